From an optimization exercise on the open Yosys and OpenROAD flow, aimed at small area, a short achievable clock period and few clock cycles per item; shortcuts taken in it are not production practice.
RTL that was checked went through simulation tests only; none was proved equivalent to the original.
Runs are listed by start time; runs that overlapped did not see each other's results, and the first one shown may already differ from the original design.
Some runs may be left out. An edit can pass the tests and still lose a function that they never use.
The RTL of run 1 was laid out without a check of its function.

==> flow/design.v <==
module bcu #(
    parameter CAP = 32                   
) (
    input  wire         clk,
    input  wire         rst,             
    input  wire         cmd_valid,
    output wire         cmd_ready,
    input  wire [127:0] cmd,
    output wire         rsp_valid,
    input  wire         rsp_ready,
    output wire [127:0] rsp
);
    localparam LW = $clog2(CAP + 1);     
    localparam BW = $clog2(CAP);         
    localparam OP_CLASSIFY = 8'h01, OP_WIDTHOF = 8'h02, OP_RDF   = 8'h03, OP_WRF   = 8'h04,
               OP_DEC1     = 8'h05, OP_ENC1    = 8'h06, OP_SETPOS = 8'h07, OP_GETST = 8'h08,
               OP_GETENT   = 8'h09, OP_CLR     = 8'h0A, OP_BPUSH  = 8'h0B, OP_BPAD  = 8'h0C,
               OP_BGET     = 8'h0D;
    localparam F_INVALID_ID = 8'd1, F_VALUE_RANGE = 8'd2, F_TRUNCATED = 8'd3, F_RESERVED_SIZE = 8'd4,
               F_WIDTH_RANGE = 8'd5, F_OVERFLOW = 8'd6, F_ILLEGAL = 8'd7, F_ADDR_RANGE = 8'd8;
    localparam S_IDLE = 2'd0, S_EXEC = 2'd1, S_RSP = 2'd2;
    reg [8*CAP-1:0] mem;                 
    reg [LW-1:0]    len;                 
    reg [31:0]      pos;                 
    reg [7:0]       ent_id;
    reg [2:0]       ent_size;
    reg [31:0]      ent_value;
    reg [5:0]       ent_tlen;
    reg             ent_valid;
    reg [1:0]       state;
    reg [1:0]       step;                
    reg [127:0]     cq;                  
    reg [127:0]     rq;                  
    reg [7:0]       t_id;                
    reg [2:0]       t_sz;                
    assign cmd_ready = (state == S_IDLE);
    assign rsp_valid = (state == S_RSP);
    assign rsp       = rq;
    wire [7:0]  c_op   = cq[7:0];
    wire [15:0] c_a    = cq[23:8];
    wire [31:0] c_off  = cq[55:24];
    wire [7:0]  c_rsv  = cq[63:56];
    wire [63:0] c_data = cq[127:64];
    function [5:0] width_of;             
        input [2:0] c;
        case (c)
            3'd0: width_of = 6'd0;
            3'd1: width_of = 6'd1;
            3'd2: width_of = 6'd2;
            3'd3: width_of = 6'd4;
            3'd4: width_of = 6'd8;
            3'd5: width_of = 6'd16;
            default: width_of = 6'd32;
        endcase
    endfunction
    function [2:0] classify;             
        input [31:0] v;
        if (v == 32'd0)              classify = 3'd0;
        else if (v < 32'd2)          classify = 3'd1;
        else if (v < 32'd4)          classify = 3'd2;
        else if (v < 32'd16)         classify = 3'd3;
        else if (v < 32'd256)        classify = 3'd4;
        else if (v < 32'd65536)      classify = 3'd5;
        else                         classify = 3'd6;
    endfunction
    function [127:0] mk_rsp;
        input [7:0]  status;
        input [7:0]  id;
        input [2:0]  size;
        input [5:0]  tlen;
        input        valid;
        input [31:0] off;
        input [63:0] data;
        mk_rsp = {data, off, valid, 1'b0, tlen, 5'b0, size, id, status};
    endfunction
    function [127:0] mk_fault;
        input [7:0]  code;
        input [31:0] info;
        mk_fault = {64'd0, info, 24'd0, code};
    endfunction
    reg  [32:0] wu_off;                  
    reg  [5:0]  wu_w;                    
    reg  [55:0] wu_v;                    
    wire [29:0] wu_b    = wu_off[32:3];          
    wire [2:0]  wu_s    = wu_off[2:0];           
    wire [30:0] wu_need = {1'b0, wu_b} + 31'd8;  
    wire        wu_rd_ok = (wu_need <= {{(31-LW){1'b0}}, len});
    wire [30:0] wu_gap   = wu_need - {{(31-LW){1'b0}}, len};
    wire [31:0] wu_grown = wu_rd_ok ? {{(32-LW){1'b0}}, len}
                                    : {{(32-LW){1'b0}}, len} + {1'b0, (wu_gap + 31'd7) & ~31'd7};
    wire        wu_ovf   = (wu_grown > CAP);
    wire [BW-1:0]   wu_bi  = wu_b[BW-1:0];
    wire [8*CAP-1:0] wu_sh = mem >> {wu_bi, 3'b000};
    wire [63:0]     wu_win = wu_sh[63:0];
    wire [63:0] wu_mask  = ((64'd1 << wu_w) - 64'd1);
    wire [63:0] wu_field = (wu_win >> wu_s) & wu_mask;
    wire [63:0] wu_nwin  = (wu_win & ~(wu_mask << wu_s)) | ({8'd0, wu_v} << wu_s);
    wire [8*CAP-1:0] wu_bmask = {{(8*CAP-64){1'b0}}, 64'hFFFF_FFFF_FFFF_FFFF} << {wu_bi, 3'b000};
    wire [8*CAP-1:0] wu_bdata = {{(8*CAP-64){1'b0}}, wu_nwin} << {wu_bi, 3'b000};
    wire [8*CAP-1:0] wu_mem   = (mem & ~wu_bmask) | wu_bdata;
    reg legal;
    always @* begin
        case (c_op)
            OP_CLASSIFY: legal = (c_a == 16'd0) && (c_off == 32'd0);
            OP_WIDTHOF:  legal = (c_off == 32'd0) && (c_data == 64'd0);
            OP_RDF:      legal = (c_data == 64'd0);
            OP_WRF:      legal = 1'b1;
            OP_DEC1:     legal = (c_a == 16'd0) && (c_off == 32'd0) && (c_data == 64'd0);
            OP_ENC1:     legal = (c_off == 32'd0);
            OP_SETPOS:   legal = (c_a == 16'd0) && (c_data == 64'd0);
            OP_GETST:    legal = (c_a == 16'd0) && (c_off == 32'd0) && (c_data == 64'd0);
            OP_GETENT:   legal = (c_a == 16'd0) && (c_off == 32'd0) && (c_data == 64'd0);
            OP_CLR:      legal = (c_off == 32'd0) && (c_data == 64'd0);
            OP_BPUSH:    legal = (c_off == 32'd0) && (c_data == 64'd0);
            OP_BPAD:     legal = (c_off == 32'd0) && (c_data == 64'd0);
            OP_BGET:     legal = (c_a == 16'd0) && (c_data == 64'd0);
            default:     legal = 1'b0;
        endcase
        if (c_rsv != 8'd0) legal = 1'b0;
    end
    wire [2:0]  enc_c   = classify(c_data[31:0]);
    wire [5:0]  enc_w   = width_of(enc_c);
    wire [5:0]  dec_w   = width_of(t_sz);
    wire [31:0] cls_len = {{(32-LW){1'b0}}, len};
    reg             x_done;              
    reg [127:0]     x_rsp;
    reg [8*CAP-1:0] x_mem;
    reg [LW-1:0]    x_len;
    reg [31:0]      x_pos;
    reg             x_ent_we;            
    reg [7:0]       x_ent_id;
    reg [2:0]       x_ent_size;
    reg [31:0]      x_ent_value;
    reg [5:0]       x_ent_tlen;
    reg             x_ent_valid;
    always @* begin
        x_done      = 1'b1;
        x_rsp       = 128'd0;
        x_mem       = mem;
        x_len       = len;
        x_pos       = pos;
        x_ent_we    = 1'b0;
        x_ent_id    = 8'd0;
        x_ent_size  = 3'd0;
        x_ent_value = 32'd0;
        x_ent_tlen  = 6'd11;
        x_ent_valid = 1'b0;
        wu_off      = 33'd0;
        wu_w        = 6'd0;
        wu_v        = 56'd0;
        if (!legal) begin
            x_rsp = mk_fault(F_ILLEGAL, 32'd0);
        end else begin
            case (c_op)
            OP_CLASSIFY: begin
                if (c_data[63:32] != 32'd0)
                    x_rsp = mk_fault(F_VALUE_RANGE, 32'd0);
                else
                    x_rsp = mk_rsp(8'd0, 8'd0, enc_c, 6'd11 + enc_w, 1'b0, 32'd0, {58'd0, enc_w});
            end
            OP_WIDTHOF: begin
                if (c_a >= 16'd7)
                    x_rsp = mk_fault(F_RESERVED_SIZE, {16'd0, c_a});
                else
                    x_rsp = mk_rsp(8'd0, 8'd0, c_a[2:0], 6'd11 + width_of(c_a[2:0]), 1'b0, 32'd0,
                                   {58'd0, width_of(c_a[2:0])});
            end
            OP_RDF: begin
                wu_off = {1'b0, c_off};
                wu_w   = c_a[5:0];
                if (c_a > 16'd56)
                    x_rsp = mk_fault(F_WIDTH_RANGE, {16'd0, c_a});
                else if (!wu_rd_ok)
                    x_rsp = mk_fault(F_TRUNCATED, c_off);
                else
                    x_rsp = mk_rsp(8'd0, 8'd0, 3'd0, 6'd0, 1'b0, 32'd0, wu_field);
            end
            OP_WRF: begin
                wu_off = {1'b0, c_off};
                wu_w   = c_a[5:0];
                wu_v   = c_data[55:0];
                if (c_a > 16'd56)
                    x_rsp = mk_fault(F_WIDTH_RANGE, {16'd0, c_a});
                else if ((c_data >> c_a[5:0]) != 64'd0)
                    x_rsp = mk_fault(F_VALUE_RANGE, 32'd0);
                else if (wu_ovf)
                    x_rsp = mk_fault(F_OVERFLOW, c_off);
                else begin
                    x_mem = wu_mem;
                    x_len = wu_grown[LW-1:0];
                    x_rsp = mk_rsp(8'd0, 8'd0, 3'd0, 6'd0, 1'b0, 32'd0, 64'd0);
                end
            end
            OP_DEC1: begin
                case (step)
                2'd0: begin                      
                    wu_off = {1'b0, pos};
                    wu_w   = 6'd8;
                    if (!wu_rd_ok)
                        x_rsp = mk_fault(F_TRUNCATED, pos);
                    else if (wu_field[7:0] == 8'd0) begin
                        x_ent_we = 1'b1;         
                        x_rsp = mk_rsp(8'd0, 8'd0, 3'd0, 6'd11, 1'b0, pos + 32'd11, 64'd0);
                    end else
                        x_done = 1'b0;
                end
                2'd1: begin                      
                    wu_off = {1'b0, pos} + 33'd8;
                    wu_w   = 6'd3;
                    if (!wu_rd_ok)
                        x_rsp = mk_fault(F_TRUNCATED, pos + 32'd8);
                    else if (wu_field[2:0] == 3'd7)
                        x_rsp = mk_fault(F_RESERVED_SIZE, pos + 32'd8);
                    else
                        x_done = 1'b0;
                end
                default: begin                   
                    wu_off = {1'b0, pos} + 33'd11;
                    wu_w   = dec_w;
                    if (!wu_rd_ok)
                        x_rsp = mk_fault(F_TRUNCATED, pos + 32'd11);
                    else begin
                        x_ent_we    = 1'b1;
                        x_ent_id    = t_id;
                        x_ent_size  = t_sz;
                        x_ent_value = wu_field[31:0];
                        x_ent_tlen  = 6'd11 + dec_w;
                        x_ent_valid = 1'b1;
                        x_pos       = pos + {26'd0, 6'd11 + dec_w};
                        x_rsp = mk_rsp(8'd0, t_id, t_sz, 6'd11 + dec_w, 1'b1, x_pos,
                                       {32'd0, wu_field[31:0]});
                    end
                end
                endcase
            end
            OP_ENC1: begin
                case (step)
                2'd0: begin                      
                    wu_off = {1'b0, pos} + 33'd11;
                    if (c_a == 16'd0 || c_a > 16'd255)
                        x_rsp = mk_fault(F_INVALID_ID, {16'd0, c_a});
                    else if (c_data[63:32] != 32'd0)
                        x_rsp = mk_fault(F_VALUE_RANGE, 32'd0);
                    else if (wu_ovf)
                        x_rsp = mk_fault(F_OVERFLOW, pos);
                    else
                        x_done = 1'b0;
                end
                2'd1: begin                      
                    wu_off = {1'b0, pos};
                    wu_w   = 6'd8;
                    wu_v   = {48'd0, c_a[7:0]};
                    x_mem  = wu_mem;
                    x_len  = wu_grown[LW-1:0];
                    x_done = 1'b0;
                end
                2'd2: begin                      
                    wu_off = {1'b0, pos} + 33'd8;
                    wu_w   = 6'd3;
                    wu_v   = {53'd0, enc_c};
                    x_mem  = wu_mem;
                    x_len  = wu_grown[LW-1:0];
                    x_done = 1'b0;
                end
                default: begin                   
                    wu_off = {1'b0, pos} + 33'd11;
                    wu_w   = enc_w;
                    wu_v   = {24'd0, c_data[31:0]};
                    x_mem  = wu_mem;
                    x_len  = wu_grown[LW-1:0];
                    x_ent_we    = 1'b1;
                    x_ent_id    = c_a[7:0];
                    x_ent_size  = enc_c;
                    x_ent_value = c_data[31:0];
                    x_ent_tlen  = 6'd11 + enc_w;
                    x_ent_valid = 1'b1;
                    x_pos       = pos + {26'd0, 6'd11 + enc_w};
                    x_rsp = mk_rsp(8'd0, c_a[7:0], enc_c, 6'd11 + enc_w, 1'b1, x_pos,
                                   {32'd0, c_data[31:0]});
                end
                endcase
            end
            OP_SETPOS: begin
                x_pos = c_off;
                x_rsp = mk_rsp(8'd0, 8'd0, 3'd0, 6'd0, 1'b0, 32'd0, 64'd0);
            end
            OP_GETST: begin
                x_rsp = mk_rsp(8'd0, 8'd0, 3'd0, 6'd0, 1'b0, pos, {32'd0, cls_len});
            end
            OP_GETENT: begin
                x_rsp = mk_rsp(8'd0, ent_id, ent_size, ent_tlen, ent_valid, 32'd0, {32'd0, ent_value});
            end
            OP_CLR: begin
                if (c_a > CAP)
                    x_rsp = mk_fault(F_OVERFLOW, 32'd0);
                else begin
                    x_mem    = {(8*CAP){1'b0}};
                    x_len    = c_a[LW-1:0];
                    x_pos    = 32'd0;
                    x_ent_we = 1'b1;
                    x_rsp = mk_rsp(8'd0, 8'd0, 3'd0, 6'd0, 1'b0, 32'd0, 64'd0);
                end
            end
            OP_BPUSH: begin
                if (c_a > 16'd255)
                    x_rsp = mk_fault(F_VALUE_RANGE, 32'd0);
                else if (len == CAP)
                    x_rsp = mk_fault(F_OVERFLOW, 32'd0);
                else begin
                    x_mem[8*len[BW-1:0] +: 8] = c_a[7:0];
                    x_len = len + 1'b1;
                    x_rsp = mk_rsp(8'd0, 8'd0, 3'd0, 6'd0, 1'b0, 32'd0, 64'd0);
                end
            end
            OP_BPAD: begin
                if (cls_len + {16'd0, c_a} > CAP)
                    x_rsp = mk_fault(F_OVERFLOW, 32'd0);
                else begin
                    x_len = len + c_a[LW-1:0];   
                    x_rsp = mk_rsp(8'd0, 8'd0, 3'd0, 6'd0, 1'b0, 32'd0, 64'd0);
                end
            end
            OP_BGET: begin
                if (c_off >= cls_len)
                    x_rsp = mk_fault(F_ADDR_RANGE, c_off);
                else
                    x_rsp = mk_rsp(8'd0, 8'd0, 3'd0, 6'd0, 1'b0, 32'd0,
                                   {56'd0, mem[8*c_off[BW-1:0] +: 8]});
            end
            default: x_rsp = mk_fault(F_ILLEGAL, 32'd0);
            endcase
        end
    end
    always @(posedge clk) begin
        if (rst) begin
            state     <= S_IDLE;
            step      <= 2'd0;
            mem       <= {(8*CAP){1'b0}};
            len       <= 8;
            pos       <= 32'd0;
            ent_id    <= 8'd0;
            ent_size  <= 3'd0;
            ent_value <= 32'd0;
            ent_tlen  <= 6'd11;
            ent_valid <= 1'b0;
        end else begin
            case (state)
            S_IDLE: begin
                if (cmd_valid) begin
                    cq    <= cmd;
                    step  <= 2'd0;
                    state <= S_EXEC;
                end
            end
            S_EXEC: begin
                mem <= x_mem;
                len <= x_len;
                pos <= x_pos;
                if (x_ent_we) begin
                    ent_id    <= x_ent_id;
                    ent_size  <= x_ent_size;
                    ent_value <= x_ent_value;
                    ent_tlen  <= x_ent_tlen;
                    ent_valid <= x_ent_valid;
                end
                if (step == 2'd0) t_id <= wu_field[7:0];
                if (step == 2'd1) t_sz <= wu_field[2:0];
                if (x_done) begin
                    rq    <= x_rsp;
                    state <= S_RSP;
                end else begin
                    step  <= step + 2'd1;
                end
            end
            S_RSP: begin
                if (rsp_ready) state <= S_IDLE;
            end
            default: state <= S_IDLE;
            endcase
        end
    end
endmodule
==> flow/run.sh <==
#!/bin/bash
# synth_recipe.tcl (not shown) runs the flow's synth.tcl, then flattens the netlist and writes it again
# the make line also repeats each setting of config.mk as NAME=value (left out here)
make -C /OpenROAD-flow-scripts/flow DESIGN_CONFIG=/design/flow/config.mk WORK_HOME=/design/flow/orfs CLKGATE_MAP_FILE= SYNTH_SCRIPT=/design/flow/synth_recipe.tcl finish
==> flow/config.mk <==
export PLATFORM = sky130hd
export DESIGN_NAME = bcu
export DESIGN_NICKNAME = bcu
export VERILOG_FILES = /design/flow/design.v
export SDC_FILE = /design/flow/constraint.sdc
export NUM_CORES = 8
export LEC_CHECK = 0
export CAP_MARGIN = 20
export CORE_MARGIN = 2
export CORE_UTILIZATION = 30
export SLEW_MARGIN = 20
==> flow/constraint.sdc <==
create_clock -name core_clock -period 12.0 [get_ports {clk}]
set_input_delay 2.4000 -clock core_clock [delete_from_list [all_inputs] [get_ports {clk}]]
set_output_delay 2.4000 -clock core_clock [all_outputs]
set_load 0.01 [all_outputs]
==> results.cfg, run 1 <==
[outcome]
run_status = finished clean

[clocking]
cts_sinks = 605
ctsResizeCount = 0
clk_latency_ns = 0.82
cts_buffers = 86
cts-root-buf = clkbuf_16
cts_setup_buffers = 0
cts_buffer_depth = 3
ctsHoldBuffers = 0
cts_tree = done
path_clk_slew_ns = 0.06
cts_htree_levels = 3

[detailed_routing]
ant_nets = 0
route.detailed.drc = 0
finalWirelength_mm = 595
dr.pass1.iters = 14
avgViaCountPerCell = 7.43
wire_per_inst_um = 45.2
num_vias = 97900
drt-initial-drc-count = 20600

[sta]
post-route-period-util_pct = 93.9
final_hold_viol_count = 0
min_period_ns = 11.27
setup-violations-final = 0
fin_hold_ws_ns = 0.452
worst_pin_slew_ns = 1.42
max_freq_mhz = 88.7
clock_skew_ns = 0.0700
slew_headroom_pct = 4.55
rsz0062_at_grt = no
totalNegativeSetupSlack_ns = 0
maxSlewViolCount = 0

[critical_path]
path_class = reg -> reg
cp_data_arrival_time_ns = 11.80
critPathCaptureType = flop
critPathRequiredTime_ns = 12.53
critPathLaunchType = flop
cp_max_fo = 30
path_common_cell = buf_4
slowest_stage = o31ai_2
critPathMaxStageDelay_ns = 0.71

[floorplanning]
die_h_um = 489
io_pins = 262
coreArea_mm2 = 0.235
start_util_pct = 30.1
die_x_um = 489
die-area_mm2 = 0.239
num_rows = 178

[placement]
port_buffers = 251
gp_congestion = 1.15
hpwl_mm = 433
dpl-instance-area_mm2 = 0.0793

[logic_synthesis]
netlist_area_mm2 = 0.0705
ys_async_sr_fraction_pct = 0
syn_inst = 9812
ys_warn_count = 1
synth_edf_count = 257
synth_ff_type = dfxtp_1
synth_area_leaders = edfxtp_1 (11%), dfxtp_1 (9.9%), mux2i_1 (6.2%)
yosysTopAreaCellShare_pct = 10.9
yosysUniqueCellTypes = 124
synth-seq-area-share_pct = 20.8
ys_ff_latch = 605
syn_avg_cell_area_um2 = 7.19
yosysTopAreaCell = edfxtp_1

[finish]
final_cell_area_mm2 = 0.0827
fin_util_pct = 35.2
fin_nets = 10100
area_growth_pct = 17.2
n_fill_cell = 24900
drive_above_1_share_pct = 13.2

[grt]
grt_pass1_wl_mm = 785
antenna_found_initial = 85
grt_max_degree = 114
grt_pass1_vias = 86700
top_usage_layer = met2
overflow = 0
grt_use_met3_pct = 24.2
use_met1_pct = 56.4
grt_use_total_pct = 47.4
grt_use_met2_pct = 62.3

[hold_path]
min_path_type = reg -> reg

[run]
cap_violations = 0
## cell usage in the layout (no fill, tap or decap), types with 161 or more instances in the layout
cell type	instances
o21ai_0	724
mux2i_1	429
nand3_1	431
buf_4	592
nor2_1	998
edfxtp_1	257
nor3_1	372
a31oi_1	161
a211oi_1	246
clkdlybuf4s50_1	250
nand2_1	962
a21oi_1	815
a22oi_1	327
dfxtp_1	348
## per-layer routing
layer	vias up	part of all wire, %
met5	-	0.12
met4	52	10
met3	2942	16
met2	10100	37
met1	47100	36
li1	37700	-
## final cells by class
type	count	area (um2)	share of cell area, %
Sequential cell	605	14700	17.8
Tap cell	3150	3940	4.77
Timing Repair Buffer	888	7800	9.44
Antenna cell	66	165	0.200
Clock inverter	48	644	0.780
Clock buffer	111	2410	2.91
Multi-Input combinational cell	8174	52500	63.5
Inverter	128	488	0.590
## sequential cells by signal, indices dropped and copies added (netlist names)
register	count
cq	128
ent_id	8
ent_size	3
ent_tlen	6
ent_valid	1
ent_value	32
len	6
mem	256
pos	32
rq	118
state	2
step	2
t_id	8
t_sz	3
## through the flow
step | setup slack, ns | cells
2_1_floorplan | 0.486 | 9825
3_3_place_gp | 1.45 | 12900
3_5_place_dp | 1.30 | 12900
4_1_cts | 1.27 | 13100
5_1_grt | 0.355 | 13100
6_report | 0.730 | 13200
## final timing paths
| path | from | to | slack (ns) | cells after the start |
|---|---|---|---|---|
| setup / recovery | step[1]$_SDFFE_PP0P_ | rq[41]$_SDFFCE_PN0P_ | 0.73 | 30 |
| hold / removal | ent_id[0]$_SDFFE_PP0P_ | ent_id[0]$_SDFFE_PP0P_ | 0.45 | 2 |
| setup reg to reg | step[1]$_SDFFE_PP0P_ | rq[41]$_SDFFCE_PN0P_ | 0.73 | 30 |
| hold reg to reg | ent_id[0]$_SDFFE_PP0P_ | ent_id[0]$_SDFFE_PP0P_ | 0.45 | 2 |
## worst max-delay path: cells and delay by family, from the launching register on
kind	cells	cell delay (ns)
AOI/OAI and AO/OA	10	3.12
xor gates and xnor gates	1	0.22
adders and majority gates	2	1.10
buffers and inverters	5	1.73
DFF	1	0.43
and+or+nand+nor	12	4.32
## kinds of logic after synthesis
logic type	count (synthesis)	share of synthesized area (%)
mux	652	11.0
xor+xnor	143	1.82
compound gates	3604	34.1
buf+inv	1046	5.97
simple gates	3646	24.2
fa+ha+maj	115	2.10
other cells	1	0.00532
flops	605	20.8
## cell usage after synthesis (106+ instances only)
library cell	count
mux2_2	130
buf_1	142
ha_1	106
nand4_1	111
nor2_1	1061
edfxtp_1	257
nand3_1	436
a211oi_1	249
inv_1	117
nor3_1	385
o21ai_0	750
o211ai_1	148
mux2i_1	435
a21oi_1	826
a31oi_1	163
a22oi_1	327
nand2_1	976
o22ai_1	135
clkbuf_1	657
dfxtp_1	348
and3_1	129
Power of run 1 is not shown: the default activity estimate is doubtful for this run.
==> inputs of run 2 (changes only) <==
==> flow/design.v (replaced) <==
module bcu (
    input  wire         clk,
    input  wire         rst,             
    input  wire         cmd_valid,
    output wire         cmd_ready,
    input  wire [127:0] cmd,
    output wire         rsp_valid,
    input  wire         rsp_ready,
    output wire [127:0] rsp
);
    localparam CAP = 32;
    localparam F_INVALID_ID = 4'd1, F_VALUE_RANGE = 4'd2, F_TRUNCATED = 4'd3, F_RESERVED_SIZE = 4'd4,
               F_WIDTH_RANGE = 4'd5, F_OVERFLOW = 4'd6, F_ILLEGAL = 4'd7, F_ADDR_RANGE = 4'd8;
    reg [255:0] mem;                     
    reg [5:0]   len;                     
    reg [31:0]  pos;                     
    reg [7:0]   ent_id;
    reg [2:0]   ent_size;
    reg [31:0]  ent_value;
    reg         ent_valid;               
    reg         rv;
    reg [3:0]   r_status;
    reg [7:0]   r_id;
    reg [2:0]   r_size;
    reg         r_tl;                    
    reg         r_valid;
    reg [31:0]  r_off;
    reg [55:0]  r_data;
    function [5:0] width_of;
        input [2:0] c;
        case (c)
            3'd0: width_of = 6'd0;
            3'd1: width_of = 6'd1;
            3'd2: width_of = 6'd2;
            3'd3: width_of = 6'd4;
            3'd4: width_of = 6'd8;
            3'd5: width_of = 6'd16;
            default: width_of = 6'd32;
        endcase
    endfunction
    function [2:0] classify;
        input [31:0] v;
        if (v == 32'd0)              classify = 3'd0;
        else if (v[31:1] == 31'd0)   classify = 3'd1;
        else if (v[31:2] == 30'd0)   classify = 3'd2;
        else if (v[31:4] == 28'd0)   classify = 3'd3;
        else if (v[31:8] == 24'd0)   classify = 3'd4;
        else if (v[31:16] == 16'd0)  classify = 3'd5;
        else                         classify = 3'd6;
    endfunction
    function rd_ok;
        input       hi;
        input [7:0] lo;
        input [5:0] l;
        rd_ok = !hi && ({1'b0, lo[7:3]} + 6'd8 <= l);
    endfunction
    function [6:0] grown;                
        input [7:0] lo;
        input [5:0] l;
        reg   [5:0] need;
        reg   [5:0] gap;
        begin
            need = {1'b0, lo[7:3]} + 6'd8;
            gap  = need - l;
            if (need <= l) grown = {1'b0, l};
            else           grown = {1'b0, l} + {1'b0, (gap + 6'd7) & 6'b111000};
        end
    endfunction
    assign cmd_ready = ~rv | rsp_ready;
    assign rsp_valid = rv;
    wire   take      = cmd_valid & cmd_ready;
    wire [5:0] r_tlen = r_tl ? 6'd11 + width_of(r_size) : 6'd0;
    assign rsp = {8'd0, r_data, r_off, r_valid, 1'b0, r_tlen, 5'd0, r_size, r_id, 4'd0, r_status};
    wire [7:0]  c_op   = cmd[7:0];
    wire [15:0] c_a    = cmd[23:8];
    wire [31:0] c_off  = cmd[55:24];
    wire [7:0]  c_rsv  = cmd[63:56];
    wire [63:0] c_data = cmd[127:64];
    wire a_z = (c_a == 16'd0);
    wire o_z = (c_off == 32'd0);
    wire d_z = (c_data == 64'd0);
    wire op_cls  = (c_op == 8'h01);
    wire op_wid  = (c_op == 8'h02);
    wire op_rdf  = (c_op == 8'h03);
    wire op_wrf  = (c_op == 8'h04);
    wire op_dec  = (c_op == 8'h05);
    wire op_enc  = (c_op == 8'h06);
    wire op_setp = (c_op == 8'h07);
    wire op_gst  = (c_op == 8'h08);
    wire op_gent = (c_op == 8'h09);
    wire op_clr  = (c_op == 8'h0A);
    wire op_push = (c_op == 8'h0B);
    wire op_pad  = (c_op == 8'h0C);
    wire op_bget = (c_op == 8'h0D);
    wire legal = (c_rsv == 8'd0) && (
                 (op_cls  && a_z && o_z) ||
                 (op_wid  && o_z && d_z) ||
                 (op_rdf  && d_z) ||
                  op_wrf ||
                 (op_dec  && a_z && o_z && d_z) ||
                 (op_enc  && o_z) ||
                 (op_setp && a_z && d_z) ||
                 (op_gst  && a_z && o_z && d_z) ||
                 (op_gent && a_z && o_z && d_z) ||
                 (op_clr  && o_z && d_z) ||
                 (op_push && o_z && d_z) ||
                 (op_pad  && o_z && d_z) ||
                 (op_bget && a_z && d_z));
    wire [7:0] wo = (op_dec | op_enc) ? pos[7:0] :
                    op_bget           ? {c_off[4:0], 3'b000} :
                    op_push           ? {len[4:0], 3'b000} :
                                        c_off[7:0];
    wire [4:0] wb  = wo[7:3];            
    wire [5:0] amt = wo[5:0];            
    wire [1:0] row [0:7];
    wire [63:0] bankwin;                 
    genvar gj;
    generate
        for (gj = 0; gj < 8; gj = gj + 1) begin : g_bank
            assign row[gj] = wb[4:3] + ((gj < wb[2:0]) ? 2'd1 : 2'd0);
            assign bankwin[8*gj +: 8] = mem[64*row[gj] + 8*gj +: 8];
        end
    endgenerate
    wire [127:0] rd_sh  = {bankwin, bankwin} >> amt;
    wire [63:0]  rd_win = rd_sh[63:0];   
    wire [2:0]  enc_c = classify(c_data[31:0]);
    wire [5:0]  enc_w = width_of(enc_c);
    wire [55:0] wr_val = op_enc  ? {13'd0, c_data[31:0], enc_c, c_a[7:0]} :
                         op_push ? {48'd0, c_a[7:0]} :
                                   c_data[55:0];
    wire [5:0]  wr_w   = op_enc  ? 6'd11 + enc_w :
                         op_push ? 6'd8 :
                                   c_a[5:0];
    wire [127:0] wr_sh  = {64'd0, 8'd0, wr_val} << amt;
    wire [63:0]  wr_rot = wr_sh[63:0] | wr_sh[127:64];
    wire [6:0] wr_end = {1'b0, amt} + {1'b0, wr_w};
    wire [63:0] wr_mask;
    generate
        for (gj = 0; gj < 64; gj = gj + 1) begin : g_mask
            wire ge = (gj >= amt);
            wire lt = (gj < wr_end[5:0]);
            assign wr_mask[gj] = wr_end[6] ? (ge | lt) : (ge & lt);
        end
    endgenerate
    wire [32:0] pos8  = {1'b0, pos} + 33'd8;
    wire [32:0] pos11 = {1'b0, pos} + 33'd11;
    wire hi_p0  = (pos[31:8]   != 24'd0);
    wire hi_p1  = (pos8[32:8]  != 25'd0);
    wire hi_p2  = (pos11[32:8] != 25'd0);
    wire hi_off = (c_off[31:8] != 24'd0);
    wire ok_p0  = rd_ok(hi_p0,  pos[7:0],   len);
    wire ok_p1  = rd_ok(hi_p1,  pos8[7:0],  len);
    wire ok_p2  = rd_ok(hi_p2,  pos11[7:0], len);
    wire ok_off = rd_ok(hi_off, c_off[7:0], len);
    wire [6:0] gl_p2  = grown(pos11[7:0], len);
    wire [6:0] gl_off = grown(c_off[7:0], len);
    wire ovf_p2  = hi_p2  || (gl_p2  > CAP);
    wire ovf_off = hi_off || (gl_off > CAP);
    wire [7:0]  d_id = rd_win[7:0];
    wire [2:0]  d_sz = rd_win[10:8];
    wire [5:0]  d_w  = width_of(d_sz);
    reg  [31:0] d_vmask;
    always @* begin
        case (d_sz)
            3'd0: d_vmask = 32'h0000_0000;
            3'd1: d_vmask = 32'h0000_0001;
            3'd2: d_vmask = 32'h0000_0003;
            3'd3: d_vmask = 32'h0000_000F;
            3'd4: d_vmask = 32'h0000_00FF;
            3'd5: d_vmask = 32'h0000_FFFF;
            default: d_vmask = 32'hFFFF_FFFF;
        endcase
    end
    wire [31:0] d_val = rd_win[42:11] & d_vmask;
    wire [63:0] a_mask = (c_a[5:0] > 6'd56) ? 64'd0 : ((64'd1 << c_a[5:0]) - 64'd1);
    wire [55:0] rdf_val = rd_win[55:0] & a_mask[55:0];
    wire        wrf_big = ((c_data & ~a_mask) != 64'd0);
    wire        a_gt56  = (c_a > 16'd56);
    wire [31:0] pos_inc = pos + {26'd0, 6'd11 + (op_dec ? d_w : enc_w)};
    reg         n_write;                 
    reg         n_clear;                 
    reg         n_len_we;
    reg [5:0]   n_len;
    reg         n_pos_we;
    reg [31:0]  n_pos;
    reg         n_ent_we;
    reg [7:0]   n_ent_id;
    reg [2:0]   n_ent_size;
    reg [31:0]  n_ent_value;
    reg         n_ent_valid;
    reg [3:0]   n_status;
    reg [7:0]   n_id;
    reg [2:0]   n_size;
    reg         n_tl;
    reg         n_valid;
    reg [31:0]  n_off;
    reg [55:0]  n_data;
    always @* begin
        n_write     = 1'b0;
        n_clear     = 1'b0;
        n_len_we    = 1'b0;
        n_len       = len;
        n_pos_we    = 1'b0;
        n_pos       = pos_inc;
        n_ent_we    = 1'b0;
        n_ent_id    = 8'd0;
        n_ent_size  = 3'd0;
        n_ent_value = 32'd0;
        n_ent_valid = 1'b0;
        n_status    = 4'd0;
        n_id        = 8'd0;
        n_size      = 3'd0;
        n_tl        = 1'b0;
        n_valid     = 1'b0;
        n_off       = 32'd0;
        n_data      = 56'd0;
        if (!legal) begin
            n_status = F_ILLEGAL;
        end else if (op_cls) begin
            if (c_data[63:32] != 32'd0)
                n_status = F_VALUE_RANGE;
            else begin
                n_size = enc_c;
                n_tl   = 1'b1;
                n_data = {50'd0, enc_w};
            end
        end else if (op_wid) begin
            if (c_a >= 16'd7) begin
                n_status = F_RESERVED_SIZE;
                n_off    = {16'd0, c_a};
            end else begin
                n_size = c_a[2:0];
                n_tl   = 1'b1;
                n_data = {50'd0, width_of(c_a[2:0])};
            end
        end else if (op_rdf) begin
            if (a_gt56) begin
                n_status = F_WIDTH_RANGE;
                n_off    = {16'd0, c_a};
            end else if (!ok_off) begin
                n_status = F_TRUNCATED;
                n_off    = c_off;
            end else
                n_data = rdf_val;
        end else if (op_wrf) begin
            if (a_gt56) begin
                n_status = F_WIDTH_RANGE;
                n_off    = {16'd0, c_a};
            end else if (wrf_big)
                n_status = F_VALUE_RANGE;
            else if (ovf_off) begin
                n_status = F_OVERFLOW;
                n_off    = c_off;
            end else begin
                n_write  = 1'b1;
                n_len_we = 1'b1;
                n_len    = gl_off[5:0];
            end
        end else if (op_dec) begin
            if (!ok_p0) begin
                n_status = F_TRUNCATED;
                n_off    = pos;
            end else if (d_id == 8'd0) begin
                n_ent_we = 1'b1;                 
                n_tl     = 1'b1;
                n_off    = pos11[31:0];
            end else if (!ok_p1) begin
                n_status = F_TRUNCATED;
                n_off    = pos8[31:0];
            end else if (d_sz == 3'd7) begin
                n_status = F_RESERVED_SIZE;
                n_off    = pos8[31:0];
            end else if (!ok_p2) begin
                n_status = F_TRUNCATED;
                n_off    = pos11[31:0];
            end else begin
                n_ent_we    = 1'b1;
                n_ent_id    = d_id;
                n_ent_size  = d_sz;
                n_ent_value = d_val;
                n_ent_valid = 1'b1;
                n_pos_we    = 1'b1;
                n_id        = d_id;
                n_size      = d_sz;
                n_tl        = 1'b1;
                n_valid     = 1'b1;
                n_off       = pos_inc;
                n_data      = {24'd0, d_val};
            end
        end else if (op_enc) begin
            if (c_a == 16'd0 || c_a > 16'd255) begin
                n_status = F_INVALID_ID;
                n_off    = {16'd0, c_a};
            end else if (c_data[63:32] != 32'd0)
                n_status = F_VALUE_RANGE;
            else if (ovf_p2) begin
                n_status = F_OVERFLOW;
                n_off    = pos;
            end else begin
                n_write     = 1'b1;
                n_len_we    = 1'b1;
                n_len       = gl_p2[5:0];
                n_ent_we    = 1'b1;
                n_ent_id    = c_a[7:0];
                n_ent_size  = enc_c;
                n_ent_value = c_data[31:0];
                n_ent_valid = 1'b1;
                n_pos_we    = 1'b1;
                n_id        = c_a[7:0];
                n_size      = enc_c;
                n_tl        = 1'b1;
                n_valid     = 1'b1;
                n_off       = pos_inc;
                n_data      = {24'd0, c_data[31:0]};
            end
        end else if (op_setp) begin
            n_pos_we = 1'b1;
            n_pos    = c_off;
        end else if (op_gst) begin
            n_off  = pos;
            n_data = {50'd0, len};
        end else if (op_gent) begin
            n_id    = ent_id;
            n_size  = ent_size;
            n_tl    = 1'b1;
            n_valid = ent_valid;
            n_data  = {24'd0, ent_value};
        end else if (op_clr) begin
            if (c_a > CAP)
                n_status = F_OVERFLOW;
            else begin
                n_clear  = 1'b1;
                n_len_we = 1'b1;
                n_len    = c_a[5:0];
                n_pos_we = 1'b1;
                n_pos    = 32'd0;
                n_ent_we = 1'b1;
            end
        end else if (op_push) begin
            if (c_a > 16'd255)
                n_status = F_VALUE_RANGE;
            else if (len == CAP)
                n_status = F_OVERFLOW;
            else begin
                n_write  = 1'b1;
                n_len_we = 1'b1;
                n_len    = len + 6'd1;
            end
        end else if (op_pad) begin
            if ({10'd0, len} + c_a > CAP)
                n_status = F_OVERFLOW;
            else begin
                n_len_we = 1'b1;
                n_len    = len + c_a[5:0];
            end
        end else begin                   
            if (c_off >= {26'd0, len}) begin
                n_status = F_ADDR_RANGE;
                n_off    = c_off;
            end else
                n_data = {48'd0, rd_win[7:0]};
        end
    end
    wire do_write = take & n_write;
    wire do_clear = rst | (take & n_clear);
    genvar gr, gk;
    generate
        for (gr = 0; gr < 4; gr = gr + 1) begin : g_row
            for (gj = 0; gj < 8; gj = gj + 1) begin : g_col
                wire hit = do_write && (row[gj] == gr);
                for (gk = 0; gk < 8; gk = gk + 1) begin : g_bit
                    always @(posedge clk) begin
                        if (do_clear)
                            mem[64*gr + 8*gj + gk] <= 1'b0;
                        else if (hit && wr_mask[8*gj + gk])
                            mem[64*gr + 8*gj + gk] <= wr_rot[8*gj + gk];
                    end
                end
            end
        end
    endgenerate
    always @(posedge clk) begin
        if (rst) begin
            rv        <= 1'b0;
            len       <= 6'd8;
            pos       <= 32'd0;
            ent_id    <= 8'd0;
            ent_size  <= 3'd0;
            ent_value <= 32'd0;
            ent_valid <= 1'b0;
        end else begin
            if (take) begin
                rv <= 1'b1;
                if (n_len_we) len <= n_len;
                if (n_pos_we) pos <= n_pos;
                if (n_ent_we) begin
                    ent_id    <= n_ent_id;
                    ent_size  <= n_ent_size;
                    ent_value <= n_ent_value;
                    ent_valid <= n_ent_valid;
                end
            end else if (rsp_ready)
                rv <= 1'b0;
        end
    end
    always @(posedge clk) begin
        if (take) begin
            r_status <= n_status;
            r_id     <= n_id;
            r_size   <= n_size;
            r_tl     <= n_tl;
            r_valid  <= n_valid;
            r_off    <= n_off;
            r_data   <= n_data;
        end
    end
endmodule
==> run 2 against run 1 <==
  * Sequential share of layout area grew 0.59 points
  * Register-to-register slack better by 1.8 ns
  * Global-route usage decreased by 14 points
  * Routed wire length shrank 54%
  * Non-clock buffer count is 157 lower
  * Largest cell class unchanged
  * First-iteration DRC count fell by 60%
  * Maximum frequency down 1.3%
  * Die area shrank 35%
  * Hold slack better by 0.013 ns
  * Setup slack lost 0.15 ns
  * Synthesized area shrank 35%
==> results.cfg, run 2 <==
[floorplanning]
die_h_um = 394
die-area_mm2 = 0.155
num_rows = 143
coreArea_mm2 = 0.152
die_x_um = 394
io_pins = 262
start_util_pct = 30.1

[sta]
setup-violations-final = 0
maxSlewViolCount = 0
rsz0062_at_grt = no
max_freq_mhz = 87.6
clock_skew_ns = 0.0327
post-route-period-util_pct = 95.1
min_period_ns = 11.42
worst_pin_slew_ns = 1.28
final_hold_viol_count = 0
slew_headroom_pct = 13.8
totalNegativeSetupSlack_ns = 0

[logic_synthesis]
ys_ff_latch = 444
syn_avg_cell_area_um2 = 7.42
synth_xor_area_share_pct = 1.65
yosysUniqueCellTypes = 137
yosys.area_share.adder_pct = 3.26
ys_warn_count = 1
synth_area_leaders = dfxtp_1 (15%), a21oi_1 (7.6%), edfxtp_1 (6.9%)
yosysMostFrequentCell = a21oi_1
synth-compound-area-share_pct = 37.1
yosys.area_share.simple_pct = 20.3
ys_async_sr_fraction_pct = 0
synth_ff_type = dfxtp_1
synthMuxAreaShare_pct = 9.78
yosysTopAreaCellShare_pct = 14.9
synth_comb_area_leader = compound AO/OA/AOI/OAI gates
synth_edf_count = 105
synthTopCellsByCount = a21oi_1 (695), nand2_1 (654), nor2_1 (529)
syn_inst = 6150
synth-seq-area-share_pct = 21.8
netlist_area_mm2 = 0.0457
yosysTopAreaCell = dfxtp_1

[detailed_routing]
route.detailed.drc = 0
num_vias = 55800
ant_nets = 0
drt-initial-drc-count = 8275
avgViaCountPerCell = 6.60
finalWirelength_mm = 273
dr.pass1.iters = 7
wire_per_inst_um = 32.2

[clocking]
ctsHoldBuffers = 0
cts_tree = done
path_clk_slew_ns = 0.06
cts_buffer_depth = 3
cts_setup_buffers = 0
cts_buffers = 55
cts-root-buf = clkbuf_16
cts_sinks = 444
ctsResizeCount = 0
clk_latency_ns = 0.69
cts_htree_levels = 2

[grt]
grt_use_total_pct = 33.3
grt_max_degree = 190
overflow = 0
antenna_found_initial = 11
grt_pass1_wl_mm = 384
grt_pass1_vias = 50600

[finish]
final_cell_mix = a21oi_1 (692), nand2_1 (654), nor2_1 (518)
area_growth_pct = 18.6
fin_util_pct = 35.7
top_regs = mem: 256 flops, r_data: 56 flops
fin_nets = 6607
drive_above_1_share_pct = 13.6
top_register = mem
final_common_cell = a21oi_1
n_fill_cell = 16000
largest_reg_flops = 256

[critical_path]
cp_data_arrival_time_ns = 11.85
path_common_cell = buf_4
critPathCaptureType = flop
path_class = in -> reg
startpoint = cmd[5]
r2r_slack_ns = 2.56
critPathMaxStageDelay_ns = 0.73
critPathRequiredTime_ns = 12.44
cp_max_fo = 13
critPathLaunchType = input port
r2r-start = len[3]$_SDFFE_PP1P_
slowest_stage = or4_1
crit_family = compound AO/OA/AOI/OAI gates
crit_buf_inv = 9

[outcome]
run_status = finished clean

[placement]
hpwl_mm = 210
gp_congestion = 1.13
port_buffers = 243

[run]
cap_violations = 0

[hold_path]
min_path_type = reg -> reg
hp-start = ent_value[17]$_SDFFE_PP0P_
run 2: cell count changes after synthesis, sizes merged, moves of 64 or more:
cell	delta
edfxtp	-152
nand2	-322
clkbuf	-282
a31oi	-84
mux2i	-154
o21ai	-403
nor2	-533
o22ai	-76
nand3	-253
a21oi	-130
nor3	-252
a22oi	-198
o211ai	-64
run 2: layer usage:
layer / track usage (%) / routed length [um] / vias up
met5: 0 / 56 / -
met4: 19.7 / 19900 / 8
met3: 7.91 / 30300 / 847
met2: 49.6 / 114000 / 3934
li1: - / - / 24100
met1: 43.5 / 108000 / 27000
run 2: worst min-delay path: cells and delay by family, from the launching register on:
family          cells  cell delay (ns)
flops               1             0.31
compound gates      1             0.05
buf+inv             1             0.05
run 2: logic make-up (layout without fill, tap and decap cells):
group / Yosys count / count (layout)
AO/OA/AOI/OAI: 2458 / 2458
XOR/XNOR: 85 / 85
adder cells (fa/ha/maj): 117 / 117
buffers and inverters: 684 / 938
flip-flops: 444 / 444
multiplexers: 388 / 388
other: 1 / 21
AND/OR/NAND/NOR: 1973 / 1973
run 2: path summary, 6_finish.rpt:
path | cells after the start | end
worst max-delay path | 41 | r_off[9]$_SDFFCE_PP0P_
worst min-delay path | 2 | ent_value[17]$_SDFFE_PP0P_
worst max register to register | 37 | r_off[9]$_SDFFCE_PP0P_
worst min register to register | 2 | ent_value[17]$_SDFFE_PP0P_
run 2: stage by stage:
step / area [um2] / worst slack, ns / hold WS [ns] / std cells
CTS: 54100 / 0.800 / 0.462 / 8450
global route: 54200 / 0.0887 / 0.471 / 8451
floorplan: 45700 / 0.142 / 0.427 / 6167
global placement: 52300 / 0.0940 / 0.439 / 8348
detailed placement: 52300 / 0.121 / 0.445 / 8350
finish: 54200 / 0.582 / 0.465 / 8454
run 2: final cells by class:
cell class	instances	area (um2)	area share (%)
Inverter	107	418	0.772
Clock buffer	71	1540	2.84
Antenna cell	3	7.51	0.0139
Sequential cell	444	9940	18.3
Multi-Input combinational cell	5039	33200	61.3
Clock inverter	29	319	0.589
Timing Repair Buffer	731	6230	11.5
Tap cell	2030	2540	4.69
Testbench counts for the RTL of run 2, summed over its fixed seeds: cycles 8,054, commands 8,046.
Power of run 2 is not shown: the default activity estimate is doubtful for this run.
==> inputs of run 3 (changes only) <==
--- a/flow/design.v
+++ b/flow/design.v
@@ -20,12 +20,12 @@
     reg         ent_valid;               
     reg         rv;
     reg [3:0]   r_status;
-    reg [7:0]   r_id;
-    reg [2:0]   r_size;
+    reg         r_ent;                   
+    reg [2:0]   r_size;                  
     reg         r_tl;                    
-    reg         r_valid;
-    reg [31:0]  r_off;
-    reg [55:0]  r_data;
+    reg         r_pos;                   
+    reg         r_xoff;                  
+    reg [55:0]  r_x;                     
     function [5:0] width_of;
         input [2:0] c;
         case (c)
@@ -54,7 +54,7 @@
         input [5:0] l;
         rd_ok = !hi && ({1'b0, lo[7:3]} + 6'd8 <= l);
     endfunction
-    function [6:0] grown;                
+    function [6:0] grown;
         input [7:0] lo;
         input [5:0] l;
         reg   [5:0] need;
@@ -69,8 +69,13 @@
     assign cmd_ready = ~rv | rsp_ready;
     assign rsp_valid = rv;
     wire   take      = cmd_valid & cmd_ready;
-    wire [5:0] r_tlen = r_tl ? 6'd11 + width_of(r_size) : 6'd0;
-    assign rsp = {8'd0, r_data, r_off, r_valid, 1'b0, r_tlen, 5'd0, r_size, r_id, 4'd0, r_status};
+    wire [2:0]  o_size  = r_ent ? ent_size : r_size;
+    wire [5:0]  o_tlen  = r_tl ? 6'd11 + width_of(o_size) : 6'd0;
+    wire [7:0]  o_id    = r_ent ? ent_id : 8'd0;
+    wire        o_valid = r_ent & ent_valid;
+    wire [31:0] o_off   = r_pos ? pos : (r_xoff ? r_x[31:0] : 32'd0);
+    wire [55:0] o_data  = r_xoff ? 56'd0 : (r_ent ? {24'd0, ent_value} : r_x);
+    assign rsp = {8'd0, o_data, o_off, o_valid, 1'b0, o_tlen, 5'd0, o_size, o_id, 4'd0, r_status};
     wire [7:0]  c_op   = cmd[7:0];
     wire [15:0] c_a    = cmd[23:8];
     wire [31:0] c_off  = cmd[55:24];
@@ -106,33 +111,73 @@
                  (op_push && o_z && d_z) ||
                  (op_pad  && o_z && d_z) ||
                  (op_bget && a_z && d_z));
-    wire [7:0] wo = (op_dec | op_enc) ? pos[7:0] :
-                    op_bget           ? {c_off[4:0], 3'b000} :
-                    op_push           ? {len[4:0], 3'b000} :
-                                        c_off[7:0];
-    wire [4:0] wb  = wo[7:3];            
-    wire [5:0] amt = wo[5:0];            
-    wire [1:0] row [0:7];
-    wire [63:0] bankwin;                 
+    wire [3:0] o4     = c_op[3:0];
+    wire s_pos  = (o4 == 4'h5) || (o4 == 4'h6);             
+    wire s_bget = (o4 == 4'hD);
+    wire s_push = (o4 == 4'hB);
+    wire s_enc  = (o4 == 4'h6);
+    wire s_rd   = (o4 == 4'h3) || (o4 == 4'h5) || (o4 == 4'hD);
+    wire [4:0]  pb = pos[7:3];
+    wire [63:0] pwin;                    
     genvar gj;
     generate
+        for (gj = 0; gj < 8; gj = gj + 1) begin : g_pbank
+            wire [1:0] prow = pb[4:3] + ((gj < pb[2:0]) ? 2'd1 : 2'd0);
+            assign pwin[8*gj +: 8] = mem[64*prow + 8*gj +: 8];
+        end
+    endgenerate
+    wire [127:0] prot_sh = {pwin, pwin} >> pos[5:0];
+    wire [10:0]  pfield  = prot_sh[10:0];    
+    wire [7:0] wo_off  = c_off[7:0];
+    wire [7:0] wo_byte = {c_off[4:0], 3'b000};
+    wire [7:0] wo_len  = {len[4:0], 3'b000};
+    wire [7:0] wo_pos  = pos[7:0];
+    wire [5:0] amt = s_pos  ? wo_pos[5:0] :
+                     s_bget ? wo_byte[5:0] :
+                     s_push ? wo_len[5:0] :
+                              wo_off[5:0];
+    function [1:0] row_of;
+        input [4:0] b;
+        input [2:0] j;
+        row_of = b[4:3] + ((j < b[2:0]) ? 2'd1 : 2'd0);
+    endfunction
+    wire [1:0]  row [0:7];
+    wire [63:0] bankwin;                 
+    generate
         for (gj = 0; gj < 8; gj = gj + 1) begin : g_bank
-            assign row[gj] = wb[4:3] + ((gj < wb[2:0]) ? 2'd1 : 2'd0);
+            assign row[gj] = s_pos  ? row_of(wo_pos[7:3],  gj) :
+                             s_bget ? row_of(wo_byte[7:3], gj) :
+                             s_push ? row_of(wo_len[7:3],  gj) :
+                                      row_of(wo_off[7:3],  gj);
             assign bankwin[8*gj +: 8] = mem[64*row[gj] + 8*gj +: 8];
         end
     endgenerate
-    wire [127:0] rd_sh  = {bankwin, bankwin} >> amt;
-    wire [63:0]  rd_win = rd_sh[63:0];   
-    wire [2:0]  enc_c = classify(c_data[31:0]);
-    wire [5:0]  enc_w = width_of(enc_c);
-    wire [55:0] wr_val = op_enc  ? {13'd0, c_data[31:0], enc_c, c_a[7:0]} :
-                         op_push ? {48'd0, c_a[7:0]} :
-                                   c_data[55:0];
-    wire [5:0]  wr_w   = op_enc  ? 6'd11 + enc_w :
-                         op_push ? 6'd8 :
-                                   c_a[5:0];
-    wire [127:0] wr_sh  = {64'd0, 8'd0, wr_val} << amt;
-    wire [63:0]  wr_rot = wr_sh[63:0] | wr_sh[127:64];
+    wire [2:0]  enc_c  = classify(c_data[31:0]);
+    wire [5:0]  enc_w  = width_of(enc_c);
+    wire [55:0] wr_val = s_enc  ? {13'd0, c_data[31:0], enc_c, c_a[7:0]} :
+                         s_push ? {48'd0, c_a[7:0]} :
+                                  c_data[55:0];
+    wire [5:0]  wr_w   = s_enc  ? 6'd11 + enc_w :
+                         s_push ? 6'd8 :
+                                  c_a[5:0];
+    wire [63:0] wr_rev;
+    wire [63:0] rot_in;
+    wire [63:0] wr_rot;
+    generate
+        for (gj = 0; gj < 64; gj = gj + 1) begin : g_rev
+            if (gj < 8) assign wr_rev[gj] = 1'b0;
+            else        assign wr_rev[gj] = wr_val[63 - gj];
+        end
+    endgenerate
+    assign rot_in = s_rd ? bankwin : wr_rev;
+    wire [127:0] rot_sh = {rot_in, rot_in} >> amt;
+    wire [63:0]  rot    = rot_sh[63:0];
+    wire [63:0]  rd_win = rot;           
+    generate
+        for (gj = 0; gj < 64; gj = gj + 1) begin : g_wrot
+            assign wr_rot[gj] = rot[63 - gj];
+        end
+    endgenerate
     wire [6:0] wr_end = {1'b0, amt} + {1'b0, wr_w};
     wire [63:0] wr_mask;
     generate
@@ -156,9 +201,8 @@
     wire [6:0] gl_off = grown(c_off[7:0], len);
     wire ovf_p2  = hi_p2  || (gl_p2  > CAP);
     wire ovf_off = hi_off || (gl_off > CAP);
-    wire [7:0]  d_id = rd_win[7:0];
-    wire [2:0]  d_sz = rd_win[10:8];
-    wire [5:0]  d_w  = width_of(d_sz);
+    wire [7:0]  d_id = pfield[7:0];
+    wire [2:0]  d_sz = pfield[10:8];
     reg  [31:0] d_vmask;
     always @* begin
         case (d_sz)
@@ -176,7 +220,10 @@
     wire [55:0] rdf_val = rd_win[55:0] & a_mask[55:0];
     wire        wrf_big = ((c_data & ~a_mask) != 64'd0);
     wire        a_gt56  = (c_a > 16'd56);
-    wire [31:0] pos_inc = pos + {26'd0, 6'd11 + (op_dec ? d_w : enc_w)};
+    wire [5:0]  e_w     = s_enc ? enc_w : width_of(d_sz);
+    wire [6:0]  pn_lo   = {1'b0, pos[5:0]} + {1'b0, 6'd11 + e_w};
+    wire [25:0] pos_hi1 = pos[31:6] + 26'd1;
+    wire [31:0] pos_new = {pn_lo[6] ? pos_hi1 : pos[31:6], pn_lo[5:0]};
     reg         n_write;                 
     reg         n_clear;                 
     reg         n_len_we;
@@ -184,36 +231,32 @@
     reg         n_pos_we;
     reg [31:0]  n_pos;
     reg         n_ent_we;
-    reg [7:0]   n_ent_id;
-    reg [2:0]   n_ent_size;
-    reg [31:0]  n_ent_value;
-    reg         n_ent_valid;
+    reg         n_ent_dec;               
+    reg         n_ent_set;               
     reg [3:0]   n_status;
-    reg [7:0]   n_id;
+    reg         n_ent;
     reg [2:0]   n_size;
     reg         n_tl;
-    reg         n_valid;
-    reg [31:0]  n_off;
-    reg [55:0]  n_data;
+    reg         n_rpos;
+    reg         n_xoff;
+    reg [55:0]  n_x;
     always @* begin
-        n_write     = 1'b0;
-        n_clear     = 1'b0;
-        n_len_we    = 1'b0;
-        n_len       = len;
-        n_pos_we    = 1'b0;
-        n_pos       = pos_inc;
-        n_ent_we    = 1'b0;
-        n_ent_id    = 8'd0;
-        n_ent_size  = 3'd0;
-        n_ent_value = 32'd0;
-        n_ent_valid = 1'b0;
-        n_status    = 4'd0;
-        n_id        = 8'd0;
-        n_size      = 3'd0;
-        n_tl        = 1'b0;
-        n_valid     = 1'b0;
-        n_off       = 32'd0;
-        n_data      = 56'd0;
+        n_write   = 1'b0;
+        n_clear   = 1'b0;
+        n_len_we  = 1'b0;
+        n_len     = len;
+        n_pos_we  = 1'b0;
+        n_pos     = pos_new;
+        n_ent_we  = 1'b0;
+        n_ent_dec = 1'b0;
+        n_ent_set = 1'b0;
+        n_status  = 4'd0;
+        n_ent     = 1'b0;
+        n_size    = 3'd0;
+        n_tl      = 1'b0;
+        n_rpos    = 1'b0;
+        n_xoff    = 1'b0;
+        n_x       = 56'd0;
         if (!legal) begin
             n_status = F_ILLEGAL;
         end else if (op_cls) begin
@@ -222,35 +265,40 @@
             else begin
                 n_size = enc_c;
                 n_tl   = 1'b1;
-                n_data = {50'd0, enc_w};
+                n_x    = {50'd0, enc_w};
             end
         end else if (op_wid) begin
             if (c_a >= 16'd7) begin
                 n_status = F_RESERVED_SIZE;
-                n_off    = {16'd0, c_a};
+                n_xoff   = 1'b1;
+                n_x      = {40'd0, c_a};
             end else begin
                 n_size = c_a[2:0];
                 n_tl   = 1'b1;
-                n_data = {50'd0, width_of(c_a[2:0])};
+                n_x    = {50'd0, width_of(c_a[2:0])};
             end
         end else if (op_rdf) begin
             if (a_gt56) begin
                 n_status = F_WIDTH_RANGE;
-                n_off    = {16'd0, c_a};
+                n_xoff   = 1'b1;
+                n_x      = {40'd0, c_a};
             end else if (!ok_off) begin
                 n_status = F_TRUNCATED;
-                n_off    = c_off;
+                n_xoff   = 1'b1;
+                n_x      = {24'd0, c_off};
             end else
-                n_data = rdf_val;
+                n_x = rdf_val;
         end else if (op_wrf) begin
             if (a_gt56) begin
                 n_status = F_WIDTH_RANGE;
-                n_off    = {16'd0, c_a};
+                n_xoff   = 1'b1;
+                n_x      = {40'd0, c_a};
             end else if (wrf_big)
                 n_status = F_VALUE_RANGE;
             else if (ovf_off) begin
                 n_status = F_OVERFLOW;
-                n_off    = c_off;
+                n_xoff   = 1'b1;
+                n_x      = {24'd0, c_off};
             end else begin
                 n_write  = 1'b1;
                 n_len_we = 1'b1;
@@ -259,72 +307,64 @@
         end else if (op_dec) begin
             if (!ok_p0) begin
                 n_status = F_TRUNCATED;
-                n_off    = pos;
+                n_rpos   = 1'b1;
             end else if (d_id == 8'd0) begin
                 n_ent_we = 1'b1;                 
+                n_ent    = 1'b1;
                 n_tl     = 1'b1;
-                n_off    = pos11[31:0];
+                n_xoff   = 1'b1;
+                n_x      = {24'd0, pos11[31:0]};
             end else if (!ok_p1) begin
                 n_status = F_TRUNCATED;
-                n_off    = pos8[31:0];
+                n_xoff   = 1'b1;
+                n_x      = {24'd0, pos8[31:0]};
             end else if (d_sz == 3'd7) begin
                 n_status = F_RESERVED_SIZE;
-                n_off    = pos8[31:0];
+                n_xoff   = 1'b1;
+                n_x      = {24'd0, pos8[31:0]};
             end else if (!ok_p2) begin
                 n_status = F_TRUNCATED;
-                n_off    = pos11[31:0];
+                n_xoff   = 1'b1;
+                n_x      = {24'd0, pos11[31:0]};
             end else begin
-                n_ent_we    = 1'b1;
-                n_ent_id    = d_id;
-                n_ent_size  = d_sz;
-                n_ent_value = d_val;
-                n_ent_valid = 1'b1;
-                n_pos_we    = 1'b1;
-                n_id        = d_id;
-                n_size      = d_sz;
-                n_tl        = 1'b1;
-                n_valid     = 1'b1;
-                n_off       = pos_inc;
-                n_data      = {24'd0, d_val};
+                n_ent_we  = 1'b1;
+                n_ent_dec = 1'b1;
+                n_ent_set = 1'b1;
+                n_pos_we  = 1'b1;
+                n_ent     = 1'b1;
+                n_tl      = 1'b1;
+                n_rpos    = 1'b1;
             end
         end else if (op_enc) begin
             if (c_a == 16'd0 || c_a > 16'd255) begin
                 n_status = F_INVALID_ID;
-                n_off    = {16'd0, c_a};
+                n_xoff   = 1'b1;
+                n_x      = {40'd0, c_a};
             end else if (c_data[63:32] != 32'd0)
                 n_status = F_VALUE_RANGE;
             else if (ovf_p2) begin
                 n_status = F_OVERFLOW;
-                n_off    = pos;
+                n_rpos   = 1'b1;
             end else begin
-                n_write     = 1'b1;
-                n_len_we    = 1'b1;
-                n_len       = gl_p2[5:0];
-                n_ent_we    = 1'b1;
-                n_ent_id    = c_a[7:0];
-                n_ent_size  = enc_c;
-                n_ent_value = c_data[31:0];
-                n_ent_valid = 1'b1;
-                n_pos_we    = 1'b1;
-                n_id        = c_a[7:0];
-                n_size      = enc_c;
-                n_tl        = 1'b1;
-                n_valid     = 1'b1;
-                n_off       = pos_inc;
-                n_data      = {24'd0, c_data[31:0]};
+                n_write   = 1'b1;
+                n_len_we  = 1'b1;
+                n_len     = gl_p2[5:0];
+                n_ent_we  = 1'b1;
+                n_ent_set = 1'b1;
+                n_pos_we  = 1'b1;
+                n_ent     = 1'b1;
+                n_tl      = 1'b1;
+                n_rpos    = 1'b1;
             end
         end else if (op_setp) begin
             n_pos_we = 1'b1;
             n_pos    = c_off;
         end else if (op_gst) begin
-            n_off  = pos;
-            n_data = {50'd0, len};
+            n_rpos = 1'b1;
+            n_x    = {50'd0, len};
         end else if (op_gent) begin
-            n_id    = ent_id;
-            n_size  = ent_size;
-            n_tl    = 1'b1;
-            n_valid = ent_valid;
-            n_data  = {24'd0, ent_value};
+            n_ent = 1'b1;
+            n_tl  = 1'b1;
         end else if (op_clr) begin
             if (c_a > CAP)
                 n_status = F_OVERFLOW;
@@ -356,9 +396,10 @@
         end else begin                   
             if (c_off >= {26'd0, len}) begin
                 n_status = F_ADDR_RANGE;
-                n_off    = c_off;
+                n_xoff   = 1'b1;
+                n_x      = {24'd0, c_off};
             end else
-                n_data = {48'd0, rd_win[7:0]};
+                n_x = {48'd0, rd_win[7:0]};
         end
     end
     wire do_write = take & n_write;
@@ -394,10 +435,22 @@
                 if (n_len_we) len <= n_len;
                 if (n_pos_we) pos <= n_pos;
                 if (n_ent_we) begin
-                    ent_id    <= n_ent_id;
-                    ent_size  <= n_ent_size;
-                    ent_value <= n_ent_value;
-                    ent_valid <= n_ent_valid;
+                    if (!n_ent_set) begin
+                        ent_id    <= 8'd0;
+                        ent_size  <= 3'd0;
+                        ent_value <= 32'd0;
+                        ent_valid <= 1'b0;
+                    end else if (n_ent_dec) begin
+                        ent_id    <= d_id;
+                        ent_size  <= d_sz;
+                        ent_value <= d_val;
+                        ent_valid <= 1'b1;
+                    end else begin
+                        ent_id    <= c_a[7:0];
+                        ent_size  <= enc_c;
+                        ent_value <= c_data[31:0];
+                        ent_valid <= 1'b1;
+                    end
                 end
             end else if (rsp_ready)
                 rv <= 1'b0;
@@ -406,12 +459,12 @@
     always @(posedge clk) begin
         if (take) begin
             r_status <= n_status;
-            r_id     <= n_id;
+            r_ent    <= n_ent;
             r_size   <= n_size;
             r_tl     <= n_tl;
-            r_valid  <= n_valid;
-            r_off    <= n_off;
-            r_data   <= n_data;
+            r_pos    <= n_rpos;
+            r_xoff   <= n_xoff;
+            r_x      <= n_x;
         end
     end
 endmodule
==> run 3 against run 2 <==
  * Still clean on timing, DRC and antenna
  * Critical path depth fell by 22
  * Highest routed layer unchanged
  * Clock skew rose by 0.026 ns
  * Hold slack got worse by 0.015 ns
==> results.cfg, run 3 <==
[clocking]
cts_sinks = 406
cts-root-buf = clkbuf_16
path_clk_slew_ns = 0.06
ctsHoldBuffers = 0
cts_buffers = 51
cts_tree = done
cts_buffer_depth = 3
clk_latency_ns = 0.71
ctsResizeCount = 0
cts_htree_levels = 2
cts_setup_buffers = 0

[run]
cap_violations = 0

[sta]
max_freq_mhz = 103
final_hold_viol_count = 0
worst_pin_slew_ns = 1.28
clock_skew_ns = 0.0583
maxSlewViolCount = 0
totalNegativeSetupSlack_ns = 0
rsz0062_at_grt = no
setup_ws_ns = 2.27
min_period_ns = 9.73
slew_headroom_pct = 12.0
setup-violations-final = 0
post-route-period-util_pct = 81.0

[grt]
grt_pass1_vias = 47700
overflow = 0
grt_use_total_pct = 35.8
grt_pass1_wl_mm = 382
grt_max_degree = 85
antenna_found_initial = 20

[logic_synthesis]
yosysMostFrequentCell = nor2_1
synth_comb_area_leader = compound AO/OA/AOI/OAI gates
synth-seq-area-share_pct = 20.1
netlist_area_mm2 = 0.0437
yosys.area_share.adder_pct = 4.51
synth_xor_area_share_pct = 2.09
synth_edf_count = 67
ys_ff_latch = 406
synthTopCellsByCount = nor2_1 (656), nand2_1 (577), mux2i_1 (405)
yosysTopAreaCell = dfxtp_1
synth_area_leaders = dfxtp_1 (16%), mux2i_1 (9.3%), nor2_1 (5.6%)
yosys.area_share.simple_pct = 21.9
synth_ff_type = dfxtp_1
ys_warn_count = 1
yosysTopAreaCellShare_pct = 15.5
synth-compound-area-share_pct = 29.1
ys_async_sr_fraction_pct = 0
syn_inst = 5731
yosysUniqueCellTypes = 113
syn_avg_cell_area_um2 = 7.63
synthMuxAreaShare_pct = 16.4

[floorplanning]
start_util_pct = 30.1
die-area_mm2 = 0.149
num_rows = 140
io_pins = 262
die_x_um = 386
coreArea_mm2 = 0.145
die_h_um = 386

[detailed_routing]
num_vias = 52600
drt-initial-drc-count = 9352
finalWirelength_mm = 278
wire_per_inst_um = 35.8
avgViaCountPerCell = 6.79
dr.pass1.iters = 9
route.detailed.drc = 0
ant_nets = 0

[placement]
dp_slack_ns = 2.06
dpl-instance-area_mm2 = 0.0482
hpwl_mm = 217
gp_congestion = 1.15
port_buffers = 243

[critical_path]
startpoint = cmd[12]
critPathRequiredTime_ns = 12.60
critPathLaunchType = input port
cp_max_fo = 40
path_class = in -> reg
r2r-start = pos[4]$_SDFFE_PP0P_
cp_data_arrival_time_ns = 10.33
critPathCaptureType = flop

[finish]
n_fill_cell = 15300
largest_reg_flops = 256
drive_above_1_share_pct = 11.1
final_cell_area_mm2 = 0.0501
top_register = mem
area_growth_pct = 14.6
fin_nets = 6033
final_common_cell = nor2_1
final_cell_mix = nor2_1 (650), nand2_1 (577), o21ai_0 (397)
top_regs = mem: 256 flops, r_x: 56 flops

[hold_path]
hp-start = ent_id[1]$_SDFFE_PP0P_
min_path_type = reg -> reg

[outcome]
run_status = finished clean
-- run 3: logic make-up after synthesis --
| group | after synthesis |
|---|---|
| compound gates | 1858 |
| xor+xnor | 98 |
| fa+ha+maj | 159 |
| buf+inv | 610 |
| flops | 406 |
| mux | 581 |
| other cells | 1 |
| simple gates | 2018 |
-- run 3: per-stage QoR --
step / util, % / std cells / hold WS (ns)
finish: 34.5 / 7754 / 0.450
global route: 34.5 / 7739 / 0.481
CTS: 34.4 / 7736 / 0.453
detailed placement: 33.2 / 7640 / 0.447
global placement: 33.2 / 7638 / 0.437
floorplan: - / 5748 / 0.427
-- run 3: layer usage --
layer,track usage (%),vias up,wire (um)
met1,46.0,25500,107000
met3,13.2,911,38400
met5,0,-,308
met4,22.7,12,21500
met2,50.3,4230,111000
li1,-,21900,-
-- run 3: cell type report --
cell class	count	area, um2	share of cell area (%)
sequential	406	8800	17.6
clock inverter	22	229	0.457
inverter	144	541	1.08
multi-input combinational	4732	32600	65.2
timing repair buffer	444	3920	7.82
tap	1917	2400	4.79
clock buffer	74	1530	3.05
antenna	15	37.5	0.0749
-- run 3: final timing paths --
check / endpoint / slack (ns) / depth (start not counted)
setup / recovery: mem[103]$_SDFFE_PP0P_ / 2.27 / 19
hold / removal: ent_id[1]$_SDFFE_PP0P_ / 0.45 / 2
setup reg to reg: pos[15]$_SDFFE_PP0P_ / 2.77 / 28
hold reg to reg: ent_id[1]$_SDFFE_PP0P_ / 0.45 / 2
-- run 3: worst max-delay path: stages --
cell and delay, ns:
buf_2 0.35, or4_1 0.71, nor3_1 0.68, inv_1 0.18
ha_1 0.25, buf_4 0.23, or2_2 0.34, o2bb2a_1 0.31
o32ai_1 0.48, a21boi_0 0.21, a2111o_1 0.43, nor4_1 0.78
nand2b_1 0.16, nor3_1 0.42, a41o_1 0.27, nand2_2 0.66
nor3_2 0.95, nand2_1 0.13, a32o_1 0.29
Testbench counts for the RTL of run 3, summed over its fixed seeds: cycles 8,054, commands 8,046.
Power of run 3 is not shown: the default activity estimate is doubtful for this run.
==> inputs of run 4 (changes only) <==
--- a/flow/design.v
+++ b/flow/design.v
@@ -24,6 +24,7 @@
     reg [2:0]   r_size;                  
     reg         r_tl;                    
     reg         r_pos;                   
+    reg [1:0]   r_k;
     reg         r_xoff;                  
     reg [55:0]  r_x;                     
     function [5:0] width_of;
@@ -73,7 +74,8 @@
     wire [5:0]  o_tlen  = r_tl ? 6'd11 + width_of(o_size) : 6'd0;
     wire [7:0]  o_id    = r_ent ? ent_id : 8'd0;
     wire        o_valid = r_ent & ent_valid;
-    wire [31:0] o_off   = r_pos ? pos : (r_xoff ? r_x[31:0] : 32'd0);
+    wire [31:0] o_pos   = pos + {28'd0, r_k[1], 1'b0, r_k[0], r_k[0]};
+    wire [31:0] o_off   = r_pos ? o_pos : (r_xoff ? r_x[31:0] : 32'd0);
     wire [55:0] o_data  = r_xoff ? 56'd0 : (r_ent ? {24'd0, ent_value} : r_x);
     assign rsp = {8'd0, o_data, o_off, o_valid, 1'b0, o_tlen, 5'd0, o_size, o_id, 4'd0, r_status};
     wire [7:0]  c_op   = cmd[7:0];
@@ -111,55 +113,60 @@
                  (op_push && o_z && d_z) ||
                  (op_pad  && o_z && d_z) ||
                  (op_bget && a_z && d_z));
-    wire [3:0] o4     = c_op[3:0];
-    wire s_pos  = (o4 == 4'h5) || (o4 == 4'h6);             
-    wire s_bget = (o4 == 4'hD);
-    wire s_push = (o4 == 4'hB);
-    wire s_enc  = (o4 == 4'h6);
-    wire s_rd   = (o4 == 4'h3) || (o4 == 4'h5) || (o4 == 4'hD);
-    wire [4:0]  pb = pos[7:3];
+    wire s_l  =  c_op[3] &  c_op[1];
+    wire s_b  =  c_op[3] & ~c_op[1];
+    wire s_p  = ~c_op[3] &  c_op[2] & (c_op[1] | c_op[0]);
+    wire s_o  = ~c_op[3] & ~(c_op[2] & (c_op[1] | c_op[0]));
+    wire s_rd =  c_op[0] & ~(c_op[3] & c_op[1]);             
+    wire s_enc = ~c_op[3] & c_op[1];                          
+    function [3:0] rowoh;
+        input [4:0] b;
+        input [2:0] j;
+        reg   [7:0] oh;
+        reg         c;
+        reg   [1:0] r;
+        begin
+            oh = 8'd1 << b[2:0];
+            c  = ~|(oh & ((8'd2 << j) - 8'd1));      
+            r  = {b[4] ^ (b[3] & c), b[3] ^ c};
+            rowoh = {r == 2'd3, r == 2'd2, r == 2'd1, r == 2'd0};
+        end
+    endfunction
     wire [63:0] pwin;                    
     genvar gj;
     generate
         for (gj = 0; gj < 8; gj = gj + 1) begin : g_pbank
-            wire [1:0] prow = pb[4:3] + ((gj < pb[2:0]) ? 2'd1 : 2'd0);
-            assign pwin[8*gj +: 8] = mem[64*prow + 8*gj +: 8];
+            wire [3:0] proh = rowoh(pos[7:3], gj);
+            assign pwin[8*gj +: 8] = ({8{proh[0]}} & mem[      8*gj +: 8]) |
+                                     ({8{proh[1]}} & mem[ 64 + 8*gj +: 8]) |
+                                     ({8{proh[2]}} & mem[128 + 8*gj +: 8]) |
+                                     ({8{proh[3]}} & mem[192 + 8*gj +: 8]);
         end
     endgenerate
     wire [127:0] prot_sh = {pwin, pwin} >> pos[5:0];
     wire [10:0]  pfield  = prot_sh[10:0];    
-    wire [7:0] wo_off  = c_off[7:0];
-    wire [7:0] wo_byte = {c_off[4:0], 3'b000};
-    wire [7:0] wo_len  = {len[4:0], 3'b000};
-    wire [7:0] wo_pos  = pos[7:0];
-    wire [5:0] amt = s_pos  ? wo_pos[5:0] :
-                     s_bget ? wo_byte[5:0] :
-                     s_push ? wo_len[5:0] :
-                              wo_off[5:0];
-    function [1:0] row_of;
-        input [4:0] b;
-        input [2:0] j;
-        row_of = b[4:3] + ((j < b[2:0]) ? 2'd1 : 2'd0);
-    endfunction
-    wire [1:0]  row [0:7];
+    wire [4:0] wb_p = pos[7:3];
+    wire [4:0] wb_o = c_off[7:3];
+    wire [4:0] wb_b = c_off[4:0];
+    wire [4:0] wb_l = len[4:0];
+    wire [5:0] amt  = ({6{s_p}} & pos[5:0]) | ({6{s_o}} & c_off[5:0]) |
+                      ({6{s_b}} & {c_off[2:0], 3'b000}) | ({6{s_l}} & {len[2:0], 3'b000});
+    wire [3:0]  roh [0:7];
     wire [63:0] bankwin;                 
     generate
         for (gj = 0; gj < 8; gj = gj + 1) begin : g_bank
-            assign row[gj] = s_pos  ? row_of(wo_pos[7:3],  gj) :
-                             s_bget ? row_of(wo_byte[7:3], gj) :
-                             s_push ? row_of(wo_len[7:3],  gj) :
-                                      row_of(wo_off[7:3],  gj);
-            assign bankwin[8*gj +: 8] = mem[64*row[gj] + 8*gj +: 8];
+            assign roh[gj] = ({4{s_p}} & rowoh(wb_p, gj)) | ({4{s_o}} & rowoh(wb_o, gj)) |
+                             ({4{s_b}} & rowoh(wb_b, gj)) | ({4{s_l}} & rowoh(wb_l, gj));
+            assign bankwin[8*gj +: 8] = ({8{roh[gj][0]}} & mem[      8*gj +: 8]) |
+                                        ({8{roh[gj][1]}} & mem[ 64 + 8*gj +: 8]) |
+                                        ({8{roh[gj][2]}} & mem[128 + 8*gj +: 8]) |
+                                        ({8{roh[gj][3]}} & mem[192 + 8*gj +: 8]);
         end
     endgenerate
     wire [2:0]  enc_c  = classify(c_data[31:0]);
     wire [5:0]  enc_w  = width_of(enc_c);
-    wire [55:0] wr_val = s_enc  ? {13'd0, c_data[31:0], enc_c, c_a[7:0]} :
-                         s_push ? {48'd0, c_a[7:0]} :
-                                  c_data[55:0];
-    wire [5:0]  wr_w   = s_enc  ? 6'd11 + enc_w :
-                         s_push ? 6'd8 :
-                                  c_a[5:0];
+    wire [55:0] wr_val = s_o ? c_data[55:0] :
+                               {c_data[55:43], c_data[31:0], enc_c, c_a[7:0]};
     wire [63:0] wr_rev;
     wire [63:0] rot_in;
     wire [63:0] wr_rot;
@@ -178,26 +185,54 @@
             assign wr_rot[gj] = rot[63 - gj];
         end
     endgenerate
-    wire [6:0] wr_end = {1'b0, amt} + {1'b0, wr_w};
+    wire [6:0] ec;                       
+    generate
+        for (gj = 0; gj < 7; gj = gj + 1) begin : g_ec
+            assign ec[gj] = (enc_c == gj);
+        end
+    endgenerate
+    wire [6:0] encw_e0 = {1'b0, pos[5:0]} + 7'd11;
+    wire [6:0] encw_e1 = {1'b0, pos[5:0]} + 7'd12;
+    wire [6:0] encw_e2 = {1'b0, pos[5:0]} + 7'd13;
+    wire [6:0] encw_e3 = {1'b0, pos[5:0]} + 7'd15;
+    wire [6:0] encw_e4 = {1'b0, pos[5:0]} + 7'd19;
+    wire [6:0] encw_e5 = {1'b0, pos[5:0]} + 7'd27;
+    wire [6:0] encw_e6 = {1'b0, pos[5:0]} + 7'd43;
+    wire [6:0] encw_end = ({7{ec[0]}} & encw_e0) | ({7{ec[1]}} & encw_e1) |
+                          ({7{ec[2]}} & encw_e2) | ({7{ec[3]}} & encw_e3) |
+                          ({7{ec[4]}} & encw_e4) | ({7{ec[5]}} & encw_e5) |
+                          ({7{ec[6]}} & encw_e6);
+    wire [6:0] wrf_end  = {1'b0, c_off[5:0]} + {1'b0, c_a[5:0]};
+    wire [5:0] wr_end  = ({6{s_p}} & encw_end[5:0]) |
+                         ({6{s_o}} & wrf_end[5:0]) |
+                         ({6{s_l}} & {len[2:0] + 3'd1, 3'b000});
+    wire       wr_wrap = (s_p & encw_end[6]) | (s_o & wrf_end[6]) | (s_l & (len[2:0] == 3'd7));
+    wire [7:0] a_hi = 8'd1 << amt[5:3];
+    wire [7:0] a_lo = 8'd1 << amt[2:0];
+    wire [7:0] e_hi = 8'd1 << wr_end[5:3];
+    wire [7:0] e_lo = 8'd1 << wr_end[2:0];
     wire [63:0] wr_mask;
+    genvar gq, gb;
     generate
-        for (gj = 0; gj < 64; gj = gj + 1) begin : g_mask
-            wire ge = (gj >= amt);
-            wire lt = (gj < wr_end[5:0]);
-            assign wr_mask[gj] = wr_end[6] ? (ge | lt) : (ge & lt);
+        for (gq = 0; gq < 8; gq = gq + 1) begin : g_mq
+            for (gb = 0; gb < 8; gb = gb + 1) begin : g_mb
+                wire ge = (|a_hi[gq:0] & ~a_hi[gq]) | (a_hi[gq] & |a_lo[gb:0]);
+                wire lt = (|e_hi[7:gq] & ~e_hi[gq]) | (e_hi[gq] & ~|e_lo[gb:0]);
+                assign wr_mask[8*gq + gb] = wr_wrap ? (ge | lt) : (ge & lt);
+            end
         end
     endgenerate
-    wire [32:0] pos8  = {1'b0, pos} + 33'd8;
-    wire [32:0] pos11 = {1'b0, pos} + 33'd11;
+    wire [8:0] p8lo  = {1'b0, pos[7:0]} + 9'd8;
+    wire [8:0] p11lo = {1'b0, pos[7:0]} + 9'd11;
     wire hi_p0  = (pos[31:8]   != 24'd0);
-    wire hi_p1  = (pos8[32:8]  != 25'd0);
-    wire hi_p2  = (pos11[32:8] != 25'd0);
+    wire hi_p1  = hi_p0 | p8lo[8];
+    wire hi_p2  = hi_p0 | p11lo[8];
     wire hi_off = (c_off[31:8] != 24'd0);
     wire ok_p0  = rd_ok(hi_p0,  pos[7:0],   len);
-    wire ok_p1  = rd_ok(hi_p1,  pos8[7:0],  len);
-    wire ok_p2  = rd_ok(hi_p2,  pos11[7:0], len);
+    wire ok_p1  = rd_ok(hi_p1,  p8lo[7:0],  len);
+    wire ok_p2  = rd_ok(hi_p2,  p11lo[7:0], len);
     wire ok_off = rd_ok(hi_off, c_off[7:0], len);
-    wire [6:0] gl_p2  = grown(pos11[7:0], len);
+    wire [6:0] gl_p2  = grown(p11lo[7:0], len);
     wire [6:0] gl_off = grown(c_off[7:0], len);
     wire ovf_p2  = hi_p2  || (gl_p2  > CAP);
     wire ovf_off = hi_off || (gl_off > CAP);
@@ -220,8 +255,17 @@
     wire [55:0] rdf_val = rd_win[55:0] & a_mask[55:0];
     wire        wrf_big = ((c_data & ~a_mask) != 64'd0);
     wire        a_gt56  = (c_a > 16'd56);
-    wire [5:0]  e_w     = s_enc ? enc_w : width_of(d_sz);
-    wire [6:0]  pn_lo   = {1'b0, pos[5:0]} + {1'b0, 6'd11 + e_w};
+    wire [6:0]  dc;                      
+    generate
+        for (gj = 0; gj < 7; gj = gj + 1) begin : g_dc
+            assign dc[gj] = (d_sz == gj);
+        end
+    endgenerate
+    wire [6:0]  ncls    = s_enc ? ec : dc;
+    wire [6:0]  pn_lo   = ({7{ncls[0]}} & encw_e0) | ({7{ncls[1]}} & encw_e1) |
+                          ({7{ncls[2]}} & encw_e2) | ({7{ncls[3]}} & encw_e3) |
+                          ({7{ncls[4]}} & encw_e4) | ({7{ncls[5]}} & encw_e5) |
+                          ({7{ncls[6]}} & encw_e6);
     wire [25:0] pos_hi1 = pos[31:6] + 26'd1;
     wire [31:0] pos_new = {pn_lo[6] ? pos_hi1 : pos[31:6], pn_lo[5:0]};
     reg         n_write;                 
@@ -238,6 +282,7 @@
     reg [2:0]   n_size;
     reg         n_tl;
     reg         n_rpos;
+    reg [1:0]   n_k;                     
     reg         n_xoff;
     reg [55:0]  n_x;
     always @* begin
@@ -255,6 +300,7 @@
         n_size    = 3'd0;
         n_tl      = 1'b0;
         n_rpos    = 1'b0;
+        n_k       = 2'b00;
         n_xoff    = 1'b0;
         n_x       = 56'd0;
         if (!legal) begin
@@ -312,20 +358,20 @@
                 n_ent_we = 1'b1;                 
                 n_ent    = 1'b1;
                 n_tl     = 1'b1;
-                n_xoff   = 1'b1;
-                n_x      = {24'd0, pos11[31:0]};
+                n_rpos   = 1'b1;
+                n_k      = 2'b11;
             end else if (!ok_p1) begin
                 n_status = F_TRUNCATED;
-                n_xoff   = 1'b1;
-                n_x      = {24'd0, pos8[31:0]};
+                n_rpos   = 1'b1;
+                n_k      = 2'b10;
             end else if (d_sz == 3'd7) begin
                 n_status = F_RESERVED_SIZE;
-                n_xoff   = 1'b1;
-                n_x      = {24'd0, pos8[31:0]};
+                n_rpos   = 1'b1;
+                n_k      = 2'b10;
             end else if (!ok_p2) begin
                 n_status = F_TRUNCATED;
-                n_xoff   = 1'b1;
-                n_x      = {24'd0, pos11[31:0]};
+                n_rpos   = 1'b1;
+                n_k      = 2'b11;
             end else begin
                 n_ent_we  = 1'b1;
                 n_ent_dec = 1'b1;
@@ -408,7 +454,7 @@
     generate
         for (gr = 0; gr < 4; gr = gr + 1) begin : g_row
             for (gj = 0; gj < 8; gj = gj + 1) begin : g_col
-                wire hit = do_write && (row[gj] == gr);
+                wire hit = do_write && roh[gj][gr];
                 for (gk = 0; gk < 8; gk = gk + 1) begin : g_bit
                     always @(posedge clk) begin
                         if (do_clear)
@@ -463,6 +509,7 @@
             r_size   <= n_size;
             r_tl     <= n_tl;
             r_pos    <= n_rpos;
+            r_k      <= n_k;
             r_xoff   <= n_xoff;
             r_x      <= n_x;
         end
--- a/flow/config.mk
+++ b/flow/config.mk
@@ -7,5 +7,6 @@
 export LEC_CHECK = 0
 export CAP_MARGIN = 20
 export CORE_MARGIN = 2
-export CORE_UTILIZATION = 30
+export CORE_UTILIZATION = 50
+export SETUP_SLACK_MARGIN = 5
 export SLEW_MARGIN = 20
==> run 4 against run 3 <==
  * Still clean on timing, DRC and antenna
  * Utilization increased by 24 points
  * Cell count decreased by 3.5%
  * Global-route usage increased by 19 points
  * Via count increased by 11%
  * Setup slack improved by 2.4 ns
  * Sequential share of layout area decreased by 1.3 points
  * Die area decreased by 35%
  * Critical path depth decreased by 6
  * Register-to-register slack improved by 2.1 ns
  * Maximum frequency increased by 34%
  * Routed wire length increased by 1.4%
  * Count of clock-buffer cells in the layout decreased by 10
  * Highest routed layer unchanged
==> results.cfg, run 4 <==
[finish]
largest_reg_flops = 256
drive_above_1_share_pct = 15.0
top_regs = mem: 256 flops, r_x: 56 flops
top_register = mem
area_growth_pct = 15.9
final_cell_mix = nand2_1 (595), nor2_1 (547), mux2i_1 (348)
fin_nets = 6431
final_common_cell = nand2_1

[sta]
maxSlewViolCount = 0
worst_pin_slew_ns = 1.18
max_freq_mhz = 137
setup-violations-final = 0
totalNegativeSetupSlack_ns = 0
rsz0062_at_grt = yes
slew_headroom_pct = 21.3
post-route-period-util_pct = 60.7
final_hold_viol_count = 0
min_period_ns = 7.28
clock_skew_ns = 0.0355
fin_hold_ws_ns = 0.447

[detailed_routing]
route.detailed.drc = 0
num_vias = 58200
finalWirelength_mm = 282
avgViaCountPerCell = 7.78
ant_nets = 0
dr.pass1.iters = 14
wire_per_inst_um = 37.6
drt-initial-drc-count = 11100

[grt]
overflow = 0
grt_use_total_pct = 54.9
antenna_found_initial = 32
grt_pass1_wl_mm = 388
grt_max_degree = 121
grt_pass1_vias = 51800

[logic_synthesis]
yosysTopAreaCell = dfxtp_1
netlist_area_mm2 = 0.0471
yosysUniqueCellTypes = 128
syn_avg_cell_area_um2 = 7.68
synth_edf_count = 69
ys_async_sr_fraction_pct = 0
yosysTopAreaCellShare_pct = 14.4
synth-seq-area-share_pct = 18.8
syn_inst = 6132
synth_ff_type = dfxtp_1
yosysMostFrequentCell = nand2_1
ys_warn_count = 1
synth_area_leaders = dfxtp_1 (14%), mux2i_1 (8.2%), mux4_2 (4.8%)
synthTopCellsByCount = nand2_1 (600), nor2_1 (559), mux2i_1 (384)
ys_ff_latch = 408

[clocking]
path_clk_slew_ns = 0.06
cts_buffer_depth = 3
cts_sinks = 408
cts-root-buf = clkbuf_16
clk_latency_ns = 0.69
cts_buffers = 50
ctsHoldBuffers = 0
cts_tree = done
cts_htree_levels = 2

[outcome]
run_status = finished clean

[critical_path]
slowest_stage = a211oi_1
cp_data_arrival_time_ns = 7.68
crit_chain = clkbuf_8 -> inv_1 -> buf_6 -> nand2_1 -> buf_4 -> a211oi_1 -> o21bai_1 -> mux4_2 -> nor2_1 -> o221ai_1 -> a2bb2oi_1 -> mux2i_2 -> and4_1
critPathMaxStageDelay_ns = 0.97
critPathLaunchType = input port
crit_family = compound AO/OA/AOI/OAI gates
cp_max_fo = 44
crit_buf_inv = 4
critPathRequiredTime_ns = 12.40
critPathCaptureType = flop
path_class = in -> reg

[floorplanning]
coreArea_mm2 = 0.0933
die-area_mm2 = 0.0967
die_x_um = 311
die_h_um = 311
num_rows = 112
start_util_pct = 50.5
io_pins = 262

[run]
cap_violations = 0

[hold_path]
min_path_type = reg -> reg

[placement]
hpwl_mm = 206
port_buffers = 243
gp_congestion = 1.13
[run 4: cells by family (layout without fill, tap and decap cells)]
group	after synthesis	count (layout)	share of synthesized area, %
AOI/OAI and AO/OA	2054	2056	30.7
xor gates and xnor gates	125	125	2.65
adders and majority gates	167	167	4.42
buffers and inverters	656	698	6.42
DFF	408	408	18.8
muxes	551	552	14.5
other	1	41	0.00796
and+or+nand+nor	2170	2178	22.4
[run 4: repair_timing]
action | in CTS | in global routing
setup endpoints to repair | 418 | 407
setup buffers | 33 | 32
gates resized for setup | 193 | 197
cloned | 7 | 5
pin swaps | 16 | 27
[run 4: cell type report]
class	count	area, um2
clock buffer	64	1350
antenna	21	52.6
clock inverter	27	294
timing repair buffer	480	4600
inverter	127	484
fill	8808	38700
tap	1254	1570
multi-input combinational	5098	37400
sequential	408	8870
[run 4: worst paths after layout]
kind                                              from                     end  slack, ns  depth (start not counted)
worst max-delay path                            cmd[3]   r_x[49]$_SDFFCE_PP0P_       4.72                         13
worst min-delay path            ent_id[2]$_SDFFE_PP0P_  ent_id[2]$_SDFFE_PP0P_       0.45                          2
worst max register to register     len[1]$_SDFFE_PP0P_   mem[248]$_SDFFE_PP0P_       4.83                         16
worst min register to register  ent_id[2]$_SDFFE_PP0P_  ent_id[2]$_SDFFE_PP0P_       0.45                          2
[run 4: stage by stage]
step / cells / utilization (%) / setup slack [ns] / area, um2
after detailed placement: 7288 / 53.8 / 2.77 / 50200
after global placement: 7288 / 53.7 / 2.87 / 50100
after CTS: 7419 / 57.0 / 4.94 / 53200
final: 7479 / 58.5 / 4.72 / 54600
after floorplan: 6151 / - / 5.07 / 47200
after global routing: 7464 / 58.5 / 4.89 / 54600
[run 4: worst min-delay path: cells and delay by family (launching register included)]
kind	cells	cell delay, ns
flops	1	0.30
simple gates	1	0.05
compound gates	1	0.05
[run 4: per-layer routing]
| layer | vias to the layer above | track usage (%) | wire length, um |
|---|---|---|---|
| met5 | - | 0.988 | 287 |
| met4 | 22 | 49.7 | 33600 |
| met3 | 1648 | 25.7 | 45500 |
| met2 | 5384 | 76.3 | 109000 |
| met1 | 27300 | 62.3 | 92800 |
| li1 | 23800 | - | - |
Testbench counts for the RTL of run 4, summed over its fixed seeds: cycles 8,054, commands 8,046.
Power of run 4 is not shown: the default activity estimate is doubtful for this run.
==> inputs of run 5 (changes only) <==
--- a/flow/design.v
+++ b/flow/design.v
@@ -132,19 +132,7 @@
             rowoh = {r == 2'd3, r == 2'd2, r == 2'd1, r == 2'd0};
         end
     endfunction
-    wire [63:0] pwin;                    
     genvar gj;
-    generate
-        for (gj = 0; gj < 8; gj = gj + 1) begin : g_pbank
-            wire [3:0] proh = rowoh(pos[7:3], gj);
-            assign pwin[8*gj +: 8] = ({8{proh[0]}} & mem[      8*gj +: 8]) |
-                                     ({8{proh[1]}} & mem[ 64 + 8*gj +: 8]) |
-                                     ({8{proh[2]}} & mem[128 + 8*gj +: 8]) |
-                                     ({8{proh[3]}} & mem[192 + 8*gj +: 8]);
-        end
-    endgenerate
-    wire [127:0] prot_sh = {pwin, pwin} >> pos[5:0];
-    wire [10:0]  pfield  = prot_sh[10:0];    
     wire [4:0] wb_p = pos[7:3];
     wire [4:0] wb_o = c_off[7:3];
     wire [4:0] wb_b = c_off[4:0];
@@ -236,8 +224,8 @@
     wire [6:0] gl_off = grown(c_off[7:0], len);
     wire ovf_p2  = hi_p2  || (gl_p2  > CAP);
     wire ovf_off = hi_off || (gl_off > CAP);
-    wire [7:0]  d_id = pfield[7:0];
-    wire [2:0]  d_sz = pfield[10:8];
+    wire [7:0]  d_id = rd_win[7:0];
+    wire [2:0]  d_sz = rd_win[10:8];
     reg  [31:0] d_vmask;
     always @* begin
         case (d_sz)
@@ -450,18 +438,15 @@
     end
     wire do_write = take & n_write;
     wire do_clear = rst | (take & n_clear);
-    genvar gr, gk;
+    wire [63:0] wr_merged = do_clear ? 64'd0 : ((wr_rot & wr_mask) | (bankwin & ~wr_mask));
+    genvar gr;
     generate
         for (gr = 0; gr < 4; gr = gr + 1) begin : g_row
             for (gj = 0; gj < 8; gj = gj + 1) begin : g_col
-                wire hit = do_write && roh[gj][gr];
-                for (gk = 0; gk < 8; gk = gk + 1) begin : g_bit
-                    always @(posedge clk) begin
-                        if (do_clear)
-                            mem[64*gr + 8*gj + gk] <= 1'b0;
-                        else if (hit && wr_mask[8*gj + gk])
-                            mem[64*gr + 8*gj + gk] <= wr_rot[8*gj + gk];
-                    end
+                wire hit = do_clear | (do_write & roh[gj][gr]);
+                always @(posedge clk) begin
+                    if (hit)
+                        mem[64*gr + 8*gj +: 8] <= wr_merged[8*gj +: 8];
                 end
             end
         end
==> flow/flow/run.sh (new file) <==
#!/bin/bash
# Layout flow: the standard flow, except that synthesis maps the logic with
# the ABC script in flow/abc_area.script (an area-oriented mapping) instead of
# ORFS's. Everything else, including the registers, is the standard synthesis.
set -euo pipefail
here=$(pwd)
rm -rf "$here/cs_scripts"
cp -r "$FLOW_HOME/scripts" "$here/cs_scripts"
cp "$here/flow/abc_area.script" "$here/cs_scripts/abc_area.script"
bash standard.sh SCRIPTS_DIR="$here/cs_scripts" ABC_AREA=1 synth > "$here/synth.log" 2>&1
bash standard.sh > "$here/layout.log" 2>&1
==> flow/flow/abc_area.script (new file) <==
strash
&get -n
&fraig -x
&put
scorr
dc2
strash
&get -n
&dch -f
&nf
&put
buffer -c
topo
stime -c
upsize -c
dnsize -c
==> flow/standard.sh (new file) <==
#!/bin/bash
# synth_recipe.tcl (not shown) runs the flow's synth.tcl, then flattens the netlist and writes it again
# the make line also repeats each setting of config.mk as NAME=value (left out here)
make -C /OpenROAD-flow-scripts/flow DESIGN_CONFIG=/design/flow/config.mk WORK_HOME=/design/flow/orfs CLKGATE_MAP_FILE= SYNTH_SCRIPT=/design/flow/synth_recipe.tcl "${@:-finish}"
--- a/flow/config.mk
+++ b/flow/config.mk
@@ -5,7 +5,8 @@
 export SDC_FILE = /design/flow/constraint.sdc
 export NUM_CORES = 8
 export LEC_CHECK = 0
-export CAP_MARGIN = 20
+export ABC_AREA = 1
+export CAP_MARGIN = 30
 export CORE_MARGIN = 2
 export CORE_UTILIZATION = 50
 export SETUP_SLACK_MARGIN = 5
removed: flow/run.sh
==> run 5 against run 4 <==
  * Cell area decreased by 11%
  * Critical path type is now reg -> reg
  * Hold slack improved by 0.0032 ns
  * Critical path depth increased by 15
  * Setup slack got worse by 0.14 ns
  * First-iteration DRC count decreased by 44%
==> results.cfg, run 5 <==
[outcome]
run_status = finished clean

[sta]
setup-violations-final = 0
max_freq_mhz = 135
post-route-period-util_pct = 61.8
maxSlewViolCount = 0
clock_skew_ns = 0.0389
rsz0062_at_grt = yes
min_period_ns = 7.41
totalNegativeSetupSlack_ns = 0
slew_headroom_pct = 25.3
final_hold_viol_count = 0
worst_pin_slew_ns = 1.09

[logic_synthesis]
yosysTopAreaCellShare_pct = 26.7
yosysTopAreaCell = edfxtp_1
synthTopCellsByCount = nand2_1 (447), a21oi_1 (355), nor2_1 (352)
yosysUniqueCellTypes = 113
yosysMostFrequentCell = nand2_1
ys_ff_latch = 408
synth_edf_count = 325
synth-seq-area-share_pct = 31.3
ys_warn_count = 1
synth_area_leaders = edfxtp_1 (27%), mux2i_1 (9.0%), o31ai_1 (5.0%)
syn_avg_cell_area_um2 = 8.44
synth_ff_type = edfxtp_1
syn_inst = 4323
netlist_area_mm2 = 0.0365
ys_async_sr_fraction_pct = 0

[detailed_routing]
finalWirelength_mm = 196
avgViaCountPerCell = 7.24
wire_per_inst_um = 34.2
drt-initial-drc-count = 6269
dr.pass1.iters = 8
num_vias = 41600
ant_nets = 0
route.detailed.drc = 0

[finish]
ff_latch_area_mm2 = 0.0114
drive_above_1_share_pct = 24.7
final_cell_mix = nand2_1 (441), nor2_1 (335), buf_4 (332)
top_register = mem
area_growth_pct = 33.0
fin_util_pct = 66.8
top_regs = mem: 256 flops, r_x: 56 flops
final_cell_area_mm2 = 0.0485
multiInputGateArea_mm2 = 0.0276
final_common_cell = nand2_1
n_fill_cell = 5878
largest_reg_flops = 256
fin_nets = 5007

[hold_path]
min_path_cells = 2
min_to = ent_id[1]$_SDFFE_PP0P_
hp-start = ent_id[1]$_SDFFE_PP0P_
min_path_type = reg -> reg

[clocking]
cts-root-buf = clkbuf_16
cts_sinks = 408
ctsHoldBuffers = 0
clk_latency_ns = 0.62
cts_buffer_depth = 3
cts_htree_levels = 2
cts_buffers = 43
path_clk_slew_ns = 0.06
cts_tree = done

[critical_path]
r2r_cells = 28
critPathRequiredTime_ns = 12.53
r2r-start = pos[4]$_SDFFE_PP0P_
path_class = reg -> reg
critPathLaunchType = flop
cp_max_fo = 15
cp_data_arrival_time_ns = 7.94
slowest_stage = o21ai_2
critPathMaxStageDelay_ns = 0.71
regToRegEndpoint = pos[23]$_SDFFE_PP0P_
critPathCaptureType = flop
r2r_slack_ns = 4.59
path_common_cell = buf_4
startpoint = pos[4]$_SDFFE_PP0P_

[placement]
hpwl_mm = 135
dpl-instance-area_mm2 = 0.0397
port_buffers = 243
gp_congestion = 1.10

[grt]
antenna_found_initial = 17
grt_max_degree = 84
grt_pass1_vias = 37700
grt_use_total_pct = 49.3
overflow = 0
grt_pass1_wl_mm = 268

[floorplanning]
die_x_um = 274
num_rows = 99
die_h_um = 274
start_util_pct = 50.3
io_pins = 262
coreArea_mm2 = 0.0726
die-area_mm2 = 0.0752

[run]
cap_violations = 0
run 5: changes by cell type after synthesis, sizes merged, moves of 111 or more:
cell	change
dfxtp	-256
edfxtp	+256
nand3	-221
nor2	-205
o211ai	-175
nand2	-152
buf	-111
run 5: worst max path at each step:
stage                                 endpoint  slack, ns  cells past startpoint
after floorplan             mem[128]$_DFFE_PP_       4.84                     19
after global placement     pos[9]$_SDFFE_PP0P_       1.97                     18
after detailed placement   pos[2]$_SDFFE_PP0P_       2.08                     19
after CTS                              rsp[63]       4.95                     12
after global routing      pos[23]$_SDFFE_PP0P_       4.43                     28
final                     pos[23]$_SDFFE_PP0P_       4.59                     28
run 5: cells by family (layout without fill, tap and decap cells):
| kind of cell | count (synthesis) | count (layout) | share of synthesized area (%) |
|---|---|---|---|
| AND/OR/NAND/NOR | 1462 | 1472 | 20.5 |
| AO/OA/AOI/OAI | 1398 | 1402 | 24.8 |
| buffers and inverters | 448 | 859 | 5.83 |
| flip-flops | 408 | 408 | 31.3 |
| multiplexers | 352 | 353 | 9.87 |
| adder cells (fa/ha/maj) | 145 | 145 | 5.10 |
| XOR/XNOR | 109 | 109 | 2.64 |
| other | 1 | 36 | 0.0103 |
run 5: repair_timing:
item                       4_1_cts  5_1_grt
cloned                          19        3
gates resized for setup        721      285
setup buffers                  182       97
pin swaps                      144       77
setup endpoints to repair      661      611
run 5: through the flow:
| step | hold slack, ns | std cells | worst slack [ns] |
|---|---|---|---|
| 2_1_floorplan | 0.427 | 4343 | 4.84 |
| 3_3_place_gp | 0.436 | 5326 | 1.97 |
| 3_5_place_dp | 0.443 | 5347 | 2.08 |
| 4_1_cts | 0.449 | 5621 | 4.95 |
| 5_1_grt | 0.466 | 5734 | 4.43 |
| 6_report | 0.450 | 5743 | 4.59 |
run 5: area by class of cell:
| cell class | count | share of cell area [%] |
|---|---|---|
| timing repair buffer | 671 | 13.4 |
| sequential | 408 | 23.5 |
| multi-input combinational | 3502 | 56.9 |
| clock inverter | 21 | 0.392 |
| antenna | 15 | 0.0774 |
| inverter | 115 | 0.926 |
| clock buffer | 52 | 2.29 |
| tap | 959 | 2.47 |
run 5: layer usage:
metal / track usage [%] / vias up / wire, um
li1: - / 17400 / -
met1: 59.7 / 19600 / 67500
met2: 71.1 / 3544 / 79700
met3: 18.0 / 1071 / 28900
met4: 38.1 / 14 / 20000
met5: 0 / - / 163
run 5: critical path: cells and delay by family (launching register included):
kind	cells	cell delay [ns]
mux	7	1.19
fa+ha+maj	2	0.67
compound gates	7	2.01
buf+inv	7	1.50
simple gates	4	1.13
xor+xnor	1	0.47
flops	1	0.32
Testbench counts for the RTL of run 5, summed over its fixed seeds: cycles 8,054, commands 8,046.
Power of run 5 is not shown: the default activity estimate is doubtful for this run.
==> inputs of run 6 (changes only) <==
--- a/flow/config.mk
+++ b/flow/config.mk
@@ -8,6 +8,6 @@
 export ABC_AREA = 1
 export CAP_MARGIN = 30
 export CORE_MARGIN = 2
-export CORE_UTILIZATION = 50
-export SETUP_SLACK_MARGIN = 5
+export CORE_UTILIZATION = 40
+export SETUP_SLACK_MARGIN = 3.5
 export SLEW_MARGIN = 20
==> run 6 against run 5 <==
  * First-iteration DRC count fell by 8.6%
  * Utilization fell by 20 points
  * Hold slack got worse by 0.00056 ns
  * Synthesized area did not move
  * Via count fell by 6.6%
  * Count of clock-buffer cells in the layout rose by 8
  * Cell area fell by 13%
==> results.cfg, run 6 <==
[hold_path]
min_path_cells = 2
min_to = ent_id[0]$_SDFFE_PP0P_
hp-start = ent_id[0]$_SDFFE_PP0P_
min_path_type = reg -> reg

[finish]
stdcell_count = 5723
n_fill_cell = 8910
fin_util_pct = 47.0
fin_nets = 4766
top_regs = mem: 256 flops, r_x: 56 flops
largest_reg_flops = 256
top_register = mem
final_common_cell = nand2_1
area_growth_pct = 16.1
final_cell_mix = nand2_1 (446), a21oi_1 (354), nor2_1 (346)
drive_above_1_share_pct = 10.5

[detailed_routing]
wire_per_inst_um = 32.1
avgViaCountPerCell = 6.79
drt-initial-drc-count = 5732
dr.pass1.iters = 7
finalWirelength_mm = 184
ant_nets = 0
route.detailed.drc = 0
num_vias = 38800

[critical_path]
critPathCaptureType = flop
path_class = in -> reg
r2r_slack_ns = 4.14
regToRegEndpoint = pos[7]$_SDFFE_PP0P_
r2r_cells = 23
r2r-start = len[1]$_SDFFE_PP0P_
critPathRequiredTime_ns = 12.32
cp_max_fo = 7
startpoint = cmd[91]
cp_data_arrival_time_ns = 8.96
critPathLaunchType = input port

[floorplanning]
die_h_um = 306
io_pins = 262
start_util_pct = 40.5
die_x_um = 306
coreArea_mm2 = 0.0901
num_rows = 110
die-area_mm2 = 0.0937

[grt]
grt_pass1_vias = 36200
grt_max_degree = 72
grt_use_met3_pct = 9.46
grt_use_total_pct = 37.5
antenna_found_initial = 12
use_met1_pct = 47.0
grt_pass1_wl_mm = 259
top_usage_layer = met2
overflow = 0
grt_use_met2_pct = 57.2

[logic_synthesis]
synth_area_leaders = edfxtp_1 (27%), mux2i_1 (9.0%), o31ai_1 (5.0%)
yosysTopAreaCellShare_pct = 26.7
netlist_area_mm2 = 0.0365
ys_ff_latch = 408
syn_avg_cell_area_um2 = 8.44
ys_async_sr_fraction_pct = 0
synth-seq-area-share_pct = 31.3
syn_inst = 4323
yosysTopAreaCell = edfxtp_1
ys_warn_count = 1
synth_edf_count = 325
yosysUniqueCellTypes = 113
synthTopCellsByCount = nand2_1 (447), a21oi_1 (355), nor2_1 (352)
yosysMostFrequentCell = nand2_1
synth_ff_type = edfxtp_1

[clocking]
cts_buffers = 47
cts-root-buf = clkbuf_16
clk_latency_ns = 0.64
cts_sinks = 408
path_clk_slew_ns = 0.06
ctsHoldBuffers = 0
cts_tree = done
cts_buffer_depth = 3
cts_htree_levels = 2

[sta]
setup-violations-final = 0
final_hold_viol_count = 0
max_freq_mhz = 116
clock_skew_ns = 0.0459
slew_headroom_pct = 19.2
rsz0062_at_grt = yes
post-route-period-util_pct = 71.9
min_period_ns = 8.63
totalNegativeSetupSlack_ns = 0
worst_pin_slew_ns = 1.18
fin_hold_ws_ns = 0.449
maxSlewViolCount = 0

[placement]
placed_cells = 5597
port_buffers = 243
hpwl_mm = 138
gp_congestion = 1.08

[run]
cap_violations = 0

[outcome]
run_status = finished clean
run 6: worst max-delay path: stages:
cell	delay (ns)
clkdlybuf4s50_1	0.67
nor4_1	0.60
nand3_2	0.29
or4_1	0.76
o21ai_2	0.25
nand2_1	0.17
nor2_1	0.39
nor2_1	0.10
a21oi_1	0.13
nor2_1	0.15
o21a_1	0.37
nor2_2	0.53
inv_1	0.20
nor2_2	0.46
nor2_1	0.16
o31ai_1	0.66
o21ai_0	0.15
a21oi_1	0.49
run 6: worst max-delay path by stage:
| stage | end | slack (ns) | depth (start not counted) |
|---|---|---|---|
| 2_1_floorplan | mem[128]$_DFFE_PP_ | 4.84 | 19 |
| 3_3_place_gp | pos[6]$_SDFFE_PP0P_ | 2.32 | 22 |
| 3_5_place_dp | pos[6]$_SDFFE_PP0P_ | 2.39 | 22 |
| 4_1_cts | pos[9]$_SDFFE_PP0P_ | 3.54 | 22 |
| 5_1_grt | pos[7]$_SDFFE_PP0P_ | 3.44 | 24 |
| 6_report | mem[246]$_DFFE_PP_ | 3.37 | 18 |
run 6: layout make-up:
class	instances	area, um2	share of cell area (%)
clock buffer	60	1280	3.01
clock inverter	27	263	0.620
multi-input combinational	3489	23600	55.6
inverter	115	439	1.04
sequential	408	11400	26.9
tap	1176	1470	3.47
antenna	9	22.5	0.0531
timing repair buffer	439	3930	9.28
run 6: metal layers:
metal | share of wire [%] | vias to the layer above | routed length [um]
met4 | 7.9 | 4 | 14400
li1 | - | 16800 | -
met2 | 43 | 2885 | 78300
met1 | 37 | 18500 | 68800
met5 | 0.015 | - | 27
met3 | 12 | 710 | 22100
run 6: stage by stage:
step	instance area (um2)	setup WS (ns)
finish	42400	3.37
global route	42400	3.44
CTS	41800	3.54
detailed placement	40200	2.39
global placement	40100	2.32
floorplan	36600	4.84
run 6: kinds of logic (layout without fill, tap and decap cells):
kind of cell    Yosys count  in the layout  share of synthesized area, %
buf+inv                 448            641                          5.83
xor+xnor                109            109                          2.64
mux                     352            353                          9.87
flops                   408            408                          31.3
other cells               1             30                        0.0103
fa+ha+maj               145            145                          5.10
compound gates         1398           1398                          24.8
simple gates           1462           1463                          20.5
run 6: what timing repair did:
item                                    4_1_cts  5_1_grt
endpoints found under the hold margin         0        0
gates resized for setup                      23       61
pin swaps                                     1        7
endpoints found under the setup margin      114      143
setup buffers                                 0       18
gates cloned                                  1        1
Power of run 6 is not shown: the default activity estimate is doubtful for this run.
==> inputs of run 7 (changes only) <==
--- a/flow/config.mk
+++ b/flow/config.mk
@@ -9,5 +9,6 @@
 export CAP_MARGIN = 30
 export CORE_MARGIN = 2
 export CORE_UTILIZATION = 40
-export SETUP_SLACK_MARGIN = 3.5
+export SETUP_SLACK_MARGIN = 5
 export SLEW_MARGIN = 20
+export TNS_END_PERCENT = 0
==> run 7 against run 6 <==
  * Still clean
  * Register-to-register slack improved by 0.80 ns
  * Count of clock-buffer cells in the layout unchanged
  * Maximum frequency increased by 19%
  * Setup slack improved by 1.4 ns
  * Via count increased by 5.3%
  * Cell count increased by 3.7%
  * Synthesized cell count unchanged
  * Clock skew about the same
==> results.cfg, run 7 <==
[sta]
min_period_ns = 7.28
clock_skew_ns = 0.0460
maxSlewViolCount = 0
rsz0062_at_grt = yes
final_hold_viol_count = 0
post-route-period-util_pct = 60.6
slew_headroom_pct = 8.84
setup_ws_ns = 4.72
fin_hold_ws_ns = 0.449
max_freq_mhz = 137
setup-violations-final = 0
worst_pin_slew_ns = 1.33
totalNegativeSetupSlack_ns = 0

[grt]
overflow = 0
grt_pass1_vias = 38300
grt_pass1_wl_mm = 276
antenna_found_initial = 10
grt_max_degree = 72
grt_use_total_pct = 40.2

[logic_synthesis]
yosysTopAreaCellShare_pct = 26.7
synth_edf_count = 325
synth_ff_type = edfxtp_1
syn_avg_cell_area_um2 = 8.44
ys_ff_latch = 408
synthTopCellsByCount = nand2_1 (447), a21oi_1 (355), nor2_1 (352)
synth-seq-area-share_pct = 31.3
yosysTopAreaCell = edfxtp_1
synth_area_leaders = edfxtp_1 (27%), mux2i_1 (9.0%), o31ai_1 (5.0%)
ys_async_sr_fraction_pct = 0
netlist_area_mm2 = 0.0365
yosysUniqueCellTypes = 113
syn_inst = 4323
yosysMostFrequentCell = nand2_1
ys_warn_count = 1

[finish]
top_regs = mem: 256 flops, r_x: 56 flops
area_growth_pct = 31.4
fin_nets = 4983
drive_above_1_share_pct = 22.6
final_cell_mix = nand2_1 (440), nor2_1 (335), a21oi_1 (326)
top_register = mem
ff_latch_area_mm2 = 0.0114
stdcell_count = 5936
largest_reg_flops = 256
n_fill_cell = 8272
final_common_cell = nand2_1
multiInputGateArea_mm2 = 0.0267

[critical_path]
r2r-start = len[1]$_SDFFE_PP0P_
cp_data_arrival_time_ns = 7.58
critPathRequiredTime_ns = 12.31
regToRegEndpoint = pos[6]$_SDFFE_PP0P_
cp_max_fo = 17
r2r_cells = 26
path_class = in -> reg
critPathCaptureType = flop
r2r_slack_ns = 4.94
critPathLaunchType = input port

[clocking]
cts_tree = done
cts_buffer_depth = 3
ctsHoldBuffers = 0
cts_htree_levels = 2
cts_buffers = 47
path_clk_slew_ns = 0.06
cts_sinks = 408
cts-root-buf = clkbuf_16
clk_latency_ns = 0.64

[detailed_routing]
wire_per_inst_um = 33.1
finalWirelength_mm = 197
route.detailed.drc = 0
num_vias = 40900
dr.pass1.iters = 10
avgViaCountPerCell = 6.89
ant_nets = 0
drt-initial-drc-count = 6048

[floorplanning]
num_rows = 110
coreArea_mm2 = 0.0901
die_x_um = 306
die-area_mm2 = 0.0937
io_pins = 262
start_util_pct = 40.5
die_h_um = 306

[outcome]
run_status = finished clean

[placement]
port_buffers = 243
dp_slack_ns = 2.39
gp_congestion = 1.08
placed_cells = 5597
hpwl_mm = 138

[hold_path]
min_path_type = reg -> reg
min_to = ent_size[1]$_SDFFE_PP0P_
hp-start = ent_size[1]$_SDFFE_PP0P_
min_path_cells = 2

[run]
cap_violations = 0
run 7: cell types whose count changed in the layout (fill, tap and decap cells not counted), sizes merged:
cell           before  now
nor4b              24   25
clkdlybuf4s50     235  196
a32o               27   29
dlygate4sd2         0   21
buf               193  410
and4b               1    2
nand2b             26   27
bufbuf              0    3
diode               9    5
dlymetal6s2s        1   10
nor2b              29   30
run 7: worst max-delay path by stage:
stage | slack (ns) | to | depth (start not counted) | from
4_1_cts | 4.85 | pos[23]$_SDFFE_PP0P_ | 26 | cmd[28]
3_5_place_dp | 2.39 | pos[6]$_SDFFE_PP0P_ | 22 | cmd[29]
6_report | 4.72 | mem[199]$_DFFE_PP_ | 19 | cmd[8]
2_1_floorplan | 4.84 | mem[128]$_DFFE_PP_ | 19 | cmd[10]
5_1_grt | 4.64 | pos[11]$_SDFFE_PP0P_ | 23 | cmd[2]
3_3_place_gp | 2.32 | pos[6]$_SDFFE_PP0P_ | 22 | cmd[29]
run 7: layout make-up:
type,count,area share [%]
multi-input cells,3495,55.7
flip-flops and latches,408,23.8
repair buffers,650,13.3
well taps,1176,3.07
clock buffers,60,2.66
inverters,115,0.931
clock inverters,27,0.548
diodes,5,0.0261
run 7: logic make-up (layout without fill, tap and decap cells):
group	Yosys count	count (layout)	synth area share, %
simple gates	1462	1467	20.5
mux	352	353	9.87
xor+xnor	109	109	2.64
buf+inv	448	852	5.83
compound gates	1398	1400	24.8
fa+ha+maj	145	145	5.10
other cells	1	26	0.0103
flops	408	408	31.3
run 7: metal layers:
metal	share of wire, %	track usage [%]	wire length (um)
met1	36	48.6	70700
met2	42	60.5	83000
met3	12	12.2	24600
met4	9.3	29.2	18300
met5	0.033	0	65
run 7: worst max-delay path, cell delays in order:
cell             delay (ns)
clkdlybuf4s15_2        0.42
buf_4                  0.42
nor3b_1                0.15
buf_4                  0.23
o41ai_4                0.28
and4_1                 0.28
nand4_1                0.23
a222oi_1               0.54
nand3_1                0.16
a2111oi_2              0.30
and4_1                 0.24
nand4_1                0.24
nor3_4                 0.31
a21oi_1                0.13
a311o_2                0.49
buf_6                  0.19
buf_16                 0.16
o21ai_0                0.16
buf_4                  0.21
run 7: per-stage QoR:
step                util [%]  area (um2)
floorplan                  -       36600
global placement        44.4       40100
detailed placement      44.6       40200
CTS                     51.3       46300
global route            53.2       47900
finish                  53.2       48000
run 7: what timing repair did:
action | in CTS | in global routing
setup buffers | 154 | 69
pin swaps | 113 | 85
setup endpoints to repair | 668 | 633
cloned | 17 | 1
resized for setup | 587 | 212
Power of run 7 is not shown: the default activity estimate is doubtful for this run.
==> inputs of run 8 (changes only) <==
==> flow/flow/run.sh (replaced) <==
#!/bin/bash
# Layout flow: the standard flow (standard.sh), except that
#  - synthesis maps the logic with the ABC script in flow/abc_area.script
#    (an area-oriented mapping) instead of ORFS's; the registers and every
#    other synthesis step are the standard synthesis's;
#  - the port buffers are sky130_fd_sc_hd__buf_1 (ORFS picks a delay cell).
# Each step's full output goes to a log file in this folder (and ORFS's own
# logs under orfs/logs).
set -euo pipefail
here=$(pwd)
rm -rf "$here/cs_scripts"
cp -r "$FLOW_HOME/scripts" "$here/cs_scripts"
cp "$here/flow/abc_area.script" "$here/cs_scripts/abc_area.script"
bash standard.sh SCRIPTS_DIR="$here/cs_scripts" ABC_AREA=1 synth > "$here/synth.log" 2>&1
bash standard.sh "BUFFER_PORTS_ARGS=-buffer_cell sky130_fd_sc_hd__buf_1" finish > "$here/layout.log" 2>&1
==> flow/flow/abc_area.script (replaced) <==
strash
&get -n
&fraig -x
&put
scorr
dc2
strash
&get -n
&synch2
&nf -R 1000
&put
buffer -c
topo
stime -c
upsize -c
dnsize -c
--- a/flow/config.mk
+++ b/flow/config.mk
@@ -11,4 +11,3 @@
 export CORE_UTILIZATION = 40
 export SETUP_SLACK_MARGIN = 5
 export SLEW_MARGIN = 20
-export TNS_END_PERCENT = 0
==> run 8 against run 7 <==
  * Still clean
  * Count of clock-buffer cells in the layout shrank 6
  * Hold slack better by 0.0056 ns
  * Cell area down 9.2%
  * Register-to-register slack got worse by 0.11 ns
  * Critical path depth grew 15
  * Sequential cell count did not move
  * Sequential share of layout area up 2.4 points
  * Routed wire length shrank 7.7%
  * Global-route usage decreased by 1.6 points
==> results.cfg, run 8 <==
[outcome]
run_status = finished clean

[finish]
final_cell_mix = nand2_1 (646), nor2_1 (524), edfxtp_1 (325)
final_cell_area_mm2 = 0.0435
top_register = mem
drive_above_1_share_pct = 20.3
largest_reg_flops = 256
fin_nets = 5069
final_common_cell = nand2_1
fin_util_pct = 51.0
area_growth_pct = 25.9
top_regs = mem: 256 flops, r_x: 56 flops

[critical_path]
slowest_stage = a222oi_1
crit_buf_inv = 8
critPathRequiredTime_ns = 12.53
cp_max_fo = 6
cp_data_arrival_time_ns = 7.82
path_class = in -> reg
critPathMaxStageDelay_ns = 0.40
critPathLaunchType = input port
path_common_cell = nor2_1
crit_family = compound AO/OA/AOI/OAI gates
critPathCaptureType = flop

[clocking]
clk_latency_ns = 0.61
cts_buffer_depth = 3
cts_sinks = 408
cts_tree = done
cts-root-buf = clkbuf_16
cts_htree_levels = 2
cts_buffers = 46
path_clk_slew_ns = 0.06

[logic_synthesis]
yosysTopAreaCellShare_pct = 28.2
syn_inst = 4403
ys_ff_latch = 408
yosysMostFrequentCell = nand2_1
yosysUniqueCellTypes = 102
synth_ff_type = edfxtp_1
synth_area_leaders = edfxtp_1 (28%), nand2_1 (7.3%), mux2i_1 (6.1%)
yosysTopAreaCell = edfxtp_1
ys_async_sr_fraction_pct = 0
synthTopCellsByCount = nand2_1 (677), nor2_1 (561), a21oi_1 (359)
synth-seq-area-share_pct = 33.0
syn_avg_cell_area_um2 = 7.85
netlist_area_mm2 = 0.0346
synth_edf_count = 325
ys_warn_count = 1

[run]
cap_violations = 0

[sta]
worst_pin_slew_ns = 1.27
slew_headroom_pct = 12.9
post-route-period-util_pct = 60.8
totalNegativeSetupSlack_ns = 0
final_hold_viol_count = 0
rsz0062_at_grt = yes
max_freq_mhz = 137
min_period_ns = 7.29
clock_skew_ns = 0.0317
setup-violations-final = 0
maxSlewViolCount = 0

[detailed_routing]
ant_nets = 0
dr.pass1.iters = 7
drt-initial-drc-count = 6510
num_vias = 39400
avgViaCountPerCell = 6.58
wire_per_inst_um = 30.3
finalWirelength_mm = 181
route.detailed.drc = 0

[floorplanning]
io_pins = 262
die-area_mm2 = 0.0888
num_rows = 107
start_util_pct = 40.5
die_h_um = 298
die_x_um = 298
coreArea_mm2 = 0.0854

[hold_path]
min_path_type = reg -> reg

[grt]
grt_pass1_wl_mm = 253
antenna_found_initial = 12
grt_pass1_vias = 36200
grt_use_total_pct = 38.5
overflow = 0
grt_use_met3_pct = 9.82
grt_use_met2_pct = 57.5
use_met1_pct = 48.1
grt_max_degree = 67
top_usage_layer = met2

[placement]
hpwl_mm = 130
gp_congestion = 1.09
dpl-instance-area_mm2 = 0.0368
port_buffers = 243
## run 8: path summary, 6_finish.rpt
check / from / to / slack [ns] / cells past startpoint
hold / removal: ent_value[13]$_SDFFE_PP0P_ / ent_value[13]$_SDFFE_PP0P_ / 0.45 / 2
hold reg to reg: ent_value[13]$_SDFFE_PP0P_ / ent_value[13]$_SDFFE_PP0P_ / 0.45 / 2
setup reg to reg: pos[4]$_SDFFE_PP0P_ / ent_value[1]$_SDFFE_PP0P_ / 4.83 / 35
setup / recovery: cmd[24] / ent_value[1]$_SDFFE_PP0P_ / 4.71 / 34
## run 8: area by class of cell
cell class	count	area, um2
tap	1144	1430
inverter	102	425
clock inverter	29	375
antenna	4	10.0
sequential	408	11400
clock buffer	54	1210
multi-input combinational	3611	24000
timing repair buffer	634	4650
fill	8333	41900
## run 8: cell families (layout without fill, tap and decap cells)
kind of cell | count (synthesis) | after routing | share of synthesized area [%]
adders and majority gates | 168 | 168 | 6.05
DFF | 408 | 408 | 33.0
AOI/OAI and AO/OA | 1255 | 1262 | 22.7
buffers and inverters | 416 | 819 | 5.21
xor gates and xnor gates | 116 | 116 | 3.09
other | 1 | 25 | 0.0108
muxes | 221 | 221 | 6.50
and+or+nand+nor | 1818 | 1823 | 23.4
## run 8: per-stage QoR
stage | hold slack (ns) | std cells | setup WS (ns)
after global placement | 0.442 | 5630 | 1.93
after global routing | 0.493 | 5982 | 4.49
final | 0.455 | 5986 | 4.71
after floorplan | 0.427 | 4423 | 5.07
after CTS | 0.455 | 5886 | 4.87
after detailed placement | 0.446 | 5640 | 1.90
## run 8: what timing repair did
| action | 4_1_cts | 5_1_grt |
|---|---|---|
| setup endpoints to repair | 658 | 592 |
| hold endpoints to repair | 0 | 0 |
| hold buffers | 0 | 0 |
| setup buffers | 144 | 83 |
| cloned | 19 | 7 |
| gates resized for setup | 413 | 258 |
| pin swaps | 142 | 102 |
## run 8: worst min-delay path, stage by stage, from the launching register on
cell,delay (ns)
dfxtp_1,0.31
nand2_1,0.05
a21oi_1,0.05
## run 8: per-layer routing
| metal | routed length, um | part of all wire [%] |
|---|---|---|
| met3 | 22300 | 12 |
| met4 | 16600 | 9.2 |
| met5 | 32 | 0.018 |
| met2 | 76600 | 42 |
| met1 | 65900 | 36 |
Power of run 8 is not shown: the default activity estimate is doubtful for this run.
==> inputs of run 9 (changes only) <==
--- a/flow/config.mk
+++ b/flow/config.mk
@@ -11,3 +11,4 @@
 export CORE_UTILIZATION = 40
 export SETUP_SLACK_MARGIN = 5
 export SLEW_MARGIN = 20
+export TNS_END_PERCENT = 0
==> run 9 against run 8 <==
  * Still clean
  * Global-route usage decreased by 0.47 points
  * Cell area fell by 3.4%
  * Synthesized area is the same
  * Sequential share of layout area rose by 0.91 points
  * Critical path depth shrank 18
  * Count of clock-buffer cells in the layout did not move
  * Non-clock buffer count shrank 69
  * Setup slack worse by 0.13 ns
  * Utilization fell by 1.7 points
  * Synthesized cell count is the same
==> results.cfg, run 9 <==
[sta]
maxSlewViolCount = 0
max_freq_mhz = 135
min_period_ns = 7.42
worst_pin_slew_ns = 1.13
totalNegativeSetupSlack_ns = 0
setup-violations-final = 0
slew_headroom_pct = 24.5
clock_skew_ns = 0.0316
post-route-period-util_pct = 61.9
final_hold_viol_count = 0
rsz0062_at_grt = yes

[detailed_routing]
drt-initial-drc-count = 6204
dr.pass1.iters = 9
avgViaCountPerCell = 6.60
num_vias = 39000
route.detailed.drc = 0
wire_per_inst_um = 30.2
ant_nets = 0
finalWirelength_mm = 179

[clocking]
path_clk_slew_ns = 0.06
cts_htree_levels = 2
cts_tree = done
cts_buffers = 46
ctsHoldBuffers = 0
cts-root-buf = clkbuf_16
cts_buffer_depth = 3
clk_latency_ns = 0.61
cts_sinks = 408

[critical_path]
critPathLaunchType = input port
r2r-start = pos[1]$_SDFFE_PP0P_
critPathMaxStageDelay_ns = 0.62
critPathRequiredTime_ns = 12.29
crit_chain = buf_1 -> nor4_2 -> and4_4 -> buf_4 -> nand4_1 -> nor2_1 -> nand2_1 -> o21ai_0 -> nand2_1 -> and3_1 -> or3_1 -> nor2_1 -> o21ai_0 -> a21oi_1 -> mux2i_1 -> nor2_1
critPathCaptureType = flop
cp_data_arrival_time_ns = 7.71
path_class = in -> reg
cp_max_fo = 17
slowest_stage = o21ai_0
startpoint = cmd[82]
path_common_cell = nor2_1

[finish]
ff_latch_area_mm2 = 0.0114
area_growth_pct = 21.7
final_cell_area_mm2 = 0.0421
largest_reg_flops = 256
multiInputGateArea_mm2 = 0.0233
stdcell_count = 5916
final_cell_mix = nand2_1 (650), nor2_1 (534), a21oi_1 (329)
fin_util_pct = 49.3
final_common_cell = nand2_1
n_fill_cell = 8461
fin_nets = 4998
top_register = mem
drive_above_1_share_pct = 16.9
top_regs = mem: 256 flops, r_x: 56 flops

[logic_synthesis]
yosysUniqueCellTypes = 102
syn_inst = 4403
syn_avg_cell_area_um2 = 7.85
ys_ff_latch = 408
yosysMostFrequentCell = nand2_1
yosysTopAreaCell = edfxtp_1
synth_area_leaders = edfxtp_1 (28%), nand2_1 (7.3%), mux2i_1 (6.1%)
synth-seq-area-share_pct = 33.0
synthTopCellsByCount = nand2_1 (677), nor2_1 (561), a21oi_1 (359)
yosysTopAreaCellShare_pct = 28.2
netlist_area_mm2 = 0.0346
synth_ff_type = edfxtp_1
ys_warn_count = 1
ys_async_sr_fraction_pct = 0
synth_edf_count = 325

[grt]
overflow = 0
grt_pass1_wl_mm = 250
grt_pass1_vias = 35800
grt_max_degree = 67
grt_use_total_pct = 38.0
antenna_found_initial = 7

[floorplanning]
coreArea_mm2 = 0.0854
io_pins = 262
die-area_mm2 = 0.0888
start_util_pct = 40.5
die_x_um = 298
die_h_um = 298
num_rows = 107

[placement]
dpl-instance-area_mm2 = 0.0368
port_buffers = 243
placed_cells = 5640
hpwl_mm = 130
gp_congestion = 1.09

[hold_path]
min_path_type = reg -> reg
hp-start = ent_value[13]$_SDFFE_PP0P_

[run]
cap_violations = 0

[outcome]
run_status = finished clean
run 9: cell counts after synthesis:
No cell type changed its count.
run 9: per-stage QoR:
step | hold slack [ns] | setup WS, ns
after CTS | 0.455 | 4.83
after detailed placement | 0.446 | 1.90
after global placement | 0.442 | 1.93
final | 0.460 | 4.58
after global routing | 0.489 | 4.49
after floorplan | 0.427 | 5.07
run 9: cell type report:
type	instances	area share [%]
Sequential cell	408	27.1
Timing Repair Buffer	565	9.31
Tap cell	1144	3.40
Multi-Input combinational cell	3609	55.4
Antenna cell	5	0.0297
Inverter	102	0.934
Clock inverter	29	0.892
Clock buffer	54	2.88
run 9: worst max-delay path: cells and delay by family:
kind                   cells  cell delay (ns)
buffers and inverters      2             0.59
and+or+nand+nor           10             3.15
AOI/OAI and AO/OA          3             1.06
muxes                      1             0.49
run 9: timing repair:
action / in CTS / in global routing
resized for setup: 295 / 181
pin swaps: 100 / 139
setup endpoints to repair: 658 / 622
gates cloned: 13 / 8
setup buffers: 106 / 52
hold endpoints to repair: 0 / 0
run 9: metal layers:
metal  part of all wire, %  wire (um)  GRT usage, %  vias to the layer above
met5                     0          0             0                        -
met2                    42      75400          57.4                     2952
met1                    37      65600          48.1                    18500
li1                      -          -             -                    16800
met4                   9.1      16200          26.5                        0
met3                    12      21400          8.71                      798
run 9: worst paths after layout:
path                                                   end  slack (ns)  cells after the start
worst max register to register          mem[225]$_DFFE_PP_        4.71                     22
worst min register to register  ent_value[13]$_SDFFE_PP0P_        0.46                      2
worst max-delay path                    mem[122]$_DFFE_PP_        4.58                     16
worst min-delay path            ent_value[13]$_SDFFE_PP0P_        0.46                      2
run 9: kinds of logic after synthesis:
logic type,after synthesis,share of synthesized area (%)
AND/OR/NAND/NOR,1818,23.4
AO/OA/AOI/OAI,1255,22.7
buffers and inverters,416,5.21
flip-flops,408,33.0
multiplexers,221,6.50
adder cells (fa/ha/maj),168,6.05
XOR/XNOR,116,3.09
other,1,0.0108
Power of run 9 is not shown: the default activity estimate is doubtful for this run.
==> inputs of run 10 (changes only) <==
==> flow/flow/run.sh (replaced) <==
#!/bin/bash
# Layout flow: the standard flow (standard.sh), except that
#  - synthesis maps the logic with the ABC script in flow/abc_area.script
#    (an area-oriented mapping) instead of ORFS's; the registers and every
#    other synthesis step are the standard synthesis's;
#  - the port buffers are sky130_fd_sc_hd__buf_1 (ORFS picks a delay cell);
set -euo pipefail
here=$(pwd)
rm -rf "$here/cs_scripts"
cp -r "$FLOW_HOME/scripts" "$here/cs_scripts"
cp "$here/flow/abc_area.script" "$here/cs_scripts/abc_area.script"
bash standard.sh SCRIPTS_DIR="$here/cs_scripts" ABC_AREA=1 synth > "$here/synth.log" 2>&1
bash standard.sh "BUFFER_PORTS_ARGS=-buffer_cell sky130_fd_sc_hd__buf_1" SETUP_SLACK_MARGIN=6 finish > "$here/layout.log" 2>&1
==> run 10 against run 9 <==
  * Cell area up 0.95%
  * Highest routed layer is now met5
  * Register-to-register slack improved by 0.12 ns
  * Synthesized cell count is the same
  * Non-clock buffer count increased by 40
  * Cell count rose by 0.61%
  * Via count decreased by 1.7%
  * First-iteration DRC count down 7.0%
  * Synthesized area unchanged
  * Hold slack worse by 0.0041 ns
  * Global-route usage grew 0.80 points
  * Sequential cell count did not move
==> results.cfg, run 10 <==
[outcome]
run_status = finished clean

[detailed_routing]
dr.pass1.iters = 10
finalWirelength_mm = 181
num_vias = 38400
ant_nets = 0
avgViaCountPerCell = 6.45
route.detailed.drc = 0
drt-initial-drc-count = 5772
wire_per_inst_um = 30.4

[logic_synthesis]
synth_edf_count = 325
yosysTopAreaCell = edfxtp_1
syn_inst = 4403
synth_ff_type = edfxtp_1
yosysTopAreaCellShare_pct = 28.2
syn_avg_cell_area_um2 = 7.85
synth_area_leaders = edfxtp_1 (28%), nand2_1 (7.3%), mux2i_1 (6.1%)
yosysUniqueCellTypes = 102
yosysMostFrequentCell = nand2_1
synthTopCellsByCount = nand2_1 (677), nor2_1 (561), a21oi_1 (359)
ys_warn_count = 1
netlist_area_mm2 = 0.0346
ys_ff_latch = 408
synth-seq-area-share_pct = 33.0
ys_async_sr_fraction_pct = 0

[sta]
worst_pin_slew_ns = 1.19
totalNegativeSetupSlack_ns = 0
clock_skew_ns = 0.0414
slew_headroom_pct = 19.8
post-route-period-util_pct = 61.5
rsz0062_at_grt = yes
max_freq_mhz = 136
min_period_ns = 7.38
setup_ws_ns = 4.62
final_hold_viol_count = 0
setup-violations-final = 0
fin_hold_ws_ns = 0.456
maxSlewViolCount = 0

[clocking]
ctsHoldBuffers = 0
cts_sinks = 408
cts_tree = done
clk_latency_ns = 0.62
cts_htree_levels = 2
cts_buffers = 45
cts-root-buf = clkbuf_16
cts_buffer_depth = 3
path_clk_slew_ns = 0.06

[placement]
port_buffers = 243
hpwl_mm = 132
gp_congestion = 1.07
dp_slack_ns = 2.29

[grt]
grt_use_total_pct = 38.8
grt_pass1_vias = 35500
grt_pass1_wl_mm = 253
grt_max_degree = 67
overflow = 0
antenna_found_initial = 11

[floorplanning]
io_pins = 262
die-area_mm2 = 0.0888
num_rows = 107
coreArea_mm2 = 0.0854
die_x_um = 298
start_util_pct = 40.5
die_h_um = 298

[critical_path]
cp_data_arrival_time_ns = 7.71
cp_max_fo = 34
critPathLaunchType = input port
critPathRequiredTime_ns = 12.33
path_class = in -> reg
r2r_cells = 35
critPathCaptureType = flop

[run]
cap_violations = 0

[finish]
final_common_cell = nand2_1
top_regs = mem: 256 flops, r_x: 56 flops
area_growth_pct = 22.8
largest_reg_flops = 256
drive_above_1_share_pct = 16.8
top_register = mem
final_cell_mix = nand2_1 (652), nor2_1 (537), a21oi_1 (337)
fin_nets = 5032

[hold_path]
min_path_cells = 2
min_path_type = reg -> reg
## run 10: cell counts after synthesis
No cell type changed its count.
## run 10: worst paths after layout
| check | endpoint | startpoint | slack, ns |
|---|---|---|---|
| setup / recovery | mem[161]$_DFFE_PP_ | cmd[11] | 4.62 |
| hold / removal | ent_value[15]$_SDFFE_PP0P_ | ent_value[15]$_SDFFE_PP0P_ | 0.46 |
| setup reg to reg | ent_value[0]$_SDFFE_PP0P_ | pos[3]$_SDFFE_PP0P_ | 4.83 |
| hold reg to reg | ent_value[15]$_SDFFE_PP0P_ | ent_value[15]$_SDFFE_PP0P_ | 0.46 |
## run 10: metal layers
layer	global-route usage [%]	routed length, um	vias up
met5	0.649	166	-
met4	26.0	15300	14
met3	9.33	20100	699
met2	59.5	77500	2706
met1	48.5	67600	18100
li1	-	-	16800
## run 10: what timing repair did
| action | CTS | global route |
|---|---|---|
| cloned | 6 | 4 |
| hold endpoints to repair | 0 | 0 |
| pin swaps | 112 | 104 |
| setup buffers | 173 | 46 |
| resized for setup | 305 | 115 |
| endpoints found under the setup margin | 674 | 674 |
## run 10: final cells by class
class,count,area [um2]
Timing Repair Buffer,605,4290
Fill cell,8366,42900
Inverter,102,403
Clock inverter,26,289
Sequential cell,408,11400
Clock buffer,54,1200
Tap cell,1144,1430
Antenna cell,9,22.5
Multi-Input combinational cell,3604,23400
## run 10: cells by family (layout without fill, tap and decap cells)
logic type / count (synthesis) / after routing / share of synthesized area [%]
multiplexers: 221 / 221 / 6.50
flip-flops: 408 / 408 / 33.0
AND/OR/NAND/NOR: 1818 / 1820 / 23.4
AO/OA/AOI/OAI: 1255 / 1258 / 22.7
adder cells (fa/ha/maj): 168 / 168 / 6.05
XOR/XNOR: 116 / 116 / 3.09
other: 1 / 30 / 0.0108
buffers and inverters: 416 / 787 / 5.21
## run 10: metrics by stage
step	utilization, %	std cells	area (um2)
floorplan	-	4423	34800
global placement	43.1	5621	36800
detailed placement	43.2	5630	36900
CTS	48.5	5889	41400
global route	49.7	5943	42500
finish	49.7	5952	42500
## run 10: worst max-delay path, stage by stage
cell	delay, ns
clkbuf_2	0.38
buf_6	0.35
nor3_4	0.12
nand2_1	0.30
ha_2	0.34
o21ai_0	0.23
a311o_1	0.40
a41oi_1	0.21
xnor2_1	0.17
nand2_1	0.08
nand2_1	0.08
nand3_1	0.07
a21oi_1	0.14
nand3_1	0.14
nor3_2	0.28
and3_1	0.20
nand3_1	0.11
buf_4	0.24
nor3_2	0.27
o211ai_1	0.13
bufbuf_8	0.41
o21ai_4	0.29
buf_4	0.17
Power of run 10 is not shown: the default activity estimate is doubtful for this run.
==> inputs of run 11 (changes only) <==
--- a/flow/design.v
+++ b/flow/design.v
@@ -122,14 +122,21 @@
     function [3:0] rowoh;
         input [4:0] b;
         input [2:0] j;
-        reg   [7:0] oh;
-        reg         c;
-        reg   [1:0] r;
+        reg   [3:0] h;                   
+        reg         c;                   
         begin
-            oh = 8'd1 << b[2:0];
-            c  = ~|(oh & ((8'd2 << j) - 8'd1));      
-            r  = {b[4] ^ (b[3] & c), b[3] ^ c};
-            rowoh = {r == 2'd3, r == 2'd2, r == 2'd1, r == 2'd0};
+            h = 4'd1 << b[4:3];
+            case (j)
+                3'd0: c = |b[2:0];
+                3'd1: c = b[2] | b[1];
+                3'd2: c = b[2] | (b[1] & b[0]);
+                3'd3: c = b[2];
+                3'd4: c = b[2] & (b[1] | b[0]);
+                3'd5: c = b[2] & b[1];
+                3'd6: c = &b[2:0];
+                default: c = 1'b0;
+            endcase
+            rowoh = c ? {h[2:0], h[3]} : h;
         end
     endfunction
     genvar gj;
==> flow/flow/run.sh (replaced) <==
#!/bin/bash
# Layout flow: the standard flow (standard.sh), except that
#  - synthesis maps the logic with the ABC script in flow/abc_area.script
#    (an area-oriented mapping) instead of ORFS's; the registers and every
#    other synthesis step are the standard synthesis's;
#  - the port buffers are sky130_fd_sc_hd__buf_1 (ORFS picks a delay cell).
# Each step's full output goes to a log file in this folder (and ORFS's own
# logs under orfs/logs).
set -euo pipefail
here=$(pwd)
rm -rf "$here/cs_scripts"
cp -r "$FLOW_HOME/scripts" "$here/cs_scripts"
cp "$here/flow/abc_area.script" "$here/cs_scripts/abc_area.script"
bash standard.sh SCRIPTS_DIR="$here/cs_scripts" ABC_AREA=1 synth > "$here/synth.log" 2>&1
bash standard.sh "BUFFER_PORTS_ARGS=-buffer_cell sky130_fd_sc_hd__buf_1" finish > "$here/layout.log" 2>&1
==> run 11 against run 10 <==
  * Utilization decreased by 1.7 points
  * Synthesized area decreased by 1.2%
  * Register-to-register slack worse by 0.42 ns
  * Count of clock-buffer cells in the layout increased by 2
  * Global-route usage down 0.13 points
  * First-iteration DRC count increased by 8.1%
  * Via count grew 1.2%
  * Setup slack worse by 0.28 ns
==> results.cfg, run 11 <==
[clocking]
cts_htree_levels = 2
cts_tree = done
cts_sinks = 408
cts-root-buf = clkbuf_16
path_clk_slew_ns = 0.07
clk_latency_ns = 0.62
cts_buffer_depth = 3
cts_buffers = 46

[logic_synthesis]
ys_ff_latch = 408
yosysUniqueCellTypes = 93
syn_inst = 4447
syn_avg_cell_area_um2 = 7.69
yosysMostFrequentCell = nor2_1
yosysTopAreaCell = edfxtp_1
ys_async_sr_fraction_pct = 0
synth_xor_area_share_pct = 2.31
synthMuxAreaShare_pct = 6.99
synth-seq-area-share_pct = 33.4
synth-compound-area-share_pct = 23.9
synthTopCellsByCount = nor2_1 (672), nand2_1 (648), a21oi_1 (427)
yosysTopAreaCellShare_pct = 28.5
yosys.area_share.adder_pct = 5.16
yosys.area_share.simple_pct = 22.7
netlist_area_mm2 = 0.0342
synth_comb_area_leader = compound AO/OA/AOI/OAI gates
ys_warn_count = 1
synth_edf_count = 325
synth_area_leaders = edfxtp_1 (29%), nor2_1 (7.4%), nand2_1 (7.1%)
synth_ff_type = edfxtp_1

[placement]
port_buffers = 243
dpl-instance-area_mm2 = 0.0364
gp_congestion = 1.09
hpwl_mm = 133
placed_cells = 5658

[finish]
top_regs = mem: 256 flops, r_x: 56 flops
largest_reg_flops = 256
drive_above_1_share_pct = 14.7
final_cell_area_mm2 = 0.0408
top_register = mem
final_common_cell = nor2_1
fin_nets = 4952
stdcell_count = 5896
final_cell_mix = nor2_1 (649), nand2_1 (614), a21oi_1 (391)
area_growth_pct = 19.3

[detailed_routing]
ant_nets = 0
drt-initial-drc-count = 6238
avgViaCountPerCell = 6.59
finalWirelength_mm = 181
dr.pass1.iters = 9
wire_per_inst_um = 30.6
num_vias = 38800
route.detailed.drc = 0

[sta]
final_hold_viol_count = 0
rsz0062_at_grt = yes
worst_pin_slew_ns = 1.25
min_period_ns = 7.66
clock_skew_ns = 0.0419
maxSlewViolCount = 0
fin_hold_ws_ns = 0.472
max_freq_mhz = 131
slew_headroom_pct = 16.9
post-route-period-util_pct = 63.8
totalNegativeSetupSlack_ns = 0
setup-violations-final = 0

[grt]
antenna_found_initial = 13
grt_pass1_wl_mm = 248
overflow = 0
grt_use_total_pct = 38.7
grt_pass1_vias = 34900
grt_max_degree = 80

[floorplanning]
die_h_um = 296
io_pins = 262
start_util_pct = 40.3
die_x_um = 296
coreArea_mm2 = 0.0849
num_rows = 107
die-area_mm2 = 0.0878

[critical_path]
cp_max_fo = 10
r2r_cells = 27
path_common_cell = nand2_1
slowest_stage = nor2_2
cp_data_arrival_time_ns = 8.21
crit_family = simple AND/OR/NAND/NOR gates
critPathMaxStageDelay_ns = 0.44
critPathCaptureType = flop
critPathRequiredTime_ns = 12.55
r2r-start = len[1]$_SDFFE_PP0P_
r2r_slack_ns = 4.41
regToRegEndpoint = pos[27]$_SDFFE_PP0P_
path_class = in -> reg
crit_buf_inv = 4
critPathLaunchType = input port

[hold_path]
hp-start = ent_size[0]$_SDFFE_PP0P_
min_to = ent_size[0]$_SDFFE_PP0P_
min_path_type = reg -> reg
min_path_cells = 2

[run]
cap_violations = 0

[outcome]
run_status = finished clean
-- run 11: changes by cell type after synthesis, sizes merged, moves of 16 or more --
| cell | previous run | this run |
|---|---|---|
| xor2 | 56 | 24 |
| nor2 | 566 | 679 |
| a31oi | 62 | 97 |
| o211ai | 39 | 23 |
| o22ai | 22 | 41 |
| a21oi | 372 | 436 |
| nand3 | 132 | 104 |
| and3 | 41 | 16 |
| nor3 | 151 | 93 |
| mux2i | 214 | 231 |
| ha | 124 | 97 |
| nand2 | 683 | 653 |
-- run 11: how the worst max path moves through the flow --
stage                 from              endpoint  depth (start not counted)
floorplan           cmd[8]    mem[240]$_DFFE_PP_                         24
detailed placement  cmd[2]  pos[27]$_SDFFE_PP0P_                         30
global route        cmd[0]  pos[27]$_SDFFE_PP0P_                         32
global placement    cmd[1]  pos[27]$_SDFFE_PP0P_                         33
CTS                 cmd[1]  pos[27]$_SDFFE_PP0P_                         31
finish              cmd[2]  pos[27]$_SDFFE_PP0P_                         33
-- run 11: area by class of cell --
type | instances | area (um2)
well taps | 1144 | 1430
fillers | 8503 | 44100
clock buffers | 56 | 1260
inverters | 113 | 448
repair buffers | 524 | 3480
multi-input cells | 3620 | 22400
flip-flops and latches | 408 | 11400
clock inverters | 28 | 307
diodes | 3 | 7.51
-- run 11: tightest hold or removal path, cell delays in order, from the launching register on --
cell	delay, ns
dfxtp_1	0.32
nand2_1	0.05
a21oi_1	0.05
-- run 11: cells by family (layout without fill, tap and decap cells) --
| family | Yosys count | after routing |
|---|---|---|
| other | 1 | 21 |
| XOR/XNOR | 90 | 90 |
| multiplexers | 238 | 238 |
| AO/OA/AOI/OAI | 1334 | 1338 |
| AND/OR/NAND/NOR | 1791 | 1794 |
| buffers and inverters | 443 | 721 |
| adder cells (fa/ha/maj) | 142 | 142 |
| flip-flops | 408 | 408 |
-- run 11: metal layers --
layer	GRT usage [%]	vias up	routed length, um
met5	0	-	81
met4	26.1	12	16200
met3	9.59	783	22500
met2	58.4	3002	75700
met1	49.0	18300	66000
li1	-	16700	-
-- run 11: through the flow --
step                worst slack [ns]  utilization (%)
global placement                1.86             42.7
CTS                             4.55             46.7
detailed placement              2.13             42.8
floorplan                       4.87                -
finish                          4.34             48.1
global route                    4.21             48.0
-- run 11: repair_timing --
item                       in CTS  in global routing
hold buffers                    0                  0
pin swaps                      62                 73
setup buffers                  83                 50
gates resized for setup       242                154
gates cloned                    5                  6
setup endpoints to repair     661                638
Testbench counts for the RTL of run 11, summed over its fixed seeds: cycles 8,054, commands 8,046.
Power of run 11 is not shown: the default activity estimate is doubtful for this run.
==> inputs of run 12 (changes only) <==
--- a/flow/design.v
+++ b/flow/design.v
@@ -122,21 +122,14 @@
     function [3:0] rowoh;
         input [4:0] b;
         input [2:0] j;
-        reg   [3:0] h;                   
-        reg         c;                   
+        reg   [7:0] oh;
+        reg         c;
+        reg   [1:0] r;
         begin
-            h = 4'd1 << b[4:3];
-            case (j)
-                3'd0: c = |b[2:0];
-                3'd1: c = b[2] | b[1];
-                3'd2: c = b[2] | (b[1] & b[0]);
-                3'd3: c = b[2];
-                3'd4: c = b[2] & (b[1] | b[0]);
-                3'd5: c = b[2] & b[1];
-                3'd6: c = &b[2:0];
-                default: c = 1'b0;
-            endcase
-            rowoh = c ? {h[2:0], h[3]} : h;
+            oh = 8'd1 << b[2:0];
+            c  = ~|(oh & ((8'd2 << j) - 8'd1));      
+            r  = {b[4] ^ (b[3] & c), b[3] ^ c};
+            rowoh = {r == 2'd3, r == 2'd2, r == 2'd1, r == 2'd0};
         end
     endfunction
     genvar gj;
--- a/flow/config.mk
+++ b/flow/config.mk
@@ -9,6 +9,7 @@
 export CAP_MARGIN = 30
 export CORE_MARGIN = 2
 export CORE_UTILIZATION = 40
+export CTS_BUF_LIST = sky130_fd_sc_hd__clkbuf_8
 export SETUP_SLACK_MARGIN = 5
 export SLEW_MARGIN = 20
 export TNS_END_PERCENT = 0
==> run 12 against run 11 <==
  * Synthesized area up 1.2%
  * Critical endpoint is now r_tl$_SDFFCE_PN0P_
  * Still clean on timing, DRC and antenna
  * Count of clock-buffer cells in the layout is 22 higher
  * Die area increased by 1.2%
  * Register-to-register slack gained 0.36 ns
==> results.cfg, run 12 <==
[outcome]
run_status = finished clean

[grt]
grt_max_degree = 67
grt_pass1_vias = 35700
grt_use_total_pct = 37.9
overflow = 0
antenna_found_initial = 10
grt_pass1_wl_mm = 249

[logic_synthesis]
ys_ff_latch = 408
ys_async_sr_fraction_pct = 0
synth-seq-area-share_pct = 33.0
synth_area_leaders = edfxtp_1 (28%), nand2_1 (7.3%), mux2i_1 (6.1%)
yosysTopAreaCellShare_pct = 28.2
syn_avg_cell_area_um2 = 7.85
ys_warn_count = 1
synthTopCellsByCount = nand2_1 (677), nor2_1 (561), a21oi_1 (359)
synth_edf_count = 325
syn_inst = 4403
synth_ff_type = edfxtp_1
netlist_area_mm2 = 0.0346
yosysUniqueCellTypes = 102
yosysTopAreaCell = edfxtp_1
yosysMostFrequentCell = nand2_1

[detailed_routing]
num_vias = 38500
drt-initial-drc-count = 6202
ant_nets = 0
dr.pass1.iters = 8
route.detailed.drc = 0
finalWirelength_mm = 176
wire_per_inst_um = 29.8
avgViaCountPerCell = 6.51

[floorplanning]
die_h_um = 298
die_x_um = 298
start_util_pct = 40.5
io_pins = 262
num_rows = 107
coreArea_mm2 = 0.0854
die-area_mm2 = 0.0888

[sta]
totalNegativeSetupSlack_ns = 0
post-route-period-util_pct = 61.3
slew_headroom_pct = 20.6
clock_skew_ns = 0.0627
worst_pin_slew_ns = 1.19
maxSlewViolCount = 0
rsz0062_at_grt = yes
max_freq_mhz = 136
setup-violations-final = 0
min_period_ns = 7.36
final_hold_viol_count = 0

[finish]
area_growth_pct = 18.4
largest_reg_flops = 256
top_regs = mem: 256 flops, r_x: 56 flops
final_common_cell = nand2_1
final_cell_mix = nand2_1 (654), nor2_1 (545), a21oi_1 (336)
fin_nets = 4980
drive_above_1_share_pct = 15.1
top_register = mem

[placement]
port_buffers = 243
gp_congestion = 1.09
hpwl_mm = 130

[critical_path]
slowest_stage = a21oi_1
critPathRequiredTime_ns = 12.43
critPathCaptureType = flop
path_class = in -> reg
critPathMaxStageDelay_ns = 0.52
r2r_cells = 22
cp_max_fo = 12
critPathLaunchType = input port
cp_data_arrival_time_ns = 7.79

[clocking]
cts_buffer_depth = 3
cts_tree = done
ctsHoldBuffers = 0
cts_sinks = 408
path_clk_slew_ns = 0.06
cts-root-buf = clkbuf_8
cts_htree_levels = 3
clk_latency_ns = 0.73
cts_buffers = 73

[hold_path]
min_path_cells = 2
min_path_type = reg -> reg

[run]
cap_violations = 0
[run 12: cell count changes in the layout (fill, tap and decap cells not counted), sizes merged, moves of 21 or more]
cell   previous run  this run
inv             108       129
nand3           104       133
a31oi            97        62
nor2            679       566
nand2           654       683
nor3             93       151
a21oi           437       373
xor2             24        56
and3             16        41
ha               97       124
[run 12: path summary, 6_finish.rpt]
kind | from | end | slack [ns]
worst min register to register | ent_value[13]$_SDFFE_PP0P_ | ent_value[13]$_SDFFE_PP0P_ | 0.45
worst min-delay path | ent_value[13]$_SDFFE_PP0P_ | ent_value[13]$_SDFFE_PP0P_ | 0.45
worst max-delay path | cmd[26] | r_tl$_SDFFCE_PN0P_ | 4.64
worst max register to register | pos[1]$_SDFFE_PP0P_ | mem[225]$_DFFE_PP_ | 4.77
[run 12: area by class of cell]
type,instances,area [um2]
Tap cell,1144,1430
Sequential cell,408,11400
Clock buffer,78,1070
Timing Repair Buffer,520,3350
Inverter,102,389
Fill cell,8654,44500
Clock inverter,52,335
Antenna cell,5,12.5
Multi-Input combinational cell,3609,22900
[run 12: cell families (layout without fill, tap and decap cells)]
kind of cell	after synthesis	count (layout)	share of synthesized area [%]
buffers and inverters	416	752	5.21
adder cells (fa/ha/maj)	168	168	6.05
AND/OR/NAND/NOR	1818	1821	23.4
AO/OA/AOI/OAI	1255	1262	22.7
other	1	26	0.0108
XOR/XNOR	116	116	3.09
multiplexers	221	221	6.50
flip-flops	408	408	33.0
[run 12: routing by layer]
| layer | wire, um | vias up | track usage, % |
|---|---|---|---|
| met4 | 15000 | 2 | 26.8 |
| met2 | 74700 | 2805 | 56.8 |
| li1 | - | 16700 | - |
| met3 | 21400 | 695 | 8.60 |
| met1 | 65000 | 18300 | 48.1 |
| met5 | 10 | - | 0 |
[run 12: timing repair]
action,in CTS,in global routing
endpoints found under the setup margin,657,621
cloned,10,2
gates resized for setup,261,103
setup buffers,89,33
pin swaps,84,56
[run 12: through the flow]
stage	utilization [%]	hold WS, ns	cell area, um2	setup WS [ns]	std cells
after CTS	46.9	0.454	40100	4.86	5869
after global routing	47.9	0.485	40900	4.51	5914
after global placement	43.0	0.442	36700	1.93	5630
after detailed placement	43.1	0.446	36800	1.90	5640
after floorplan	-	0.427	34700	5.07	4423
final	47.9	0.452	41000	4.64	5918
[run 12: critical path, delay by kind of cell]
family | cells | cell delay [ns]
AND/OR/NAND/NOR | 8 | 1.33
buffers and inverters | 4 | 0.63
AO/OA/AOI/OAI | 14 | 2.97
adder cells (fa/ha/maj) | 1 | 0.24
XOR/XNOR | 1 | 0.20
Testbench counts for the RTL of run 12, summed over its fixed seeds: cycles 8,054, commands 8,046.
Power of run 12 is not shown: the default activity estimate is doubtful for this run.
==> inputs of run 13 (changes only) <==
--- a/flow/config.mk
+++ b/flow/config.mk
@@ -9,7 +9,7 @@
 export CAP_MARGIN = 30
 export CORE_MARGIN = 2
 export CORE_UTILIZATION = 40
-export CTS_BUF_LIST = sky130_fd_sc_hd__clkbuf_8
+export CTS_BUF_LIST = sky130_fd_sc_hd__clkbuf_4
 export SETUP_SLACK_MARGIN = 5
 export SLEW_MARGIN = 20
 export TNS_END_PERCENT = 0
==> run 13 against run 12 <==
  * Still clean on timing, DRC and antenna
  * Critical path type unchanged
  * Sequential share of layout area is 0.31 points lower
  * Die area unchanged
  * Global-route usage shrank 0.61 points
  * Maximum frequency up 3.9%
==> results.cfg, run 13 <==
[logic_synthesis]
synth_edf_count = 325
ys_async_sr_fraction_pct = 0
netlist_area_mm2 = 0.0346
synth_xor_area_share_pct = 3.09
yosys.area_share.adder_pct = 6.05
ys_warn_count = 1
yosysTopAreaCellShare_pct = 28.2
synth_ff_type = edfxtp_1
synthMuxAreaShare_pct = 6.50
synth-compound-area-share_pct = 22.7
ys_ff_latch = 408
syn_inst = 4403
syn_avg_cell_area_um2 = 7.85
synth-seq-area-share_pct = 33.0
yosys.area_share.simple_pct = 23.4
yosysTopAreaCell = edfxtp_1
synth_area_leaders = edfxtp_1 (28%), nand2_1 (7.3%), mux2i_1 (6.1%)
yosysMostFrequentCell = nand2_1
synth_comb_area_leader = simple AND/OR/NAND/NOR gates
yosysUniqueCellTypes = 102
synthTopCellsByCount = nand2_1 (677), nor2_1 (561), a21oi_1 (359)

[floorplanning]
num_rows = 107
die_h_um = 298
io_pins = 262
start_util_pct = 40.5
die_x_um = 298
coreArea_mm2 = 0.0854
die-area_mm2 = 0.0888

[finish]
n_fill_cell = 8611
final_common_cell = nand2_1
largest_reg_flops = 256
area_growth_pct = 19.8
fin_nets = 5034
final_cell_mix = nand2_1 (653), nor2_1 (535), a21oi_1 (332)
top_regs = mem: 256 flops, r_x: 56 flops
drive_above_1_share_pct = 17.6
top_register = mem

[hold_path]
min_path_type = reg -> reg
hp-start = ent_value[13]$_SDFFE_PP0P_
min_path_cells = 2
min_to = ent_value[13]$_SDFFE_PP0P_

[sta]
rsz0062_at_grt = yes
max_freq_mhz = 141
slew_headroom_pct = 17.4
setup-violations-final = 0
totalNegativeSetupSlack_ns = 0
maxSlewViolCount = 0
worst_pin_slew_ns = 1.23
post-route-period-util_pct = 59.0
clock_skew_ns = 0.117
final_hold_viol_count = 0
min_period_ns = 7.08

[clocking]
ctsHoldBuffers = 0
cts_tree = done
cts_buffers = 110
cts-root-buf = clkbuf_4
cts_htree_levels = 3
cts_sinks = 408
path_clk_slew_ns = 0.06
clk_latency_ns = 1.01
cts_buffer_depth = 3

[critical_path]
r2r_slack_ns = 4.93
r2r_cells = 32
slowest_stage = a31oi_4
crit_family = compound AO/OA/AOI/OAI gates
critPathMaxStageDelay_ns = 0.37
path_class = in -> reg
cp_data_arrival_time_ns = 7.98
cp_max_fo = 22
crit_buf_inv = 4
regToRegEndpoint = ent_id[0]$_SDFFE_PP0P_
critPathLaunchType = input port
r2r-start = pos[4]$_SDFFE_PP0P_
critPathRequiredTime_ns = 12.90
critPathCaptureType = flop

[grt]
antenna_found_initial = 11
grt_pass1_wl_mm = 246
overflow = 0
grt_use_total_pct = 37.3
grt_pass1_vias = 35600
grt_max_degree = 67

[placement]
gp_congestion = 1.09
hpwl_mm = 130
port_buffers = 243

[detailed_routing]
drt-initial-drc-count = 6381
met2_length_mm = 75.0
wire_per_inst_um = 29.5
route.detailed.drc = 0
avgViaCountPerCell = 6.53
num_vias = 39200
dr.pass1.iters = 9
top_layer_used = met5
wl_met3_mm = 21.6
wl_met1_mm = 64.9
finalWirelength_mm = 177
ant_nets = 0

[run]
cap_violations = 0

[outcome]
run_status = finished clean
==> run 13: cell counts after synthesis <==
No cell type changed its count.
==> run 13: stage by stage <==
step | setup WS [ns] | hold WS [ns] | utilization (%) | cells | cell area, um2
floorplan | 5.07 | 0.427 | - | 4423 | 34700
global placement | 1.93 | 0.442 | 43.0 | 5630 | 36700
detailed placement | 1.90 | 0.446 | 43.1 | 5640 | 36800
CTS | 4.89 | 0.455 | 45.8 | 5879 | 39100
global route | 4.72 | 0.487 | 48.5 | 5993 | 41400
finish | 4.92 | 0.457 | 48.5 | 6000 | 41400
==> run 13: routing by layer <==
metal	track usage, %	vias up
met2	56.1	3000
met1	47.2	18500
met3	8.23	766
met5	0	-
met4	26.5	2
li1	-	16900
==> run 13: kinds of logic after synthesis <==
group | count (synthesis)
adder cells (fa/ha/maj) | 168
AO/OA/AOI/OAI | 1255
multiplexers | 221
XOR/XNOR | 116
flip-flops | 408
buffers and inverters | 416
AND/OR/NAND/NOR | 1818
other | 1
==> run 13: how the worst max path moves through the flow <==
| stage | start | to | slack, ns | depth (start not counted) |
|---|---|---|---|---|
| global placement | cmd[1] | pos[15]$_SDFFE_PP0P_ | 1.93 | 29 |
| global route | cmd[26] | ent_value[10]$_SDFFE_PP0P_ | 4.72 | 34 |
| CTS | cmd[26] | pos[23]$_SDFFE_PP0P_ | 4.89 | 33 |
| finish | cmd[26] | ent_id[0]$_SDFFE_PP0P_ | 4.92 | 30 |
| floorplan | cmd[25] | pos[23]$_SDFFE_PP0P_ | 5.07 | 30 |
| detailed placement | cmd[1] | pos[15]$_SDFFE_PP0P_ | 1.90 | 29 |
==> run 13: layout make-up <==
type	count	area, um2	area share, %
multi-input cells	3611	23300	56.2
diodes	8	20.0	0.0483
well taps	1144	1430	3.46
clock buffers	153	1150	2.77
repair buffers	535	3510	8.48
clock inverters	39	221	0.535
inverters	102	402	0.970
flip-flops and latches	408	11400	27.6
==> run 13: worst reg2reg max path, delay by kind of cell (launching register included) <==
family,cells,cell delay [ns]
xor+xnor,1,0.21
flops,1,0.50
fa+ha+maj,2,0.69
buf+inv,3,0.61
compound gates,14,2.97
simple gates,12,2.00
==> run 13: what timing repair did <==
item	in CTS	in global routing
setup buffers	43	94
resized for setup	151	280
endpoints found under the setup margin	614	594
gates cloned	4	12
pin swaps	21	117
Power of run 13 is not shown: the default activity estimate is doubtful for this run.
==> inputs of run 14 (changes only) <==
--- a/flow/config.mk
+++ b/flow/config.mk
@@ -8,8 +8,8 @@
 export ABC_AREA = 1
 export CAP_MARGIN = 30
 export CORE_MARGIN = 2
-export CORE_UTILIZATION = 40
-export CTS_BUF_LIST = sky130_fd_sc_hd__clkbuf_4
+export CORE_UTILIZATION = 50
+export CTS_BUF_LIST = sky130_fd_sc_hd__clkbuf_8
 export SETUP_SLACK_MARGIN = 5
 export SLEW_MARGIN = 20
 export TNS_END_PERCENT = 0
==> run 14 against run 13 <==
  * Synthesized area is the same
  * Non-clock buffer count grew 49
  * Register-to-register slack is essentially flat
  * Maximum frequency shrank 3.0%
  * Sequential share of layout area shrank 0.20 points
  * Via count is essentially flat
  * Setup slack lost 0.22 ns
  * Utilization grew 12 points
  * Global-route usage grew 8.7 points
  * Critical path depth grew 3
  * Critical path type unchanged
  * Critical endpoint is now ent_value[28]$_SDFFE_PP0P_
==> results.cfg, run 14 <==
[hold_path]
min_path_type = reg -> reg

[detailed_routing]
wire_per_inst_um = 30.1
num_vias = 39100
avgViaCountPerCell = 6.80
drt-initial-drc-count = 6107
dr.pass1.iters = 7
ant_nets = 0
route.detailed.drc = 0
finalWirelength_mm = 173

[logic_synthesis]
synth_area_leaders = edfxtp_1 (28%), nand2_1 (7.3%), mux2i_1 (6.1%)
yosysTopAreaCell = edfxtp_1
synth_edf_count = 325
synthTopCellsByCount = nand2_1 (677), nor2_1 (561), a21oi_1 (359)
ys_async_sr_fraction_pct = 0
yosysMostFrequentCell = nand2_1
synth_ff_type = edfxtp_1
ys_warn_count = 1
yosysTopAreaCellShare_pct = 28.2
yosysUniqueCellTypes = 102
syn_inst = 4403
netlist_area_mm2 = 0.0346
ys_ff_latch = 408
syn_avg_cell_area_um2 = 7.85
synth-seq-area-share_pct = 33.0

[grt]
grt_pass1_vias = 34800
antenna_found_initial = 11
overflow = 0
grt_max_degree = 67
grt_pass1_wl_mm = 238
grt_use_total_pct = 45.9

[critical_path]
r2r_slack_ns = 4.94
critPathLaunchType = input port
crit_buf_inv = 8
critical_path_depth = 33
startpoint = cmd[3]
regToRegEndpoint = ent_value[28]$_SDFFE_PP0P_
r2r_cells = 32
crit_family = compound AO/OA/AOI/OAI gates
critPathCaptureType = flop
critPathMaxStageDelay_ns = 0.44
crit_end = ent_value[28]$_SDFFE_PP0P_
critPathRequiredTime_ns = 12.61
cp_max_fo = 7
path_class = in -> reg
cp_data_arrival_time_ns = 7.91
slowest_stage = a222oi_1
path_common_cell = buf_6
r2r-start = pos[4]$_SDFFE_PP0P_

[sta]
max_freq_mhz = 137
slew_headroom_pct = 11.9
totalNegativeSetupSlack_ns = 0
setup-violations-final = 0
final_hold_viol_count = 0
post-route-period-util_pct = 60.9
worst_pin_slew_ns = 1.31
maxSlewViolCount = 0
rsz0062_at_grt = yes
min_period_ns = 7.30
setup_ws_ns = 4.70
clock_skew_ns = 0.0650

[finish]
final_common_cell = nand2_1
top_regs = mem: 256 flops, r_x: 56 flops
stdcell_count = 5756
n_fill_cell = 6363
largest_reg_flops = 256
fin_nets = 5036
final_cell_mix = nand2_1 (654), nor2_1 (535), a21oi_1 (327)
drive_above_1_share_pct = 17.4
area_growth_pct = 20.6
top_register = mem

[run]
cap_violations = 0

[floorplanning]
num_rows = 96
start_util_pct = 50.4
coreArea_mm2 = 0.0686
die_h_um = 267
io_pins = 262
die-area_mm2 = 0.0713
die_x_um = 267

[clocking]
cts_buffers = 70
cts_buffer_depth = 3
cts-root-buf = clkbuf_8
path_clk_slew_ns = 0.06
cts_sinks = 408
ctsHoldBuffers = 0
cts_tree = done
clk_latency_ns = 0.73
cts_htree_levels = 3

[placement]
hpwl_mm = 126
port_buffers = 243
placed_cells = 5432
gp_congestion = 1.09
dp_slack_ns = 2.04

[outcome]
run_status = finished clean
[run 14: cell counts after synthesis]
Identical to the previous run, type by type.
[run 14: per-stage QoR]
| stage | util [%] | hold slack (ns) | instance area, um2 |
|---|---|---|---|
| after CTS | 57.6 | 0.451 | 39500 |
| final | 60.8 | 0.455 | 41700 |
| after global placement | 53.2 | 0.442 | 36500 |
| after global routing | 60.8 | 0.482 | 41700 |
| after detailed placement | 53.4 | 0.445 | 36600 |
| after floorplan | - | 0.427 | 34700 |
[run 14: cells by family (layout without fill, tap and decap cells)]
group | count (synthesis) | after routing | share of synthesized area (%)
AO/OA/AOI/OAI | 1255 | 1259 | 22.7
other | 1 | 28 | 0.0108
AND/OR/NAND/NOR | 1818 | 1819 | 23.4
flip-flops | 408 | 408 | 33.0
multiplexers | 221 | 221 | 6.50
buffers and inverters | 416 | 806 | 5.21
adder cells (fa/ha/maj) | 168 | 168 | 6.05
XOR/XNOR | 116 | 116 | 3.09
[run 14: worst min-delay path: cells and delay by family (launching register included)]
| family | cells | cell delay [ns] |
|---|---|---|
| AO/OA/AOI/OAI | 1 | 0.05 |
| flip-flops | 1 | 0.31 |
| AND/OR/NAND/NOR | 1 | 0.05 |
[run 14: layer usage]
layer  wire length [um]  vias to the layer above  GRT usage, %
li1                   -                    16800             -
met1              62500                    18400          57.4
met2              72600                     3074          68.7
met3              21000                      849          10.8
met4              16900                        6          35.2
met5                 84                        -             0
[run 14: repair_timing]
| item | in CTS | in global routing |
|---|---|---|
| gates cloned | 3 | 14 |
| setup endpoints to repair | 651 | 552 |
| resized for setup | 239 | 245 |
| setup buffers | 63 | 113 |
| pin swaps | 43 | 153 |
[run 14: final cells by class]
| class | instances | area (um2) | area share, % |
|---|---|---|---|
| Multi-Input combinational cell | 3604 | 23400 | 56.1 |
| Sequential cell | 408 | 11400 | 27.4 |
| Timing Repair Buffer | 584 | 3920 | 9.39 |
| Tap cell | 931 | 1160 | 2.79 |
| Clock buffer | 74 | 1020 | 2.44 |
| Inverter | 102 | 404 | 0.969 |
| Clock inverter | 46 | 362 | 0.867 |
| Antenna cell | 7 | 17.5 | 0.0420 |
[run 14: worst min-delay path by stage]
stage	startpoint	end	slack [ns]	cells past startpoint
detailed placement	ent_value[13]$_SDFFE_PP0P_	ent_value[13]$_SDFFE_PP0P_	0.44	2
CTS	ent_value[13]$_SDFFE_PP0P_	ent_value[13]$_SDFFE_PP0P_	0.45	2
global route	ent_value[15]$_SDFFE_PP0P_	ent_value[15]$_SDFFE_PP0P_	0.48	2
floorplan	ent_id[0]$_SDFFE_PP0P_	ent_id[0]$_SDFFE_PP0P_	0.43	2
global placement	ent_value[27]$_SDFFE_PP0P_	ent_value[27]$_SDFFE_PP0P_	0.44	2
finish	ent_value[13]$_SDFFE_PP0P_	ent_value[13]$_SDFFE_PP0P_	0.45	2
Power of run 14 is not shown: the default activity estimate is doubtful for this run.
==> inputs of run 15 (changes only) <==
--- a/flow/config.mk
+++ b/flow/config.mk
@@ -8,8 +8,8 @@
 export ABC_AREA = 1
 export CAP_MARGIN = 30
 export CORE_MARGIN = 2
-export CORE_UTILIZATION = 50
-export CTS_BUF_LIST = sky130_fd_sc_hd__clkbuf_8
+export CORE_UTILIZATION = 40
+export CTS_BUF_LIST = sky130_fd_sc_hd__clkbuf_2 sky130_fd_sc_hd__clkbuf_4
 export SETUP_SLACK_MARGIN = 5
 export SLEW_MARGIN = 20
 export TNS_END_PERCENT = 0
==> run 15 against run 14 <==
  * Global-route usage fell by 8.7 points
  * Die area rose by 25%
  * Synthesized cell count did not move
  * Register-to-register slack barely moved
  * Setup slack improved by 0.22 ns
  * Via count barely moved
  * First-iteration DRC count rose by 4.5%
  * Critical path depth fell by 3
==> results.cfg, run 15 <==
[outcome]
run_status = finished clean

[clocking]
cts_tree = done
cts_buffers = 110
cts_buffer_depth = 3
cts-root-buf = clkbuf_4
clk_latency_ns = 1.01
path_clk_slew_ns = 0.06
cts_sinks = 408
cts_htree_levels = 3
ctsHoldBuffers = 0

[sta]
fin_hold_ws_ns = 0.457
final_hold_viol_count = 0
totalNegativeSetupSlack_ns = 0
post-route-period-util_pct = 59.0
slew_headroom_pct = 17.4
maxSlewViolCount = 0
min_period_ns = 7.08
worst_pin_slew_ns = 1.23
rsz0062_at_grt = yes
clock_skew_ns = 0.117
max_freq_mhz = 141
setup-violations-final = 0

[logic_synthesis]
synth-seq-area-share_pct = 33.0
yosysUniqueCellTypes = 102
synth_area_leaders = edfxtp_1 (28%), nand2_1 (7.3%), mux2i_1 (6.1%)
ys_warn_count = 1
syn_avg_cell_area_um2 = 7.85
synth_edf_count = 325
yosysMostFrequentCell = nand2_1
netlist_area_mm2 = 0.0346
syn_inst = 4403
ys_ff_latch = 408
ys_async_sr_fraction_pct = 0
synth_ff_type = edfxtp_1
yosysTopAreaCellShare_pct = 28.2
yosysTopAreaCell = edfxtp_1
synthTopCellsByCount = nand2_1 (677), nor2_1 (561), a21oi_1 (359)

[detailed_routing]
finalWirelength_mm = 177
ant_nets = 0
avgViaCountPerCell = 6.53
dr.pass1.iters = 9
wire_per_inst_um = 29.5
drt-initial-drc-count = 6381
num_vias = 39200
route.detailed.drc = 0

[floorplanning]
die-area_mm2 = 0.0888
start_util_pct = 40.5
die_h_um = 298
io_pins = 262
coreArea_mm2 = 0.0854
die_x_um = 298
num_rows = 107

[finish]
top_regs = mem: 256 flops, r_x: 56 flops
fin_nets = 5034
final_common_cell = nand2_1
final_cell_mix = nand2_1 (653), nor2_1 (535), a21oi_1 (332)
n_fill_cell = 8611
final_cell_area_mm2 = 0.0414
largest_reg_flops = 256
area_growth_pct = 19.8
drive_above_1_share_pct = 17.6
stdcell_count = 6000
top_register = mem

[grt]
grt_pass1_wl_mm = 246
overflow = 0
grt_max_degree = 67
grt_use_met2_pct = 56.1
grt_use_total_pct = 37.3
grt_pass1_vias = 35600
antenna_found_initial = 11
grt_use_met3_pct = 8.23
top_usage_layer = met2
use_met1_pct = 47.2

[critical_path]
cp_max_fo = 22
critPathMaxStageDelay_ns = 0.37
critPathLaunchType = input port
critPathRequiredTime_ns = 12.90
slowest_stage = a31oi_4
cp_data_arrival_time_ns = 7.98
path_class = in -> reg
critPathCaptureType = flop

[placement]
dpl-instance-area_mm2 = 0.0368
port_buffers = 243
gp_congestion = 1.09
placed_cells = 5640
hpwl_mm = 130

[run]
cap_violations = 0

[hold_path]
min_path_type = reg -> reg
## run 15: logic make-up (layout without fill, tap and decap cells)
| group | count (synthesis) | after routing | synth area share, % |
|---|---|---|---|
| simple gates | 1818 | 1821 | 23.4 |
| compound gates | 1255 | 1264 | 22.7 |
| buf+inv | 416 | 829 | 5.21 |
| flops | 408 | 408 | 33.0 |
| mux | 221 | 221 | 6.50 |
| fa+ha+maj | 168 | 168 | 6.05 |
| xor+xnor | 116 | 116 | 3.09 |
| other cells | 1 | 29 | 0.0108 |
## run 15: area by class of cell
class,instances,area (um2),area share [%]
multi-input combinational,3611,23300,56.2
clock inverter,39,221,0.535
inverter,102,402,0.970
timing repair buffer,535,3510,8.48
tap,1144,1430,3.46
clock buffer,153,1150,2.77
sequential,408,11400,27.6
antenna,8,20.0,0.0483
## run 15: stage by stage
stage	worst slack, ns	utilization (%)
floorplan	5.07	-
global placement	1.93	43.0
detailed placement	1.90	43.1
CTS	4.89	45.8
global route	4.72	48.5
finish	4.92	48.5
## run 15: repair_timing
item | CTS | global route
cloned | 4 | 12
setup endpoints to repair | 614 | 594
gates resized for setup | 151 | 280
setup buffers | 43 | 94
pin swaps | 21 | 117
## run 15: worst paths after layout
kind | start | end | slack (ns) | depth (start not counted)
max | cmd[26] | ent_id[0]$_SDFFE_PP0P_ | 4.92 | 30
min | ent_value[13]$_SDFFE_PP0P_ | ent_value[13]$_SDFFE_PP0P_ | 0.46 | 2
max reg2reg | pos[4]$_SDFFE_PP0P_ | ent_id[0]$_SDFFE_PP0P_ | 4.93 | 32
min reg2reg | ent_value[13]$_SDFFE_PP0P_ | ent_value[13]$_SDFFE_PP0P_ | 0.46 | 2
## run 15: critical path: cells and delay by family
family,cells,cell delay (ns)
AND/OR/NAND/NOR,10,1.68
adder cells (fa/ha/maj),1,0.23
buffers and inverters,4,0.70
XOR/XNOR,1,0.19
AO/OA/AOI/OAI,14,2.73
## run 15: layer usage
metal / vias to the layer above / wire (um)
met5: - / 16
met3: 766 / 21600
met4: 2 / 15700
met2: 3000 / 75000
li1: 16900 / -
met1: 18500 / 64900
Power of run 15 is not shown: the default activity estimate is doubtful for this run.
==> inputs of run 16 (changes only) <==
==> flow/flow/abc_area.script (replaced) <==
strash
&get -n
&fraig -x
&put
scorr
dc2
strash
&get -n
&dc2
&synch2
&nf -R 1000
&put
buffer -c
topo
stime -c
upsize -c
dnsize -c
--- a/flow/config.mk
+++ b/flow/config.mk
@@ -9,7 +9,7 @@
 export CAP_MARGIN = 30
 export CORE_MARGIN = 2
 export CORE_UTILIZATION = 40
-export CTS_BUF_LIST = sky130_fd_sc_hd__clkbuf_2 sky130_fd_sc_hd__clkbuf_4
+export CTS_BUF_LIST = sky130_fd_sc_hd__clkbuf_4
 export SETUP_SLACK_MARGIN = 5
 export SLEW_MARGIN = 20
 export TNS_END_PERCENT = 0
==> run 16 against run 15 <==
  * Still clean on timing, DRC and antenna
  * Synthesized cell count shrank 3.0%
  * Clock skew is 0.011 ns lower
  * Register-to-register slack better by 0.14 ns
  * Critical endpoint is now mem[35]$_DFFE_PP_
==> results.cfg, run 16 <==
[detailed_routing]
num_vias = 37200
finalWirelength_mm = 172
wire_per_inst_um = 29.5
drt-initial-drc-count = 5528
route.detailed.drc = 0
dr.pass1.iters = 7
avgViaCountPerCell = 6.36
ant_nets = 0

[floorplanning]
num_rows = 107
io_pins = 262
die_x_um = 296
die_h_um = 296
start_util_pct = 40.2
coreArea_mm2 = 0.0849
die-area_mm2 = 0.0877

[critical_path]
critPathLaunchType = input port
critPathCaptureType = flop
critPathRequiredTime_ns = 12.66
path_class = in -> reg
slowest_stage = a221o_1
cp_data_arrival_time_ns = 7.82
critPathMaxStageDelay_ns = 0.61
r2r_slack_ns = 5.07
regToRegEndpoint = pos[6]$_SDFFE_PP0P_
r2r_cells = 23
r2r-start = pos[0]$_SDFFE_PP0P_
crit_chain = buf_1 -> nor4_2 -> nand2_1 -> nor3_4 -> nor2_1 -> a31oi_1 -> nand2b_1 -> nand2b_1 -> a21oi_1 -> a221o_1 -> nand2_1 -> o21ai_0 -> nor3_1 -> o21ai_1 -> mux2i_1 -> nor2_1
cp_max_fo = 12

[hold_path]
min_path_type = reg -> reg
min_path_cells = 2
min_to = ent_value[12]$_SDFFE_PP0P_
hp-start = ent_value[12]$_SDFFE_PP0P_

[logic_synthesis]
yosys.area_share.simple_pct = 21.4
ys_ff_latch = 408
ys_async_sr_fraction_pct = 0
netlist_area_mm2 = 0.0342
synth_ff_type = edfxtp_1
syn_avg_cell_area_um2 = 8.00
synth_comb_area_leader = compound AO/OA/AOI/OAI gates
synth_xor_area_share_pct = 3.26
synth-seq-area-share_pct = 33.4
syn_inst = 4271
synth-compound-area-share_pct = 23.4
yosysTopAreaCell = edfxtp_1
synth_edf_count = 325
synthTopCellsByCount = nand2_1 (614), nor2_1 (494), o21ai_0 (362)
synthMuxAreaShare_pct = 7.08
yosysMostFrequentCell = nand2_1
ys_warn_count = 1
yosys.area_share.adder_pct = 6.30
yosysTopAreaCellShare_pct = 28.6
yosysUniqueCellTypes = 98
synth_area_leaders = edfxtp_1 (29%), mux2i_1 (6.9%), nand2_1 (6.7%)

[grt]
antenna_found_initial = 10
grt_pass1_vias = 33700
grt_max_degree = 84
overflow = 0
grt_pass1_wl_mm = 238
grt_use_total_pct = 37.5

[finish]
largest_reg_flops = 256
drive_above_1_share_pct = 15.7
fin_nets = 4884
fin_util_pct = 48.1
final_common_cell = nand2_1
area_growth_pct = 19.5
n_fill_cell = 8480
final_cell_mix = nand2_1 (589), nor2_1 (475), a21oi_1 (329)
top_register = mem
top_regs = mem: 256 flops, r_x: 56 flops

[sta]
totalNegativeSetupSlack_ns = 0
rsz0062_at_grt = yes
worst_pin_slew_ns = 1.11
min_period_ns = 7.15
final_hold_viol_count = 0
maxSlewViolCount = 0
max_freq_mhz = 140
setup-violations-final = 0
slew_headroom_pct = 25.0
clock_skew_ns = 0.106
post-route-period-util_pct = 59.6

[placement]
hpwl_mm = 126
gp_congestion = 1.06
port_buffers = 243

[clocking]
cts_buffers = 110
cts_sinks = 408
cts_tree = done
cts_buffer_depth = 3
clk_latency_ns = 1.04
cts-root-buf = clkbuf_4
ctsHoldBuffers = 0
cts_htree_levels = 3
path_clk_slew_ns = 0.06

[run]
cap_violations = 0

[outcome]
run_status = finished clean
run 16: cell types whose count changed after synthesis, moves of 16 or more:
cell      before  now
o21ai_0      282  362
o21ai_1      131   63
nor2_1       561  494
nand2_1      677  614
a22oi_1       47  108
a222oi_1      65    7
nor3_1       147   93
nand3_1      130  102
mux2i_1      211  236
a221o_1        3   21
xnor2_1       60   78
clkbuf_1     190  173
a21oi_1      359  343
run 16: area by class of cell:
cell class              instances  area [um2]  share of cell area (%)
inverters                     104         399                   0.977
diodes                          9        22.5                  0.0552
flip-flops and latches        408       11400                    28.0
clock buffers                 157        1180                    2.89
clock inverters                31         171                   0.420
multi-input cells            3487       22700                    55.6
repair buffers                507        3480                    8.53
well taps                    1144        1430                    3.51
run 16: worst max-delay path by stage:
stage | end | start | slack (ns)
global route | ent_id[3]$_SDFFE_PP0P_ | pos[4]$_SDFFE_PP0P_ | 4.79
CTS | pos[10]$_SDFFE_PP0P_ | cmd[28] | 4.87
detailed placement | ent_id[7]$_SDFFE_PP0P_ | cmd[0] | 2.19
floorplan | pos[10]$_SDFFE_PP0P_ | cmd[28] | 4.89
finish | mem[35]$_DFFE_PP_ | cmd[79] | 4.85
global placement | pos[10]$_SDFFE_PP0P_ | cmd[0] | 2.19
run 16: per-stage QoR:
| stage | cell area (um2) | setup WS [ns] | hold slack [ns] | std cells |
|---|---|---|---|---|
| detailed placement | 36500 | 2.19 | 0.446 | 5497 |
| global placement | 36400 | 2.19 | 0.440 | 5485 |
| floorplan | 34400 | 4.89 | 0.427 | 4291 |
| CTS | 39400 | 4.87 | 0.455 | 5760 |
| finish | 40800 | 4.85 | 0.454 | 5847 |
| global route | 40800 | 4.79 | 0.468 | 5841 |
run 16: metal layers:
layer | vias up | GRT usage, % | part of all wire, %
li1 | 16400 | - | -
met1 | 17700 | 48.6 | 38
met2 | 2525 | 56.4 | 43
met3 | 595 | 8.45 | 11
met4 | 4 | 23.7 | 7.7
met5 | - | 0 | 0.0099
run 16: kinds of logic (layout without fill, tap and decap cells):
group | count (synthesis) | after routing
AND/OR/NAND/NOR | 1629 | 1639
adder cells (fa/ha/maj) | 174 | 174
flip-flops | 408 | 408
other | 1 | 30
buffers and inverters | 408 | 799
AO/OA/AOI/OAI | 1284 | 1286
multiplexers | 240 | 240
XOR/XNOR | 127 | 127
run 16: worst max-delay path, delay by kind of cell:
kind	cells	cell delay (ns)
AO/OA/AOI/OAI	5	2.21
buffers and inverters	1	0.33
multiplexers	1	0.25
AND/OR/NAND/NOR	9	2.59
run 16: what timing repair did:
item | 4_1_cts | 5_1_grt
pin swaps | 46 | 72
setup buffers | 64 | 67
gates resized for setup | 166 | 179
endpoints found under the setup margin | 479 | 429
gates cloned | 11 | 6
Power of run 16 is not shown: the default activity estimate is doubtful for this run.
==> inputs of run 17 (changes only) <==
--- a/flow/design.v
+++ b/flow/design.v
@@ -70,13 +70,16 @@
     assign cmd_ready = ~rv | rsp_ready;
     assign rsp_valid = rv;
     wire   take      = cmd_valid & cmd_ready;
-    wire [2:0]  o_size  = r_ent ? ent_size : r_size;
+    wire        o_entv  = r_ent & ent_valid;
+    wire [2:0]  o_size  = o_entv ? ent_size : (r_ent ? 3'd0 : r_size);
     wire [5:0]  o_tlen  = r_tl ? 6'd11 + width_of(o_size) : 6'd0;
-    wire [7:0]  o_id    = r_ent ? ent_id : 8'd0;
-    wire        o_valid = r_ent & ent_valid;
-    wire [31:0] o_pos   = pos + {28'd0, r_k[1], 1'b0, r_k[0], r_k[0]};
+    wire [7:0]  o_id    = o_entv ? ent_id : 8'd0;
+    wire        o_valid = o_entv;
+    wire [25:0] pos_hi1 = pos[31:6] + 26'd1;      
+    wire [6:0]  o_plo   = {1'b0, pos[5:0]} + {3'd0, r_k[1], 1'b0, r_k[0], r_k[0]};
+    wire [31:0] o_pos   = {o_plo[6] ? pos_hi1 : pos[31:6], o_plo[5:0]};
     wire [31:0] o_off   = r_pos ? o_pos : (r_xoff ? r_x[31:0] : 32'd0);
-    wire [55:0] o_data  = r_xoff ? 56'd0 : (r_ent ? {24'd0, ent_value} : r_x);
+    wire [55:0] o_data  = r_xoff ? 56'd0 : o_entv ? {24'd0, ent_value} : r_ent ? 56'd0 : r_x;
     assign rsp = {8'd0, o_data, o_off, o_valid, 1'b0, o_tlen, 5'd0, o_size, o_id, 4'd0, r_status};
     wire [7:0]  c_op   = cmd[7:0];
     wire [15:0] c_a    = cmd[23:8];
@@ -122,14 +125,21 @@
     function [3:0] rowoh;
         input [4:0] b;
         input [2:0] j;
-        reg   [7:0] oh;
-        reg         c;
-        reg   [1:0] r;
+        reg   [3:0] h;                   
+        reg         c;                   
         begin
-            oh = 8'd1 << b[2:0];
-            c  = ~|(oh & ((8'd2 << j) - 8'd1));      
-            r  = {b[4] ^ (b[3] & c), b[3] ^ c};
-            rowoh = {r == 2'd3, r == 2'd2, r == 2'd1, r == 2'd0};
+            h = 4'd1 << b[4:3];
+            case (j)
+                3'd0: c = |b[2:0];
+                3'd1: c = b[2] | b[1];
+                3'd2: c = b[2] | (b[1] & b[0]);
+                3'd3: c = b[2];
+                3'd4: c = b[2] & (b[1] | b[0]);
+                3'd5: c = b[2] & b[1];
+                3'd6: c = &b[2:0];
+                default: c = 1'b0;
+            endcase
+            rowoh = c ? {h[2:0], h[3]} : h;
         end
     endfunction
     genvar gj;
@@ -254,7 +264,6 @@
                           ({7{ncls[2]}} & encw_e2) | ({7{ncls[3]}} & encw_e3) |
                           ({7{ncls[4]}} & encw_e4) | ({7{ncls[5]}} & encw_e5) |
                           ({7{ncls[6]}} & encw_e6);
-    wire [25:0] pos_hi1 = pos[31:6] + 26'd1;
     wire [31:0] pos_new = {pn_lo[6] ? pos_hi1 : pos[31:6], pn_lo[5:0]};
     reg         n_write;                 
     reg         n_clear;                 
@@ -421,14 +430,14 @@
                 n_len    = len + 6'd1;
             end
         end else if (op_pad) begin
-            if ({10'd0, len} + c_a > CAP)
+            if (c_a[15:6] != 10'd0 || ({1'b0, len} + {1'b0, c_a[5:0]}) > 7'd32)
                 n_status = F_OVERFLOW;
             else begin
                 n_len_we = 1'b1;
                 n_len    = len + c_a[5:0];
             end
         end else begin                   
-            if (c_off >= {26'd0, len}) begin
+            if (c_off[31:6] != 26'd0 || c_off[5:0] >= len) begin
                 n_status = F_ADDR_RANGE;
                 n_xoff   = 1'b1;
                 n_x      = {24'd0, c_off};
@@ -456,38 +465,31 @@
             rv        <= 1'b0;
             len       <= 6'd8;
             pos       <= 32'd0;
-            ent_id    <= 8'd0;
-            ent_size  <= 3'd0;
-            ent_value <= 32'd0;
             ent_valid <= 1'b0;
         end else begin
             if (take) begin
                 rv <= 1'b1;
                 if (n_len_we) len <= n_len;
                 if (n_pos_we) pos <= n_pos;
-                if (n_ent_we) begin
-                    if (!n_ent_set) begin
-                        ent_id    <= 8'd0;
-                        ent_size  <= 3'd0;
-                        ent_value <= 32'd0;
-                        ent_valid <= 1'b0;
-                    end else if (n_ent_dec) begin
-                        ent_id    <= d_id;
-                        ent_size  <= d_sz;
-                        ent_value <= d_val;
-                        ent_valid <= 1'b1;
-                    end else begin
-                        ent_id    <= c_a[7:0];
-                        ent_size  <= enc_c;
-                        ent_value <= c_data[31:0];
-                        ent_valid <= 1'b1;
-                    end
-                end
+                if (n_ent_we) ent_valid <= n_ent_set;
             end else if (rsp_ready)
                 rv <= 1'b0;
         end
     end
     always @(posedge clk) begin
+        if (take && n_ent_set) begin
+            if (n_ent_dec) begin
+                ent_id    <= d_id;
+                ent_size  <= d_sz;
+                ent_value <= d_val;
+            end else begin
+                ent_id    <= c_a[7:0];
+                ent_size  <= enc_c;
+                ent_value <= c_data[31:0];
+            end
+        end
+    end
+    always @(posedge clk) begin
         if (take) begin
             r_status <= n_status;
             r_ent    <= n_ent;
==> run 17 against run 16 <==
  * Synthesized cell count fell by 1.7%
  * Via count rose by 0.61%
  * Global-route usage rose by 1.3 points
  * Utilization fell by 0.087 points
  * Cell count fell by 1.9%
  * Largest cell class unchanged
==> results.cfg, run 17 <==
[outcome]
run_status = finished clean

[sta]
max_freq_mhz = 137
worst_pin_slew_ns = 1.32
post-route-period-util_pct = 60.6
clock_skew_ns = 0.102
maxSlewViolCount = 0
setup-violations-final = 0
totalNegativeSetupSlack_ns = 0
rsz0062_at_grt = yes
slew_headroom_pct = 12.2
min_period_ns = 7.28
final_hold_viol_count = 0

[logic_synthesis]
synthTopCellsByCount = nand2_1 (589), nor2_1 (512), a21oi_1 (398)
ys_warn_count = 1
syn_avg_cell_area_um2 = 8.09
yosysUniqueCellTypes = 101
yosysMostFrequentCell = nand2_1
synth_area_leaders = edfxtp_1 (33%), nand2_1 (6.5%), a21oi_1 (5.9%)
netlist_area_mm2 = 0.0340
synth-seq-area-share_pct = 34.9
ys_ff_latch = 408
synth_edf_count = 368
syn_inst = 4199
ys_async_sr_fraction_pct = 0
yosysTopAreaCellShare_pct = 32.5
synth_ff_type = edfxtp_1
yosysTopAreaCell = edfxtp_1

[clocking]
cts_buffers = 108
cts_sinks = 408
path_clk_slew_ns = 0.07
cts_tree = done
cts_htree_levels = 3
clk_latency_ns = 1.00
cts-root-buf = clkbuf_4
cts_buffer_depth = 3
ctsHoldBuffers = 0

[grt]
grt_use_total_pct = 38.8
antenna_found_initial = 11
grt_pass1_wl_mm = 245
grt_max_degree = 73
grt_pass1_vias = 34000
overflow = 0

[detailed_routing]
ant_nets = 0
avgViaCountPerCell = 6.52
finalWirelength_mm = 175
dr.pass1.iters = 7
route.detailed.drc = 0
wire_per_inst_um = 30.6
num_vias = 37400
drt-initial-drc-count = 5447

[floorplanning]
die_x_um = 295
num_rows = 106
io_pins = 262
start_util_pct = 40.5
coreArea_mm2 = 0.0838
die_h_um = 295
die-area_mm2 = 0.0872

[finish]
multiInputGateArea_mm2 = 0.0220
final_common_cell = nand2_1
final_cell_mix = nand2_1 (572), nor2_1 (486), edfxtp_1 (368)
ff_latch_area_mm2 = 0.0119
largest_reg_flops = 256
fin_util_pct = 48.0
area_growth_pct = 18.6
n_fill_cell = 8352
top_regs = mem: 256 flops, r_x: 56 flops
fin_nets = 4755
top_register = mem
drive_above_1_share_pct = 16.8

[placement]
hpwl_mm = 126
port_buffers = 243
gp_congestion = 1.03

[critical_path]
critPathRequiredTime_ns = 12.69
cp_data_arrival_time_ns = 7.96
cp_max_fo = 18
critPathCaptureType = flop
critPathLaunchType = input port
path_class = in -> reg

[hold_path]
min_path_type = reg -> reg

[run]
cap_violations = 0
==> run 17: area by class of cell <==
class	count	area share, %
Inverter	114	1.10
Multi-Input combinational cell	3402	54.6
Clock buffer	139	2.59
Clock inverter	45	0.743
Sequential cell	408	29.4
Timing Repair Buffer	483	7.94
Tap cell	1134	3.52
Antenna cell	12	0.0746
==> run 17: path summary, 6_finish.rpt <==
| check | start | end | slack (ns) | cells after the start |
|---|---|---|---|---|
| worst max-delay path | cmd[3] | ent_value[26]$_DFFE_PP_ | 4.72 | 27 |
| worst min-delay path | rv$_SDFFE_PP0P_ | rv$_SDFFE_PP0P_ | 0.56 | 2 |
| worst max register to register | len[4]$_SDFFE_PP0P_ | ent_value[26]$_DFFE_PP_ | 4.91 | 23 |
| worst min register to register | rv$_SDFFE_PP0P_ | rv$_SDFFE_PP0P_ | 0.56 | 2 |
==> run 17: metal layers <==
metal  routed length, um  global-route usage, %  vias up
met5                  32                      0        -
met4               15200                   27.3        4
met3               21300                   11.6      684
met2               73400                   57.3     2738
met1               65400                   48.4    17800
li1                    -                      -    16200
==> run 17: what timing repair did <==
action / CTS / global route
setup buffers: 88 / 32
pin swaps: 46 / 49
resized for setup: 285 / 113
gates cloned: 11 / 2
endpoints found under the setup margin: 454 / 410
==> run 17: cell families (layout without fill, tap and decap cells) <==
logic type	Yosys count	count (layout)	synth area share, %
adders and majority gates	139	139	5.10
AOI/OAI and AO/OA	1444	1452	27.0
buffers and inverters	415	781	5.53
DFF	408	408	34.9
muxes	184	184	5.51
xor gates and xnor gates	82	82	2.12
and+or+nand+nor	1526	1527	19.8
other	1	30	0.0110
==> run 17: critical path, cell delays in order <==
cell and delay (ns):
clkbuf_4 0.15, buf_12 0.14, and2_1 0.18, buf_12 0.17
o21ai_0 0.14, a21oi_1 0.07, a21oi_1 0.33, o221ai_4 0.29
a221o_1 0.47, nor2_2 0.21, a31oi_2 0.09, nand2_1 0.12
o21ai_1 0.11, mux2_2 0.33, nor2_1 0.09, a21oi_1 0.08
mux2i_1 0.26, o21ai_1 0.11, nor2_1 0.12, a21oi_1 0.07
buf_4 0.22, or4_4 0.53, nor3_4 0.31, or3_4 0.25
nor2_2 0.11, and3_1 0.36, a21o_1 0.24
==> run 17: through the flow <==
stage	instances	instance area (um2)	hold WS, ns	setup WS (ns)
5_1_grt	5730	40200	0.597	4.64
6_report	5737	40300	0.559	4.72
3_3_place_gp	5393	35800	0.523	2.12
2_1_floorplan	4216	34000	0.510	4.81
3_5_place_dp	5405	35900	0.546	2.11
4_1_cts	5688	39500	0.558	4.99
Testbench counts for the RTL of run 17, summed over its fixed seeds: cycles 8,054, commands 8,046.
Power of run 17 is not shown: the default activity estimate is doubtful for this run.
==> inputs of run 18 (changes only) <==
==> flow/design.v: back to that of run 5 <==
--- a/flow/config.mk
+++ b/flow/config.mk
@@ -8,7 +8,7 @@
 export ABC_AREA = 1
 export CAP_MARGIN = 30
 export CORE_MARGIN = 2
-export CORE_UTILIZATION = 40
+export CORE_UTILIZATION = 45
 export CTS_BUF_LIST = sky130_fd_sc_hd__clkbuf_4
 export SETUP_SLACK_MARGIN = 5
 export SLEW_MARGIN = 20
==> run 18 against run 17 <==
  * Still clean
  * Non-clock buffer count up 12
  * Synthesized area up 0.60%
  * Routed wire length is 4.4% lower
  * Die area shrank 10%
  * Maximum frequency increased by 0.80%
  * Register-to-register slack worse by 0.07 ns
  * Critical path depth grew 7
  * Utilization rose by 5.0 points
  * Critical path type unchanged
  * Critical endpoint is now pos[23]$_SDFFE_PP0P_
==> results.cfg, run 18 <==
[floorplanning]
die_h_um = 280
start_util_pct = 45.2
num_rows = 101
die_x_um = 280
coreArea_mm2 = 0.0756
die-area_mm2 = 0.0781
io_pins = 262

[logic_synthesis]
yosysUniqueCellTypes = 98
yosysTopAreaCell = edfxtp_1
synth_ff_type = edfxtp_1
ys_async_sr_fraction_pct = 0
ys_ff_latch = 408
synth_area_leaders = edfxtp_1 (29%), mux2i_1 (6.9%), nand2_1 (6.7%)
netlist_area_mm2 = 0.0342
syn_avg_cell_area_um2 = 8.00
synth-seq-area-share_pct = 33.4
ys_warn_count = 1
syn_inst = 4271
synth_edf_count = 325
yosysTopAreaCellShare_pct = 28.6
yosysMostFrequentCell = nand2_1
synthTopCellsByCount = nand2_1 (614), nor2_1 (494), o21ai_0 (362)

[critical_path]
critPathMaxStageDelay_ns = 0.37
critPathCaptureType = flop
r2r_slack_ns = 4.84
path_common_cell = nor2_1
r2r-start = pos[0]$_SDFFE_PP0P_
r2r_cells = 20
regToRegEndpoint = mem[24]$_DFFE_PP_
cp_max_fo = 8
critPathLaunchType = input port
path_class = in -> reg
slowest_stage = a221oi_4
cp_data_arrival_time_ns = 8.01
critPathRequiredTime_ns = 12.79

[sta]
totalNegativeSetupSlack_ns = 0
maxSlewViolCount = 0
final_hold_viol_count = 0
max_freq_mhz = 139
post-route-period-util_pct = 60.1
rsz0062_at_grt = yes
min_period_ns = 7.22
setup_ws_ns = 4.78
worst_pin_slew_ns = 1.18
setup-violations-final = 0
slew_headroom_pct = 21.4
clock_skew_ns = 0.117

[detailed_routing]
num_vias = 37300
finalWirelength_mm = 168
ant_nets = 0
drt-initial-drc-count = 5773
wire_per_inst_um = 29.5
dr.pass1.iters = 9
route.detailed.drc = 0
avgViaCountPerCell = 6.57

[placement]
port_buffers = 243
hpwl_mm = 124
dp_slack_ns = 2.33
gp_congestion = 1.04

[grt]
grt_pass1_wl_mm = 235
overflow = 0
grt_use_total_pct = 41.0
antenna_found_initial = 12
grt_max_degree = 79
grt_pass1_vias = 33600

[finish]
ff_latch_area_mm2 = 0.0114
area_growth_pct = 17.3
final_cell_mix = nand2_1 (595), nor2_1 (481), a21oi_1 (333)
largest_reg_flops = 256
fin_nets = 4869
multiInputGateArea_mm2 = 0.0223
final_common_cell = nand2_1
top_register = mem
drive_above_1_share_pct = 14.4
n_fill_cell = 7417
top_regs = mem: 256 flops, r_x: 56 flops

[run]
cap_violations = 0

[clocking]
cts_sinks = 408
cts_buffers = 111
cts-root-buf = clkbuf_4
cts_tree = done
path_clk_slew_ns = 0.06
cts_htree_levels = 3
clk_latency_ns = 0.95
cts_buffer_depth = 3

[hold_path]
min_to = ent_value[20]$_SDFFE_PP0P_
hp-start = ent_value[20]$_SDFFE_PP0P_
min_path_type = reg -> reg
min_path_cells = 2

[outcome]
run_status = finished clean
[run 18: metal layers]
layer  routed length [um]  global-route usage, %
met5                   41                      0
met3                19100                   9.14
met2                71600                   62.2
met4                12600                   25.5
met1                64300                   53.3
[run 18: per-stage QoR]
| stage | cells | hold WS [ns] | utilization (%) | area, um2 |
|---|---|---|---|---|
| after floorplan | 4291 | 0.427 | - | 34400 |
| after global placement | 5309 | 0.436 | 47.7 | 36100 |
| after detailed placement | 5325 | 0.446 | 47.9 | 36200 |
| after CTS | 5615 | 0.453 | 51.8 | 39200 |
| after global routing | 5672 | 0.466 | 53.0 | 40100 |
| final | 5677 | 0.450 | 53.0 | 40100 |
[run 18: worst max path at each step]
stage             from                          to  slack, ns
3_5_place_dp    cmd[0]      ent_id[3]$_SDFFE_PP0P_       2.33
6_report       cmd[26]        pos[23]$_SDFFE_PP0P_       4.78
3_3_place_gp    cmd[1]  ent_value[31]$_SDFFE_PP0P_       2.49
4_1_cts        cmd[25]        pos[10]$_SDFFE_PP0P_       4.93
2_1_floorplan  cmd[28]        pos[10]$_SDFFE_PP0P_       4.89
5_1_grt        cmd[26]        pos[11]$_SDFFE_PP0P_       4.59
[run 18: worst max-delay path, delay by kind of cell]
family	cells	cell delay, ns
AO/OA/AOI/OAI	14	2.92
AND/OR/NAND/NOR	11	1.49
buffers and inverters	6	0.72
adder cells (fa/ha/maj)	1	0.22
XOR/XNOR	1	0.14
multiplexers	1	0.10
[run 18: area by class of cell]
class | count | area share (%)
sequential | 408 | 28.5
inverter | 104 | 1.00
clock buffer | 162 | 3.03
multi-input combinational | 3483 | 55.7
antenna | 7 | 0.0437
tap | 978 | 3.05
clock inverter | 40 | 0.615
timing repair buffer | 495 | 8.01
[run 18: timing repair]
| action | CTS | global route |
|---|---|---|
| endpoints found under the setup margin | 509 | 394 |
| setup buffers | 81 | 45 |
| gates cloned | 7 | 6 |
| hold buffers | 0 | 0 |
| pin swaps | 32 | 38 |
| gates resized for setup | 159 | 105 |
[run 18: logic make-up after synthesis]
| family | share of synthesized area, % |
|---|---|
| muxes | 7.08 |
| DFF | 33.4 |
| adders and majority gates | 6.30 |
| other | 0.0110 |
| buffers and inverters | 5.19 |
| AOI/OAI and AO/OA | 23.4 |
| xor gates and xnor gates | 3.26 |
| and+or+nand+nor | 21.4 |
Testbench counts for the RTL of run 18, summed over its fixed seeds: cycles 8,054, commands 8,046.
Power of run 18 is not shown: the default activity estimate is doubtful for this run.
==> inputs of run 19 (changes only) <==
--- a/flow/design.v
+++ b/flow/design.v
@@ -67,16 +67,17 @@
             else           grown = {1'b0, l} + {1'b0, (gap + 6'd7) & 6'b111000};
         end
     endfunction
-    assign cmd_ready = ~rv | rsp_ready;
     assign rsp_valid = rv;
-    wire   take      = cmd_valid & cmd_ready;
-    wire [2:0]  o_size  = r_ent ? ent_size : r_size;
+    wire        o_entv  = r_ent & ent_valid;
+    wire [2:0]  o_size  = o_entv ? ent_size : (r_ent ? 3'd0 : r_size);
     wire [5:0]  o_tlen  = r_tl ? 6'd11 + width_of(o_size) : 6'd0;
-    wire [7:0]  o_id    = r_ent ? ent_id : 8'd0;
-    wire        o_valid = r_ent & ent_valid;
-    wire [31:0] o_pos   = pos + {28'd0, r_k[1], 1'b0, r_k[0], r_k[0]};
+    wire [7:0]  o_id    = o_entv ? ent_id : 8'd0;
+    wire        o_valid = o_entv;
+    wire [25:0] pos_hi1 = pos[31:6] + 26'd1;      
+    wire [6:0]  o_plo   = {1'b0, pos[5:0]} + {3'd0, r_k[1], 1'b0, r_k[0], r_k[0]};
+    wire [31:0] o_pos   = {o_plo[6] ? pos_hi1 : pos[31:6], o_plo[5:0]};
     wire [31:0] o_off   = r_pos ? o_pos : (r_xoff ? r_x[31:0] : 32'd0);
-    wire [55:0] o_data  = r_xoff ? 56'd0 : (r_ent ? {24'd0, ent_value} : r_x);
+    wire [55:0] o_data  = r_xoff ? 56'd0 : o_entv ? {24'd0, ent_value} : r_ent ? 56'd0 : r_x;
     assign rsp = {8'd0, o_data, o_off, o_valid, 1'b0, o_tlen, 5'd0, o_size, o_id, 4'd0, r_status};
     wire [7:0]  c_op   = cmd[7:0];
     wire [15:0] c_a    = cmd[23:8];
@@ -113,47 +114,93 @@
                  (op_push && o_z && d_z) ||
                  (op_pad  && o_z && d_z) ||
                  (op_bget && a_z && d_z));
-    wire s_l  =  c_op[3] &  c_op[1];
-    wire s_b  =  c_op[3] & ~c_op[1];
-    wire s_p  = ~c_op[3] &  c_op[2] & (c_op[1] | c_op[0]);
-    wire s_o  = ~c_op[3] & ~(c_op[2] & (c_op[1] | c_op[0]));
-    wire s_rd =  c_op[0] & ~(c_op[3] & c_op[1]);             
-    wire s_enc = ~c_op[3] & c_op[1];                          
+    wire [3:0] o4    = c_op[3:0];
+    wire u_dec  = (o4 == 4'h5);
+    wire u_enc  = (o4 == 4'h6);
+    wire u_push = (o4 == 4'hB);
+    wire u_rdf  = (o4 == 4'h3);
+    wire u_wrf  = (o4 == 4'h4);
+    wire u_clr  = (o4 == 4'hA);
+    wire u_setp = (o4 == 4'h7);
+    reg        t_p, t_l, t_o;            
+    reg        t_rd;                     
+    reg  [7:0] loff;                     
+    reg        loff_v;                   
+    wire unit_ok = (u_dec  & t_p & t_rd) | (u_enc & t_p & ~t_rd) | (u_push & t_l & ~t_rd) |
+                   (u_rdf  & t_o & t_rd & loff_v) | (u_wrf & t_o & ~t_rd & loff_v) |
+                   ~(u_dec | u_enc | u_push | u_rdf | u_wrf);
+    assign cmd_ready = (~rv | rsp_ready) & unit_ok;
+    wire   take      = cmd_valid & cmd_ready;
+    always @(posedge clk) begin
+        if (rst) begin
+            t_p    <= 1'b1;
+            t_l    <= 1'b0;
+            t_o    <= 1'b0;
+            t_rd   <= 1'b1;
+            loff_v <= 1'b0;
+        end else if (cmd_valid & ~unit_ok) begin
+            t_p    <= u_dec | u_enc;
+            t_l    <= u_push;
+            t_o    <= u_rdf | u_wrf;
+            t_rd   <= u_dec | u_rdf;
+            loff_v <= u_rdf | u_wrf;
+        end else if (take) begin
+            if (u_clr | u_setp) begin
+                t_p  <= 1'b1;
+                t_l  <= 1'b0;
+                t_o  <= 1'b0;
+                t_rd <= u_setp;
+            end
+            loff_v <= 1'b0;
+        end
+    end
+    always @(posedge clk) begin
+        if (cmd_valid & ~unit_ok)
+            loff <= c_off[7:0];
+    end
     function [3:0] rowoh;
         input [4:0] b;
         input [2:0] j;
-        reg   [7:0] oh;
-        reg         c;
-        reg   [1:0] r;
+        reg   [3:0] h;                   
+        reg         c;                   
         begin
-            oh = 8'd1 << b[2:0];
-            c  = ~|(oh & ((8'd2 << j) - 8'd1));      
-            r  = {b[4] ^ (b[3] & c), b[3] ^ c};
-            rowoh = {r == 2'd3, r == 2'd2, r == 2'd1, r == 2'd0};
+            h = 4'd1 << b[4:3];
+            case (j)
+                3'd0: c = |b[2:0];
+                3'd1: c = b[2] | b[1];
+                3'd2: c = b[2] | (b[1] & b[0]);
+                3'd3: c = b[2];
+                3'd4: c = b[2] & (b[1] | b[0]);
+                3'd5: c = b[2] & b[1];
+                3'd6: c = &b[2:0];
+                default: c = 1'b0;
+            endcase
+            rowoh = c ? {h[2:0], h[3]} : h;
         end
     endfunction
     genvar gj;
-    wire [4:0] wb_p = pos[7:3];
-    wire [4:0] wb_o = c_off[7:3];
-    wire [4:0] wb_b = c_off[4:0];
-    wire [4:0] wb_l = len[4:0];
-    wire [5:0] amt  = ({6{s_p}} & pos[5:0]) | ({6{s_o}} & c_off[5:0]) |
-                      ({6{s_b}} & {c_off[2:0], 3'b000}) | ({6{s_l}} & {len[2:0], 3'b000});
+    wire [7:0] wo   = ({8{t_p}} & pos[7:0]) | ({8{t_l}} & {len[4:0], 3'b000}) |
+                      ({8{t_o}} & loff);
+    wire [4:0] wb   = wo[7:3];
+    wire [5:0] amt  = wo[5:0];
     wire [3:0]  roh [0:7];
     wire [63:0] bankwin;                 
     generate
         for (gj = 0; gj < 8; gj = gj + 1) begin : g_bank
-            assign roh[gj] = ({4{s_p}} & rowoh(wb_p, gj)) | ({4{s_o}} & rowoh(wb_o, gj)) |
-                             ({4{s_b}} & rowoh(wb_b, gj)) | ({4{s_l}} & rowoh(wb_l, gj));
+            assign roh[gj] = rowoh(wb, gj);
             assign bankwin[8*gj +: 8] = ({8{roh[gj][0]}} & mem[      8*gj +: 8]) |
                                         ({8{roh[gj][1]}} & mem[ 64 + 8*gj +: 8]) |
                                         ({8{roh[gj][2]}} & mem[128 + 8*gj +: 8]) |
                                         ({8{roh[gj][3]}} & mem[192 + 8*gj +: 8]);
         end
     endgenerate
+    wire [63:0] brow = c_off[4:3] == 2'd0 ? mem[ 63:  0] :
+                       c_off[4:3] == 2'd1 ? mem[127: 64] :
+                       c_off[4:3] == 2'd2 ? mem[191:128] : mem[255:192];
+    wire [7:0]  bget_byte = brow[8*c_off[2:0] +: 8];
     wire [2:0]  enc_c  = classify(c_data[31:0]);
     wire [5:0]  enc_w  = width_of(enc_c);
-    wire [55:0] wr_val = s_o ? c_data[55:0] :
+    wire [55:0] wr_val = t_o ? c_data[55:0] :
                                {c_data[55:43], c_data[31:0], enc_c, c_a[7:0]};
     wire [63:0] wr_rev;
     wire [63:0] rot_in;
@@ -164,7 +211,7 @@
             else        assign wr_rev[gj] = wr_val[63 - gj];
         end
     endgenerate
-    assign rot_in = s_rd ? bankwin : wr_rev;
+    assign rot_in = t_rd ? bankwin : wr_rev;
     wire [127:0] rot_sh = {rot_in, rot_in} >> amt;
     wire [63:0]  rot    = rot_sh[63:0];
     wire [63:0]  rd_win = rot;           
@@ -190,11 +237,11 @@
                           ({7{ec[2]}} & encw_e2) | ({7{ec[3]}} & encw_e3) |
                           ({7{ec[4]}} & encw_e4) | ({7{ec[5]}} & encw_e5) |
                           ({7{ec[6]}} & encw_e6);
-    wire [6:0] wrf_end  = {1'b0, c_off[5:0]} + {1'b0, c_a[5:0]};
-    wire [5:0] wr_end  = ({6{s_p}} & encw_end[5:0]) |
-                         ({6{s_o}} & wrf_end[5:0]) |
-                         ({6{s_l}} & {len[2:0] + 3'd1, 3'b000});
-    wire       wr_wrap = (s_p & encw_end[6]) | (s_o & wrf_end[6]) | (s_l & (len[2:0] == 3'd7));
+    wire [6:0] wrf_end  = {1'b0, loff[5:0]} + {1'b0, c_a[5:0]};
+    wire [5:0] wr_end  = ({6{t_p}} & encw_end[5:0]) |
+                         ({6{t_o}} & wrf_end[5:0]) |
+                         ({6{t_l}} & {len[2:0] + 3'd1, 3'b000});
+    wire       wr_wrap = (t_p & encw_end[6]) | (t_o & wrf_end[6]) | (t_l & (len[2:0] == 3'd7));
     wire [7:0] a_hi = 8'd1 << amt[5:3];
     wire [7:0] a_lo = 8'd1 << amt[2:0];
     wire [7:0] e_hi = 8'd1 << wr_end[5:3];
@@ -219,9 +266,9 @@
     wire ok_p0  = rd_ok(hi_p0,  pos[7:0],   len);
     wire ok_p1  = rd_ok(hi_p1,  p8lo[7:0],  len);
     wire ok_p2  = rd_ok(hi_p2,  p11lo[7:0], len);
-    wire ok_off = rd_ok(hi_off, c_off[7:0], len);
+    wire ok_off = rd_ok(hi_off, loff, len);       
     wire [6:0] gl_p2  = grown(p11lo[7:0], len);
-    wire [6:0] gl_off = grown(c_off[7:0], len);
+    wire [6:0] gl_off = grown(loff, len);
     wire ovf_p2  = hi_p2  || (gl_p2  > CAP);
     wire ovf_off = hi_off || (gl_off > CAP);
     wire [7:0]  d_id = rd_win[7:0];
@@ -249,12 +296,11 @@
             assign dc[gj] = (d_sz == gj);
         end
     endgenerate
-    wire [6:0]  ncls    = s_enc ? ec : dc;
+    wire [6:0]  ncls    = t_rd ? dc : ec;     
     wire [6:0]  pn_lo   = ({7{ncls[0]}} & encw_e0) | ({7{ncls[1]}} & encw_e1) |
                           ({7{ncls[2]}} & encw_e2) | ({7{ncls[3]}} & encw_e3) |
                           ({7{ncls[4]}} & encw_e4) | ({7{ncls[5]}} & encw_e5) |
                           ({7{ncls[6]}} & encw_e6);
-    wire [25:0] pos_hi1 = pos[31:6] + 26'd1;
     wire [31:0] pos_new = {pn_lo[6] ? pos_hi1 : pos[31:6], pn_lo[5:0]};
     reg         n_write;                 
     reg         n_clear;                 
@@ -421,22 +467,25 @@
                 n_len    = len + 6'd1;
             end
         end else if (op_pad) begin
-            if ({10'd0, len} + c_a > CAP)
+            if (c_a[15:6] != 10'd0 || ({1'b0, len} + {1'b0, c_a[5:0]}) > 7'd32)
                 n_status = F_OVERFLOW;
             else begin
                 n_len_we = 1'b1;
                 n_len    = len + c_a[5:0];
             end
         end else begin                   
-            if (c_off >= {26'd0, len}) begin
+            if (c_off[31:6] != 26'd0 || c_off[5:0] >= len) begin
                 n_status = F_ADDR_RANGE;
                 n_xoff   = 1'b1;
                 n_x      = {24'd0, c_off};
             end else
-                n_x = {48'd0, rd_win[7:0]};
+                n_x = {48'd0, bget_byte};
         end
     end
-    wire do_write = take & n_write;
+    wire w_wrf    = op_wrf  & ~a_gt56 & ~wrf_big & ~ovf_off;
+    wire w_enc    = op_enc  & ~a_z & (c_a[15:8] == 8'd0) & (c_data[63:32] == 32'd0) & ~ovf_p2;
+    wire w_push   = op_push & (c_a[15:8] == 8'd0) & (len != CAP);
+    wire do_write = take & legal & (w_wrf | w_enc | w_push);
     wire do_clear = rst | (take & n_clear);
     wire [63:0] wr_merged = do_clear ? 64'd0 : ((wr_rot & wr_mask) | (bankwin & ~wr_mask));
     genvar gr;
@@ -456,38 +505,31 @@
             rv        <= 1'b0;
             len       <= 6'd8;
             pos       <= 32'd0;
-            ent_id    <= 8'd0;
-            ent_size  <= 3'd0;
-            ent_value <= 32'd0;
             ent_valid <= 1'b0;
         end else begin
             if (take) begin
                 rv <= 1'b1;
                 if (n_len_we) len <= n_len;
                 if (n_pos_we) pos <= n_pos;
-                if (n_ent_we) begin
-                    if (!n_ent_set) begin
-                        ent_id    <= 8'd0;
-                        ent_size  <= 3'd0;
-                        ent_value <= 32'd0;
-                        ent_valid <= 1'b0;
-                    end else if (n_ent_dec) begin
-                        ent_id    <= d_id;
-                        ent_size  <= d_sz;
-                        ent_value <= d_val;
-                        ent_valid <= 1'b1;
-                    end else begin
-                        ent_id    <= c_a[7:0];
-                        ent_size  <= enc_c;
-                        ent_value <= c_data[31:0];
-                        ent_valid <= 1'b1;
-                    end
-                end
+                if (n_ent_we) ent_valid <= n_ent_set;
             end else if (rsp_ready)
                 rv <= 1'b0;
         end
     end
     always @(posedge clk) begin
+        if (take && n_ent_set) begin
+            if (n_ent_dec) begin
+                ent_id    <= d_id;
+                ent_size  <= d_sz;
+                ent_value <= d_val;
+            end else begin
+                ent_id    <= c_a[7:0];
+                ent_size  <= enc_c;
+                ent_value <= c_data[31:0];
+            end
+        end
+    end
+    always @(posedge clk) begin
         if (take) begin
             r_status <= n_status;
             r_ent    <= n_ent;
--- a/flow/config.mk
+++ b/flow/config.mk
@@ -8,7 +8,7 @@
 export ABC_AREA = 1
 export CAP_MARGIN = 30
 export CORE_MARGIN = 2
-export CORE_UTILIZATION = 45
+export CORE_UTILIZATION = 40
 export CTS_BUF_LIST = sky130_fd_sc_hd__clkbuf_4
 export SETUP_SLACK_MARGIN = 5
 export SLEW_MARGIN = 20
==> run 19 against run 18 <==
  * Still clean
  * Cell count decreased by 0.49%
  * Via count increased by 1.2%
  * Hold slack improved by 0.014 ns
  * Critical path depth decreased by 17
==> results.cfg, run 19 <==
[critical_path]
critPathRequiredTime_ns = 12.68
path_class = in -> reg
critPathMaxStageDelay_ns = 0.83
cp_max_fo = 11
critPathLaunchType = input port
crit_buf_inv = 1
crit_chain = clkbuf_2 -> or4_4 -> nor3_4 -> nand3_2 -> nand2_2 -> a21oi_1 -> nor2_2 -> o211ai_1 -> o21ai_0 -> nand2_1 -> nand2_1 -> nand2_1 -> nor2_1 -> a22oi_1 -> a21oi_1 -> o21ai_0 -> a21oi_1
r2r_slack_ns = 4.99
slowest_stage = o21ai_0
critPathCaptureType = flop
cp_data_arrival_time_ns = 7.95
crit_family = simple AND/OR/NAND/NOR gates

[logic_synthesis]
syn_inst = 4162
ys_ff_latch = 421
synth_edf_count = 376
netlist_area_mm2 = 0.0345
yosysTopAreaCellShare_pct = 32.7
syn_avg_cell_area_um2 = 8.30
synth-seq-area-share_pct = 35.3
yosysUniqueCellTypes = 101
synth_area_leaders = edfxtp_1 (33%), nand2_1 (6.2%), a21oi_1 (5.8%)
yosysTopAreaCell = edfxtp_1
ys_async_sr_fraction_pct = 0
synth_ff_type = edfxtp_1
yosysMostFrequentCell = nand2_1
synthTopCellsByCount = nand2_1 (568), nor2_1 (503), a21oi_1 (401)
ys_warn_count = 1

[hold_path]
min_path_type = reg -> reg

[detailed_routing]
dr.pass1.iters = 9
finalWirelength_mm = 184
route.detailed.drc = 0
num_vias = 37700
wire_per_inst_um = 32.5
drt-initial-drc-count = 6632
avgViaCountPerCell = 6.68
ant_nets = 0

[clocking]
path_clk_slew_ns = 0.07
cts_buffer_depth = 3
cts_buffers = 113
ctsHoldBuffers = 0
cts_htree_levels = 3
cts_sinks = 421
cts_tree = done
cts-root-buf = clkbuf_4
clk_latency_ns = 1.04

[sta]
rsz0062_at_grt = yes
maxSlewViolCount = 0
worst_pin_slew_ns = 1.15
max_freq_mhz = 138
min_period_ns = 7.26
post-route-period-util_pct = 60.5
totalNegativeSetupSlack_ns = 0
slew_headroom_pct = 20.8
setup-violations-final = 0
clock_skew_ns = 0.111
final_hold_viol_count = 0

[floorplanning]
start_util_pct = 40.4
die_x_um = 298
die_h_um = 298
die-area_mm2 = 0.0887
coreArea_mm2 = 0.0854
io_pins = 262
num_rows = 107

[grt]
overflow = 0
grt_pass1_vias = 34600
antenna_found_initial = 16
grt_pass1_wl_mm = 256
grt_use_total_pct = 39.8
grt_max_degree = 76

[finish]
largest_reg_flops = 256
multiInputGateArea_mm2 = 0.0216
drive_above_1_share_pct = 13.9
fin_nets = 4622
ff_latch_area_mm2 = 0.0122
area_growth_pct = 13.5
top_register = mem
top_regs = mem: 256 flops, r_x: 56 flops
final_common_cell = nand2_1
n_fill_cell = 8644
final_cell_mix = nand2_1 (557), nor2_1 (488), a21oi_1 (396)

[placement]
gp_congestion = 1.07
port_buffers = 243
hpwl_mm = 140

[outcome]
run_status = finished clean

[run]
cap_violations = 0
## run 19: cell count changes after synthesis, sizes merged, moves of 28 or more
cell,change
edfxtp,+51
xor2,-28
nand2,-38
a22o,+29
a21o,+34
ha,-38
mux4,+37
o21ai,-28
mux2i,-78
a21oi,+63
dfxtp,-38
## run 19: worst paths after layout
check                                    startpoint  cells past startpoint                   to
worst min register to register  loff_v$_SDFFE_PP0P_                      2  loff_v$_SDFFE_PP0P_
worst min-delay path            loff_v$_SDFFE_PP0P_                      2  loff_v$_SDFFE_PP0P_
worst max register to register  pos[0]$_SDFFE_PP0P_                     24  pos[8]$_SDFFE_PP0P_
worst max-delay path                        cmd[69]                     17   mem[190]$_DFFE_PP_
## run 19: logic make-up (layout without fill, tap and decap cells)
group | Yosys count | in the layout | synth area share [%]
buf+inv | 380 | 688 | 4.72
mux | 211 | 211 | 7.51
xor+xnor | 78 | 78 | 2.12
flops | 421 | 421 | 35.3
compound gates | 1428 | 1429 | 26.3
fa+ha+maj | 124 | 124 | 4.51
other cells | 1 | 32 | 0.0109
simple gates | 1519 | 1522 | 19.5
## run 19: layout make-up
cell class	count	area share, %
Inverter	85	0.820
Antenna cell	14	0.0893
Sequential cell	421	31.1
Timing Repair Buffer	391	5.43
Clock buffer	172	3.29
Multi-Input combinational cell	3382	55.1
Tap cell	1144	3.65
Clock inverter	40	0.523
## run 19: through the flow
stage               util (%)  cells  hold slack (ns)  setup slack [ns]  cell area [um2]
floorplan                  -   4179            0.437              4.99            34900
global placement        42.9   5359            0.449              2.40            36700
detailed placement      43.1   5371            0.457              2.33            36800
CTS                     45.3   5611            0.466              4.89            38700
global route            45.9   5637            0.501              4.80            39200
finish                  45.9   5649            0.464              4.74            39200
## run 19: what timing repair did
action / 4_1_cts / 5_1_grt
gates resized for setup: 47 / 62
pin swaps: 17 / 11
cloned: 2 / 2
setup endpoints to repair: 423 / 449
setup buffers: 26 / 16
## run 19: worst min-delay path, cell delays in order, from the launching register on
cell     delay [ns]
dfxtp_1        0.31
nand2_1        0.05
a21oi_1        0.06
## run 19: routing by layer
metal  track usage [%]  wire length [um]
met4              24.3             13700
met3              11.1             23800
met1              51.7             69300
met2              58.6             76800
met5                 0               122
Testbench counts for the RTL of run 19, summed over its fixed seeds: cycles 8,118, commands 8,046.
Power of run 19 is not shown: the default activity estimate is doubtful for this run.
==> inputs of run 20 (changes only) <==
--- a/flow/design.v
+++ b/flow/design.v
@@ -129,7 +129,7 @@
     wire unit_ok = (u_dec  & t_p & t_rd) | (u_enc & t_p & ~t_rd) | (u_push & t_l & ~t_rd) |
                    (u_rdf  & t_o & t_rd & loff_v) | (u_wrf & t_o & ~t_rd & loff_v) |
                    ~(u_dec | u_enc | u_push | u_rdf | u_wrf);
-    assign cmd_ready = (~rv | rsp_ready) & unit_ok;
+    assign cmd_ready = (~rv | rsp_ready) & (unit_ok | ~cmd_valid);
     wire   take      = cmd_valid & cmd_ready;
     always @(posedge clk) begin
         if (rst) begin
==> run 20 against run 19 <==
  * Setup slack lost 0.090 ns
  * Cell count shrank 0.50%
  * Sequential cell count is the same
  * First-iteration DRC count shrank 8.2%
  * Die area grew 0.55%
  * Clock skew shrank 0.0038 ns
  * Cell area grew 0.43%
  * Sequential share of layout area shrank 0.14 points
  * Routed wire length shrank 4.0%
  * Largest cell class unchanged
==> results.cfg, run 20 <==
[grt]
overflow = 0
grt_pass1_wl_mm = 248
antenna_found_initial = 19
grt_use_total_pct = 38.0
grt_max_degree = 75
grt_pass1_vias = 34200

[clocking]
clk_latency_ns = 1.02
path_clk_slew_ns = 0.06
cts_tree = done
cts_buffers = 113
cts_htree_levels = 3
cts-root-buf = clkbuf_4
cts_sinks = 421
ctsHoldBuffers = 0
cts_buffer_depth = 3

[detailed_routing]
finalWirelength_mm = 176
ant_nets = 0
num_vias = 37400
avgViaCountPerCell = 6.66
drt-initial-drc-count = 6087
route.detailed.drc = 0
dr.pass1.iters = 8
wire_per_inst_um = 31.4

[critical_path]
crit_chain = buf_1 -> or4_1 -> nor2_2 -> nand3_4 -> nor3_4 -> and3_1 -> nor2_1 -> nand3_1 -> a21oi_1 -> o21ai_0 -> nand2_1 -> nor2_1 -> nor2_1 -> maj3_1 -> a211oi_1
path_class = in -> reg
cp_data_arrival_time_ns = 7.95
critPathCaptureType = flop
critPathMaxStageDelay_ns = 0.79
r2r-start = t_l$_SDFFE_PP0P_
crit_family = simple AND/OR/NAND/NOR gates
cp_max_fo = 9
path_common_cell = nor2_1
r2r_slack_ns = 4.92
startpoint = cmd[89]
crit_buf_inv = 1
r2r_cells = 25
critPathLaunchType = input port
critPathRequiredTime_ns = 12.59
slowest_stage = a211oi_1
regToRegEndpoint = pos[8]$_SDFFE_PP0P_

[sta]
worst_pin_slew_ns = 1.03
maxSlewViolCount = 0
rsz0062_at_grt = yes
setup-violations-final = 0
max_freq_mhz = 136
final_hold_viol_count = 0
clock_skew_ns = 0.108
min_period_ns = 7.35
slew_headroom_pct = 29.0
totalNegativeSetupSlack_ns = 0
post-route-period-util_pct = 61.3

[finish]
top_regs = mem: 256 flops, r_x: 56 flops
ff_latch_area_mm2 = 0.0122
area_growth_pct = 13.4
drive_above_1_share_pct = 14.1
multiInputGateArea_mm2 = 0.0217
n_fill_cell = 8700
final_common_cell = nand2_1
final_cell_area_mm2 = 0.0394
final_cell_mix = nand2_1 (530), nor2_1 (525), edfxtp_1 (376)
fin_nets = 4593
largest_reg_flops = 256
top_register = mem

[logic_synthesis]
synth_ff_type = edfxtp_1
ys_async_sr_fraction_pct = 0
synth_edf_count = 376
synth_area_leaders = edfxtp_1 (33%), nand2_1 (5.8%), nor2_1 (5.8%)
synth-seq-area-share_pct = 35.1
syn_avg_cell_area_um2 = 8.39
synthTopCellsByCount = nand2_1 (537), nor2_1 (537), edfxtp_1 (376)
ys_ff_latch = 421
yosysUniqueCellTypes = 99
ys_warn_count = 1
netlist_area_mm2 = 0.0347
syn_inst = 4142
yosysTopAreaCell = edfxtp_1
yosysTopAreaCellShare_pct = 32.5

[hold_path]
min_to = loff_v$_SDFFE_PP0P_
min_path_type = reg -> reg
min_path_cells = 2
hp-start = loff_v$_SDFFE_PP0P_

[floorplanning]
io_pins = 262
die_h_um = 299
start_util_pct = 40.2
die-area_mm2 = 0.0892
coreArea_mm2 = 0.0863
num_rows = 108
die_x_um = 299

[placement]
dpl-instance-area_mm2 = 0.0370
gp_congestion = 1.08
port_buffers = 243
hpwl_mm = 134

[run]
cap_violations = 0

[outcome]
run_status = finished clean
run 20: per-stage QoR:
| step | std cells | util (%) | setup WS, ns | hold WS (ns) |
|---|---|---|---|---|
| finish | 5621 | 45.6 | 4.65 | 0.470 |
| CTS | 5599 | 45.2 | 4.80 | 0.474 |
| detailed placement | 5358 | 42.8 | 2.35 | 0.466 |
| floorplan | 4159 | - | 4.90 | 0.448 |
| global placement | 5347 | 42.7 | 2.41 | 0.460 |
| global route | 5614 | 45.6 | 4.73 | 0.506 |
run 20: final cells by class:
| cell class | count | share of cell area [%] |
|---|---|---|
| sequential | 421 | 31.0 |
| timing repair buffer | 395 | 5.68 |
| antenna | 12 | 0.0762 |
| clock buffer | 150 | 2.86 |
| tap | 1155 | 3.67 |
| clock inverter | 54 | 0.867 |
| multi-input combinational | 3351 | 55.0 |
| inverter | 83 | 0.820 |
run 20: worst min-delay path, stage by stage (launching register included):
cell and delay (ns):
dfxtp_1 0.31, nand3_1 0.06, a21oi_1 0.06
run 20: repair_timing:
item / in CTS / in global routing
pin swaps: 20 / 4
gates cloned: 2 / 0
setup buffers: 35 / 5
gates resized for setup: 49 / 60
setup endpoints to repair: 638 / 642
run 20: cells by family (layout without fill, tap and decap cells):
kind of cell / Yosys count / after routing / synth area share, %
and+or+nand+nor: 1504 / 1504 / 19.2
AOI/OAI and AO/OA: 1397 / 1399 / 26.1
DFF: 421 / 421 / 35.1
buffers and inverters: 389 / 682 / 5.05
muxes: 228 / 228 / 8.08
adders and majority gates: 123 / 123 / 4.45
xor gates and xnor gates: 79 / 79 / 2.06
other: 1 / 30 / 0.0108
run 20: worst max-delay path by stage:
stage | to | slack, ns | cells after the start
6_report | mem[179]$_DFFE_PP_ | 4.65 | 15
5_1_grt | mem[246]$_DFFE_PP_ | 4.73 | 19
4_1_cts | pos[8]$_SDFFE_PP0P_ | 4.80 | 26
3_5_place_dp | mem[244]$_DFFE_PP_ | 2.35 | 24
3_3_place_gp | mem[249]$_DFFE_PP_ | 2.41 | 25
2_1_floorplan | mem[64]$_DFFE_PP_ | 4.90 | 25
run 20: per-layer routing:
layer	part of all wire, %	track usage [%]	wire length (um)
met1	38	48.7	66300
met3	13	11.3	23000
met4	7.3	23.5	12900
met5	0.077	0	135
met2	42	56.3	74100
Testbench counts for the RTL of run 20, summed over its fixed seeds: cycles 8,118, commands 8,046.
Power of run 20 is not shown: the default activity estimate is doubtful for this run.
==> inputs of run 21 (changes only) <==
==> flow/flow/run.sh (replaced) <==
#!/bin/bash
# Layout flow: the standard flow (standard.sh), except that
#  - synthesis maps the logic with the ABC script in flow/abc_area.script
#    (an area-oriented mapping) instead of ORFS's; the registers and every
#    other synthesis step are the standard synthesis's;
#  - the port buffers are sky130_fd_sc_hd__buf_1 (ORFS picks a delay cell);
set -euo pipefail
here=$(pwd)
rm -rf "$here/cs_scripts"
cp -r "$FLOW_HOME/scripts" "$here/cs_scripts"
cp "$here/flow/abc_area.script" "$here/cs_scripts/abc_area.script"
bash standard.sh SCRIPTS_DIR="$here/cs_scripts" ABC_AREA=1 synth > "$here/synth.log" 2>&1
bash standard.sh "BUFFER_PORTS_ARGS=-buffer_cell sky130_fd_sc_hd__buf_1" SETUP_SLACK_MARGIN=6.5 finish > "$here/layout.log" 2>&1
==> run 21 against run 20 <==
  * Routed wire length increased by 4.4%
  * Largest cell class unchanged
  * Hold slack improved by 0.0082 ns
  * Setup slack improved by 0.83 ns
  * First-iteration DRC count increased by 2.3%
  * Highest routed layer unchanged
  * Sequential share of layout area down 1.7 points
  * Critical endpoint is now pos[26]$_SDFFE_PP0P_
  * Count of clock-buffer cells in the layout increased by 3
==> results.cfg, run 21 <==
[outcome]
run_status = finished clean

[finish]
final_cell_mix = nand2_1 (515), nor2_1 (499), edfxtp_1 (376)
fin_nets = 4723
final_common_cell = nand2_1
top_regs = mem: 256 flops, r_x: 56 flops
largest_reg_flops = 256
top_register = mem
drive_above_1_share_pct = 19.4
area_growth_pct = 20.1

[logic_synthesis]
ys_warn_count = 1
yosysTopAreaCellShare_pct = 32.5
synth_ff_type = edfxtp_1
yosysTopAreaCell = edfxtp_1
syn_avg_cell_area_um2 = 8.39
ys_async_sr_fraction_pct = 0
synth-seq-area-share_pct = 35.1
synthTopCellsByCount = nand2_1 (537), nor2_1 (537), edfxtp_1 (376)
ys_ff_latch = 421
synth_edf_count = 376
yosysUniqueCellTypes = 99
syn_inst = 4142
netlist_area_mm2 = 0.0347
synth_area_leaders = edfxtp_1 (33%), nand2_1 (5.8%), nor2_1 (5.8%)

[clocking]
cts_buffers = 113
cts-root-buf = clkbuf_4
path_clk_slew_ns = 0.07
clk_latency_ns = 1.05
ctsHoldBuffers = 0
cts_sinks = 421
cts_buffer_depth = 3
cts_htree_levels = 3
cts_tree = done

[sta]
final_hold_viol_count = 0
maxSlewViolCount = 0
post-route-period-util_pct = 54.4
fin_hold_ws_ns = 0.478
clock_skew_ns = 0.0884
worst_pin_slew_ns = 1.08
min_period_ns = 6.53
max_freq_mhz = 153
slew_headroom_pct = 25.9
rsz0062_at_grt = yes
setup-violations-final = 0
totalNegativeSetupSlack_ns = 0

[grt]
overflow = 0
antenna_found_initial = 19
grt_max_degree = 74
grt_pass1_wl_mm = 259
grt_use_total_pct = 40.0
grt_pass1_vias = 35800

[critical_path]
cp_data_arrival_time_ns = 7.41
cp_max_fo = 7
slowest_stage = or4_4
critPathRequiredTime_ns = 12.89
critPathLaunchType = input port
critPathCaptureType = flop
critPathMaxStageDelay_ns = 0.55
path_class = in -> reg

[floorplanning]
die_h_um = 299
io_pins = 262
die-area_mm2 = 0.0892
coreArea_mm2 = 0.0863
num_rows = 108
start_util_pct = 40.2
die_x_um = 299

[placement]
gp_congestion = 1.01
hpwl_mm = 135
port_buffers = 243

[detailed_routing]
ant_nets = 0
num_vias = 38300
route.detailed.drc = 0
avgViaCountPerCell = 6.66
drt-initial-drc-count = 6229
finalWirelength_mm = 184
dr.pass1.iters = 10
wire_per_inst_um = 32.0

[hold_path]
min_path_type = reg -> reg

[run]
cap_violations = 0
## run 21: cell counts after synthesis
No cell type changed its count.
## run 21: path summary, 6_finish.rpt
kind,startpoint,endpoint,slack (ns),depth (start not counted)
setup / recovery,cmd[89],pos[26]$_SDFFE_PP0P_,5.47,30
setup reg to reg,len[2]$_SDFFE_PP0P_,pos[26]$_SDFFE_PP0P_,5.66,34
hold / removal,loff_v$_SDFFE_PP0P_,loff_v$_SDFFE_PP0P_,0.48,2
hold reg to reg,loff_v$_SDFFE_PP0P_,loff_v$_SDFFE_PP0P_,0.48,2
## run 21: routing by layer
layer / vias to the layer above / part of all wire [%] / GRT usage [%] / wire, um
met5: - / 0.056 / 0 / 103
met4: 14 / 8.0 / 26.1 / 14800
met3: 764 / 13 / 12.9 / 24100
met2: 3263 / 42 / 59.7 / 78000
met1: 18000 / 36 / 49.5 / 67200
li1: 16200 / - / - / -
## run 21: cell type report
class                      instances  area (um2)
timing repair buffer             522        3640
tap                             1155        1450
inverter                          83         358
sequential                       421       12200
clock buffer                     153        1150
multi-input combinational       3354       22600
fill                            8451       44600
antenna                           16        40.0
clock inverter                    43         317
## run 21: timing repair
action | CTS | global route
setup buffers | 143 | 15
resized for setup | 324 | 54
endpoints found under the setup margin | 733 | 728
gates cloned | 11 | 1
pin swaps | 74 | 19
## run 21: stage by stage
stage               instances  worst slack [ns]  instance area (um2)  utilization, %
floorplan                4159              4.96                35300               -
global placement         5342              2.74                36900            42.7
detailed placement       5355              2.59                37000            42.9
CTS                      5705              5.78                41300            47.8
global route             5736              5.44                41700            48.3
finish                   5747              5.47                41700            48.3
## run 21: kinds of logic (layout without fill, tap and decap cells)
kind of cell / after synthesis / after routing / share of synthesized area (%)
buf+inv: 389 / 801 / 5.05
fa+ha+maj: 123 / 123 / 4.45
other cells: 1 / 34 / 0.0108
xor+xnor: 79 / 79 / 2.06
mux: 228 / 228 / 8.08
simple gates: 1504 / 1507 / 19.2
flops: 421 / 421 / 35.1
compound gates: 1397 / 1399 / 26.1
## run 21: critical path: cells and delay by family
family	cells	cell delay (ns)
AOI/OAI and AO/OA	7	1.41
buffers and inverters	7	0.97
muxes	3	0.40
and+or+nand+nor	13	2.18
Power of run 21 is not shown: the default activity estimate is doubtful for this run.
==> inputs of run 22 (changes only) <==
--- a/flow/design.v
+++ b/flow/design.v
@@ -198,7 +198,19 @@
                        c_off[4:3] == 2'd1 ? mem[127: 64] :
                        c_off[4:3] == 2'd2 ? mem[191:128] : mem[255:192];
     wire [7:0]  bget_byte = brow[8*c_off[2:0] +: 8];
-    wire [2:0]  enc_c  = classify(c_data[31:0]);
+    wire cz16 = |c_data[31:16];
+    wire cz8  = |c_data[15:8];
+    wire cz4  = |c_data[7:4];
+    wire cz2  = |c_data[3:2];
+    wire [6:0] ec;                       
+    assign ec[6] = cz16;
+    assign ec[5] = ~cz16 & cz8;
+    assign ec[4] = ~cz16 & ~cz8 & cz4;
+    assign ec[3] = ~cz16 & ~cz8 & ~cz4 & cz2;
+    assign ec[2] = ~cz16 & ~cz8 & ~cz4 & ~cz2 & c_data[1];
+    assign ec[1] = ~cz16 & ~cz8 & ~cz4 & ~cz2 & ~c_data[1] & c_data[0];
+    assign ec[0] = ~cz16 & ~cz8 & ~cz4 & ~cz2 & ~c_data[1] & ~c_data[0];
+    wire [2:0]  enc_c  = {ec[4] | ec[5] | ec[6], ec[2] | ec[3] | ec[6], ec[1] | ec[3] | ec[5]};
     wire [5:0]  enc_w  = width_of(enc_c);
     wire [55:0] wr_val = t_o ? c_data[55:0] :
                                {c_data[55:43], c_data[31:0], enc_c, c_a[7:0]};
@@ -220,12 +232,6 @@
             assign wr_rot[gj] = rot[63 - gj];
         end
     endgenerate
-    wire [6:0] ec;                       
-    generate
-        for (gj = 0; gj < 7; gj = gj + 1) begin : g_ec
-            assign ec[gj] = (enc_c == gj);
-        end
-    endgenerate
     wire [6:0] encw_e0 = {1'b0, pos[5:0]} + 7'd11;
     wire [6:0] encw_e1 = {1'b0, pos[5:0]} + 7'd12;
     wire [6:0] encw_e2 = {1'b0, pos[5:0]} + 7'd13;
==> run 22 against run 21 <==
  * Setup slack improved by 0.27 ns
  * Global-route usage is 0.94 points higher
  * Cell area is 0.13% higher
  * Die area grew 0.21%
  * Utilization about the same
  * Sequential cell count unchanged
  * Hold slack lost 0.0072 ns
  * Synthesized area grew 0.22%
  * Critical path type unchanged
  * Still clean
  * Non-clock buffer count shrank 23
  * Maximum frequency is 4.2% higher
==> results.cfg, run 22 <==
[outcome]
run_status = finished clean

[critical_path]
critPathCaptureType = flop
crit_family = simple AND/OR/NAND/NOR gates
critPathLaunchType = input port
critPathMaxStageDelay_ns = 0.70
cp_max_fo = 17
cp_data_arrival_time_ns = 6.99
crit_buf_inv = 6
crit_chain = buf_1 -> buf_4 -> inv_4 -> nand2_1 -> nor2_1 -> a22o_1 -> nand2_1 -> a221oi_1 -> nand4_1 -> nor4_2 -> nand3_1 -> a211o_4 -> nor3_4 -> a211o_1 -> buf_12 -> nand2_8 -> buf_12 -> o31ai_4 -> buf_4
critPathRequiredTime_ns = 12.73
slowest_stage = nor2_1
path_class = in -> reg
r2r_slack_ns = 5.78

[detailed_routing]
ant_nets = 0
finalWirelength_mm = 192
num_vias = 39000
drt-initial-drc-count = 6571
dr.pass1.iters = 8
route.detailed.drc = 0
wl_met1_mm = 69.1
top_layer_used = met5
met2_length_mm = 80.8
wl_met3_mm = 26.4
wire_per_inst_um = 33.6
avgViaCountPerCell = 6.81

[logic_synthesis]
yosysTopAreaCellShare_pct = 32.4
syn_inst = 4142
synth_ff_type = edfxtp_1
synth_edf_count = 376
ys_async_sr_fraction_pct = 0
yosysTopAreaCell = edfxtp_1
yosysUniqueCellTypes = 103
syn_avg_cell_area_um2 = 8.40
synth-seq-area-share_pct = 35.0
synth_area_leaders = edfxtp_1 (32%), nor2_1 (5.8%), nand2_1 (5.6%)
ys_warn_count = 1
synthTopCellsByCount = nor2_1 (535), nand2_1 (521), edfxtp_1 (376)
netlist_area_mm2 = 0.0348
ys_ff_latch = 421
yosysMostFrequentCell = nor2_1

[clocking]
ctsHoldBuffers = 0
clk_latency_ns = 1.06
cts_sinks = 421
cts_tree = done
cts_buffers = 117
path_clk_slew_ns = 0.07
cts_buffer_depth = 3
cts-root-buf = clkbuf_4
cts_htree_levels = 3

[grt]
grt_pass1_wl_mm = 264
overflow = 0
grt_use_total_pct = 40.9
grt_max_degree = 73
antenna_found_initial = 19
grt_pass1_vias = 35500

[finish]
n_fill_cell = 8521
final_common_cell = nor2_1
top_regs = mem: 256 flops, r_x: 56 flops
top_register = mem
ff_latch_area_mm2 = 0.0122
largest_reg_flops = 256
drive_above_1_share_pct = 20.2
fin_nets = 4701
final_cell_area_mm2 = 0.0418
area_growth_pct = 20.0
multiInputGateArea_mm2 = 0.0229
final_cell_mix = nor2_1 (502), nand2_1 (480), edfxtp_1 (376)

[sta]
worst_pin_slew_ns = 1.19
post-route-period-util_pct = 52.2
clock_skew_ns = 0.114
maxSlewViolCount = 0
max_freq_mhz = 160
totalNegativeSetupSlack_ns = 0
slew_headroom_pct = 20.3
setup-violations-final = 0
min_period_ns = 6.26
rsz0062_at_grt = yes
final_hold_viol_count = 0

[floorplanning]
io_pins = 262
die-area_mm2 = 0.0894
coreArea_mm2 = 0.0865
die_x_um = 299
die_h_um = 299
start_util_pct = 40.2
num_rows = 108

[placement]
dpl-instance-area_mm2 = 0.0370
gp_congestion = 1.08
port_buffers = 243
hpwl_mm = 140

[run]
cap_violations = 0

[hold_path]
min_path_type = reg -> reg
## run 22: changes by cell type after synthesis, moves of 17 or more
| cell | previous run | this run |
|---|---|---|
| buf_2 | 44 | 26 |
| nor3_1 | 74 | 55 |
| a222oi_1 | 41 | 15 |
| buf_4 | 45 | 28 |
| a21oi_1 | 334 | 363 |
| a22oi_1 | 85 | 111 |
| a221oi_1 | 29 | 46 |
| clkbuf_1 | 172 | 201 |
| o22ai_1 | 44 | 27 |
| nand3_1 | 67 | 102 |
## run 22: through the flow
stage / cells / setup slack, ns / hold slack (ns) / utilization [%]
floorplan: 4159 / 5.40 / 0.436 / -
global placement: 5348 / 3.22 / 0.448 / 42.7
detailed placement: 5359 / 3.33 / 0.463 / 42.8
CTS: 5654 / 5.80 / 0.472 / 46.7
global route: 5721 / 5.62 / 0.512 / 48.3
finish: 5727 / 5.74 / 0.471 / 48.3
## run 22: layout make-up
class | instances | area share (%)
diodes | 9 | 0.0539
clock buffers | 166 | 2.98
clock inverters | 43 | 0.647
inverters | 81 | 0.749
multi-input cells | 3353 | 54.9
flip-flops and latches | 421 | 29.3
well taps | 1155 | 3.46
repair buffers | 499 | 7.96
## run 22: cells by family after synthesis
kind of cell	synth area share, %
compound gates	26.4
simple gates	19.2
flops	35.0
other cells	0.0108
xor+xnor	2.13
buf+inv	4.84
fa+ha+maj	4.53
mux	7.92
## run 22: worst reg2reg max path: stages (launching register included)
cell	delay, ns
edfxtp_1	0.50
a22oi_2	0.23
and2_4	0.32
buf_8	0.29
xnor2_4	0.23
nor2_2	0.19
a22o_1	0.30
a221oi_2	0.29
nand2_1	0.16
o21ai_1	0.18
nor2_1	0.06
a21oi_1	0.20
nand2_1	0.07
o21ai_0	0.14
nor2_1	0.10
a31oi_2	0.28
mux2i_1	0.27
a21oi_2	0.35
mux2i_4	0.16
nor4b_2	0.35
nand3_2	0.18
and2_4	0.23
a21oi_4	0.14
nor2_4	0.06
buf_4	0.17
bufbuf_16	0.31
a22oi_1	0.21
nor2_1	0.07
## run 22: metal layers
metal  global-route usage, %  vias up
met5                       0        -
met4                    26.1       15
met3                    13.7      862
met2                    60.7     3288
met1                    50.9    18600
li1                        -    16200
## run 22: timing repair
action	4_1_cts	5_1_grt
setup buffers	82	51
hold endpoints to repair	0	0
cloned	4	6
pin swaps	49	56
resized for setup	265	206
setup endpoints to repair	731	733
## run 22: path summary, 6_finish.rpt
kind / from / to / depth (start not counted)
hold / removal: loff_v$_SDFFE_PP0P_ / loff_v$_SDFFE_PP0P_ / 2
setup / recovery: cmd[9] / mem[216]$_DFFE_PP_ / 19
setup reg to reg: loff[5]$_DFFE_PP_ / pos[22]$_SDFFE_PP0P_ / 27
hold reg to reg: loff_v$_SDFFE_PP0P_ / loff_v$_SDFFE_PP0P_ / 2
Testbench counts for the RTL of run 22, summed over its fixed seeds: cycles 8,118, commands 8,046.
Power of run 22 is not shown: the default activity estimate is doubtful for this run.
==> inputs of run 23 (changes only) <==
==> flow/flow/abc_area.script (replaced) <==
strash
&get -n
&fraig -x
&put
scorr
dc2
strash
&get -n
&dc2
&synch2
&nf
&put
buffer -c
topo
stime -c
upsize -c
dnsize -c
==> run 23 against run 22 <==
  * Die area grew 4.1%
  * Cell area rose by 4.5%
  * Sequential share of layout area decreased by 1.3 points
  * Critical path depth down 1
  * Critical endpoint is now pos[29]$_SDFFE_PP0P_
  * Hold slack lost 0.016 ns
  * Register-to-register slack worse by 0.11 ns
==> results.cfg, run 23 <==
[logic_synthesis]
synth_edf_count = 376
synth-seq-area-share_pct = 33.6
synth_ff_type = edfxtp_1
syn_avg_cell_area_um2 = 8.75
yosysMostFrequentCell = nand2_1
synth_area_leaders = edfxtp_1 (31%), mux4_2 (6.1%), o21ai_0 (4.7%)
ys_async_sr_fraction_pct = 0
yosysUniqueCellTypes = 105
ys_ff_latch = 421
syn_inst = 4144
ys_warn_count = 1
netlist_area_mm2 = 0.0363
yosysTopAreaCellShare_pct = 31.1
synthTopCellsByCount = nand2_1 (434), nor2_1 (409), edfxtp_1 (376)
yosysTopAreaCell = edfxtp_1

[critical_path]
cp_data_arrival_time_ns = 7.31
r2r-start = t_l$_SDFFE_PP0P_
crit_chain = buf_1 -> nor2b_1 -> a211oi_1 -> a41oi_2 -> mux4_2 -> mux2_2 -> mux2_2 -> mux2_2 -> mux2_4 -> a41oi_4 -> o32ai_1 -> nor3_4 -> buf_12 -> a21oi_4 -> buf_12 -> a22oi_1 -> a2bb2oi_1 -> nor2_1
path_common_cell = mux2_2
path_class = in -> reg
crit_family = compound AO/OA/AOI/OAI gates
critPathMaxStageDelay_ns = 0.91
critPathLaunchType = input port
critPathRequiredTime_ns = 12.88
slowest_stage = a211oi_1
critical_path_depth = 18
critPathCaptureType = flop
r2r_cells = 23
crit_buf_inv = 3
r2r_slack_ns = 5.67
cp_max_fo = 13
regToRegEndpoint = pos[29]$_SDFFE_PP0P_
startpoint = cmd[92]

[clocking]
cts_buffers = 115
clk_latency_ns = 1.04
cts_buffer_depth = 3
path_clk_slew_ns = 0.06
cts_htree_levels = 3
ctsHoldBuffers = 0
cts_sinks = 421
cts-root-buf = clkbuf_4
cts_tree = done

[detailed_routing]
wire_per_inst_um = 35.1
drt-initial-drc-count = 7056
ant_nets = 0
num_vias = 40000
finalWirelength_mm = 201
dr.pass1.iters = 8
avgViaCountPerCell = 7.00
route.detailed.drc = 0

[finish]
drive_above_1_share_pct = 21.6
largest_reg_flops = 256
final_cell_mix = nand2_1 (410), nor2_1 (380), edfxtp_1 (376)
top_register = mem
stdcell_count = 5716
fin_nets = 4661
fin_util_pct = 48.6
n_fill_cell = 8711
final_common_cell = nand2_1
final_cell_area_mm2 = 0.0437
top_regs = mem: 256 flops, r_x: 56 flops
area_growth_pct = 20.4

[sta]
slew_headroom_pct = 27.8
setup-violations-final = 0
post-route-period-util_pct = 53.6
rsz0062_at_grt = yes
totalNegativeSetupSlack_ns = 0
min_period_ns = 6.44
max_freq_mhz = 155
maxSlewViolCount = 0
final_hold_viol_count = 0
clock_skew_ns = 0.0692
worst_pin_slew_ns = 1.05

[floorplanning]
die_h_um = 305
start_util_pct = 40.4
die-area_mm2 = 0.0931
coreArea_mm2 = 0.0899
die_x_um = 305
io_pins = 262
num_rows = 110

[placement]
port_buffers = 243
dpl-instance-area_mm2 = 0.0387
hpwl_mm = 147
gp_congestion = 1.05
placed_cells = 5361

[grt]
grt_pass1_vias = 37000
grt_use_total_pct = 41.6
grt_pass1_wl_mm = 279
grt_max_degree = 64
antenna_found_initial = 20
overflow = 0

[run]
cap_violations = 0

[hold_path]
min_path_cells = 2
min_to = loff_v$_SDFFE_PP0P_
hp-start = loff_v$_SDFFE_PP0P_
min_path_type = reg -> reg

[outcome]
run_status = finished clean
run 23: changes by cell type after synthesis, sizes merged, moves of 25 or more:
| cell | change |
|---|---|
| mux4 | +55 |
| nor2 | -146 |
| o21ai | -37 |
| mux2 | +25 |
| a21oi | -89 |
| o211ai | +65 |
| clkbuf | +48 |
| a22o | -42 |
| a2bb2oi | +29 |
| nand2 | -100 |
| a22oi | -33 |
run 23: per-stage QoR:
step / setup WS, ns / hold WS [ns]
after detailed placement: 3.16 / 0.449
after floorplan: 5.64 / 0.436
after global placement: 3.11 / 0.447
after global routing: 5.63 / 0.500
final: 5.56 / 0.455
after CTS: 5.82 / 0.457
run 23: area by class of cell:
type                       instances  area, um2  share of cell area [%]
sequential                       421      12200                    28.0
antenna                            8       20.0                  0.0459
inverter                         105        403                   0.923
clock inverter                    49        337                   0.771
multi-input combinational       3285      24400                    55.9
timing repair buffer             505       3540                    8.10
clock buffer                     167       1250                    2.87
tap                             1176       1470                    3.37
run 23: worst max-delay path by stage:
stage | endpoint | slack, ns
floorplan | ent_id[0]$_DFFE_PP_ | 5.64
global placement | mem[251]$_DFFE_PP_ | 3.11
detailed placement | pos[27]$_SDFFE_PP0P_ | 3.16
CTS | pos[30]$_SDFFE_PP0P_ | 5.82
global route | pos[8]$_SDFFE_PP0P_ | 5.63
finish | pos[29]$_SDFFE_PP0P_ | 5.56
run 23: kinds of logic after synthesis:
| family | Yosys count | share of synthesized area, % |
|---|---|---|
| adders and majority gates | 129 | 4.43 |
| other | 1 | 0.0103 |
| buffers and inverters | 458 | 5.12 |
| AOI/OAI and AO/OA | 1433 | 26.5 |
| muxes | 297 | 11.8 |
| and+or+nand+nor | 1330 | 16.8 |
| xor gates and xnor gates | 75 | 1.81 |
| DFF | 421 | 33.6 |
run 23: what timing repair did:
item | 4_1_cts | 5_1_grt
gates resized for setup | 298 | 149
setup endpoints to repair | 731 | 716
pin swaps | 43 | 42
setup buffers | 69 | 41
gates cloned | 12 | 5
run 23: worst register-to-register path: cells and delay by family, from the launching register on:
family	cells	cell delay [ns]
buf+inv	6	1.13
simple gates	2	0.30
mux	6	2.27
compound gates	9	2.12
flops	1	0.34
run 23: layer usage:
| metal | vias to the layer above | share of wire, % | GRT usage [%] |
|---|---|---|---|
| met3 | 889 | 14 | 14.0 |
| met5 | - | 0.087 | 0 |
| met1 | 19100 | 36 | 51.3 |
| met2 | 3414 | 41 | 60.4 |
| met4 | 26 | 9.1 | 30.4 |
| li1 | 16500 | - | - |
Power of run 23 is not shown: the default activity estimate is doubtful for this run.
==> inputs of run 24 (changes only) <==
--- a/flow/design.v
+++ b/flow/design.v
@@ -39,16 +39,6 @@
             default: width_of = 6'd32;
         endcase
     endfunction
-    function [2:0] classify;
-        input [31:0] v;
-        if (v == 32'd0)              classify = 3'd0;
-        else if (v[31:1] == 31'd0)   classify = 3'd1;
-        else if (v[31:2] == 30'd0)   classify = 3'd2;
-        else if (v[31:4] == 28'd0)   classify = 3'd3;
-        else if (v[31:8] == 24'd0)   classify = 3'd4;
-        else if (v[31:16] == 16'd0)  classify = 3'd5;
-        else                         classify = 3'd6;
-    endfunction
     function rd_ok;
         input       hi;
         input [7:0] lo;
@@ -126,9 +116,9 @@
     reg        t_rd;                     
     reg  [7:0] loff;                     
     reg        loff_v;                   
-    wire unit_ok = (u_dec  & t_p & t_rd) | (u_enc & t_p & ~t_rd) | (u_push & t_l & ~t_rd) |
-                   (u_rdf  & t_o & t_rd & loff_v) | (u_wrf & t_o & ~t_rd & loff_v) |
-                   ~(u_dec | u_enc | u_push | u_rdf | u_wrf);
+    wire [15:0] unit_okv = {4'b1111, t_l & ~t_rd, 4'b1111,
+                            t_p & ~t_rd, t_p & t_rd, t_o & ~t_rd & loff_v, t_o & t_rd & loff_v, 3'b111};
+    wire unit_ok = unit_okv[o4];
     assign cmd_ready = (~rv | rsp_ready) & (unit_ok | ~cmd_valid);
     wire   take      = cmd_valid & cmd_ready;
     always @(posedge clk) begin
@@ -154,9 +144,19 @@
             loff_v <= 1'b0;
         end
     end
+    reg [5:0] la;                        
+    reg       la_gt56;                   
+    reg       lhi_off;                   
+    reg       lwrf_big;                  
+    wire [63:0] in_amask = (c_a[5:0] > 6'd56) ? 64'd0 : ((64'd1 << c_a[5:0]) - 64'd1);
     always @(posedge clk) begin
-        if (cmd_valid & ~unit_ok)
-            loff <= c_off[7:0];
+        if (cmd_valid & ~unit_ok) begin
+            loff     <= c_off[7:0];
+            la       <= c_a[5:0];
+            la_gt56  <= (c_a > 16'd56);
+            lhi_off  <= (c_off[31:8] != 24'd0);
+            lwrf_big <= ((c_data & ~in_amask) != 64'd0);
+        end
     end
     function [3:0] rowoh;
         input [4:0] b;
@@ -243,7 +243,7 @@
                           ({7{ec[2]}} & encw_e2) | ({7{ec[3]}} & encw_e3) |
                           ({7{ec[4]}} & encw_e4) | ({7{ec[5]}} & encw_e5) |
                           ({7{ec[6]}} & encw_e6);
-    wire [6:0] wrf_end  = {1'b0, loff[5:0]} + {1'b0, c_a[5:0]};
+    wire [6:0] wrf_end  = {1'b0, loff[5:0]} + {1'b0, la};
     wire [5:0] wr_end  = ({6{t_p}} & encw_end[5:0]) |
                          ({6{t_o}} & wrf_end[5:0]) |
                          ({6{t_l}} & {len[2:0] + 3'd1, 3'b000});
@@ -268,7 +268,7 @@
     wire hi_p0  = (pos[31:8]   != 24'd0);
     wire hi_p1  = hi_p0 | p8lo[8];
     wire hi_p2  = hi_p0 | p11lo[8];
-    wire hi_off = (c_off[31:8] != 24'd0);
+    wire hi_off = lhi_off;                        
     wire ok_p0  = rd_ok(hi_p0,  pos[7:0],   len);
     wire ok_p1  = rd_ok(hi_p1,  p8lo[7:0],  len);
     wire ok_p2  = rd_ok(hi_p2,  p11lo[7:0], len);
@@ -292,10 +292,10 @@
         endcase
     end
     wire [31:0] d_val = rd_win[42:11] & d_vmask;
-    wire [63:0] a_mask = (c_a[5:0] > 6'd56) ? 64'd0 : ((64'd1 << c_a[5:0]) - 64'd1);
+    wire [63:0] a_mask = la_gt56 ? 64'd0 : ((64'd1 << la) - 64'd1);
     wire [55:0] rdf_val = rd_win[55:0] & a_mask[55:0];
-    wire        wrf_big = ((c_data & ~a_mask) != 64'd0);
-    wire        a_gt56  = (c_a > 16'd56);
+    wire        wrf_big = lwrf_big;
+    wire        a_gt56  = la_gt56;
     wire [6:0]  dc;                      
     generate
         for (gj = 0; gj < 7; gj = gj + 1) begin : g_dc
==> flow/flow/abc_area.script (replaced) <==
strash
&get -n
&fraig -x
&put
scorr
dc2
strash
&get -n
&dc2
&synch2
&nf -R 1000
&put
buffer -c
topo
stime -c
upsize -c
dnsize -c
==> run 24 against run 23 <==
  * Cell area shrank 2.2%
  * Maximum frequency rose by 1.8%
  * Critical path depth did not move
  * Setup slack gained 0.12 ns
  * Global-route usage down 0.80 points
  * Hold slack better by 0.035 ns
  * Routed wire length decreased by 2.5%
  * Sequential share of layout area increased by 1.3 points
  * Count of clock-buffer cells in the layout is 6 lower
  * Register-to-register slack gained 0.02 ns
  * Critical endpoint is now mem[194]$_DFFE_PP_
  * Highest routed layer unchanged
==> results.cfg, run 24 <==
[grt]
grt_pass1_vias = 36000
grt_use_total_pct = 40.8
overflow = 0
grt_pass1_wl_mm = 267
grt_max_degree = 78
antenna_found_initial = 20

[floorplanning]
die-area_mm2 = 0.0920
start_util_pct = 40.4
num_rows = 109
coreArea_mm2 = 0.0886
die_h_um = 303
io_pins = 262
die_x_um = 303

[logic_synthesis]
synth-compound-area-share_pct = 25.7
synthMuxAreaShare_pct = 8.86
syn_inst = 4281
synth_edf_count = 385
yosysMostFrequentCell = nand2_1
yosys.area_share.simple_pct = 19.1
ys_warn_count = 1
netlist_area_mm2 = 0.0358
yosysTopAreaCell = edfxtp_1
ys_async_sr_fraction_pct = 0
yosysUniqueCellTypes = 100
syn_avg_cell_area_um2 = 8.37
synth_area_leaders = edfxtp_1 (32%), nand2_1 (5.7%), nor2_1 (5.5%)
synth-seq-area-share_pct = 34.8
yosysTopAreaCellShare_pct = 32.3
synthTopCellsByCount = nand2_1 (540), nor2_1 (521), edfxtp_1 (385)
synth_ff_type = edfxtp_1
synth_xor_area_share_pct = 2.34
ys_ff_latch = 430
yosys.area_share.adder_pct = 4.49
synth_comb_area_leader = compound AO/OA/AOI/OAI gates

[run]
cap_violations = 0

[critical_path]
r2r-start = t_p$_SDFFE_PP1P_
path_class = in -> reg
critPathLaunchType = input port
cp_data_arrival_time_ns = 6.99
critPathRequiredTime_ns = 12.67
critPathCaptureType = flop
r2r_cells = 29
cp_max_fo = 8
r2r_slack_ns = 5.69
regToRegEndpoint = ent_value[25]$_DFFE_PP_

[hold_path]
min_to = rv$_SDFFE_PP0P_
min_path_type = reg -> reg
hp-start = rv$_SDFFE_PP0P_
min_path_cells = 2

[detailed_routing]
wire_per_inst_um = 33.2
avgViaCountPerCell = 6.75
finalWirelength_mm = 196
dr.pass1.iters = 9
num_vias = 39800
ant_nets = 0
route.detailed.drc = 0
drt-initial-drc-count = 6177

[clocking]
cts_tree = done
path_clk_slew_ns = 0.06
cts_sinks = 430
cts-root-buf = clkbuf_4
cts_buffers = 116
ctsHoldBuffers = 0
clk_latency_ns = 1.05
cts_htree_levels = 3
cts_buffer_depth = 3

[finish]
final_cell_mix = nand2_1 (517), nor2_1 (490), edfxtp_1 (385)
top_register = mem
area_growth_pct = 19.2
largest_reg_flops = 256
top_regs = mem: 256 flops, r_x: 56 flops
final_common_cell = nand2_1
drive_above_1_share_pct = 18.9
fin_nets = 4855

[sta]
min_period_ns = 6.32
max_freq_mhz = 158
slew_headroom_pct = 23.8
final_hold_viol_count = 0
maxSlewViolCount = 0
totalNegativeSetupSlack_ns = 0
rsz0062_at_grt = yes
post-route-period-util_pct = 52.7
clock_skew_ns = 0.102
worst_pin_slew_ns = 1.11
setup-violations-final = 0

[outcome]
run_status = finished clean

[placement]
hpwl_mm = 146
port_buffers = 243
gp_congestion = 1.09
==> run 24: cell count changes after synthesis, moves of 22 or more <==
cell       previous run  this run
nor2_1              409       521
nand2_1             434       540
a21oi_1             286       380
o211ai_1             80        20
mux4_2               98        53
clkbuf_1            250       206
o21ai_1               8        49
nand3_1              97        61
a2bb2oi_1            29         2
nor3_1               70        97
o21ai_0             340       365
a22o_1               46        69
o221ai_1             30         8
==> run 24: worst max-delay path by stage <==
| stage | from | to | slack, ns | depth (start not counted) |
|---|---|---|---|---|
| after floorplan | cmd[83] | ent_id[0]$_DFFE_PP_ | 5.55 | 20 |
| after global placement | cmd[82] | pos[31]$_SDFFE_PP0P_ | 3.28 | 26 |
| after detailed placement | cmd[80] | pos[23]$_SDFFE_PP0P_ | 3.22 | 26 |
| after CTS | pos[7]$_SDFFE_PP0P_ | rsp[63] | 5.82 | 16 |
| after global routing | pos[7]$_SDFFE_PP0P_ | pos[21]$_SDFFE_PP0P_ | 5.65 | 31 |
| final | cmd[95] | mem[194]$_DFFE_PP_ | 5.68 | 18 |
==> run 24: cells by family after synthesis <==
group / count (synthesis)
compound gates: 1446
xor+xnor: 91
fa+ha+maj: 129
buf+inv: 403
flops: 430
mux: 246
other cells: 1
simple gates: 1535
==> run 24: per-stage QoR <==
stage | cell area (um2) | cells | worst slack, ns | hold slack, ns | utilization [%]
after detailed placement | 38100 | 5525 | 3.22 | 0.484 | 42.9
after floorplan | 36000 | 4298 | 5.55 | 0.480 | -
final | 42700 | 5895 | 5.68 | 0.489 | 48.2
after global routing | 42700 | 5886 | 5.65 | 0.534 | 48.1
after global placement | 37800 | 5491 | 3.28 | 0.484 | 42.6
after CTS | 41200 | 5794 | 5.82 | 0.495 | 46.4
==> run 24: critical path, cell delays in order <==
cell      delay (ns)
clkbuf_2        0.15
nor4_2          0.30
nand2_1         0.14
nor2_4          0.12
buf_12          0.14
nand2_4         0.08
nor4_4          0.21
buf_4           0.17
nand2_1         0.22
o21ai_0         0.61
a22oi_2         0.28
nand2_1         0.32
nand2_1         0.17
nand2_1         0.17
nor2_1          0.06
maj3_1          0.51
a211o_1         0.41
a21oi_1         0.52
==> run 24: metal layers <==
layer / track usage (%) / part of all wire, % / wire length, um / up-vias
met1: 50.0 / 36 / 69900 / 18800
met5: 0 / 0.064 / 125 / -
met3: 13.0 / 13 / 25600 / 855
li1: - / - / - / 16700
met4: 29.5 / 9.1 / 17900 / 20
met2: 60.4 / 42 / 82300 / 3361
==> run 24: repair_timing <==
| item | CTS | global route |
|---|---|---|
| setup buffers | 57 | 69 |
| setup endpoints to repair | 736 | 735 |
| pin swaps | 40 | 70 |
| cloned | 6 | 7 |
| gates resized for setup | 243 | 184 |
==> run 24: layout make-up <==
cell class,count,area [um2]
Inverter,88,334
Fill cell,8675,45900
Clock buffer,161,1210
Antenna cell,16,40.0
Sequential cell,430,12500
Tap cell,1165,1460
Timing Repair Buffer,521,3450
Clock inverter,45,294
Multi-Input combinational cell,3469,23400
Testbench counts for the RTL of run 24, summed over its fixed seeds: cycles 8,118, commands 8,046.
Power of run 24 is not shown: the default activity estimate is doubtful for this run.
==> inputs of run 25 (changes only) <==
==> flow/flow/abc_area.script (replaced) <==
strash
&get -n
&fraig -x
&put
scorr
dc2
strash
&get -n
&synch2
&nf -R 1000
&put
buffer -c
topo
stime -c
upsize -c
dnsize -c
==> run 25 against run 24 <==
  * Still clean
  * Critical path depth stayed put
  * Sequential share of layout area is 0.20 points higher
  * Routed wire length hardly changed
  * Cell count is 1.4% higher
  * Synthesized area is 1.1% higher
  * Setup slack worse by 0.25 ns
==> results.cfg, run 25 <==
[hold_path]
min_path_type = reg -> reg
hp-start = loff_v$_SDFFE_PP0P_

[grt]
overflow = 0
grt_use_total_pct = 40.6
grt_use_met3_pct = 10.8
grt_max_degree = 106
grt_use_met2_pct = 60.1
use_met1_pct = 50.6
top_usage_layer = met2
antenna_found_initial = 15
grt_pass1_vias = 37100
grt_pass1_wl_mm = 272

[clocking]
cts_buffer_depth = 3
ctsHoldBuffers = 0
cts_buffers = 117
path_clk_slew_ns = 0.06
cts_sinks = 430
cts_htree_levels = 3
cts_tree = done
clk_latency_ns = 1.15
cts-root-buf = clkbuf_4

[sta]
setup_ws_ns = 5.43
slew_headroom_pct = 20.9
setup-violations-final = 0
rsz0062_at_grt = yes
post-route-period-util_pct = 54.8
final_hold_viol_count = 0
worst_pin_slew_ns = 1.19
min_period_ns = 6.57
max_freq_mhz = 152
clock_skew_ns = 0.180
totalNegativeSetupSlack_ns = 0
maxSlewViolCount = 0

[detailed_routing]
avgViaCountPerCell = 6.76
num_vias = 40400
finalWirelength_mm = 196
drt-initial-drc-count = 7258
route.detailed.drc = 0
dr.pass1.iters = 13
wire_per_inst_um = 32.8
ant_nets = 0

[logic_synthesis]
ys_ff_latch = 430
synth_area_leaders = edfxtp_1 (32%), nor2_1 (6.2%), nand2_1 (6.1%)
syn_inst = 4404
synth-seq-area-share_pct = 34.4
yosysTopAreaCellShare_pct = 31.9
ys_async_sr_fraction_pct = 0
synthTopCellsByCount = nor2_1 (602), nand2_1 (584), a21oi_1 (406)
ys_warn_count = 1
synth_edf_count = 385
yosysUniqueCellTypes = 100
yosysMostFrequentCell = nor2_1
synth_ff_type = edfxtp_1
yosysTopAreaCell = edfxtp_1
netlist_area_mm2 = 0.0362
syn_avg_cell_area_um2 = 8.23

[critical_path]
path_class = in -> reg
cp_data_arrival_time_ns = 7.24
slowest_stage = a21oi_1
critPathLaunchType = input port
crit_chain = buf_1 -> nor4_2 -> nand2_1 -> nor2_4 -> buf_4 -> buf_4 -> buf_4 -> buf_4 -> nand2_1 -> o221ai_1 -> a311o_1 -> o21ai_0 -> and3_1 -> buf_4 -> nand2_1 -> nor3_1 -> a21oi_1 -> a21oi_1
crit_family = compound AO/OA/AOI/OAI gates
r2r-start = t_p$_SDFFE_PP1P_
startpoint = cmd[78]
path_common_cell = buf_4
critPathCaptureType = flop
critPathRequiredTime_ns = 12.67
critPathMaxStageDelay_ns = 0.71
cp_max_fo = 45
crit_buf_inv = 6

[finish]
final_common_cell = nor2_1
fin_util_pct = 47.2
final_cell_mix = nor2_1 (576), nand2_1 (566), edfxtp_1 (385)
top_regs = mem: 256 flops, r_x: 56 flops
top_register = mem
fin_nets = 4924
drive_above_1_share_pct = 17.0
area_growth_pct = 17.0
largest_reg_flops = 256

[floorplanning]
coreArea_mm2 = 0.0899
die-area_mm2 = 0.0930
die_x_um = 305
start_util_pct = 40.3
num_rows = 110
die_h_um = 305
io_pins = 262

[placement]
port_buffers = 243
dp_slack_ns = 3.04
hpwl_mm = 146
gp_congestion = 1.09

[run]
cap_violations = 0

[outcome]
run_status = finished clean
==> run 25: cell families after synthesis <==
group | after synthesis | synth area share, %
mux | 222 | 7.83
buf+inv | 413 | 4.84
fa+ha+maj | 135 | 4.61
compound gates | 1467 | 26.0
xor+xnor | 96 | 2.34
simple gates | 1640 | 20.0
flops | 430 | 34.4
other cells | 1 | 0.0104
==> run 25: worst paths after layout <==
kind / slack (ns) / depth (start not counted) / end
worst max register to register: 5.56 / 32 / pos[20]$_SDFFE_PP0P_
worst max-delay path: 5.43 / 18 / mem[248]$_DFFE_PP_
worst min-delay path: 0.50 / 2 / loff_v$_SDFFE_PP0P_
worst min register to register: 0.50 / 2 / loff_v$_SDFFE_PP0P_
==> run 25: metrics by stage <==
stage               hold slack [ns]  area [um2]  cells
finish                        0.502       42400   5977
global route                  0.513       42400   5973
CTS                           0.498       41800   5939
detailed placement            0.489       38400   5639
global placement              0.482       38100   5607
floorplan                     0.467       36300   4421
==> run 25: routing by layer <==
layer	vias to the layer above	wire [um]	share of wire [%]
met1	19100	71300	36
met3	847	24800	13
met2	3416	81800	42
met4	4	17900	9.1
li1	17100	-	-
met5	-	36	0.018
==> run 25: what timing repair did <==
item / in CTS / in global routing
cloned: 14 / 1
gates resized for setup: 254 / 77
pin swaps: 50 / 30
setup buffers: 73 / 18
endpoints found under the setup margin: 735 / 735
==> run 25: layout make-up <==
class,instances,area [um2]
fillers,8920,47500
inverters,79,303
multi-input cells,3581,23300
clock inverters,54,299
well taps,1176,1470
diodes,12,30.0
repair buffers,486,3260
flip-flops and latches,430,12500
clock buffers,159,1190
==> run 25: worst min-delay path: stages, from the launching register on <==
cell and delay (ns):
dfxtp_1 0.31, nand3b_1 0.08, a21oi_1 0.06
Power of run 25 is not shown: the default activity estimate is doubtful for this run.
==> inputs of run 26 (changes only) <==
==> flow/design.v: back to that of run 22 <==
==> flow/flow/abc_area.script (replaced) <==
strash
&get -n
&fraig -x
&put
scorr
dc2
strash
&get -n
&dc2
&synch2
&nf -R 1000
&put
buffer -c
topo
stime -c
upsize -c
dnsize -c
--- a/flow/config.mk
+++ b/flow/config.mk
@@ -8,7 +8,7 @@
 export ABC_AREA = 1
 export CAP_MARGIN = 30
 export CORE_MARGIN = 2
-export CORE_UTILIZATION = 40
+export CORE_UTILIZATION = 45
 export CTS_BUF_LIST = sky130_fd_sc_hd__clkbuf_4
 export SETUP_SLACK_MARGIN = 5
 export SLEW_MARGIN = 20
==> run 26 against run 25 <==
  * Cell count is 6.6% lower
  * Synthesized area is 3.9% lower
  * Maximum frequency is 3.4% higher
  * Critical path depth is 1 higher
  * Utilization is 6.4 points higher
  * Die area is 14% lower
  * Cell area is 3.8% lower
  * Synthesized cell count is 5.9% lower
  * Critical endpoint is now mem[8]$_DFFE_PP_
==> results.cfg, run 26 <==
[grt]
grt_use_met3_pct = 13.0
grt_use_met2_pct = 66.9
grt_pass1_vias = 35100
antenna_found_initial = 24
top_usage_layer = met2
grt_pass1_wl_mm = 258
overflow = 0
use_met1_pct = 56.6
grt_use_total_pct = 45.2
grt_max_degree = 72

[finish]
top_regs = mem: 256 flops, r_x: 56 flops
largest_reg_flops = 256
fin_util_pct = 53.5
top_register = mem
area_growth_pct = 17.2
drive_above_1_share_pct = 17.8
final_common_cell = nor2_1
final_cell_mix = nor2_1 (512), nand2_1 (500), edfxtp_1 (376)
fin_nets = 4667

[detailed_routing]
route.detailed.drc = 0
finalWirelength_mm = 186
wire_per_inst_um = 33.3
drt-initial-drc-count = 6433
ant_nets = 0
dr.pass1.iters = 9
avgViaCountPerCell = 6.90
num_vias = 38500

[run]
cap_violations = 0

[hold_path]
hp-start = loff_v$_SDFFE_PP0P_
min_path_cells = 2
min_to = loff_v$_SDFFE_PP0P_
min_path_type = reg -> reg

[sta]
post-route-period-util_pct = 53.0
totalNegativeSetupSlack_ns = 0
setup-violations-final = 0
min_period_ns = 6.36
slew_headroom_pct = 24.5
max_freq_mhz = 157
fin_hold_ws_ns = 0.469
worst_pin_slew_ns = 1.13
rsz0062_at_grt = yes
clock_skew_ns = 0.0940
maxSlewViolCount = 0
final_hold_viol_count = 0

[clocking]
cts_tree = done
cts_buffer_depth = 3
clk_latency_ns = 0.99
cts_sinks = 421
cts_buffers = 114
cts-root-buf = clkbuf_4
path_clk_slew_ns = 0.07
cts_htree_levels = 3

[floorplanning]
num_rows = 101
io_pins = 262
coreArea_mm2 = 0.0762
start_util_pct = 45.7
die_x_um = 282
die_h_um = 282
die-area_mm2 = 0.0796

[logic_synthesis]
yosysMostFrequentCell = nor2_1
yosysTopAreaCellShare_pct = 32.4
ys_warn_count = 1
syn_avg_cell_area_um2 = 8.40
synthTopCellsByCount = nor2_1 (535), nand2_1 (521), edfxtp_1 (376)
yosysUniqueCellTypes = 103
synth_area_leaders = edfxtp_1 (32%), nor2_1 (5.8%), nand2_1 (5.6%)
synth-seq-area-share_pct = 35.0
synth_edf_count = 376
syn_inst = 4142
ys_async_sr_fraction_pct = 0
netlist_area_mm2 = 0.0348
yosysTopAreaCell = edfxtp_1
ys_ff_latch = 421
synth_ff_type = edfxtp_1

[placement]
gp_congestion = 1.09
hpwl_mm = 138
port_buffers = 243

[critical_path]
cp_data_arrival_time_ns = 7.01
r2r_cells = 29
regToRegEndpoint = pos[6]$_SDFFE_PP0P_
critPathLaunchType = input port
r2r_slack_ns = 5.78
critPathRequiredTime_ns = 12.65
r2r-start = t_p$_SDFFE_PP1P_
path_class = in -> reg
cp_max_fo = 56
critPathCaptureType = flop

[outcome]
run_status = finished clean
## run 26: cells by family (layout without fill, tap and decap cells)
family	Yosys count	in the layout	share of synthesized area (%)
AND/OR/NAND/NOR	1498	1501	19.2
AO/OA/AOI/OAI	1409	1409	26.4
flip-flops	421	421	35.0
buffers and inverters	389	760	4.84
multiplexers	219	219	7.92
adder cells (fa/ha/maj)	126	126	4.53
XOR/XNOR	79	79	2.13
other	1	37	0.0108
## run 26: how the worst max path moves through the flow
stage | start | to | slack [ns]
finish | cmd[78] | mem[8]$_DFFE_PP_ | 5.64
global route | cmd[10] | mem[74]$_DFFE_PP_ | 5.63
CTS | cmd[2] | cmd_ready | 5.80
detailed placement | cmd[91] | pos[29]$_SDFFE_PP0P_ | 3.30
global placement | cmd[91] | ent_value[25]$_DFFE_PP_ | 3.32
floorplan | cmd[12] | mem[100]$_DFFE_PP_ | 5.40
## run 26: critical path, stage by stage
cell,delay [ns]
buf_1,0.45
nor4_4,0.07
and2_4,0.22
nand2_4,0.11
nor4_4,0.05
buf_4,0.19
buf_4,0.13
buf_4,0.13
nand2_1,0.19
nor2_1,0.08
o41ai_2,0.63
and3_2,0.32
buf_6,0.36
nor2_1,0.10
nand2_1,0.19
o21ai_0,0.10
o21ai_0,0.44
mux2_2,0.40
nor2_1,0.36
## run 26: metrics by stage
step	area, um2	setup slack [ns]	instances
4_1_cts	40100	5.80	5535
3_5_place_dp	36900	3.30	5243
2_1_floorplan	35100	5.40	4159
5_1_grt	40700	5.63	5566
6_report	40800	5.64	5582
3_3_place_gp	36800	3.32	5231
## run 26: layer usage
metal / share of wire [%] / vias to the layer above
met5: 0.067 / -
met4: 9.1 / 18
met3: 13 / 816
met2: 41 / 3211
met1: 36 / 18300
li1: - / 16200
## run 26: what timing repair did
action	in CTS	in global routing
endpoints found under the hold margin	0	0
setup buffers	78	23
resized for setup	225	103
gates cloned	4	2
hold buffers	0	0
endpoints found under the setup margin	731	731
pin swaps	45	35
## run 26: layout make-up
class / instances / area (um2)
fill: 7369 / 35400
multi-input combinational: 3352 / 22500
sequential: 421 / 12200
timing repair buffer: 469 / 2970
tap: 1030 / 1290
clock buffer: 154 / 1160
clock inverter: 56 / 317
inverter: 81 / 310
antenna: 19 / 47.5
Testbench counts for the RTL of run 26, summed over its fixed seeds: cycles 8,118, commands 8,046.
Power of run 26 is not shown: the default activity estimate is doubtful for this run.
==> inputs of run 27 (changes only) <==
==> flow/flow/run.sh (replaced) <==
#!/bin/bash
# Layout flow: the standard flow (standard.sh), except that
#  - synthesis maps the logic with the ABC script in flow/abc_area.script
#    (an area-oriented mapping) instead of ORFS's; the registers and every
#    other synthesis step are the standard synthesis's;
#  - the port buffers are sky130_fd_sc_hd__buf_2 (ORFS picks a delay cell);
set -euo pipefail
here=$(pwd)
rm -rf "$here/cs_scripts"
cp -r "$FLOW_HOME/scripts" "$here/cs_scripts"
cp "$here/flow/abc_area.script" "$here/cs_scripts/abc_area.script"
bash standard.sh SCRIPTS_DIR="$here/cs_scripts" ABC_AREA=1 synth > "$here/synth.log" 2>&1
bash standard.sh "BUFFER_PORTS_ARGS=-buffer_cell sky130_fd_sc_hd__buf_2" SETUP_SLACK_MARGIN=6.5 finish > "$here/layout.log" 2>&1
==> run 27 against run 26 <==
  * Still clean on timing, DRC and antenna
  * Utilization up 1.4 points
  * Setup slack better by 0.10 ns
  * First-iteration DRC count down 9.0%
  * Routed wire length up 0.85%
  * Synthesized cell count unchanged
  * Cell count up 0.86%
  * Cell area up 2.5%
  * Global-route usage about the same
  * Critical path type unchanged
  * Critical endpoint is now pos[20]$_SDFFE_PP0P_
==> results.cfg, run 27 <==
[outcome]
run_status = finished clean

[run]
cap_violations = 0

[sta]
max_freq_mhz = 160
setup-violations-final = 0
clock_skew_ns = 0.109
maxSlewViolCount = 0
slew_headroom_pct = 13.9
worst_pin_slew_ns = 1.28
rsz0062_at_grt = yes
min_period_ns = 6.26
post-route-period-util_pct = 52.2
totalNegativeSetupSlack_ns = 0
final_hold_viol_count = 0

[critical_path]
critical_path_depth = 24
path_class = in -> reg
startpoint = cmd[65]
slowest_stage = a211oi_1
r2r-start = pos[7]$_SDFFE_PP0P_
cp_max_fo = 9
crit_buf_inv = 3
r2r_slack_ns = 5.86
critPathCaptureType = flop
cp_data_arrival_time_ns = 7.11
critPathRequiredTime_ns = 12.85
regToRegEndpoint = pos[20]$_SDFFE_PP0P_
crit_chain = buf_2 -> nor2b_1 -> a211oi_1 -> a31oi_1 -> nand2_1 -> o21ai_1 -> o21ai_1 -> nor2_1 -> a21oi_2 -> nand2_1 -> nand2_2 -> o21ai_2 -> nor2_2 -> a21oi_4 -> buf_6 -> or2_4 -> o22a_4 -> o32a_1 -> nand3_2 -> and2_4 -> buf_12 -> a22o_1 -> a22oi_1 -> nor2_1
critPathMaxStageDelay_ns = 0.91
crit_family = compound AO/OA/AOI/OAI gates
r2r_cells = 29
critPathLaunchType = input port
crit_end = pos[20]$_SDFFE_PP0P_

[floorplanning]
num_rows = 101
die-area_mm2 = 0.0796
die_x_um = 282
coreArea_mm2 = 0.0762
start_util_pct = 45.7
die_h_um = 282
io_pins = 262

[detailed_routing]
avgViaCountPerCell = 6.87
drt-initial-drc-count = 5857
wire_per_inst_um = 33.2
num_vias = 38700
route.detailed.drc = 0
dr.pass1.iters = 8
finalWirelength_mm = 187
ant_nets = 0

[logic_synthesis]
ys_ff_latch = 421
synth_edf_count = 376
yosysTopAreaCell = edfxtp_1
syn_inst = 4142
yosysTopAreaCellShare_pct = 32.4
ys_warn_count = 1
synth-seq-area-share_pct = 35.0
synthTopCellsByCount = nor2_1 (535), nand2_1 (521), edfxtp_1 (376)
synth_area_leaders = edfxtp_1 (32%), nor2_1 (5.8%), nand2_1 (5.6%)
synth_ff_type = edfxtp_1
ys_async_sr_fraction_pct = 0
syn_avg_cell_area_um2 = 8.40
yosysUniqueCellTypes = 103
netlist_area_mm2 = 0.0348
yosysMostFrequentCell = nor2_1

[grt]
overflow = 0
grt_pass1_vias = 35400
grt_pass1_wl_mm = 258
grt_use_total_pct = 45.2
antenna_found_initial = 32
grt_max_degree = 75

[finish]
final_common_cell = nor2_1
top_regs = mem: 256 flops, r_x: 56 flops
area_growth_pct = 20.1
fin_nets = 4717
stdcell_count = 5630
largest_reg_flops = 256
final_cell_mix = nor2_1 (504), nand2_1 (487), edfxtp_1 (376)
drive_above_1_share_pct = 24.8
top_register = mem
final_cell_area_mm2 = 0.0418

[hold_path]
min_path_type = reg -> reg

[clocking]
cts-root-buf = clkbuf_4
cts_htree_levels = 3
path_clk_slew_ns = 0.06
cts_tree = done
clk_latency_ns = 1.01
cts_sinks = 421
cts_buffer_depth = 3
ctsHoldBuffers = 0
cts_buffers = 112

[placement]
gp_congestion = 1.07
hpwl_mm = 138
dpl-instance-area_mm2 = 0.0372
placed_cells = 5240
port_buffers = 243
-- run 27: cell counts after synthesis --
No cell type changed its count.
-- run 27: worst reg2reg max path: cells and delay by family (launching register included) --
family | cells | cell delay (ns)
DFF | 1 | 0.42
buffers and inverters | 4 | 1.05
and+or+nand+nor | 12 | 1.99
muxes | 2 | 0.37
AOI/OAI and AO/OA | 11 | 2.18
-- run 27: area by class of cell --
type,instances,area [um2]
clock buffers,168,1260
diodes,21,52.6
multi-input cells,3352,22600
well taps,1030,1290
fillers,7281,34400
inverters,81,325
flip-flops and latches,421,12200
repair buffers,521,3820
clock inverters,36,216
-- run 27: worst min-delay path by stage --
stage | endpoint | from | slack [ns] | cells after the start
finish | loff_v$_SDFFE_PP0P_ | loff_v$_SDFFE_PP0P_ | 0.46 | 2
global route | loff_v$_SDFFE_PP0P_ | loff_v$_SDFFE_PP0P_ | 0.48 | 2
CTS | loff_v$_SDFFE_PP0P_ | loff_v$_SDFFE_PP0P_ | 0.46 | 2
detailed placement | loff_v$_SDFFE_PP0P_ | loff_v$_SDFFE_PP0P_ | 0.45 | 2
global placement | loff_v$_SDFFE_PP0P_ | loff_v$_SDFFE_PP0P_ | 0.45 | 2
floorplan | loff_v$_SDFFE_PP0P_ | loff_v$_SDFFE_PP0P_ | 0.44 | 2
-- run 27: logic make-up (layout without fill, tap and decap cells) --
group                      Yosys count  count (layout)  share of synthesized area, %
AOI/OAI and AO/OA                 1409            1409                          26.4
xor gates and xnor gates            79              79                          2.13
adders and majority gates          126             126                          4.53
buffers and inverters              389             806                          4.84
DFF                                421             421                          35.0
muxes                              219             219                          7.92
other                                1              39                        0.0108
and+or+nand+nor                   1498            1501                          19.2
-- run 27: through the flow --
stage / util, % / hold WS [ns] / setup WS, ns
3_5_place_dp: 48.8 / 0.454 / 3.07
5_1_grt: 54.8 / 0.484 / 5.70
3_3_place_gp: 48.6 / 0.448 / 3.22
6_report: 54.9 / 0.463 / 5.74
4_1_cts: 52.8 / 0.463 / 5.78
2_1_floorplan: - / 0.436 / 5.40
-- run 27: per-layer routing --
layer / track usage, % / up-vias / share of wire [%]
li1: - / 16300 / -
met1: 56.6 / 18400 / 36
met2: 67.6 / 3134 / 42
met3: 13.6 / 820 / 13
met4: 29.4 / 34 / 8.3
met5: 0 / - / 0.12
-- run 27: what timing repair did --
item                                    4_1_cts  5_1_grt
resized for setup                           208      189
cloned                                        3        8
pin swaps                                    51       81
endpoints found under the setup margin      731      732
setup buffers                                78       72
Power of run 27 is not shown: the default activity estimate is doubtful for this run.
==> inputs of run 28 (changes only) <==
==> flow/flow/run.sh (replaced) <==
#!/bin/bash
# Layout flow: the standard flow (standard.sh), except that
#  - synthesis maps the logic with the ABC script in flow/abc_area.script
#    (an area-oriented mapping) instead of ORFS's; the registers and every
#    other synthesis step are the standard synthesis's;
#  - the port buffers are sky130_fd_sc_hd__buf_1 (ORFS picks a delay cell);
set -euo pipefail
here=$(pwd)
rm -rf "$here/cs_scripts"
cp -r "$FLOW_HOME/scripts" "$here/cs_scripts"
cp "$here/flow/abc_area.script" "$here/cs_scripts/abc_area.script"
bash standard.sh SCRIPTS_DIR="$here/cs_scripts" ABC_AREA=1 synth > "$here/synth.log" 2>&1
bash standard.sh "BUFFER_PORTS_ARGS=-buffer_cell sky130_fd_sc_hd__buf_1" SETUP_SLACK_MARGIN=6.5 finish > "$here/layout.log" 2>&1
--- a/flow/config.mk
+++ b/flow/config.mk
@@ -8,7 +8,7 @@
 export ABC_AREA = 1
 export CAP_MARGIN = 30
 export CORE_MARGIN = 2
-export CORE_UTILIZATION = 45
+export CORE_UTILIZATION = 52
 export CTS_BUF_LIST = sky130_fd_sc_hd__clkbuf_4
 export SETUP_SLACK_MARGIN = 5
 export SLEW_MARGIN = 20
==> run 28 against run 27 <==
  * Cell area decreased by 0.19%
  * Via count is 3.2% higher
  * Cell count shrank 3.3%
  * Critical endpoint is now r_x[3]$_SDFFCE_PN0P_
  * Largest cell class unchanged
==> results.cfg, run 28 <==
[grt]
grt_pass1_vias = 35600
antenna_found_initial = 23
overflow = 0
grt_max_degree = 74
grt_use_total_pct = 50.7
grt_pass1_wl_mm = 255

[sta]
totalNegativeSetupSlack_ns = 0
setup-violations-final = 0
slew_headroom_pct = 19.5
final_hold_viol_count = 0
min_period_ns = 6.43
worst_pin_slew_ns = 1.21
max_freq_mhz = 156
post-route-period-util_pct = 53.6
clock_skew_ns = 0.0967
fin_hold_ws_ns = 0.466
maxSlewViolCount = 0
rsz0062_at_grt = yes

[placement]
hpwl_mm = 132
gp_congestion = 1.10
port_buffers = 243

[floorplanning]
die-area_mm2 = 0.0690
die_h_um = 263
io_pins = 262
coreArea_mm2 = 0.0660
die_x_um = 263
num_rows = 94
start_util_pct = 52.8

[clocking]
cts-root-buf = clkbuf_4
ctsHoldBuffers = 0
cts_buffers = 109
cts_buffer_depth = 3
cts_htree_levels = 3
cts_sinks = 421
path_clk_slew_ns = 0.08
clk_latency_ns = 0.97
cts_tree = done

[hold_path]
min_path_type = reg -> reg
min_path_cells = 2

[logic_synthesis]
ys_async_sr_fraction_pct = 0
yosysMostFrequentCell = nor2_1
syn_avg_cell_area_um2 = 8.40
syn_inst = 4142
yosysTopAreaCellShare_pct = 32.4
yosysTopAreaCell = edfxtp_1
synth-seq-area-share_pct = 35.0
ys_warn_count = 1
synth_area_leaders = edfxtp_1 (32%), nor2_1 (5.8%), nand2_1 (5.6%)
ys_ff_latch = 421
synth_ff_type = edfxtp_1
netlist_area_mm2 = 0.0348
yosysUniqueCellTypes = 103
synthTopCellsByCount = nor2_1 (535), nand2_1 (521), edfxtp_1 (376)
synth_edf_count = 376

[critical_path]
cp_max_fo = 33
r2r_cells = 27
crit_end = r_x[3]$_SDFFCE_PN0P_
critPathLaunchType = input port
r2r-start = len[4]$_SDFFE_PP0P_
path_class = in -> reg
regToRegEndpoint = pos[25]$_SDFFE_PP0P_
critPathRequiredTime_ns = 12.64
critPathCaptureType = flop
cp_data_arrival_time_ns = 7.07
startpoint = cmd[27]
r2r_slack_ns = 5.75

[finish]
area_growth_pct = 19.9
largest_reg_flops = 256
fin_nets = 4704
top_register = mem
drive_above_1_share_pct = 20.4
top_regs = mem: 256 flops, r_x: 56 flops
final_common_cell = nor2_1
final_cell_mix = nor2_1 (507), nand2_1 (485), edfxtp_1 (376)

[detailed_routing]
num_vias = 39900
finalWirelength_mm = 187
dr.pass1.iters = 9
wire_per_inst_um = 34.3
ant_nets = 0
drt-initial-drc-count = 7091
route.detailed.drc = 0
avgViaCountPerCell = 7.33

[run]
cap_violations = 0

[outcome]
run_status = finished clean
==> run 28: worst min path at each step <==
| stage | start | end |
|---|---|---|
| 4_1_cts | loff_v$_SDFFE_PP0P_ | loff_v$_SDFFE_PP0P_ |
| 3_5_place_dp | loff_v$_SDFFE_PP0P_ | loff_v$_SDFFE_PP0P_ |
| 5_1_grt | loff_v$_SDFFE_PP0P_ | loff_v$_SDFFE_PP0P_ |
| 2_1_floorplan | loff_v$_SDFFE_PP0P_ | loff_v$_SDFFE_PP0P_ |
| 3_3_place_gp | loff_v$_SDFFE_PP0P_ | loff_v$_SDFFE_PP0P_ |
| 6_report | loff_v$_SDFFE_PP0P_ | loff_v$_SDFFE_PP0P_ |
==> run 28: layer usage <==
layer / vias to the layer above / global-route usage [%] / routed length, um
li1: 16200 / - / -
met1: 18600 / 61.2 / 61800
met2: 3965 / 75.0 / 77200
met3: 1100 / 17.5 / 28900
met4: 20 / 37.6 / 18700
met5: - / 0 / 145
==> run 28: worst max-delay path, cell delays in order <==
cell and delay, ns:
buf_1 0.07, buf_4 0.35, nand2b_4 0.42, buf_6 0.42, mux4_2 0.63, a211oi_1 0.28
o221ai_1 0.56, o21ai_0 0.48, o21ai_0 0.28, a221oi_1 0.41, o21ai_0 0.18, a31oi_1 0.39
o22ai_1 0.15
==> run 28: repair_timing <==
action                     in CTS  in global routing
setup buffers                  81                 62
pin swaps                      54                109
hold endpoints to repair        0                  0
gates resized for setup       243                259
gates cloned                    5                 12
setup endpoints to repair     731                726
==> run 28: area by class of cell <==
class | count | area [um2]
Clock buffer | 147 | 1100
Fill cell | 5811 | 24300
Tap cell | 864 | 1080
Clock inverter | 51 | 340
Multi-Input combinational cell | 3357 | 22900
Antenna cell | 18 | 45.0
Inverter | 81 | 334
Timing Repair Buffer | 506 | 3680
Sequential cell | 421 | 12200
==> run 28: kinds of logic after synthesis <==
kind of cell	after synthesis	synth area share [%]
adders and majority gates	126	4.53
other	1	0.0108
xor gates and xnor gates	79	2.13
AOI/OAI and AO/OA	1409	26.4
and+or+nand+nor	1498	19.2
muxes	219	7.92
DFF	421	35.0
buffers and inverters	389	4.84
==> run 28: through the flow <==
step / worst slack [ns] / area [um2] / instances / util (%)
4_1_cts: 5.81 / 39900 / 5349 / 60.5
5_1_grt: 5.66 / 41700 / 5429 / 63.2
2_1_floorplan: 5.40 / 35100 / 4159 / -
6_report: 5.57 / 41700 / 5445 / 63.2
3_5_place_dp: 2.97 / 36600 / 5065 / 55.5
3_3_place_gp: 2.94 / 36500 / 5056 / 55.4
Power of run 28 is not shown: the default activity estimate is doubtful for this run.
==> inputs of run 29 (changes only) <==
--- a/flow/design.v
+++ b/flow/design.v
@@ -152,6 +152,8 @@
                 t_rd <= u_setp;
             end
             loff_v <= 1'b0;
+        end else if (!cmd_valid) begin
+            loff_v <= 1'b0;              
         end
     end
     always @(posedge clk) begin
--- a/flow/config.mk
+++ b/flow/config.mk
@@ -8,7 +8,7 @@
 export ABC_AREA = 1
 export CAP_MARGIN = 30
 export CORE_MARGIN = 2
-export CORE_UTILIZATION = 52
+export CORE_UTILIZATION = 45
 export CTS_BUF_LIST = sky130_fd_sc_hd__clkbuf_4
 export SETUP_SLACK_MARGIN = 5
 export SLEW_MARGIN = 20
==> run 29 against run 28 <==
  * Still clean on timing, DRC and antenna
  * Setup slack better by 0.025 ns
  * Clock skew down 0.039 ns
  * First-iteration DRC count down 8.9%
  * Synthesized cell count up 0.87%
  * Global-route usage down 5.8 points
  * Via count down 3.8%
  * Register-to-register slack worse by 0.11 ns
  * Routed wire length down 2.0%
  * Hold slack better by 0.049 ns
  * Critical path type unchanged
==> results.cfg, run 29 <==
[outcome]
run_status = finished clean

[logic_synthesis]
synth-seq-area-share_pct = 34.8
ys_ff_latch = 421
yosysUniqueCellTypes = 103
ys_warn_count = 1
yosysTopAreaCell = edfxtp_1
yosysMostFrequentCell = nand2_1
synth_area_leaders = edfxtp_1 (32%), a21oi_1 (5.9%), nand2_1 (5.7%)
ys_async_sr_fraction_pct = 0
synthTopCellsByCount = nand2_1 (530), nor2_1 (500), a21oi_1 (412)
netlist_area_mm2 = 0.0350
synth_ff_type = edfxtp_1
syn_inst = 4178
synth_edf_count = 376
yosysTopAreaCellShare_pct = 32.3
syn_avg_cell_area_um2 = 8.38

[floorplanning]
num_rows = 102
die_x_um = 283
die_h_um = 283
die-area_mm2 = 0.0800
start_util_pct = 45.3
coreArea_mm2 = 0.0772
io_pins = 262

[hold_path]
min_path_cells = 2
min_path_type = reg -> reg
hp-start = loff_v$_SDFFE_PP0P_
min_to = loff_v$_SDFFE_PP0P_

[grt]
grt_use_total_pct = 44.8
overflow = 0
grt_max_degree = 89
grt_pass1_vias = 35300
antenna_found_initial = 17
grt_pass1_wl_mm = 256

[critical_path]
regToRegEndpoint = pos[9]$_SDFFE_PP0P_
r2r-start = pos[7]$_SDFFE_PP0P_
critPathCaptureType = flop
r2r_slack_ns = 5.64
critPathLaunchType = input port
r2r_cells = 31
cp_data_arrival_time_ns = 7.02
critPathRequiredTime_ns = 12.62
path_class = in -> reg
cp_max_fo = 53

[clocking]
cts_tree = done
path_clk_slew_ns = 0.06
clk_latency_ns = 0.97
cts_htree_levels = 3
cts_buffers = 111
cts_buffer_depth = 3
cts_sinks = 421
cts-root-buf = clkbuf_4
ctsHoldBuffers = 0

[sta]
maxSlewViolCount = 0
max_freq_mhz = 156
clock_skew_ns = 0.0576
totalNegativeSetupSlack_ns = 0
worst_pin_slew_ns = 1.18
final_hold_viol_count = 0
rsz0062_at_grt = yes
setup-violations-final = 0
slew_headroom_pct = 19.4
post-route-period-util_pct = 53.4
min_period_ns = 6.40

[placement]
gp_congestion = 1.06
port_buffers = 243
hpwl_mm = 135

[finish]
top_regs = mem: 256 flops, r_x: 56 flops
n_fill_cell = 7461
final_cell_mix = nand2_1 (505), nor2_1 (467), a21oi_1 (394)
top_register = mem
area_growth_pct = 19.4
fin_nets = 4748
fin_util_pct = 54.1
drive_above_1_share_pct = 20.7
final_common_cell = nand2_1
largest_reg_flops = 256

[detailed_routing]
drt-initial-drc-count = 6460
num_vias = 38400
ant_nets = 0
wire_per_inst_um = 32.3
finalWirelength_mm = 183
avgViaCountPerCell = 6.78
dr.pass1.iters = 10
route.detailed.drc = 0

[run]
cap_violations = 0
[run 29: cell types whose count changed after synthesis, moves of 26 or more]
cell and delta:
a22oi_1 -31, buf_2 +26, mux2i_1 -33, nand3_1 -39, o21ai_1 +52, nor2_1 -35, a21oi_1 +49
[run 29: cell families after synthesis]
group                    share of synthesized area [%]
other                                           0.0107
flip-flops                                        34.8
buffers and inverters                             4.94
XOR/XNOR                                          2.07
AO/OA/AOI/OAI                                     27.6
adder cells (fa/ha/maj)                           4.22
AND/OR/NAND/NOR                                   19.2
multiplexers                                      7.06
[run 29: worst max-delay path by stage]
stage / start / to / slack, ns / depth (start not counted)
after floorplan: cmd[80] / ent_id[0]$_DFFE_PP_ / 5.13 / 26
after global placement: cmd[10] / mem[250]$_DFFE_PP_ / 3.19 / 25
after detailed placement: cmd[10] / mem[250]$_DFFE_PP_ / 3.05 / 25
after CTS: cmd[88] / pos[11]$_SDFFE_PP0P_ / 5.93 / 34
after global routing: cmd[86] / ent_value[10]$_DFFE_PP_ / 5.50 / 29
final: cmd[24] / r_x[0]$_SDFFCE_PN0P_ / 5.60 / 13
[run 29: critical path, cell delays in order]
cell and delay (ns):
buf_2 0.08, buf_4 0.25, buf_4 0.65, nand2_1 0.81, o221ai_1 0.43, a21oi_1 0.07
or3_1 0.54, a31oi_1 0.57, o21ai_0 0.22, a221oi_1 0.28, o21ai_0 0.21, a21oi_1 0.30
o22ai_1 0.16
[run 29: final cells by class]
type / count / area (um2) / area share, %
antenna: 10 / 25.0 / 0.0599
clock buffer: 144 / 1080 / 2.59
clock inverter: 64 / 384 / 0.919
inverter: 95 / 378 / 0.904
multi-input combinational: 3379 / 22900 / 54.7
sequential: 421 / 12200 / 29.2
tap: 1040 / 1300 / 3.11
timing repair buffer: 509 / 3510 / 8.41
timing repair inverter: 3 / 22.5 / 0.0539
[run 29: layer usage]
metal  routed length [um]  track usage (%)
met1                65500             54.9
met5                   99            0.549
met4                17400             33.4
met3                22900             13.4
met2                77100             66.7
[run 29: stage by stage]
| step | hold WS (ns) | cells | setup WS (ns) | cell area [um2] |
|---|---|---|---|---|
| after floorplan | 0.477 | 4195 | 5.13 | 35400 |
| after global placement | 0.497 | 5272 | 3.19 | 37000 |
| after detailed placement | 0.504 | 5283 | 3.05 | 37100 |
| after CTS | 0.509 | 5613 | 5.93 | 41100 |
| after global routing | 0.545 | 5657 | 5.50 | 41800 |
| final | 0.514 | 5665 | 5.60 | 41800 |
[run 29: timing repair]
item                       in CTS  in global routing
cloned                         11                  0
resized for setup             307                 97
pin swaps                      67                 46
setup endpoints to repair     733                726
setup buffers                 111                 35
Testbench counts for the RTL of run 29, summed over its fixed seeds: cycles 8,118, commands 8,046.
Power of run 29 is not shown: the default activity estimate is doubtful for this run.
==> inputs of run 30 (changes only) <==
--- a/flow/flow/run.sh
+++ b/flow/flow/run.sh
@@ -10,4 +10,4 @@
 cp -r "$FLOW_HOME/scripts" "$here/cs_scripts"
 cp "$here/flow/abc_area.script" "$here/cs_scripts/abc_area.script"
 bash standard.sh SCRIPTS_DIR="$here/cs_scripts" ABC_AREA=1 synth > "$here/synth.log" 2>&1
-bash standard.sh "BUFFER_PORTS_ARGS=-buffer_cell sky130_fd_sc_hd__buf_1" SETUP_SLACK_MARGIN=6.5 finish > "$here/layout.log" 2>&1
+bash standard.sh "BUFFER_PORTS_ARGS=-buffer_cell sky130_fd_sc_hd__buf_1" SETUP_SLACK_MARGIN=5.8 finish > "$here/layout.log" 2>&1
==> run 30 against run 29 <==
  * Critical endpoint is now pos[3]$_SDFFE_PP0P_
  * Sequential cell count unchanged
  * Register-to-register slack about the same
  * Global-route usage down 0.85 points
  * Hold slack worse by 0.0026 ns
  * Clock skew up 0.017 ns
  * Highest routed layer unchanged
  * Still clean on timing, DRC and antenna
  * Largest cell class unchanged
==> results.cfg, run 30 <==
[detailed_routing]
avgViaCountPerCell = 6.79
route.detailed.drc = 0
dr.pass1.iters = 9
num_vias = 38300
wire_per_inst_um = 32.2
finalWirelength_mm = 182
drt-initial-drc-count = 6370
ant_nets = 0

[grt]
grt_max_degree = 89
antenna_found_initial = 10
grt_pass1_vias = 34700
grt_pass1_wl_mm = 252
grt_use_total_pct = 44.0
overflow = 0

[logic_synthesis]
yosysTopAreaCellShare_pct = 32.3
ys_warn_count = 1
synth_ff_type = edfxtp_1
yosysTopAreaCell = edfxtp_1
netlist_area_mm2 = 0.0350
synthTopCellsByCount = nand2_1 (530), nor2_1 (500), a21oi_1 (412)
ys_ff_latch = 421
synth_edf_count = 376
synth_area_leaders = edfxtp_1 (32%), a21oi_1 (5.9%), nand2_1 (5.7%)
syn_inst = 4178
yosysMostFrequentCell = nand2_1
syn_avg_cell_area_um2 = 8.38
synth-seq-area-share_pct = 34.8
yosysUniqueCellTypes = 103
ys_async_sr_fraction_pct = 0

[outcome]
run_status = finished clean

[sta]
maxSlewViolCount = 0
clock_skew_ns = 0.0748
setup_ws_ns = 5.51
setup-violations-final = 0
totalNegativeSetupSlack_ns = 0
slew_headroom_pct = 22.6
max_freq_mhz = 154
rsz0062_at_grt = yes
final_hold_viol_count = 0
post-route-period-util_pct = 54.0
min_period_ns = 6.49
worst_pin_slew_ns = 1.15

[floorplanning]
start_util_pct = 45.3
die_x_um = 283
die-area_mm2 = 0.0800
num_rows = 102
coreArea_mm2 = 0.0772
die_h_um = 283
io_pins = 262

[hold_path]
min_path_cells = 2
hp-start = loff_v$_SDFFE_PP0P_
min_path_type = reg -> reg

[placement]
gp_congestion = 1.06
dp_slack_ns = 3.05
port_buffers = 243
hpwl_mm = 135

[critical_path]
critPathRequiredTime_ns = 12.80
critPathMaxStageDelay_ns = 0.43
cp_data_arrival_time_ns = 7.28
startpoint = cmd[93]
critPathCaptureType = flop
critPathLaunchType = input port
crit_family = simple AND/OR/NAND/NOR gates
path_class = in -> reg
r2r_cells = 28
critical_path_depth = 32
r2r_slack_ns = 5.63
r2r-start = pos[7]$_SDFFE_PP0P_
crit_buf_inv = 5
slowest_stage = or3_4
cp_max_fo = 7

[finish]
drive_above_1_share_pct = 20.0
final_common_cell = nand2_1
fin_nets = 4725
top_register = mem
final_cell_mix = nand2_1 (506), nor2_1 (468), a21oi_1 (393)
area_growth_pct = 18.5
top_regs = mem: 256 flops, r_x: 56 flops
largest_reg_flops = 256

[clocking]
ctsHoldBuffers = 0
cts_buffers = 111
cts_buffer_depth = 3
cts_sinks = 421
clk_latency_ns = 0.99
cts-root-buf = clkbuf_4
path_clk_slew_ns = 0.07
cts_htree_levels = 3
cts_tree = done

[run]
cap_violations = 0
## run 30: changes by cell type in the layout (fill, tap and decap cells not counted), moves of 4 or more
cell     delta
buf_1       +6
buf_12      -4
buf_2       -5
and3_1      +4
nor2_4      -4
buf_4      -24
nand3_1     +4
## run 30: cell type report
| cell class | count | area [um2] |
|---|---|---|
| Antenna cell | 8 | 20.0 |
| Clock buffer | 144 | 1080 |
| Clock inverter | 64 | 384 |
| Fill cell | 7500 | 35700 |
| Inverter | 95 | 373 |
| Multi-Input combinational cell | 3379 | 22800 |
| Sequential cell | 421 | 12200 |
| Tap cell | 1040 | 1300 |
| Timing Repair Buffer | 486 | 3290 |
| Timing Repair inverter | 3 | 22.5 |
## run 30: final timing paths
check,end
worst min-delay path,loff_v$_SDFFE_PP0P_
worst max register to register,ent_value[9]$_DFFE_PP_
worst min register to register,loff_v$_SDFFE_PP0P_
worst max-delay path,pos[3]$_SDFFE_PP0P_
## run 30: routing by layer
layer  part of all wire, %  global-route usage [%]  vias to the layer above
met4                   9.8                    32.0                        2
li1                      -                       -                    16300
met1                    36                    55.0                    18000
met5                0.0044                       0                        -
met2                    42                    65.9                     3153
met3                    12                    11.3                      860
## run 30: repair_timing
item                                    4_1_cts  5_1_grt
endpoints found under the setup margin      696      676
gates resized for setup                     159      227
pin swaps                                    40       57
hold endpoints to repair                      0        0
setup buffers                                72       55
gates cloned                                  9        2
## run 30: worst reg2reg max path: cells and delay by family (launching register included)
kind / cells / cell delay, ns
AO/OA/AOI/OAI: 8 / 1.69
buffers and inverters: 3 / 0.47
flip-flops: 1 / 0.39
multiplexers: 3 / 0.85
AND/OR/NAND/NOR: 14 / 2.80
## run 30: cells by family after synthesis
group | Yosys count | share of synthesized area (%)
simple gates | 1484 | 19.2
flops | 421 | 34.8
buf+inv | 399 | 4.94
other cells | 1 | 0.0107
compound gates | 1488 | 27.6
xor+xnor | 75 | 2.07
fa+ha+maj | 116 | 4.22
mux | 194 | 7.06
## run 30: through the flow
stage,utilization (%),cell area (um2),hold slack (ns),cells
after floorplan,-,35400,0.477,4195
after global routing,53.7,41500,0.545,5633
final,53.7,41500,0.512,5640
after detailed placement,48.1,37100,0.504,5283
after CTS,51.9,40100,0.510,5572
after global placement,48.0,37000,0.497,5272
Power of run 30 is not shown: the default activity estimate is doubtful for this run.
==> inputs of run 31 (changes only) <==
==> flow/flow/run.sh (replaced) <==
#!/bin/bash
# Layout flow: the standard flow (standard.sh), except that
#  - synthesis maps the logic with the ABC script in flow/abc_area.script
#    (an area-oriented mapping) instead of ORFS's; the registers and every
#    other synthesis step are the standard synthesis's;
#  - the port buffers are sky130_fd_sc_hd__buf_1 (ORFS picks a delay cell);
#  - clock tree synthesis adds no dummy loads.
# Each step's full output goes to a log file in this folder (and ORFS's own
# logs under orfs/logs).
set -euo pipefail
here=$(pwd)
rm -rf "$here/cs_scripts"
cp -r "$FLOW_HOME/scripts" "$here/cs_scripts"
cp "$here/flow/abc_area.script" "$here/cs_scripts/abc_area.script"
bash standard.sh SCRIPTS_DIR="$here/cs_scripts" ABC_AREA=1 synth > "$here/synth.log" 2>&1
bash standard.sh "BUFFER_PORTS_ARGS=-buffer_cell sky130_fd_sc_hd__buf_1" SETUP_SLACK_MARGIN=6.5 "CTS_ARGS=-sink_clustering_enable -repair_clock_nets -buf_list sky130_fd_sc_hd__clkbuf_4 -dont_use_dummy_load" finish > "$here/layout.log" 2>&1
==> run 31 against run 30 <==
  * Still clean on timing, DRC and antenna
  * Die area unchanged
  * Register-to-register slack improved by 0.15 ns
  * Via count is 0.35% lower
  * Clock skew is 0.060 ns higher
  * Synthesized cell count is the same
==> results.cfg, run 31 <==
[critical_path]
r2r_slack_ns = 5.78
cp_data_arrival_time_ns = 7.16
path_class = in -> reg
slowest_stage = nor4_4
critPathMaxStageDelay_ns = 0.45
startpoint = cmd[76]
crit_end = pos[3]$_SDFFE_PP0P_
critPathRequiredTime_ns = 12.71
r2r-start = pos[7]$_SDFFE_PP0P_
r2r_cells = 28
cp_max_fo = 6
critPathCaptureType = flop
regToRegEndpoint = ent_value[17]$_DFFE_PP_
critPathLaunchType = input port

[logic_synthesis]
synth_edf_count = 376
syn_inst = 4178
netlist_area_mm2 = 0.0350
ys_warn_count = 1
synthTopCellsByCount = nand2_1 (530), nor2_1 (500), a21oi_1 (412)
syn_avg_cell_area_um2 = 8.38
yosysUniqueCellTypes = 103
synth-seq-area-share_pct = 34.8
ys_ff_latch = 421
yosysTopAreaCell = edfxtp_1
ys_async_sr_fraction_pct = 0
synth_ff_type = edfxtp_1
synth_area_leaders = edfxtp_1 (32%), a21oi_1 (5.9%), nand2_1 (5.7%)
yosysMostFrequentCell = nand2_1
yosysTopAreaCellShare_pct = 32.3

[grt]
grt_max_degree = 89
grt_pass1_wl_mm = 255
grt_pass1_vias = 35100
grt_use_total_pct = 44.6
antenna_found_initial = 11
overflow = 0

[clocking]
cts-root-buf = clkbuf_4
cts_buffers = 111
path_clk_slew_ns = 0.06
cts_tree = done
clk_latency_ns = 0.97
ctsHoldBuffers = 0
cts_buffer_depth = 3
cts_sinks = 421
cts_htree_levels = 3

[finish]
top_regs = mem: 256 flops, r_x: 56 flops
largest_reg_flops = 256
final_cell_area_mm2 = 0.0410
top_register = mem
final_common_cell = nand2_1
fin_nets = 4728
final_cell_mix = nand2_1 (507), nor2_1 (465), a21oi_1 (394)
area_growth_pct = 17.0
drive_above_1_share_pct = 19.7

[placement]
port_buffers = 243
dpl-instance-area_mm2 = 0.0371
gp_congestion = 1.06
dp_slack_ns = 3.05
hpwl_mm = 135

[detailed_routing]
wire_per_inst_um = 32.9
dr.pass1.iters = 7
finalWirelength_mm = 183
avgViaCountPerCell = 6.88
drt-initial-drc-count = 6161
num_vias = 38200
route.detailed.drc = 0
ant_nets = 0

[floorplanning]
die-area_mm2 = 0.0800
num_rows = 102
die_x_um = 283
io_pins = 262
die_h_um = 283
start_util_pct = 45.3
coreArea_mm2 = 0.0772

[sta]
setup-violations-final = 0
min_period_ns = 6.45
final_hold_viol_count = 0
post-route-period-util_pct = 53.7
clock_skew_ns = 0.135
worst_pin_slew_ns = 1.23
setup_ws_ns = 5.55
max_freq_mhz = 155
rsz0062_at_grt = yes
totalNegativeSetupSlack_ns = 0
slew_headroom_pct = 17.4
maxSlewViolCount = 0

[run]
cap_violations = 0

[hold_path]
min_path_type = reg -> reg

[outcome]
run_status = finished clean
## run 31: cell counts after synthesis
No cell type changed its count.
## run 31: logic make-up (layout without fill, tap and decap cells)
kind of cell / after synthesis / after routing / share of synthesized area [%]
compound gates: 1488 / 1488 / 27.6
simple gates: 1484 / 1488 / 19.2
flops: 421 / 421 / 34.8
buf+inv: 399 / 698 / 4.94
mux: 194 / 194 / 7.06
fa+ha+maj: 116 / 116 / 4.22
xor+xnor: 75 / 75 / 2.07
other cells: 1 / 27 / 0.0107
## run 31: area by class of cell
class | count | area [um2]
Fill cell | 7490 | 36300
Multi-Input combinational cell | 3379 | 22900
Sequential cell | 421 | 12200
Timing Repair Buffer | 489 | 3320
Tap cell | 1040 | 1300
Clock buffer | 111 | 833
Inverter | 95 | 378
Timing Repair inverter | 3 | 22.5
Antenna cell | 9 | 22.5
## run 31: how the worst min path moves through the flow
stage	from	cells past startpoint	slack [ns]	to
after floorplan	loff_v$_SDFFE_PP0P_	2	0.48	loff_v$_SDFFE_PP0P_
after global placement	loff_v$_SDFFE_PP0P_	2	0.50	loff_v$_SDFFE_PP0P_
after detailed placement	loff_v$_SDFFE_PP0P_	2	0.50	loff_v$_SDFFE_PP0P_
after CTS	loff_v$_SDFFE_PP0P_	2	0.51	loff_v$_SDFFE_PP0P_
after global routing	loff_v$_SDFFE_PP0P_	2	0.54	loff_v$_SDFFE_PP0P_
final	loff_v$_SDFFE_PP0P_	2	0.52	loff_v$_SDFFE_PP0P_
## run 31: layer usage
layer,vias to the layer above,GRT usage [%],part of all wire (%)
li1,16200,-,-
met1,18000,55.0,36
met2,3132,66.7,42
met3,826,13.0,13
met4,10,31.9,9.2
met5,-,0.549,0.075
## run 31: what timing repair did
item,CTS,global route
gates resized for setup,268,121
pin swaps,55,57
endpoints found under the hold margin,0,0
gates cloned,11,1
endpoints found under the setup margin,733,724
setup buffers,99,28
## run 31: worst max-delay path, delay by kind of cell
kind / cells / cell delay, ns
and+or+nand+nor: 14 / 2.54
AOI/OAI and AO/OA: 10 / 1.55
buffers and inverters: 3 / 0.40
muxes: 2 / 0.25
## run 31: metrics by stage
| step | hold slack [ns] | cells | utilization (%) |
|---|---|---|---|
| CTS | 0.508 | 5504 | 52.0 |
| global placement | 0.497 | 5272 | 48.0 |
| floorplan | 0.477 | 4195 | - |
| detailed placement | 0.504 | 5283 | 48.1 |
| finish | 0.520 | 5547 | 53.0 |
| global route | 0.543 | 5539 | 53.0 |
Power of run 31 is not shown: the default activity estimate is doubtful for this run.
==> inputs of run 32 (changes only) <==
--- a/flow/design.v
+++ b/flow/design.v
@@ -156,9 +156,19 @@
             loff_v <= 1'b0;              
         end
     end
+    reg [5:0] la;                        
+    reg       la_gt56;                   
+    reg       lhi_off;                   
+    reg       lwrf_big;                  
+    wire [63:0] in_amask = (c_a[5:0] > 6'd56) ? 64'd0 : ((64'd1 << c_a[5:0]) - 64'd1);
     always @(posedge clk) begin
-        if (cmd_valid & ~unit_ok)
-            loff <= c_off[7:0];
+        if (cmd_valid & ~unit_ok) begin
+            loff     <= c_off[7:0];
+            la       <= c_a[5:0];
+            la_gt56  <= (c_a > 16'd56);
+            lhi_off  <= (c_off[31:8] != 24'd0);
+            lwrf_big <= ((c_data & ~in_amask) != 64'd0);
+        end
     end
     function [3:0] rowoh;
         input [4:0] b;
@@ -245,7 +255,7 @@
                           ({7{ec[2]}} & encw_e2) | ({7{ec[3]}} & encw_e3) |
                           ({7{ec[4]}} & encw_e4) | ({7{ec[5]}} & encw_e5) |
                           ({7{ec[6]}} & encw_e6);
-    wire [6:0] wrf_end  = {1'b0, loff[5:0]} + {1'b0, c_a[5:0]};
+    wire [6:0] wrf_end  = {1'b0, loff[5:0]} + {1'b0, la};
     wire [5:0] wr_end  = ({6{t_p}} & encw_end[5:0]) |
                          ({6{t_o}} & wrf_end[5:0]) |
                          ({6{t_l}} & {len[2:0] + 3'd1, 3'b000});
@@ -270,7 +280,7 @@
     wire hi_p0  = (pos[31:8]   != 24'd0);
     wire hi_p1  = hi_p0 | p8lo[8];
     wire hi_p2  = hi_p0 | p11lo[8];
-    wire hi_off = (c_off[31:8] != 24'd0);
+    wire hi_off = lhi_off;                        
     wire ok_p0  = rd_ok(hi_p0,  pos[7:0],   len);
     wire ok_p1  = rd_ok(hi_p1,  p8lo[7:0],  len);
     wire ok_p2  = rd_ok(hi_p2,  p11lo[7:0], len);
@@ -294,10 +304,10 @@
         endcase
     end
     wire [31:0] d_val = rd_win[42:11] & d_vmask;
-    wire [63:0] a_mask = (c_a[5:0] > 6'd56) ? 64'd0 : ((64'd1 << c_a[5:0]) - 64'd1);
+    wire [63:0] a_mask = la_gt56 ? 64'd0 : ((64'd1 << la) - 64'd1);
     wire [55:0] rdf_val = rd_win[55:0] & a_mask[55:0];
-    wire        wrf_big = ((c_data & ~a_mask) != 64'd0);
-    wire        a_gt56  = (c_a > 16'd56);
+    wire        wrf_big = lwrf_big;
+    wire        a_gt56  = la_gt56;
     wire [6:0]  dc;                      
     generate
         for (gj = 0; gj < 7; gj = gj + 1) begin : g_dc
==> flow/flow/run.sh (replaced) <==
#!/bin/bash
# Layout flow: the standard flow (standard.sh), except that
#  - synthesis maps the logic with the ABC script in flow/abc_area.script
#    (an area-oriented mapping) instead of ORFS's; the registers and every
#    other synthesis step are the standard synthesis's;
#  - the port buffers are sky130_fd_sc_hd__buf_1 (ORFS picks a delay cell);
set -euo pipefail
here=$(pwd)
rm -rf "$here/cs_scripts"
cp -r "$FLOW_HOME/scripts" "$here/cs_scripts"
cp "$here/flow/abc_area.script" "$here/cs_scripts/abc_area.script"
bash standard.sh SCRIPTS_DIR="$here/cs_scripts" ABC_AREA=1 synth > "$here/synth.log" 2>&1
bash standard.sh "BUFFER_PORTS_ARGS=-buffer_cell sky130_fd_sc_hd__buf_1" SETUP_SLACK_MARGIN=6.5 finish > "$here/layout.log" 2>&1
==> run 32 against run 31 <==
  * Still clean
  * Utilization rose by 1.6 points
  * Cell area rose by 5.3%
  * Count of clock-buffer cells in the layout rose by 46
  * Setup slack improved by 0.051 ns
  * Register-to-register slack barely moved
  * Cell count rose by 3.6%
  * Routed wire length rose by 12%
  * Non-clock buffer count rose by 39
  * Via count rose by 4.9%
  * Global-route usage rose by 3.6 points
  * Maximum frequency rose by 0.80%
  * Clock skew fell by 0.040 ns
  * Critical path type unchanged
  * Highest routed layer unchanged
==> results.cfg, run 32 <==
[outcome]
run_status = finished clean

[floorplanning]
die_x_um = 286
die-area_mm2 = 0.0820
die_h_um = 286
io_pins = 262
num_rows = 103
start_util_pct = 45.4
coreArea_mm2 = 0.0790

[run]
cap_violations = 0

[logic_synthesis]
yosysMostFrequentCell = nand2_1
syn_avg_cell_area_um2 = 8.45
synthTopCellsByCount = nand2_1 (535), nor2_1 (491), edfxtp_1 (385)
yosysTopAreaCell = edfxtp_1
yosysUniqueCellTypes = 101
synth_ff_type = edfxtp_1
synth-seq-area-share_pct = 34.8
ys_async_sr_fraction_pct = 0
ys_ff_latch = 430
netlist_area_mm2 = 0.0359
synth_area_leaders = edfxtp_1 (32%), nand2_1 (5.6%), a21oi_1 (5.2%)
syn_inst = 4242
synth_edf_count = 385
ys_warn_count = 1
yosysTopAreaCellShare_pct = 32.2

[clocking]
cts_sinks = 430
cts_buffers = 113
cts_buffer_depth = 3
ctsHoldBuffers = 0
cts_tree = done
clk_latency_ns = 1.04
path_clk_slew_ns = 0.07
cts-root-buf = clkbuf_4
cts_htree_levels = 3

[grt]
grt_pass1_vias = 36500
grt_max_degree = 69
grt_use_total_pct = 48.2
antenna_found_initial = 23
grt_use_met2_pct = 71.3
top_usage_layer = met2
grt_use_met3_pct = 14.2
overflow = 0
grt_pass1_wl_mm = 280
use_met1_pct = 59.8

[detailed_routing]
wire_per_inst_um = 35.6
finalWirelength_mm = 205
num_vias = 40000
route.detailed.drc = 0
drt-initial-drc-count = 6345
avgViaCountPerCell = 6.96
dr.pass1.iters = 8
ant_nets = 0

[finish]
multiInputGateArea_mm2 = 0.0239
top_register = mem
fin_nets = 4824
ff_latch_area_mm2 = 0.0125
largest_reg_flops = 256
drive_above_1_share_pct = 21.5
top_regs = mem: 256 flops, r_x: 56 flops
stdcell_count = 5749
final_common_cell = nand2_1
final_cell_mix = nand2_1 (509), nor2_1 (455), edfxtp_1 (385)
n_fill_cell = 7429
area_growth_pct = 20.3

[critical_path]
critPathLaunchType = input port
critPathRequiredTime_ns = 12.72
regToRegEndpoint = ent_value[30]$_DFFE_PP_
r2r-start = t_p$_SDFFE_PP1P_
crit_end = mem[68]$_DFFE_PP_
r2r_cells = 26
path_class = in -> reg
r2r_slack_ns = 5.78
critPathCaptureType = flop
cp_data_arrival_time_ns = 7.11
startpoint = cmd[80]
cp_max_fo = 7

[sta]
rsz0062_at_grt = yes
setup-violations-final = 0
clock_skew_ns = 0.0955
post-route-period-util_pct = 53.3
maxSlewViolCount = 0
slew_headroom_pct = 21.3
totalNegativeSetupSlack_ns = 0
min_period_ns = 6.40
max_freq_mhz = 156
final_hold_viol_count = 0
worst_pin_slew_ns = 1.15

[placement]
hpwl_mm = 150
gp_congestion = 1.07
port_buffers = 243
placed_cells = 5362

[hold_path]
min_path_type = reg -> reg
[run 32: cell count changes after synthesis, sizes merged, moves of 14 or more]
cell | previous run | this run
o21ai | 443 | 419
mux4 | 38 | 53
nand2b | 22 | 36
o221ai | 18 | 3
a221oi | 62 | 47
nor2 | 542 | 508
a21oi | 426 | 383
clkbuf | 191 | 210
mux2i | 123 | 163
[run 32: how the worst min path moves through the flow]
stage,from,endpoint,slack (ns),cells past startpoint
after floorplan,loff_v$_SDFFE_PP0P_,loff_v$_SDFFE_PP0P_,0.45,2
after detailed placement,loff_v$_SDFFE_PP0P_,loff_v$_SDFFE_PP0P_,0.47,2
after global routing,loff_v$_SDFFE_PP0P_,loff_v$_SDFFE_PP0P_,0.50,2
final,loff_v$_SDFFE_PP0P_,loff_v$_SDFFE_PP0P_,0.48,2
after global placement,loff_v$_SDFFE_PP0P_,loff_v$_SDFFE_PP0P_,0.46,2
after CTS,loff_v$_SDFFE_PP0P_,loff_v$_SDFFE_PP0P_,0.48,2
[run 32: kinds of logic after synthesis]
family	after synthesis	synth area share, %
multiplexers	254	9.08
AO/OA/AOI/OAI	1433	25.6
flip-flops	430	34.8
AND/OR/NAND/NOR	1510	19.0
other	1	0.0105
buffers and inverters	397	4.75
adder cells (fa/ha/maj)	124	4.35
XOR/XNOR	93	2.42
[run 32: final cells by class]
cell class                 count  area share [%]
timing repair buffer         528            8.36
clock inverter                48           0.708
antenna                       14          0.0812
clock buffer                 157            2.73
sequential                   430            29.0
tap                         1050            3.05
inverter                      81           0.719
multi-input combinational   3441            55.4
[run 32: routing by layer]
metal  share of wire [%]  routed length, um
met1                  36              73000
met2                  42              85500
met3                  13              26900
met4                 9.4              19200
met5               0.055                113
[run 32: critical path, cell delays in order]
cell and delay, ns:
clkbuf_2 0.18, nor4_4 0.32, buf_4 0.16, nand3_4 0.14, nor2_4 0.16, nand2_2 0.12, nor3_4 0.18, nand2_2 0.11
buf_4 0.17, a21oi_1 0.30, a221o_1 0.46, inv_1 0.19, o21ai_0 0.48, nor2_1 0.21, a21oi_1 0.17, a21oi_1 0.07
a31oi_2 0.37, o21ai_0 0.15, a21oi_1 0.48, nor2_1 0.26
[run 32: what timing repair did]
item / in CTS / in global routing
gates cloned: 12 / 5
endpoints found under the setup margin: 737 / 732
resized for setup: 369 / 126
setup buffers: 100 / 50
pin swaps: 76 / 58
[run 32: through the flow]
stage	hold WS, ns	setup slack (ns)	util, %	cell area, um2
6_report	0.478	5.60	54.6	43100
2_1_floorplan	0.451	5.85	-	36000
3_5_place_dp	0.468	3.09	48.0	37900
3_3_place_gp	0.459	3.19	47.8	37800
4_1_cts	0.477	5.92	53.3	42100
5_1_grt	0.503	5.69	54.6	43100
Testbench counts for the RTL of run 32, summed over its fixed seeds: cycles 8,118, commands 8,046.
Power of run 32 is not shown: the default activity estimate is doubtful for this run.
==> inputs of run 33 (changes only) <==
--- a/flow/design.v
+++ b/flow/design.v
@@ -126,9 +126,9 @@
     reg        t_rd;                     
     reg  [7:0] loff;                     
     reg        loff_v;                   
-    wire unit_ok = (u_dec  & t_p & t_rd) | (u_enc & t_p & ~t_rd) | (u_push & t_l & ~t_rd) |
-                   (u_rdf  & t_o & t_rd & loff_v) | (u_wrf & t_o & ~t_rd & loff_v) |
-                   ~(u_dec | u_enc | u_push | u_rdf | u_wrf);
+    reg ok_dec, ok_enc, ok_push, ok_rdf, ok_wrf;
+    wire unit_ok = ~((u_dec & ~ok_dec) | (u_enc & ~ok_enc) | (u_push & ~ok_push) |
+                     (u_rdf & ~ok_rdf) | (u_wrf & ~ok_wrf));
     assign cmd_ready = (~rv | rsp_ready) & (unit_ok | ~cmd_valid);
     wire   take      = cmd_valid & cmd_ready;
     always @(posedge clk) begin
@@ -138,37 +138,32 @@
             t_o    <= 1'b0;
             t_rd   <= 1'b1;
             loff_v <= 1'b0;
+            ok_dec <= 1'b1; ok_enc <= 1'b0; ok_push <= 1'b0; ok_rdf <= 1'b0; ok_wrf <= 1'b0;
         end else if (cmd_valid & ~unit_ok) begin
             t_p    <= u_dec | u_enc;
             t_l    <= u_push;
             t_o    <= u_rdf | u_wrf;
             t_rd   <= u_dec | u_rdf;
             loff_v <= u_rdf | u_wrf;
+            ok_dec <= u_dec; ok_enc <= u_enc; ok_push <= u_push; ok_rdf <= u_rdf; ok_wrf <= u_wrf;
         end else if (take) begin
             if (u_clr | u_setp) begin
                 t_p  <= 1'b1;
                 t_l  <= 1'b0;
                 t_o  <= 1'b0;
                 t_rd <= u_setp;
+                ok_dec <= u_setp; ok_enc <= ~u_setp; ok_push <= 1'b0;
             end
             loff_v <= 1'b0;
+            ok_rdf <= 1'b0; ok_wrf <= 1'b0;
         end else if (!cmd_valid) begin
             loff_v <= 1'b0;              
+            ok_rdf <= 1'b0; ok_wrf <= 1'b0;
         end
     end
-    reg [5:0] la;                        
-    reg       la_gt56;                   
-    reg       lhi_off;                   
-    reg       lwrf_big;                  
-    wire [63:0] in_amask = (c_a[5:0] > 6'd56) ? 64'd0 : ((64'd1 << c_a[5:0]) - 64'd1);
     always @(posedge clk) begin
-        if (cmd_valid & ~unit_ok) begin
-            loff     <= c_off[7:0];
-            la       <= c_a[5:0];
-            la_gt56  <= (c_a > 16'd56);
-            lhi_off  <= (c_off[31:8] != 24'd0);
-            lwrf_big <= ((c_data & ~in_amask) != 64'd0);
-        end
+        if (cmd_valid & ~unit_ok)
+            loff <= c_off[7:0];
     end
     function [3:0] rowoh;
         input [4:0] b;
@@ -255,7 +250,7 @@
                           ({7{ec[2]}} & encw_e2) | ({7{ec[3]}} & encw_e3) |
                           ({7{ec[4]}} & encw_e4) | ({7{ec[5]}} & encw_e5) |
                           ({7{ec[6]}} & encw_e6);
-    wire [6:0] wrf_end  = {1'b0, loff[5:0]} + {1'b0, la};
+    wire [6:0] wrf_end  = {1'b0, loff[5:0]} + {1'b0, c_a[5:0]};
     wire [5:0] wr_end  = ({6{t_p}} & encw_end[5:0]) |
                          ({6{t_o}} & wrf_end[5:0]) |
                          ({6{t_l}} & {len[2:0] + 3'd1, 3'b000});
@@ -280,7 +275,7 @@
     wire hi_p0  = (pos[31:8]   != 24'd0);
     wire hi_p1  = hi_p0 | p8lo[8];
     wire hi_p2  = hi_p0 | p11lo[8];
-    wire hi_off = lhi_off;                        
+    wire hi_off = (c_off[31:8] != 24'd0);
     wire ok_p0  = rd_ok(hi_p0,  pos[7:0],   len);
     wire ok_p1  = rd_ok(hi_p1,  p8lo[7:0],  len);
     wire ok_p2  = rd_ok(hi_p2,  p11lo[7:0], len);
@@ -304,10 +299,10 @@
         endcase
     end
     wire [31:0] d_val = rd_win[42:11] & d_vmask;
-    wire [63:0] a_mask = la_gt56 ? 64'd0 : ((64'd1 << la) - 64'd1);
+    wire [63:0] a_mask = (c_a[5:0] > 6'd56) ? 64'd0 : ((64'd1 << c_a[5:0]) - 64'd1);
     wire [55:0] rdf_val = rd_win[55:0] & a_mask[55:0];
-    wire        wrf_big = lwrf_big;
-    wire        a_gt56  = la_gt56;
+    wire        wrf_big = ((c_data & ~a_mask) != 64'd0);
+    wire        a_gt56  = (c_a > 16'd56);
     wire [6:0]  dc;                      
     generate
         for (gj = 0; gj < 7; gj = gj + 1) begin : g_dc
==> flow/flow/run.sh (replaced) <==
#!/bin/bash
# Layout flow: the standard flow (standard.sh), except that
#  - synthesis maps the logic with the ABC script in flow/abc_area.script
#    (an area-oriented mapping) instead of ORFS's; the registers and every
#    other synthesis step are the standard synthesis's;
#  - the port buffers are sky130_fd_sc_hd__buf_1 (ORFS picks a delay cell);
#  - clock tree synthesis adds no dummy loads.
# Each step's full output goes to a log file in this folder (and ORFS's own
# logs under orfs/logs).
set -euo pipefail
here=$(pwd)
rm -rf "$here/cs_scripts"
cp -r "$FLOW_HOME/scripts" "$here/cs_scripts"
cp "$here/flow/abc_area.script" "$here/cs_scripts/abc_area.script"
bash standard.sh SCRIPTS_DIR="$here/cs_scripts" ABC_AREA=1 synth > "$here/synth.log" 2>&1
bash standard.sh "BUFFER_PORTS_ARGS=-buffer_cell sky130_fd_sc_hd__buf_1" SETUP_SLACK_MARGIN=6.5 "CTS_ARGS=-sink_clustering_enable -repair_clock_nets -buf_list sky130_fd_sc_hd__clkbuf_4 -dont_use_dummy_load" finish > "$here/layout.log" 2>&1
==> run 33 against run 32 <==
  * Still clean
  * Cell area fell by 6.0%
  * Synthesized area decreased by 2.4%
  * Register-to-register slack worse by 0.42 ns
  * Cell count down 3.8%
  * Routed wire length is 9.8% lower
  * First-iteration DRC count down 1.8%
  * Utilization decreased by 2.1 points
  * Critical path type is now reg -> reg
  * Highest routed layer unchanged
==> results.cfg, run 33 <==
[outcome]
run_status = finished clean

[critical_path]
slowest_stage = and2_2
critPathMaxStageDelay_ns = 0.44
critPathCaptureType = flop
cp_data_arrival_time_ns = 7.35
cp_max_fo = 19
critPathLaunchType = flop
path_common_cell = nand2_1
path_class = reg -> reg
critPathRequiredTime_ns = 12.71

[detailed_routing]
finalWirelength_mm = 185
dr.pass1.iters = 10
wire_per_inst_um = 33.4
drt-initial-drc-count = 6231
avgViaCountPerCell = 6.87
route.detailed.drc = 0
ant_nets = 0
num_vias = 38000

[sta]
max_freq_mhz = 151
slew_headroom_pct = 17.4
rsz0062_at_grt = yes
setup-violations-final = 0
worst_pin_slew_ns = 1.20
maxSlewViolCount = 0
post-route-period-util_pct = 55.3
clock_skew_ns = 0.134
min_period_ns = 6.64
totalNegativeSetupSlack_ns = 0
final_hold_viol_count = 0
setup_ws_ns = 5.36

[grt]
overflow = 0
grt_pass1_vias = 34800
grt_pass1_wl_mm = 254
antenna_found_initial = 19
grt_max_degree = 79
grt_use_total_pct = 44.4

[placement]
dpl-instance-area_mm2 = 0.0372
gp_congestion = 1.04
port_buffers = 243
placed_cells = 5270
dp_slack_ns = 3.27
hpwl_mm = 137

[floorplanning]
die-area_mm2 = 0.0800
die_x_um = 283
coreArea_mm2 = 0.0772
num_rows = 102
io_pins = 262
die_h_um = 283
start_util_pct = 45.3

[clocking]
clk_latency_ns = 1.02
cts_buffer_depth = 3
cts-root-buf = clkbuf_4
cts_tree = done
cts_htree_levels = 3
path_clk_slew_ns = 0.07
ctsHoldBuffers = 0
cts_buffers = 115
cts_sinks = 424

[finish]
top_regs = mem: 256 flops, r_x: 56 flops
fin_nets = 4703
final_common_cell = nand2_1
stdcell_count = 5529
top_register = mem
final_cell_area_mm2 = 0.0406
largest_reg_flops = 256
area_growth_pct = 15.9
final_cell_mix = nand2_1 (533), nor2_1 (461), edfxtp_1 (376)
n_fill_cell = 7487
drive_above_1_share_pct = 17.4

[logic_synthesis]
synth_area_leaders = edfxtp_1 (32%), nand2_1 (5.9%), o21ai_0 (5.4%)
yosysMostFrequentCell = nand2_1
netlist_area_mm2 = 0.0350
yosysTopAreaCellShare_pct = 32.3
synth-seq-area-share_pct = 35.0
ys_async_sr_fraction_pct = 0
synth_ff_type = edfxtp_1
ys_ff_latch = 424
syn_avg_cell_area_um2 = 8.43
yosysUniqueCellTypes = 103
ys_warn_count = 1
yosysTopAreaCell = edfxtp_1
synth_edf_count = 376
syn_inst = 4150
synthTopCellsByCount = nand2_1 (549), nor2_1 (483), edfxtp_1 (376)

[run]
cap_violations = 0

[hold_path]
min_path_type = reg -> reg
==> run 33: changes by cell type after synthesis, moves of 15 or more <==
| cell | change |
|---|---|
| a21o_1 | -21 |
| a21oi_1 | -32 |
| a22o_1 | +32 |
| clkbuf_1 | -22 |
| mux4_2 | -26 |
| nor3_1 | -16 |
| o21ai_0 | +46 |
| o21ai_1 | -40 |
| o221ai_1 | +15 |
| o31ai_1 | +16 |
| xnor2_1 | -16 |
==> run 33: metrics by stage <==
stage | utilization [%] | hold slack [ns]
5_1_grt | 52.5 | 0.496
6_report | 52.5 | 0.450
2_1_floorplan | - | 0.423
3_3_place_gp | 48.0 | 0.434
4_1_cts | 51.5 | 0.452
3_5_place_dp | 48.2 | 0.442
==> run 33: logic make-up after synthesis <==
group / synth area share [%]
adders and majority gates: 4.39
other: 0.0107
xor gates and xnor gates: 2.10
muxes: 7.38
and+or+nand+nor: 19.3
DFF: 35.0
AOI/OAI and AO/OA: 27.1
buffers and inverters: 4.75
==> run 33: worst paths after layout <==
check                      start                  end  slack, ns  depth (start not counted)
max          pos[4]$_SDFFE_PP0P_  ent_id[2]$_DFFE_PP_       5.36                         29
min          ok_dec$_SDFFE_PP1P_  ok_dec$_SDFFE_PP1P_       0.45                          2
max reg2reg  pos[4]$_SDFFE_PP0P_  ent_id[2]$_DFFE_PP_       5.36                         29
min reg2reg  ok_dec$_SDFFE_PP1P_  ok_dec$_SDFFE_PP1P_       0.45                          2
==> run 33: worst max-delay path: cells and delay by family (launching register included) <==
family	cells	cell delay [ns]
compound gates	8	1.90
xor+xnor	1	0.26
buf+inv	4	0.76
flops	1	0.31
mux	1	0.34
simple gates	15	2.82
==> run 33: final cells by class <==
type                            count  area (um2)  area share, %
Inverter                           78         302          0.743
Sequential cell                   424       12300           30.2
Timing Repair inverter              3        22.5         0.0555
Tap cell                         1040        1300           3.21
Multi-Input combinational cell   3367       22600           55.6
Timing Repair Buffer              486        3210           7.92
Clock buffer                      115         863           2.13
Antenna cell                       16        40.0         0.0987
==> run 33: timing repair <==
action / in CTS / in global routing
gates cloned: 7 / 6
resized for setup: 197 / 92
endpoints found under the setup margin: 731 / 735
setup buffers: 87 / 22
pin swaps: 46 / 43
==> run 33: routing by layer <==
metal  vias to the layer above  track usage (%)  part of all wire (%)
li1                      16200                -                     -
met1                     18100             56.0                    37
met2                      3056             66.2                    43
met3                       720             12.4                    13
met4                        14             29.6                   8.1
met5                         -                0                 0.080
Testbench counts for the RTL of run 33, summed over its fixed seeds: cycles 8,118, commands 8,046.
Power of run 33 is not shown: the default activity estimate is doubtful for this run.
==> inputs of run 34 (changes only) <==
--- a/flow/design.v
+++ b/flow/design.v
@@ -24,7 +24,6 @@
     reg [2:0]   r_size;                  
     reg         r_tl;                    
     reg         r_pos;                   
-    reg [1:0]   r_k;
     reg         r_xoff;                  
     reg [55:0]  r_x;                     
     function [5:0] width_of;
@@ -74,9 +73,7 @@
     wire [7:0]  o_id    = o_entv ? ent_id : 8'd0;
     wire        o_valid = o_entv;
     wire [25:0] pos_hi1 = pos[31:6] + 26'd1;      
-    wire [6:0]  o_plo   = {1'b0, pos[5:0]} + {3'd0, r_k[1], 1'b0, r_k[0], r_k[0]};
-    wire [31:0] o_pos   = {o_plo[6] ? pos_hi1 : pos[31:6], o_plo[5:0]};
-    wire [31:0] o_off   = r_pos ? o_pos : (r_xoff ? r_x[31:0] : 32'd0);
+    wire [31:0] o_off   = r_pos ? pos : (r_xoff ? r_x[31:0] : 32'd0);
     wire [55:0] o_data  = r_xoff ? 56'd0 : o_entv ? {24'd0, ent_value} : r_ent ? 56'd0 : r_x;
     assign rsp = {8'd0, o_data, o_off, o_valid, 1'b0, o_tlen, 5'd0, o_size, o_id, 4'd0, r_status};
     wire [7:0]  c_op   = cmd[7:0];
@@ -315,6 +312,10 @@
                           ({7{ncls[4]}} & encw_e4) | ({7{ncls[5]}} & encw_e5) |
                           ({7{ncls[6]}} & encw_e6);
     wire [31:0] pos_new = {pn_lo[6] ? pos_hi1 : pos[31:6], pn_lo[5:0]};
+    wire [6:0]  p8l     = {1'b0, pos[5:0]} + 7'd8;
+    wire [6:0]  p11l    = {1'b0, pos[5:0]} + 7'd11;
+    wire [31:0] pos_p8  = {p8l[6]  ? pos_hi1 : pos[31:6], p8l[5:0]};
+    wire [31:0] pos_p11 = {p11l[6] ? pos_hi1 : pos[31:6], p11l[5:0]};
     reg         n_write;                 
     reg         n_clear;                 
     reg         n_len_we;
@@ -329,7 +330,6 @@
     reg [2:0]   n_size;
     reg         n_tl;
     reg         n_rpos;
-    reg [1:0]   n_k;                     
     reg         n_xoff;
     reg [55:0]  n_x;
     always @* begin
@@ -347,7 +347,6 @@
         n_size    = 3'd0;
         n_tl      = 1'b0;
         n_rpos    = 1'b0;
-        n_k       = 2'b00;
         n_xoff    = 1'b0;
         n_x       = 56'd0;
         if (!legal) begin
@@ -405,20 +404,20 @@
                 n_ent_we = 1'b1;                 
                 n_ent    = 1'b1;
                 n_tl     = 1'b1;
-                n_rpos   = 1'b1;
-                n_k      = 2'b11;
+                n_xoff   = 1'b1;
+                n_x      = {24'd0, pos_p11};
             end else if (!ok_p1) begin
                 n_status = F_TRUNCATED;
-                n_rpos   = 1'b1;
-                n_k      = 2'b10;
+                n_xoff   = 1'b1;
+                n_x      = {24'd0, pos_p8};
             end else if (d_sz == 3'd7) begin
                 n_status = F_RESERVED_SIZE;
-                n_rpos   = 1'b1;
-                n_k      = 2'b10;
+                n_xoff   = 1'b1;
+                n_x      = {24'd0, pos_p8};
             end else if (!ok_p2) begin
                 n_status = F_TRUNCATED;
-                n_rpos   = 1'b1;
-                n_k      = 2'b11;
+                n_xoff   = 1'b1;
+                n_x      = {24'd0, pos_p11};
             end else begin
                 n_ent_we  = 1'b1;
                 n_ent_dec = 1'b1;
@@ -549,7 +548,6 @@
             r_size   <= n_size;
             r_tl     <= n_tl;
             r_pos    <= n_rpos;
-            r_k      <= n_k;
             r_xoff   <= n_xoff;
             r_x      <= n_x;
         end
==> run 34 against run 33 <==
  * Sequential cell count is 2 lower
  * Maximum frequency is 8.1% lower
  * Global-route usage up 3.6 points
  * Critical path type is now in -> reg
==> results.cfg, run 34 <==
[outcome]
run_status = finished clean

[critical_path]
path_class = in -> reg
critPathRequiredTime_ns = 12.55
critPathLaunchType = input port
r2r_slack_ns = 4.92
cp_max_fo = 12
cp_data_arrival_time_ns = 7.77
critPathCaptureType = flop

[logic_synthesis]
yosysTopAreaCell = edfxtp_1
ys_async_sr_fraction_pct = 0
syn_inst = 4028
yosysMostFrequentCell = nand2_1
synth_xor_area_share_pct = 1.29
ys_ff_latch = 422
yosys.area_share.adder_pct = 4.59
yosysTopAreaCellShare_pct = 32.6
syn_avg_cell_area_um2 = 8.55
synth_ff_type = edfxtp_1
yosys.area_share.simple_pct = 18.8
synth-seq-area-share_pct = 35.4
netlist_area_mm2 = 0.0344
synth_edf_count = 374
ys_warn_count = 1
synthTopCellsByCount = nand2_1 (538), nor2_1 (451), edfxtp_1 (374)
synth-compound-area-share_pct = 25.5
synth_area_leaders = edfxtp_1 (33%), nand2_1 (5.9%), a21oi_1 (5.1%)
synth_comb_area_leader = compound AO/OA/AOI/OAI gates
yosysUniqueCellTypes = 107
synthMuxAreaShare_pct = 9.31

[sta]
maxSlewViolCount = 0
max_freq_mhz = 138
setup-violations-final = 0
clock_skew_ns = 0.167
worst_pin_slew_ns = 1.19
slew_headroom_pct = 20.4
min_period_ns = 7.23
rsz0062_at_grt = yes
totalNegativeSetupSlack_ns = 0
final_hold_viol_count = 0
post-route-period-util_pct = 60.2

[placement]
hpwl_mm = 148
gp_congestion = 1.10
port_buffers = 243

[floorplanning]
coreArea_mm2 = 0.0758
die-area_mm2 = 0.0787
io_pins = 262
start_util_pct = 45.4
die_h_um = 281
num_rows = 101
die_x_um = 281

[clocking]
cts_buffers = 113
ctsHoldBuffers = 0
cts_sinks = 422
cts_htree_levels = 3
path_clk_slew_ns = 0.06
cts-root-buf = clkbuf_4
cts_tree = done
cts_buffer_depth = 3
clk_latency_ns = 0.96

[finish]
top_regs = mem: 256 flops, r_x: 56 flops
fin_nets = 4539
final_cell_mix = nand2_1 (530), nor2_1 (427), edfxtp_1 (374)
drive_above_1_share_pct = 17.3
area_growth_pct = 14.3
top_register = mem
final_common_cell = nand2_1
n_fill_cell = 7350
largest_reg_flops = 256

[run]
cap_violations = 0

[grt]
grt_max_degree = 72
antenna_found_initial = 19
grt_pass1_vias = 34600
grt_use_total_pct = 48.0
grt_pass1_wl_mm = 265
overflow = 0

[hold_path]
min_path_type = reg -> reg

[detailed_routing]
ant_nets = 0
num_vias = 37800
finalWirelength_mm = 194
avgViaCountPerCell = 7.13
dr.pass1.iters = 9
route.detailed.drc = 0
wire_per_inst_um = 36.6
drt-initial-drc-count = 5844
[run 34: cell types whose count changed after synthesis, sizes merged, moves of 17 or more]
cell,previous run,this run
a211oi,58,75
o21ai,422,350
mux4,27,51
nor2,505,466
a22oi,102,84
a22o,102,75
xnor2,50,33
a31oi,45,66
[run 34: critical path, cell delays in order]
cell	delay, ns
buf_1	0.34
nor4_2	0.09
nand2_1	0.19
nor2_4	0.07
nand2_4	0.08
nor3_4	0.05
buf_6	0.17
buf_4	0.13
buf_4	0.14
nand2_1	0.25
a31oi_1	0.12
o21ai_0	0.81
nand3_1	0.78
nor2_1	0.67
a21oi_1	0.16
maj3_1	0.36
a211oi_1	0.93
[run 34: logic make-up (layout without fill, tap and decap cells)]
group / count (synthesis) / count (layout)
AO/OA/AOI/OAI: 1364 / 1364
XOR/XNOR: 48 / 48
adder cells (fa/ha/maj): 128 / 128
buffers and inverters: 382 / 649
flip-flops: 422 / 422
multiplexers: 249 / 249
other: 1 / 31
AND/OR/NAND/NOR: 1434 / 1435
[run 34: cell type report]
class | count | area, um2 | share of cell area (%)
multi-input combinational | 3242 | 22000 | 55.8
clock buffer | 113 | 848 | 2.16
timing repair buffer | 454 | 2770 | 7.05
inverter | 82 | 314 | 0.798
tap | 978 | 1220 | 3.11
sequential | 422 | 12200 | 31.0
antenna | 13 | 32.5 | 0.0827
[run 34: repair_timing]
action / in CTS / in global routing
gates resized for setup: 176 / 89
gates cloned: 0 / 1
endpoints found under the setup margin: 704 / 706
setup buffers: 54 / 23
pin swaps: 41 / 43
[run 34: final timing paths]
check,end,startpoint,cells past startpoint
worst min-delay path,ok_dec$_SDFFE_PP1P_,ok_dec$_SDFFE_PP1P_,2
worst min register to register,ok_dec$_SDFFE_PP1P_,ok_dec$_SDFFE_PP1P_,2
worst max register to register,ent_size[0]$_DFFE_PP_,t_l$_SDFFE_PP0P_,21
worst max-delay path,mem[101]$_DFFE_PP_,cmd[75],17
[run 34: metal layers]
| metal | track usage, % | wire, um |
|---|---|---|
| met2 | 69.9 | 79900 |
| met4 | 40.2 | 20400 |
| met1 | 58.2 | 68800 |
| met5 | 0.313 | 65 |
| met3 | 14.4 | 24800 |
[run 34: stage by stage]
step	setup WS [ns]	utilization [%]	hold WS (ns)	std cells	instance area, um2
detailed placement	2.51	48.3	0.442	5093	36600
global placement	2.64	48.1	0.438	5080	36500
finish	4.77	51.9	0.453	5304	39400
CTS	5.13	51.0	0.450	5260	38700
global route	4.83	51.9	0.493	5295	39300
floorplan	4.91	-	0.423	4045	34800
Testbench counts for the RTL of run 34, summed over its fixed seeds: cycles 8,118, commands 8,046.
Power of run 34 is not shown: the default activity estimate is doubtful for this run.
==> inputs of run 35 (changes only) <==
==> flow/design.v: back to that of run 22 <==
==> run 35 against run 34 <==
  * Still clean on timing, DRC and antenna
  * Register-to-register slack improved by 0.91 ns
  * Die area rose by 1.1%
  * Sequential share of layout area fell by 0.93 points
  * First-iteration DRC count rose by 4.3%
  * Setup slack improved by 0.93 ns
  * Sequential cell count fell by 1
  * Critical path depth fell by 1
  * Via count rose by 1.6%
  * Routed wire length fell by 4.1%
  * Synthesized cell count rose by 2.8%
  * Critical endpoint is now mem[20]$_DFFE_PP_
  * Largest cell class unchanged
  * Highest routed layer unchanged
==> results.cfg, run 35 <==
[logic_synthesis]
yosysTopAreaCellShare_pct = 32.4
synth_ff_type = edfxtp_1
synth_area_leaders = edfxtp_1 (32%), nor2_1 (5.8%), nand2_1 (5.6%)
synth_comb_area_leader = compound AO/OA/AOI/OAI gates
yosysMostFrequentCell = nor2_1
ys_ff_latch = 421
ys_async_sr_fraction_pct = 0
yosys.area_share.simple_pct = 19.2
netlist_area_mm2 = 0.0348
syn_inst = 4142
synth_xor_area_share_pct = 2.13
yosys.area_share.adder_pct = 4.53
synth_edf_count = 376
syn_avg_cell_area_um2 = 8.40
synth-compound-area-share_pct = 26.4
ys_warn_count = 1
yosysUniqueCellTypes = 103
yosysTopAreaCell = edfxtp_1
synthMuxAreaShare_pct = 7.92
synthTopCellsByCount = nor2_1 (535), nand2_1 (521), edfxtp_1 (376)
synth-seq-area-share_pct = 35.0

[grt]
grt_pass1_vias = 35000
overflow = 0
grt_max_degree = 70
grt_use_total_pct = 45.2
grt_pass1_wl_mm = 257
antenna_found_initial = 21

[finish]
ff_latch_area_mm2 = 0.0122
largest_reg_flops = 256
drive_above_1_share_pct = 17.9
stdcell_count = 5501
final_cell_mix = nor2_1 (506), nand2_1 (496), edfxtp_1 (376)
multiInputGateArea_mm2 = 0.0227
area_growth_pct = 16.6
n_fill_cell = 7375
fin_nets = 4687
top_register = mem
top_regs = mem: 256 flops, r_x: 56 flops
final_common_cell = nor2_1
fin_util_pct = 53.3

[critical_path]
critPathRequiredTime_ns = 12.73
cp_data_arrival_time_ns = 7.02
critPathCaptureType = flop
path_class = in -> reg
cp_max_fo = 7
regToRegEndpoint = pos[20]$_SDFFE_PP0P_
r2r_slack_ns = 5.83
critPathLaunchType = input port
r2r_cells = 29
r2r-start = t_p$_SDFFE_PP1P_

[floorplanning]
start_util_pct = 45.7
coreArea_mm2 = 0.0762
die_x_um = 282
die-area_mm2 = 0.0796
num_rows = 101
die_h_um = 282
io_pins = 262

[detailed_routing]
num_vias = 38400
dr.pass1.iters = 19
finalWirelength_mm = 186
wire_per_inst_um = 33.8
ant_nets = 0
drt-initial-drc-count = 6095
route.detailed.drc = 0
avgViaCountPerCell = 6.98

[clocking]
cts_tree = done
cts_htree_levels = 3
clk_latency_ns = 0.97
cts-root-buf = clkbuf_4
cts_sinks = 421
cts_buffer_depth = 3
path_clk_slew_ns = 0.06
cts_buffers = 114

[placement]
hpwl_mm = 138
placed_cells = 5243
port_buffers = 243
gp_congestion = 1.09

[outcome]
run_status = finished clean

[sta]
post-route-period-util_pct = 52.4
max_freq_mhz = 159
slew_headroom_pct = 21.8
fin_hold_ws_ns = 0.467
final_hold_viol_count = 0
min_period_ns = 6.29
rsz0062_at_grt = yes
worst_pin_slew_ns = 1.17
maxSlewViolCount = 0
totalNegativeSetupSlack_ns = 0
setup-violations-final = 0
clock_skew_ns = 0.123

[hold_path]
hp-start = loff_v$_SDFFE_PP0P_
min_path_type = reg -> reg
min_to = loff_v$_SDFFE_PP0P_
min_path_cells = 2

[run]
cap_violations = 0
-- run 35: cell count changes after synthesis, sizes merged, moves of 25 or more --
cell	delta
o21ai	+35
nor2	+91
nor2b	-25
nand3	+39
nand2	-25
a22oi	+32
-- run 35: final cells by class --
class                           count  area share (%)
Tap cell                         1030            3.17
Sequential cell                   421            30.1
Inverter                           81           0.795
Clock buffer                      114            2.11
Antenna cell                       14          0.0863
Timing Repair Buffer              488            7.86
Multi-Input combinational cell   3353            55.9
-- run 35: cell families (layout without fill, tap and decap cells) --
family	after synthesis	in the layout
other	1	32
muxes	219	219
and+or+nand+nor	1498	1501
DFF	421	421
xor gates and xnor gates	79	79
adders and majority gates	126	126
buffers and inverters	389	683
AOI/OAI and AO/OA	1409	1410
-- run 35: worst max-delay path by stage --
stage	from	to	slack [ns]
3_5_place_dp	cmd[91]	pos[29]$_SDFFE_PP0P_	3.30
2_1_floorplan	cmd[12]	mem[100]$_DFFE_PP_	5.40
3_3_place_gp	cmd[91]	ent_value[25]$_DFFE_PP_	3.32
4_1_cts	cmd[2]	cmd_ready	5.80
6_report	cmd[67]	mem[20]$_DFFE_PP_	5.71
5_1_grt	cmd[89]	pos[20]$_SDFFE_PP0P_	5.60
-- run 35: critical path, cell delays in order --
cell and delay (ns):
buf_1 0.68, nor4_4 0.13, buf_4 0.20, nand3b_1 0.12
buf_4 0.21, o21ai_0 0.09, or3_1 0.45, a22oi_1 0.69
nor2_1 0.25, nor2_1 0.42, inv_1 0.08, a21oi_1 0.20
nand2_1 0.07, a21oi_1 0.51, nor2b_1 0.12, a211oi_2 0.39
-- run 35: routing by layer --
layer / global-route usage (%) / part of all wire (%)
met1: 55.8 / 36
met2: 66.9 / 42
met3: 14.0 / 14
met4: 32.2 / 8.8
met5: 0 / 0.075
-- run 35: what timing repair did --
action / CTS / global route
setup buffers: 74 / 44
hold endpoints to repair: 0 / 0
pin swaps: 51 / 58
gates cloned: 5 / 3
resized for setup: 236 / 150
setup endpoints to repair: 730 / 730
hold buffers: 0 / 0
-- run 35: per-stage QoR --
step | cell area (um2) | setup WS, ns
after floorplan | 35100 | 5.40
after global placement | 36800 | 3.32
after detailed placement | 36900 | 3.30
after CTS | 39500 | 5.80
after global routing | 40600 | 5.60
final | 40600 | 5.71
Testbench counts for the RTL of run 35, summed over its fixed seeds: cycles 8,118, commands 8,046.
Power of run 35 is not shown: the default activity estimate is doubtful for this run.
==> inputs of run 36 (changes only) <==
--- a/flow/design.v
+++ b/flow/design.v
@@ -152,6 +152,8 @@
                 t_rd <= u_setp;
             end
             loff_v <= 1'b0;
+        end else if (!cmd_valid) begin
+            loff_v <= 1'b0;              
         end
     end
     always @(posedge clk) begin
--- a/flow/config.mk
+++ b/flow/config.mk
@@ -8,7 +8,7 @@
 export ABC_AREA = 1
 export CAP_MARGIN = 30
 export CORE_MARGIN = 2
-export CORE_UTILIZATION = 45
+export CORE_UTILIZATION = 48
 export CTS_BUF_LIST = sky130_fd_sc_hd__clkbuf_4
 export SETUP_SLACK_MARGIN = 5
 export SLEW_MARGIN = 20
==> run 36 against run 35 <==
  * Highest routed layer unchanged
  * Clock skew rose by 0.051 ns
  * Cell count is 0.55% lower
  * Routed wire length fell by 1.7%
  * Sequential share of layout area fell by 0.056 points
  * Maximum frequency is 2.9% lower
  * Critical path depth stayed put
  * Critical endpoint is now mem[140]$_DFFE_PP_
  * First-iteration DRC count up 0.41%
  * Synthesized cell count rose by 0.87%
  * Still clean
  * Cell area rose by 0.17%
  * Global-route usage up 2.1 points
==> results.cfg, run 36 <==
[logic_synthesis]
synth_area_leaders = edfxtp_1 (32%), a21oi_1 (5.9%), nand2_1 (5.7%)
synth-seq-area-share_pct = 34.8
syn_inst = 4178
syn_avg_cell_area_um2 = 8.38
synth_edf_count = 376
ys_warn_count = 1
netlist_area_mm2 = 0.0350
synthTopCellsByCount = nand2_1 (530), nor2_1 (500), a21oi_1 (412)
yosysTopAreaCell = edfxtp_1
yosysTopAreaCellShare_pct = 32.3
ys_ff_latch = 421
ys_async_sr_fraction_pct = 0
synth_ff_type = edfxtp_1
yosysMostFrequentCell = nand2_1
yosysUniqueCellTypes = 103

[outcome]
run_status = finished clean

[critical_path]
cp_data_arrival_time_ns = 7.09
critPathRequiredTime_ns = 12.61
crit_chain = buf_1 -> buf_4 -> nor4_4 -> nand2_2 -> buf_4 -> buf_4 -> nand2_1 -> inv_1 -> o22a_1 -> o31ai_2 -> nand2_2 -> nor2_2 -> o21ai_0 -> o22ai_1 -> nor2_1 -> a211oi_1
critPathMaxStageDelay_ns = 0.65
critPathCaptureType = flop
path_common_cell = buf_4
path_class = in -> reg
crit_family = compound AO/OA/AOI/OAI gates
crit_buf_inv = 5
slowest_stage = a211oi_1
critPathLaunchType = input port
cp_max_fo = 14

[sta]
setup-violations-final = 0
worst_pin_slew_ns = 1.21
post-route-period-util_pct = 54.0
totalNegativeSetupSlack_ns = 0
max_freq_mhz = 154
maxSlewViolCount = 0
clock_skew_ns = 0.175
rsz0062_at_grt = yes
setup_ws_ns = 5.52
final_hold_viol_count = 0
min_period_ns = 6.48
slew_headroom_pct = 19.1

[grt]
grt_pass1_wl_mm = 254
grt_use_total_pct = 47.3
grt_max_degree = 94
grt_pass1_vias = 34900
antenna_found_initial = 20
overflow = 0

[detailed_routing]
ant_nets = 0
dr.pass1.iters = 9
avgViaCountPerCell = 7.01
finalWirelength_mm = 183
route.detailed.drc = 0
wire_per_inst_um = 33.4
drt-initial-drc-count = 6120
num_vias = 38400

[placement]
port_buffers = 243
gp_congestion = 1.10
dp_slack_ns = 2.38
dpl-instance-area_mm2 = 0.0370
hpwl_mm = 135

[floorplanning]
num_rows = 99
die_h_um = 274
coreArea_mm2 = 0.0726
io_pins = 262
die_x_um = 274
die-area_mm2 = 0.0751
start_util_pct = 48.2

[finish]
area_growth_pct = 16.2
largest_reg_flops = 256
final_cell_area_mm2 = 0.0407
final_cell_mix = nand2_1 (510), nor2_1 (473), a21oi_1 (398)
top_regs = mem: 256 flops, r_x: 56 flops
fin_util_pct = 56.0
n_fill_cell = 6834
drive_above_1_share_pct = 18.9
final_common_cell = nand2_1
fin_nets = 4725
top_register = mem

[hold_path]
min_path_type = reg -> reg

[clocking]
cts_htree_levels = 3
cts-root-buf = clkbuf_4
clk_latency_ns = 1.02
cts_tree = done
ctsHoldBuffers = 0
cts_buffers = 108
cts_buffer_depth = 3
path_clk_slew_ns = 0.06
cts_sinks = 421

[run]
cap_violations = 0
[run 36: cell count changes after synthesis, sizes merged, moves of 19 or more]
cell,delta
mux2i,-32
nor3,+23
a21oi,+49
xor2,-19
a22o,-20
o21ai,+58
nand3,-40
[run 36: kinds of logic (layout without fill, tap and decap cells)]
logic type	Yosys count	in the layout	synth area share, %
DFF	421	421	34.8
buffers and inverters	399	694	4.94
xor gates and xnor gates	75	75	2.07
adders and majority gates	116	116	4.22
other	1	35	0.0107
and+or+nand+nor	1484	1488	19.2
muxes	194	194	7.06
AOI/OAI and AO/OA	1488	1489	27.6
[run 36: area by class of cell]
type / count / area, um2 / share of cell area, %
antenna: 17 / 42.5 / 0.105
clock buffer: 108 / 811 / 1.99
multi-input combinational: 3380 / 22700 / 55.7
timing repair buffer: 491 / 3350 / 8.25
inverter: 95 / 382 / 0.938
tap: 959 / 1200 / 2.95
sequential: 421 / 12200 / 30.0
[run 36: what timing repair did]
action | in CTS | in global routing
pin swaps | 58 | 44
setup endpoints to repair | 733 | 730
gates resized for setup | 269 | 72
setup buffers | 101 | 32
gates cloned | 8 | 1
[run 36: worst register-to-register path: cells and delay by family (launching register included)]
kind	cells	cell delay [ns]
AND/OR/NAND/NOR	11	2.27
AO/OA/AOI/OAI	12	1.87
buffers and inverters	4	0.85
flip-flops	1	0.43
multiplexers	1	0.33
XOR/XNOR	1	0.24
[run 36: routing by layer]
| layer | GRT usage [%] | up-vias | part of all wire (%) | wire length (um) |
|---|---|---|---|---|
| met2 | 70.2 | 3189 | 42 | 77300 |
| met1 | 57.1 | 18100 | 35 | 64700 |
| met4 | 37.2 | 12 | 9.6 | 17600 |
| met5 | 0 | - | 0.041 | 75 |
| li1 | - | 16200 | - | - |
| met3 | 14.3 | 827 | 13 | 23100 |
[run 36: per-stage QoR]
stage / hold slack [ns] / std cells
2_1_floorplan: 0.477 / 4195
3_3_place_gp: 0.502 / 5182
3_5_place_dp: 0.508 / 5197
4_1_cts: 0.514 / 5414
5_1_grt: 0.540 / 5459
6_report: 0.512 / 5471
[run 36: worst paths after layout]
path	slack [ns]	end	from	cells past startpoint
min reg2reg	0.51	loff_v$_SDFFE_PP0P_	loff_v$_SDFFE_PP0P_	2
max	5.52	mem[140]$_DFFE_PP_	cmd[72]	16
min	0.51	loff_v$_SDFFE_PP0P_	loff_v$_SDFFE_PP0P_	2
max reg2reg	5.62	r_status[1]$_SDFFCE_PN1P_	t_p$_SDFFE_PP1P_	29
Testbench counts for the RTL of run 36, summed over its fixed seeds: cycles 8,118, commands 8,046.
Power of run 36 is not shown: the default activity estimate is doubtful for this run.
==> inputs of run 37 (changes only) <==
--- a/flow/design.v
+++ b/flow/design.v
@@ -152,8 +152,6 @@
                 t_rd <= u_setp;
             end
             loff_v <= 1'b0;
-        end else if (!cmd_valid) begin
-            loff_v <= 1'b0;              
         end
     end
     always @(posedge clk) begin
==> flow/flow/run.sh (replaced) <==
#!/bin/bash
# Layout flow: the standard flow (standard.sh), except that
#  - synthesis maps the logic with the ABC script in flow/abc_area.script
#    (an area-oriented mapping) instead of ORFS's; the registers and every
#    other synthesis step are the standard synthesis's;
#  - the port buffers are sky130_fd_sc_hd__buf_1 (ORFS picks a delay cell);
#  - clock tree synthesis adds no dummy loads and clusters up to 6 sinks.
# Each step's full output goes to a log file in this folder (and ORFS's own
# logs under orfs/logs).
set -euo pipefail
here=$(pwd)
rm -rf "$here/cs_scripts"
cp -r "$FLOW_HOME/scripts" "$here/cs_scripts"
cp "$here/flow/abc_area.script" "$here/cs_scripts/abc_area.script"
bash standard.sh SCRIPTS_DIR="$here/cs_scripts" ABC_AREA=1 synth > "$here/synth.log" 2>&1
bash standard.sh "BUFFER_PORTS_ARGS=-buffer_cell sky130_fd_sc_hd__buf_1" SETUP_SLACK_MARGIN=6.5 "CTS_ARGS=-sink_clustering_enable -repair_clock_nets -buf_list sky130_fd_sc_hd__clkbuf_4 -dont_use_dummy_load -sink_clustering_size 6 -sink_clustering_max_diameter 40" finish > "$here/layout.log" 2>&1
--- a/flow/config.mk
+++ b/flow/config.mk
@@ -8,7 +8,7 @@
 export ABC_AREA = 1
 export CAP_MARGIN = 30
 export CORE_MARGIN = 2
-export CORE_UTILIZATION = 48
+export CORE_UTILIZATION = 45
 export CTS_BUF_LIST = sky130_fd_sc_hd__clkbuf_4
 export SETUP_SLACK_MARGIN = 5
 export SLEW_MARGIN = 20
==> run 37 against run 36 <==
  * Still clean on timing, DRC and antenna
  * Critical path depth unchanged
  * Maximum frequency up 0.73%
  * Clock skew down 0.042 ns
  * Global-route usage down 2.2 points
  * Highest routed layer unchanged
  * Critical path type unchanged
  * Routed wire length up 1.8%
  * Die area up 6.0%
==> results.cfg, run 37 <==
[outcome]
run_status = finished clean

[logic_synthesis]
ys_async_sr_fraction_pct = 0
synth_edf_count = 376
yosysUniqueCellTypes = 103
ys_warn_count = 1
yosysMostFrequentCell = nor2_1
syn_avg_cell_area_um2 = 8.40
synth-seq-area-share_pct = 35.0
yosysTopAreaCellShare_pct = 32.4
yosysTopAreaCell = edfxtp_1
ys_ff_latch = 421
synthTopCellsByCount = nor2_1 (535), nand2_1 (521), edfxtp_1 (376)
synth_area_leaders = edfxtp_1 (32%), nor2_1 (5.8%), nand2_1 (5.6%)
syn_inst = 4142
netlist_area_mm2 = 0.0348
synth_ff_type = edfxtp_1

[critical_path]
critPathLaunchType = input port
path_common_cell = nand2_1
crit_buf_inv = 3
crit_chain = buf_1 -> nor4_2 -> nand2_2 -> buf_4 -> nand2_1 -> o22ai_1 -> a21oi_1 -> nand2_1 -> o41ai_2 -> and3_2 -> buf_4 -> nand2_1 -> o211a_1 -> o22ai_1 -> nor2_1 -> a211oi_1
crit_end = mem[237]$_DFFE_PP_
critical_path_depth = 16
slowest_stage = a211oi_1
crit_family = compound AO/OA/AOI/OAI gates
regToRegEndpoint = pos[29]$_SDFFE_PP0P_
path_class = in -> reg
critPathRequiredTime_ns = 12.58
r2r_slack_ns = 5.75
cp_max_fo = 56
critPathMaxStageDelay_ns = 0.79
r2r-start = t_p$_SDFFE_PP1P_
critPathCaptureType = flop
startpoint = cmd[77]
cp_data_arrival_time_ns = 7.01
r2r_cells = 29

[grt]
overflow = 0
grt_pass1_wl_mm = 256
grt_use_total_pct = 45.0
grt_max_degree = 72
grt_pass1_vias = 34800
antenna_found_initial = 22

[floorplanning]
die_x_um = 282
die_h_um = 282
coreArea_mm2 = 0.0762
start_util_pct = 45.7
io_pins = 262
die-area_mm2 = 0.0796
num_rows = 101

[finish]
top_register = mem
final_common_cell = nor2_1
final_cell_mix = nor2_1 (505), nand2_1 (491), edfxtp_1 (376)
drive_above_1_share_pct = 17.6
fin_nets = 4673
area_growth_pct = 16.4
largest_reg_flops = 256
top_regs = mem: 256 flops, r_x: 56 flops

[clocking]
cts_buffer_depth = 3
cts-root-buf = clkbuf_4
cts_tree = done
path_clk_slew_ns = 0.05
cts_sinks = 421
cts_htree_levels = 3
clk_latency_ns = 0.94
cts_buffers = 96

[detailed_routing]
num_vias = 38000
avgViaCountPerCell = 6.92
drt-initial-drc-count = 6295
finalWirelength_mm = 186
wire_per_inst_um = 33.9
ant_nets = 0
route.detailed.drc = 0
dr.pass1.iters = 10

[hold_path]
min_path_type = reg -> reg

[placement]
port_buffers = 243
hpwl_mm = 138
gp_congestion = 1.09

[run]
cap_violations = 0

[sta]
post-route-period-util_pct = 53.6
maxSlewViolCount = 0
worst_pin_slew_ns = 1.17
clock_skew_ns = 0.132
fin_hold_ws_ns = 0.469
rsz0062_at_grt = yes
final_hold_viol_count = 0
min_period_ns = 6.43
setup-violations-final = 0
totalNegativeSetupSlack_ns = 0
max_freq_mhz = 155
slew_headroom_pct = 21.0
[run 37: cell types whose count changed in the layout (fill, tap and decap cells not counted), moves of 21 or more]
cell,before,now
a22oi_1,73,104
a22o_1,66,87
nor3_1,75,49
nand3_1,60,94
a21oi_1,398,338
o21ai_1,83,43
nor2_1,473,505
mux2i_1,118,147
[run 37: worst min path at each step]
stage | endpoint | from | slack [ns] | cells after the start
after floorplan | loff_v$_SDFFE_PP0P_ | loff_v$_SDFFE_PP0P_ | 0.44 | 2
after global placement | loff_v$_SDFFE_PP0P_ | loff_v$_SDFFE_PP0P_ | 0.45 | 2
after detailed placement | loff_v$_SDFFE_PP0P_ | loff_v$_SDFFE_PP0P_ | 0.46 | 2
after CTS | loff_v$_SDFFE_PP0P_ | loff_v$_SDFFE_PP0P_ | 0.47 | 2
after global routing | loff_v$_SDFFE_PP0P_ | loff_v$_SDFFE_PP0P_ | 0.50 | 2
final | loff_v$_SDFFE_PP0P_ | loff_v$_SDFFE_PP0P_ | 0.47 | 2
[run 37: layout make-up]
type	instances	area (um2)
clock buffers	96	721
multi-input cells	3352	22600
inverters	81	324
flip-flops and latches	421	12200
diodes	19	47.5
well taps	1030	1290
repair buffers	493	3370
fillers	7382	35700
[run 37: repair_timing]
action | CTS | global route
hold buffers | 0 | 0
hold endpoints to repair | 0 | 0
pin swaps | 49 | 51
cloned | 4 | 4
gates resized for setup | 226 | 168
setup endpoints to repair | 729 | 731
setup buffers | 76 | 46
[run 37: logic make-up after synthesis]
logic type      Yosys count  share of synthesized area, %
other cells               1                        0.0108
fa+ha+maj               126                          4.53
flops                   421                          35.0
buf+inv                 389                          4.84
xor+xnor                 79                          2.13
compound gates         1409                          26.4
simple gates           1498                          19.2
mux                     219                          7.92
[run 37: stage by stage]
stage | util (%) | instance area, um2 | setup slack, ns | cells
finish | 53.2 | 40500 | 5.57 | 5492
global route | 53.1 | 40500 | 5.63 | 5476
CTS | 51.6 | 39300 | 5.80 | 5419
detailed placement | 48.5 | 36900 | 3.30 | 5243
global placement | 48.3 | 36800 | 3.32 | 5231
floorplan | - | 35100 | 5.40 | 4159
[run 37: routing by layer]
layer / up-vias / track usage (%) / share of wire (%)
li1: 16100 / - / -
met1: 18100 / 55.8 / 36
met2: 3029 / 66.2 / 41
met3: 846 / 14.0 / 13
met4: 20 / 32.8 / 9.1
met5: - / 0 / 0.075
[run 37: worst reg2reg max path, delay by kind of cell, from the launching register on]
family                    cells  cell delay [ns]
buffers and inverters         4             0.90
DFF                           1             0.37
muxes                         1             0.17
AOI/OAI and AO/OA            11             2.66
and+or+nand+nor              12             1.75
xor gates and xnor gates      1             0.27
Testbench counts for the RTL of run 37, summed over its fixed seeds: cycles 8,118, commands 8,046.
Power of run 37 is not shown: the default activity estimate is doubtful for this run.

## port drivers added, routing unchanged
In the flow no input, the clock included, has a driving cell. The finished layouts below were timed again as built, in two steps. Step 1 assumes that a clkbuf_16 drives the clock port and a buf_2 every other input. Step 2 adds t to the input delays and takes it off the output delays; t is the mean of the earliest and latest rising clock arrival at the registers after step 1. Input paths then give back, and output paths get back, about the clock's delay inside the block. a / b / c = ideal / step 1 / step 2; a / b = the first two.
run	t, ns	setup slack, ns	latest minus earliest clock arrival (ns)	slew at the worst register clock pin (ns)	worst slew at a driven data input, ns
run 1	0.893	0.730 / 0.730 / 0.730	0.070 / 0.070	0.08 / 0.08	0.12
run 2	0.759	0.582 / 0.643 / -0.116	0.032 / 0.032	0.07 / 0.07	0.14
run 3	0.782	2.274 / 2.342 / 1.560	0.058 / 0.058	0.07 / 0.07	0.14
run 4	0.746	4.722 / 4.757 / 4.011	0.035 / 0.035	0.07 / 0.07	0.13
run 5	0.663	4.586 / 4.586 / 4.033	0.039 / 0.039	0.07 / 0.07	0.07
run 6	0.680	3.369 / 3.410 / 2.730	0.046 / 0.046	0.07 / 0.07	0.08
run 7	0.687	4.723 / 4.764 / 4.077	0.046 / 0.046	0.07 / 0.07	0.08
run 8	0.670	4.708 / 4.743 / 4.073	0.032 / 0.032	0.07 / 0.07	0.09
run 9	0.664	4.577 / 4.623 / 3.959	0.032 / 0.032	0.07 / 0.07	0.10
run 10	0.674	4.620 / 4.668 / 3.994	0.041 / 0.041	0.07 / 0.07	0.11
run 11	0.674	4.342 / 4.365 / 3.691	0.041 / 0.042	0.07 / 0.07	0.11
run 12	0.764	4.644 / 4.655 / 3.891	0.064 / 0.064	0.07 / 0.07	0.10
run 13	1.012	4.918 / 4.929 / 3.929	0.116 / 0.117	0.09 / 0.09	0.09
run 14	0.766	4.698 / 4.739 / 3.973	0.065 / 0.065	0.09 / 0.09	0.12
run 15	1.012	4.918 / 4.929 / 3.929	0.116 / 0.117	0.09 / 0.09	0.09
run 16	1.050	4.847 / 4.880 / 3.830	0.106 / 0.107	0.09 / 0.09	0.05
run 17	1.012	4.725 / 4.765 / 3.753	0.102 / 0.102	0.09 / 0.09	0.14
run 18	0.964	4.783 / 4.827 / 3.863	0.118 / 0.117	0.09 / 0.09	0.09
run 19	1.056	4.736 / 4.779 / 3.723	0.111 / 0.112	0.09 / 0.09	0.11
run 20	1.022	4.646 / 4.677 / 3.656	0.108 / 0.107	0.09 / 0.09	0.07
run 21	1.079	5.475 / 5.489 / 4.410	0.089 / 0.089	0.08 / 0.08	0.08
run 22	1.075	5.741 / 5.699 / 4.689	0.114 / 0.114	0.08 / 0.08	0.13
run 23	1.082	5.564 / 5.615 / 4.533	0.070 / 0.069	0.08 / 0.08	0.11
run 24	1.071	5.680 / 5.693 / 4.659	0.102 / 0.102	0.09 / 0.09	0.10
run 25	1.120	5.427 / 5.462 / 4.342	0.180 / 0.180	0.08 / 0.08	0.10
run 26	1.016	5.640 / 5.652 / 4.636	0.094 / 0.094	0.08 / 0.08	0.12
run 27	1.032	5.740 / 5.721 / 4.735	0.109 / 0.109	0.09 / 0.09	0.13
run 28	0.992	5.572 / 5.618 / 4.627	0.097 / 0.097	0.09 / 0.09	0.11
run 29	1.012	5.597 / 5.628 / 4.615	0.058 / 0.057	0.08 / 0.08	0.11
run 30	1.014	5.515 / 5.545 / 4.531	0.076 / 0.075	0.08 / 0.08	0.12
run 31	0.961	5.551 / 5.593 / 4.633	0.135 / 0.135	0.07 / 0.07	0.11
run 32	1.060	5.603 / 5.651 / 4.590	0.095 / 0.095	0.08 / 0.08	0.07
run 33	1.019	5.360 / 5.360 / 4.363	0.134 / 0.134	0.09 / 0.09	0.09
run 34	0.943	4.773 / 4.806 / 3.864	0.167 / 0.167	0.07 / 0.07	0.12
run 35	0.980	5.708 / 5.709 / 4.729	0.123 / 0.124	0.07 / 0.07	0.13
run 36	1.009	5.521 / 5.577 / 4.568	0.177 / 0.176	0.07 / 0.07	0.08
run 37	0.938	5.568 / 5.571 / 4.633	0.133 / 0.132	0.09 / 0.09	0.12
Met with ideal ports but missed after step 2: setup timing in run 2. The setup slack of run 25, which loses most, moves by +0.035 ns with the drivers and by -1.085 ns with both steps.
